From an optimization exercise on the open Yosys and OpenROAD flow, aimed at small area and few clock cycles; shortcuts taken in it are not production practice. Only simulation tests tie the RTL to the original design; equivalence was not proved. Runs are listed by start time; runs that overlapped did not see each other's results, and the first one shown may already differ from the original design. Not every run is shown, and edits may drop behaviour that the tests do not exercise.

--- run.sh ---
#!/bin/bash
# synth_recipe.tcl (not shown) runs the flow's synth.tcl, then flattens the netlist and writes it again
# the make line also repeats each setting of config.mk as NAME=value (left out here)
make -C /OpenROAD-flow-scripts/flow DESIGN_CONFIG=/design/flow/config.mk WORK_HOME=/design/flow/orfs CLKGATE_MAP_FILE= SYNTH_SCRIPT=/design/flow/synth_recipe.tcl finish
--- config.mk ---
export PLATFORM = sky130hd
export DESIGN_NAME = rde
export DESIGN_NICKNAME = rde
export VERILOG_FILES = /design/flow/design.v
export SDC_FILE = /design/flow/constraint.sdc
export NUM_CORES = 4
export LEC_CHECK = 0
export CAP_MARGIN = 20
export CORE_MARGIN = 2
export CORE_UTILIZATION = 40
export SLEW_MARGIN = 20
--- constraint.sdc ---
create_clock -name core_clock -period 12.0 [get_ports {clk}]
set_input_delay 2.4000 -clock core_clock [delete_from_list [all_inputs] [get_ports {clk}]]
set_output_delay 2.4000 -clock core_clock [all_outputs]
set_load 0.01 [all_outputs]
--- design.v ---
module rde_fec (
    input  wire [2:0] sym,       
    input  wire [5:0] cw,        
    output wire [5:0] enc,       
    output wire [2:0] syn,       
    output reg  [1:0] cor_kind,  
    output reg  [5:0] cor_cw,    
    output reg  [2:0] cor_pos,   
    output wire [2:0] dec        
);
    assign enc[5] = sym[2] ^ sym[0];
    assign enc[4] = sym[2] ^ sym[1];
    assign enc[3] = sym[1] ^ sym[0];
    assign enc[2] = sym[2];
    assign enc[1] = sym[1];
    assign enc[0] = sym[0];
    assign syn[2] = cw[5] ^ cw[2] ^ cw[0];
    assign syn[1] = cw[4] ^ cw[2] ^ cw[1];
    assign syn[0] = cw[3] ^ cw[1] ^ cw[0];
    assign dec = cw[2:0];
    always @(*) begin
        cor_kind = 2'd1;
        cor_pos  = 3'd0;
        cor_cw   = cw;
        case (syn)
            3'b000: cor_kind = 2'd0;
            3'b100: cor_pos = 3'd5;
            3'b010: cor_pos = 3'd4;
            3'b001: cor_pos = 3'd3;
            3'b110: cor_pos = 3'd2;
            3'b011: cor_pos = 3'd1;
            3'b101: cor_pos = 3'd0;
            default: cor_kind = 2'd2;
        endcase
        if (cor_kind == 2'd1)
            cor_cw = cw ^ (6'd1 << cor_pos);
        else if (cor_kind == 2'd2)
            cor_cw = 6'd0;
    end
endmodule
module rde_frmclass #(
    parameter integer DATALEN = 16
) (
    input  wire [15:0] len,
    output wire        is_data,
    output wire        is_ack,
    output wire [15:0] data_frames,
    output wire [15:0] ack_frames
);
    localparam [16:0] SD = DATALEN + 1;
    wire [16:0] len17 = {1'b0, len};
    wire [16:0] rem_d = len17 % SD;
    wire [16:0] quo_d = len17 / SD;
    assign is_data     = (len != 16'd0) && (rem_d == 17'd0);
    assign is_ack      = (len != 16'd0) && (len[0] == 1'b0);
    assign data_frames = quo_d[15:0];
    assign ack_frames  = {1'b0, len[15:1]};
endmodule
module rde #(
    parameter integer MODE       = 3,       
    parameter integer W          = 16,      
    parameter integer LENM       = 24,      
    parameter integer BASE       = 1,       
    parameter integer D          = 8,       
    parameter integer M          = 24,      
    parameter integer DATALEN    = 16,      
    parameter integer TICK_MS    = 10,
    parameter integer ACKTIMEOUT = 50,
    parameter integer TXTIMEOUT  = 10,
    parameter integer P_DATA     = 8192,    
    parameter integer P_ACKOUT   = 8192,
    parameter integer P_ACKIN    = 8192
) (
    input  wire        clk,
    input  wire        rst,
    input  wire        cmd_valid,
    output wire        cmd_ready,
    input  wire [31:0] cmd_data,
    output wire        rsp_valid,
    input  wire        rsp_ready,
    output wire [31:0] rsp_data,
    output wire        ev_valid,
    input  wire        ev_ready,
    output wire [1:0]  ev_kind,
    output wire [7:0]  ev_seq,
    output wire [15:0] ev_unit,
    output wire        ev_drop,
    input  wire        loss_valid,
    output wire        loss_ready,
    input  wire [15:0] loss_u
);
    localparam [7:0] ST_OK        = 8'h00;
    localparam [7:0] ST_CORRECTED = 8'h01;
    localparam [7:0] ST_UNCORR    = 8'h02;
    localparam [7:0] ST_QFULL     = 8'h03;
    localparam [7:0] ST_QEMPTY    = 8'h04;
    localparam [7:0] ST_BUSY      = 8'h05;
    localparam [7:0] ST_CTRL_IGN  = 8'h06;
    localparam [7:0] ST_IDLE_IGN  = 8'h07;
    localparam [7:0] ST_ACK_DROP  = 8'h08;
    localparam [7:0] ST_ACK_BADMK = 8'h09;
    localparam [7:0] ST_ACK_NOMAT = 8'h0A;
    localparam [7:0] ST_ACK_DUP   = 8'h0B;
    localparam [7:0] ST_RX_OOO    = 8'h0C;
    localparam [7:0] ST_AMBIG     = 8'h0D;
    localparam [7:0] ST_CLS_NONE  = 8'h0E;
    localparam [7:0] ST_ILLEGAL   = 8'hFF;
    localparam [1:0] EV_DATA   = 2'd0;
    localparam [1:0] EV_ACK    = 2'd1;
    localparam [1:0] EV_ACCEPT = 2'd2;
    localparam [7:0] SEQ_LAST = BASE + LENM - 1;
    localparam [1:0] P_SEL_DATA   = 2'd0;
    localparam [1:0] P_SEL_ACKOUT = 2'd1;
    localparam [1:0] P_SEL_ACKIN  = 2'd2;
    localparam [15:0] ACK_LIMIT = ACKTIMEOUT / TICK_MS;
    localparam [15:0] TX_LIMIT  = TXTIMEOUT / TICK_MS;
    localparam [3:0] S_IDLE  = 4'd0;    
    localparam [3:0] S_EXEC  = 4'd1;    
    localparam [3:0] S_FILL  = 4'd2;    
    localparam [3:0] S_RETX  = 4'd3;    
    localparam [3:0] S_TXNEW = 4'd4;    
    localparam [3:0] S_DRAW  = 4'd5;    
    localparam [3:0] S_EV    = 4'd6;    
    localparam [3:0] S_RXENQ = 4'd7;    
    localparam [3:0] S_RXACK = 4'd8;    
    localparam [3:0] S_EOM   = 4'd9;    
    localparam [3:0] S_ACKIN = 4'd10;   
    localparam [3:0] S_SLIDE = 4'd11;   
    localparam [3:0] S_DONE  = 4'd12;   
    localparam [3:0] S_RESP  = 4'd13;   
    localparam [1:0] ACT_NONE   = 2'd0;
    localparam [1:0] ACT_NEWDAT = 2'd1;   
    localparam [1:0] ACT_RETX   = 2'd2;   
    localparam [1:0] ACT_ACKOUT = 2'd3;   
    reg        fsm;
    reg [7:0]  next_seq;
    reg [15:0] sent_count;
    reg [7:0]  rx_exp;
    reg [15:0] ack_timer;
    reg [15:0] tx_timer;
    reg [4:0]  err;
    reg [7:0]  txq_slot [0:W-1];
    reg [7:0]  txq_front, txq_rear, txq_size;
    reg [W-1:0] ackbit;
    reg [7:0]  rxq_slot [0:D-1];
    reg [7:0]  rxq_front, rxq_rear, rxq_size;
    reg [3:0]  state;
    reg [31:0] cmd_r;
    reg [7:0]  st_r;        
    reg [23:0] dat_r;       
    reg        arq_r;       
    reg [7:0]  nev;         
    reg [7:0]  j_r;         
    reg        txfire_r;    
    reg        draw_only;   
    reg        drop_in;     
    reg [1:0]  p_sel;       
    reg [1:0]  act_r;
    reg [3:0]  ret_r;
    reg [1:0]  ev_kind_r;
    reg [7:0]  ev_seq_r;
    reg [15:0] ev_unit_r;
    reg        ev_drop_r;
    assign cmd_ready  = (state == S_IDLE) && !rst;
    assign rsp_valid  = (state == S_RESP) && !rst;
    assign ev_valid   = (state == S_EV) && !rst;
    assign loss_ready = (state == S_DRAW) && !rst;
    assign ev_kind    = ev_kind_r;
    assign ev_seq     = ev_seq_r;
    assign ev_unit    = ev_unit_r;
    assign ev_drop    = ev_drop_r;
    assign rsp_data   = arq_r ? {st_r, 7'd0, fsm, txq_size, nev} : {st_r, dat_r};
    wire [7:0]  opc = cmd_r[31:24];
    wire [7:0]  sel = cmd_r[23:16];
    wire [15:0] opd = cmd_r[15:0];
    wire        qsel = sel[0];
    reg legal;
    always @(*) begin
        case (opc)
            8'h00: legal = (sel == 8'd0) && (opd == 16'd0);
            8'h10: legal = (sel == 8'd0) && (opd[15:3] == 13'd0);
            8'h11, 8'h12, 8'h13:
                   legal = (sel == 8'd0) && (opd[15:6] == 10'd0);
            8'h20: legal = (sel[7:1] == 7'd0) && (opd[15:8] == 8'd0);
            8'h21, 8'h22, 8'h23, 8'h24, 8'h25:
                   legal = (sel[7:1] == 7'd0) && (opd == 16'd0);
            8'h30, 8'h40, 8'h42:
                   legal = (sel == 8'd0);
            8'h41: legal = (sel == 8'd0) && (opd[15:8] == 8'd0);
            8'h43, 8'h44, 8'h45:
                   legal = (sel == 8'd0) && (opd == 16'd0);
            8'h50: legal = (sel <= 8'h11) && (opd == 16'd0);
            8'h51: legal = (sel == 8'd0) && (opd[15:5] == 11'd0);
            default: legal = 1'b0;
        endcase
    end
    wire [5:0] fec_enc;
    wire [2:0] fec_syn;
    wire [1:0] fec_kind;
    wire [5:0] fec_cw;
    wire [2:0] fec_pos;
    wire [2:0] fec_dec;
    rde_fec u_fec (
        .sym(opd[2:0]), .cw(opd[5:0]),
        .enc(fec_enc), .syn(fec_syn),
        .cor_kind(fec_kind), .cor_cw(fec_cw), .cor_pos(fec_pos),
        .dec(fec_dec)
    );
    wire        cls_data, cls_ack;
    wire [15:0] cls_dn, cls_an;
    rde_frmclass #(.DATALEN(DATALEN)) u_cls (
        .len(opd), .is_data(cls_data), .is_ack(cls_ack),
        .data_frames(cls_dn), .ack_frames(cls_an)
    );
    wire [7:0] next_seq_inc = (next_seq == SEQ_LAST) ? BASE[7:0] : next_seq + 8'd1;
    wire [7:0] rx_exp_inc   = (rx_exp == SEQ_LAST) ? BASE[7:0] : rx_exp + 8'd1;
    wire [7:0] txq_front_inc = (txq_front == W - 1) ? 8'd0 : txq_front + 8'd1;
    wire [7:0] txq_rear_inc  = (txq_rear == W - 1) ? 8'd0 : txq_rear + 8'd1;
    wire [7:0] rxq_front_inc = (rxq_front == D - 1) ? 8'd0 : rxq_front + 8'd1;
    wire [7:0] rxq_rear_inc  = (rxq_rear == D - 1) ? 8'd0 : rxq_rear + 8'd1;
    wire txq_full  = (txq_size == W);
    wire txq_empty = (txq_size == 8'd0);
    wire rxq_full  = (rxq_size == D);
    wire rxq_empty = (rxq_size == 8'd0);
    wire [8:0] retx_sum = txq_front + j_r;
    wire [7:0] retx_idx = (retx_sum >= W) ? retx_sum - W : retx_sum[7:0];
    wire [15:0] unit_base = sent_count - {8'd0, txq_size};
    wire [7:0] ack_seq = opd[15:8];
    reg        qf_found;
    reg [7:0]  qf_off;
    reg [7:0]  qf_idx;
    integer    k;
    reg [7:0]  qf_k;
    reg [8:0]  qf_sum;
    always @(*) begin
        qf_found = 1'b0;
        qf_off   = 8'd0;
        qf_idx   = 8'd0;
        for (k = W - 1; k >= 0; k = k - 1) begin
            qf_k   = k;
            qf_sum = txq_front + qf_k;
            if (qf_sum >= W) qf_sum = qf_sum - W;
            if (qf_k < txq_size && txq_slot[qf_sum[7:0]] == ack_seq) begin
                qf_found = 1'b1;
                qf_off   = qf_k;
                qf_idx   = qf_sum[7:0];
            end
        end
    end
    wire [8:0] gbn_sum   = txq_front + qf_off + 9'd1;
    wire [7:0] gbn_front = (gbn_sum >= W) ? gbn_sum - W : gbn_sum[7:0];
    wire [15:0] ack_t_next = ack_timer + {15'd0, !txq_empty};
    wire [15:0] tx_t_next  = tx_timer + 16'd1;
    wire        ack_fires  = !txq_empty && (ack_t_next > ACK_LIMIT);
    wire        tx_fires   = (tx_t_next > TX_LIMIT);
    reg  [16:0] p_thr;
    always @(*) begin
        case (p_sel)
            P_SEL_DATA:   p_thr = P_DATA;
            P_SEL_ACKOUT: p_thr = P_ACKOUT;
            default:      p_thr = P_ACKIN;
        endcase
    end
    wire        draw_drops = ({1'b0, loss_u} < p_thr);
    wire can_send = (txq_size < W) && (sent_count < M);
    reg [23:0] regval;
    always @(*) begin
        regval = 24'd0;
        case (sel)
            8'h00: regval = {20'd0, MODE[1:0], (sent_count == M), fsm};
            8'h01: regval = {19'd0, err};
            8'h02: regval = {16'd0, next_seq};
            8'h03: regval = {8'd0, sent_count};
            8'h04: regval = {16'd0, rx_exp};
            8'h05: regval = {8'd0, ack_timer};
            8'h06: regval = {8'd0, tx_timer};
            8'h07: regval = {16'd0, txq_size};
            8'h08: regval = {16'd0, txq_front};
            8'h09: regval = {16'd0, txq_rear};
            8'h0A: regval = {{(24 - W){1'b0}}, ackbit};
            8'h0B: regval = {16'd0, rxq_size};
            8'h0C: regval = {16'd0, rxq_front};
            8'h0D: regval = {16'd0, rxq_rear};
            8'h0E: regval = {7'd0, BASE[0], LENM[7:0], W[7:0]};
            8'h0F: regval = {16'd0, D[7:0]};
            8'h10: regval = {8'd0, M[15:0]};
            8'h11: regval = {8'd0, DATALEN[15:0]};
            default: regval = 24'd0;
        endcase
    end
    always @(posedge clk) begin
        if (rst) begin
            state      <= S_IDLE;
            fsm        <= 1'b0;
            next_seq   <= BASE[7:0];
            sent_count <= 16'd0;
            rx_exp     <= BASE[7:0];
            ack_timer  <= 16'd0;
            tx_timer   <= 16'd0;
            err        <= 5'd0;
            txq_front  <= 8'd0;
            txq_rear   <= W - 1;
            txq_size   <= 8'd0;
            ackbit     <= {W{1'b0}};
            rxq_front  <= 8'd0;
            rxq_rear   <= D - 1;
            rxq_size   <= 8'd0;
            st_r       <= 8'd0;
            dat_r      <= 24'd0;
            arq_r      <= 1'b0;
            nev        <= 8'd0;
            j_r        <= 8'd0;
            txfire_r   <= 1'b0;
            draw_only  <= 1'b0;
            drop_in    <= 1'b0;
            p_sel      <= P_SEL_DATA;
            act_r      <= ACT_NONE;
            ret_r      <= S_IDLE;
        end else begin
            case (state)
            S_IDLE: begin
                if (cmd_valid) begin
                    cmd_r <= cmd_data;
                    st_r  <= ST_OK;
                    dat_r <= 24'd0;
                    arq_r <= 1'b0;
                    nev   <= 8'd0;
                    state <= S_EXEC;
                end
            end
            S_EXEC: begin
                state <= S_RESP;
                if (!legal) begin
                    err[4] <= 1'b1;
                    st_r   <= ST_ILLEGAL;
                end else begin
                    case (opc)
                    8'h00: ;   
                    8'h10: dat_r <= {18'd0, fec_enc};
                    8'h11: dat_r <= {21'd0, fec_syn};
                    8'h12: begin
                        dat_r <= {5'd0, (fec_kind == 2'd1) ? fec_pos : 3'd0,
                                  5'd0, fec_syn, 2'd0, fec_cw};
                        if (fec_kind == 2'd1) st_r <= ST_CORRECTED;
                        if (fec_kind == 2'd2) begin
                            st_r   <= ST_UNCORR;
                            err[0] <= 1'b1;
                        end
                    end
                    8'h13: dat_r <= {21'd0, fec_dec};
                    8'h20: begin
                        if (fsm) st_r <= ST_BUSY;
                        else if (!qsel) begin
                            if (txq_full) begin
                                st_r   <= ST_QFULL;
                                dat_r  <= W;
                                err[1] <= 1'b1;
                            end else begin
                                txq_rear  <= txq_rear_inc;
                                txq_slot[txq_rear_inc] <= opd[7:0];
                                ackbit[txq_rear_inc] <= 1'b0;
                                txq_size  <= txq_size + 8'd1;
                                dat_r     <= {16'd0, txq_size + 8'd1};
                            end
                        end else begin
                            if (rxq_full) begin
                                st_r   <= ST_QFULL;
                                dat_r  <= D;
                                err[1] <= 1'b1;
                            end else begin
                                rxq_rear  <= rxq_rear_inc;
                                rxq_slot[rxq_rear_inc] <= opd[7:0];
                                rxq_size  <= rxq_size + 8'd1;
                                dat_r     <= {16'd0, rxq_size + 8'd1};
                            end
                        end
                    end
                    8'h21: begin
                        if (fsm) st_r <= ST_BUSY;
                        else if (!qsel) begin
                            if (txq_empty) begin
                                st_r   <= ST_QEMPTY;
                                err[2] <= 1'b1;
                            end else begin
                                ackbit[txq_front] <= 1'b0;
                                txq_front <= txq_front_inc;
                                txq_size  <= txq_size - 8'd1;
                                dat_r     <= {16'd0, txq_size - 8'd1};
                            end
                        end else begin
                            if (rxq_empty) begin
                                st_r   <= ST_QEMPTY;
                                err[2] <= 1'b1;
                            end else begin
                                rxq_front <= rxq_front_inc;
                                rxq_size  <= rxq_size - 8'd1;
                                dat_r     <= {16'd0, rxq_size - 8'd1};
                            end
                        end
                    end
                    8'h22, 8'h23: begin
                        if (!qsel ? txq_empty : rxq_empty) begin
                            st_r   <= ST_QEMPTY;
                            err[2] <= 1'b1;
                        end else if (!qsel)
                            dat_r <= {16'd0, txq_slot[opc[0] ? txq_rear : txq_front]};
                        else
                            dat_r <= {16'd0, rxq_slot[opc[0] ? rxq_rear : rxq_front]};
                    end
                    8'h24: begin
                        if (fsm) st_r <= ST_BUSY;
                        else if (!qsel) begin
                            txq_front <= 8'd0;
                            txq_rear  <= W - 1;
                            txq_size  <= 8'd0;
                            ackbit    <= {W{1'b0}};
                        end else begin
                            rxq_front <= 8'd0;
                            rxq_rear  <= D - 1;
                            rxq_size  <= 8'd0;
                        end
                    end
                    8'h25: dat_r <= {16'd0, qsel ? rxq_size : txq_size};
                    8'h30: begin
                        if (cls_data && cls_ack) begin
                            st_r   <= ST_AMBIG;
                            err[3] <= 1'b1;
                        end else if (cls_data)
                            dat_r <= {6'd0, 2'b01, cls_dn};
                        else if (cls_ack)
                            dat_r <= {6'd0, 2'b10, cls_an};
                        else
                            st_r <= ST_CLS_NONE;
                    end
                    8'h40: begin
                        arq_r <= 1'b1;
                        if (opd == 16'h0247) begin
                            txq_front  <= 8'd0;
                            txq_rear   <= W - 1;
                            txq_size   <= 8'd0;
                            ackbit     <= {W{1'b0}};
                            rxq_front  <= 8'd0;
                            rxq_rear   <= D - 1;
                            rxq_size   <= 8'd0;
                            ack_timer  <= 16'd0;
                            tx_timer   <= 16'd0;
                            next_seq   <= BASE[7:0];
                            sent_count <= 16'd0;
                            rx_exp     <= BASE[7:0];
                            fsm        <= 1'b1;
                            state      <= S_FILL;
                        end else
                            st_r <= ST_CTRL_IGN;
                    end
                    8'h41: begin
                        arq_r <= 1'b1;
                        if (opd[7:0] != rx_exp)
                            st_r <= ST_RX_OOO;
                        else begin
                            ev_kind_r <= EV_ACCEPT;
                            ev_seq_r  <= opd[7:0];
                            ev_unit_r <= 16'd0;
                            ev_drop_r <= 1'b0;
                            act_r     <= ACT_NONE;
                            ret_r     <= S_RXENQ;
                            state     <= S_EV;
                        end
                    end
                    8'h42: begin
                        arq_r <= 1'b1;
                        if (!fsm)
                            st_r <= ST_IDLE_IGN;
                        else begin
                            draw_only <= 1'b1;
                            p_sel     <= P_SEL_ACKIN;
                            ret_r     <= S_ACKIN;
                            state     <= S_DRAW;
                        end
                    end
                    8'h43: begin
                        arq_r <= 1'b1;
                        if (!fsm)
                            st_r <= ST_IDLE_IGN;
                        else begin
                            ack_timer <= ack_fires ? 16'd0 : ack_t_next;
                            tx_timer  <= tx_fires ? 16'd0 : tx_t_next;
                            txfire_r  <= tx_fires;
                            j_r       <= 8'd0;
                            state     <= ack_fires ? S_RETX : S_TXNEW;
                        end
                    end
                    8'h44: begin
                        arq_r <= 1'b1;
                        state <= S_EOM;
                    end
                    8'h45: begin
                        arq_r      <= 1'b1;
                        txq_front  <= 8'd0;
                        txq_rear   <= W - 1;
                        txq_size   <= 8'd0;
                        ackbit     <= {W{1'b0}};
                        rxq_front  <= 8'd0;
                        rxq_rear   <= D - 1;
                        rxq_size   <= 8'd0;
                        ack_timer  <= 16'd0;
                        tx_timer   <= 16'd0;
                        next_seq   <= BASE[7:0];
                        sent_count <= 16'd0;
                        rx_exp     <= BASE[7:0];
                        fsm        <= 1'b0;
                    end
                    8'h50: dat_r <= regval;
                    8'h51: begin
                        err   <= err & ~opd[4:0];
                        dat_r <= {19'd0, err & ~opd[4:0]};
                    end
                    default: ;
                    endcase
                end
            end
            S_FILL: begin
                if (can_send) begin
                    ev_kind_r <= EV_DATA;
                    ev_seq_r  <= next_seq;
                    ev_unit_r <= sent_count;
                    draw_only <= 1'b0;
                    p_sel     <= P_SEL_DATA;
                    act_r     <= ACT_NEWDAT;
                    ret_r     <= S_FILL;
                    state     <= S_DRAW;
                end else
                    state <= S_DONE;
            end
            S_RETX: begin
                if (j_r < txq_size) begin
                    if (MODE < 2 || !ackbit[retx_idx]) begin
                        ev_kind_r <= EV_DATA;
                        ev_seq_r  <= txq_slot[retx_idx];
                        ev_unit_r <= unit_base + {8'd0, j_r};
                        draw_only <= 1'b0;
                        p_sel     <= P_SEL_DATA;
                        act_r     <= ACT_RETX;
                        ret_r     <= S_RETX;
                        state     <= S_DRAW;
                    end else
                        j_r <= j_r + 8'd1;
                end else
                    state <= S_TXNEW;
            end
            S_TXNEW: begin
                if (txfire_r && can_send) begin
                    ev_kind_r <= EV_DATA;
                    ev_seq_r  <= next_seq;
                    ev_unit_r <= sent_count;
                    draw_only <= 1'b0;
                    p_sel     <= P_SEL_DATA;
                    act_r     <= ACT_NEWDAT;
                    ret_r     <= S_RESP;
                    state     <= S_DRAW;
                end else
                    state <= S_RESP;
            end
            S_DRAW: begin
                if (loss_valid) begin
                    if (draw_only) begin
                        drop_in <= draw_drops;
                        state   <= ret_r;
                    end else begin
                        ev_drop_r <= draw_drops;
                        state     <= S_EV;
                    end
                end
            end
            S_EV: begin
                if (ev_ready) begin
                    nev   <= nev + 8'd1;
                    state <= ret_r;
                    case (act_r)
                    ACT_NEWDAT: begin
                        txq_rear   <= txq_rear_inc;
                        txq_slot[txq_rear_inc] <= ev_seq_r;
                        ackbit[txq_rear_inc] <= 1'b0;
                        txq_size   <= txq_size + 8'd1;
                        next_seq   <= next_seq_inc;
                        sent_count <= sent_count + 16'd1;
                    end
                    ACT_RETX: j_r <= j_r + 8'd1;
                    ACT_ACKOUT: begin
                        rxq_front <= rxq_front_inc;
                        rxq_size  <= rxq_size - 8'd1;
                    end
                    default: ;
                    endcase
                end
            end
            S_RXENQ: begin
                rx_exp <= rx_exp_inc;
                if (rxq_full) begin
                    st_r   <= ST_QFULL;
                    err[1] <= 1'b1;
                end else begin
                    rxq_rear <= rxq_rear_inc;
                    rxq_slot[rxq_rear_inc] <= cmd_r[7:0];
                    rxq_size <= rxq_size + 8'd1;
                end
                state <= S_RXACK;
            end
            S_RXACK: begin
                if (rxq_size >= D) begin
                    ev_kind_r <= EV_ACK;
                    ev_seq_r  <= rxq_slot[rxq_front];
                    ev_unit_r <= 16'd0;
                    draw_only <= 1'b0;
                    p_sel     <= P_SEL_ACKOUT;
                    act_r     <= ACT_ACKOUT;
                    ret_r     <= S_RESP;
                    state     <= S_DRAW;
                end else
                    state <= S_RESP;
            end
            S_EOM: begin
                if (!rxq_empty) begin
                    ev_kind_r <= EV_ACK;
                    ev_seq_r  <= rxq_slot[rxq_front];
                    ev_unit_r <= 16'd0;
                    draw_only <= 1'b0;
                    p_sel     <= P_SEL_ACKOUT;
                    act_r     <= ACT_ACKOUT;
                    ret_r     <= S_EOM;
                    state     <= S_DRAW;
                end else
                    state <= S_RESP;
            end
            S_ACKIN: begin
                state <= S_RESP;
                if (drop_in)
                    st_r <= ST_ACK_DROP;
                else if (opd[7:0] != 8'h06)
                    st_r <= ST_ACK_BADMK;
                else if (MODE == 0) begin
                    if (!txq_empty && txq_slot[txq_front] == ack_seq) begin
                        ackbit[txq_front] <= 1'b0;
                        txq_front <= txq_front_inc;
                        txq_size  <= txq_size - 8'd1;
                        ack_timer <= 16'd0;
                        state     <= S_DONE;
                    end else
                        st_r <= ST_ACK_NOMAT;
                end else if (MODE == 1) begin
                    if (qf_found) begin
                        txq_front <= gbn_front;
                        txq_size  <= txq_size - qf_off - 8'd1;
                        ack_timer <= 16'd0;
                        state     <= S_DONE;
                    end else
                        st_r <= ST_ACK_NOMAT;
                end else begin
                    if (!qf_found)
                        st_r <= ST_ACK_NOMAT;
                    else if (ackbit[qf_idx])
                        st_r <= ST_ACK_DUP;
                    else begin
                        ackbit[qf_idx] <= 1'b1;
                        state <= S_SLIDE;
                    end
                end
            end
            S_SLIDE: begin
                if (!txq_empty && ackbit[txq_front]) begin
                    ackbit[txq_front] <= 1'b0;
                    txq_front <= txq_front_inc;
                    txq_size  <= txq_size - 8'd1;
                end else begin
                    ack_timer <= 16'd0;
                    state     <= S_DONE;
                end
            end
            S_DONE: begin
                if (fsm && sent_count == M && txq_empty) begin
                    fsm       <= 1'b0;
                    ack_timer <= 16'd0;
                    tx_timer  <= 16'd0;
                end
                state <= S_RESP;
            end
            S_RESP: begin
                if (rsp_ready)
                    state <= S_IDLE;
            end
            default: state <= S_IDLE;
            endcase
        end
    end
endmodule
==> impl_metrics.py, run 1 <==
metrics = {
    "timing": {
        "hold_viol_final": 0,
        "finalMaxSlewViolations": 0,
        "worst_slew_margin_rel_pct": 20.5,
        "finalSetupTns_ns": 0,
        "clock.fmax_mhz": 98.1,
        "setup_viol": 0,
        "whs_ns": 0.474,
        "grt_setup_unrepaired": "false",
        "clock_skew_ns": 0.0897,
        "post-route-period-util_pct": 85.0,
        "setup_slack_ns": 1.80,
        "worst_pin_slew_ns": 1.19,
        "fin_crit_ns": 10.20,
    },
    "synth": {
        "async_flop_share_pct": 0,
        "synth_seq_cells": 445,
        "ys.warnings.count": 2,
        "yosysTopAreaCell": "edfxtp_1",
        "synth_top_area_share_pct": 17.9,
        "yosys-top-cells-area": "edfxtp_1, mux4_2, dfxtp_1, xnor2_1, mux2i_1",
        "ys.flop_type": "edfxtp_1",
        "yosysUniqueCellTypes": 110,
        "yosysSeqAreaShare_pct": 27.2,
        "synth_edf_count": 251,
        "syn_area_per_cell_um2": 9.24,
        "syn_inst": 4551,
        "syn_area_mm2": 0.0420,
    },
    "layout": {
        "drive_above_1_share_pct": 15.2,
        "multiInputGateArea_mm2": 0.0291,
        "final_common_cell": "nor2_1",
        "layout.nets": 4702,
        "regArea_mm2": 0.0114,
        "nFillCells": 10058,
        "final_cell_mix": "nor2_1, nand2_1, mux4_2, o21ai_0, a21oi_1",
        "area_growth_pct": 11.0,
    },
    "setup_path": {
        "start_kind": "flip-flop",
        "worstReg2RegEnd": "st_r[1]",
        "critPathKind": "reg2reg",
        "critPathMaxFanout": 21,
        "slowest_stage": "nor4bb_1",
        "cpPeakStageDelay_ns": 0.95,
        "crit_path_start": "cmd_r[0]",
        "crit_path_end_kind": "flip-flop",
        "cp_data_required_time_ns": 12.58,
        "rrSetupSlack_ns": 1.80,
        "reg2reg_depth": 31,
        "timing.rr.start": "cmd_r[0]",
        "cp-endpoint": "st_r[1]",
        "crit_arrival_ns": 10.77,
    },
    "clock_network": {
        "cts_max_level": 2,
        "insertion_delay_ns": 0.72,
        "cts_setup_buffers": 0,
        "clkTransAtPathRegs_ns": 0.06,
        "holdBufCountCts": 0,
        "cts_tree": "done",
        "cts_buffers": 54,
        "cts.sinks": 445,
        "cts_buffer_depth": 3,
        "clock-root-buffer": "clkbuf_16",
        "ctsResizeCount": 0,
    },
    "floorplanning": {
        "dieArea_mm2": 0.108,
        "die_h_um": 328,
        "row_count": 118,
        "num_io_pins": 117,
        "die_width_um": 328,
        "floorplan.initialDensity_pct": 40.4,
        "core_mm2": 0.104,
    },
    "placed_design": {
        "dp_hpwl_um": 126000,
        "gp_congestion": 1.04,
        "pre_cts_ws_ns": 2.14,
        "portBuffers": 98,
    },
    "detailed_routing": {
        "via_per_inst": 6.65,
        "wl_per_cell_um": 28.8,
        "dr.first_iter.drc_count": 5614,
        "vias": 39551,
        "ant_nets": 0,
        "drt-pass1-iter-count": 8,
        "drt-total-wl_um": 171000,
        "route.detailed.drc": 0,
    },
    "job": {
        "maxCapViolCount": 0,
    },
    "global_routing": {
        "grt_first_pass_wirelength_um": 250000,
        "antenna_found_initial": 4,
        "grt_use_total_pct": 31.1,
        "busiest_layer": "met2",
        "grt_pass1_vias": 36478,
        "met1_usage_pct": 43.9,
        "grt_use_met2_pct": 45.1,
        "grt_use_met3_pct": 7.64,
        "grt_max_degree": 57,
        "grt_overflow": 0,
    },
    "outcome": {
        "status": "no timing/DRC/antenna violations",
    },
    "hold_path": {
        "min_path_type": "reg2reg",
    },
}
[sequential cells by signal, summed over array words and instances, names as in the netlist, 16 cells and up, named ones only]
name,count
txq_slot,128
rxq_slot,64
cmd_r,32
dat_r,19
ack_timer,16
ackbit,16
ev_unit_r,16
sent_count,16
tx_timer,16
[per-stage QoR]
| stage | utilization (%) | instances | instance area, um^2 |
|---|---|---|---|
| floorplan | - | 4555 | 42100 |
| finish | 44.9 | 5945 | 46600 |
| CTS | 44.9 | 5943 | 46600 |
| detailed placement | 43.1 | 5841 | 44700 |
| global placement | 43.1 | 5841 | 44700 |
| global route | 44.9 | 5943 | 46600 |
[routing by layer]
metal | vias to the layer above | routed length [um]
met3 | 359 | 20100
met5 | - | 38
li1 | 17349 | -
met4 | 6 | 8390
met1 | 19456 | 70700
met2 | 2381 | 71600
[worst min path at each step]
stage	from	to	slack, ns	cells past startpoint
floorplan	ret_r[1]	ret_r[1]	0.43	2
global placement	ret_r[1]	ret_r[1]	0.44	2
detailed placement	ret_r[1]	ret_r[1]	0.45	2
CTS	ret_r[1]	ret_r[1]	0.46	2
global route	ret_r[1]	ret_r[1]	0.50	2
finish	ret_r[1]	ret_r[1]	0.47	2
[cell families (layout without fill, tap and decap cells)]
logic type      Yosys count  in the layout  share of synthesized area, %
xor+xnor                346            346                          7.21
mux                     519            519                          21.8
buf+inv                 455            463                          4.20
simple gates           1525           1525                          17.5
fa+ha+maj               133            133                          4.11
other cells               1              7                       0.00892
compound gates         1127           1127                          17.9
flops                   445            445                          27.2
[worst max-delay path: cells and delay by family (launching register included)]
kind / cells / cell delay, ns
compound gates: 15 / 4.34
fa+ha+maj: 2 / 0.54
buf+inv: 3 / 0.77
flops: 1 / 0.37
mux: 1 / 0.29
simple gates: 10 / 3.74
[layout make-up]
class                      instances  share of cell area, %
antenna                            2                 0.0107
clock buffer                      64                   2.98
clock inverter                    38                   1.07
inverter                         137                   1.10
multi-input combinational       3655                   62.5
sequential                       445                   24.5
tap                             1380                   3.70
timing repair buffer             224                   4.15
[cell usage after synthesis (60+ instances only)]
cell type and number:
xnor2_1 267, nor3_1 123, o21ai_0 282, dfxtp_1 194, nor2b_1 60, clkbuf_1 234
mux4_2 314, a21oi_1 277, inv_1 127, a211oi_1 68, mux2i_1 160, nand2_1 379
xor2_1 79, nand3_1 154, ha_1 122, nor2_1 422, nand4_1 70, edfxtp_1 251
Testbench counts, summed over its fixed seeds: cycles 71,091.
Power of run 1 is not shown: the default activity estimate is doubtful for this run.
==> inputs of run 2 (changes only) <==
==> design.v (replaced) <==
module rde_fec (
    input  wire [2:0] sym,       
    input  wire [5:0] cw,        
    output wire [5:0] enc,       
    output wire [2:0] syn,       
    output reg  [1:0] cor_kind,  
    output reg  [5:0] cor_cw,    
    output reg  [2:0] cor_pos,   
    output wire [2:0] dec        
);
    assign enc[5] = sym[2] ^ sym[0];
    assign enc[4] = sym[2] ^ sym[1];
    assign enc[3] = sym[1] ^ sym[0];
    assign enc[2] = sym[2];
    assign enc[1] = sym[1];
    assign enc[0] = sym[0];
    assign syn[2] = cw[5] ^ cw[2] ^ cw[0];
    assign syn[1] = cw[4] ^ cw[2] ^ cw[1];
    assign syn[0] = cw[3] ^ cw[1] ^ cw[0];
    assign dec = cw[2:0];
    always @(*) begin
        cor_kind = 2'd1;
        cor_pos  = 3'd0;
        cor_cw   = cw;
        case (syn)
            3'b000: cor_kind = 2'd0;
            3'b100: cor_pos = 3'd5;
            3'b010: cor_pos = 3'd4;
            3'b001: cor_pos = 3'd3;
            3'b110: cor_pos = 3'd2;
            3'b011: cor_pos = 3'd1;
            3'b101: cor_pos = 3'd0;
            default: cor_kind = 2'd2;
        endcase
        if (cor_kind == 2'd1)
            cor_cw = cw ^ (6'd1 << cor_pos);
        else if (cor_kind == 2'd2)
            cor_cw = 6'd0;
    end
endmodule
module rde_frmclass (
    input  wire [15:0] len,
    output wire        is_data,
    output wire        is_ack,
    output wire [15:0] data_frames,
    output wire [15:0] ack_frames
);
    wire [5:0] se = {2'b0, len[3:0]}  + {2'b0, len[11:8]};
    wire [5:0] so = {2'b0, len[7:4]}  + {2'b0, len[15:12]};
    wire       div17 = (se == so) || (se == so + 6'd17) || (so == se + 6'd17);
    wire [15:0] w = {len[15:4] - len[11:0], len[3:0]};
    assign is_data     = (len != 16'd0) && div17;
    assign is_ack      = (len != 16'd0) && !len[0];
    assign data_frames = {w[15:8] + w[7:0], w[7:0]};
    assign ack_frames  = {1'b0, len[15:1]};
endmodule
module rde (
    input  wire        clk,
    input  wire        rst,
    input  wire        cmd_valid,
    output wire        cmd_ready,
    input  wire [31:0] cmd_data,
    output wire        rsp_valid,
    input  wire        rsp_ready,
    output wire [31:0] rsp_data,
    output wire        ev_valid,
    input  wire        ev_ready,
    output wire [1:0]  ev_kind,
    output wire [7:0]  ev_seq,
    output wire [15:0] ev_unit,
    output wire        ev_drop,
    input  wire        loss_valid,
    output wire        loss_ready,
    input  wire [15:0] loss_u
);
    localparam [3:0] ST_OK        = 4'h0;
    localparam [3:0] ST_CORRECTED = 4'h1;
    localparam [3:0] ST_UNCORR    = 4'h2;
    localparam [3:0] ST_QFULL     = 4'h3;
    localparam [3:0] ST_QEMPTY    = 4'h4;
    localparam [3:0] ST_BUSY      = 4'h5;
    localparam [3:0] ST_CTRL_IGN  = 4'h6;
    localparam [3:0] ST_IDLE_IGN  = 4'h7;
    localparam [3:0] ST_ACK_DROP  = 4'h8;
    localparam [3:0] ST_ACK_BADMK = 4'h9;
    localparam [3:0] ST_ACK_NOMAT = 4'hA;
    localparam [3:0] ST_ACK_DUP   = 4'hB;
    localparam [3:0] ST_RX_OOO    = 4'hC;
    localparam [3:0] ST_AMBIG     = 4'hD;
    localparam [3:0] ST_CLS_NONE  = 4'hE;
    localparam [3:0] ST_ILLEGAL   = 4'hF;
    localparam [1:0] EV_DATA   = 2'd0;
    localparam [1:0] EV_ACK    = 2'd1;
    localparam [1:0] EV_ACCEPT = 2'd2;
    localparam [2:0] P_IDLE  = 3'd0;
    localparam [2:0] P_RUN   = 3'd1;    
    localparam [2:0] P_ACKD  = 3'd2;    
    localparam [2:0] P_SLIDE = 3'd3;    
    localparam [2:0] P_RESP  = 3'd4;
    localparam [2:0] M_END  = 3'd0;     
    localparam [2:0] M_FILL = 3'd1;     
    localparam [2:0] M_RETX = 3'd2;     
    localparam [2:0] M_NEW1 = 3'd3;     
    localparam [2:0] M_ACKS = 3'd4;     
    localparam [2:0] M_ACK1 = 3'd5;     
    reg        fsm;
    reg [4:0]  sc;           
    reg [4:0]  rxe;          
    reg [2:0]  at;           
    reg        tt;           
    reg [4:0]  err;
    reg [7:0]  tslot [0:15];
    reg [3:0]  tf, tr;
    reg [4:0]  tsz;
    reg [15:0] ack;
    reg [7:0]  rslot [0:7];
    reg [2:0]  rf, rr;
    reg [3:0]  rsz;
    reg [2:0]  ph;
    reg [2:0]  md;
    reg        evv;          
    reg        evd;          
    reg [1:0]  ek;           
    reg [4:0]  u;            
    reg [4:0]  p;            
    reg        txf;          
    reg        j0;           
    reg [3:0]  st;
    reg        arq;
    reg [18:0] dat;          
    assign cmd_ready  = (ph == P_IDLE);
    assign rsp_valid  = (ph == P_RESP);
    assign ev_valid   = evv;
    assign ev_kind    = ek;
    assign ev_drop    = evd;
    assign ev_unit    = {11'd0, (ek == EV_DATA) ? u : 5'd0};
    wire [7:0] rsel_v = rslot[rf];
    wire [4:0] u_inc  = u + 5'd1;
    assign ev_seq     = (ek == EV_ACK) ? rsel_v :
                        {3'd0, (ek == EV_DATA) ? u_inc : rxe};
    assign rsp_data   = {(st == ST_ILLEGAL) ? 8'hFF : {4'd0, st},
                         arq ? {7'd0, fsm, 3'd0, tsz, 3'd0, dat[4:0]} : {5'd0, dat}};
    wire [7:0]  opc  = cmd_data[31:24];
    wire [7:0]  sel  = cmd_data[23:16];
    wire [15:0] opd  = cmd_data[15:0];
    wire        qsel = sel[0];
    reg legal;
    always @(*) begin
        case (opc)
            8'h00: legal = (sel == 8'd0) && (opd == 16'd0);
            8'h10: legal = (sel == 8'd0) && (opd[15:3] == 13'd0);
            8'h11, 8'h12, 8'h13:
                   legal = (sel == 8'd0) && (opd[15:6] == 10'd0);
            8'h20: legal = (sel[7:1] == 7'd0) && (opd[15:8] == 8'd0);
            8'h21, 8'h22, 8'h23, 8'h24, 8'h25:
                   legal = (sel[7:1] == 7'd0) && (opd == 16'd0);
            8'h30, 8'h40, 8'h42:
                   legal = (sel == 8'd0);
            8'h41: legal = (sel == 8'd0) && (opd[15:8] == 8'd0);
            8'h43, 8'h44, 8'h45:
                   legal = (sel == 8'd0) && (opd == 16'd0);
            8'h50: legal = (sel <= 8'h11) && (opd == 16'd0);
            8'h51: legal = (sel == 8'd0) && (opd[15:5] == 11'd0);
            default: legal = 1'b0;
        endcase
    end
    wire [5:0] fec_enc;
    wire [2:0] fec_syn;
    wire [1:0] fec_kind;
    wire [5:0] fec_cw;
    wire [2:0] fec_pos;
    wire [2:0] fec_dec;
    rde_fec u_fec (
        .sym(opd[2:0]), .cw(opd[5:0]),
        .enc(fec_enc), .syn(fec_syn),
        .cor_kind(fec_kind), .cor_cw(fec_cw), .cor_pos(fec_pos),
        .dec(fec_dec)
    );
    wire        cls_data, cls_ack;
    wire [15:0] cls_dn, cls_an;
    rde_frmclass u_cls (
        .len(opd), .is_data(cls_data), .is_ack(cls_ack),
        .data_frames(cls_dn), .ack_frames(cls_an)
    );
    wire [3:0] tf_inc = tf + 4'd1;
    wire [3:0] tr_inc = tr + 4'd1;
    wire [2:0] rf_inc = rf + 3'd1;
    wire [2:0] rr_inc = rr + 3'd1;
    wire [4:0] rxe_inc = (rxe == 5'd24) ? 5'd1 : rxe + 5'd1;
    wire txq_full  = tsz[4];
    wire txq_empty = (tsz == 5'd0);
    wire rxq_full  = rsz[3];
    wire rxq_empty = (rsz == 4'd0);
    wire [4:0] fu       = sc - tsz;            
    wire       can_send = !tsz[4] && (sc != 5'd24);
    wire [7:0] ack_seq = opd[15:8];
    wire [4:0] ack_t   = ack_seq[4:0] - 5'd1;
    wire       qf_found = (ack_seq[7:5] == 3'd0) && (ack_seq[4:0] != 5'd0) &&
                          (ack_t >= fu) && (ack_t < sc);
    wire       qf_dup   = ack[ack_t[3:0]];
    wire [7:0] txq_fv = fsm ? {3'd0, fu + 5'd1} : tslot[tf];
    wire [7:0] txq_rv = fsm ? {3'd0, sc}        : tslot[tr];
    wire [7:0] rxq_rv = rslot[rr];
    wire       ack_fires = !txq_empty && (at == 3'd5);
    wire [4:0] next_seq = (sc == 5'd24) ? 5'd1 : sc + 5'd1;
    reg [18:0] regval;
    always @(*) begin
        case (sel[4:0])
            5'h00: regval = {15'd0, 2'b11, (sc == 5'd24), fsm};
            5'h01: regval = {14'd0, err};
            5'h02: regval = {14'd0, next_seq};
            5'h03: regval = {14'd0, sc};
            5'h04: regval = {14'd0, rxe};
            5'h05: regval = {16'd0, at};
            5'h06: regval = {18'd0, tt};
            5'h07: regval = {14'd0, tsz};
            5'h08: regval = {15'd0, tf};
            5'h09: regval = {15'd0, tr};
            5'h0A: regval = {3'd0, ack};
            5'h0B: regval = {15'd0, rsz};
            5'h0C: regval = {16'd0, rf};
            5'h0D: regval = {16'd0, rr};
            5'h0E: regval = 19'h11810;
            5'h0F: regval = 19'd8;
            5'h10: regval = 19'd24;
            5'h11: regval = 19'd16;
            default: regval = 19'd0;
        endcase
    end
    wire retx_cand = (md == M_RETX) && (p != sc);
    wire retx_skip = retx_cand && ack[p[3:0]];
    wire want_retx = retx_cand && !ack[p[3:0]];
    wire want_new  = can_send && ((md == M_FILL) || (md == M_NEW1) ||
                                  ((md == M_RETX) && !retx_cand && txf));
    wire want_ack  = (md == M_ACK1) ||
                     ((md == M_ACKS) && (rsz > {3'd0, evv}));
    wire want_draw = want_retx || want_new || want_ack;
    wire ev_fire   = evv && ev_ready;
    wire e_free    = !evv || ev_ready;
    wire run_draw  = (ph == P_RUN) && want_draw && e_free;
    assign loss_ready = run_draw || (ph == P_ACKD);
    wire d_fire    = loss_ready && loss_valid;
    wire drop      = (loss_u[15:13] == 3'd0);    
    wire next_acked = ack[tf_inc];
    always @(posedge clk) begin
        if (rst) begin
            ph   <= P_IDLE;
            fsm  <= 1'b0;
            sc   <= 5'd0;
            rxe  <= 5'd1;
            at   <= 3'd0;
            tt   <= 1'b0;
            err  <= 5'd0;
            tf   <= 4'd0;
            tr   <= 4'd15;
            tsz  <= 5'd0;
            ack  <= 16'd0;
            rf   <= 3'd0;
            rr   <= 3'd7;
            rsz  <= 4'd0;
            evv  <= 1'b0;
        end else begin
            case (ph)
            P_IDLE: if (cmd_valid) begin
                st  <= ST_OK;
                dat <= 19'd0;
                arq <= 1'b0;
                ph  <= P_RESP;
                if (!legal) begin
                    err[4] <= 1'b1;
                    st     <= ST_ILLEGAL;
                end else begin
                    case (opc)
                    8'h10: dat <= {13'd0, fec_enc};
                    8'h11: dat <= {16'd0, fec_syn};
                    8'h12: begin
                        dat <= {(fec_kind == 2'd1) ? fec_pos : 3'd0,
                                5'd0, fec_syn, 2'd0, fec_cw};
                        if (fec_kind == 2'd1) st <= ST_CORRECTED;
                        if (fec_kind == 2'd2) begin
                            st     <= ST_UNCORR;
                            err[0] <= 1'b1;
                        end
                    end
                    8'h13: dat <= {16'd0, fec_dec};
                    8'h20: begin
                        if (fsm) st <= ST_BUSY;
                        else if (!qsel) begin
                            if (txq_full) begin
                                st     <= ST_QFULL;
                                dat    <= 19'd16;
                                err[1] <= 1'b1;
                            end else begin
                                tr  <= tr_inc;
                                tslot[tr_inc] <= opd[7:0];
                                tsz <= tsz + 5'd1;
                                dat <= {14'd0, tsz + 5'd1};
                            end
                        end else begin
                            if (rxq_full) begin
                                st     <= ST_QFULL;
                                dat    <= 19'd8;
                                err[1] <= 1'b1;
                            end else begin
                                rr  <= rr_inc;
                                rslot[rr_inc] <= opd[7:0];
                                rsz <= rsz + 4'd1;
                                dat <= {15'd0, rsz + 4'd1};
                            end
                        end
                    end
                    8'h21: begin
                        if (fsm) st <= ST_BUSY;
                        else if (!qsel) begin
                            if (txq_empty) begin
                                st     <= ST_QEMPTY;
                                err[2] <= 1'b1;
                            end else begin
                                tf  <= tf_inc;
                                tsz <= tsz - 5'd1;
                                dat <= {14'd0, tsz - 5'd1};
                            end
                        end else begin
                            if (rxq_empty) begin
                                st     <= ST_QEMPTY;
                                err[2] <= 1'b1;
                            end else begin
                                rf  <= rf_inc;
                                rsz <= rsz - 4'd1;
                                dat <= {15'd0, rsz - 4'd1};
                            end
                        end
                    end
                    8'h22, 8'h23: begin
                        if (!qsel ? txq_empty : rxq_empty) begin
                            st     <= ST_QEMPTY;
                            err[2] <= 1'b1;
                        end else if (!qsel)
                            dat <= {11'd0, opc[0] ? txq_rv : txq_fv};
                        else
                            dat <= {11'd0, opc[0] ? rxq_rv : rsel_v};
                    end
                    8'h24: begin
                        if (fsm) st <= ST_BUSY;
                        else if (!qsel) begin
                            tf  <= 4'd0;
                            tr  <= 4'd15;
                            tsz <= 5'd0;
                        end else begin
                            rf  <= 3'd0;
                            rr  <= 3'd7;
                            rsz <= 4'd0;
                        end
                    end
                    8'h25: dat <= qsel ? {15'd0, rsz} : {14'd0, tsz};
                    8'h30: begin
                        if (cls_data && cls_ack) begin
                            st     <= ST_AMBIG;
                            err[3] <= 1'b1;
                        end else if (cls_data)
                            dat <= {1'b0, 2'b01, cls_dn};
                        else if (cls_ack)
                            dat <= {1'b0, 2'b10, cls_an};
                        else
                            st <= ST_CLS_NONE;
                    end
                    8'h40: begin
                        arq <= 1'b1;
                        if (opd == 16'h0247) begin
                            tf  <= 4'd0;
                            tr  <= 4'd15;
                            tsz <= 5'd0;
                            ack <= 16'd0;
                            rf  <= 3'd0;
                            rr  <= 3'd7;
                            rsz <= 4'd0;
                            at  <= 3'd0;
                            tt  <= 1'b0;
                            sc  <= 5'd0;
                            rxe <= 5'd1;
                            fsm <= 1'b1;
                            md  <= M_FILL;
                            ph  <= P_RUN;
                        end else
                            st <= ST_CTRL_IGN;
                    end
                    8'h41: begin
                        arq <= 1'b1;
                        if (opd[7:0] != {3'd0, rxe})
                            st <= ST_RX_OOO;
                        else begin
                            evv <= 1'b1;
                            ek  <= EV_ACCEPT;
                            evd <= 1'b0;
                            if (rxq_full) begin
                                st     <= ST_QFULL;
                                err[1] <= 1'b1;
                            end else begin
                                rr  <= rr_inc;
                                rslot[rr_inc] <= opd[7:0];
                                rsz <= rsz + 4'd1;
                            end
                            md <= (rsz >= 4'd7) ? M_ACK1 : M_END;
                            ph <= P_RUN;
                        end
                    end
                    8'h42: begin
                        arq <= 1'b1;
                        if (!fsm)
                            st <= ST_IDLE_IGN;
                        else begin
                            if (opd[7:0] != 8'h06)  st <= ST_ACK_BADMK;
                            else if (!qf_found)     st <= ST_ACK_NOMAT;
                            else if (qf_dup)        st <= ST_ACK_DUP;
                            p  <= ack_t;
                            j0 <= (ack_t == fu);
                            ph <= P_ACKD;
                        end
                    end
                    8'h43: begin
                        arq <= 1'b1;
                        if (!fsm)
                            st <= ST_IDLE_IGN;
                        else begin
                            if (ack_fires)       at <= 3'd0;
                            else if (!txq_empty) at <= at + 3'd1;
                            tt  <= !tt;
                            txf <= tt;
                            p   <= fu;
                            md  <= ack_fires ? M_RETX : M_NEW1;
                            if (ack_fires || (tt && can_send))
                                ph <= P_RUN;
                        end
                    end
                    8'h44: begin
                        arq <= 1'b1;
                        md  <= M_ACKS;
                        if (!rxq_empty) ph <= P_RUN;
                    end
                    8'h45: begin
                        arq <= 1'b1;
                        tf  <= 4'd0;
                        tr  <= 4'd15;
                        tsz <= 5'd0;
                        ack <= 16'd0;
                        rf  <= 3'd0;
                        rr  <= 3'd7;
                        rsz <= 4'd0;
                        at  <= 3'd0;
                        tt  <= 1'b0;
                        sc  <= 5'd0;
                        rxe <= 5'd1;
                        fsm <= 1'b0;
                    end
                    8'h50: dat <= regval;
                    8'h51: begin
                        err <= err & ~opd[4:0];
                        dat <= {14'd0, err & ~opd[4:0]};
                    end
                    default: ;
                    endcase
                end
            end
            P_RUN: begin
                if (ev_fire) begin
                    dat[4:0] <= dat[4:0] + 5'd1;
                    if (ek == EV_ACK) begin
                        rf  <= rf_inc;
                        rsz <= rsz - 4'd1;
                    end
                    if (ek == EV_ACCEPT)
                        rxe <= rxe_inc;
                end
                if (retx_skip)
                    p <= p + 5'd1;
                if (d_fire) begin
                    evv <= 1'b1;
                    evd <= drop;
                    if (want_ack) begin
                        ek <= EV_ACK;
                        if (md == M_ACK1) md <= M_END;
                    end else if (want_retx) begin
                        ek <= EV_DATA;
                        u  <= p;
                        p  <= p + 5'd1;
                    end else begin
                        ek  <= EV_DATA;
                        u   <= sc;
                        sc  <= sc + 5'd1;
                        tr  <= tr_inc;
                        tsz <= tsz + 5'd1;
                        if (md != M_FILL) md <= M_END;
                    end
                end else if (ev_fire)
                    evv <= 1'b0;
                if (!want_draw && !retx_skip && (!evv || ev_ready))
                    ph <= P_RESP;
            end
            P_ACKD: if (loss_valid) begin
                ph <= P_RESP;
                if (drop)
                    st <= ST_ACK_DROP;
                else if (st == ST_OK) begin
                    at <= 3'd0;
                    if (j0) begin
                        tf  <= tf_inc;
                        tsz <= tsz - 5'd1;
                        if (tsz != 5'd1 && next_acked)
                            ph <= P_SLIDE;
                        else if (tsz == 5'd1 && sc == 5'd24) begin
                            fsm <= 1'b0;
                            tt  <= 1'b0;
                        end
                    end else
                        ack[p[3:0]] <= 1'b1;
                end
            end
            P_SLIDE: begin
                ack[tf] <= 1'b0;
                tf  <= tf_inc;
                tsz <= tsz - 5'd1;
                if (tsz == 5'd1 || !next_acked) begin
                    ph <= P_RESP;
                    if (tsz == 5'd1 && sc == 5'd24) begin
                        fsm <= 1'b0;
                        tt  <= 1'b0;
                    end
                end
            end
            P_RESP: if (rsp_ready) ph <= P_IDLE;
            default: ph <= P_IDLE;
            endcase
        end
    end
endmodule
==> run 2 against run 1 <==
  * Still clean on timing, DRC and antenna
  * Clock-buffer cell count fell by 21
  * Hold slack better by 0.062 ns
  * Clock skew decreased by 0.060 ns
  * Final area is 48% lower
  * Die area is 48% lower
  * Setup slack improved by 3.3 ns
  * Sequential share of layout area up 11 points
  * Register-to-register slack better by 5.9 ns
  * Final cell count fell by 52%
  * Critical path type is now in2reg
  * Critical endpoint is now rslot[3][6]
==> impl_metrics.py, run 2 <==
metrics = {
    "setup_path": {
        "start_kind": "input port",
        "reg2reg_depth": 11,
        "cp_data_required_time_ns": 12.19,
        "crit_path_end_kind": "flip-flop",
        "crit_arrival_ns": 7.12,
        "critPathKind": "in2reg",
        "timing.rr.start": "sc[1]",
        "rrSetupSlack_ns": 7.70,
        "crit_path_start": "cmd_data[26]",
        "critPathMaxFanout": 19,
    },
    "synth": {
        "ys.warnings.count": 2,
        "synth-xor-area-share_pct": 3.62,
        "yosysTopAreaCell": "edfxtp_1",
        "syn_inst": 2082,
        "synth_seq_cells": 311,
        "ys.flop_type": "edfxtp_1",
        "synth_comb_area_leader": "simple AND/OR/NAND/NOR gates",
        "async_flop_share_pct": 0,
        "syn_area_mm2": 0.0217,
        "yosysUniqueCellTypes": 109,
        "synth-compound-area-share_pct": 14.6,
        "ys_top_cells_by_count": "edfxtp_1, nand2_1, nor2_1",
        "yosysSeqAreaShare_pct": 39.5,
        "synth_edf_count": 234,
        "synth-simple-area-share_pct": 16.0,
        "synth_top_area_share_pct": 32.4,
        "synth_most_common_cell": "edfxtp_1",
        "syn_area_per_cell_um2": 10.4,
        "synthMuxAreaShare_pct": 15.9,
        "yosys-top-cells-area": "edfxtp_1, mux4_2, dfxtp_1, ha_1, nand2_1",
        "synth_adder_area_share_pct": 5.02,
    },
    "floorplanning": {
        "core_mm2": 0.0537,
        "die_width_um": 237,
        "floorplan.initialDensity_pct": 40.3,
        "row_count": 85,
        "die_h_um": 237,
        "num_io_pins": 117,
        "dieArea_mm2": 0.0560,
    },
    "timing": {
        "grt_setup_unrepaired": "false",
        "clock_skew_ns": 0.0299,
        "worst_pin_slew_ns": 0.993,
        "setup_viol": 0,
        "hold_viol_final": 0,
        "finalMaxSlewViolations": 0,
        "fin_crit_ns": 6.93,
        "clock.fmax_mhz": 144,
        "worst_slew_margin_rel_pct": 33.5,
        "finalSetupTns_ns": 0,
        "post-route-period-util_pct": 57.7,
    },
    "placed_design": {
        "gp_congestion": 0.977,
        "dp_hpwl_um": 55800,
        "dpl-instance-area_mm2": 0.0230,
        "portBuffers": 87,
        "numPlacedInstances": 2768,
    },
    "layout": {
        "fin_area_mm2": 0.0242,
        "layout.nets": 2249,
        "top_register": "tslot",
        "final_cell_mix": "edfxtp_1, nand2_1, nor2_1, mux4_2, a21oi_1",
        "final_common_cell": "edfxtp_1",
        "largest_reg_flops": 128,
        "num_antenna_cells": 0,
        "largestRegisters": "tslot: 128 flops, rslot: 64 flops, dat: 19 flops",
        "nFillCells": 4921,
        "drive_above_1_share_pct": 14.3,
        "area_growth_pct": 11.5,
        "final_cells": 2835,
    },
    "clock_network": {
        "cts_buffer_depth": 3,
        "clkTransAtPathRegs_ns": 0.06,
        "cts_buffers": 37,
        "insertion_delay_ns": 0.58,
        "ctsResizeCount": 0,
        "cts_setup_buffers": 0,
        "clock-root-buffer": "clkbuf_16",
        "cts.sinks": 311,
        "cts_max_level": 2,
        "cts_tree": "done",
        "holdBufCountCts": 0,
    },
    "detailed_routing": {
        "via_per_inst": 6.34,
        "vias": 17961,
        "drt-total-wl_um": 75800,
        "dr.first_iter.drc_count": 2151,
        "wl_per_cell_um": 26.8,
        "drt-pass1-iter-count": 7,
        "ant_nets": 0,
        "route.detailed.drc": 0,
    },
    "hold_path": {
        "min_path_type": "reg2reg",
        "worstHoldStart": "err[0]",
        "whs_path_depth": 2,
        "holdPathEnd": "err[0]",
    },
    "global_routing": {
        "grt_use_total_pct": 26.7,
        "grt_first_pass_wirelength_um": 112000,
        "grt_max_degree": 65,
        "grt_overflow": 0,
        "antenna_found_initial": 1,
        "grt_pass1_vias": 17263,
    },
    "outcome": {
        "status": "no timing/DRC/antenna violations",
    },
    "job": {
        "maxCapViolCount": 0,
    },
}
-- run 2: metal layers --
| metal | global-route usage (%) | wire length (um) | vias up |
|---|---|---|---|
| li1 | - | - | 8000 |
| met5 | 0 | 0 | - |
| met2 | 43.7 | 35700 | 917 |
| met4 | 12.1 | 3800 | 0 |
| met3 | 3.35 | 5570 | 188 |
| met1 | 35.6 | 30800 | 8856 |
-- run 2: cells by family (layout without fill, tap and decap cells) --
family | Yosys count | in the layout
AO/OA/AOI/OAI | 481 | 481
XOR/XNOR | 88 | 88
adder cells (fa/ha/maj) | 84 | 84
buffers and inverters | 237 | 279
flip-flops | 311 | 311
multiplexers | 183 | 183
other | 1 | 16
AND/OR/NAND/NOR | 697 | 697
-- run 2: final cells by class --
| cell class | instances | area (um^2) | share of cell area [%] |
|---|---|---|---|
| repair buffers | 134 | 1200 | 4.96 |
| well taps | 696 | 871 | 3.60 |
| clock buffers | 43 | 968 | 4.01 |
| inverters | 78 | 293 | 1.21 |
| clock inverters | 24 | 218 | 0.901 |
| flip-flops and latches | 311 | 8570 | 35.5 |
| multi-input cells | 1549 | 12000 | 49.8 |
-- run 2: worst max-delay path by stage --
stage | to | cells past startpoint
2_1_floorplan | dat[15] | 18
3_3_place_gp | rslot[7][7] | 10
3_5_place_dp | rslot[6][7] | 10
4_1_cts | rslot[6][1] | 10
5_1_grt | rslot[6][1] | 10
6_report | rslot[3][6] | 10
-- run 2: per-stage QoR --
stage	hold slack (ns)	setup slack [ns]	utilization, %
final	0.536	5.07	45.0
after CTS	0.530	5.18	45.0
after floorplan	0.465	6.14	-
after detailed placement	0.522	4.60	42.8
after global routing	0.548	4.98	45.0
after global placement	0.516	4.68	42.8
-- run 2: worst max-delay path, cell delays in order --
cell and delay [ns]:
clkdlybuf4s50_1 0.85, or4b_1 0.79, nor2_2 0.39, a32oi_1 0.17, o211a_1 0.19, o21ai_0 0.40
nand2_1 0.43, a2111oi_2 0.47, nand2b_1 0.20, nor2_1 0.80
Testbench counts for the RTL of run 2, summed over its fixed seeds: cycles 36,554.
Power of run 2 is not shown: the default activity estimate is doubtful for this run.
==> inputs of run 3 (changes only) <==
--- a/design.v
+++ b/design.v
@@ -130,15 +130,13 @@
     reg [18:0] dat;          
     assign cmd_ready  = (ph == P_IDLE);
-    assign rsp_valid  = (ph == P_RESP);
     assign ev_valid   = evv;
     assign ev_kind    = ek;
     assign ev_drop    = evd;
     assign ev_unit    = {11'd0, (ek == EV_DATA) ? u : 5'd0};
-    wire [7:0] rsel_v = rslot[rf];
+    wire [2:0] rq_idx = (cmd_ready && cmd_data[24]) ? rr : rf;
+    wire [7:0] rsel_v = rslot[rq_idx];
     wire [4:0] u_inc  = u + 5'd1;
     assign ev_seq     = (ek == EV_ACK) ? rsel_v :
                         {3'd0, (ek == EV_DATA) ? u_inc : rxe};
-    assign rsp_data   = {(st == ST_ILLEGAL) ? 8'hFF : {4'd0, st},
-                         arq ? {7'd0, fsm, 3'd0, tsz, 3'd0, dat[4:0]} : {5'd0, dat}};
     wire [7:0]  opc  = cmd_data[31:24];
     wire [7:0]  sel  = cmd_data[23:16];
@@ -198,8 +196,6 @@
     wire       qf_found = (ack_seq[7:5] == 3'd0) && (ack_seq[4:0] != 5'd0) &&
                           (ack_t >= fu) && (ack_t < sc);
-    wire       qf_dup   = ack[ack_t[3:0]];
-    wire [7:0] txq_fv = fsm ? {3'd0, fu + 5'd1} : tslot[tf];
-    wire [7:0] txq_rv = fsm ? {3'd0, sc}        : tslot[tr];
-    wire [7:0] rxq_rv = rslot[rr];
+    wire [7:0] tsel_v = tslot[opc[0] ? tr : tf];
+    wire [7:0] txq_v  = !fsm ? tsel_v : opc[0] ? {3'd0, sc} : {3'd0, fu + 5'd1};
     wire       ack_fires = !txq_empty && (at == 3'd5);
     wire [4:0] next_seq = (sc == 5'd24) ? 5'd1 : sc + 5'd1;
@@ -228,7 +224,9 @@
         endcase
     end
+    wire       a_next  = (ph == P_SLIDE) || ((ph == P_ACKD) && j0);
+    wire       ack_rd  = ack[a_next ? tf_inc : p[3:0]];
     wire retx_cand = (md == M_RETX) && (p != sc);
-    wire retx_skip = retx_cand && ack[p[3:0]];
-    wire want_retx = retx_cand && !ack[p[3:0]];
+    wire retx_skip = retx_cand && ack_rd;
+    wire want_retx = retx_cand && !ack_rd;
     wire want_new  = can_send && ((md == M_FILL) || (md == M_NEW1) ||
                                   ((md == M_RETX) && !retx_cand && txf));
@@ -242,5 +240,18 @@
     wire d_fire    = loss_ready && loss_valid;
     wire drop      = (loss_u[15:13] == 3'd0);    
-    wire next_acked = ack[tf_inc];
+    wire ackd      = (ph == P_ACKD);
+    wire slide     = (ph == P_SLIDE);
+    wire ack_dup   = (st == ST_OK) && !j0 && ack_rd;
+    wire ack_acc   = (st == ST_OK) && !ack_dup && !drop;
+    wire pop_now   = slide || (ackd && loss_valid && ack_acc && j0);
+    wire pop_more  = pop_now && (tsz != 5'd1) && ack_rd;
+    wire fin_now   = pop_now && (tsz == 5'd1) && (sc == 5'd24);
+    wire early_rsp = (ackd && loss_valid && !pop_more) || (slide && !pop_more);
+    assign rsp_valid = (ph == P_RESP) || early_rsp;
+    wire [3:0] st_o  = !ackd ? st : drop ? ST_ACK_DROP : ack_dup ? ST_ACK_DUP : st;
+    wire [4:0] tsz_o = pop_now ? tsz - 5'd1 : tsz;
+    wire       fsm_o = fsm && !fin_now;
+    assign rsp_data  = {(st_o == ST_ILLEGAL) ? 8'hFF : {4'd0, st_o},
+                        arq ? {7'd0, fsm_o, 3'd0, tsz_o, 3'd0, dat[4:0]} : {5'd0, dat}};
     always @(posedge clk) begin
         if (rst) begin
@@ -336,8 +347,6 @@
                             st     <= ST_QEMPTY;
                             err[2] <= 1'b1;
-                        end else if (!qsel)
-                            dat <= {11'd0, opc[0] ? txq_rv : txq_fv};
-                        else
-                            dat <= {11'd0, opc[0] ? rxq_rv : rsel_v};
+                        end else
+                            dat <= {11'd0, qsel ? rsel_v : txq_v};
                     end
                     8'h24: begin
@@ -412,5 +421,4 @@
                             if (opd[7:0] != 8'h06)  st <= ST_ACK_BADMK;
                             else if (!qf_found)     st <= ST_ACK_NOMAT;
-                            else if (qf_dup)        st <= ST_ACK_DUP;
                             p  <= ack_t;
                             j0 <= (ack_t == fu);
@@ -498,37 +506,24 @@
             end
             P_ACKD: if (loss_valid) begin
-                ph <= P_RESP;
-                if (drop)
-                    st <= ST_ACK_DROP;
-                else if (st == ST_OK) begin
+                st <= st_o;
+                if (ack_acc) begin
                     at <= 3'd0;
-                    if (j0) begin
-                        tf  <= tf_inc;
-                        tsz <= tsz - 5'd1;
-                        if (tsz != 5'd1 && next_acked)
-                            ph <= P_SLIDE;
-                        else if (tsz == 5'd1 && sc == 5'd24) begin
-                            fsm <= 1'b0;
-                            tt  <= 1'b0;
-                        end
-                    end else
-                        ack[p[3:0]] <= 1'b1;
+                    if (!j0) ack[p[3:0]] <= 1'b1;
                 end
             end
-            P_SLIDE: begin
-                ack[tf] <= 1'b0;
+            P_SLIDE: ack[tf] <= 1'b0;
+            P_RESP: if (rsp_ready) ph <= P_IDLE;
+            default: ph <= P_IDLE;
+            endcase
+            if (pop_now) begin
                 tf  <= tf_inc;
                 tsz <= tsz - 5'd1;
-                if (tsz == 5'd1 || !next_acked) begin
-                    ph <= P_RESP;
-                    if (tsz == 5'd1 && sc == 5'd24) begin
-                        fsm <= 1'b0;
-                        tt  <= 1'b0;
-                    end
+                if (fin_now) begin
+                    fsm <= 1'b0;
+                    tt  <= 1'b0;
                 end
             end
-            P_RESP: if (rsp_ready) ph <= P_IDLE;
-            default: ph <= P_IDLE;
-            endcase
+            if ((ackd && loss_valid) || slide)
+                ph <= !early_rsp ? P_SLIDE : rsp_ready ? P_IDLE : P_RESP;
         end
     end
==> run 3 against run 2 <==
  * Still clean
  * Critical path depth grew 2
  * Register-to-register slack lost 0.31 ns
  * Clock skew grew 0.0022 ns
  * Critical endpoint is now ev_seq[0]
==> impl_metrics.py, run 3 <==
metrics = {
    "timing": {
        "setup_viol": 0,
        "worst_slew_margin_rel_pct": 27.9,
        "fin_crit_ns": 9.49,
        "post-route-period-util_pct": 79.1,
        "setup_slack_ns": 2.51,
        "clock.fmax_mhz": 105,
        "finalMaxSlewViolations": 0,
        "finalSetupTns_ns": 0,
        "grt_setup_unrepaired": "false",
        "clock_skew_ns": 0.0321,
        "hold_viol_final": 0,
        "worst_pin_slew_ns": 1.08,
    },
    "global_routing": {
        "grt_max_degree": 41,
        "grt_pass1_vias": 16947,
        "grt_overflow": 0,
        "grt_use_total_pct": 28.2,
        "grt_first_pass_wirelength_um": 111000,
        "antenna_found_initial": 1,
    },
    "detailed_routing": {
        "drt-pass1-iter-count": 9,
        "wl_met2_um": 34000,
        "wl_met3_um": 5920,
        "wl_met1_um": 32200,
        "ant_nets": 0,
        "drt-total-wl_um": 75500,
        "route.detailed.drc": 0,
        "wl_per_cell_um": 26.6,
        "dr.first_iter.drc_count": 2009,
        "vias": 17743,
        "via_per_inst": 6.26,
        "dr.max_layer_used": "met5",
    },
    "placed_design": {
        "pre_cts_ws_ns": 2.38,
        "dp_hpwl_um": 55800,
        "numPlacedInstances": 2770,
        "portBuffers": 87,
        "gp_congestion": 0.999,
    },
    "clock_network": {
        "cts_buffers": 35,
        "holdBufCountCts": 0,
        "cts_max_level": 2,
        "cts_tree": "done",
        "clock-root-buffer": "clkbuf_16",
        "clkTransAtPathRegs_ns": 0.06,
        "cts.sinks": 297,
        "cts_setup_buffers": 0,
        "cts_buffer_depth": 3,
        "insertion_delay_ns": 0.56,
        "ctsResizeCount": 0,
    },
    "synth": {
        "yosysSeqAreaShare_pct": 40.8,
        "syn_area_mm2": 0.0203,
        "yosys-top-cells-area": "edfxtp_1, dfxtp_1, ha_1, mux4_2, nor2_1",
        "synth_top_area_share_pct": 34.6,
        "synth_adder_area_share_pct": 5.38,
        "synthMuxAreaShare_pct": 7.99,
        "synth_most_common_cell": "edfxtp_1",
        "ys_top_cells_by_count": "edfxtp_1, nor2_1, nand2_1",
        "synth_edf_count": 234,
        "synth-simple-area-share_pct": 19.2,
        "synth_seq_cells": 297,
        "syn_inst": 2101,
        "yosysTopAreaCell": "edfxtp_1",
        "syn_area_per_cell_um2": 9.67,
        "ys.warnings.count": 2,
        "synth-xor-area-share_pct": 4.18,
        "ys.flop_type": "edfxtp_1",
        "async_flop_share_pct": 0,
        "synth-compound-area-share_pct": 17.4,
        "yosysUniqueCellTypes": 104,
        "synth_comb_area_leader": "simple AND/OR/NAND/NOR gates",
    },
    "layout": {
        "top_register": "tslot",
        "final_common_cell": "edfxtp_1",
        "fin_util_pct": 46.0,
        "drive_above_1_share_pct": 10.4,
        "area_growth_pct": 13.5,
        "final_cells": 2836,
        "final_cell_mix": "edfxtp_1, nor2_1, nand2_1, a21oi_1, o21ai_0",
        "nFillCells": 4730,
        "layout.nets": 2272,
        "largest_reg_flops": 128,
        "largestRegisters": "tslot: 128 flops, rslot: 64 flops, dat: 19 flops",
    },
    "setup_path": {
        "start_kind": "input port",
        "timing.rr.start": "tsz[1]",
        "critPathKind": "in2out",
        "cp_data_required_time_ns": 9.60,
        "critPathMaxFanout": 32,
        "worstReg2RegEnd": "dat[1]",
        "reg2reg_depth": 11,
        "crit_arrival_ns": 7.09,
        "rrSetupSlack_ns": 7.39,
        "crit_path_end_kind": "output pin",
    },
    "job": {
        "maxCapViolCount": 0,
    },
    "floorplanning": {
        "die_width_um": 229,
        "floorplan.initialDensity_pct": 40.5,
        "row_count": 82,
        "dieArea_mm2": 0.0526,
        "die_h_um": 229,
        "num_io_pins": 117,
        "core_mm2": 0.0502,
    },
    "hold_path": {
        "holdPathEnd": "rf[1]",
        "min_path_type": "reg2reg",
        "whs_path_depth": 2,
        "worstHoldStart": "rf[1]",
    },
    "outcome": {
        "status": "no timing/DRC/antenna violations",
    },
}
## run 3: changes by cell type after synthesis, sizes merged, moves of 14 or more
cell	delta
mux4	-88
mux2i	+24
nor2	+21
nand2	-19
nand2b	+17
dfxtp	-14
## run 3: final cells by class
cell class / count / area [um^2] / area share [%]
diodes: 2 / 5.00 / 0.0217
flip-flops and latches: 297 / 8290 / 35.9
clock buffers: 38 / 887 / 3.85
multi-input cells: 1581 / 11100 / 48.3
inverters: 85 / 319 / 1.38
repair buffers: 136 / 1230 / 5.35
clock inverters: 25 / 357 / 1.55
well taps: 672 / 841 / 3.65
## run 3: metal layers
layer / track usage, % / up-vias
met5: 0 / -
met2: 44.2 / 855
met3: 4.56 / 146
met4: 12.2 / 2
met1: 38.6 / 8794
li1: - / 7946
## run 3: worst max-delay path: stages
cell	delay, ns
clkdlybuf4s50_1	0.45
buf_4	0.41
clkinv_1	0.49
nor2_2	0.47
mux2i_4	0.67
buf_16	0.23
mux4_2	0.53
mux2i_1	0.58
mux2i_1	0.16
nor2_1	0.12
a21oi_1	0.05
clkdlybuf4s50_1	0.49
## run 3: per-stage QoR
step                      hold slack, ns  cell area [um^2]
after floorplan                    0.460             20400
after global placement             0.506             21800
after detailed placement           0.519             21800
after CTS                          0.527             23000
after global routing               0.554             23100
final                              0.530             23100
## run 3: how the worst max path moves through the flow
stage               slack [ns]         to    startpoint  depth (start not counted)
floorplan                 5.04  ev_seq[2]  cmd_data[24]                         11
global placement          2.41  ev_seq[0]  cmd_data[24]                         11
detailed placement        2.38  ev_seq[0]  cmd_data[24]                         11
CTS                       2.38  ev_seq[0]  cmd_data[24]                         11
global route              2.25  ev_seq[0]  cmd_data[24]                         12
finish                    2.51  ev_seq[0]  cmd_data[24]                         12
## run 3: cell families (layout without fill, tap and decap cells)
family,count (synthesis),in the layout
compound gates,510,510
xor+xnor,92,92
fa+ha+maj,85,85
buf+inv,238,284
flops,297,297
mux,112,112
other cells,1,18
simple gates,766,766
Testbench counts for the RTL of run 3, summed over its fixed seeds: cycles 34,196.
Power of run 3 is not shown: the default activity estimate is doubtful for this run.
==> inputs of run 4 (changes only) <==
--- a/config.mk
+++ b/config.mk
@@ -6,4 +6,6 @@
 export NUM_CORES = 4
 export LEC_CHECK = 0
+export ABC_AREA = 1
+export ABC_CLOCK_PERIOD_IN_PS = 12000
 export CAP_MARGIN = 20
 export CORE_MARGIN = 2
==> run 4 against run 3 <==
  * Register-to-register slack better by 0.48 ns
  * Final area fell by 4.2%
  * Clock skew rose by 0.011 ns
  * First-iteration DRC count increased by 16%
  * Die area down 4.1%
  * Synthesized area shrank 4.2%
  * Clock-buffer cell count grew 6
  * Utilization up 0.23 points
  * Critical path depth up 3
  * Synthesized cell count grew 16%
  * Critical path type unchanged
==> impl_metrics.py, run 4 <==
metrics = {
    "hold_path": {
        "whs_path_depth": 0,
        "min_path_type": "reg2reg",
        "holdPathEnd": "txf",
        "worstHoldStart": "tt",
    },
    "clock_network": {
        "cts_buffers": 36,
        "holdBufCountCts": 0,
        "insertion_delay_ns": 0.60,
        "cts_tree": "done",
        "cts.sinks": 297,
        "ctsResizeCount": 0,
        "cts_setup_buffers": 0,
        "clkTransAtPathRegs_ns": 0.05,
        "cts_buffer_depth": 3,
        "clock-root-buffer": "clkbuf_16",
        "cts_max_level": 2,
    },
    "synth": {
        "syn_area_mm2": 0.0195,
        "ys_top_cells_by_count": "nand2_1, inv_1, nor2_1",
        "yosysUniqueCellTypes": 69,
        "synth_edf_count": 234,
        "syn_inst": 2443,
        "ys.warnings.count": 2,
        "yosysTopAreaCell": "edfxtp_1",
        "synth_top_area_share_pct": 36.1,
        "synth_most_common_cell": "nand2_1",
        "ys.flop_type": "edfxtp_1",
        "async_flop_share_pct": 0,
        "yosysSeqAreaShare_pct": 42.6,
        "synth_seq_cells": 297,
        "yosys-top-cells-area": "edfxtp_1, nand2_1, dfxtp_1, inv_1, nor2_1",
        "syn_area_per_cell_um2": 7.96,
    },
    "detailed_routing": {
        "drt-pass1-iter-count": 8,
        "via_per_inst": 5.84,
        "dr.first_iter.drc_count": 2336,
        "drt-total-wl_um": 72800,
        "ant_nets": 0,
        "route.detailed.drc": 0,
        "vias": 18427,
        "wl_per_cell_um": 23.1,
    },
    "floorplanning": {
        "core_mm2": 0.0478,
        "row_count": 80,
        "die_h_um": 225,
        "dieArea_mm2": 0.0504,
        "num_io_pins": 117,
        "die_width_um": 225,
        "floorplan.initialDensity_pct": 40.7,
    },
    "setup_path": {
        "reg2reg_depth": 15,
        "rrSetupSlack_ns": 7.87,
        "critPathMaxFanout": 23,
        "worstReg2RegEnd": "ack[12]",
        "crit_path_end_kind": "output pin",
        "start_kind": "input port",
        "crit_arrival_ns": 6.09,
        "critPathKind": "in2out",
        "cp_data_required_time_ns": 9.60,
        "timing.rr.start": "tf[0]",
    },
    "timing": {
        "finalMaxSlewViolations": 0,
        "hold_viol_final": 0,
        "grt_setup_unrepaired": "false",
        "setup_viol": 0,
        "worst_pin_slew_ns": 1.09,
        "post-route-period-util_pct": 70.7,
        "worst_slew_margin_rel_pct": 26.9,
        "clock.fmax_mhz": 118,
        "finalSetupTns_ns": 0,
        "fin_crit_ns": 8.49,
        "clock_skew_ns": 0.0429,
    },
    "layout": {
        "num_antenna_cells": 0,
        "drive_above_1_share_pct": 5.91,
        "largestRegisters": "tslot: 128 flops, rslot: 64 flops, dat: 19 flops",
        "layout.nets": 2647,
        "final_common_cell": "nand2_1",
        "area_growth_pct": 13.6,
        "nFillCells": 4709,
        "largest_reg_flops": 128,
        "final_cell_mix": "nand2_1, inv_1, nor2_1, edfxtp_1, nand3_1",
        "top_register": "tslot",
    },
    "placed_design": {
        "portBuffers": 87,
        "gp_congestion": 0.993,
        "dp_hpwl_um": 54000,
    },
    "global_routing": {
        "antenna_found_initial": 2,
        "grt_pass1_vias": 16947,
        "grt_use_total_pct": 28.3,
        "grt_max_degree": 66,
        "grt_first_pass_wirelength_um": 107000,
        "grt_overflow": 0,
    },
    "outcome": {
        "status": "no timing/DRC/antenna violations",
    },
    "job": {
        "maxCapViolCount": 0,
    },
}
==> run 4: critical path, stage by stage <==
cell and delay, ns:
clkdlybuf4s50_1 0.45, buf_4 0.30, inv_2 0.17, nor2_4 0.24
inv_2 0.08, nand2_1 0.08, o21ai_2 0.23, inv_1 0.48
o21ai_0 0.17, o22ai_1 0.17, nor2_1 0.07, a31oi_1 0.43
nand2_1 0.12, o2111ai_1 0.10, clkdlybuf4s50_1 0.57
==> run 4: logic make-up after synthesis <==
logic type | share of synthesized area (%)
other cells | 0.0193
compound gates | 15.9
xor+xnor | 3.29
buf+inv | 8.35
mux | 0.212
flops | 42.6
fa+ha+maj | 5.47
simple gates | 24.2
==> run 4: final cells by class <==
type / instances / area, um^2 / area share (%)
Multi-Input combinational cell: 1759 / 9640 / 43.6
Clock buffer: 44 / 952 / 4.31
Clock inverter: 21 / 219 / 0.991
Inverter: 299 / 1120 / 5.08
Tap cell: 615 / 769 / 3.48
Sequential cell: 297 / 8290 / 37.5
Timing Repair Buffer: 118 / 1100 / 4.99
==> run 4: metal layers <==
metal  global-route usage, %  share of wire [%]
met5                       0              0.015
met4                    7.97                2.8
met3                    5.85                9.5
met1                    40.8                 45
met2                    43.1                 43
==> run 4: per-stage QoR <==
step | hold WS (ns) | setup WS, ns | utilization (%) | std cells | instance area, um^2
finish | 0.439 | 3.51 | 46.2 | 3153 | 22100
global placement | 0.416 | 3.55 | 43.7 | 3086 | 20900
global route | 0.443 | 3.27 | 46.2 | 3153 | 22100
CTS | 0.437 | 3.53 | 46.1 | 3152 | 22100
detailed placement | 0.423 | 3.53 | 43.7 | 3087 | 20900
floorplan | 0.408 | 5.69 | - | 2458 | 19500
==> run 4: worst max-delay path by stage <==
stage | to | slack (ns) | start | cells after the start
final | ev_seq[3] | 3.51 | cmd_data[24] | 15
after global placement | ev_seq[3] | 3.55 | cmd_data[24] | 15
after detailed placement | ev_seq[3] | 3.53 | cmd_data[24] | 15
after floorplan | ev_seq[2] | 5.69 | cmd_data[24] | 13
after CTS | ev_seq[3] | 3.53 | cmd_data[24] | 15
after global routing | ev_seq[3] | 3.27 | cmd_data[24] | 15
Power of run 4 is not shown: the default activity estimate is doubtful for this run.
==> inputs of run 5 (changes only) <==
--- a/design.v
+++ b/design.v
@@ -49,8 +49,9 @@
     wire [5:0] so = {2'b0, len[7:4]}  + {2'b0, len[15:12]};
     wire       div17 = (se == so) || (se == so + 6'd17) || (so == se + 6'd17);
-    wire [15:0] w = {len[15:4] - len[11:0], len[3:0]};
+    wire [4:0] q1 = {1'b0, len[7:4]}  - {1'b0, len[3:0]};
+    wire [3:0] q2 = len[11:8] - q1[3:0] - {3'd0, q1[4]};
     assign is_data     = (len != 16'd0) && div17;
     assign is_ack      = (len != 16'd0) && !len[0];
-    assign data_frames = {w[15:8] + w[7:0], w[7:0]};
+    assign data_frames = {4'd0, q2, q1[3:0], len[3:0]};
     assign ack_frames  = {1'b0, len[15:1]};
 endmodule
@@ -224,9 +225,14 @@
         endcase
     end
-    wire       a_next  = (ph == P_SLIDE) || ((ph == P_ACKD) && j0);
-    wire       ack_rd  = ack[a_next ? tf_inc : p[3:0]];
-    wire retx_cand = (md == M_RETX) && (p != sc);
-    wire retx_skip = retx_cand && ack_rd;
-    wire want_retx = retx_cand && !ack_rd;
+    wire [4:0] p1      = p + 5'd1;
+    wire       ack_rd  = ack[p[3:0]];
+    wire       ack_rd1 = ack[(ph == P_RUN) ? p1[3:0] : tf_inc];
+    wire c0        = (md == M_RETX) && (p != sc);
+    wire c1        = (p1 != sc);
+    wire retx_at0  = c0 && !ack_rd;
+    wire retx_at1  = c0 && ack_rd && c1 && !ack_rd1;
+    wire retx_skip = c0 && ack_rd && c1 && ack_rd1;
+    wire want_retx = retx_at0 || retx_at1;
+    wire retx_cand = want_retx || retx_skip;
     wire want_new  = can_send && ((md == M_FILL) || (md == M_NEW1) ||
                                   ((md == M_RETX) && !retx_cand && txf));
@@ -245,5 +251,5 @@
     wire ack_acc   = (st == ST_OK) && !ack_dup && !drop;
     wire pop_now   = slide || (ackd && loss_valid && ack_acc && j0);
-    wire pop_more  = pop_now && (tsz != 5'd1) && ack_rd;
+    wire pop_more  = pop_now && (tsz != 5'd1) && ack_rd1;
     wire fin_now   = pop_now && (tsz == 5'd1) && (sc == 5'd24);
     wire early_rsp = (ackd && loss_valid && !pop_more) || (slide && !pop_more);
@@ -481,5 +487,5 @@
                 end
                 if (retx_skip)
-                    p <= p + 5'd1;
+                    p <= p1 + 5'd1;
                 if (d_fire) begin
                     evv <= 1'b1;
@@ -490,6 +496,6 @@
                     end else if (want_retx) begin
                         ek <= EV_DATA;
-                        u  <= p;
-                        p  <= p + 5'd1;
+                        u  <= retx_at0 ? p : p1;
+                        p  <= retx_at0 ? p1 : p1 + 5'd1;
                     end else begin
                         ek  <= EV_DATA;
==> run 5 against run 4 <==
  * Sequential share of layout area fell by 0.080 points
  * Fmax fell by 2.7%
  * Synthesized area rose by 0.32%
  * Final area rose by 0.21%
  * Sequential cell count did not move
  * Clock skew barely moved
  * Global-route usage rose by 0.90 points
  * Clock-buffer cell count fell by 1
  * Critical path type unchanged
  * Die area rose by 0.32%
==> impl_metrics.py, run 5 <==
metrics = {
    "outcome": {
        "status": "no timing/DRC/antenna violations",
    },
    "synth": {
        "syn_area_mm2": 0.0195,
        "async_flop_share_pct": 0,
        "yosysUniqueCellTypes": 62,
        "yosysSeqAreaShare_pct": 42.5,
        "yosys-top-cells-area": "edfxtp_1, nand2_1, dfxtp_1, nor2_1, nand3_1",
        "synth_top_area_share_pct": 36.0,
        "yosysTopAreaCell": "edfxtp_1",
        "ys.flop_type": "edfxtp_1",
        "syn_inst": 2491,
        "syn_area_per_cell_um2": 7.84,
        "synth_edf_count": 234,
        "ys_top_cells_by_count": "nand2_1, nor2_1, inv_1",
        "synth_most_common_cell": "nand2_1",
        "ys.warnings.count": 2,
        "synth_seq_cells": 297,
    },
    "layout": {
        "fin_util_pct": 46.2,
        "layout.nets": 2684,
        "largest_reg_flops": 128,
        "fin_area_mm2": 0.0221,
        "drive_above_1_share_pct": 6.13,
        "top_register": "tslot",
        "final_cell_mix": "nand2_1, nor2_1, inv_1, edfxtp_1, nand3_1",
        "final_common_cell": "nand2_1",
        "area_growth_pct": 13.4,
        "num_antenna_cells": 0,
        "largestRegisters": "tslot: 128 flops, rslot: 64 flops, dat: 19 flops",
    },
    "clock_network": {
        "clock-root-buffer": "clkbuf_16",
        "cts_buffer_depth": 3,
        "cts.sinks": 297,
        "cts_setup_buffers": 0,
        "ctsResizeCount": 0,
        "cts_tree": "done",
        "clkTransAtPathRegs_ns": 0.06,
        "cts_max_level": 2,
        "holdBufCountCts": 0,
        "cts_buffers": 36,
        "insertion_delay_ns": 0.58,
    },
    "global_routing": {
        "grt_max_degree": 66,
        "grt_overflow": 0,
        "grt_first_pass_wirelength_um": 110000,
        "grt_use_total_pct": 29.2,
        "grt_pass1_vias": 17354,
        "antenna_found_initial": 6,
    },
    "timing": {
        "setup_viol": 0,
        "fin_crit_ns": 8.73,
        "finalMaxSlewViolations": 0,
        "clock_skew_ns": 0.0431,
        "worst_pin_slew_ns": 1.19,
        "clock.fmax_mhz": 115,
        "finalSetupTns_ns": 0,
        "grt_setup_unrepaired": "false",
        "post-route-period-util_pct": 72.7,
        "hold_viol_final": 0,
        "worst_slew_margin_rel_pct": 20.3,
    },
    "floorplanning": {
        "dieArea_mm2": 0.0506,
        "row_count": 80,
        "floorplan.initialDensity_pct": 40.7,
        "die_width_um": 225,
        "core_mm2": 0.0479,
        "die_h_um": 225,
        "num_io_pins": 117,
    },
    "placed_design": {
        "dp_hpwl_um": 55600,
        "portBuffers": 87,
        "dpl-instance-area_mm2": 0.0209,
        "gp_congestion": 0.999,
    },
    "setup_path": {
        "crit_path_end_kind": "output pin",
        "cp_data_required_time_ns": 9.60,
        "critPathMaxFanout": 33,
        "start_kind": "input port",
        "cpPeakStageDelay_ns": 0.73,
        "critPathKind": "in2out",
        "cpLargestDelayFamily": "buffers and inverters",
        "slowest_stage": "inv_1",
        "path_buf_inv": 6,
        "timing.rr.start": "p[0]",
        "crit_arrival_ns": 6.33,
        "path_cells": "clkdlybuf4s50_1 > buf_4 > inv_2 > nor2_1 > o21ai_2 > buf_4 > inv_1 > o21ai_0 > o221ai_1 > o21ai_0 > o2111ai_1 > clkdlybuf4s50_1",
        "crit_path_start": "cmd_data[24]",
    },
    "detailed_routing": {
        "route.detailed.drc": 0,
        "drt-total-wl_um": 74600,
        "ant_nets": 0,
        "drt-pass1-iter-count": 8,
        "dr.first_iter.drc_count": 2062,
        "via_per_inst": 5.79,
        "wl_per_cell_um": 23.4,
        "vias": 18501,
    },
    "hold_path": {
        "worstHoldStart": "err[4]",
        "min_path_type": "reg2reg",
    },
    "job": {
        "maxCapViolCount": 0,
    },
}
==> run 5: cell types whose count changed in the layout (fill, tap and decap cells not counted), moves of 10 or more <==
cell	previous run	this run
a21oi_1	152	140
inv_1	282	268
nand3_1	189	207
nand2_1	459	509
xor2_1	46	36
nor2_1	272	285
o211ai_1	17	38
a221oi_1	29	4
==> run 5: cell type report <==
type	instances	area, um^2
fillers	4726	25800
multi-input cells	1806	9660
flip-flops and latches	297	8290
inverters	294	1100
repair buffers	115	1070
clock buffers	43	927
well taps	615	769
clock inverters	23	329
==> run 5: path summary, 6_finish.rpt <==
kind / slack, ns / cells after the start / end
max reg2reg: 6.94 / 16 / u[3]
min reg2reg: 0.48 / 2 / err[4]
max: 3.27 / 12 / ev_seq[4]
min: 0.48 / 2 / err[4]
==> run 5: worst min-delay path: stages (launching register included) <==
cell and delay (ns):
dfxtp_1 0.31, o21ai_0 0.07, a21oi_1 0.06
==> run 5: routing by layer <==
metal / GRT usage, % / routed length [um] / vias up
met1: 40.1 / 32100 / 8785
met3: 7.29 / 7320 / 163
met2: 43.5 / 31700 / 902
met5: 0 / 101 / -
li1: - / - / 8641
met4: 13.1 / 3450 / 10
==> run 5: kinds of logic after synthesis <==
logic type,after synthesis,share of synthesized area (%)
AOI/OAI and AO/OA,493,15.2
xor gates and xnor gates,63,2.83
adders and majority gates,80,5.36
buffers and inverters,403,8.41
DFF,297,42.5
other,1,0.0192
and+or+nand+nor,1154,25.7
==> run 5: stage by stage <==
step	hold slack [ns]	cells	setup WS, ns
4_1_cts	0.478	3193	3.31
2_1_floorplan	0.453	2506	5.81
3_3_place_gp	0.462	3127	3.38
6_report	0.484	3193	3.27
5_1_grt	0.491	3193	3.09
3_5_place_dp	0.470	3127	3.30
Testbench counts for the RTL of run 5, summed over its fixed seeds: cycles 33,233.
Power of run 5 is not shown: the default activity estimate is doubtful for this run.
==> inputs of run 6 (changes only) <==
--- a/design.v
+++ b/design.v
@@ -111,5 +111,6 @@
     reg        tt;           
     reg [4:0]  err;
-    reg [7:0]  tslot [0:15];
+    reg [127:0] tring;       
+    reg [3:0]  tc;
     reg [3:0]  tf, tr;
     reg [4:0]  tsz;
@@ -130,10 +131,15 @@
     reg        arq;
     reg [18:0] dat;          
-    assign cmd_ready  = (ph == P_IDLE);
+    wire [3:0] t_slot  = (cmd_data[25:24] == 2'd0) ? tr + 4'd1 :
+                         cmd_data[24] ? tr : tf;
+    wire       t_wait  = cmd_valid && (cmd_data[31:26] == 6'b001000) &&
+                         (cmd_data[25:24] != 2'd1) && !cmd_data[16] && !fsm &&
+                         (t_slot != tc);
+    assign cmd_ready  = (ph == P_IDLE) && !t_wait;
     assign ev_valid   = evv;
     assign ev_kind    = ek;
     assign ev_drop    = evd;
     assign ev_unit    = {11'd0, (ek == EV_DATA) ? u : 5'd0};
-    wire [2:0] rq_idx = (cmd_ready && cmd_data[24]) ? rr : rf;
+    wire [2:0] rq_idx = ((ph == P_IDLE) && cmd_data[24]) ? rr : rf;
     wire [7:0] rsel_v = rslot[rq_idx];
     wire [4:0] u_inc  = u + 5'd1;
@@ -197,5 +203,5 @@
     wire       qf_found = (ack_seq[7:5] == 3'd0) && (ack_seq[4:0] != 5'd0) &&
                           (ack_t >= fu) && (ack_t < sc);
-    wire [7:0] tsel_v = tslot[opc[0] ? tr : tf];
+    wire [7:0] tsel_v = tring[7:0];
     wire [7:0] txq_v  = !fsm ? tsel_v : opc[0] ? {3'd0, sc} : {3'd0, fu + 5'd1};
     wire       ack_fires = !txq_empty && (at == 3'd5);
@@ -260,4 +266,15 @@
     assign rsp_data  = {(st_o == ST_ILLEGAL) ? 8'hFF : {4'd0, st_o},
                         arq ? {7'd0, fsm_o, 3'd0, tsz_o, 3'd0, dat[4:0]} : {5'd0, dat}};
+    reg t_wr;
+    always @(*) begin
+        t_wr = 1'b0;
+        if ((ph == P_IDLE) && cmd_valid && !t_wait && legal && (opc == 8'h20) && !qsel && !fsm && !txq_full)
+            t_wr = 1'b1;
+    end
+    always @(posedge clk) begin
+        tring <= {t_wr ? opd[7:0] : tring[7:0], tring[127:8]};
+        if (rst) tc <= 4'd0;
+        else     tc <= tc + 4'd1;
+    end
     always @(posedge clk) begin
         if (rst) begin
@@ -279,5 +296,5 @@
         end else begin
             case (ph)
-            P_IDLE: if (cmd_valid) begin
+            P_IDLE: if (cmd_valid && !t_wait) begin
                 st  <= ST_OK;
                 dat <= 19'd0;
@@ -310,5 +327,4 @@
                             end else begin
                                 tr  <= tr_inc;
-                                tslot[tr_inc] <= opd[7:0];
                                 tsz <= tsz + 5'd1;
                                 dat <= {14'd0, tsz + 5'd1};
==> run 6 against run 5 <==
  * Setup slack gained 0.33 ns
  * Highest routed layer is now met4
  * Global-route usage grew 1.5 points
  * Hold slack lost 0.17 ns
  * Critical path depth is the same
  * Fmax grew 4.0%
  * Still clean
  * Clock skew shrank 0.022 ns
  * Final area shrank 10%
  * Non-clock buffer count shrank 6
==> impl_metrics.py, run 6 <==
metrics = {
    "outcome": {
        "status": "no timing/DRC/antenna violations",
    },
    "timing": {
        "grt_setup_unrepaired": "false",
        "setup_viol": 0,
        "finalSetupTns_ns": 0,
        "fin_crit_ns": 8.39,
        "clock_skew_ns": 0.0209,
        "hold_viol_final": 0,
        "post-route-period-util_pct": 69.9,
        "setup_slack_ns": 3.61,
        "clock.fmax_mhz": 119,
        "worst_pin_slew_ns": 1.17,
        "worst_slew_margin_rel_pct": 21.2,
        "finalMaxSlewViolations": 0,
    },
    "floorplanning": {
        "dieArea_mm2": 0.0449,
        "core_mm2": 0.0429,
        "die_width_um": 212,
        "die_h_um": 212,
        "row_count": 76,
        "floorplan.initialDensity_pct": 40.3,
        "num_io_pins": 117,
    },
    "synth": {
        "ys.warnings.count": 2,
        "async_flop_share_pct": 0,
        "yosysUniqueCellTypes": 65,
        "syn_inst": 2239,
        "yosys-top-cells-area": "dfxtp_1, edfxtp_1, nand2_1, nor2_1, inv_1",
        "ys.flop_type": "dfxtp_1",
        "syn_area_mm2": 0.0173,
        "yosysTopAreaCell": "dfxtp_1",
        "syn_area_per_cell_um2": 7.72,
        "synth_edf_count": 106,
        "synth_seq_cells": 301,
        "synth_top_area_share_pct": 22.6,
        "synth_most_common_cell": "nand2_1",
        "ys_top_cells_by_count": "nand2_1, nor2_1, inv_1",
        "yosysSeqAreaShare_pct": 41.0,
    },
    "layout": {
        "top_register": "tring",
        "final_common_cell": "nand2_1",
        "largestRegisters": "tring: 128 flops, rslot: 64 flops, dat: 19 flops",
        "regArea_mm2": 0.00709,
        "drive_above_1_share_pct": 7.18,
        "multiInputGateArea_mm2": 0.00878,
        "layout.nets": 2445,
        "area_growth_pct": 14.8,
        "largest_reg_flops": 128,
        "final_cell_mix": "nand2_1, nor2_1, inv_1, dfxtp_1, nand3_1",
        "nFillCells": 4294,
    },
    "placed_design": {
        "gp_congestion": 1.02,
        "dp_hpwl_um": 52500,
        "portBuffers": 87,
        "pre_cts_ws_ns": 3.67,
    },
    "global_routing": {
        "antenna_found_initial": 1,
        "grt_pass1_vias": 15537,
        "grt_use_total_pct": 30.7,
        "grt_max_degree": 43,
        "grt_first_pass_wirelength_um": 101000,
        "grt_overflow": 0,
    },
    "detailed_routing": {
        "dr.first_iter.drc_count": 1990,
        "ant_nets": 0,
        "route.detailed.drc": 0,
        "vias": 16648,
        "wl_per_cell_um": 23.4,
        "drt-pass1-iter-count": 6,
        "via_per_inst": 5.69,
        "drt-total-wl_um": 68500,
    },
    "clock_network": {
        "cts.sinks": 301,
        "ctsResizeCount": 0,
        "cts_buffer_depth": 3,
        "clkTransAtPathRegs_ns": 0.07,
        "cts_tree": "done",
        "clock-root-buffer": "clkbuf_16",
        "insertion_delay_ns": 0.57,
        "cts_max_level": 2,
        "cts_buffers": 35,
        "holdBufCountCts": 0,
        "cts_setup_buffers": 0,
    },
    "setup_path": {
        "start_kind": "input port",
        "critPathMaxFanout": 17,
        "cp_data_required_time_ns": 9.60,
        "crit_arrival_ns": 5.99,
        "critPathKind": "in2out",
        "crit_path_end_kind": "output pin",
    },
    "hold_path": {
        "min_path_type": "reg2reg",
    },
    "job": {
        "maxCapViolCount": 0,
    },
}
[run 6: path summary, 6_finish.rpt]
kind | start | endpoint | slack [ns] | depth (start not counted)
setup / recovery | cmd_data[24] | ev_seq[5] | 3.61 | 12
hold / removal | tring[9] | tring[1] | 0.31 | 0
setup reg to reg | p[0] | md[2] | 7.34 | 20
hold reg to reg | tring[9] | tring[1] | 0.31 | 0
[run 6: logic make-up (layout without fill, tap and decap cells)]
group,count (synthesis),count (layout),share of synthesized area [%]
AO/OA/AOI/OAI,459,459,16.3
flip-flops,301,301,41.0
AND/OR/NAND/NOR,982,982,25.1
other,1,17,0.0217
XOR/XNOR,61,61,3.09
adder cells (fa/ha/maj),78,78,5.91
buffers and inverters,357,443,8.52
[run 6: stage by stage]
stage,utilization [%],cell area [um^2],std cells,hold WS (ns)
3_3_place_gp,43.5,18600,2861,0.311
3_5_place_dp,43.5,18600,2861,0.312
6_report,46.3,19800,2926,0.312
5_1_grt,46.3,19800,2925,0.324
4_1_cts,46.3,19800,2925,0.313
2_1_floorplan,-,17300,2254,0.310
[run 6: final cells by class]
| cell class | count | share of cell area, % |
|---|---|---|
| sequential | 301 | 35.7 |
| clock inverter | 18 | 1.07 |
| clock buffer | 46 | 4.96 |
| multi-input combinational | 1596 | 44.3 |
| tap | 585 | 3.69 |
| antenna | 1 | 0.0126 |
| timing repair buffer | 109 | 5.20 |
| inverter | 270 | 5.11 |
[run 6: worst max-delay path, cell delays in order]
cell and delay [ns]:
clkdlybuf4s50_1 0.45, buf_4 0.26, inv_2 0.18, nor2_2 0.24, inv_2 0.08, o21ai_2 0.57, inv_1 0.48, o21ai_0 0.21
o22ai_1 0.10, o21ai_1 0.41, nor2_1 0.10, clkdlybuf4s50_1 0.50
[run 6: per-layer routing]
| layer | GRT usage (%) | vias to the layer above | wire length, um |
|---|---|---|---|
| met2 | 47.9 | 865 | 29900 |
| met4 | 11.4 | 0 | 2750 |
| met1 | 42.7 | 7899 | 29700 |
| met3 | 5.10 | 137 | 6120 |
| met5 | 0 | - | 0 |
| li1 | - | 7747 | - |
Testbench counts for the RTL of run 6, summed over its fixed seeds: cycles 33,293.
Power of run 6 is not shown: the default activity estimate is doubtful for this run.
==> inputs of run 7 (changes only) <==
--- a/config.mk
+++ b/config.mk
@@ -11,3 +11,4 @@
 export CORE_MARGIN = 2
 export CORE_UTILIZATION = 40
+export CTS_BUF_LIST = sky130_fd_sc_hd__clkbuf_8
 export SLEW_MARGIN = 20
==> run 7 against run 6 <==
  * Die area is the same
  * Final cell count increased by 1.1%
  * Highest routed layer unchanged
  * Sequential share of layout area increased by 0.065 points
  * Critical path depth did not move
  * Routed wire length increased by 0.52%
  * Largest cell class unchanged
==> impl_metrics.py, run 7 <==
metrics = {
    "outcome": {
        "status": "no timing/DRC/antenna violations",
    },
    "synth": {
        "synth_top_area_share_pct": 22.6,
        "yosysUniqueCellTypes": 65,
        "yosys-top-cells-area": "dfxtp_1, edfxtp_1, nand2_1, nor2_1, inv_1",
        "synth_most_common_cell": "nand2_1",
        "synth-compound-area-share_pct": 16.3,
        "synth-xor-area-share_pct": 3.09,
        "syn_area_mm2": 0.0173,
        "synth_comb_area_leader": "simple AND/OR/NAND/NOR gates",
        "synth_seq_cells": 301,
        "yosysTopAreaCell": "dfxtp_1",
        "syn_inst": 2239,
        "synth-simple-area-share_pct": 25.1,
        "synth_edf_count": 106,
        "yosysSeqAreaShare_pct": 41.0,
        "async_flop_share_pct": 0,
        "ys.flop_type": "dfxtp_1",
        "syn_area_per_cell_um2": 7.72,
        "synth_adder_area_share_pct": 5.91,
        "ys.warnings.count": 2,
        "synthMuxAreaShare_pct": 0,
        "ys_top_cells_by_count": "nand2_1, nor2_1, inv_1",
    },
    "layout": {
        "largest_reg_flops": 128,
        "final_common_cell": "nand2_1",
        "largestRegisters": "tring: 128 flops, rslot: 64 flops, dat: 19 flops",
        "final_cell_mix": "nand2_1, nor2_1, inv_1, dfxtp_1, nand3_1",
        "top_register": "tring",
        "fin_area_mm2": 0.0198,
        "area_growth_pct": 14.6,
        "layout.nets": 2461,
        "drive_above_1_share_pct": 8.27,
    },
    "setup_path": {
        "path_cells": "clkdlybuf4s50_1 > buf_4 > inv_2 > nor2_2 > inv_2 > o21ai_2 > inv_1 > o21ai_0 > o22ai_1 > o21ai_1 > o22ai_1 > clkdlybuf4s50_1",
        "start_kind": "input port",
        "path_buf_inv": 6,
        "slowest_stage": "o21ai_2",
        "cpPeakStageDelay_ns": 0.58,
        "rrSetupSlack_ns": 7.37,
        "crit_path_end_kind": "output pin",
        "critPathKind": "in2out",
        "cp_data_required_time_ns": 9.60,
        "crit_arrival_ns": 6.02,
        "cpLargestDelayFamily": "buffers and inverters",
        "critPathMaxFanout": 17,
    },
    "timing": {
        "fin_crit_ns": 8.42,
        "finalMaxSlewViolations": 0,
        "clock.fmax_mhz": 119,
        "hold_viol_final": 0,
        "setup_slack_ns": 3.58,
        "worst_slew_margin_rel_pct": 29.6,
        "grt_setup_unrepaired": "false",
        "worst_pin_slew_ns": 1.04,
        "whs_ns": 0.304,
        "clock_skew_ns": 0.0671,
        "post-route-period-util_pct": 70.2,
        "setup_viol": 0,
        "finalSetupTns_ns": 0,
    },
    "floorplanning": {
        "die_h_um": 212,
        "num_io_pins": 117,
        "floorplan.initialDensity_pct": 40.3,
        "dieArea_mm2": 0.0449,
        "row_count": 76,
        "core_mm2": 0.0429,
        "die_width_um": 212,
    },
    "placed_design": {
        "dpl-instance-area_mm2": 0.0186,
        "gp_congestion": 1.02,
        "dp_hpwl_um": 52500,
        "pre_cts_ws_ns": 3.67,
        "portBuffers": 87,
    },
    "global_routing": {
        "antenna_found_initial": 0,
        "grt_first_pass_wirelength_um": 102000,
        "grt_use_total_pct": 30.8,
        "grt_pass1_vias": 15719,
        "grt_overflow": 0,
        "grt_max_degree": 43,
    },
    "clock_network": {
        "clock-root-buffer": "clkbuf_8",
        "cts_setup_buffers": 0,
        "cts_max_level": 2,
        "insertion_delay_ns": 0.68,
        "cts_buffer_depth": 3,
        "cts.sinks": 301,
        "holdBufCountCts": 0,
        "cts_buffers": 51,
        "clkTransAtPathRegs_ns": 0.08,
        "ctsResizeCount": 0,
        "cts_tree": "done",
    },
    "detailed_routing": {
        "dr.first_iter.drc_count": 2089,
        "drt-pass1-iter-count": 6,
        "ant_nets": 0,
        "route.detailed.drc": 0,
        "wl_per_cell_um": 23.3,
        "vias": 16823,
        "drt-total-wl_um": 68800,
        "via_per_inst": 5.69,
    },
    "hold_path": {
        "min_path_type": "reg2reg",
    },
    "job": {
        "maxCapViolCount": 0,
    },
}
[run 7: cell count changes in the layout (fill, tap and decap cells not counted), sizes merged]
cell / change
inv: +9
clkinvlp: -2
clkbuf: +15
clkinv: +6
bufinv: +3
[run 7: cell families after synthesis]
family,count (synthesis)
buffers and inverters,357
xor gates and xnor gates,61
and+or+nand+nor,982
other,1
adders and majority gates,78
DFF,301
AOI/OAI and AO/OA,459
[run 7: per-stage QoR]
stage | cells | utilization (%)
2_1_floorplan | 2254 | -
3_3_place_gp | 2861 | 43.5
3_5_place_dp | 2861 | 43.5
4_1_cts | 2956 | 46.2
5_1_grt | 2956 | 46.2
6_report | 2957 | 46.2
[run 7: path summary, 6_finish.rpt]
check / start / end / cells after the start
hold reg to reg: tring[37] / tring[29] / 0
hold / removal: tring[37] / tring[29] / 0
setup reg to reg: p[0] / md[0] / 20
setup / recovery: cmd_data[24] / ev_seq[0] / 12
[run 7: worst reg2reg max path, cell delays in order (launching register included)]
cell and delay, ns:
edfxtp_1 0.81, inv_1 0.49, ha_1 0.60, inv_1 0.14
nand2_1 0.08, nand2_1 0.06, nor2_1 0.11, nand3_1 0.08
nor2_1 0.12, nor2_1 0.07, nand2_1 0.09, nand3_1 0.14
nand2_1 0.11, a21oi_1 0.06, nand2_1 0.12, nand2_1 0.08
nand2_2 0.08, nand2_1 0.23, nand2_1 0.16, nand2_1 0.08
nor4_1 0.54
[run 7: area by class of cell]
class                           instances  area [um^2]
Antenna cell                            1         2.50
Multi-Input combinational cell       1596         8780
Inverter                              270         1010
Timing Repair Buffer                  109         1030
Clock buffer                           61          840
Clock inverter                         34          320
Tap cell                              585          732
Fill cell                            4331        23100
Sequential cell                       301         7090
[run 7: layer usage]
layer | track usage [%] | up-vias | share of wire (%)
li1 | - | 7786 | -
met2 | 47.4 | 874 | 43
met1 | 42.5 | 8005 | 44
met3 | 5.83 | 158 | 8.7
met5 | 0 | - | 0
met4 | 12.7 | 0 | 4.3
Power of run 7 is not shown: the default activity estimate is doubtful for this run.
==> inputs of run 8 (changes only) <==
--- a/config.mk
+++ b/config.mk
@@ -11,4 +11,5 @@
 export CORE_MARGIN = 2
 export CORE_UTILIZATION = 40
-export CTS_BUF_LIST = sky130_fd_sc_hd__clkbuf_8
+export CTS_BUF_LIST = sky130_fd_sc_hd__clkbuf_4
+export CTS_CLUSTER_SIZE = 12
 export SLEW_MARGIN = 20
==> run 8 against run 7 <==
  * Sequential cell count unchanged
  * Setup slack improved by 0.012 ns
  * Critical path depth unchanged
  * Die area unchanged
  * Via count increased by 1.5%
  * Hold slack got worse by 0.043 ns
  * Fmax increased by 0.15%
  * Critical endpoint unchanged
  * Largest cell class unchanged
  * Highest routed layer unchanged
==> impl_metrics.py, run 8 <==
metrics = {
    "layout": {
        "multiInputGateArea_mm2": 0.00878,
        "fin_area_mm2": 0.0197,
        "largestRegisters": "tring: 128 flops, rslot: 64 flops, dat: 19 flops",
        "nFillCells": 4361,
        "layout.nets": 2491,
        "drive_above_1_share_pct": 9.95,
        "area_growth_pct": 14.2,
        "final_common_cell": "nand2_1",
        "final_cell_mix": "nand2_1, nor2_1, inv_1, dfxtp_1, nand3_1",
        "largest_reg_flops": 128,
        "regArea_mm2": 0.00709,
        "fin_util_pct": 46.0,
        "top_register": "tring",
    },
    "setup_path": {
        "start_kind": "input port",
        "reg2reg_depth": 19,
        "crit_path_start": "cmd_data[24]",
        "worstReg2RegEnd": "md[2]",
        "timing.rr.start": "p[0]",
        "cp-endpoint": "ev_seq[0]",
        "critPathKind": "in2out",
        "cp_data_required_time_ns": 9.60,
        "critPathMaxFanout": 17,
        "crit_path_end_kind": "output pin",
        "crit_arrival_ns": 6.01,
        "rrSetupSlack_ns": 7.38,
    },
    "timing": {
        "finalSetupTns_ns": 0,
        "setup_viol": 0,
        "clock_skew_ns": 0.0936,
        "whs_ns": 0.262,
        "hold_viol_final": 0,
        "post-route-period-util_pct": 70.1,
        "worst_slew_margin_rel_pct": 25.6,
        "grt_setup_unrepaired": "false",
        "fin_crit_ns": 8.41,
        "worst_pin_slew_ns": 1.10,
        "finalMaxSlewViolations": 0,
        "clock.fmax_mhz": 119,
    },
    "synth": {
        "yosysUniqueCellTypes": 65,
        "syn_area_mm2": 0.0173,
        "async_flop_share_pct": 0,
        "syn_inst": 2239,
        "synth_most_common_cell": "nand2_1",
        "synth_edf_count": 106,
        "ys.warnings.count": 2,
        "syn_area_per_cell_um2": 7.72,
        "ys.flop_type": "dfxtp_1",
        "yosysSeqAreaShare_pct": 41.0,
        "ys_top_cells_by_count": "nand2_1, nor2_1, inv_1",
        "yosys-top-cells-area": "dfxtp_1, edfxtp_1, nand2_1, nor2_1, inv_1",
        "synth_top_area_share_pct": 22.6,
        "synth_seq_cells": 301,
        "yosysTopAreaCell": "dfxtp_1",
    },
    "detailed_routing": {
        "via_per_inst": 5.66,
        "dr.first_iter.drc_count": 2010,
        "route.detailed.drc": 0,
        "drt-total-wl_um": 68700,
        "ant_nets": 0,
        "vias": 17074,
        "drt-pass1-iter-count": 6,
        "wl_per_cell_um": 22.8,
    },
    "floorplanning": {
        "dieArea_mm2": 0.0449,
        "die_h_um": 212,
        "floorplan.initialDensity_pct": 40.3,
        "die_width_um": 212,
        "core_mm2": 0.0429,
        "num_io_pins": 117,
        "row_count": 76,
    },
    "clock_network": {
        "clock-root-buffer": "clkbuf_4",
        "cts_max_level": 3,
        "ctsResizeCount": 0,
        "insertion_delay_ns": 0.88,
        "cts_buffer_depth": 3,
        "cts_setup_buffers": 0,
        "cts.sinks": 301,
        "cts_tree": "done",
        "cts_buffers": 81,
        "holdBufCountCts": 0,
        "clkTransAtPathRegs_ns": 0.07,
    },
    "hold_path": {
        "min_path_type": "reg2reg",
        "whs_path_depth": 0,
        "worstHoldStart": "tring[115]",
    },
    "outcome": {
        "status": "no timing/DRC/antenna violations",
    },
    "placed_design": {
        "dp_hpwl_um": 52500,
        "dpl-instance-area_mm2": 0.0186,
        "portBuffers": 87,
        "gp_congestion": 1.02,
    },
    "global_routing": {
        "grt_use_total_pct": 30.9,
        "grt_overflow": 0,
        "grt_pass1_vias": 15939,
        "grt_first_pass_wirelength_um": 102000,
        "antenna_found_initial": 4,
        "grt_max_degree": 43,
    },
    "job": {
        "maxCapViolCount": 0,
    },
}
## run 8: stage by stage
step	setup slack [ns]	cells
detailed placement	3.67	2861
finish	3.59	3014
CTS	3.64	3006
global route	3.34	3012
floorplan	5.79	2254
global placement	3.71	2861
## run 8: per-layer routing
layer	wire length [um]	GRT usage [%]	part of all wire, %	up-vias
li1	-	-	-	7904
met1	29600	42.0	43	8109
met2	29700	47.3	43	906
met3	6390	6.41	9.3	155
met4	3070	13.8	4.5	0
met5	0	0	0	-
## run 8: final cells by class
class                   count  area share [%]
flip-flops and latches    301            35.9
clock buffers             117            4.45
inverters                 270            5.14
well taps                 585            3.71
multi-input cells        1596            44.5
repair buffers            109            5.23
diodes                      8           0.101
clock inverters            28           0.945
## run 8: worst max-delay path, cell delays in order
cell and delay (ns):
clkdlybuf4s50_1 0.45, buf_4 0.26, inv_2 0.18, nor2_2 0.24, inv_2 0.08, o21ai_2 0.57, inv_1 0.47, o21ai_0 0.20
o22ai_1 0.13, o21ai_1 0.36, o22ai_1 0.13, clkdlybuf4s50_1 0.50
## run 8: how the worst min path moves through the flow
stage,to,slack (ns)
final,tring[107],0.26
after global routing,tring[107],0.29
after CTS,tring[107],0.28
after detailed placement,tring[58],0.31
after global placement,tring[15],0.31
after floorplan,tring[0],0.31
## run 8: cell families (layout without fill, tap and decap cells)
family,after synthesis,in the layout,synth area share (%)
compound gates,459,459,16.3
fa+ha+maj,78,78,5.91
flops,301,301,41.0
xor+xnor,61,61,3.09
simple gates,982,982,25.1
buf+inv,357,524,8.52
other cells,1,24,0.0217
Power of run 8 is not shown: the default activity estimate is doubtful for this run.
==> inputs of run 9 (changes only) <==
--- a/config.mk
+++ b/config.mk
@@ -11,5 +11,5 @@
 export CORE_MARGIN = 2
 export CORE_UTILIZATION = 40
-export CTS_BUF_LIST = sky130_fd_sc_hd__clkbuf_4
-export CTS_CLUSTER_SIZE = 12
+export CTS_CLUSTER_DIAMETER = 80
+export CTS_CLUSTER_SIZE = 40
 export SLEW_MARGIN = 20
==> run 9 against run 8 <==
  * Routed wire length down 1.1%
  * Highest routed layer is now met5
  * Global-route usage down 0.75 points
  * Hold slack improved by 0.070 ns
  * Largest cell class unchanged
==> impl_metrics.py, run 9 <==
metrics = {
    "layout": {
        "fin_util_pct": 45.5,
        "layout.nets": 2429,
        "num_antenna_cells": 0,
        "drive_above_1_share_pct": 6.28,
        "area_growth_pct": 12.8,
        "final_common_cell": "nand2_1",
        "final_cell_mix": "nand2_1, nor2_1, inv_1, dfxtp_1, nand3_1",
        "largestRegisters": "tring: 128 flops, rslot: 64 flops, dat: 19 flops",
        "nFillCells": 4320,
        "top_register": "tring",
        "largest_reg_flops": 128,
    },
    "synth": {
        "ys.warnings.count": 2,
        "syn_area_per_cell_um2": 7.72,
        "synth_adder_area_share_pct": 5.91,
        "synth-xor-area-share_pct": 3.09,
        "synth-compound-area-share_pct": 16.3,
        "synthMuxAreaShare_pct": 0,
        "synth_most_common_cell": "nand2_1",
        "yosysTopAreaCell": "dfxtp_1",
        "ys_top_cells_by_count": "nand2_1, nor2_1, inv_1",
        "syn_inst": 2239,
        "synth_edf_count": 106,
        "synth_comb_area_leader": "simple AND/OR/NAND/NOR gates",
        "yosysSeqAreaShare_pct": 41.0,
        "synth-simple-area-share_pct": 25.1,
        "syn_area_mm2": 0.0173,
        "yosysUniqueCellTypes": 65,
        "synth_seq_cells": 301,
        "async_flop_share_pct": 0,
        "synth_top_area_share_pct": 22.6,
        "ys.flop_type": "dfxtp_1",
        "yosys-top-cells-area": "dfxtp_1, edfxtp_1, nand2_1, nor2_1, inv_1",
    },
    "global_routing": {
        "grt_pass1_vias": 15398,
        "grt_first_pass_wirelength_um": 99800,
        "grt_use_total_pct": 30.2,
        "grt_overflow": 0,
        "grt_max_degree": 43,
        "antenna_found_initial": 1,
    },
    "setup_path": {
        "crit_path_end_kind": "output pin",
        "timing.rr.start": "p[0]",
        "cpLargestDelayFamily": "buffers and inverters",
        "cp_data_required_time_ns": 9.60,
        "slowest_stage": "o21ai_2",
        "path_buf_inv": 6,
        "rrSetupSlack_ns": 7.37,
        "worstReg2RegEnd": "md[0]",
        "path_cells": "clkdlybuf4s50_1 > buf_4 > inv_2 > nor2_2 > inv_2 > o21ai_2 > inv_1 > nand3_1 > nand2_1 > a31oi_1 > a31oi_1 > nor2_1 > clkdlybuf4s50_1",
        "cpPeakStageDelay_ns": 0.58,
        "crit_arrival_ns": 5.99,
        "start_kind": "input port",
        "reg2reg_depth": 19,
        "crit_cells": 13,
        "critPathKind": "in2out",
        "critPathMaxFanout": 17,
    },
    "clock_network": {
        "clock-root-buffer": "clkbuf_16",
        "cts_max_level": 1,
        "ctsResizeCount": 0,
        "insertion_delay_ns": 0.58,
        "clkTransAtPathRegs_ns": 0.12,
        "holdBufCountCts": 0,
        "cts.sinks": 301,
        "cts_setup_buffers": 0,
        "cts_buffer_depth": 3,
        "cts_buffers": 19,
        "cts_tree": "done",
    },
    "timing": {
        "setup_viol": 0,
        "whs_ns": 0.332,
        "worst_slew_margin_rel_pct": 24.2,
        "hold_viol_final": 0,
        "clock_skew_ns": 0.0538,
        "finalMaxSlewViolations": 0,
        "worst_pin_slew_ns": 1.12,
        "clock.fmax_mhz": 119,
        "grt_setup_unrepaired": "false",
        "finalSetupTns_ns": 0,
        "post-route-period-util_pct": 69.9,
        "fin_crit_ns": 8.39,
    },
    "floorplanning": {
        "row_count": 76,
        "dieArea_mm2": 0.0449,
        "core_mm2": 0.0429,
        "floorplan.initialDensity_pct": 40.3,
        "num_io_pins": 117,
        "die_width_um": 212,
        "die_h_um": 212,
    },
    "detailed_routing": {
        "ant_nets": 0,
        "via_per_inst": 5.74,
        "wl_per_cell_um": 23.5,
        "drt-pass1-iter-count": 6,
        "drt-total-wl_um": 67900,
        "route.detailed.drc": 0,
        "dr.first_iter.drc_count": 1978,
        "vias": 16624,
    },
    "hold_path": {
        "worstHoldStart": "tring[81]",
        "min_path_type": "reg2reg",
        "whs_path_depth": 0,
        "holdPathEnd": "tring[73]",
    },
    "placed_design": {
        "gp_congestion": 1.02,
        "dp_hpwl_um": 52500,
        "portBuffers": 87,
    },
    "job": {
        "maxCapViolCount": 0,
    },
    "outcome": {
        "status": "no timing/DRC/antenna violations",
    },
}
## run 9: kinds of logic after synthesis
kind of cell             after synthesis
AO/OA/AOI/OAI                        459
XOR/XNOR                              61
adder cells (fa/ha/maj)               78
buffers and inverters                357
flip-flops                           301
other                                  1
AND/OR/NAND/NOR                      982
## run 9: how the worst max path moves through the flow
stage	from	to	slack (ns)
floorplan	loss_u[14]	rsp_data[29]	5.79
global placement	cmd_data[24]	ev_seq[0]	3.71
detailed placement	cmd_data[24]	ev_seq[0]	3.67
CTS	cmd_data[24]	ev_seq[0]	3.66
global route	cmd_data[24]	ev_seq[7]	3.34
finish	cmd_data[24]	ev_seq[7]	3.61
## run 9: final cells by class
| cell class | count | area, um^2 | area share, % |
|---|---|---|---|
| Multi-Input combinational cell | 1596 | 8780 | 45.1 |
| Sequential cell | 301 | 7090 | 36.4 |
| Timing Repair Buffer | 109 | 1030 | 5.29 |
| Inverter | 270 | 1010 | 5.20 |
| Tap cell | 585 | 732 | 3.76 |
| Clock buffer | 19 | 475 | 2.44 |
| Clock inverter | 15 | 370 | 1.90 |
## run 9: per-stage QoR
step	instances	cell area (um^2)	worst slack [ns]
after global placement	2861	18600	3.71
after CTS	2895	19500	3.66
after floorplan	2254	17300	5.79
final	2895	19500	3.61
after global routing	2895	19500	3.34
after detailed placement	2861	18600	3.67
## run 9: layer usage
layer / track usage [%] / vias to the layer above / wire length [um]
li1: - / 7684 / -
met1: 42.0 / 7936 / 29700
met2: 46.4 / 852 / 29300
met3: 4.90 / 150 / 5610
met4: 12.7 / 2 / 3360
met5: 0 / - / 11
Power of run 9 is not shown: the default activity estimate is doubtful for this run.
==> inputs of run 10 (changes only) <==
--- a/config.mk
+++ b/config.mk
@@ -11,5 +11,5 @@
 export CORE_MARGIN = 2
 export CORE_UTILIZATION = 40
-export CTS_CLUSTER_DIAMETER = 80
-export CTS_CLUSTER_SIZE = 40
+export CTS_CLUSTER_DIAMETER = 60
+export CTS_CLUSTER_SIZE = 30
 export SLEW_MARGIN = 20
==> run 10 against run 9 <==
  * Final cell count is 0.73% higher
  * Global-route usage is 0.15 points higher
  * Hold slack worse by 0.022 ns
  * Final area is 1.8% higher
  * Critical endpoint is now ev_seq[1]
  * Critical path type unchanged
  * Clock skew is 0.019 ns lower
  * Sequential share of layout area is 0.64 points lower
==> impl_metrics.py, run 10 <==
metrics = {
    "timing": {
        "hold_viol_final": 0,
        "grt_setup_unrepaired": "false",
        "finalSetupTns_ns": 0,
        "worst_pin_slew_ns": 1.01,
        "finalMaxSlewViolations": 0,
        "worst_slew_margin_rel_pct": 31.8,
        "clock_skew_ns": 0.0347,
        "post-route-period-util_pct": 70.0,
        "clock.fmax_mhz": 119,
        "setup_viol": 0,
        "fin_crit_ns": 8.40,
    },
    "clock_network": {
        "cts_buffers": 29,
        "cts_max_level": 1,
        "cts_setup_buffers": 0,
        "cts_buffer_depth": 3,
        "ctsResizeCount": 0,
        "clock-root-buffer": "clkbuf_16",
        "clkTransAtPathRegs_ns": 0.10,
        "cts.sinks": 301,
        "cts_tree": "done",
        "insertion_delay_ns": 0.62,
        "holdBufCountCts": 0,
    },
    "setup_path": {
        "crit_arrival_ns": 6.00,
        "cpPeakStageDelay_ns": 0.70,
        "crit_path_start": "cmd_data[24]",
        "timing.rr.start": "p[0]",
        "cpLargestDelayFamily": "buffers and inverters",
        "critPathMaxFanout": 33,
        "slowest_stage": "inv_1",
        "critPathKind": "in2out",
        "start_kind": "input port",
        "path_buf_inv": 6,
        "cp_data_required_time_ns": 9.60,
        "crit_path_end_kind": "output pin",
        "path_cells": "clkdlybuf4s50_1 > buf_4 > inv_2 > nor2_2 > o21ai_2 > buf_4 > inv_1 > o21ai_0 > o221ai_1 > nand2_1 > o211ai_1 > clkdlybuf4s50_1",
    },
    "layout": {
        "multiInputGateArea_mm2": 0.00878,
        "largestRegisters": "tring: 128 flops, rslot: 64 flops, dat: 19 flops",
        "top_register": "tring",
        "area_growth_pct": 14.8,
        "layout.nets": 2439,
        "fin_area_mm2": 0.0198,
        "regArea_mm2": 0.00709,
        "drive_above_1_share_pct": 7.08,
        "nFillCells": 4291,
        "final_cell_mix": "nand2_1, nor2_1, inv_1, dfxtp_1, nand3_1",
        "largest_reg_flops": 128,
        "final_common_cell": "nand2_1",
    },
    "global_routing": {
        "grt_first_pass_wirelength_um": 101000,
        "antenna_found_initial": 1,
        "grt_max_degree": 43,
        "grt_use_total_pct": 30.3,
        "grt_overflow": 0,
        "grt_pass1_vias": 15451,
    },
    "placed_design": {
        "dpl-instance-area_mm2": 0.0186,
        "dp_hpwl_um": 52500,
        "gp_congestion": 1.02,
        "portBuffers": 87,
    },
    "synth": {
        "synth_top_area_share_pct": 22.6,
        "async_flop_share_pct": 0,
        "synth_seq_cells": 301,
        "ys.warnings.count": 2,
        "ys_top_cells_by_count": "nand2_1, nor2_1, inv_1",
        "yosysTopAreaCell": "dfxtp_1",
        "yosys-top-cells-area": "dfxtp_1, edfxtp_1, nand2_1, nor2_1, inv_1",
        "yosysUniqueCellTypes": 65,
        "syn_area_mm2": 0.0173,
        "synth_most_common_cell": "nand2_1",
        "ys.flop_type": "dfxtp_1",
        "synth_edf_count": 106,
        "syn_area_per_cell_um2": 7.72,
        "syn_inst": 2239,
        "yosysSeqAreaShare_pct": 41.0,
    },
    "detailed_routing": {
        "route.detailed.drc": 0,
        "wl_per_cell_um": 23.3,
        "dr.first_iter.drc_count": 1872,
        "drt-total-wl_um": 68000,
        "vias": 16705,
        "via_per_inst": 5.73,
        "drt-pass1-iter-count": 8,
        "ant_nets": 0,
    },
    "floorplanning": {
        "num_io_pins": 117,
        "die_width_um": 212,
        "die_h_um": 212,
        "dieArea_mm2": 0.0449,
        "floorplan.initialDensity_pct": 40.3,
        "row_count": 76,
        "core_mm2": 0.0429,
    },
    "hold_path": {
        "min_path_type": "reg2reg",
        "worstHoldStart": "tring[64]",
    },
    "job": {
        "maxCapViolCount": 0,
    },
    "outcome": {
        "status": "no timing/DRC/antenna violations",
    },
}
## run 10: cell counts after synthesis
Identical to the previous run, type by type.
## run 10: through the flow
stage                     hold slack (ns)  setup slack (ns)  std cells  util (%)
final                               0.310              3.60       2916      46.3
after global routing                0.314              3.34       2915      46.3
after CTS                           0.313              3.63       2915      46.3
after detailed placement            0.312              3.67       2861      43.5
after global placement              0.311              3.71       2861      43.5
after floorplan                     0.310              5.79       2254         -
## run 10: cell type report
type | count | share of cell area, %
tap | 585 | 3.69
sequential | 301 | 35.7
clock buffer | 29 | 3.66
clock inverter | 25 | 2.36
timing repair buffer | 109 | 5.20
multi-input combinational | 1596 | 44.3
inverter | 270 | 5.11
antenna | 1 | 0.0126
## run 10: cell families after synthesis
family	synth area share [%]
fa+ha+maj	5.91
xor+xnor	3.09
flops	41.0
buf+inv	8.52
other cells	0.0217
compound gates	16.3
simple gates	25.1
## run 10: metal layers
layer  global-route usage [%]  part of all wire, %  vias to the layer above
met5                        0                    0                        -
met4                     10.6                  4.1                        0
met3                     3.74                  8.3                      135
met2                     47.8                   44                      840
met1                     42.8                   44                     7992
li1                         -                    -                     7738
## run 10: final timing paths
check / end / slack [ns] / cells past startpoint
worst max register to register: md[1] / 7.36 / 19
worst min register to register: tring[56] / 0.31 / 0
worst max-delay path: ev_seq[1] / 3.60 / 12
worst min-delay path: tring[56] / 0.31 / 0
Power of run 10 is not shown: the default activity estimate is doubtful for this run.
==> inputs of run 11 (changes only) <==
==> flow/run.sh (new file) <==
#!/bin/bash
# Standard ORFS layout with two changes: port buffers use the smallest buffer
# cell, and CTS inserts no dummy loads.
set -euo pipefail
bash standard.sh \
  BUFFER_PORTS_ARGS="-buffer_cell sky130_fd_sc_hd__buf_1" \
  finish > standard.log 2>&1
==> standard.sh (new file) <==
#!/bin/bash
# synth_recipe.tcl (not shown) runs the flow's synth.tcl, then flattens the netlist and writes it again
# the make line also repeats each setting of config.mk as NAME=value (left out here)
make -C /OpenROAD-flow-scripts/flow DESIGN_CONFIG=/design/flow/config.mk WORK_HOME=/design/flow/orfs CLKGATE_MAP_FILE= SYNTH_SCRIPT=/design/flow/synth_recipe.tcl "${@:-finish}"
--- a/config.mk
+++ b/config.mk
@@ -11,5 +11,3 @@
 export CORE_MARGIN = 2
 export CORE_UTILIZATION = 40
-export CTS_CLUSTER_DIAMETER = 60
-export CTS_CLUSTER_SIZE = 30
 export SLEW_MARGIN = 20
removed: run.sh
==> run 11 against run 10 <==
  * Still clean on timing, DRC and antenna
  * Critical path depth is the same
  * Synthesized area unchanged
  * First-iteration DRC count is 6.9% higher
  * Utilization shrank 1.4 points
  * Global-route usage is 0.65 points lower
  * Via count rose by 0.41%
  * Hold slack improved by 0.011 ns
  * Fmax up 7.3%
  * Setup slack better by 0.57 ns
  * Die area unchanged
  * Clock skew shrank 0.014 ns
  * Largest cell class unchanged
==> impl_metrics.py, run 11 <==
metrics = {
    "synth": {
        "async_flop_share_pct": 0,
        "ys_top_cells_by_count": "nand2_1, nor2_1, inv_1",
        "syn_area_mm2": 0.0173,
        "yosys-top-cells-area": "dfxtp_1, edfxtp_1, nand2_1, nor2_1, inv_1",
        "ys.warnings.count": 2,
        "yosysSeqAreaShare_pct": 41.0,
        "synth_most_common_cell": "nand2_1",
        "synth_seq_cells": 301,
        "syn_inst": 2239,
        "yosysTopAreaCell": "dfxtp_1",
        "syn_area_per_cell_um2": 7.72,
        "synth_top_area_share_pct": 22.6,
        "synth_edf_count": 106,
        "yosysUniqueCellTypes": 65,
        "ys.flop_type": "dfxtp_1",
    },
    "floorplanning": {
        "num_io_pins": 117,
        "dieArea_mm2": 0.0449,
        "core_mm2": 0.0429,
        "die_width_um": 212,
        "die_h_um": 212,
        "floorplan.initialDensity_pct": 40.3,
        "row_count": 76,
    },
    "timing": {
        "worst_pin_slew_ns": 1.04,
        "fin_crit_ns": 7.83,
        "hold_viol_final": 0,
        "finalSetupTns_ns": 0,
        "clock.fmax_mhz": 128,
        "clock_skew_ns": 0.0207,
        "finalMaxSlewViolations": 0,
        "post-route-period-util_pct": 65.3,
        "setup_viol": 0,
        "worst_slew_margin_rel_pct": 28.7,
        "grt_setup_unrepaired": "false",
        "setup_slack_ns": 4.17,
    },
    "layout": {
        "fin_util_pct": 44.9,
        "drive_above_1_share_pct": 7.10,
        "top_register": "tring",
        "regArea_mm2": 0.00709,
        "final_common_cell": "nand2_1",
        "largestRegisters": "tring: 128 flops, rslot: 64 flops, dat: 19 flops",
        "final_cell_mix": "nand2_1, nor2_1, inv_1, dfxtp_1, nand3_1",
        "multiInputGateArea_mm2": 0.00879,
        "final_cells": 2923,
        "area_growth_pct": 11.4,
        "nFillCells": 4369,
        "largest_reg_flops": 128,
        "layout.nets": 2442,
    },
    "detailed_routing": {
        "route.detailed.drc": 0,
        "ant_nets": 0,
        "drt-pass1-iter-count": 6,
        "drt-total-wl_um": 66900,
        "vias": 16773,
        "wl_per_cell_um": 22.9,
        "via_per_inst": 5.74,
        "dr.first_iter.drc_count": 2002,
    },
    "outcome": {
        "status": "no timing/DRC/antenna violations",
    },
    "global_routing": {
        "grt_overflow": 0,
        "antenna_found_initial": 2,
        "grt_use_total_pct": 29.7,
        "grt_pass1_vias": 15450,
        "grt_first_pass_wirelength_um": 98300,
        "grt_max_degree": 43,
    },
    "clock_network": {
        "holdBufCountCts": 0,
        "insertion_delay_ns": 0.57,
        "cts_buffer_depth": 3,
        "cts_setup_buffers": 0,
        "ctsResizeCount": 0,
        "cts_max_level": 2,
        "cts.sinks": 301,
        "cts_buffers": 35,
        "clock-root-buffer": "clkbuf_16",
        "clkTransAtPathRegs_ns": 0.07,
        "cts_tree": "done",
    },
    "setup_path": {
        "cpLargestDelayFamily": "compound AO/OA/AOI/OAI gates",
        "start_kind": "input port",
        "path_buf_inv": 6,
        "critPathKind": "in2out",
        "cpPeakStageDelay_ns": 0.65,
        "rrSetupSlack_ns": 7.19,
        "path_cells": "buf_1 > buf_4 > inv_2 > nor2_2 > inv_2 > o21ai_2 > inv_1 > o21ai_0 > o22ai_1 > o21ai_1 > nor2_1 > buf_1",
        "worstReg2RegEnd": "dat[1]",
        "critPathMaxFanout": 17,
        "crit_path_end_kind": "output pin",
        "crit_arrival_ns": 5.43,
        "timing.rr.start": "ph[2]",
        "slowest_stage": "o21ai_2",
        "crit_path_start": "cmd_data[24]",
        "crit_cells": 12,
        "reg2reg_depth": 18,
        "cp_data_required_time_ns": 9.60,
    },
    "job": {
        "maxCapViolCount": 0,
    },
    "placed_design": {
        "gp_congestion": 1.01,
        "dp_hpwl_um": 51000,
        "numPlacedInstances": 2858,
        "portBuffers": 87,
        "pre_cts_ws_ns": 4.31,
    },
    "hold_path": {
        "whs_path_depth": 0,
        "worstHoldStart": "tring[29]",
        "holdPathEnd": "tring[21]",
        "min_path_type": "reg2reg",
    },
}
==> run 11: per-stage QoR <==
step / area [um^2] / hold slack (ns)
6_report: 19300 / 0.321
3_3_place_gp: 18100 / 0.310
3_5_place_dp: 18100 / 0.312
5_1_grt: 19300 / 0.326
2_1_floorplan: 17300 / 0.310
4_1_cts: 19200 / 0.323
==> run 11: worst max path at each step <==
stage,to,slack (ns)
floorplan,rsp_data[29],5.79
global placement,ev_seq[5],4.32
detailed placement,ev_seq[0],4.31
CTS,ev_seq[0],4.29
global route,ev_seq[0],4.06
finish,ev_seq[5],4.17
==> run 11: cells by family after synthesis <==
group / after synthesis / synth area share (%)
flops: 301 / 41.0
other cells: 1 / 0.0217
xor+xnor: 61 / 3.09
fa+ha+maj: 78 / 5.91
compound gates: 459 / 16.3
simple gates: 982 / 25.1
buf+inv: 357 / 8.52
==> run 11: final cells by class <==
type                            count  share of cell area (%)
Sequential cell                   301                    36.8
Timing Repair Buffer              106                    2.44
Inverter                          270                    5.26
Antenna cell                        1                  0.0130
Clock buffer                       49                    5.09
Tap cell                          585                    3.80
Multi-Input combinational cell   1596                    45.7
Clock inverter                     15                   0.916
==> run 11: worst register-to-register path: stages, from the launching register on <==
cell,delay [ns]
dfxtp_1,0.36
nor2_1,0.18
inv_2,0.08
nor2_2,0.61
inv_2,0.39
nor2_2,0.28
inv_2,0.08
o21ai_2,0.65
inv_1,0.51
o21ai_0,0.19
o221ai_1,0.17
nand2_1,0.26
nand2_1,0.10
nand2_1,0.15
nand4_1,0.11
inv_1,0.11
nand2_1,0.13
nand2_1,0.11
nand2_1,0.05
==> run 11: layer usage <==
layer	track usage, %	vias up	share of wire, %
met1	40.5	7978	43
met5	0	-	0
met4	14.6	0	5.6
met3	5.61	182	9.0
met2	45.1	863	43
li1	-	7750	-
Power of run 11 is not shown: the default activity estimate is doubtful for this run.
==> inputs of run 12 (changes only) <==
--- a/flow/run.sh
+++ b/flow/run.sh
@@ -5,3 +5,4 @@
 bash standard.sh \
   BUFFER_PORTS_ARGS="-buffer_cell sky130_fd_sc_hd__buf_1" \
+  CTS_ARGS="-sink_clustering_enable -repair_clock_nets -dont_use_dummy_load" \
   finish > standard.log 2>&1
==> run 12 against run 11 <==
  * Still clean on timing, DRC and antenna
  * Synthesized area unchanged
  * Die area unchanged
  * Final area decreased by 1.5%
  * Register-to-register slack about the same
  * Utilization decreased by 0.65 points
  * Final cell count decreased by 0.99%
  * Synthesized cell count unchanged
  * Critical path depth unchanged
  * Via count about the same
  * Global-route usage about the same
  * Clock skew increased by 0.023 ns
  * Fmax about the same
  * Critical path type unchanged
==> impl_metrics.py, run 12 <==
metrics = {
    "floorplanning": {
        "die_width_um": 212,
        "die_h_um": 212,
        "row_count": 76,
        "floorplan.initialDensity_pct": 40.3,
        "dieArea_mm2": 0.0449,
        "num_io_pins": 117,
        "core_mm2": 0.0429,
    },
    "synth": {
        "ys_top_cells_by_count": "nand2_1, nor2_1, inv_1",
        "synth_most_common_cell": "nand2_1",
        "async_flop_share_pct": 0,
        "syn_area_mm2": 0.0173,
        "ys.flop_type": "dfxtp_1",
        "synth_edf_count": 106,
        "synth_top_area_share_pct": 22.6,
        "yosysSeqAreaShare_pct": 41.0,
        "yosysTopAreaCell": "dfxtp_1",
        "synth_seq_cells": 301,
        "syn_area_per_cell_um2": 7.72,
        "syn_inst": 2239,
        "yosys-top-cells-area": "dfxtp_1, edfxtp_1, nand2_1, nor2_1, inv_1",
        "yosysUniqueCellTypes": 65,
        "ys.warnings.count": 2,
    },
    "layout": {
        "final_cells": 2894,
        "nFillCells": 4384,
        "final_common_cell": "nand2_1",
        "largest_reg_flops": 128,
        "multiInputGateArea_mm2": 0.00879,
        "largestRegisters": "tring: 128 flops, rslot: 64 flops, dat: 19 flops",
        "final_cell_mix": "nand2_1, nor2_1, inv_1, dfxtp_1, nand3_1",
        "regArea_mm2": 0.00709,
        "fin_area_mm2": 0.0190,
        "drive_above_1_share_pct": 6.24,
        "top_register": "tring",
        "area_growth_pct": 9.80,
        "layout.nets": 2442,
    },
    "setup_path": {
        "cp_data_required_time_ns": 9.60,
        "slowest_stage": "o21ai_2",
        "cpLargestDelayFamily": "compound AO/OA/AOI/OAI gates",
        "critPathKind": "in2out",
        "crit_path_start": "cmd_data[24]",
        "critPathMaxFanout": 17,
        "path_cells": "buf_1 > buf_4 > inv_2 > nor2_2 > inv_2 > o21ai_2 > inv_1 > o21ai_0 > o22ai_1 > o21ai_1 > nor2_1 > buf_1",
        "crit_path_end_kind": "output pin",
        "path_buf_inv": 6,
        "timing.rr.start": "ph[2]",
        "crit_arrival_ns": 5.43,
        "start_kind": "input port",
        "cpPeakStageDelay_ns": 0.64,
    },
    "hold_path": {
        "min_path_type": "reg2reg",
        "worstHoldStart": "tring[22]",
    },
    "global_routing": {
        "grt_first_pass_wirelength_um": 98100,
        "antenna_found_initial": 3,
        "grt_overflow": 0,
        "grt_use_total_pct": 29.7,
        "grt_max_degree": 43,
        "grt_pass1_vias": 15461,
    },
    "timing": {
        "setup_viol": 0,
        "fin_crit_ns": 7.83,
        "finalSetupTns_ns": 0,
        "grt_setup_unrepaired": "false",
        "clock.fmax_mhz": 128,
        "whs_ns": 0.310,
        "post-route-period-util_pct": 65.2,
        "clock_skew_ns": 0.0441,
        "hold_viol_final": 0,
        "worst_slew_margin_rel_pct": 27.5,
        "worst_pin_slew_ns": 1.07,
        "finalMaxSlewViolations": 0,
    },
    "detailed_routing": {
        "ant_nets": 0,
        "drt-pass1-iter-count": 6,
        "via_per_inst": 5.79,
        "vias": 16769,
        "wl_per_cell_um": 23.1,
        "route.detailed.drc": 0,
        "drt-total-wl_um": 66800,
        "dr.first_iter.drc_count": 2152,
    },
    "clock_network": {
        "cts_buffer_depth": 3,
        "cts_setup_buffers": 0,
        "clock-root-buffer": "clkbuf_16",
        "cts_buffers": 35,
        "cts_max_level": 2,
        "clkTransAtPathRegs_ns": 0.06,
        "cts_tree": "done",
        "insertion_delay_ns": 0.56,
        "ctsResizeCount": 0,
        "cts.sinks": 301,
        "holdBufCountCts": 0,
    },
    "placed_design": {
        "portBuffers": 87,
        "dp_hpwl_um": 51000,
        "gp_congestion": 1.01,
        "numPlacedInstances": 2858,
        "dpl-instance-area_mm2": 0.0181,
    },
    "job": {
        "maxCapViolCount": 0,
    },
    "outcome": {
        "status": "no timing/DRC/antenna violations",
    },
}
run 12: cell counts after synthesis:
No cell type changed its count.
run 12: path summary, 6_finish.rpt:
| kind | cells after the start | to | slack [ns] |
|---|---|---|---|
| worst max-delay path | 12 | ev_seq[5] | 4.17 |
| worst min-delay path | 0 | tring[14] | 0.31 |
| worst max register to register | 18 | dat[1] | 7.20 |
| worst min register to register | 0 | tring[14] | 0.31 |
run 12: final cells by class:
type	count	share of cell area (%)
antenna	1	0.0132
clock buffer	35	4.62
inverter	270	5.34
multi-input combinational	1596	46.3
timing repair buffer	106	2.48
sequential	301	37.3
tap	585	3.86
run 12: kinds of logic after synthesis:
family                   Yosys count  synth area share, %
AO/OA/AOI/OAI                    459                 16.3
buffers and inverters            357                 8.52
adder cells (fa/ha/maj)           78                 5.91
flip-flops                       301                 41.0
other                              1               0.0217
AND/OR/NAND/NOR                  982                 25.1
XOR/XNOR                          61                 3.09
run 12: stage by stage:
stage | setup slack (ns) | util, %
final | 4.17 | 44.2
after global routing | 4.06 | 44.2
after CTS | 4.29 | 44.2
after detailed placement | 4.31 | 42.2
after global placement | 4.32 | 42.2
after floorplan | 5.79 | -
run 12: layer usage:
layer | part of all wire, % | wire length [um] | global-route usage [%] | vias up
met5 | 0.019 | 13 | 0 | -
li1 | - | - | - | 7715
met3 | 9.6 | 6410 | 5.40 | 188
met2 | 43 | 28500 | 45.3 | 927
met4 | 5.8 | 3870 | 14.6 | 2
met1 | 42 | 28000 | 40.3 | 7937
Power of run 12 is not shown: the default activity estimate is doubtful for this run.
==> inputs of run 13 (changes only) <==
--- a/design.v
+++ b/design.v
@@ -120,15 +120,15 @@
     reg [3:0]  rsz;
     reg [2:0]  ph;
-    reg [2:0]  md;
     reg        evv;          
     reg        evd;          
     reg [1:0]  ek;           
-    reg [4:0]  u;            
-    reg [4:0]  p;            
-    reg        txf;          
-    reg        j0;           
     reg [3:0]  st;
     reg        arq;
     reg [18:0] dat;          
+    wire [4:0] u = dat[9:5];     
+    wire [4:0] p = dat[14:10];   
+    wire       txf = dat[15];    
+    wire       j0  = dat[15];    
+    wire [2:0] md  = dat[18:16];
     wire [3:0] t_slot  = (cmd_data[25:24] == 2'd0) ? tr + 4'd1 :
                          cmd_data[24] ? tr : tf;
@@ -411,5 +411,5 @@
                             rxe <= 5'd1;
                             fsm <= 1'b1;
-                            md  <= M_FILL;
+                            dat[18:16]  <= M_FILL;
                             ph  <= P_RUN;
                         end else
@@ -432,5 +432,5 @@
                                 rsz <= rsz + 4'd1;
                             end
-                            md <= (rsz >= 4'd7) ? M_ACK1 : M_END;
+                            dat[18:16] <= (rsz >= 4'd7) ? M_ACK1 : M_END;
                             ph <= P_RUN;
                         end
@@ -443,6 +443,6 @@
                             if (opd[7:0] != 8'h06)  st <= ST_ACK_BADMK;
                             else if (!qf_found)     st <= ST_ACK_NOMAT;
-                            p  <= ack_t;
-                            j0 <= (ack_t == fu);
+                            dat[14:10]  <= ack_t;
+                            dat[15] <= (ack_t == fu);
                             ph <= P_ACKD;
                         end
@@ -456,7 +456,7 @@
                             else if (!txq_empty) at <= at + 3'd1;
                             tt  <= !tt;
-                            txf <= tt;
-                            p   <= fu;
-                            md  <= ack_fires ? M_RETX : M_NEW1;
+                            dat[15] <= tt;
+                            dat[14:10]   <= fu;
+                            dat[18:16]  <= ack_fires ? M_RETX : M_NEW1;
                             if (ack_fires || (tt && can_send))
                                 ph <= P_RUN;
@@ -465,5 +465,5 @@
                     8'h44: begin
                         arq <= 1'b1;
-                        md  <= M_ACKS;
+                        dat[18:16]  <= M_ACKS;
                         if (!rxq_empty) ph <= P_RUN;
                     end
@@ -503,5 +503,5 @@
                 end
                 if (retx_skip)
-                    p <= p1 + 5'd1;
+                    dat[14:10] <= p1 + 5'd1;
                 if (d_fire) begin
                     evv <= 1'b1;
@@ -509,16 +509,16 @@
                     if (want_ack) begin
                         ek <= EV_ACK;
-                        if (md == M_ACK1) md <= M_END;
+                        if (md == M_ACK1) dat[18:16] <= M_END;
                     end else if (want_retx) begin
                         ek <= EV_DATA;
-                        u  <= retx_at0 ? p : p1;
-                        p  <= retx_at0 ? p1 : p1 + 5'd1;
+                        dat[9:5]  <= retx_at0 ? p : p1;
+                        dat[14:10]  <= retx_at0 ? p1 : p1 + 5'd1;
                     end else begin
                         ek  <= EV_DATA;
-                        u   <= sc;
+                        dat[9:5]   <= sc;
                         sc  <= sc + 5'd1;
                         tr  <= tr_inc;
                         tsz <= tsz + 5'd1;
-                        if (md != M_FILL) md <= M_END;
+                        if (md != M_FILL) dat[18:16] <= M_END;
                     end
                 end else if (ev_fire)
==> run 13 against run 12 <==
  * Clock-buffer cell count is the same
  * Fmax grew 3.0%
  * Sequential cell count shrank 15
  * Final area shrank 2.6%
  * Hold slack got worse by 0.014 ns
  * Utilization is 0.079 points lower
  * First-iteration DRC count fell by 17%
  * Synthesized area decreased by 2.2%
  * Clock skew decreased by 0.020 ns
  * Critical endpoint is now ev_seq[3]
  * Highest routed layer unchanged
==> impl_metrics.py, run 13 <==
metrics = {
    "outcome": {
        "status": "no timing/DRC/antenna violations",
    },
    "global_routing": {
        "antenna_found_initial": 3,
        "grt_first_pass_wirelength_um": 96700,
        "grt_pass1_vias": 15231,
        "grt_max_degree": 37,
        "grt_use_total_pct": 29.6,
        "grt_overflow": 0,
    },
    "setup_path": {
        "crit_arrival_ns": 5.20,
        "start_kind": "input port",
        "crit_path_end_kind": "output pin",
        "cp_data_required_time_ns": 9.60,
        "worstReg2RegEnd": "dat[18]",
        "rrSetupSlack_ns": 7.25,
        "reg2reg_depth": 18,
        "critPathMaxFanout": 33,
        "timing.rr.start": "dat[10]",
        "critPathKind": "in2out",
    },
    "placed_design": {
        "dp_hpwl_um": 50800,
        "portBuffers": 87,
        "gp_congestion": 1.04,
    },
    "synth": {
        "synth_top_area_share_pct": 23.1,
        "yosys-top-cells-area": "dfxtp_1, edfxtp_1, nand2_1, nor2_1, inv_1",
        "syn_area_per_cell_um2": 7.48,
        "synth-compound-area-share_pct": 15.3,
        "ys.flop_type": "dfxtp_1",
        "syn_area_mm2": 0.0169,
        "synth_edf_count": 91,
        "yosysUniqueCellTypes": 71,
        "synth-xor-area-share_pct": 3.83,
        "synth-simple-area-share_pct": 26.7,
        "async_flop_share_pct": 0,
        "synth_most_common_cell": "nand2_1",
        "syn_inst": 2259,
        "synthMuxAreaShare_pct": 0,
        "yosysSeqAreaShare_pct": 39.3,
        "synth_comb_area_leader": "simple AND/OR/NAND/NOR gates",
        "ys_top_cells_by_count": "nand2_1, nor2_1, inv_1",
        "yosysTopAreaCell": "dfxtp_1",
        "synth_adder_area_share_pct": 5.97,
        "synth_seq_cells": 286,
        "ys.warnings.count": 2,
    },
    "layout": {
        "top_register": "tring",
        "num_antenna_cells": 0,
        "area_growth_pct": 9.34,
        "final_cell_mix": "nand2_1, nor2_1, inv_1, dfxtp_1, o21ai_0",
        "largest_reg_flops": 128,
        "layout.nets": 2455,
        "final_common_cell": "nand2_1",
        "drive_above_1_share_pct": 5.94,
        "nFillCells": 4276,
        "largestRegisters": "tring: 128 flops, rslot: 64 flops, dat: 19 flops",
    },
    "floorplanning": {
        "die_h_um": 210,
        "floorplan.initialDensity_pct": 40.4,
        "row_count": 75,
        "die_width_um": 210,
        "dieArea_mm2": 0.0439,
        "num_io_pins": 117,
        "core_mm2": 0.0419,
    },
    "timing": {
        "finalMaxSlewViolations": 0,
        "fin_crit_ns": 7.60,
        "hold_viol_final": 0,
        "clock.fmax_mhz": 132,
        "whs_ns": 0.297,
        "worst_pin_slew_ns": 1.14,
        "post-route-period-util_pct": 63.3,
        "clock_skew_ns": 0.0244,
        "worst_slew_margin_rel_pct": 23.3,
        "grt_setup_unrepaired": "false",
        "finalSetupTns_ns": 0,
        "setup_viol": 0,
    },
    "clock_network": {
        "cts_buffers": 35,
        "cts_max_level": 2,
        "cts_setup_buffers": 0,
        "clock-root-buffer": "clkbuf_16",
        "cts.sinks": 286,
        "clkTransAtPathRegs_ns": 0.05,
        "cts_tree": "done",
        "cts_buffer_depth": 3,
        "insertion_delay_ns": 0.53,
        "ctsResizeCount": 0,
        "holdBufCountCts": 0,
    },
    "hold_path": {
        "min_path_type": "reg2reg",
        "whs_path_depth": 0,
        "holdPathEnd": "tring[74]",
        "worstHoldStart": "tring[82]",
    },
    "detailed_routing": {
        "route.detailed.drc": 0,
        "drt-pass1-iter-count": 6,
        "via_per_inst": 5.75,
        "drt-total-wl_um": 65700,
        "ant_nets": 0,
        "dr.first_iter.drc_count": 1779,
        "vias": 16442,
        "wl_per_cell_um": 23.0,
    },
    "job": {
        "maxCapViolCount": 0,
    },
}
-- run 13: changes by cell type in the layout (fill, tap and decap cells not counted), moves of 15 or more --
cell,before,now
nand2_1,387,451
o21ai_0,140,164
nand3_1,166,147
edfxtp_1,106,91
-- run 13: worst max-delay path by stage --
| stage | start | end | slack, ns | cells past startpoint |
|---|---|---|---|---|
| after floorplan | cmd_data[24] | ev_seq[4] | 5.49 | 11 |
| after detailed placement | cmd_data[5] | st[0] | 4.33 | 20 |
| after global placement | cmd_data[5] | st[0] | 4.31 | 20 |
| final | cmd_data[24] | ev_seq[3] | 4.40 | 12 |
| after CTS | cmd_data[24] | ev_seq[4] | 4.40 | 10 |
| after global routing | cmd_data[24] | ev_seq[4] | 4.18 | 10 |
-- run 13: metal layers --
metal / global-route usage, % / routed length [um] / vias up
li1: - / - / 7672
met1: 42.0 / 28800 / 7801
met2: 44.3 / 27900 / 826
met3: 6.51 / 6650 / 141
met4: 10.5 / 2300 / 2
met5: 0 / 18 / -
-- run 13: area by class of cell --
cell class	instances	area, um^2	share of cell area, %
Timing Repair Buffer	103	448	2.42
Sequential cell	286	6640	35.9
Clock buffer	35	876	4.74
Multi-Input combinational cell	1624	8810	47.7
Inverter	274	1040	5.62
Tap cell	539	674	3.65
-- run 13: per-stage QoR --
step	utilization [%]	cells	area [um^2]	setup slack (ns)
finish	44.2	2861	18500	4.40
global route	44.2	2861	18500	4.18
CTS	44.2	2861	18500	4.40
detailed placement	42.1	2826	17600	4.33
global placement	42.1	2826	17600	4.31
floorplan	-	2274	17000	5.49
-- run 13: logic make-up (layout without fill, tap and decap cells) --
| kind of cell | count (synthesis) | count (layout) |
|---|---|---|
| buffers and inverters | 364 | 412 |
| AOI/OAI and AO/OA | 433 | 433 |
| DFF | 286 | 286 |
| and+or+nand+nor | 1025 | 1025 |
| other | 1 | 16 |
| adders and majority gates | 77 | 77 |
| xor gates and xnor gates | 73 | 73 |
-- run 13: worst max-delay path, stage by stage --
cell	delay [ns]
buf_1	0.07
buf_4	0.30
nand2_1	0.20
nand2_1	0.09
nand2_1	0.06
buf_4	0.23
inv_1	0.70
o21ai_0	0.20
o221ai_1	0.23
o21ai_0	0.25
o21ai_0	0.23
buf_1	0.18
Testbench counts for the RTL of run 13, summed over its fixed seeds: cycles 33,293.
Power of run 13 is not shown: the default activity estimate is doubtful for this run.
==> inputs of run 14 (changes only) <==
==> run.sh (new file) <==
#!/bin/bash
# synth_recipe.tcl (not shown) runs the flow's synth.tcl, then flattens the netlist and writes it again
# the make line also repeats each setting of config.mk as NAME=value (left out here)
make -C /OpenROAD-flow-scripts/flow DESIGN_CONFIG=/design/flow/config.mk WORK_HOME=/design/flow/orfs CLKGATE_MAP_FILE= SYNTH_SCRIPT=/design/flow/synth_recipe.tcl finish
removed: flow/run.sh
removed: standard.sh
==> run 14 against run 13 <==
  * Clock-buffer cell count rose by 17
  * Synthesized cell count stayed put
  * Critical path type unchanged
  * Non-clock buffer count fell by 1
  * Final cell count up 0.87%
  * Hold slack gained 0.0058 ns
  * Utilization rose by 1.9 points
  * Synthesized area stayed put
  * Still clean on timing, DRC and antenna
  * Sequential cell count did not move
  * Setup slack worse by 0.67 ns
  * Global-route usage up 0.70 points
==> impl_metrics.py, run 14 <==
metrics = {
    "timing": {
        "worst_slew_margin_rel_pct": 36.7,
        "worst_pin_slew_ns": 0.946,
        "fin_crit_ns": 8.26,
        "clock_skew_ns": 0.0353,
        "setup_slack_ns": 3.74,
        "hold_viol_final": 0,
        "setup_viol": 0,
        "clock.fmax_mhz": 121,
        "grt_setup_unrepaired": "false",
        "post-route-period-util_pct": 68.9,
        "finalSetupTns_ns": 0,
        "finalMaxSlewViolations": 0,
    },
    "layout": {
        "fin_util_pct": 46.0,
        "multiInputGateArea_mm2": 0.00882,
        "final_cell_mix": "nand2_1, nor2_1, inv_1, dfxtp_1, o21ai_0",
        "nFillCells": 4269,
        "area_growth_pct": 14.0,
        "layout.nets": 2453,
        "largest_reg_flops": 128,
        "final_common_cell": "nand2_1",
        "drive_above_1_share_pct": 6.43,
        "num_antenna_cells": 0,
        "largestRegisters": "tring: 128 flops, rslot: 64 flops, dat: 19 flops",
        "regArea_mm2": 0.00664,
        "top_register": "tring",
    },
    "synth": {
        "yosysUniqueCellTypes": 71,
        "synth_most_common_cell": "nand2_1",
        "ys.flop_type": "dfxtp_1",
        "yosysSeqAreaShare_pct": 39.3,
        "ys.warnings.count": 2,
        "syn_area_per_cell_um2": 7.48,
        "synth-compound-area-share_pct": 15.3,
        "synth_adder_area_share_pct": 5.97,
        "synth-simple-area-share_pct": 26.7,
        "yosysTopAreaCell": "dfxtp_1",
        "syn_inst": 2259,
        "synthMuxAreaShare_pct": 0,
        "synth_edf_count": 91,
        "synth_comb_area_leader": "simple AND/OR/NAND/NOR gates",
        "synth_seq_cells": 286,
        "ys_top_cells_by_count": "nand2_1, nor2_1, inv_1",
        "async_flop_share_pct": 0,
        "synth-xor-area-share_pct": 3.83,
        "syn_area_mm2": 0.0169,
        "synth_top_area_share_pct": 23.1,
        "yosys-top-cells-area": "dfxtp_1, edfxtp_1, nand2_1, nor2_1, inv_1",
    },
    "placed_design": {
        "portBuffers": 87,
        "pre_cts_ws_ns": 3.74,
        "dp_hpwl_um": 51500,
        "gp_congestion": 1.03,
    },
    "detailed_routing": {
        "drt-pass1-iter-count": 6,
        "vias": 16403,
        "via_per_inst": 5.68,
        "wl_per_cell_um": 23.1,
        "drt-total-wl_um": 66700,
        "route.detailed.drc": 0,
        "dr.first_iter.drc_count": 1744,
        "ant_nets": 0,
    },
    "global_routing": {
        "grt_use_met3_pct": 8.54,
        "grt_pass1_vias": 15575,
        "grt_first_pass_wirelength_um": 98700,
        "met1_usage_pct": 41.0,
        "grt_use_met2_pct": 45.9,
        "grt_overflow": 0,
        "grt_use_total_pct": 30.3,
        "busiest_layer": "met2",
        "grt_max_degree": 37,
        "antenna_found_initial": 2,
    },
    "setup_path": {
        "slowest_stage": "inv_1",
        "start_kind": "input port",
        "critPathMaxFanout": 33,
        "path_cells": "clkdlybuf4s50_1 > buf_4 > nand2_1 > nand2_1 > nand2_1 > buf_4 > inv_1 > o21ai_0 > o221ai_1 > nand2_1 > o211ai_1 > clkdlybuf4s50_1",
        "cp_common_cell": "nand2_1",
        "critPathKind": "in2out",
        "cp_data_required_time_ns": 9.60,
        "cpPeakStageDelay_ns": 0.67,
        "crit_arrival_ns": 5.86,
        "crit_path_end_kind": "output pin",
    },
    "hold_path": {
        "min_path_type": "reg2reg",
    },
    "clock_network": {
        "cts_buffer_depth": 3,
        "cts_max_level": 2,
        "clkTransAtPathRegs_ns": 0.05,
        "insertion_delay_ns": 0.56,
        "holdBufCountCts": 0,
        "cts_tree": "done",
        "cts_setup_buffers": 0,
        "ctsResizeCount": 0,
        "cts.sinks": 286,
        "clock-root-buffer": "clkbuf_16",
        "cts_buffers": 34,
    },
    "floorplanning": {
        "floorplan.initialDensity_pct": 40.4,
        "core_mm2": 0.0419,
        "die_width_um": 210,
        "die_h_um": 210,
        "num_io_pins": 117,
        "row_count": 75,
        "dieArea_mm2": 0.0439,
    },
    "outcome": {
        "status": "no timing/DRC/antenna violations",
    },
    "job": {
        "maxCapViolCount": 0,
    },
}
==> run 14: area by class of cell <==
cell class	instances	share of cell area (%)
clock buffers	52	5.19
well taps	539	3.50
flip-flops and latches	286	34.4
repair buffers	102	5.09
inverters	274	5.39
multi-input cells	1624	45.8
clock inverters	9	0.617
==> run 14: final timing paths <==
kind | start | end | slack, ns | cells past startpoint
hold reg to reg | tring[41] | tring[33] | 0.30 | 0
hold / removal | tring[41] | tring[33] | 0.30 | 0
setup reg to reg | dat[10] | dat[10] | 7.32 | 19
setup / recovery | cmd_data[24] | ev_seq[1] | 3.74 | 12
==> run 14: kinds of logic (layout without fill, tap and decap cells) <==
group	after synthesis	after routing
flip-flops	286	286
AND/OR/NAND/NOR	1025	1025
XOR/XNOR	73	73
buffers and inverters	364	437
AO/OA/AOI/OAI	433	433
other	1	16
adder cells (fa/ha/maj)	77	77
==> run 14: per-stage QoR <==
stage               cell area (um^2)  hold slack, ns  cells
floorplan                      17000           0.310   2274
detailed placement             18100           0.312   2824
global placement               18100           0.310   2824
CTS                            19300           0.313   2885
finish                         19300           0.303   2886
global route                   19300           0.318   2886
==> run 14: critical path: cells and delay by family <==
kind            cells  cell delay (ns)
buf+inv             5             2.20
simple gates        4             0.53
compound gates      3             0.69
==> run 14: layer usage <==
layer | routed length [um] | part of all wire [%] | vias up
met2 | 28200 | 42 | 778
met4 | 2550 | 3.8 | 4
met3 | 6910 | 10 | 142
met1 | 29000 | 43 | 7781
met5 | 28 | 0.042 | -
li1 | - | - | 7698
Power of run 14 is not shown: the default activity estimate is doubtful for this run.
==> inputs of run 15 (changes only) <==
==> flow/run.sh (new file) <==
#!/bin/bash
# Standard ORFS layout with two changes: port buffers use the smallest buffer
# cell, and CTS inserts no dummy loads.
set -euo pipefail
bash standard.sh \
  BUFFER_PORTS_ARGS="-buffer_cell sky130_fd_sc_hd__buf_1" \
  CTS_ARGS="-sink_clustering_enable -repair_clock_nets -dont_use_dummy_load -sink_clustering_size 30 -sink_clustering_max_diameter 80" \
  finish > standard.log 2>&1
==> standard.sh (new file) <==
#!/bin/bash
# synth_recipe.tcl (not shown) runs the flow's synth.tcl, then flattens the netlist and writes it again
# the make line also repeats each setting of config.mk as NAME=value (left out here)
make -C /OpenROAD-flow-scripts/flow DESIGN_CONFIG=/design/flow/config.mk WORK_HOME=/design/flow/orfs CLKGATE_MAP_FILE= SYNTH_SCRIPT=/design/flow/synth_recipe.tcl "${@:-finish}"
removed: run.sh
==> run 15 against run 14 <==
  * Final cell count down 1.3%
  * Setup slack better by 0.62 ns
  * Hold slack worse by 0.041 ns
  * Register-to-register slack worse by 0.07 ns
  * First-iteration DRC count up 6.8%
  * Final area down 5.7%
  * Routed wire length down 1.8%
  * Fmax up 8.1%
  * Sequential share of layout area up 2.1 points
  * Critical path type unchanged
  * Highest routed layer is now met4
==> impl_metrics.py, run 15 <==
metrics = {
    "outcome": {
        "status": "no timing/DRC/antenna violations",
    },
    "layout": {
        "fin_area_mm2": 0.0182,
        "num_antenna_cells": 0,
        "drive_above_1_share_pct": 5.41,
        "largest_reg_flops": 128,
        "nFillCells": 4304,
        "layout.nets": 2442,
        "area_growth_pct": 7.42,
        "final_common_cell": "nand2_1",
        "largestRegisters": "tring: 128 flops, rslot: 64 flops, dat: 19 flops",
        "top_register": "tring",
        "final_cell_mix": "nand2_1, nor2_1, inv_1, dfxtp_1, o21ai_0",
        "fin_util_pct": 43.4,
    },
    "setup_path": {
        "crit_path_end_kind": "output pin",
        "critPathMaxFanout": 17,
        "critPathKind": "in2out",
        "start_kind": "input port",
        "cp_data_required_time_ns": 9.60,
        "crit_arrival_ns": 5.24,
        "rrSetupSlack_ns": 7.25,
    },
    "floorplanning": {
        "die_h_um": 210,
        "row_count": 75,
        "floorplan.initialDensity_pct": 40.4,
        "dieArea_mm2": 0.0439,
        "core_mm2": 0.0419,
        "die_width_um": 210,
        "num_io_pins": 117,
    },
    "synth": {
        "ys_top_cells_by_count": "nand2_1, nor2_1, inv_1",
        "async_flop_share_pct": 0,
        "yosys-top-cells-area": "dfxtp_1, edfxtp_1, nand2_1, nor2_1, inv_1",
        "yosysTopAreaCell": "dfxtp_1",
        "ys.warnings.count": 2,
        "synth_most_common_cell": "nand2_1",
        "yosysSeqAreaShare_pct": 39.3,
        "synth_edf_count": 91,
        "synth_seq_cells": 286,
        "synth_top_area_share_pct": 23.1,
        "ys.flop_type": "dfxtp_1",
        "yosysUniqueCellTypes": 71,
        "syn_area_mm2": 0.0169,
        "syn_area_per_cell_um2": 7.48,
        "syn_inst": 2259,
    },
    "timing": {
        "finalMaxSlewViolations": 0,
        "fin_crit_ns": 7.64,
        "grt_setup_unrepaired": "false",
        "worst_slew_margin_rel_pct": 23.2,
        "clock.fmax_mhz": 131,
        "post-route-period-util_pct": 63.7,
        "worst_pin_slew_ns": 1.14,
        "setup_viol": 0,
        "clock_skew_ns": 0.0765,
        "hold_viol_final": 0,
        "finalSetupTns_ns": 0,
    },
    "global_routing": {
        "grt_use_met2_pct": 44.4,
        "grt_overflow": 0,
        "grt_pass1_vias": 15062,
        "grt_use_total_pct": 29.3,
        "antenna_found_initial": 2,
        "grt_first_pass_wirelength_um": 95500,
        "met1_usage_pct": 41.0,
        "grt_max_degree": 37,
        "grt_use_met3_pct": 7.66,
        "busiest_layer": "met2",
    },
    "detailed_routing": {
        "ant_nets": 0,
        "dr.first_iter.drc_count": 1863,
        "via_per_inst": 5.72,
        "route.detailed.drc": 0,
        "drt-total-wl_um": 65500,
        "vias": 16283,
        "drt-pass1-iter-count": 6,
        "wl_per_cell_um": 23.0,
    },
    "clock_network": {
        "cts.sinks": 286,
        "cts_buffer_depth": 3,
        "clock-root-buffer": "clkbuf_16",
        "ctsResizeCount": 0,
        "cts_buffers": 22,
        "insertion_delay_ns": 0.58,
        "cts_max_level": 1,
        "clkTransAtPathRegs_ns": 0.10,
        "cts_tree": "done",
        "holdBufCountCts": 0,
        "cts_setup_buffers": 0,
    },
    "job": {
        "maxCapViolCount": 0,
    },
    "placed_design": {
        "portBuffers": 87,
        "dp_hpwl_um": 50800,
        "dpl-instance-area_mm2": 0.0176,
        "gp_congestion": 1.04,
    },
    "hold_path": {
        "min_path_type": "reg2reg",
    },
}
## run 15: logic make-up (layout without fill, tap and decap cells)
kind of cell | after synthesis | in the layout | synth area share, %
other | 1 | 16 | 0.0222
buffers and inverters | 364 | 399 | 8.98
AO/OA/AOI/OAI | 433 | 433 | 15.3
flip-flops | 286 | 286 | 39.3
XOR/XNOR | 73 | 73 | 3.83
adder cells (fa/ha/maj) | 77 | 77 | 5.97
AND/OR/NAND/NOR | 1025 | 1025 | 26.7
## run 15: layout make-up
cell class,count,area (um^2),share of cell area [%]
clock buffer,22,551,3.03
inverter,274,1040,5.72
sequential,286,6640,36.5
timing repair buffer,103,448,2.47
tap,539,674,3.71
multi-input combinational,1624,8810,48.5
## run 15: path summary, 6_finish.rpt
kind	start	end	depth (start not counted)
worst min register to register	tring[124]	tring[116]	0
worst min-delay path	tring[124]	tring[116]	0
worst max register to register	dat[10]	dat[17]	18
worst max-delay path	cmd_data[24]	ev_seq[3]	10
## run 15: per-layer routing
layer | wire length [um] | vias up
li1 | - | 7651
met1 | 28700 | 7742
met2 | 27700 | 771
met3 | 6850 | 119
met4 | 2200 | 0
met5 | 0 | -
## run 15: worst max-delay path: stages
cell     delay (ns)
buf_1          0.07
buf_4          0.30
nand2_1        0.20
o21ai_2        0.69
inv_1          0.51
o21ai_0        0.21
o22ai_1        0.10
o21ai_0        0.46
o21ai_0        0.14
buf_1          0.15
## run 15: through the flow
step,worst slack [ns],cells,hold WS (ns)
2_1_floorplan,5.49,2274,0.310
3_3_place_gp,4.31,2826,0.310
3_5_place_dp,4.33,2826,0.312
4_1_cts,4.40,2848,0.257
5_1_grt,4.16,2848,0.253
6_report,4.36,2848,0.262
Power of run 15 is not shown: the default activity estimate is doubtful for this run.
==> inputs of run 16 (changes only) <==
==> flow/run.sh (replaced) <==
#!/bin/bash
# Standard ORFS layout with two changes: port buffers use the smallest buffer
# cell, and CTS inserts no dummy loads.
set -euo pipefail
bash standard.sh \
  BUFFER_PORTS_ARGS="-buffer_cell sky130_fd_sc_hd__buf_1" \
  CTS_ARGS="-sink_clustering_enable -repair_clock_nets -dont_use_dummy_load" \
  finish > standard.log 2>&1
--- a/config.mk
+++ b/config.mk
@@ -10,4 +10,4 @@
 export CAP_MARGIN = 20
 export CORE_MARGIN = 2
-export CORE_UTILIZATION = 40
+export CORE_UTILIZATION = 65
 export SLEW_MARGIN = 20
==> run 16 against run 15 <==
  * Still clean on timing, DRC and antenna
  * Clock skew is 0.030 ns lower
  * Sequential cell count stayed put
  * Synthesized cell count stayed put
  * Synthesized area stayed put
  * Critical path type unchanged
  * Largest cell class unchanged
  * Highest routed layer is now met5
==> impl_metrics.py, run 16 <==
metrics = {
    "synth": {
        "synth_edf_count": 91,
        "yosysTopAreaCell": "dfxtp_1",
        "syn_area_per_cell_um2": 7.48,
        "syn_inst": 2259,
        "synth_seq_cells": 286,
        "ys.flop_type": "dfxtp_1",
        "ys_top_cells_by_count": "nand2_1, nor2_1, inv_1",
        "synth_most_common_cell": "nand2_1",
        "syn_area_mm2": 0.0169,
        "yosysSeqAreaShare_pct": 39.3,
        "ys.warnings.count": 2,
        "synth_top_area_share_pct": 23.1,
        "yosysUniqueCellTypes": 71,
        "yosys-top-cells-area": "dfxtp_1, edfxtp_1, nand2_1, nor2_1, inv_1",
        "async_flop_share_pct": 0,
    },
    "clock_network": {
        "cts_buffer_depth": 3,
        "clkTransAtPathRegs_ns": 0.06,
        "ctsResizeCount": 0,
        "insertion_delay_ns": 0.57,
        "cts_max_level": 1,
        "cts.sinks": 286,
        "holdBufCountCts": 0,
        "cts_buffers": 29,
        "clock-root-buffer": "clkbuf_16",
        "cts_tree": "done",
        "cts_setup_buffers": 0,
    },
    "detailed_routing": {
        "dr.first_iter.drc_count": 2874,
        "route.detailed.drc": 0,
        "drt-total-wl_um": 64400,
        "wl_per_cell_um": 24.3,
        "vias": 17449,
        "ant_nets": 0,
        "drt-pass1-iter-count": 7,
        "via_per_inst": 6.59,
    },
    "layout": {
        "nFillCells": 2046,
        "regArea_mm2": 0.00664,
        "area_growth_pct": 6.78,
        "multiInputGateArea_mm2": 0.00881,
        "top_register": "tring",
        "largestRegisters": "tring: 128 flops, rslot: 64 flops, dat: 19 flops",
        "drive_above_1_share_pct": 5.54,
        "final_common_cell": "nand2_1",
        "final_cell_mix": "nand2_1, nor2_1, inv_1, dfxtp_1, o21ai_0",
        "largest_reg_flops": 128,
        "layout.nets": 2445,
    },
    "setup_path": {
        "cp_data_required_time_ns": 9.60,
        "critPathMaxFanout": 17,
        "crit_path_end_kind": "output pin",
        "critPathKind": "in2out",
        "crit_arrival_ns": 5.49,
        "start_kind": "input port",
    },
    "timing": {
        "grt_setup_unrepaired": "false",
        "clock_skew_ns": 0.0466,
        "finalSetupTns_ns": 0,
        "fin_crit_ns": 7.89,
        "setup_viol": 0,
        "finalMaxSlewViolations": 0,
        "post-route-period-util_pct": 65.7,
        "clock.fmax_mhz": 127,
        "worst_slew_margin_rel_pct": 20.1,
        "hold_viol_final": 0,
        "worst_pin_slew_ns": 1.20,
    },
    "floorplanning": {
        "die_h_um": 165,
        "die_width_um": 165,
        "row_count": 59,
        "floorplan.initialDensity_pct": 65.6,
        "dieArea_mm2": 0.0273,
        "num_io_pins": 117,
        "core_mm2": 0.0258,
    },
    "global_routing": {
        "grt_overflow": 0,
        "grt_use_total_pct": 46.6,
        "grt_max_degree": 37,
        "grt_pass1_vias": 16072,
        "antenna_found_initial": 2,
        "grt_first_pass_wirelength_um": 94900,
    },
    "job": {
        "maxCapViolCount": 0,
    },
    "outcome": {
        "status": "no timing/DRC/antenna violations",
    },
    "placed_design": {
        "dp_hpwl_um": 48100,
        "gp_congestion": 1.07,
        "portBuffers": 87,
    },
    "hold_path": {
        "min_path_type": "reg2reg",
    },
}
-- run 16: cell families after synthesis --
group	Yosys count	share of synthesized area [%]
other	1	0.0222
AND/OR/NAND/NOR	1025	26.7
XOR/XNOR	73	3.83
buffers and inverters	364	8.98
AO/OA/AOI/OAI	433	15.3
adder cells (fa/ha/maj)	77	5.97
flip-flops	286	39.3
-- run 16: critical path: stages --
cell	delay [ns]
buf_1	0.10
buf_4	0.31
nand2_1	0.19
o21ai_2	0.59
inv_1	0.44
o21ai_0	0.17
o22ai_1	0.08
o21ai_0	0.79
o21ai_0	0.21
buf_1	0.18
-- run 16: layer usage --
| layer | global-route usage, % | wire length (um) |
|---|---|---|
| met1 | 59.9 | 23000 |
| met2 | 71.0 | 28000 |
| met3 | 12.5 | 8960 |
| met4 | 27.0 | 4510 |
| met5 | 0 | 14 |
-- run 16: final timing paths --
path | start | to | slack, ns | cells after the start
min | tring[126] | tring[118] | 0.31 | 0
max | cmd_data[24] | ev_seq[4] | 4.11 | 10
min reg2reg | tring[126] | tring[118] | 0.31 | 0
max reg2reg | dat[10] | dat[10] | 7.27 | 19
-- run 16: final cells by class --
class,instances,share of cell area (%)
multi-input combinational,1624,48.8
sequential,286,36.8
inverter,274,5.75
clock buffer,29,4.02
tap,335,2.32
timing repair buffer,99,2.31
antenna,1,0.0139
-- run 16: through the flow --
| step | utilization (%) | setup slack (ns) | hold slack [ns] | area, um^2 | cells |
|---|---|---|---|---|---|
| after global routing | 70.1 | 3.97 | 0.317 | 18000 | 2647 |
| after global placement | 67.2 | 4.60 | 0.311 | 17300 | 2618 |
| after CTS | 70.1 | 4.44 | 0.314 | 18000 | 2647 |
| after detailed placement | 67.2 | 4.47 | 0.312 | 17300 | 2618 |
| final | 70.1 | 4.11 | 0.311 | 18100 | 2648 |
| after floorplan | - | 5.49 | 0.310 | 17000 | 2274 |
Power of run 16 is not shown: the default activity estimate is doubtful for this run.
==> inputs of run 17 (changes only) <==
--- a/flow/run.sh
+++ b/flow/run.sh
@@ -5,4 +5,4 @@
 bash standard.sh \
   BUFFER_PORTS_ARGS="-buffer_cell sky130_fd_sc_hd__buf_1" \
-  CTS_ARGS="-sink_clustering_enable -repair_clock_nets -dont_use_dummy_load" \
+  CTS_ARGS="-sink_clustering_enable -repair_clock_nets -dont_use_dummy_load -sink_clustering_size 24 -sink_clustering_max_diameter 70" \
   finish > standard.log 2>&1
--- a/config.mk
+++ b/config.mk
@@ -10,4 +10,4 @@
 export CAP_MARGIN = 20
 export CORE_MARGIN = 2
-export CORE_UTILIZATION = 65
+export CORE_UTILIZATION = 40
 export SLEW_MARGIN = 20
==> run 17 against run 16 <==
  * Critical path depth is 2 higher
  * Via count is 6.3% lower
  * Register-to-register slack hardly changed
  * Fmax is 3.6% higher
  * Clock-buffer cell count is 3 lower
  * Synthesized area stayed put
  * Synthesized cell count stayed put
  * Non-clock buffer count is 4 higher
  * Final area is 1.2% higher
  * Still clean on timing, DRC and antenna
  * First-iteration DRC count is 36% lower
  * Sequential cell count stayed put
  * Routed wire length is 1.8% higher
==> impl_metrics.py, run 17 <==
metrics = {
    "timing": {
        "grt_setup_unrepaired": "false",
        "worst_slew_margin_rel_pct": 17.9,
        "worst_pin_slew_ns": 1.22,
        "setup_viol": 0,
        "post-route-period-util_pct": 63.4,
        "hold_viol_final": 0,
        "clock_skew_ns": 0.0873,
        "fin_crit_ns": 7.61,
        "finalMaxSlewViolations": 0,
        "finalSetupTns_ns": 0,
        "clock.fmax_mhz": 131,
    },
    "setup_path": {
        "cpLargestDelayFamily": "buffers and inverters",
        "slowest_stage": "inv_1",
        "path_cells": "buf_1 > buf_4 > nand2_1 > nand2_1 > nand2_1 > buf_4 > inv_1 > o21ai_0 > o221ai_1 > o21ai_0 > o21ai_0 > buf_1",
        "crit_path_start": "cmd_data[24]",
        "timing.rr.start": "dat[10]",
        "critPathMaxFanout": 33,
        "crit_path_end_kind": "output pin",
        "worstReg2RegEnd": "dat[18]",
        "critPathKind": "in2out",
        "rrSetupSlack_ns": 7.28,
        "reg2reg_depth": 18,
        "start_kind": "input port",
        "cpPeakStageDelay_ns": 0.72,
        "cp_data_required_time_ns": 9.60,
        "crit_cells": 12,
        "path_buf_inv": 5,
        "crit_arrival_ns": 5.21,
        "cp-endpoint": "ev_seq[3]",
    },
    "layout": {
        "largest_reg_flops": 128,
        "area_growth_pct": 8.01,
        "top_register": "tring",
        "layout.nets": 2446,
        "final_cells": 2852,
        "final_common_cell": "nand2_1",
        "num_antenna_cells": 0,
        "drive_above_1_share_pct": 5.58,
        "largestRegisters": "tring: 128 flops, rslot: 64 flops, dat: 19 flops",
        "final_cell_mix": "nand2_1, nor2_1, inv_1, dfxtp_1, o21ai_0",
    },
    "placed_design": {
        "portBuffers": 87,
        "numPlacedInstances": 2826,
        "gp_congestion": 1.04,
        "dp_hpwl_um": 50800,
    },
    "synth": {
        "yosysSeqAreaShare_pct": 39.3,
        "synth-simple-area-share_pct": 26.7,
        "synth_edf_count": 91,
        "synth_top_area_share_pct": 23.1,
        "synth-compound-area-share_pct": 15.3,
        "ys.warnings.count": 2,
        "async_flop_share_pct": 0,
        "syn_area_mm2": 0.0169,
        "syn_area_per_cell_um2": 7.48,
        "syn_inst": 2259,
        "ys_top_cells_by_count": "nand2_1, nor2_1, inv_1",
        "synth-xor-area-share_pct": 3.83,
        "synth_most_common_cell": "nand2_1",
        "synth_comb_area_leader": "simple AND/OR/NAND/NOR gates",
        "ys.flop_type": "dfxtp_1",
        "yosysUniqueCellTypes": 71,
        "synthMuxAreaShare_pct": 0,
        "yosys-top-cells-area": "dfxtp_1, edfxtp_1, nand2_1, nor2_1, inv_1",
        "yosysTopAreaCell": "dfxtp_1",
        "synth_adder_area_share_pct": 5.97,
        "synth_seq_cells": 286,
    },
    "clock_network": {
        "clkTransAtPathRegs_ns": 0.08,
        "holdBufCountCts": 0,
        "cts_buffer_depth": 3,
        "cts_tree": "done",
        "cts_setup_buffers": 0,
        "cts_max_level": 1,
        "cts_buffers": 26,
        "insertion_delay_ns": 0.59,
        "ctsResizeCount": 0,
        "cts.sinks": 286,
        "clock-root-buffer": "clkbuf_16",
    },
    "floorplanning": {
        "floorplan.initialDensity_pct": 40.4,
        "dieArea_mm2": 0.0439,
        "row_count": 75,
        "die_width_um": 210,
        "num_io_pins": 117,
        "die_h_um": 210,
        "core_mm2": 0.0419,
    },
    "global_routing": {
        "grt_pass1_vias": 15075,
        "grt_use_met3_pct": 7.75,
        "met1_usage_pct": 41.1,
        "grt_use_total_pct": 29.3,
        "grt_first_pass_wirelength_um": 95700,
        "antenna_found_initial": 2,
        "grt_overflow": 0,
        "grt_max_degree": 37,
        "busiest_layer": "met2",
        "grt_use_met2_pct": 44.0,
    },
    "detailed_routing": {
        "via_per_inst": 5.73,
        "wl_per_cell_um": 23.0,
        "drt-total-wl_um": 65600,
        "vias": 16341,
        "dr.first_iter.drc_count": 1828,
        "route.detailed.drc": 0,
        "drt-pass1-iter-count": 7,
        "ant_nets": 0,
    },
    "outcome": {
        "status": "no timing/DRC/antenna violations",
    },
    "job": {
        "maxCapViolCount": 0,
    },
    "hold_path": {
        "min_path_type": "reg2reg",
    },
}
[run 17: cell counts after synthesis]
Identical to the previous run, type by type.
[run 17: layout make-up]
class / count / area [um^2]
fill: 4294 / 23600
sequential: 286 / 6640
multi-input combinational: 1624 / 8810
timing repair buffer: 103 / 448
inverter: 274 / 1040
tap: 539 / 674
clock buffer: 26 / 651
[run 17: metal layers]
layer | vias up | part of all wire (%)
met2 | 792 | 42
met5 | - | 0.012
met4 | 2 | 3.4
met1 | 7770 | 44
met3 | 114 | 10
li1 | 7663 | -
[run 17: worst min path at each step]
stage / cells past startpoint / end / from / slack [ns]
floorplan: 0 / tring[0] / tring[8] / 0.31
global placement: 0 / tring[112] / tring[120] / 0.31
detailed placement: 0 / tring[113] / tring[121] / 0.31
CTS: 0 / tring[70] / tring[78] / 0.31
global route: 0 / tring[88] / tring[96] / 0.31
finish: 0 / tring[39] / tring[47] / 0.30
[run 17: per-stage QoR]
stage | worst slack, ns | utilization [%] | instance area, um^2 | hold WS (ns)
after floorplan | 5.49 | - | 17000 | 0.310
after global placement | 4.31 | 42.1 | 17600 | 0.310
after detailed placement | 4.33 | 42.1 | 17600 | 0.312
after CTS | 4.40 | 43.6 | 18300 | 0.306
after global routing | 4.16 | 43.6 | 18300 | 0.306
final | 4.39 | 43.6 | 18300 | 0.304
[run 17: cells by family (layout without fill, tap and decap cells)]
logic type	count (synthesis)	in the layout
other	1	16
buffers and inverters	364	403
AOI/OAI and AO/OA	433	433
adders and majority gates	77	77
and+or+nand+nor	1025	1025
DFF	286	286
xor gates and xnor gates	73	73
Power of run 17 is not shown: the default activity estimate is doubtful for this run.
==> inputs of run 18 (changes only) <==
--- a/config.mk
+++ b/config.mk
@@ -10,4 +10,4 @@
 export CAP_MARGIN = 20
 export CORE_MARGIN = 2
-export CORE_UTILIZATION = 40
+export CORE_UTILIZATION = 65
 export SLEW_MARGIN = 20
==> run 18 against run 17 <==
  * Die area is 38% lower
  * Routed wire length down 3.2%
  * Sequential share of layout area rose by 0.92 points
  * Still clean on timing, DRC and antenna
  * Synthesized cell count stayed put
  * Sequential cell count stayed put
  * Non-clock buffer count is 4 lower
  * Global-route usage increased by 16 points
  * Setup slack got worse by 0.093 ns
  * First-iteration DRC count grew 58%
  * Hold slack worse by 0.0060 ns
==> impl_metrics.py, run 18 <==
metrics = {
    "layout": {
        "multiInputGateArea_mm2": 0.00881,
        "area_growth_pct": 5.33,
        "top_register": "tring",
        "largest_reg_flops": 128,
        "layout.nets": 2435,
        "nFillCells": 2099,
        "largestRegisters": "tring: 128 flops, rslot: 64 flops, dat: 19 flops",
        "final_common_cell": "nand2_1",
        "drive_above_1_share_pct": 5.13,
        "final_cell_mix": "nand2_1, nor2_1, inv_1, dfxtp_1, o21ai_0",
        "regArea_mm2": 0.00664,
    },
    "synth": {
        "yosysSeqAreaShare_pct": 39.3,
        "syn_area_mm2": 0.0169,
        "syn_area_per_cell_um2": 7.48,
        "yosys-top-cells-area": "dfxtp_1, edfxtp_1, nand2_1, nor2_1, inv_1",
        "yosysUniqueCellTypes": 71,
        "synth_most_common_cell": "nand2_1",
        "yosysTopAreaCell": "dfxtp_1",
        "ys_top_cells_by_count": "nand2_1, nor2_1, inv_1",
        "synth_seq_cells": 286,
        "synth_edf_count": 91,
        "ys.flop_type": "dfxtp_1",
        "syn_inst": 2259,
        "async_flop_share_pct": 0,
        "synth_top_area_share_pct": 23.1,
        "ys.warnings.count": 2,
    },
    "floorplanning": {
        "row_count": 59,
        "die_h_um": 165,
        "num_io_pins": 117,
        "dieArea_mm2": 0.0273,
        "floorplan.initialDensity_pct": 65.6,
        "core_mm2": 0.0258,
        "die_width_um": 165,
    },
    "placed_design": {
        "gp_congestion": 1.07,
        "dp_hpwl_um": 48100,
        "portBuffers": 87,
    },
    "timing": {
        "setup_viol": 0,
        "grt_setup_unrepaired": "false",
        "worst_slew_margin_rel_pct": 24.2,
        "clock_skew_ns": 0.0830,
        "finalSetupTns_ns": 0,
        "post-route-period-util_pct": 64.2,
        "worst_pin_slew_ns": 1.14,
        "fin_crit_ns": 7.70,
        "hold_viol_final": 0,
        "finalMaxSlewViolations": 0,
        "clock.fmax_mhz": 130,
    },
    "clock_network": {
        "cts_max_level": 1,
        "cts_buffer_depth": 3,
        "clock-root-buffer": "clkbuf_16",
        "holdBufCountCts": 0,
        "cts_tree": "done",
        "cts.sinks": 286,
        "clkTransAtPathRegs_ns": 0.09,
        "insertion_delay_ns": 0.55,
        "cts_buffers": 19,
        "cts_setup_buffers": 0,
        "ctsResizeCount": 0,
    },
    "global_routing": {
        "grt_max_degree": 37,
        "grt_overflow": 0,
        "grt_first_pass_wirelength_um": 93200,
        "busiest_layer": "met2",
        "antenna_found_initial": 2,
        "grt_pass1_vias": 15848,
        "grt_use_met2_pct": 69.9,
        "grt_use_total_pct": 45.8,
        "met1_usage_pct": 59.7,
        "grt_use_met3_pct": 11.1,
    },
    "detailed_routing": {
        "wl_per_cell_um": 24.0,
        "drt-total-wl_um": 63500,
        "route.detailed.drc": 0,
        "ant_nets": 0,
        "dr.first_iter.drc_count": 2892,
        "drt-pass1-iter-count": 7,
        "via_per_inst": 6.57,
        "vias": 17356,
    },
    "hold_path": {
        "min_path_type": "reg2reg",
    },
    "setup_path": {
        "start_kind": "input port",
        "critPathKind": "in2out",
        "critPathMaxFanout": 33,
        "crit_arrival_ns": 5.30,
        "crit_path_end_kind": "output pin",
        "cp_data_required_time_ns": 9.60,
    },
    "job": {
        "maxCapViolCount": 0,
    },
    "outcome": {
        "status": "no timing/DRC/antenna violations",
    },
}
-- run 18: layer usage --
| layer | part of all wire [%] | vias to the layer above |
|---|---|---|
| met4 | 6.5 | 0 |
| li1 | - | 7638 |
| met2 | 43 | 1455 |
| met5 | 0 | - |
| met3 | 14 | 286 |
| met1 | 36 | 7977 |
-- run 18: worst paths after layout --
path	startpoint	end	cells after the start	slack, ns
setup / recovery	cmd_data[24]	ev_seq[4]	12	4.30
hold / removal	tring[83]	tring[75]	0	0.30
setup reg to reg	dat[10]	dat[10]	19	7.21
hold reg to reg	tring[83]	tring[75]	0	0.30
-- run 18: metrics by stage --
step | util [%] | hold slack [ns] | setup slack, ns | instances | instance area [um^2]
2_1_floorplan | - | 0.310 | 5.49 | 2274 | 17000
3_3_place_gp | 67.2 | 0.311 | 4.60 | 2618 | 17300
3_5_place_dp | 67.2 | 0.312 | 4.47 | 2618 | 17300
4_1_cts | 69.1 | 0.298 | 4.40 | 2637 | 17800
5_1_grt | 69.1 | 0.300 | 4.18 | 2637 | 17800
6_report | 69.1 | 0.298 | 4.30 | 2640 | 17800
-- run 18: worst max-delay path, cell delays in order --
cell and delay, ns:
buf_1 0.08, buf_4 0.30, nand2_1 0.19, nand2_1 0.10
nand2_1 0.05, buf_4 0.23, inv_1 0.68, o21ai_0 0.23
o221ai_1 0.27, o21ai_0 0.29, o21ai_0 0.28, buf_1 0.19
-- run 18: cell families (layout without fill, tap and decap cells) --
group | Yosys count | count (layout) | synth area share [%]
AO/OA/AOI/OAI | 433 | 433 | 15.3
XOR/XNOR | 73 | 73 | 3.83
adder cells (fa/ha/maj) | 77 | 77 | 5.97
buffers and inverters | 364 | 392 | 8.98
flip-flops | 286 | 286 | 39.3
other | 1 | 19 | 0.0222
AND/OR/NAND/NOR | 1025 | 1025 | 26.7
-- run 18: area by class of cell --
type / instances / share of cell area (%)
Multi-Input combinational cell: 1624 / 49.5
Sequential cell: 286 / 37.3
Clock buffer: 19 / 2.67
Antenna cell: 3 / 0.0422
Tap cell: 335 / 2.35
Inverter: 274 / 5.83
Timing Repair Buffer: 99 / 2.35
Power of run 18 is not shown: the default activity estimate is doubtful for this run.
==> inputs of run 19 (changes only) <==
==> flow/run.sh (replaced) <==
#!/bin/bash
# Layout flow: the standard ORFS flow (standard.sh) with three changes.
#  1. Synthesis is the standard flow's (synth_recipe.tcl sourcing ORFS's synth.tcl), except
#     that ABC maps the combinational logic with the area-oriented script
#     flow/abc_area.script.  Registers are mapped before ABC, as in the
#     standard synthesis, so they come out the same.
#  2. Port buffers use the smallest buffer cell.
#  3. CTS inserts no dummy loads and uses sink clusters of up to 24.
# Each tool's output is in standard.log and ORFS's logs under orfs/logs.
set -euo pipefail
here=$(pwd)
abc=$here/flow/abc_area.script

sed "s|^  log_cmd abc {\*}\$abc_args\$|  set abc_args [lreplace \$abc_args 1 1 $abc]\n  log_cmd abc {*}\$abc_args|" \
  "$FLOW_HOME/scripts/synth.tcl" > "$here/synth_body.tcl"
grep -q "lreplace \$abc_args 1 1 $abc" "$here/synth_body.tcl"
sed "s|^source \$::env(SCRIPTS_DIR)/synth.tcl\$|source $here/synth_body.tcl|" \
  synth_recipe.tcl > "$here/my_synth.tcl"
grep -q "source $here/synth_body.tcl" "$here/my_synth.tcl"

bash standard.sh \
  SYNTH_SCRIPT="$here/my_synth.tcl" \
  BUFFER_PORTS_ARGS="-buffer_cell sky130_fd_sc_hd__buf_1" \
  CTS_ARGS="-sink_clustering_enable -repair_clock_nets -dont_use_dummy_load -sink_clustering_size 24 -sink_clustering_max_diameter 70" \
  finish > standard.log 2>&1
==> flow/abc_area.script (new file) <==
strash
&get -n
&fraig -x
&put
scorr
dc2
strash
&get -n
&st
&syn2
&dch -f
&nf -R 1000 -p -C 32 -F 8
&put
buffer -c
upsize -c
dnsize -c
==> run 19 against run 18 <==
  * Critical path depth fell by 3
  * Clock skew fell by 0.021 ns
  * Non-clock buffer count rose by 16
  * Sequential share of layout area rose by 2.7 points
  * Register-to-register slack got worse by 0.61 ns
  * Hold slack improved by 0.012 ns
  * First-iteration DRC count fell by 23%
==> impl_metrics.py, run 19 <==
metrics = {
    "setup_path": {
        "cp_data_required_time_ns": 9.60,
        "path_cells": "buf_1 > buf_4 > nand2_1 > mux2i_2 > buf_4 > mux4_2 > mux2i_1 > o221ai_1 > buf_1",
        "cpLargestDelayFamily": "multiplexers",
        "crit_path_end_kind": "output pin",
        "path_buf_inv": 4,
        "start_kind": "input port",
        "slowest_stage": "mux4_2",
        "critPathMaxFanout": 22,
        "critPathKind": "in2out",
        "crit_arrival_ns": 5.26,
        "cpPeakStageDelay_ns": 0.65,
    },
    "synth": {
        "ys.flop_type": "dfxtp_1",
        "yosysSeqAreaShare_pct": 42.5,
        "synthMuxAreaShare_pct": 6.02,
        "synth-xor-area-share_pct": 5.21,
        "syn_area_mm2": 0.0156,
        "syn_area_per_cell_um2": 9.30,
        "ys.warnings.count": 2,
        "synth_adder_area_share_pct": 6.46,
        "yosys-top-cells-area": "dfxtp_1, edfxtp_1, ha_1, nor2_1, a21oi_1",
        "synth_most_common_cell": "dfxtp_1",
        "synth_top_area_share_pct": 25.0,
        "synth_seq_cells": 286,
        "synth_comb_area_leader": "simple AND/OR/NAND/NOR gates",
        "async_flop_share_pct": 0,
        "synth-compound-area-share_pct": 17.3,
        "yosysUniqueCellTypes": 87,
        "ys_top_cells_by_count": "dfxtp_1, nor2_1, nand2_1",
        "synth_edf_count": 91,
        "yosysTopAreaCell": "dfxtp_1",
        "synth-simple-area-share_pct": 17.9,
        "syn_inst": 1678,
    },
    "timing": {
        "finalSetupTns_ns": 0,
        "finalMaxSlewViolations": 0,
        "clock.fmax_mhz": 130,
        "grt_setup_unrepaired": "false",
        "post-route-period-util_pct": 63.9,
        "fin_crit_ns": 7.66,
        "worst_slew_margin_rel_pct": 5.70,
        "setup_viol": 0,
        "clock_skew_ns": 0.0623,
        "hold_viol_final": 0,
        "worst_pin_slew_ns": 1.38,
    },
    "layout": {
        "layout.nets": 1854,
        "num_antenna_cells": 0,
        "final_cells": 2040,
        "top_register": "tring",
        "largestRegisters": "tring: 128 flops, rslot: 64 flops, dat: 19 flops",
        "nFillCells": 1795,
        "final_common_cell": "dfxtp_1",
        "area_growth_pct": 6.42,
        "final_cell_mix": "dfxtp_1, nor2_1, nand2_1, a21oi_1, edfxtp_1",
        "largest_reg_flops": 128,
        "drive_above_1_share_pct": 6.45,
    },
    "clock_network": {
        "cts_buffers": 20,
        "clock-root-buffer": "clkbuf_16",
        "clkTransAtPathRegs_ns": 0.08,
        "ctsResizeCount": 0,
        "holdBufCountCts": 0,
        "cts_setup_buffers": 0,
        "cts.sinks": 286,
        "cts_max_level": 1,
        "cts_buffer_depth": 3,
        "insertion_delay_ns": 0.54,
        "cts_tree": "done",
    },
    "job": {
        "maxCapViolCount": 0,
    },
    "detailed_routing": {
        "vias": 14464,
        "ant_nets": 0,
        "wl_per_cell_um": 27.3,
        "drt-pass1-iter-count": 7,
        "via_per_inst": 7.09,
        "dr.first_iter.drc_count": 2237,
        "route.detailed.drc": 0,
        "drt-total-wl_um": 55700,
    },
    "placed_design": {
        "numPlacedInstances": 2020,
        "portBuffers": 87,
        "dp_hpwl_um": 41300,
        "gp_congestion": 1.10,
    },
    "global_routing": {
        "grt_first_pass_wirelength_um": 83100,
        "grt_use_total_pct": 43.0,
        "grt_pass1_vias": 13526,
        "antenna_found_initial": 1,
        "grt_overflow": 0,
        "grt_max_degree": 66,
    },
    "hold_path": {
        "min_path_type": "reg2reg",
    },
    "floorplanning": {
        "row_count": 56,
        "dieArea_mm2": 0.0253,
        "core_mm2": 0.0235,
        "floorplan.initialDensity_pct": 66.3,
        "die_width_um": 159,
        "die_h_um": 159,
        "num_io_pins": 117,
    },
    "outcome": {
        "status": "no timing/DRC/antenna violations",
    },
}
run 19: cell types whose count changed in the layout (fill, tap and decap cells not counted), sizes merged, moves of 16 or more:
cell,delta
nand2,-332
inv,-215
nand3,-111
nor2,-96
o21ai,-89
mux2i,+29
nor2b,+28
xnor2,+25
mux4,+24
a31oi,+21
nand2b,+21
o211ai,-21
nand4,-17
buf,+16
run 19: routing by layer:
metal / global-route usage (%) / wire length [um]
met5: 0 / 16
met4: 24.7 / 4230
met3: 12.1 / 8000
met2: 64.5 / 23300
met1: 56.3 / 20100
run 19: area by class of cell:
| type | instances | area, um^2 | share of cell area (%) |
|---|---|---|---|
| clock buffers | 20 | 500 | 3.01 |
| inverters | 55 | 206 | 1.24 |
| multi-input cells | 1245 | 8330 | 50.1 |
| flip-flops and latches | 286 | 6640 | 40.0 |
| well taps | 319 | 399 | 2.40 |
| repair buffers | 115 | 536 | 3.23 |
run 19: path summary, 6_finish.rpt:
check	endpoint	from	cells past startpoint	slack (ns)
max reg2reg	tr[3]	ph[0]	19	6.60
min reg2reg	tring[74]	tring[82]	0	0.31
min	tring[74]	tring[82]	0	0.31
max	ev_seq[2]	cmd_data[24]	9	4.34
run 19: stage by stage:
stage               setup WS [ns]  util, %  hold WS, ns  area, um^2
detailed placement           4.27     68.4        0.312       16100
global route                 4.30     70.5        0.311       16600
CTS                          4.52     70.5        0.312       16600
finish                       4.34     70.5        0.310       16600
floorplan                    4.85        -        0.310       15700
global placement             4.34     68.4        0.310       16100
run 19: worst register-to-register path, cell delays in order, from the launching register on:
cell      delay [ns]
dfxtp_1         0.53
nor3b_2         0.30
inv_2           0.34
o21ai_2         0.39
mux4_1          0.61
mux2_2          0.27
nand2_1         0.08
o21ai_2         0.09
nor2b_2         0.15
or2_1           0.33
or2b_2          0.21
a21oi_2         0.06
o31ai_4         0.33
nand2_2         0.15
o21ai_2         0.21
nand2_1         0.14
a211oi_2        0.50
o21ai_1         0.26
nand2b_1        0.20
a21o_1          0.17
run 19: cell families (layout without fill, tap and decap cells):
logic type | Yosys count | in the layout
simple gates | 580 | 580
compound gates | 418 | 418
flops | 286 | 286
buf+inv | 162 | 190
xor+xnor | 92 | 92
fa+ha+maj | 77 | 77
mux | 62 | 62
other cells | 1 | 16
Power of run 19 is not shown: the default activity estimate is doubtful for this run.
==> inputs of run 20 (changes only) <==
==> flow/abc_area.script (replaced) <==
strash
&get -n
&fraig -x
&put
scorr
dc2
strash
&get -n
&st
&syn2
&dch -f
&nf -R 1000 -p -C 32 -F 8
&put
==> run 20 against run 19 <==
  * Die area shrank 2.6%
  * Highest routed layer unchanged
  * Via count grew 0.98%
  * Still clean
  * Final area is 0.73% lower
  * First-iteration DRC count rose by 5.1%
  * Critical path depth rose by 11
  * Clock-buffer cell count is 2 lower
==> impl_metrics.py, run 20 <==
metrics = {
    "synth": {
        "yosysUniqueCellTypes": 65,
        "syn_area_mm2": 0.0152,
        "synth_top_area_share_pct": 25.7,
        "synth_adder_area_share_pct": 6.64,
        "synth-compound-area-share_pct": 17.5,
        "synth-simple-area-share_pct": 18.2,
        "synth-xor-area-share_pct": 5.30,
        "synth_edf_count": 91,
        "synth_comb_area_leader": "simple AND/OR/NAND/NOR gates",
        "yosys-top-cells-area": "dfxtp_1, edfxtp_1, ha_1, nor2_1, a21oi_1",
        "ys.warnings.count": 2,
        "synthMuxAreaShare_pct": 6.14,
        "async_flop_share_pct": 0,
        "syn_inst": 1595,
        "yosysTopAreaCell": "dfxtp_1",
        "syn_area_per_cell_um2": 9.52,
        "ys_top_cells_by_count": "dfxtp_1, nor2_1, nand2_1",
        "synth_most_common_cell": "dfxtp_1",
        "ys.flop_type": "dfxtp_1",
        "yosysSeqAreaShare_pct": 43.7,
        "synth_seq_cells": 286,
    },
    "setup_path": {
        "cp_data_required_time_ns": 12.22,
        "crit_path_end_kind": "flip-flop",
        "cpLargestDelayFamily": "compound AO/OA/AOI/OAI gates",
        "rrSetupSlack_ns": 5.17,
        "timing.rr.start": "dat[10]",
        "reg2reg_depth": 20,
        "cpPeakStageDelay_ns": 0.94,
        "slowest_stage": "nor4_1",
        "critPathKind": "in2reg",
        "critPathMaxFanout": 17,
        "crit_arrival_ns": 8.84,
        "crit_path_start": "cmd_data[5]",
        "start_kind": "input port",
        "crit_cells": 20,
        "cp-endpoint": "dat[4]",
        "path_cells": "buf_1 > clkinv_1 > fa_1 > clkinv_1 > ha_1 > xor2_1 > a2111oi_0 > o211ai_1 > o22ai_1 > nand2_1 > o221ai_1 > o21ai_0 > clkinv_1 > ha_1 > nor4_1 > buf_4 > a21oi_1 > a21oi_1 > nor4_1 > o22ai_1",
        "cp_common_cell": "clkinv_1",
        "worstReg2RegEnd": "tr[3]",
        "path_buf_inv": 5,
    },
    "timing": {
        "post-route-period-util_pct": 71.8,
        "clock.fmax_mhz": 116,
        "clock_skew_ns": 0.0641,
        "setup_viol": 0,
        "finalSetupTns_ns": 0,
        "finalMaxSlewViolations": 0,
        "grt_setup_unrepaired": "false",
        "worst_slew_margin_rel_pct": 23.0,
        "worst_pin_slew_ns": 1.12,
        "fin_crit_ns": 8.62,
        "hold_viol_final": 0,
    },
    "global_routing": {
        "grt_overflow": 0,
        "grt_pass1_vias": 13822,
        "met1_usage_pct": 58.4,
        "grt_use_met2_pct": 69.0,
        "antenna_found_initial": 4,
        "grt_first_pass_wirelength_um": 84900,
        "busiest_layer": "met2",
        "grt_use_met3_pct": 16.9,
        "grt_use_total_pct": 46.7,
        "grt_max_degree": 66,
    },
    "clock_network": {
        "cts_buffer_depth": 3,
        "cts_buffers": 18,
        "clkTransAtPathRegs_ns": 0.11,
        "cts_setup_buffers": 0,
        "cts.sinks": 286,
        "ctsResizeCount": 0,
        "insertion_delay_ns": 0.53,
        "holdBufCountCts": 0,
        "clock-root-buffer": "clkbuf_16",
        "cts_tree": "done",
        "cts_max_level": 1,
    },
    "detailed_routing": {
        "drt-total-wl_um": 57400,
        "via_per_inst": 7.17,
        "wl_per_cell_um": 28.2,
        "dr.first_iter.drc_count": 2350,
        "vias": 14606,
        "route.detailed.drc": 0,
        "drt-pass1-iter-count": 12,
        "ant_nets": 0,
    },
    "job": {
        "maxCapViolCount": 0,
    },
    "placed_design": {
        "portBuffers": 87,
        "numPlacedInstances": 2016,
        "gp_congestion": 1.13,
        "dp_hpwl_um": 42500,
        "dpl-instance-area_mm2": 0.0160,
    },
    "layout": {
        "area_growth_pct": 8.51,
        "largest_reg_flops": 128,
        "nFillCells": 1644,
        "largestRegisters": "tring: 128 flops, rslot: 64 flops, dat: 19 flops",
        "final_cells": 2036,
        "final_cell_mix": "dfxtp_1, nor2_1, nand2_1, a21oi_1, edfxtp_1",
        "layout.nets": 1854,
        "fin_area_mm2": 0.0165,
        "final_common_cell": "dfxtp_1",
        "multiInputGateArea_mm2": 0.00824,
        "drive_above_1_share_pct": 4.47,
        "top_register": "tring",
        "regArea_mm2": 0.00664,
    },
    "floorplanning": {
        "die_width_um": 157,
        "die_h_um": 157,
        "core_mm2": 0.0228,
        "dieArea_mm2": 0.0246,
        "num_io_pins": 117,
        "floorplan.initialDensity_pct": 66.7,
        "row_count": 55,
    },
    "hold_path": {
        "min_path_type": "reg2reg",
    },
    "outcome": {
        "status": "no timing/DRC/antenna violations",
    },
}
-- run 20: area by class of cell --
type	instances	area share (%)
timing repair buffer	117	3.36
sequential	286	40.3
clock buffer	18	2.73
multi-input combinational	1245	50.0
inverter	55	1.25
antenna	2	0.0304
tap	313	2.38
-- run 20: worst min-delay path by stage --
stage	startpoint	endpoint	slack (ns)	cells past startpoint
after floorplan	tring[8]	tring[0]	0.31	0
after global placement	tring[75]	tring[67]	0.31	0
after detailed placement	tring[103]	tring[95]	0.31	0
after CTS	tring[87]	tring[79]	0.30	0
after global routing	tring[87]	tring[79]	0.30	0
final	tring[87]	tring[79]	0.29	0
-- run 20: stage by stage --
step	hold WS (ns)	util [%]	worst slack, ns
2_1_floorplan	0.310	-	4.04
3_3_place_gp	0.312	70.3	3.76
3_5_place_dp	0.312	70.3	3.34
4_1_cts	0.305	72.3	3.71
5_1_grt	0.303	72.3	3.25
6_report	0.293	72.4	3.38
-- run 20: cells by family (layout without fill, tap and decap cells) --
group           after synthesis  count (layout)
compound gates              418             418
xor+xnor                     92              92
fa+ha+maj                    77              77
buf+inv                      79             190
flops                       286             286
mux                          62              62
other cells                   1              18
simple gates                580             580
-- run 20: layer usage --
metal / vias up / routed length (um)
met5: - / 20
met4: 4 / 4280
met3: 334 / 8150
met2: 1335 / 24300
met1: 6764 / 20600
li1: 6169 / -
Power of run 20 is not shown: the default activity estimate is doubtful for this run.
==> inputs of run 21 (changes only) <==
--- a/flow/run.sh
+++ b/flow/run.sh
@@ -2,7 +2,8 @@
 # Layout flow: the standard ORFS flow (standard.sh) with three changes.
 #  1. Synthesis is the standard flow's (synth_recipe.tcl sourcing ORFS's synth.tcl), except
-#     that ABC maps the combinational logic with the area-oriented script
-#     flow/abc_area.script.  Registers are mapped before ABC, as in the
-#     standard synthesis, so they come out the same.
+#     that adders are left to ABC (no ADDER_MAP_FILE) and ABC maps the
+#     combinational logic with the area-oriented script flow/abc_area.script.
+#     Registers are mapped before ABC, as in the standard synthesis, so they
+#     come out the same.
 #  2. Port buffers use the smallest buffer cell.
 #  3. CTS inserts no dummy loads and uses sink clusters of up to 24.
@@ -21,4 +22,5 @@
 bash standard.sh \
   SYNTH_SCRIPT="$here/my_synth.tcl" \
+  ADDER_MAP_FILE= \
   BUFFER_PORTS_ARGS="-buffer_cell sky130_fd_sc_hd__buf_1" \
   CTS_ARGS="-sink_clustering_enable -repair_clock_nets -dont_use_dummy_load -sink_clustering_size 24 -sink_clustering_max_diameter 70" \
==> flow/abc_area.script (replaced) <==
strash
&get -n
&fraig -x
&put
scorr
dc2
strash
&get -n
&st
&syn2
&dch -f
&nf -R 1000 -p -C 32 -F 8
&st
&syn2
&dch -f
&nf -R 1000 -p -C 32 -F 8
&put
==> run 21 against run 20 <==
  * Clock-buffer cell count unchanged
  * Register-to-register slack improved by 0.85 ns
  * Critical path depth decreased by 4
  * Still clean on timing, DRC and antenna
  * Critical endpoint is now rslot[7][7]
  * Final cell count decreased by 4.1%
  * Via count decreased by 4.6%
==> impl_metrics.py, run 21 <==
metrics = {
    "synth": {
        "syn_area_mm2": 0.0143,
        "ys.warnings.count": 2,
        "syn_area_per_cell_um2": 9.24,
        "synth_seq_cells": 286,
        "synth_edf_count": 91,
        "synth_most_common_cell": "dfxtp_1",
        "syn_inst": 1550,
        "yosysTopAreaCell": "dfxtp_1",
        "ys.flop_type": "dfxtp_1",
        "yosys-top-cells-area": "dfxtp_1, edfxtp_1, nor2_1, nand2_1, a21oi_1",
        "ys_top_cells_by_count": "dfxtp_1, nor2_1, nand2_1",
        "synth_top_area_share_pct": 27.2,
        "async_flop_share_pct": 0,
        "yosysUniqueCellTypes": 68,
        "yosysSeqAreaShare_pct": 46.3,
    },
    "setup_path": {
        "crit_arrival_ns": 7.44,
        "crit_path_end_kind": "flip-flop",
        "start_kind": "input port",
        "cp_data_required_time_ns": 12.12,
        "critPathKind": "in2reg",
        "critPathMaxFanout": 12,
    },
    "layout": {
        "nFillCells": 1701,
        "top_register": "tring",
        "final_cells": 1952,
        "final_common_cell": "dfxtp_1",
        "largestRegisters": "tring: 128 flops, rslot: 64 flops, dat: 19 flops",
        "drive_above_1_share_pct": 4.25,
        "area_growth_pct": 8.59,
        "largest_reg_flops": 128,
        "layout.nets": 1727,
        "final_cell_mix": "dfxtp_1, nor2_1, nand2_1, a21oi_1, o21ai_0",
    },
    "detailed_routing": {
        "ant_nets": 0,
        "drt-pass1-iter-count": 9,
        "via_per_inst": 7.14,
        "drt-total-wl_um": 50800,
        "vias": 13930,
        "wl_per_cell_um": 26.0,
        "dr.first_iter.drc_count": 2158,
        "route.detailed.drc": 0,
    },
    "timing": {
        "post-route-period-util_pct": 60.9,
        "clock_skew_ns": 0.0704,
        "worst_pin_slew_ns": 1.09,
        "worst_slew_margin_rel_pct": 25.4,
        "grt_setup_unrepaired": "false",
        "hold_viol_final": 0,
        "finalMaxSlewViolations": 0,
        "finalSetupTns_ns": 0,
        "fin_crit_ns": 7.31,
        "clock.fmax_mhz": 137,
        "setup_viol": 0,
        "setup_slack_ns": 4.69,
    },
    "floorplanning": {
        "dieArea_mm2": 0.0232,
        "num_io_pins": 117,
        "core_mm2": 0.0218,
        "die_width_um": 152,
        "die_h_um": 152,
        "floorplan.initialDensity_pct": 65.9,
        "row_count": 54,
    },
    "global_routing": {
        "grt_max_degree": 55,
        "grt_overflow": 0,
        "grt_pass1_vias": 12640,
        "grt_use_total_pct": 42.3,
        "antenna_found_initial": 2,
        "grt_first_pass_wirelength_um": 75600,
    },
    "clock_network": {
        "cts_tree": "done",
        "ctsResizeCount": 0,
        "holdBufCountCts": 0,
        "cts_buffer_depth": 3,
        "clock-root-buffer": "clkbuf_16",
        "cts_max_level": 1,
        "clkTransAtPathRegs_ns": 0.09,
        "insertion_delay_ns": 0.54,
        "cts.sinks": 286,
        "cts_buffers": 18,
        "cts_setup_buffers": 0,
    },
    "placed_design": {
        "gp_congestion": 1.05,
        "numPlacedInstances": 1933,
        "pre_cts_ws_ns": 4.14,
        "dp_hpwl_um": 37100,
        "portBuffers": 87,
    },
    "hold_path": {
        "min_path_type": "reg2reg",
    },
    "outcome": {
        "status": "no timing/DRC/antenna violations",
    },
    "job": {
        "maxCapViolCount": 0,
    },
}
-- run 21: cell types whose count changed after synthesis, sizes merged, moves of 9 or more --
cell	delta
ha	-71
nand2	+26
a21oi	-18
clkinv	-16
o22ai	-14
nor3	+13
nand3	-12
o21ai	+11
a21o	-10
nor4	+10
mux2i	-9
nor2b	+9
-- run 21: cells by family after synthesis --
| family | share of synthesized area (%) |
|---|---|
| adder cells (fa/ha/maj) | 0.559 |
| AO/OA/AOI/OAI | 19.2 |
| AND/OR/NAND/NOR | 21.4 |
| flip-flops | 46.3 |
| multiplexers | 5.17 |
| other | 0.0262 |
| XOR/XNOR | 5.07 |
| buffers and inverters | 2.28 |
-- run 21: cell type report --
type,count,area (um^2),area share [%]
multi-input combinational,1216,7450,47.9
sequential,286,6640,42.7
timing repair buffer,112,515,3.31
clock buffer,18,450,2.90
tap,280,350,2.25
inverter,39,146,0.941
antenna,1,2.50,0.0161
-- run 21: path summary, 6_finish.rpt --
| check | slack [ns] | end | startpoint | cells past startpoint |
|---|---|---|---|---|
| setup / recovery | 4.69 | rslot[7][7] | cmd_data[29] | 16 |
| hold / removal | 0.28 | tring[4] | tring[12] | 0 |
| hold reg to reg | 0.28 | tring[4] | tring[12] | 0 |
| setup reg to reg | 6.02 | dat[14] | dat[10] | 22 |
-- run 21: stage by stage --
stage | util, % | hold WS (ns) | area, um^2
finish | 71.5 | 0.280 | 15600
global route | 71.5 | 0.285 | 15600
CTS | 71.4 | 0.281 | 15500
detailed placement | 69.4 | 0.312 | 15100
global placement | 69.4 | 0.310 | 15100
floorplan | - | 0.310 | 14400
-- run 21: critical path: stages --
cell and delay (ns):
buf_1 0.13, nor3b_1 0.51, nor2b_1 0.45, nor4bb_1 0.72, a211oi_1 0.12, nor2_1 0.13
o41ai_1 0.09, nand4_1 0.08, a31oi_1 0.09, buf_4 0.21, nor2_1 0.11, buf_4 0.20
clkinv_1 0.18, a2111oi_0 0.98, nand2_1 0.31, nor2_1 0.72
-- run 21: layer usage --
metal / GRT usage (%) / wire length (um) / vias up
met2: 63.3 / 21500 / 1211
met3: 10.1 / 7670 / 252
met1: 58.1 / 18300 / 6411
li1: - / - / 6054
met4: 20.9 / 3220 / 2
met5: 0 / 14 / -
Power of run 21 is not shown: the default activity estimate is doubtful for this run.
==> inputs of run 22 (changes only) <==
--- a/design.v
+++ b/design.v
@@ -116,5 +116,6 @@
     reg [4:0]  tsz;
     reg [15:0] ack;
-    reg [7:0]  rslot [0:7];
+    reg [63:0] rring;        
+    reg        rpure;
     reg [2:0]  rf, rr;
     reg [3:0]  rsz;
@@ -136,14 +137,24 @@
                          (cmd_data[25:24] != 2'd1) && !cmd_data[16] && !fsm &&
                          (t_slot != tc);
-    assign cmd_ready  = (ph == P_IDLE) && !t_wait;
+    wire [2:0] r_slot  = (cmd_data[25:24] == 2'd2) ? rf :
+                         (cmd_data[25:24] == 2'd3) ? rr : rr + 3'd1;
+    wire       r_acc   = !fsm && (cmd_data[31:24] == 8'h20) && cmd_data[16] ||
+                         !rpure && (((cmd_data[31:25] == 7'b0010001) && cmd_data[16]) ||
+                                    (cmd_data[31:24] == 8'h41));
+    wire       r_wait  = cmd_valid && r_acc && (r_slot != tc[2:0]);
+    assign cmd_ready  = (ph == P_IDLE) && !t_wait && !r_wait;
     assign ev_valid   = evv;
     assign ev_kind    = ek;
     assign ev_drop    = evd;
     assign ev_unit    = {11'd0, (ek == EV_DATA) ? u : 5'd0};
-    wire [2:0] rq_idx = ((ph == P_IDLE) && cmd_data[24]) ? rr : rf;
-    wire [7:0] rsel_v = rslot[rq_idx];
+    wire [5:0] rfd    = {1'b0, rxe} - {2'd0, rsz};
+    wire [4:0] r_fv   = (rfd[5] || rfd == 6'd0) ? rfd[4:0] + 5'd24 : rfd[4:0];
+    wire [4:0] r_rv   = (rxe == 5'd1) ? 5'd24 : rxe - 5'd1;
+    wire [2:0] r_k    = tc[2:0] - rf;
+    wire [4:0] r_ta   = r_fv + {2'd0, r_k};
+    wire [4:0] r_tv   = (r_ta > 5'd24) ? r_ta - 5'd24 : r_ta;
     wire [4:0] u_inc  = u + 5'd1;
-    assign ev_seq     = (ek == EV_ACK) ? rsel_v :
-                        {3'd0, (ek == EV_DATA) ? u_inc : rxe};
+    assign ev_seq     = (ek == EV_ACK) ? (rpure ? {3'd0, r_fv} : dat[12:5]) :
+                        {3'd0, (ek == EV_DATA) ? u_inc : u};
     wire [7:0]  opc  = cmd_data[31:24];
     wire [7:0]  sel  = cmd_data[23:16];
@@ -204,4 +215,5 @@
                           (ack_t >= fu) && (ack_t < sc);
     wire [7:0] tsel_v = tring[7:0];
+    wire [7:0] rxq_v  = !rpure ? rring[7:0] : {3'd0, opc[0] ? r_rv : r_fv};
     wire [7:0] txq_v  = !fsm ? tsel_v : opc[0] ? {3'd0, sc} : {3'd0, fu + 5'd1};
     wire       ack_fires = !txq_empty && (at == 3'd5);
@@ -243,6 +255,8 @@
     wire want_new  = can_send && ((md == M_FILL) || (md == M_NEW1) ||
                                   ((md == M_RETX) && !retx_cand && txf));
-    wire want_ack  = (md == M_ACK1) ||
-                     ((md == M_ACKS) && (rsz > {3'd0, evv}));
+    wire ack_rdy   = rpure || (!evv && (tc[2:0] == rf));
+    wire want_ack  = ack_rdy && ((md == M_ACK1) ||
+                                 ((md == M_ACKS) && (rsz > {3'd0, evv})));
+    wire ack_hold  = !ack_rdy && ((md == M_ACK1) || ((md == M_ACKS) && (rsz != 4'd0)));
     wire want_draw = want_retx || want_new || want_ack;
     wire ev_fire   = evv && ev_ready;
@@ -269,8 +283,18 @@
     always @(*) begin
         t_wr = 1'b0;
-        if ((ph == P_IDLE) && cmd_valid && !t_wait && legal && (opc == 8'h20) && !qsel && !fsm && !txq_full)
+        if ((ph == P_IDLE) && cmd_valid && !t_wait && !r_wait && legal && (opc == 8'h20) && !qsel && !fsm && !txq_full)
             t_wr = 1'b1;
     end
+    reg       r_wr;
+    reg [7:0] r_in;
+    always @(*) begin
+        r_wr = 1'b0;
+        if ((ph == P_IDLE) && cmd_valid && !t_wait && !r_wait && legal && !rxq_full &&
+            (((opc == 8'h20) && qsel && !fsm) || ((opc == 8'h41) && !rpure && (opd[7:0] == {3'd0, rxe}))))
+            r_wr = 1'b1;
+        r_in = r_wr ? opd[7:0] : rpure ? {3'd0, r_tv} : rring[7:0];
+    end
     always @(posedge clk) begin
+        rring <= {r_in, rring[63:8]};
         tring <= {t_wr ? opd[7:0] : tring[7:0], tring[127:8]};
         if (rst) tc <= 4'd0;
@@ -294,7 +318,9 @@
             rsz  <= 4'd0;
             evv  <= 1'b0;
+            rpure <= 1'b1;
         end else begin
+            if (rsz == 4'd0) rpure <= 1'b1;
             case (ph)
-            P_IDLE: if (cmd_valid && !t_wait) begin
+            P_IDLE: if (cmd_valid && !t_wait && !r_wait) begin
                 st  <= ST_OK;
                 dat <= 19'd0;
@@ -337,7 +363,7 @@
                             end else begin
                                 rr  <= rr_inc;
-                                rslot[rr_inc] <= opd[7:0];
                                 rsz <= rsz + 4'd1;
                                 dat <= {15'd0, rsz + 4'd1};
+                                rpure <= 1'b0;
                             end
                         end
@@ -370,5 +396,5 @@
                             err[2] <= 1'b1;
                         end else
-                            dat <= {11'd0, qsel ? rsel_v : txq_v};
+                            dat <= {11'd0, qsel ? rxq_v : txq_v};
                     end
                     8'h24: begin
@@ -424,4 +450,6 @@
                             ek  <= EV_ACCEPT;
                             evd <= 1'b0;
+                            dat[9:5] <= rxe;
+                            rxe <= rxe_inc;
                             if (rxq_full) begin
                                 st     <= ST_QFULL;
@@ -429,5 +457,4 @@
                             end else begin
                                 rr  <= rr_inc;
-                                rslot[rr_inc] <= opd[7:0];
                                 rsz <= rsz + 4'd1;
                             end
@@ -499,6 +526,4 @@
                         rsz <= rsz - 4'd1;
                     end
-                    if (ek == EV_ACCEPT)
-                        rxe <= rxe_inc;
                 end
                 if (retx_skip)
@@ -509,4 +534,5 @@
                     if (want_ack) begin
                         ek <= EV_ACK;
+                        dat[12:5] <= rring[7:0];
                         if (md == M_ACK1) dat[18:16] <= M_END;
                     end else if (want_retx) begin
@@ -524,5 +550,5 @@
                 end else if (ev_fire)
                     evv <= 1'b0;
-                if (!want_draw && !retx_skip && (!evv || ev_ready))
+                if (!want_draw && !retx_skip && !ack_hold && (!evv || ev_ready))
                     ph <= P_RESP;
             end
==> flow/abc_area.script (replaced) <==
strash
&get -n
&fraig -x
&put
scorr
dc2
strash
&get -n
&st
&deepsyn -T 240
&dch -f
&nf -R 1000 -p -C 32 -F 8
&put
==> run 22 against run 21 <==
  * Register-to-register slack got worse by 1.4 ns
  * Die area decreased by 8.2%
  * Sequential share of layout area decreased by 0.49 points
  * Fmax decreased by 14%
  * Setup slack got worse by 1.2 ns
  * Final cell count decreased by 3.9%
  * Critical path type unchanged
  * Highest routed layer is now met4
  * Clock-buffer cell count increased by 1
  * Still clean on timing, DRC and antenna
  * Non-clock buffer count decreased by 8
  * Synthesized area decreased by 8.4%
  * Sequential cell count increased by 1
  * Utilization increased by 1.1 points
  * Final area decreased by 8.3%
==> impl_metrics.py, run 22 <==
metrics = {
    "outcome": {
        "status": "no timing/DRC/antenna violations",
    },
    "clock_network": {
        "cts.sinks": 287,
        "cts_buffer_depth": 3,
        "cts_tree": "done",
        "cts_buffers": 19,
        "clock-root-buffer": "clkbuf_16",
        "ctsResizeCount": 0,
        "holdBufCountCts": 0,
        "clkTransAtPathRegs_ns": 0.09,
        "insertion_delay_ns": 0.54,
        "cts_max_level": 1,
        "cts_setup_buffers": 0,
    },
    "layout": {
        "drive_above_1_share_pct": 2.30,
        "final_common_cell": "dfxtp_1",
        "layout.nets": 1665,
        "regArea_mm2": 0.00602,
        "area_growth_pct": 8.69,
        "largest_reg_flops": 128,
        "final_cell_mix": "dfxtp_1, nor2_1, o21ai_0, nand2_1, a21oi_1",
        "top_register": "tring",
        "multiInputGateArea_mm2": 0.00682,
        "largestRegisters": "tring: 128 flops, rring: 64 flops, dat: 19 flops",
        "nFillCells": 1476,
        "fin_util_pct": 72.6,
    },
    "global_routing": {
        "grt_overflow": 0,
        "grt_pass1_vias": 12852,
        "grt_max_degree": 31,
        "grt_use_total_pct": 47.5,
        "antenna_found_initial": 1,
        "grt_first_pass_wirelength_um": 77300,
    },
    "detailed_routing": {
        "vias": 13508,
        "drt-pass1-iter-count": 9,
        "drt-total-wl_um": 51900,
        "via_per_inst": 7.20,
        "ant_nets": 0,
        "route.detailed.drc": 0,
        "dr.first_iter.drc_count": 2638,
        "wl_per_cell_um": 27.7,
    },
    "synth": {
        "yosysUniqueCellTypes": 69,
        "syn_inst": 1495,
        "yosysTopAreaCell": "dfxtp_1",
        "yosysSeqAreaShare_pct": 45.8,
        "synth_seq_cells": 287,
        "synth_top_area_share_pct": 39.7,
        "ys_top_cells_by_count": "dfxtp_1, nor2_1, o21ai_0",
        "syn_area_per_cell_um2": 8.78,
        "yosys-top-cells-area": "dfxtp_1, edfxtp_1, o21ai_0, nor2_1, xnor2_1",
        "syn_area_mm2": 0.0131,
        "synth_edf_count": 27,
        "ys.warnings.count": 2,
        "async_flop_share_pct": 0,
        "ys.flop_type": "dfxtp_1",
        "synth_most_common_cell": "dfxtp_1",
    },
    "job": {
        "maxCapViolCount": 0,
    },
    "placed_design": {
        "portBuffers": 87,
        "dp_hpwl_um": 38200,
        "gp_congestion": 1.10,
    },
    "hold_path": {
        "min_path_type": "reg2reg",
    },
    "setup_path": {
        "cp_data_required_time_ns": 12.36,
        "slowest_stage": "and2_0",
        "crit_arrival_ns": 8.88,
        "start_kind": "input port",
        "critPathMaxFanout": 12,
        "cpPeakStageDelay_ns": 0.79,
        "cp_common_cell": "nor2_1",
        "path_cells": "buf_1 > nor2_1 > nand2_1 > or2_0 > a21boi_0 > buf_4 > nand2b_1 > nand4_1 > nand2_1 > nor2_1 > nor4b_1 > o21ai_0 > buf_4 > nor2_1 > and2_0 > nand2b_1 > a21boi_0 > nor2_1 > nor2b_1 > a21oi_1 > o21ai_0 > o21ai_0",
        "critPathKind": "in2reg",
        "crit_path_end_kind": "flip-flop",
    },
    "timing": {
        "finalMaxSlewViolations": 0,
        "clock.fmax_mhz": 117,
        "hold_viol_final": 0,
        "fin_crit_ns": 8.52,
        "clock_skew_ns": 0.0879,
        "whs_ns": 0.323,
        "post-route-period-util_pct": 71.0,
        "finalSetupTns_ns": 0,
        "grt_setup_unrepaired": "false",
        "worst_slew_margin_rel_pct": 25.5,
        "worst_pin_slew_ns": 1.11,
        "setup_viol": 0,
    },
    "floorplanning": {
        "die_width_um": 146,
        "num_io_pins": 117,
        "row_count": 51,
        "die_h_um": 146,
        "core_mm2": 0.0197,
        "dieArea_mm2": 0.0213,
        "floorplan.initialDensity_pct": 66.8,
    },
}
-- run 22: cell count changes after synthesis, moves of 9 or more --
cell      previous run  this run
edfxtp_1            91        27
a31oi_1             32        17
mux4_2              20         1
dfxtp_1            195       260
nor3_1              71        40
mux2i_1             20         8
nand2_1            166       125
nor4_1              22        11
o22ai_1             19        28
o21ai_0             98       139
-- run 22: path summary, 6_finish.rpt --
kind | startpoint | cells after the start | slack (ns) | endpoint
hold / removal | tring[48] | 0 | 0.32 | tring[40]
hold reg to reg | tring[48] | 0 | 0.32 | tring[40]
setup reg to reg | ph[0] | 22 | 4.61 | tf[1]
setup / recovery | cmd_data[29] | 22 | 3.48 | tf[1]
-- run 22: metal layers --
| metal | up-vias | wire [um] | part of all wire, % | global-route usage (%) |
|---|---|---|---|---|
| li1 | 5695 | - | - | - |
| met1 | 6138 | 17700 | 34 | 57.8 |
| met2 | 1298 | 22200 | 43 | 72.8 |
| met3 | 377 | 7560 | 15 | 15.2 |
| met4 | 0 | 4470 | 8.6 | 31.2 |
| met5 | - | 0 | 0 | 0 |
-- run 22: stage by stage --
stage / instances / area (um^2) / worst slack [ns]
global placement: 1855 / 13800 / 3.56
CTS: 1874 / 14300 / 3.98
detailed placement: 1855 / 13800 / 3.52
global route: 1875 / 14300 / 3.45
floorplan: 1510 / 13200 / 5.56
finish: 1875 / 14300 / 3.48
-- run 22: cell type report --
| type | count | share of cell area (%) |
|---|---|---|
| Inverter | 45 | 1.18 |
| Multi-Input combinational cell | 1154 | 47.8 |
| Timing Repair Buffer | 104 | 3.18 |
| Sequential cell | 287 | 42.2 |
| Antenna cell | 1 | 0.0175 |
| Tap cell | 265 | 2.32 |
| Clock buffer | 19 | 3.33 |
-- run 22: critical path, delay by kind of cell --
| kind | cells | cell delay [ns] |
|---|---|---|
| simple gates | 13 | 3.92 |
| buf+inv | 3 | 0.86 |
| compound gates | 6 | 1.68 |
-- run 22: cell families after synthesis --
group                      after synthesis  share of synthesized area, %
AOI/OAI and AO/OA                      451                          22.1
xor gates and xnor gates                94                          6.27
adders and majority gates                9                         0.686
buffers and inverters                   69                          2.66
DFF                                    287                          45.8
muxes                                   15                          1.30
other                                    1                        0.0286
and+or+nand+nor                        569                          21.1
Testbench counts for the RTL of run 22, summed over its fixed seeds: cycles 33,316.
Power of run 22 is not shown: the default activity estimate is doubtful for this run.
==> inputs of run 23 (changes only) <==
==> design.v: back to that of run 13 <==
==> flow/abc_area.script (replaced) <==
strash
&get -n
&fraig -x
&put
scorr
dc2
strash
&get -n
&st
&deepsyn -T 120
&dch -f
&nf -R 1000 -p -C 32 -F 8
&put
==> run 23 against run 22 <==
  * Highest routed layer is now met5
  * Synthesized cell count is 2.0% lower
  * Final area is 3.0% higher
  * Clock skew is 0.043 ns lower
  * Final cell count is 1.1% lower
  * Die area is 2.9% higher
  * Via count is 2.1% higher
  * Sequential cell count is 1 lower
  * Register-to-register slack worse by 0.49 ns
  * Still clean
  * Synthesized area is 3.0% higher
  * Utilization is 0.22 points lower
  * Routed wire length hardly changed
  * Critical endpoint is now ack[7]
==> impl_metrics.py, run 23 <==
metrics = {
    "outcome": {
        "status": "no timing/DRC/antenna violations",
    },
    "synth": {
        "synth_edf_count": 91,
        "synth_most_common_cell": "dfxtp_1",
        "yosysUniqueCellTypes": 65,
        "ys.flop_type": "dfxtp_1",
        "syn_area_per_cell_um2": 9.23,
        "yosys-top-cells-area": "dfxtp_1, edfxtp_1, o21ai_0, nor2_1, a21oi_1",
        "yosysSeqAreaShare_pct": 49.1,
        "async_flop_share_pct": 0,
        "syn_inst": 1465,
        "synth_seq_cells": 286,
        "synth_top_area_share_pct": 28.9,
        "syn_area_mm2": 0.0135,
        "ys_top_cells_by_count": "dfxtp_1, nor2_1, o21ai_0",
        "ys.warnings.count": 2,
        "yosysTopAreaCell": "dfxtp_1",
    },
    "clock_network": {
        "cts_max_level": 1,
        "cts_buffers": 17,
        "clkTransAtPathRegs_ns": 0.10,
        "cts_tree": "done",
        "ctsResizeCount": 0,
        "clock-root-buffer": "clkbuf_16",
        "cts_buffer_depth": 3,
        "holdBufCountCts": 0,
        "cts.sinks": 286,
        "insertion_delay_ns": 0.52,
        "cts_setup_buffers": 0,
    },
    "timing": {
        "setup_viol": 0,
        "hold_viol_final": 0,
        "finalSetupTns_ns": 0,
        "grt_setup_unrepaired": "false",
        "worst_slew_margin_rel_pct": 16.9,
        "finalMaxSlewViolations": 0,
        "clock.fmax_mhz": 116,
        "whs_ns": 0.325,
        "post-route-period-util_pct": 71.6,
        "fin_crit_ns": 8.59,
        "clock_skew_ns": 0.0445,
        "worst_pin_slew_ns": 1.24,
    },
    "layout": {
        "largest_reg_flops": 128,
        "final_cell_mix": "dfxtp_1, nor2_1, o21ai_0, nand2_1, a21oi_1",
        "drive_above_1_share_pct": 2.84,
        "top_register": "tring",
        "fin_util_pct": 72.3,
        "nFillCells": 1482,
        "layout.nets": 1641,
        "final_common_cell": "dfxtp_1",
        "largestRegisters": "tring: 128 flops, rslot: 64 flops, dat: 19 flops",
        "num_antenna_cells": 0,
        "area_growth_pct": 8.62,
    },
    "setup_path": {
        "crit_path_end_kind": "flip-flop",
        "worstReg2RegEnd": "tr[3]",
        "cp-endpoint": "ack[7]",
        "cpPeakStageDelay_ns": 0.68,
        "crit_path_start": "cmd_data[6]",
        "cp_common_cell": "o21ai_0",
        "crit_arrival_ns": 8.92,
        "crit_cells": 21,
        "start_kind": "input port",
        "slowest_stage": "o21ai_0",
        "critPathMaxFanout": 13,
        "cpLargestDelayFamily": "compound AO/OA/AOI/OAI gates",
        "path_cells": "buf_1 > clkinv_1 > a221o_1 > o21ai_0 > nand2_1 > o21ai_0 > nand2_1 > o41ai_1 > a31oi_1 > nor4b_1 > a31oi_1 > or4_1 > a31oi_1 > nor3_1 > a31oi_1 > nand2_1 > o21ai_0 > clkbuf_2 > a21oi_1 > o21ai_0 > o21ai_0",
        "timing.rr.start": "ph[0]",
        "cp_data_required_time_ns": 12.34,
        "rrSetupSlack_ns": 4.12,
        "path_buf_inv": 3,
        "critPathKind": "in2reg",
        "reg2reg_depth": 22,
    },
    "global_routing": {
        "grt_pass1_vias": 12805,
        "grt_max_degree": 37,
        "grt_use_total_pct": 46.1,
        "antenna_found_initial": 2,
        "grt_overflow": 0,
        "grt_first_pass_wirelength_um": 76900,
    },
    "hold_path": {
        "min_path_type": "reg2reg",
    },
    "detailed_routing": {
        "via_per_inst": 7.43,
        "dr.first_iter.drc_count": 2625,
        "vias": 13790,
        "wl_per_cell_um": 28.0,
        "route.detailed.drc": 0,
        "drt-pass1-iter-count": 10,
        "drt-total-wl_um": 51900,
        "ant_nets": 0,
    },
    "placed_design": {
        "dp_hpwl_um": 38500,
        "gp_congestion": 1.03,
        "portBuffers": 87,
    },
    "floorplanning": {
        "core_mm2": 0.0203,
        "die_h_um": 148,
        "dieArea_mm2": 0.0220,
        "floorplan.initialDensity_pct": 66.6,
        "die_width_um": 148,
        "num_io_pins": 117,
        "row_count": 52,
    },
    "job": {
        "maxCapViolCount": 0,
    },
}
run 23: cell types whose count changed in the layout (fill, tap and decap cells not counted), sizes merged, moves of 8 or more:
cell    before  now
nor2       183  167
edfxtp      27   91
o221ai       9   18
xnor2       60   49
a22o         9    1
o32a         1    9
nand3       28   42
dfxtp      260  195
nor3        40   51
run 23: logic make-up after synthesis:
logic type / share of synthesized area, %
compound gates: 22.3
xor+xnor: 4.99
fa+ha+maj: 0.444
buf+inv: 2.53
flops: 49.1
mux: 1.10
other cells: 0.0277
simple gates: 19.5
run 23: worst min path at each step:
| stage | from | to | slack [ns] | cells past startpoint |
|---|---|---|---|---|
| floorplan | tring[8] | tring[0] | 0.31 | 0 |
| global placement | tring[29] | tring[21] | 0.31 | 0 |
| detailed placement | tring[63] | tring[55] | 0.31 | 0 |
| CTS | tring[30] | tring[22] | 0.32 | 0 |
| global route | tring[30] | tring[22] | 0.32 | 0 |
| finish | tring[30] | tring[22] | 0.33 | 0 |
run 23: layer usage:
layer / GRT usage (%) / vias up / wire length [um]
met4: 24.0 / 4 / 3980
li1: - / 5722 / -
met3: 14.8 / 363 / 8320
met1: 59.4 / 6257 / 17900
met5: 0 / - / 27
met2: 69.9 / 1444 / 21700
run 23: worst reg2reg max path, delay by kind of cell (launching register included):
kind / cells / cell delay, ns
AND/OR/NAND/NOR: 10 / 2.58
flip-flops: 1 / 0.57
AO/OA/AOI/OAI: 9 / 3.34
buffers and inverters: 3 / 1.32
run 23: stage by stage:
stage | instance area, um^2 | instances | setup WS [ns]
2_1_floorplan | 13600 | 1480 | 4.70
3_5_place_dp | 14200 | 1837 | 3.22
4_1_cts | 14700 | 1854 | 3.73
6_report | 14700 | 1855 | 3.41
5_1_grt | 14700 | 1855 | 3.39
3_3_place_gp | 14200 | 1837 | 3.47
run 23: layout make-up:
type	instances	area [um^2]	share of cell area [%]
clock buffers	17	425	2.90
inverters	43	161	1.10
multi-input cells	1127	6610	45.0
flip-flops and latches	286	6640	45.2
well taps	270	338	2.30
repair buffers	112	512	3.48
Testbench counts for the RTL of run 23, summed over its fixed seeds: cycles 33,293.
Power of run 23 is not shown: the default activity estimate is doubtful for this run.
==> inputs of run 24 (changes only) <==
--- a/design.v
+++ b/design.v
@@ -113,10 +113,15 @@
     reg [127:0] tring;       
     reg [3:0]  tc;
-    reg [3:0]  tf, tr;
+    reg [3:0]  tf;
     reg [4:0]  tsz;
     reg [15:0] ack;
-    reg [7:0]  rslot [0:7];
-    reg [2:0]  rf, rr;
+    reg [63:0] rring;        
+    reg        rpure;
+    reg [2:0]  rf;
     reg [3:0]  rsz;
+    wire [3:0] tr_inc = tf + tsz[3:0];
+    wire [3:0] tr     = tr_inc - 4'd1;
+    wire [2:0] rr_inc = rf + rsz[2:0];
+    wire [2:0] rr     = rr_inc - 3'd1;
     reg [2:0]  ph;
     reg        evv;          
@@ -131,19 +136,29 @@
     wire       j0  = dat[15];    
     wire [2:0] md  = dat[18:16];
-    wire [3:0] t_slot  = (cmd_data[25:24] == 2'd0) ? tr + 4'd1 :
+    wire [3:0] t_slot  = (cmd_data[25:24] == 2'd0) ? tr_inc :
                          cmd_data[24] ? tr : tf;
     wire       t_wait  = cmd_valid && (cmd_data[31:26] == 6'b001000) &&
                          (cmd_data[25:24] != 2'd1) && !cmd_data[16] && !fsm &&
                          (t_slot != tc);
-    assign cmd_ready  = (ph == P_IDLE) && !t_wait;
+    wire [2:0] r_slot  = (cmd_data[25:24] == 2'd2) ? rf :
+                         (cmd_data[25:24] == 2'd3) ? rr : rr_inc;
+    wire       r_acc   = !fsm && (cmd_data[31:24] == 8'h20) && cmd_data[16] ||
+                         !rpure && (((cmd_data[31:25] == 7'b0010001) && cmd_data[16]) ||
+                                    (cmd_data[31:24] == 8'h41));
+    wire       r_wait  = cmd_valid && r_acc && (r_slot != tc[2:0]);
+    assign cmd_ready  = (ph == P_IDLE) && !t_wait && !r_wait;
     assign ev_valid   = evv;
     assign ev_kind    = ek;
     assign ev_drop    = evd;
     assign ev_unit    = {11'd0, (ek == EV_DATA) ? u : 5'd0};
-    wire [2:0] rq_idx = ((ph == P_IDLE) && cmd_data[24]) ? rr : rf;
-    wire [7:0] rsel_v = rslot[rq_idx];
+    wire [5:0] rfd    = {1'b0, rxe} - {2'd0, rsz};
+    wire [4:0] r_fv   = (rfd[5] || rfd == 6'd0) ? rfd[4:0] + 5'd24 : rfd[4:0];
+    wire [4:0] r_rv   = (rxe == 5'd1) ? 5'd24 : rxe - 5'd1;
+    wire [2:0] r_k    = tc[2:0] - rf;
+    wire [4:0] r_ta   = r_fv + {2'd0, r_k};
+    wire [4:0] r_tv   = (r_ta > 5'd24) ? r_ta - 5'd24 : r_ta;
     wire [4:0] u_inc  = u + 5'd1;
-    assign ev_seq     = (ek == EV_ACK) ? rsel_v :
-                        {3'd0, (ek == EV_DATA) ? u_inc : rxe};
+    assign ev_seq     = (ek == EV_ACK) ? (rpure ? {3'd0, r_fv} : dat[12:5]) :
+                        {3'd0, (ek == EV_DATA) ? u_inc : u};
     wire [7:0]  opc  = cmd_data[31:24];
     wire [7:0]  sel  = cmd_data[23:16];
@@ -189,7 +204,5 @@
     );
     wire [3:0] tf_inc = tf + 4'd1;
-    wire [3:0] tr_inc = tr + 4'd1;
     wire [2:0] rf_inc = rf + 3'd1;
-    wire [2:0] rr_inc = rr + 3'd1;
     wire [4:0] rxe_inc = (rxe == 5'd24) ? 5'd1 : rxe + 5'd1;
     wire txq_full  = tsz[4];
@@ -204,4 +217,5 @@
                           (ack_t >= fu) && (ack_t < sc);
     wire [7:0] tsel_v = tring[7:0];
+    wire [7:0] rxq_v  = !rpure ? rring[7:0] : {3'd0, opc[0] ? r_rv : r_fv};
     wire [7:0] txq_v  = !fsm ? tsel_v : opc[0] ? {3'd0, sc} : {3'd0, fu + 5'd1};
     wire       ack_fires = !txq_empty && (at == 3'd5);
@@ -243,6 +257,8 @@
     wire want_new  = can_send && ((md == M_FILL) || (md == M_NEW1) ||
                                   ((md == M_RETX) && !retx_cand && txf));
-    wire want_ack  = (md == M_ACK1) ||
-                     ((md == M_ACKS) && (rsz > {3'd0, evv}));
+    wire ack_rdy   = rpure || (!evv && (tc[2:0] == rf));
+    wire want_ack  = ack_rdy && ((md == M_ACK1) ||
+                                 ((md == M_ACKS) && (rsz > {3'd0, evv})));
+    wire ack_hold  = !ack_rdy && ((md == M_ACK1) || ((md == M_ACKS) && (rsz != 4'd0)));
     wire want_draw = want_retx || want_new || want_ack;
     wire ev_fire   = evv && ev_ready;
@@ -269,8 +285,18 @@
     always @(*) begin
         t_wr = 1'b0;
-        if ((ph == P_IDLE) && cmd_valid && !t_wait && legal && (opc == 8'h20) && !qsel && !fsm && !txq_full)
+        if ((ph == P_IDLE) && cmd_valid && !t_wait && !r_wait && legal && (opc == 8'h20) && !qsel && !fsm && !txq_full)
             t_wr = 1'b1;
     end
+    reg       r_wr;
+    reg [7:0] r_in;
+    always @(*) begin
+        r_wr = 1'b0;
+        if ((ph == P_IDLE) && cmd_valid && !t_wait && !r_wait && legal && !rxq_full &&
+            (((opc == 8'h20) && qsel && !fsm) || ((opc == 8'h41) && !rpure && (opd[7:0] == {3'd0, rxe}))))
+            r_wr = 1'b1;
+        r_in = r_wr ? opd[7:0] : rpure ? {3'd0, r_tv} : rring[7:0];
+    end
     always @(posedge clk) begin
+        rring <= {r_in, rring[63:8]};
         tring <= {t_wr ? opd[7:0] : tring[7:0], tring[127:8]};
         if (rst) tc <= 4'd0;
@@ -287,14 +313,14 @@
             err  <= 5'd0;
             tf   <= 4'd0;
-            tr   <= 4'd15;
             tsz  <= 5'd0;
             ack  <= 16'd0;
             rf   <= 3'd0;
-            rr   <= 3'd7;
             rsz  <= 4'd0;
             evv  <= 1'b0;
+            rpure <= 1'b1;
         end else begin
+            if (rsz == 4'd0) rpure <= 1'b1;
             case (ph)
-            P_IDLE: if (cmd_valid && !t_wait) begin
+            P_IDLE: if (cmd_valid && !t_wait && !r_wait) begin
                 st  <= ST_OK;
                 dat <= 19'd0;
@@ -326,5 +352,4 @@
                                 err[1] <= 1'b1;
                             end else begin
-                                tr  <= tr_inc;
                                 tsz <= tsz + 5'd1;
                                 dat <= {14'd0, tsz + 5'd1};
@@ -336,8 +361,7 @@
                                 err[1] <= 1'b1;
                             end else begin
-                                rr  <= rr_inc;
-                                rslot[rr_inc] <= opd[7:0];
                                 rsz <= rsz + 4'd1;
                                 dat <= {15'd0, rsz + 4'd1};
+                                rpure <= 1'b0;
                             end
                         end
@@ -370,5 +394,5 @@
                             err[2] <= 1'b1;
                         end else
-                            dat <= {11'd0, qsel ? rsel_v : txq_v};
+                            dat <= {11'd0, qsel ? rxq_v : txq_v};
                     end
                     8'h24: begin
@@ -376,9 +400,7 @@
                         else if (!qsel) begin
                             tf  <= 4'd0;
-                            tr  <= 4'd15;
                             tsz <= 5'd0;
                         end else begin
                             rf  <= 3'd0;
-                            rr  <= 3'd7;
                             rsz <= 4'd0;
                         end
@@ -400,9 +422,7 @@
                         if (opd == 16'h0247) begin
                             tf  <= 4'd0;
-                            tr  <= 4'd15;
                             tsz <= 5'd0;
                             ack <= 16'd0;
                             rf  <= 3'd0;
-                            rr  <= 3'd7;
                             rsz <= 4'd0;
                             at  <= 3'd0;
@@ -424,10 +444,10 @@
                             ek  <= EV_ACCEPT;
                             evd <= 1'b0;
+                            dat[9:5] <= rxe;
+                            rxe <= rxe_inc;
                             if (rxq_full) begin
                                 st     <= ST_QFULL;
                                 err[1] <= 1'b1;
                             end else begin
-                                rr  <= rr_inc;
-                                rslot[rr_inc] <= opd[7:0];
                                 rsz <= rsz + 4'd1;
                             end
@@ -471,9 +491,7 @@
                         arq <= 1'b1;
                         tf  <= 4'd0;
-                        tr  <= 4'd15;
                         tsz <= 5'd0;
                         ack <= 16'd0;
                         rf  <= 3'd0;
-                        rr  <= 3'd7;
                         rsz <= 4'd0;
                         at  <= 3'd0;
@@ -499,6 +517,4 @@
                         rsz <= rsz - 4'd1;
                     end
-                    if (ek == EV_ACCEPT)
-                        rxe <= rxe_inc;
                 end
                 if (retx_skip)
@@ -509,4 +525,5 @@
                     if (want_ack) begin
                         ek <= EV_ACK;
+                        dat[12:5] <= rring[7:0];
                         if (md == M_ACK1) dat[18:16] <= M_END;
                     end else if (want_retx) begin
@@ -518,5 +535,4 @@
                         dat[9:5]   <= sc;
                         sc  <= sc + 5'd1;
-                        tr  <= tr_inc;
                         tsz <= tsz + 5'd1;
                         if (md != M_FILL) dat[18:16] <= M_END;
@@ -524,5 +540,5 @@
                 end else if (ev_fire)
                     evv <= 1'b0;
-                if (!want_draw && !retx_skip && (!evv || ev_ready))
+                if (!want_draw && !retx_skip && !ack_hold && (!evv || ev_ready))
                     ph <= P_RESP;
             end
==> flow/abc_area.script (replaced) <==
strash
&get -n
&fraig -x
&put
scorr
dc2
strash
&get -n
&st
&deepsyn -T 240
&dch -f
&nf -R 1000 -p -C 32 -F 8
&put
==> run 24 against run 23 <==
  * Register-to-register slack better by 1.5 ns
  * Final area fell by 2.6%
  * Utilization grew 0.67 points
  * Non-clock buffer count rose by 5
  * Critical path type is now in2out
  * Largest cell class is now multi-input combinational cells
  * Still clean
==> impl_metrics.py, run 24 <==
metrics = {
    "synth": {
        "syn_area_mm2": 0.0131,
        "synth_top_area_share_pct": 38.7,
        "yosysUniqueCellTypes": 66,
        "yosysTopAreaCell": "dfxtp_1",
        "yosys-top-cells-area": "dfxtp_1, edfxtp_1, a21oi_1, nor2_1, o21ai_0",
        "yosysSeqAreaShare_pct": 44.9,
        "ys.flop_type": "dfxtp_1",
        "syn_area_per_cell_um2": 8.69,
        "synth_edf_count": 27,
        "synth_most_common_cell": "dfxtp_1",
        "synth_seq_cells": 280,
        "syn_inst": 1507,
        "ys.warnings.count": 2,
        "async_flop_share_pct": 0,
        "ys_top_cells_by_count": "dfxtp_1, nor2_1, nand2_1",
    },
    "placed_design": {
        "portBuffers": 87,
        "dp_hpwl_um": 37000,
        "gp_congestion": 1.12,
    },
    "setup_path": {
        "cp_common_cell": "o21ai_0",
        "cpLargestDelayFamily": "compound AO/OA/AOI/OAI gates",
        "cp_data_required_time_ns": 9.60,
        "crit_path_end_kind": "output pin",
        "start_kind": "input port",
        "path_cells": "buf_1 > nor2_1 > o21ai_0 > o21ai_0 > o21ai_0 > a2111oi_0 > nand3_1 > nand4_1 > nand2_1 > a2111oi_0 > buf_1",
        "path_buf_inv": 2,
        "slowest_stage": "a2111oi_0",
        "cpPeakStageDelay_ns": 0.82,
        "critPathMaxFanout": 13,
        "crit_arrival_ns": 6.05,
        "critPathKind": "in2out",
    },
    "layout": {
        "nFillCells": 1510,
        "layout.nets": 1688,
        "drive_above_1_share_pct": 3.13,
        "area_growth_pct": 9.20,
        "largestRegisters": "tring: 128 flops, rring: 64 flops, dat: 19 flops",
        "top_register": "tring",
        "largest_reg_flops": 128,
        "final_cell_mix": "dfxtp_1, nor2_1, nand2_1, a21oi_1, o21ai_0",
        "final_common_cell": "dfxtp_1",
    },
    "timing": {
        "clock.fmax_mhz": 118,
        "fin_crit_ns": 8.45,
        "grt_setup_unrepaired": "false",
        "setup_viol": 0,
        "worst_slew_margin_rel_pct": 14.4,
        "worst_pin_slew_ns": 1.27,
        "clock_skew_ns": 0.0468,
        "finalMaxSlewViolations": 0,
        "post-route-period-util_pct": 70.4,
        "finalSetupTns_ns": 0,
        "hold_viol_final": 0,
    },
    "detailed_routing": {
        "wl_met2_um": 20700,
        "vias": 13910,
        "wl_per_cell_um": 27.6,
        "via_per_inst": 7.33,
        "ant_nets": 0,
        "wl_met3_um": 8580,
        "dr.first_iter.drc_count": 2712,
        "wl_met1_um": 17700,
        "dr.max_layer_used": "met4",
        "drt-total-wl_um": 52400,
        "drt-pass1-iter-count": 10,
        "route.detailed.drc": 0,
    },
    "clock_network": {
        "cts_buffer_depth": 3,
        "cts_max_level": 1,
        "insertion_delay_ns": 0.52,
        "holdBufCountCts": 0,
        "cts_buffers": 17,
        "cts_tree": "done",
        "clock-root-buffer": "clkbuf_16",
        "cts_setup_buffers": 0,
        "cts.sinks": 280,
        "ctsResizeCount": 0,
        "clkTransAtPathRegs_ns": 0.09,
    },
    "global_routing": {
        "grt_first_pass_wirelength_um": 78200,
        "grt_max_degree": 26,
        "antenna_found_initial": 1,
        "grt_pass1_vias": 13111,
        "grt_overflow": 0,
        "grt_use_total_pct": 48.0,
    },
    "floorplanning": {
        "row_count": 51,
        "die_width_um": 146,
        "dieArea_mm2": 0.0213,
        "die_h_um": 146,
        "num_io_pins": 117,
        "floorplan.initialDensity_pct": 66.9,
        "core_mm2": 0.0196,
    },
    "job": {
        "maxCapViolCount": 0,
    },
    "hold_path": {
        "min_path_type": "reg2reg",
    },
    "outcome": {
        "status": "no timing/DRC/antenna violations",
    },
}
[run 24: changes by cell type after synthesis, moves of 9 or more]
cell / change
xor2_1: +15
a21oi_1: +29
o21ai_0: -16
o22ai_1: -9
edfxtp_1: -64
xnor2_1: +14
clkinv_1: +15
dfxtp_1: +58
[run 24: cells by family (layout without fill, tap and decap cells)]
logic type,count (synthesis),after routing,synth area share [%]
AOI/OAI and AO/OA,464,464,22.9
xor gates and xnor gates,106,106,7.09
adders and majority gates,9,9,0.688
buffers and inverters,82,192,3.04
DFF,280,280,44.9
muxes,15,15,1.24
other,1,17,0.0286
and+or+nand+nor,550,550,20.2
[run 24: worst paths after layout]
| path | cells past startpoint | from | endpoint | slack, ns |
|---|---|---|---|---|
| setup / recovery | 11 | cmd_data[25] | cmd_ready | 3.55 |
| hold reg to reg | 0 | tring[35] | tring[27] | 0.32 |
| hold / removal | 0 | tring[35] | tring[27] | 0.32 |
| setup reg to reg | 21 | tsz[0] | tsz[1] | 5.61 |
[run 24: metrics by stage]
stage | instances | utilization, % | instance area [um^2] | setup slack (ns) | hold slack, ns
6_report | 1898 | 73.0 | 14300 | 3.55 | 0.318
5_1_grt | 1897 | 73.0 | 14300 | 3.34 | 0.334
4_1_cts | 1895 | 72.9 | 14300 | 3.86 | 0.326
3_5_place_dp | 1878 | 70.8 | 13900 | 3.85 | 0.312
3_3_place_gp | 1878 | 70.8 | 13900 | 4.03 | 0.311
2_1_floorplan | 1522 | - | 13200 | 5.17 | 0.310
[run 24: final cells by class]
class / instances / area, um^2 / share of cell area [%]
Multi-Input combinational cell: 1160 / 6900 / 48.3
Sequential cell: 280 / 5880 / 41.1
Timing Repair Buffer: 117 / 547 / 3.82
Clock buffer: 17 / 425 / 2.97
Tap cell: 265 / 332 / 2.32
Inverter: 58 / 218 / 1.52
Antenna cell: 1 / 2.50 / 0.0175
[run 24: layer usage]
layer	vias to the layer above	track usage [%]
met5	-	0
met4	0	35.2
met3	453	16.2
met2	1495	69.7
met1	6191	59.4
li1	5771	-
Testbench counts for the RTL of run 24, summed over its fixed seeds: cycles 33,316.
Power of run 24 is not shown: the default activity estimate is doubtful for this run.
==> inputs of run 25 (changes only) <==
==> design.v: back to that of run 13 <==
==> flow/abc_area.script (replaced) <==
strash
&get -n
&fraig -x
&put
scorr
dc2
strash
&get -n
&st
&syn2
&dch -f
&nf -R 1000 -p -C 32 -F 8
&st
&syn2
&dch -f
&nf -R 1000 -p -C 32 -F 8
&put
--- a/config.mk
+++ b/config.mk
@@ -8,6 +8,7 @@
 export ABC_AREA = 1
 export ABC_CLOCK_PERIOD_IN_PS = 12000
-export CAP_MARGIN = 20
+export CAP_MARGIN = 0
 export CORE_MARGIN = 2
 export CORE_UTILIZATION = 65
-export SLEW_MARGIN = 20
+export GPL_TIMING_DRIVEN = 0
+export SLEW_MARGIN = 0
==> run 25 against run 24 <==
  * The layout now fails its checks (capacitance limit, slew limit)
  * Highest routed layer unchanged
  * Critical path type is now in2reg
  * Fmax is 5.7% lower
  * Register-to-register slack worse by 0.64 ns
  * Final area is 9.2% higher
  * Utilization is 1.2 points lower
  * Final cell count is 3.2% higher
  * Largest cell class unchanged
  * Synthesized area is 9.4% higher
  * Critical endpoint is now rslot[1][3]
==> impl_metrics.py, run 25 <==
metrics = {
    "setup_path": {
        "critPathMaxFanout": 25,
        "rrSetupSlack_ns": 4.97,
        "critPathKind": "in2reg",
        "start_kind": "input port",
        "timing.rr.start": "ph[0]",
        "crit_path_start": "cmd_data[24]",
        "crit_path_end_kind": "flip-flop",
        "crit_arrival_ns": 9.11,
        "worstReg2RegEnd": "sc[1]",
        "cp_data_required_time_ns": 12.15,
        "reg2reg_depth": 21,
    },
    "global_routing": {
        "grt_use_total_pct": 42.6,
        "grt_pass1_vias": 12895,
        "grt_max_degree": 46,
        "antenna_found_initial": 2,
        "grt_first_pass_wirelength_um": 76400,
        "grt_overflow": 0,
    },
    "timing": {
        "worst_pin_slew_ns": 1.63,
        "worst_slew_margin_rel_pct": -9.65,
        "post-route-period-util_pct": 74.7,
        "fin_crit_ns": 8.96,
        "hold_viol_final": 0,
        "clock.fmax_mhz": 112,
        "finalSetupTns_ns": 0,
        "clock_skew_ns": 0.0840,
        "setup_viol": 0,
        "finalMaxSlewViolations": 6,
        "grt_setup_unrepaired": "false",
    },
    "synth": {
        "synth-simple-area-share_pct": 21.4,
        "synth-compound-area-share_pct": 19.2,
        "syn_area_mm2": 0.0143,
        "syn_area_per_cell_um2": 9.24,
        "synth_most_common_cell": "dfxtp_1",
        "synth_adder_area_share_pct": 0.559,
        "synth_seq_cells": 286,
        "ys.flop_type": "dfxtp_1",
        "ys_top_cells_by_count": "dfxtp_1, nor2_1, nand2_1",
        "syn_inst": 1550,
        "yosysUniqueCellTypes": 68,
        "yosysSeqAreaShare_pct": 46.3,
        "async_flop_share_pct": 0,
        "yosys-top-cells-area": "dfxtp_1, edfxtp_1, nor2_1, nand2_1, a21oi_1",
        "synth_edf_count": 91,
        "synth_comb_area_leader": "simple AND/OR/NAND/NOR gates",
        "synth-xor-area-share_pct": 5.07,
        "synth_top_area_share_pct": 27.2,
        "ys.warnings.count": 2,
        "synthMuxAreaShare_pct": 5.17,
        "yosysTopAreaCell": "dfxtp_1",
    },
    "clock_network": {
        "cts_buffers": 18,
        "ctsResizeCount": 0,
        "clock-root-buffer": "clkbuf_16",
        "insertion_delay_ns": 0.54,
        "cts_setup_buffers": 0,
        "clkTransAtPathRegs_ns": 0.10,
        "cts_max_level": 1,
        "cts_buffer_depth": 3,
        "cts_tree": "done",
        "holdBufCountCts": 0,
        "cts.sinks": 286,
    },
    "floorplanning": {
        "floorplan.initialDensity_pct": 65.9,
        "num_io_pins": 117,
        "core_mm2": 0.0218,
        "dieArea_mm2": 0.0232,
        "die_width_um": 152,
        "row_count": 54,
        "die_h_um": 152,
    },
    "placed_design": {
        "gp_congestion": 1.04,
        "dp_hpwl_um": 37600,
        "portBuffers": 87,
    },
    "layout": {
        "layout.nets": 1732,
        "area_growth_pct": 9.07,
        "final_cell_mix": "dfxtp_1, nor2_1, nand2_1, a21oi_1, o21ai_0",
        "drive_above_1_share_pct": 4.59,
        "final_common_cell": "dfxtp_1",
        "largestRegisters": "tring: 128 flops, rslot: 64 flops, dat: 19 flops",
        "top_register": "tring",
        "largest_reg_flops": 128,
        "nFillCells": 1655,
    },
    "detailed_routing": {
        "route.detailed.drc": 0,
        "ant_nets": 0,
        "via_per_inst": 7.16,
        "drt-pass1-iter-count": 8,
        "dr.first_iter.drc_count": 2338,
        "drt-total-wl_um": 50900,
        "wl_per_cell_um": 26.0,
        "vias": 14028,
    },
    "job": {
        "maxCapViolCount": 1,
    },
    "outcome": {
        "so_faults": "capacitance limit, slew limit",
        "status": "finished with violations",
    },
    "hold_path": {
        "min_path_type": "reg2reg",
        "worstHoldStart": "tring[20]",
        "holdPathEnd": "tring[12]",
        "whs_path_depth": 0,
    },
}
[run 25: critical path, cell delays in order]
cell	delay (ns)
buf_1	0.91
clkinv_1	0.55
nor2_1	0.78
a211oi_1	0.14
nor2_1	0.13
o41ai_1	0.09
nand4_1	0.09
a31oi_1	0.38
nor2_1	0.82
clkinv_1	0.39
a2111oi_0	0.99
nand2b_1	0.35
nor3_1	1.06
[run 25: layer usage]
metal  vias to the layer above  global-route usage, %  wire (um)
li1                       6069                      -          -
met1                      6498                   58.0      18500
met2                      1223                   63.7      21600
met3                       238                   9.95       7690
met4                         0                   22.4       3110
met5                         -                      0          0
[run 25: stage by stage]
| stage | instances | setup WS, ns | util, % | cell area, um^2 | hold WS, ns |
|---|---|---|---|---|---|
| 3_5_place_dp | 1938 | 2.91 | 69.7 | 15200 | 0.312 |
| 6_report | 1958 | 3.04 | 71.8 | 15600 | 0.294 |
| 4_1_cts | 1956 | 3.42 | 71.8 | 15600 | 0.293 |
| 2_1_floorplan | 1565 | 4.56 | - | 14400 | 0.310 |
| 5_1_grt | 1956 | 2.91 | 71.8 | 15600 | 0.300 |
| 3_3_place_gp | 1932 | 2.58 | 69.2 | 15100 | 0.310 |
[run 25: final cells by class]
| class | count | area, um^2 | area share [%] |
|---|---|---|---|
| antenna | 2 | 5.00 | 0.0320 |
| buffer | 24 | 180 | 1.15 |
| clock buffer | 18 | 450 | 2.88 |
| inverter | 39 | 146 | 0.937 |
| multi-input combinational | 1216 | 7450 | 47.7 |
| sequential | 286 | 6640 | 42.5 |
| tap | 280 | 350 | 2.24 |
| timing repair buffer | 93 | 408 | 2.61 |
[run 25: worst max-delay path by stage]
stage | endpoint | slack [ns] | depth (start not counted)
finish | rslot[1][3] | 3.04 | 13
global route | rslot[1][7] | 2.91 | 13
CTS | rslot[1][3] | 3.42 | 13
detailed placement | rslot[1][0] | 2.91 | 13
global placement | ev_seq[3] | 2.58 | 7
floorplan | ev_seq[0] | 4.56 | 5
[run 25: cells by family after synthesis]
family,after synthesis
compound gates,420
xor+xnor,83
fa+ha+maj,8
buf+inv,63
flops,286
mux,48
other cells,1
simple gates,641
Testbench counts for the RTL of run 25, summed over its fixed seeds: cycles 33,293.
Power of run 25 is not shown: the default activity estimate is doubtful for this run.
==> inputs of run 26 (changes only) <==
==> design.v: back to that of run 22 <==
==> flow/abc_area.script (replaced) <==
strash
&get -n
&fraig -x
&put
scorr
dc2
strash
&get -n
&st
&deepsyn -T 600
&dch -f
&nf -R 1000 -p -C 32 -F 8
&put
--- a/config.mk
+++ b/config.mk
@@ -8,7 +8,6 @@
 export ABC_AREA = 1
 export ABC_CLOCK_PERIOD_IN_PS = 12000
-export CAP_MARGIN = 0
+export CAP_MARGIN = 20
 export CORE_MARGIN = 2
 export CORE_UTILIZATION = 65
-export GPL_TIMING_DRIVEN = 0
-export SLEW_MARGIN = 0
+export SLEW_MARGIN = 20
==> run 26 against run 25 <==
  * Now clean on timing, DRC and antenna
  * Synthesized area fell by 8.9%
  * Routed wire length shrank 1.3%
  * Via count fell by 5.5%
  * Final area fell by 9.2%
  * Sequential share of layout area shrank 0.060 points
  * Die area decreased by 8.7%
==> impl_metrics.py, run 26 <==
metrics = {
    "floorplanning": {
        "core_mm2": 0.0196,
        "row_count": 51,
        "die_width_um": 146,
        "floorplan.initialDensity_pct": 66.6,
        "num_io_pins": 117,
        "die_h_um": 146,
        "dieArea_mm2": 0.0212,
    },
    "synth": {
        "synth_edf_count": 27,
        "syn_inst": 1501,
        "yosysTopAreaCell": "dfxtp_1",
        "ys.warnings.count": 2,
        "synth_seq_cells": 287,
        "async_flop_share_pct": 0,
        "yosysUniqueCellTypes": 62,
        "yosysSeqAreaShare_pct": 46.1,
        "synth_top_area_share_pct": 39.9,
        "ys_top_cells_by_count": "dfxtp_1, nand2_1, nor2_1",
        "syn_area_per_cell_um2": 8.69,
        "yosys-top-cells-area": "dfxtp_1, edfxtp_1, a21oi_1, o21ai_0, xnor2_1",
        "synth_most_common_cell": "dfxtp_1",
        "ys.flop_type": "dfxtp_1",
        "syn_area_mm2": 0.0130,
    },
    "timing": {
        "fin_crit_ns": 7.96,
        "finalSetupTns_ns": 0,
        "grt_setup_unrepaired": "false",
        "setup_viol": 0,
        "post-route-period-util_pct": 66.4,
        "worst_pin_slew_ns": 1.17,
        "hold_viol_final": 0,
        "worst_slew_margin_rel_pct": 19.7,
        "clock_skew_ns": 0.0370,
        "finalMaxSlewViolations": 0,
        "clock.fmax_mhz": 126,
    },
    "layout": {
        "drive_above_1_share_pct": 2.54,
        "layout.nets": 1673,
        "fin_area_mm2": 0.0142,
        "final_cells": 1883,
        "top_register": "tring",
        "final_cell_mix": "dfxtp_1, nand2_1, nor2_1, a21oi_1, o21ai_0",
        "nFillCells": 1473,
        "largestRegisters": "tring: 128 flops, rring: 64 flops, dat: 19 flops",
        "area_growth_pct": 8.73,
        "final_common_cell": "dfxtp_1",
        "largest_reg_flops": 128,
    },
    "setup_path": {
        "critPathMaxFanout": 13,
        "cpPeakStageDelay_ns": 0.65,
        "rrSetupSlack_ns": 5.03,
        "cp_common_cell": "buf_1",
        "crit_path_end_kind": "output pin",
        "slowest_stage": "nand2b_1",
        "cp_data_required_time_ns": 9.60,
        "worstReg2RegEnd": "tr[3]",
        "start_kind": "input port",
        "reg2reg_depth": 23,
        "path_cells": "buf_1 > nand2b_1 > nand2_1 > nor2_1 > nand3_1 > o22ai_1 > a31oi_1 > buf_1",
        "crit_arrival_ns": 5.56,
        "timing.rr.start": "ph[0]",
        "critPathKind": "in2out",
    },
    "clock_network": {
        "cts_tree": "done",
        "holdBufCountCts": 0,
        "cts_max_level": 1,
        "cts.sinks": 287,
        "insertion_delay_ns": 0.51,
        "cts_setup_buffers": 0,
        "clkTransAtPathRegs_ns": 0.09,
        "cts_buffer_depth": 3,
        "cts_buffers": 17,
        "clock-root-buffer": "clkbuf_16",
        "ctsResizeCount": 0,
    },
    "detailed_routing": {
        "dr.first_iter.drc_count": 2500,
        "wl_per_cell_um": 26.7,
        "vias": 13252,
        "route.detailed.drc": 0,
        "drt-pass1-iter-count": 12,
        "ant_nets": 0,
        "drt-total-wl_um": 50200,
        "via_per_inst": 7.04,
    },
    "job": {
        "maxCapViolCount": 0,
    },
    "global_routing": {
        "antenna_found_initial": 0,
        "grt_overflow": 0,
        "grt_use_total_pct": 46.1,
        "grt_pass1_vias": 12460,
        "grt_first_pass_wirelength_um": 75200,
        "grt_max_degree": 37,
    },
    "hold_path": {
        "worstHoldStart": "tring[72]",
        "min_path_type": "reg2reg",
        "holdPathEnd": "tring[64]",
        "whs_path_depth": 0,
    },
    "placed_design": {
        "dp_hpwl_um": 36700,
        "gp_congestion": 1.08,
        "portBuffers": 87,
        "numPlacedInstances": 1865,
        "dpl-instance-area_mm2": 0.0137,
    },
    "outcome": {
        "status": "no timing/DRC/antenna violations",
    },
}
## run 26: cell types whose count changed after synthesis, sizes merged, moves of 20 or more
cell    previous run  this run
edfxtp            91        27
a21oi            105       133
dfxtp            195       260
mux4              20         0
o21ai             98       128
nor2             191       148
## run 26: metrics by stage
stage / utilization, % / setup slack [ns] / hold WS, ns
3_3_place_gp: 70.2 / 4.63 / 0.309
5_1_grt: 72.4 / 3.98 / 0.287
2_1_floorplan: - / 5.76 / 0.310
4_1_cts: 72.3 / 4.33 / 0.289
3_5_place_dp: 70.2 / 4.47 / 0.312
6_report: 72.4 / 4.04 / 0.285
## run 26: area by class of cell
class	count	area, um^2	area share, %
well taps	265	332	2.34
repair buffers	108	484	3.41
multi-input cells	1160	6760	47.6
inverters	45	169	1.19
flip-flops and latches	287	6020	42.4
diodes	1	2.50	0.0176
clock buffers	17	425	3.00
## run 26: layer usage
layer,up-vias,track usage (%),part of all wire [%]
li1,5662,-,-
met1,6037,59.3,35
met2,1238,68.8,42
met3,315,13.1,15
met4,0,28.3,7.7
met5,-,0,0
## run 26: worst max-delay path: cells and delay by family
family                 cells  cell delay (ns)
AND/OR/NAND/NOR            4             1.81
AO/OA/AOI/OAI              2             0.70
buffers and inverters      2             0.64
## run 26: how the worst max path moves through the flow
| stage | startpoint | endpoint | slack (ns) |
|---|---|---|---|
| 6_report | cmd_data[28] | cmd_ready | 4.04 |
| 5_1_grt | cmd_data[28] | cmd_ready | 3.98 |
| 4_1_cts | cmd_data[28] | cmd_ready | 4.33 |
| 3_5_place_dp | cmd_data[24] | tr[3] | 4.47 |
| 3_3_place_gp | cmd_data[28] | cmd_ready | 4.63 |
| 2_1_floorplan | cmd_data[4] | rsz[2] | 5.76 |
## run 26: kinds of logic after synthesis
group / count (synthesis) / synth area share, %
AO/OA/AOI/OAI: 455 / 21.7
XOR/XNOR: 105 / 7.05
adder cells (fa/ha/maj): 10 / 0.767
buffers and inverters: 69 / 2.68
flip-flops: 287 / 46.1
multiplexers: 15 / 1.25
other: 1 / 0.0287
AND/OR/NAND/NOR: 559 / 20.5
Testbench counts for the RTL of run 26, summed over its fixed seeds: cycles 33,316.
Power of run 26 is not shown: the default activity estimate is doubtful for this run.
==> inputs of run 27 (changes only) <==
==> design.v: back to that of run 24 <==
==> run 27 against run 26 <==
  * Still clean on timing, DRC and antenna
  * Fmax is 4.6% lower
  * Sequential share of layout area is 1.0 points lower
  * Final area is essentially flat
==> impl_metrics.py, run 27 <==
metrics = {
    "setup_path": {
        "crit_path_end_kind": "output pin",
        "critPathMaxFanout": 23,
        "slowest_stage": "a2111oi_0",
        "start_kind": "input port",
        "cpPeakStageDelay_ns": 0.69,
        "critPathKind": "in2out",
        "path_cells": "buf_1 > buf_4 > clkinv_1 > nand2_1 > nand2_1 > xnor2_1 > a31oi_1 > o21ai_0 > nand3_1 > a2111oi_0 > o32ai_1 > a2111o_1 > clkinv_1 > buf_1",
        "crit_arrival_ns": 5.95,
        "cp_data_required_time_ns": 9.60,
    },
    "floorplanning": {
        "die_h_um": 146,
        "core_mm2": 0.0196,
        "dieArea_mm2": 0.0212,
        "num_io_pins": 117,
        "die_width_um": 146,
        "floorplan.initialDensity_pct": 66.6,
        "row_count": 51,
    },
    "detailed_routing": {
        "ant_nets": 0,
        "via_per_inst": 7.29,
        "wl_per_cell_um": 27.4,
        "route.detailed.drc": 0,
        "vias": 13775,
        "dr.first_iter.drc_count": 2403,
        "drt-pass1-iter-count": 10,
        "drt-total-wl_um": 51900,
    },
    "timing": {
        "finalMaxSlewViolations": 0,
        "worst_pin_slew_ns": 1.06,
        "grt_setup_unrepaired": "false",
        "clock_skew_ns": 0.0462,
        "whs_ns": 0.314,
        "hold_viol_final": 0,
        "setup_slack_ns": 3.65,
        "fin_crit_ns": 8.35,
        "setup_viol": 0,
        "clock.fmax_mhz": 120,
        "post-route-period-util_pct": 69.5,
        "worst_slew_margin_rel_pct": 27.5,
        "finalSetupTns_ns": 0,
    },
    "layout": {
        "final_cell_mix": "dfxtp_1, nor2_1, nand2_1, a21oi_1, o21ai_0",
        "largestRegisters": "tring: 128 flops, rring: 64 flops, dat: 19 flops",
        "area_growth_pct": 8.77,
        "drive_above_1_share_pct": 2.77,
        "top_register": "tring",
        "layout.nets": 1680,
        "final_common_cell": "dfxtp_1",
        "final_cells": 1890,
        "largest_reg_flops": 128,
    },
    "placed_design": {
        "numPlacedInstances": 1873,
        "pre_cts_ws_ns": 4.05,
        "gp_congestion": 1.18,
        "portBuffers": 87,
        "dp_hpwl_um": 37700,
    },
    "global_routing": {
        "grt_use_met2_pct": 70.7,
        "met1_usage_pct": 60.1,
        "busiest_layer": "met2",
        "grt_pass1_vias": 12909,
        "grt_max_degree": 38,
        "grt_first_pass_wirelength_um": 77400,
        "grt_overflow": 0,
        "grt_use_total_pct": 47.6,
        "antenna_found_initial": 3,
        "grt_use_met3_pct": 15.0,
    },
    "synth": {
        "syn_area_per_cell_um2": 8.67,
        "synth_top_area_share_pct": 38.8,
        "ys.flop_type": "dfxtp_1",
        "yosys-top-cells-area": "dfxtp_1, edfxtp_1, xnor2_1, a21oi_1, nor2_1",
        "syn_area_mm2": 0.0131,
        "synth_seq_cells": 280,
        "synth_most_common_cell": "dfxtp_1",
        "ys_top_cells_by_count": "dfxtp_1, nor2_1, nand2_1",
        "yosysSeqAreaShare_pct": 45.0,
        "yosysUniqueCellTypes": 66,
        "ys.warnings.count": 2,
        "yosysTopAreaCell": "dfxtp_1",
        "synth_edf_count": 27,
        "syn_inst": 1505,
        "async_flop_share_pct": 0,
    },
    "hold_path": {
        "min_path_type": "reg2reg",
    },
    "clock_network": {
        "cts_buffers": 16,
        "cts_max_level": 1,
        "cts_setup_buffers": 0,
        "ctsResizeCount": 0,
        "cts_buffer_depth": 3,
        "insertion_delay_ns": 0.50,
        "clock-root-buffer": "clkbuf_16",
        "holdBufCountCts": 0,
        "cts.sinks": 280,
        "clkTransAtPathRegs_ns": 0.09,
        "cts_tree": "done",
    },
    "outcome": {
        "status": "no timing/DRC/antenna violations",
    },
    "job": {
        "maxCapViolCount": 0,
    },
}
run 27: cell types whose count changed after synthesis, sizes merged, moves of 6 or more:
cell,previous run,this run
a211oi,16,10
a21o,3,9
a21oi,133,123
dfxtp,260,253
nand2,157,146
nand2b,24,45
nand4,13,7
nor2,148,157
nor4,5,12
o21ai,128,113
xnor2,69,76
xor2,36,27
run 27: final cells by class:
| class | instances | area, um^2 |
|---|---|---|
| diodes | 1 | 2.50 |
| fillers | 1481 | 5390 |
| multi-input cells | 1170 | 6900 |
| clock buffers | 16 | 400 |
| repair buffers | 112 | 514 |
| flip-flops and latches | 280 | 5880 |
| well taps | 265 | 332 |
| inverters | 46 | 173 |
run 27: critical path, delay by kind of cell:
family	cells	cell delay [ns]
buffers and inverters	5	0.98
AND/OR/NAND/NOR	3	0.53
AO/OA/AOI/OAI	5	1.68
XOR/XNOR	1	0.36
run 27: final timing paths:
check / slack (ns) / depth (start not counted) / from / to
setup / recovery: 3.65 / 14 / cmd_data[24] / cmd_ready
setup reg to reg: 5.29 / 23 / ph[0] / tsz[2]
hold reg to reg: 0.31 / 0 / tring[48] / tring[40]
hold / removal: 0.31 / 0 / tring[48] / tring[40]
run 27: metal layers:
metal / routed length (um) / vias to the layer above
li1: - / 5740
met1: 17700 / 6186
met2: 21500 / 1440
met3: 8120 / 407
met4: 4510 / 2
met5: 13 / -
run 27: stage by stage:
stage / util (%) / cell area (um^2)
2_1_floorplan: - / 13100
3_3_place_gp: 70.4 / 13800
3_5_place_dp: 70.4 / 13800
4_1_cts: 72.4 / 14200
5_1_grt: 72.5 / 14200
6_report: 72.5 / 14200
run 27: cells by family after synthesis:
group | synth area share (%)
AO/OA/AOI/OAI | 22.0
XOR/XNOR | 6.91
adder cells (fa/ha/maj) | 0.920
buffers and inverters | 2.70
flip-flops | 45.0
multiplexers | 0.757
other | 0.0287
AND/OR/NAND/NOR | 21.7
Testbench counts for the RTL of run 27, summed over its fixed seeds: cycles 33,316.
Power of run 27 is not shown: the default activity estimate is doubtful for this run.
==> inputs of run 28 (changes only) <==
==> design.v: back to that of run 22 <==
==> flow/abc_area.script (replaced) <==
strash
&get -n
&fraig -x
&put
scorr
dc2
strash
&get -n
&st
&deepsyn -T 1200
&dch -f
&nf -R 1000 -p -C 32 -F 8
&put
==> run 28 against run 27 <==
  * Setup slack improved by 0.38 ns
  * Sequential cell count increased by 7
  * Synthesized area about the same
  * First-iteration DRC count increased by 4.0%
  * Routed wire length decreased by 3.1%
  * Clock skew decreased by 0.0092 ns
  * Sequential share of layout area increased by 1.0 points
  * Utilization decreased by 0.070 points
  * Largest cell class unchanged
  * Highest routed layer is now met4
==> impl_metrics.py, run 28 <==
metrics = {
    "global_routing": {
        "grt_first_pass_wirelength_um": 75200,
        "busiest_layer": "met2",
        "grt_overflow": 0,
        "grt_use_total_pct": 46.1,
        "grt_max_degree": 37,
        "antenna_found_initial": 0,
        "grt_pass1_vias": 12460,
        "met1_usage_pct": 59.3,
        "grt_use_met2_pct": 68.8,
        "grt_use_met3_pct": 13.1,
    },
    "detailed_routing": {
        "via_per_inst": 7.04,
        "wl_per_cell_um": 26.7,
        "route.detailed.drc": 0,
        "drt-total-wl_um": 50200,
        "vias": 13252,
        "dr.first_iter.drc_count": 2500,
        "drt-pass1-iter-count": 12,
        "ant_nets": 0,
    },
    "synth": {
        "yosysSeqAreaShare_pct": 46.1,
        "ys.warnings.count": 2,
        "yosysTopAreaCell": "dfxtp_1",
        "synth_most_common_cell": "dfxtp_1",
        "syn_area_mm2": 0.0130,
        "synth_seq_cells": 287,
        "ys_top_cells_by_count": "dfxtp_1, nand2_1, nor2_1",
        "async_flop_share_pct": 0,
        "yosys-top-cells-area": "dfxtp_1, edfxtp_1, a21oi_1, o21ai_0, xnor2_1",
        "synth_top_area_share_pct": 39.9,
        "syn_area_per_cell_um2": 8.69,
        "syn_inst": 1501,
        "synth_edf_count": 27,
        "ys.flop_type": "dfxtp_1",
        "yosysUniqueCellTypes": 62,
    },
    "layout": {
        "largestRegisters": "tring: 128 flops, rring: 64 flops, dat: 19 flops",
        "top_register": "tring",
        "drive_above_1_share_pct": 2.54,
        "fin_area_mm2": 0.0142,
        "layout.nets": 1673,
        "final_cell_mix": "dfxtp_1, nand2_1, nor2_1, a21oi_1, o21ai_0",
        "largest_reg_flops": 128,
        "nFillCells": 1473,
        "area_growth_pct": 8.73,
        "final_common_cell": "dfxtp_1",
    },
    "setup_path": {
        "reg2reg_depth": 23,
        "cpLargestDelayFamily": "simple AND/OR/NAND/NOR gates",
        "slowest_stage": "nand2b_1",
        "crit_arrival_ns": 5.56,
        "path_buf_inv": 2,
        "crit_cells": 8,
        "critPathKind": "in2out",
        "cp_common_cell": "buf_1",
        "path_cells": "buf_1 > nand2b_1 > nand2_1 > nor2_1 > nand3_1 > o22ai_1 > a31oi_1 > buf_1",
        "start_kind": "input port",
        "critPathMaxFanout": 13,
        "crit_path_end_kind": "output pin",
        "cp_data_required_time_ns": 9.60,
        "cpPeakStageDelay_ns": 0.65,
    },
    "clock_network": {
        "clkTransAtPathRegs_ns": 0.09,
        "cts_setup_buffers": 0,
        "cts_buffer_depth": 3,
        "cts_tree": "done",
        "clock-root-buffer": "clkbuf_16",
        "holdBufCountCts": 0,
        "cts_buffers": 17,
        "insertion_delay_ns": 0.51,
        "ctsResizeCount": 0,
        "cts_max_level": 1,
        "cts.sinks": 287,
    },
    "timing": {
        "setup_slack_ns": 4.04,
        "fin_crit_ns": 7.96,
        "setup_viol": 0,
        "finalSetupTns_ns": 0,
        "hold_viol_final": 0,
        "worst_pin_slew_ns": 1.17,
        "finalMaxSlewViolations": 0,
        "post-route-period-util_pct": 66.4,
        "whs_ns": 0.285,
        "clock_skew_ns": 0.0370,
        "grt_setup_unrepaired": "false",
        "clock.fmax_mhz": 126,
        "worst_slew_margin_rel_pct": 19.7,
    },
    "placed_design": {
        "pre_cts_ws_ns": 4.47,
        "dpl-instance-area_mm2": 0.0137,
        "dp_hpwl_um": 36700,
        "portBuffers": 87,
        "gp_congestion": 1.08,
    },
    "hold_path": {
        "whs_path_depth": 0,
        "min_path_type": "reg2reg",
    },
    "floorplanning": {
        "die_h_um": 146,
        "core_mm2": 0.0196,
        "row_count": 51,
        "floorplan.initialDensity_pct": 66.6,
        "num_io_pins": 117,
        "die_width_um": 146,
        "dieArea_mm2": 0.0212,
    },
    "job": {
        "maxCapViolCount": 0,
    },
    "outcome": {
        "status": "no timing/DRC/antenna violations",
    },
}
run 28: layer usage:
layer / wire [um] / up-vias
met4: 3870 / 0
met2: 21100 / 1238
met1: 17600 / 6037
li1: - / 5662
met3: 7580 / 315
met5: 0 / -
run 28: area by class of cell:
type                    instances  area, um^2  share of cell area, %
inverters                      45         169                   1.19
flip-flops and latches        287        6020                   42.4
diodes                          1        2.50                 0.0176
multi-input cells            1160        6760                   47.6
well taps                     265         332                   2.34
clock buffers                  17         425                   3.00
repair buffers                108         484                   3.41
run 28: worst paths after layout:
check,start,to,slack [ns]
max,cmd_data[28],cmd_ready,4.04
min,tring[72],tring[64],0.29
max reg2reg,ph[0],tr[3],5.03
min reg2reg,tring[72],tring[64],0.29
run 28: worst reg2reg max path: stages, from the launching register on:
cell	delay [ns]
dfxtp_1	0.70
and2_0	0.86
clkinv_1	0.18
buf_4	0.28
a21oi_1	0.14
o21ai_0	0.22
o21ai_0	0.27
nor3_1	0.10
o21ai_0	0.09
o31ai_1	0.09
o21ai_0	0.38
nand3_1	0.42
nand2_1	0.33
a21oi_1	0.09
o31ai_1	0.57
nand2_1	0.34
o32ai_1	0.29
a21boi_0	0.31
nand2b_1	0.33
and3_1	0.29
nor2b_1	0.25
nand2_1	0.10
a21oi_1	0.14
o21ai_0	0.08
run 28: kinds of logic (layout without fill, tap and decap cells):
kind of cell / after synthesis / count (layout) / synth area share [%]
AOI/OAI and AO/OA: 455 / 455 / 21.7
other: 1 / 17 / 0.0287
buffers and inverters: 69 / 170 / 2.68
adders and majority gates: 10 / 10 / 0.767
xor gates and xnor gates: 105 / 105 / 7.05
muxes: 15 / 15 / 1.25
and+or+nand+nor: 559 / 559 / 20.5
DFF: 287 / 287 / 46.1
run 28: per-stage QoR:
stage | utilization [%] | instances
floorplan | - | 1516
global placement | 70.2 | 1865
detailed placement | 70.2 | 1865
CTS | 72.3 | 1882
global route | 72.4 | 1882
finish | 72.4 | 1883
Testbench counts for the RTL of run 28, summed over its fixed seeds: cycles 33,316.
Power of run 28 is not shown: the default activity estimate is doubtful for this run.
==> inputs of run 29 (changes only) <==
--- a/flow/run.sh
+++ b/flow/run.sh
@@ -7,5 +7,5 @@
 #     come out the same.
 #  2. Port buffers use the smallest buffer cell.
-#  3. CTS inserts no dummy loads and uses sink clusters of up to 24.
+#  3. CTS inserts no dummy loads and uses sink clusters of up to 32.
 # Each tool's output is in standard.log and ORFS's logs under orfs/logs.
 set -euo pipefail
@@ -24,4 +24,4 @@
   ADDER_MAP_FILE= \
   BUFFER_PORTS_ARGS="-buffer_cell sky130_fd_sc_hd__buf_1" \
-  CTS_ARGS="-sink_clustering_enable -repair_clock_nets -dont_use_dummy_load -sink_clustering_size 24 -sink_clustering_max_diameter 70" \
+  CTS_ARGS="-sink_clustering_enable -repair_clock_nets -dont_use_dummy_load -sink_clustering_size 32 -sink_clustering_max_diameter 80" \
   finish > standard.log 2>&1
==> flow/abc_area.script (replaced) <==
strash
&get -n
&fraig -x
&put
scorr
dc2
strash
&get -n
&st
&deepsyn -T 600
&dch -f
&nf -R 1000 -p -C 32 -F 8
&put
==> run 29 against run 28 <==
  * Routed wire length up 0.12%
  * Sequential share of layout area rose by 0.17 points
  * Setup slack better by 0.059 ns
  * Final cell count decreased by 0.11%
  * Synthesized cell count unchanged
==> impl_metrics.py, run 29 <==
metrics = {
    "synth": {
        "synth_adder_area_share_pct": 0.767,
        "syn_area_per_cell_um2": 8.69,
        "synth_most_common_cell": "dfxtp_1",
        "synth_top_area_share_pct": 39.9,
        "synth-compound-area-share_pct": 21.7,
        "syn_area_mm2": 0.0130,
        "yosys-top-cells-area": "dfxtp_1, edfxtp_1, a21oi_1, o21ai_0, xnor2_1",
        "synth-simple-area-share_pct": 20.5,
        "synth_edf_count": 27,
        "synth-xor-area-share_pct": 7.05,
        "synth_comb_area_leader": "compound AO/OA/AOI/OAI gates",
        "async_flop_share_pct": 0,
        "yosysUniqueCellTypes": 62,
        "synth_seq_cells": 287,
        "syn_inst": 1501,
        "yosysTopAreaCell": "dfxtp_1",
        "synthMuxAreaShare_pct": 1.25,
        "ys.flop_type": "dfxtp_1",
        "yosysSeqAreaShare_pct": 46.1,
        "ys_top_cells_by_count": "dfxtp_1, nand2_1, nor2_1",
        "ys.warnings.count": 2,
    },
    "timing": {
        "worst_slew_margin_rel_pct": 12.5,
        "setup_viol": 0,
        "clock_skew_ns": 0.0681,
        "grt_setup_unrepaired": "false",
        "setup_slack_ns": 4.10,
        "hold_viol_final": 0,
        "post-route-period-util_pct": 65.9,
        "worst_pin_slew_ns": 1.30,
        "finalSetupTns_ns": 0,
        "clock.fmax_mhz": 127,
        "fin_crit_ns": 7.90,
        "finalMaxSlewViolations": 0,
    },
    "detailed_routing": {
        "drt-total-wl_um": 50300,
        "drt-pass1-iter-count": 9,
        "vias": 13361,
        "via_per_inst": 7.10,
        "route.detailed.drc": 0,
        "wl_per_cell_um": 26.7,
        "ant_nets": 0,
        "dr.first_iter.drc_count": 2348,
    },
    "setup_path": {
        "start_kind": "input port",
        "crit_path_end_kind": "output pin",
        "critPathMaxFanout": 13,
        "cpLargestDelayFamily": "simple AND/OR/NAND/NOR gates",
        "cp_common_cell": "buf_1",
        "path_cells": "buf_1 > nand2b_1 > nand2_1 > nor2_1 > nand3_1 > o22ai_1 > a31oi_1 > buf_1",
        "crit_arrival_ns": 5.50,
        "cp_data_required_time_ns": 9.60,
        "slowest_stage": "nand2b_1",
        "path_buf_inv": 2,
        "cpPeakStageDelay_ns": 0.65,
        "critPathKind": "in2out",
    },
    "clock_network": {
        "holdBufCountCts": 0,
        "cts_max_level": 1,
        "clock-root-buffer": "clkbuf_16",
        "ctsResizeCount": 0,
        "insertion_delay_ns": 0.52,
        "cts_tree": "done",
        "clkTransAtPathRegs_ns": 0.11,
        "cts.sinks": 287,
        "cts_setup_buffers": 0,
        "cts_buffers": 15,
        "cts_buffer_depth": 3,
    },
    "placed_design": {
        "portBuffers": 87,
        "pre_cts_ws_ns": 4.47,
        "dp_hpwl_um": 36700,
        "numPlacedInstances": 1865,
        "gp_congestion": 1.08,
    },
    "global_routing": {
        "grt_max_degree": 37,
        "grt_pass1_vias": 12438,
        "antenna_found_initial": 0,
        "grt_use_total_pct": 46.0,
        "grt_first_pass_wirelength_um": 74900,
        "grt_overflow": 0,
    },
    "floorplanning": {
        "dieArea_mm2": 0.0212,
        "num_io_pins": 117,
        "core_mm2": 0.0196,
        "die_width_um": 146,
        "die_h_um": 146,
        "floorplan.initialDensity_pct": 66.6,
        "row_count": 51,
    },
    "layout": {
        "final_cells": 1881,
        "final_common_cell": "dfxtp_1",
        "multiInputGateArea_mm2": 0.00675,
        "top_register": "tring",
        "final_cell_mix": "dfxtp_1, nand2_1, nor2_1, a21oi_1, o21ai_0",
        "drive_above_1_share_pct": 2.35,
        "area_growth_pct": 8.29,
        "largest_reg_flops": 128,
        "regArea_mm2": 0.00602,
        "largestRegisters": "tring: 128 flops, rring: 64 flops, dat: 19 flops",
        "nFillCells": 1495,
        "layout.nets": 1671,
    },
    "outcome": {
        "status": "no timing/DRC/antenna violations",
    },
    "job": {
        "maxCapViolCount": 0,
    },
    "hold_path": {
        "min_path_type": "reg2reg",
    },
}
[run 29: per-stage QoR]
step	hold slack, ns	instance area, um^2	utilization (%)
5_1_grt	0.250	14100	72.1
3_3_place_gp	0.309	13700	70.2
6_report	0.252	14100	72.1
4_1_cts	0.254	14100	72.1
2_1_floorplan	0.310	13100	-
3_5_place_dp	0.312	13700	70.2
[run 29: worst paths after layout]
check             cells after the start        end    startpoint  slack [ns]
setup / recovery                      8  cmd_ready  cmd_data[28]        4.10
hold / removal                        0  tring[88]     tring[96]        0.25
setup reg to reg                     23     tsz[2]         ph[0]        5.05
hold reg to reg                       0  tring[88]     tring[96]        0.25
[run 29: cell type report]
cell class | instances | share of cell area (%)
multi-input cells | 1160 | 47.8
flip-flops and latches | 287 | 42.6
repair buffers | 108 | 3.43
clock buffers | 15 | 2.66
well taps | 265 | 2.35
inverters | 45 | 1.20
diodes | 1 | 0.0177
[run 29: worst reg2reg max path, cell delays in order, from the launching register on]
cell	delay (ns)
dfxtp_1	0.69
and2_0	0.84
clkinv_1	0.18
buf_4	0.28
a21oi_1	0.14
o21ai_0	0.23
o21ai_0	0.28
nor3_1	0.10
o21ai_0	0.10
o31ai_1	0.09
o21ai_0	0.40
nand3_1	0.42
nand2_1	0.33
a21oi_1	0.09
o31ai_1	0.54
nand2_1	0.34
o32ai_1	0.29
a21boi_0	0.31
nand2b_1	0.34
and3_1	0.29
or2_0	0.22
nand2_1	0.13
o21ai_0	0.13
a21oi_1	0.07
[run 29: layer usage]
| layer | vias to the layer above | routed length (um) | share of wire, % | track usage, % |
|---|---|---|---|---|
| li1 | 5672 | - | - | - |
| met1 | 6069 | 17400 | 35 | 59.0 |
| met2 | 1278 | 21100 | 42 | 68.8 |
| met3 | 342 | 7450 | 15 | 12.8 |
| met4 | 0 | 4270 | 8.5 | 29.1 |
| met5 | - | 0 | 0 | 0 |
[run 29: logic make-up (layout without fill, tap and decap cells)]
logic type	after synthesis	in the layout
other cells	1	17
flops	287	287
simple gates	559	559
mux	15	15
compound gates	455	455
fa+ha+maj	10	10
xor+xnor	105	105
buf+inv	69	168
Power of run 29 is not shown: the default activity estimate is doubtful for this run.

re-timing with driven ports:
The flow's constraints put no driver on any port. The routed layouts listed below were extracted and timed again, unchanged, in two steps.
Step 1 assumes that a clkbuf_16 drives the clock port and a buf_2 every other input.
Step 2 times the ports against the registers' clock, not the clock port: input delays grow and output delays shrink by t, the midpoint of the rising clock arrivals with the driver on.
Slacks: ideal / step 1 / step 2; pairs: ideal / step 1.
run	shift t [ns]	slack for setup (ns)	hold WS [ns]	worst setup path at the end	clock arrival spread, ns
run 1	0.745	1.804 / 1.804 / 1.804	0.474 / 0.474 / 0.474	register to register	0.089 / 0.090
run 2	0.623	5.074 / 5.109 / 4.486	0.536 / 0.536 / 0.536	input to register	0.033 / 0.033
run 3	0.604	2.513 / 2.487 / 2.487	0.530 / 0.530 / 0.530	input to output	0.034 / 0.034
run 4	0.635	3.513 / 3.489 / 3.489	0.439 / 0.439 / 0.439	input to output	0.045 / 0.045
run 5	0.611	3.274 / 3.250 / 3.250	0.484 / 0.484 / 0.484	input to output	0.043 / 0.043
run 6	0.615	3.607 / 3.582 / 3.582	0.312 / 0.312 / 0.312	input to output	0.020 / 0.021
run 7	0.705	3.578 / 3.553 / 3.553	0.304 / 0.304 / 0.304	input to output	0.068 / 0.067
run 8	0.885	3.590 / 3.565 / 3.565	0.262 / 0.262 / 0.262	input to output	0.095 / 0.095
run 9	0.609	3.607 / 3.582 / 3.582	0.332 / 0.332 / 0.332	input to output	0.057 / 0.057
run 10	0.663	3.600 / 3.575 / 3.575	0.310 / 0.310 / 0.310	input to output	0.037 / 0.037
run 11	0.619	4.168 / 4.145 / 4.145	0.321 / 0.321 / 0.321	input to output	0.023 / 0.023
run 12	0.596	4.171 / 4.148 / 4.148	0.310 / 0.310 / 0.310	input to output	0.047 / 0.046
run 13	0.576	4.402 / 4.380 / 4.134	0.297 / 0.297 / 0.297	input to register	0.031 / 0.031
run 14	0.593	3.737 / 3.713 / 3.713	0.303 / 0.303 / 0.303	input to output	0.037 / 0.037
run 15	0.597	4.358 / 4.335 / 4.032	0.262 / 0.262 / 0.262	input to register	0.077 / 0.076
run 16	0.599	4.114 / 4.093 / 4.093	0.311 / 0.311 / 0.311	input to output	0.049 / 0.049
run 17	0.602	4.390 / 4.368 / 4.181	0.304 / 0.304 / 0.304	input to register	0.090 / 0.089
run 18	0.564	4.298 / 4.276 / 4.276	0.298 / 0.298 / 0.298	input to output	0.083 / 0.083
run 19	0.555	4.336 / 4.310 / 3.951	0.310 / 0.310 / 0.310	input to register	0.063 / 0.063
run 20	0.556	3.384 / 3.406 / 2.850	0.293 / 0.293 / 0.293	input to register	0.077 / 0.077
run 21	0.550	4.689 / 4.673 / 4.166	0.280 / 0.280 / 0.280	input to register	0.071 / 0.071
run 22	0.545	3.479 / 3.502 / 2.957	0.323 / 0.323 / 0.323	input to register	0.090 / 0.090
run 23	0.546	3.414 / 3.431 / 2.885	0.325 / 0.325 / 0.325	input to register	0.045 / 0.044
run 24	0.542	3.553 / 3.534 / 3.230	0.318 / 0.318 / 0.318	input to register	0.049 / 0.048
run 25	0.546	3.040 / 3.060 / 2.513	0.294 / 0.294 / 0.294	input to register	0.085 / 0.085
run 26	0.538	4.037 / 4.000 / 3.807	0.285 / 0.285 / 0.285	input to register	0.037 / 0.037
run 27	0.528	3.654 / 3.625 / 3.512	0.314 / 0.314 / 0.314	input to register	0.051 / 0.051
run 28	0.538	4.037 / 4.000 / 3.807	0.285 / 0.285 / 0.285	input to register	0.037 / 0.037
run 29	0.532	4.096 / 4.056 / 3.950	0.252 / 0.252 / 0.252	input to register	0.068 / 0.069
The setup slack of run 2, which loses most, moves by +0.035 ns with the drivers and by -0.588 ns with both steps.
